What follows belongs to an exercise in optimizing a design on an open flow for small area, a short achievable clock period and few clock cycles per item; a production flow would make more cautious choices. At most, simulation tests tie the RTL to the original design; equivalence was not proved. Runs are listed by start time; runs that overlapped did not see each other's results, and the first one shown may already differ from the original design. The series may have gaps, and a smaller design here may also do less where the tests do not look. No functional check of the RTL was part of runs 21, 22 and 28 to 35.

--- flow/design.v ---
module agc4_alu (
    input  wire        clk,
    input  wire        rst,       
    input  wire        start,
    input  wire [2:0]  op,
    input  wire [15:0] a_in,      
    input  wire [15:0] k_in,      
    output wire        ready,
    output reg         done,
    output reg  [15:0] res_a,
    output reg  [15:0] res_lp,
    output reg  [1:0]  skip
);
    localparam OP_AD   = 3'd0;
    localparam OP_SU   = 3'd1;
    localparam OP_CS   = 3'd2;
    localparam OP_MASK = 3'd3;
    localparam OP_CCS  = 3'd4;
    localparam OP_MP   = 3'd5;
    localparam OP_DV   = 3'd6;
    localparam OP_TS   = 3'd7;
    function [15:0] add16;
        input [15:0] x;
        input [15:0] y;
        reg   [16:0] s;
        begin
            s     = {1'b0, x} + {1'b0, y};
            add16 = s[15:0] + {15'd0, s[16]};    
        end
    endfunction
    function [15:0] abs16;
        input [15:0] x;
        begin
            abs16 = x[15] ? ~x : x;
        end
    endfunction
    function ovf;
        input [15:0] x;
        begin
            ovf = x[15] ^ x[14];
        end
    endfunction
    reg [15:0] simple_a;
    reg [1:0]  simple_skip;
    always @(*) begin
        simple_a    = 16'd0;
        simple_skip = 2'd0;
        case (op)
            OP_AD:   simple_a = add16(a_in, k_in);
            OP_SU:   simple_a = add16(a_in, ~k_in);
            OP_CS:   simple_a = ~k_in;
            OP_MASK: simple_a = a_in & k_in;
            OP_CCS: begin
                if (k_in == 16'o000000) begin
                    simple_a    = 16'd0;
                    simple_skip = 2'd1;
                end else if (k_in == 16'o177777) begin
                    simple_a    = 16'd0;
                    simple_skip = 2'd3;
                end else if (!k_in[15]) begin
                    simple_a    = k_in - 16'd1;
                    simple_skip = 2'd0;
                end else begin
                    simple_a    = ~k_in - 16'd1;
                    simple_skip = 2'd2;
                end
            end
            OP_TS: begin
                if (ovf(a_in)) begin
                    simple_a    = a_in[15] ? 16'o177776 : 16'o000001;
                    simple_skip = 2'd1;
                end else begin
                    simple_a    = a_in;
                    simple_skip = 2'd0;
                end
            end
            default: ;
        endcase
    end
    wire [15:0] abs_a = abs16(a_in);
    wire [15:0] abs_k = abs16(k_in);
    reg        busy;
    reg        is_div;
    reg        sign;
    reg [3:0]  count;
    reg [27:0] mcand;       
    reg [13:0] mplier;      
    reg [27:0] prod;        
    reg [14:0] rem;         
    reg [13:0] divisor;
    reg [13:0] quot;
    wire [27:0] prod_next  = mplier[0] ? prod + mcand : prod;
    wire [15:0] rem_shift  = {rem, 1'b0};
    wire        rem_ge     = rem_shift >= {2'b00, divisor};
    wire [15:0] rem_sub    = rem_shift - {2'b00, divisor};
    wire [13:0] quot_next  = {quot[12:0], rem_ge};
    wire [13:0] mp_hi = prod_next[27:14];
    wire [13:0] mp_lo = prod_next[13:0];
    assign ready = !busy;
    always @(posedge clk) begin
        if (rst) begin
            busy <= 1'b0;
            done <= 1'b0;
        end else begin
            done <= 1'b0;
            if (!busy) begin
                if (start) begin
                    if (op == OP_MP || op == OP_DV) begin
                        busy    <= 1'b1;
                        is_div  <= (op == OP_DV);
                        sign    <= a_in[15] ^ k_in[15];
                        count   <= 4'd13;
                        mcand   <= {14'd0, abs_a[13:0]};
                        mplier  <= abs_k[13:0];
                        prod    <= 28'd0;
                        rem     <= {1'b0, abs_a[13:0]};
                        divisor <= abs_k[13:0];
                        quot    <= 14'd0;
                    end else begin
                        done   <= 1'b1;
                        res_a  <= simple_a;
                        res_lp <= 16'd0;
                        skip   <= simple_skip;
                    end
                end
            end else begin
                mcand  <= {mcand[26:0], 1'b0};
                mplier <= {1'b0, mplier[13:1]};
                prod   <= prod_next;
                rem    <= rem_ge ? rem_sub[14:0] : rem_shift[14:0];
                quot   <= quot_next;
                count  <= count - 4'd1;
                if (count == 4'd0) begin
                    busy <= 1'b0;
                    done <= 1'b1;
                    skip <= 2'd0;
                    if (is_div) begin
                        res_a  <= sign ? ~{2'b00, quot_next} : {2'b00, quot_next};
                        res_lp <= 16'd0;
                    end else begin
                        res_a  <= sign ? ~{2'b00, mp_hi} : {2'b00, mp_hi};
                        res_lp <= sign ? ~{2'b00, mp_lo} : {2'b00, mp_lo};
                    end
                end
            end
        end
    end
endmodule
--- flow/run.sh ---
#!/bin/bash
# synth_recipe.tcl (not shown) runs the flow's synth.tcl, then flattens the netlist and writes it again
# the make line also repeats each setting of config.mk as NAME=value (left out here)
make -C /OpenROAD-flow-scripts/flow DESIGN_CONFIG=/design/flow/config.mk WORK_HOME=/design/flow/orfs CLKGATE_MAP_FILE= SYNTH_SCRIPT=/design/flow/synth_recipe.tcl finish
--- flow/config.mk ---
export PLATFORM = sky130hd
export DESIGN_NAME = agc4_alu
export DESIGN_NICKNAME = agc4_alu
export VERILOG_FILES = /design/flow/design.v
export SDC_FILE = /design/flow/constraint.sdc
export NUM_CORES = 4
export LEC_CHECK = 0
export CAP_MARGIN = 20
export CORE_MARGIN = 2
export CORE_UTILIZATION = 40
export PLACE_DENSITY = 0.6
export SLEW_MARGIN = 20
--- flow/constraint.sdc ---
create_clock -name core_clock -period 7.0 [get_ports {clk}]
set_input_delay 1.4000 -clock core_clock [delete_from_list [all_inputs] [get_ports {clk}]]
set_output_delay 1.4000 -clock core_clock [all_outputs]
set_load 0.01 [all_outputs]
==> run summary, run 1 <==
- Based on the critical path, the design can be clocked at up to 148 MHz.
- The most used routing layer is met2.
- The total nets after synthesis is between 1000 and 1500.
- The number of max-cap violations is 0.
- The summed instance area of the synthesized netlist is 0.0119 mm^2.
- The die outline width is ~180 um.
- The count of nets after finishing is between 1000 and 1500.
- In this run the register-to-register setup slack is about 2900 ps.
- The cell at the root of the clock tree is sky130_fd_sc_hd__clkbuf_16.
- Clock-pin slew was measured on the worst setup and hold paths at 70 ps.
- The global-route wire length before repair is between 50000 and 60000 um.
- The number of max-slew violations in the final report is 0.
- After synthesis, the netlist uses 84 different library cells.
- The path with the worst hold slack has its endpoint at mplier[1].
- By area the synthesized netlist is led by sky130_fd_sc_hd__edfxtp_1 (38%), sky130_fd_sc_hd__ha_1 (8.8%), sky130_fd_sc_hd__xnor2_1 (5.3%).
- Counting flops with a built-in enable in the synthesized netlist gives roughly 150.
- The number of hold-slack violations in the final timing report is 0.
- The minimum clock period after layout is ~6700 ps.
- Along the worst hold path, the cell count comes to 1.
- For this run, global-route usage on met2 was measured as 0.356.
- The most used flip-flop cell after synthesis is sky130_fd_sc_hd__edfxtp_1.
- At the pin with the least slew margin, the transition time is about 1000 ps.
- Hold repair after CTS inserted 0 buffers.
- Dividing the final minimum period by the clock period gives 0.964.
- With fillers left out, the area of the finished cells amounts to roughly 0.014 mm^2.
- The placed cell count is about 1700.
- The final route contains about 10000 vias.
- The first-pass iteration count of the detailed router is 5.
- The synthesized design contains around 150 register bits.
- After the first detailed-routing iteration, the DRC count stood at between 700 and 800.
- At the worst endpoint, the arrival time is ~6900 ps.
- The global router's overall resource usage is 0.217.
- The die is ~180 um tall.
- The launch instance of the worst register-to-register path is mcand[0].
- In the routed layout, each cell is associated on average with a via count of ~5.6.
- The wire length per cell is around 19 um.
- The capture point of the worst reg-to-reg path is res_a[12].
- The critical path required time is 7160 ps.
- In this run the remaining antenna-violating nets after routing total 0.
- The count of boundary I/O pins is 74.
- Averaged over all synthesized cells, the footprint is about 9.4 um^2.
- The placed instance area is between 0.01 and 0.015 mm^2.
- The worst slew margin relative to its limit is 0.306.
- The element type at the critical path start is an input pin.
- Before CTS, the worst setup slack after placement is -311 ps.
- The total of buffers placed on input and output ports is between 70 and 80.
- Across all setup checks in the final design, the least slack found is 252 ps.
- Summed over all layers, the routed wires come to approximately 33000 um.
- The CTS tree is done.
- The met3 capacity usage during global routing is 0.0269.
- The via count of the first global-routing pass is approximately 9400.
- The starting density of the core is 0.403.
- The core area is slightly below 0.03 mm^2.
- The last weighted congestion value of the routability-driven placer is 0.945.
- After global routing the overflow that remains totals 0.
- The initial antenna violation count is 0.
- The category of the worst setup path capture point is a flop.
- For this run, the register share of the synthesized area comes to 0.385.
- The remaining design rule violation count is 0.
- The final setup violation count is 0.
- The critical-path maximum fanout is 4.
- For this run, the number of Yosys warnings is 1.
- The post-layout instance count excluding filler cells is ~1800.
- Across the routed clock network, the largest skew measured is approximately 14 ps.
- The clock insertion delay at the later pin of the skew report is 430 ps.
- The number of levels the H-tree was split into is 4.
- Buffers inserted during clock tree synthesis total 17.
- For this design, the sink count on the clock tree is ~150.
- The category of the most critical setup path is in -> reg.
- The global-route met1 utilization is 0.300.
- The flow ran to the end and the layout has no timing, DRC or antenna violations.
- The floorplan row count is 63.
- The area growth from synthesis to layout is 17.4%.
- After technology mapping, the gate count stands at approximately 1300.
- Counting cells, the worst reg-to-reg path comes to 12.
- The number of diodes is 0.
- Detailed placement ended at an HPWL of 24800 um.
- The maximum number of pins on one net before global-route repair is 80.
- In the final layout, the share of cells above drive strength 1 is 0.101.
- The worst hold path begins at mplier[2].
- The post-CTS repair timing setup buffer count is 0.
- The clock passes through at most 2 buffers.
- For the final routed database, the setup TNS stands at 0 ps.
- The tightest min-delay check is of the reg -> reg type.
- In this run, post-CTS repair resized a total of 0 instances.
- The leading area contributor after synthesis is sky130_fd_sc_hd__edfxtp_1.
- The async set-reset flop share out of synthesis is 0.
- Of the post-synthesis cell area, the dominant cell type holds 0.381.
- The die outline area is slightly above 0.03 mm^2.
## worst max-delay path by stage
stage	from	end	slack, ps	cells after the start
5_1_grt	a_in[0]	res_a[14]	-50	24
6_report	a_in[0]	res_a[14]	250	24
3_5_place_dp	a_in[0]	res_a[14]	-310	24
3_3_place_gp	a_in[0]	res_a[14]	-200	24
4_1_cts	a_in[0]	res_a[14]	130	24
2_1_floorplan	a_in[0]	res_a[14]	690	22
## state kept, by name (all words and copies together) (netlist names), 2 cells and up
register / count
quot: 13
rem: 15
mplier: 14
count: 4
res_a: 16
divisor: 14
mcand: 28
skip: 2
res_lp: 15
prod: 28
## cell type report
type / instances / area [um^2]
fill: 2840 / 15500
sequential: 153 / 4580
tap: 390 / 488
clock inverter: 15 / 158
inverter: 80 / 300
multi-input combinational: 972 / 6810
clock buffer: 17 / 425
timing repair buffer: 133 / 1200
## cell families (layout without fill, tap and decap cells)
family / after synthesis / in the layout / share of synthesized area
compound gates: 328 / 328 / 0.177
xor+xnor: 137 / 137 / 0.101
fa+ha+maj: 88 / 88 / 0.0951
buf+inv: 137 / 245 / 0.0449
flops: 153 / 153 / 0.385
mux: 46 / 46 / 0.0402
simple gates: 373 / 373 / 0.157
## cells in the final DEF, fill, tap and decap left out, types with 17 or more instances in the layout
master,instances
sky130_fd_sc_hd__edfxtp_1,151
sky130_fd_sc_hd__nor2_1,121
sky130_fd_sc_hd__a21oi_1,106
sky130_fd_sc_hd__ha_1,84
sky130_fd_sc_hd__inv_1,78
sky130_fd_sc_hd__nand2_1,74
sky130_fd_sc_hd__clkdlybuf4s50_1,73
sky130_fd_sc_hd__xnor2_1,72
sky130_fd_sc_hd__xor2_1,65
sky130_fd_sc_hd__o21ai_0,58
sky130_fd_sc_hd__buf_4,58
sky130_fd_sc_hd__mux2i_1,32
sky130_fd_sc_hd__and2_1,30
sky130_fd_sc_hd__a21o_1,25
sky130_fd_sc_hd__nor3_1,22
sky130_fd_sc_hd__nand3_1,19
sky130_fd_sc_hd__o22ai_1,19
sky130_fd_sc_hd__nand2b_1,17
sky130_fd_sc_hd__clkbuf_16,17
## worst max-delay path: stages
cell and delay [ps]:
sky130_fd_sc_hd__clkdlybuf4s50_1 480, sky130_fd_sc_hd__ha_1 170, sky130_fd_sc_hd__inv_1 50, sky130_fd_sc_hd__fa_1 410, sky130_fd_sc_hd__o21bai_2 250, sky130_fd_sc_hd__a21oi_2 90
sky130_fd_sc_hd__a2111oi_1 400, sky130_fd_sc_hd__buf_4 180, sky130_fd_sc_hd__o31ai_1 80, sky130_fd_sc_hd__a211o_1 300, sky130_fd_sc_hd__o21ba_2 200, sky130_fd_sc_hd__o21bai_1 170
sky130_fd_sc_hd__a21oi_1 120, sky130_fd_sc_hd__o21bai_2 190, sky130_fd_sc_hd__ha_1 170, sky130_fd_sc_hd__inv_1 40, sky130_fd_sc_hd__or3_1 380, sky130_fd_sc_hd__nor3_2 200
sky130_fd_sc_hd__nand3_1 160, sky130_fd_sc_hd__or4_4 590, sky130_fd_sc_hd__or3_4 360, sky130_fd_sc_hd__xor2_1 180, sky130_fd_sc_hd__a221oi_2 250, sky130_fd_sc_hd__a21oi_1 60
## stage by stage
stage,hold WS [ps],util
2_1_floorplan,525,-
3_3_place_gp,533,0.453
3_5_place_dp,536,0.453
4_1_cts,558,0.473
5_1_grt,567,0.474
6_report,554,0.474
## routing by layer
metal / wire length [um] / vias up
met5: 0 / -
met4: 850 / 0
met3: 1660 / 48
met2: 15400 / 292
met1: 14900 / 4655
li1: - / 4778
## cells in the mapped netlist (7+ instances only)
| master | number |
|---|---|
| sky130_fd_sc_hd__a211oi_1 | 7 |
| sky130_fd_sc_hd__a21o_1 | 25 |
| sky130_fd_sc_hd__a21oi_1 | 106 |
| sky130_fd_sc_hd__a31oi_1 | 12 |
| sky130_fd_sc_hd__and2_1 | 30 |
| sky130_fd_sc_hd__and3_1 | 7 |
| sky130_fd_sc_hd__buf_1 | 7 |
| sky130_fd_sc_hd__buf_2 | 7 |
| sky130_fd_sc_hd__clkbuf_1 | 41 |
| sky130_fd_sc_hd__edfxtp_1 | 151 |
| sky130_fd_sc_hd__ha_1 | 84 |
| sky130_fd_sc_hd__inv_1 | 78 |
| sky130_fd_sc_hd__mux2_2 | 14 |
| sky130_fd_sc_hd__mux2i_1 | 32 |
| sky130_fd_sc_hd__nand2_1 | 74 |
| sky130_fd_sc_hd__nand2b_1 | 17 |
| sky130_fd_sc_hd__nand3_1 | 19 |
| sky130_fd_sc_hd__nand4_1 | 12 |
| sky130_fd_sc_hd__nor2_1 | 123 |
| sky130_fd_sc_hd__nor2b_1 | 13 |
| sky130_fd_sc_hd__nor3_1 | 23 |
| sky130_fd_sc_hd__o21ai_0 | 58 |
| sky130_fd_sc_hd__o21bai_1 | 12 |
| sky130_fd_sc_hd__o221ai_1 | 11 |
| sky130_fd_sc_hd__o22ai_1 | 19 |
| sky130_fd_sc_hd__o31ai_1 | 11 |
| sky130_fd_sc_hd__or3_1 | 14 |
| sky130_fd_sc_hd__xnor2_1 | 72 |
| sky130_fd_sc_hd__xor2_1 | 65 |
Testbench counts, summed over its fixed seeds: cycles 16,892, items 3,200.
Power of run 1 is not shown: the default activity estimate is doubtful for this run.
==> inputs of run 2 (changes only) <==
==> flow/design.v (replaced) <==
module agc4_alu (
    input  wire        clk,
    input  wire        rst,       
    input  wire        start,
    input  wire [2:0]  op,
    input  wire [15:0] a_in,      
    input  wire [15:0] k_in,      
    output wire        ready,
    output reg         done,
    output wire [15:0] res_a,
    output wire [15:0] res_lp,
    output reg  [1:0]  skip
);
    localparam OP_AD   = 3'd0;
    localparam OP_SU   = 3'd1;
    localparam OP_CS   = 3'd2;
    localparam OP_MASK = 3'd3;
    localparam OP_CCS  = 3'd4;
    localparam OP_MP   = 3'd5;
    localparam OP_DV   = 3'd6;
    localparam OP_TS   = 3'd7;
    reg         busy;       
    reg  [2:0]  cnt;        
    reg         md_mp;      
    reg         md_dv;      
    reg         neg;        
    reg  [15:0] h;          
    reg  [13:0] l;          
    reg  [13:0] d;          
    assign ready = !busy;
    wire [15:0] add_b  = op[0] ? ~k_in : k_in;
    wire [16:0] add_s0 = {1'b0, a_in} + {1'b0, add_b};
    wire [15:0] add_r  = add_s0[15:0] + {15'd0, add_s0[16]};
    wire [15:0] abs_k16 = k_in[15] ? ~k_in : k_in;
    wire        k_zero  = (abs_k16 == 16'd0);
    wire [15:0] ccs_r   = k_zero ? 16'd0 : abs_k16 - 16'd1;
    wire        a_ovf   = a_in[15] ^ a_in[14];
    wire [15:0] ts_r    = a_ovf ? (a_in[15] ? 16'o177776 : 16'o000001) : a_in;
    wire [13:0] abs_a = a_in[15] ? ~a_in[13:0] : a_in[13:0];
    wire [13:0] abs_k = k_in[15] ? ~k_in[13:0] : k_in[13:0];
    wire [13:0] mp_h0 = {1'b0, abs_k[13:1] & {13{abs_a[0]}}};
    wire [13:0] mp_l0 = {abs_a[0] & abs_k[0], abs_a[13:1]};
    wire [14:0] dv_r0 = {abs_a, 1'b0} - {1'b0, abs_k};
    wire [15:0] mp_s = {2'b00, h[13:0]} + {2'b00, d & {14{l[0]}}} + {1'b0, d & {14{l[1]}}, 1'b0};
    wire [14:0] dv_s1 = {h[13:0], 1'b0} + (h[14]  ? {1'b0, d} : ~{1'b0, d}) + {14'd0, ~h[14]};
    wire [14:0] dv_s2 = {dv_s1[13:0], 1'b0} + (dv_s1[14] ? {1'b0, d} : ~{1'b0, d}) + {14'd0, ~dv_s1[14]};
    wire [14:0] mp_f  = {1'b0, h[13:0]} + {1'b0, d & {14{l[0]}}};
    wire [14:0] dv_f  = {h[13:0], 1'b0} + (h[14] ? {1'b0, d} : ~{1'b0, d}) + {14'd0, ~h[14]};
    wire [13:0] dv_q  = {l[1], l[2], l[3], l[4], l[5], l[6], l[7],
                         l[8], l[9], l[10], l[11], l[12], l[13], ~dv_f[14]};
    wire [15:0] out_a  = md_dv ? {2'b00, dv_q} :
                         md_mp ? {2'b00, mp_f[14:1]} : h;
    assign res_a  = out_a ^ {16{neg}};
    assign res_lp = {2'b00, mp_f[0], l[13:1]} ^ {16{neg}};
    always @(posedge clk) begin
        if (rst) begin
            busy <= 1'b0;
            done <= 1'b0;
        end else if (busy) begin
            busy <= (cnt != 3'd0);
            done <= (cnt == 3'd0);
        end else begin
            busy <= start && (op == OP_MP || op == OP_DV);
            done <= start && !(op == OP_MP || op == OP_DV);
        end
    end
    always @(posedge clk) begin
        if (busy) begin
            cnt <= cnt - 3'd1;
            if (md_dv) begin
                h <= {1'b0, dv_s2};
                l <= {~dv_s2[14], ~dv_s1[14], l[13:2]};
            end else begin
                h <= {2'b00, mp_s[15:2]};
                l <= {mp_s[1:0], l[13:2]};
            end
        end else begin
            cnt   <= 3'd5;
            md_mp <= (op == OP_MP);
            md_dv <= (op == OP_DV);
            neg   <= (op == OP_MP || op == OP_DV) && (a_in[15] ^ k_in[15]);
            d     <= abs_k;
            skip  <= 2'd0;
            l     <= mp_l0;
            case (op)
                OP_AD, OP_SU: h <= add_r;
                OP_CS:        h <= ~k_in;
                OP_MASK:      h <= a_in & k_in;
                OP_CCS: begin
                    h    <= ccs_r;
                    skip <= {k_in[15], k_zero};
                end
                OP_MP:        h <= {2'b00, mp_h0};
                OP_DV: begin
                    h <= {1'b0, dv_r0};
                    l <= {~dv_r0[14], mp_l0[12:0]};
                end
                default: begin    
                    h    <= ts_r;
                    skip <= {1'b0, a_ovf};
                end
            endcase
        end
    end
endmodule
--- a/flow/config.mk
+++ b/flow/config.mk
@@ -6,7 +6,9 @@
 export NUM_CORES = 4
 export LEC_CHECK = 0
+export ABC_CLOCK_PERIOD_IN_PS = 3700
 export CAP_MARGIN = 20
 export CORE_MARGIN = 2
 export CORE_UTILIZATION = 40
 export PLACE_DENSITY = 0.6
+export SETUP_SLACK_MARGIN = 3.3
 export SLEW_MARGIN = 20
==> run 2 against run 1 <==
Net effect:
- global-route usage increased by 2.9 points
- die area decreased by 26%
- via count decreased by 13%
- non-clock buffer count increased by 28
- area after synthesis decreased by 27%
- largest cell class unchanged
- highest routed layer unchanged
==> run summary, run 2 <==
- The async set-reset flop share out of synthesis was 0 (unchanged).
- The number of enable-type register cells in the synthesized netlist is 19 (-87%).
- The proportion of synthesized area in mux cells is 0.0350 (-0.00524).
- The global router's overall resource usage came to 0.246 (+0.0293).
- The number of max-slew violations in the final report was 0 (unchanged).
- The number of cells on the worst reg-to-reg path is 22 (+10).
- The sequential area share after synthesis came to 0.146 (-0.239).
- The via density per instance is 5.78 (+4.0%).
- The number of cells produced by synthesis is 1086 (-14%).
- The average cell area after synthesis is 8.04 um^2 (-15%).
- The count of boundary I/O pins was 74 (unchanged).
- h holds more flip-flops than any other register.
- The area fraction in compound gates after synthesis is 0.231 (+0.0540).
- By count the netlist is led by sky130_fd_sc_hd__xor2_1 (99), sky130_fd_sc_hd__ha_1 (94), sky130_fd_sc_hd__xnor2_1 (91).
- The achievable clock frequency is 214 MHz (+45%).
- The die outline area came to 0.0230 mm^2 (-26%).
- The critical-path maximum fanout was 5 (+1).
- The worst setup path is captured at a flop.
- The summed instance area of the synthesized netlist is 0.00873 mm^2 (-27%).
- The largest registers in the layout are h (16), d (14), l (14).
- The total nets after synthesis came to 1237 (-11%).
- The starting density of the core was 0.404 (+0.000616).
- The post-route clock period utilization is 0.667 (-0.297).
- The worst hold path begins at cnt[0].
- Setup repair after global routing could not meet its margin everywhere.
- The parity-gate share of the synthesized area counting xor and xnor cells came to 0.196 (+0.0954).
- The CTS tree is done.
- The post-synthesis cell type count is 73 (-13%).
- The via total after detailed routing is 8550 (-13%).
- The half-perimeter wire length after placement came to 21900 um (-12%).
- In this run the clock root is driven by a sky130_fd_sc_hd__clkbuf_16.
- The count of routing violations after the opening detailed-route iteration came to 759 (unchanged).
- After synthesis, the largest family of logic cells by area is compound AO/OA/AOI/OAI gates.
- The worst-path cell with the longest stage delay is sky130_fd_sc_hd__edfxtp_1.
- The clock insertion delay at the later pin of the skew report was 290 ps (-140 ps).
- The run finished with no timing, DRC or antenna violations.
- The library cell used most frequently in the layout, excluding fill and tap cells, is sky130_fd_sc_hd__xor2_1.
- In the layout the commonest cells are sky130_fd_sc_hd__xor2_1 (88), sky130_fd_sc_hd__xnor2_1 (80), sky130_fd_sc_hd__a21oi_1 (76), sky130_fd_sc_hd__ha_1 (76), sky130_fd_sc_hd__buf_4 (75).
- The buffer levels on the longest clock path is 2 (unchanged).
- The remaining design rule violation count is 0 (unchanged).
- The flip-flop and latch count after synthesis was 54 (-65%).
- The worst slew margin relative to its limit is 0.331 (+0.0249).
- The first-pass iteration count of the detailed router is 6 (+1).
- The element type at the critical path start is a flop.
- The path with the worst hold slack has its endpoint at cnt[0].
- The initial antenna violation count is 0 (unchanged).
- The share of synthesized cell area in and, or, nand and nor gates came to 0.170 (+0.0129).
- The minimum clock period after layout is 4670 ps (-2080 ps).
- The area growth from synthesis to final layout is 27.7%.
- The core area is 0.0216 mm^2 (-27%).
- The count of buffering cells on the critical path with inverters included is 4 (unchanged).
- The fraction of final layout cells with drive strength greater than 1 is 0.207 (+0.106).
- The share of Yosys cell area claimed by the top area cell type is 0.135 (-0.247).
- The post-route clock skew is 5.66 ps (-8.39 ps).
- The total of buffers placed on input and output ports was 73 (unchanged).
- The number of nets still failing antenna checks after routing is 0 (unchanged).
- The critical path required time came to 7240 ps (+80 ps).
- The final setup violation count came to 0 (unchanged).
- The critical path is of the reg -> reg type.
- The global-route wire length before repair was 44100 um (-16%).
- The leading area contributor after synthesis is sky130_fd_sc_hd__ha_1.
- The setup total negative slack is 0 ps (unchanged).
- The number of levels the H-tree was split into is 2 (-2).
- The number of max-cap violations is 0 (unchanged).
- The endpoint arrival time on the critical path is 4910 ps (-2000 ps).
- The maximum number of pins on one net before global-route repair came to 52 (-35%).
- The die outline width is 152 um (-14%).
- The path class of the tightest hold or removal check is reg -> reg.
- The via count of the first global-routing pass is 8096 (-14%).
- The gate family responsible for the most delay along the worst path is compound AO/OA/AOI/OAI gates.
- In this run the critical register-to-register path is captured at h[11].
- The count of nets after finishing is 1350 (-9.0%).
- The number of hold-slack violations in the final timing report came to 0 (unchanged).
- The worst-case register-to-register setup slack is 2330 ps (-530 ps).
- The residual overflow from global routing is 0 (unchanged).
- The total routed wirelength came to 28400 um (-13%).
- The count of fill cells added during filler insertion is 2058 (-28%).
- The count of hold buffers inserted by post-cts repair is 0 (unchanged).
- The number of diodes was 0 (unchanged).
- In this run the worst setup path begins at d[1].
- The clock sink count is 54 (-65%).
- For this run, the leading register cell type out of synthesis is sky130_fd_sc_hd__dfxtp_1.
- The warning count from the yosys run was 1 (unchanged).
- The CTS clock-pin slew for the worst setup and hold paths is 70 ps (about the same).
- By area the synthesized netlist is led by sky130_fd_sc_hd__ha_1 (13%), sky130_fd_sc_hd__xor2_1 (9.9%), sky130_fd_sc_hd__xnor2_1 (9.1%).
- The adder and majority gate portion of the synthesized area is 0.178 (+0.0831).
- The wire length per cell is 19.2 um (+3.0%).
- The number of flip-flops under the largest register name is 16.
- Traced cell by cell, the critical path runs through buf_6 -> xnor2_4 -> fa_2 -> a21oi_2 -> nand4b_1 -> a31o_1 -> a311oi_2 -> a311oi_4 -> buf_6 -> xnor2_2 -> ha_1 -> buf_4 -> buf_6 -> a21o_1 -> a21o_1 -> a21o_1 -> a21oi_2 -> o21ai_1 -> a21oi_2 -> o31a_2 -> mux2i_2 -> a211o_1.
- The last weighted congestion value of the routability-driven placer is 0.937 (-0.93%).
- The slew at the pin with the worst max-slew slack is 996 ps (-42.5 ps).
- The critical path's largest stage delay is 450 ps (-140 ps).
- The cell depth of the worst min-delay path is 1 (unchanged).
- The die span in y is 152 um (-14%).
- The TritonCTS buffer count is 5 (-12).
- The launch instance of the worst register-to-register path is d[1].
- The floorplan row count is 54 (-14%).
- The most repeated cell in the gate-level netlist after synthesis is sky130_fd_sc_hd__xor2_1.
[run 2: cell types whose count changed after synthesis, moves of 33 or more]
cell,before,now
sky130_fd_sc_hd__dfxtp_1,2,35
sky130_fd_sc_hd__xor2_1,65,99
sky130_fd_sc_hd__nor2_1,123,48
sky130_fd_sc_hd__inv_1,78,42
sky130_fd_sc_hd__edfxtp_1,151,19
[run 2: timing repair]
| item | 4_1_cts | 5_1_grt |
|---|---|---|
| endpoints found under the setup margin | 35 | 31 |
| pin swaps | 81 | 65 |
| setup buffers | 57 | 18 |
| resized for setup | 161 | 58 |
[run 2: per-layer routing]
| layer | GRT usage | part of all wire | wire length, um | vias to the layer above |
|---|---|---|---|---|
| li1 | - | - | - | 4158 |
| met4 | 0.0583 | 0.021 | 597 | 0 |
| met1 | 0.341 | 0.46 | 13100 | 4085 |
| met5 | 0 | 0 | 0 | - |
| met2 | 0.415 | 0.47 | 13300 | 277 |
| met3 | 0.0207 | 0.047 | 1340 | 30 |
[run 2: how the worst max path moves through the flow]
stage | cells past startpoint | slack, ps | endpoint
CTS | 14 | 2340 | res_a[9]
finish | 22 | 2330 | h[11]
detailed placement | 20 | 1200 | h[9]
global route | 22 | 2160 | l[13]
floorplan | 22 | 2160 | h[5]
global placement | 20 | 1270 | h[9]
[run 2: final cells by class]
| cell class | instances | area, um^2 | share of cell area |
|---|---|---|---|
| Multi-Input combinational cell | 935 | 7820 | 0.701 |
| Timing Repair Buffer | 161 | 1370 | 0.123 |
| Sequential cell | 54 | 1280 | 0.115 |
| Tap cell | 280 | 350 | 0.0314 |
| Inverter | 42 | 163 | 0.0146 |
| Clock buffer | 5 | 125 | 0.0112 |
| Clock inverter | 3 | 40.0 | 0.00359 |
[run 2: cell families (layout without fill, tap and decap cells)]
kind of cell    Yosys count  count (layout)
compound gates          309             309
xor+xnor                192             192
fa+ha+maj               113             113
buf+inv                  97             211
flops                    54              54
mux                      29              29
simple gates            292             292
[run 2: metrics by stage]
stage / setup WS, ps / utilization / std cells / instance area (um^2) / hold slack, ps
final: 2330 / 0.516 / 1480 / 11100 / 414
after global routing: 2160 / 0.516 / 1480 / 11100 / 433
after detailed placement: 1200 / 0.459 / 1397 / 9930 / 403
after global placement: 1270 / 0.459 / 1397 / 9930 / 379
after floorplan: 2160 / - / 1086 / 9090 / 366
after CTS: 2340 / 0.500 / 1462 / 10800 / 419
Testbench counts for the RTL of run 2, summed over its fixed seeds: cycles 9,068, items 3,200.
Power of run 2 is not shown: the default activity estimate is doubtful for this run.
==> inputs of run 3 (changes only) <==
--- a/flow/config.mk
+++ b/flow/config.mk
@@ -6,9 +6,7 @@
 export NUM_CORES = 4
 export LEC_CHECK = 0
-export ABC_CLOCK_PERIOD_IN_PS = 3700
 export CAP_MARGIN = 20
 export CORE_MARGIN = 2
 export CORE_UTILIZATION = 40
 export PLACE_DENSITY = 0.6
-export SETUP_SLACK_MARGIN = 3.3
 export SLEW_MARGIN = 20
==> run 3 against run 2 <==
Net effect:
- non-clock buffer count down 69
- final cell count down 4.7%
- maximum frequency down 20%
==> run summary, run 3 <==
- The run finished with no timing, DRC or antenna violations.
- The warning count from the yosys run is 1 (unchanged).
- The met3 capacity usage during global routing is 0.0219 (+0.00120).
- The category of the worst setup path capture point is a flop.
- The flip-flop and latch count after synthesis was 54 (unchanged).
- The summed instance area of the synthesized netlist is 0.00873 mm^2 (unchanged).
- The async set-reset flop share out of synthesis was 0 (unchanged).
- The starting density of the core is 0.404 (unchanged).
- The residual overflow from global routing is 0 (unchanged).
- The clock insertion delay at the later pin of the skew report is 300 ps (about the same).
- The average cell area after synthesis is 8.04 um^2 (unchanged).
- The CTS clock-pin slew for the worst setup and hold paths is 70 ps (about the same).
- In this run the most used layer during global routing was met2.
- Sorting the synthesized cells by how often they occur yields sky130_fd_sc_hd__xor2_1 (99), sky130_fd_sc_hd__ha_1 (94), sky130_fd_sc_hd__xnor2_1 (91).
- The number of nets still failing antenna checks after routing is 0 (unchanged).
- The total of cells resized after clock tree synthesis is 0 (-100%).
- The buffer levels on the longest clock path is 2 (unchanged).
- The post-route clock period utilization is 0.838 (+0.171).
- The global-route met1 utilization came to 0.328 (-0.0134).
- The critical-path maximum fanout is 21 (+16).
- The number of diodes is 0 (unchanged).
- The startpoint of the tightest hold check path is cnt[0].
- The number of cells produced by synthesis was 1086 (unchanged).
- The first-pass iteration count of the detailed router is 6 (unchanged).
- The sequential area share after synthesis is 0.146 (unchanged).
- The via count of the first global-routing pass is 7650 (-5.5%).
- The total nets after synthesis is 1237 (unchanged).
- The TritonCTS buffer count was 5 (unchanged).
- The count of boundary I/O pins is 74 (unchanged).
- The total of buffers placed on input and output ports is 73 (unchanged).
- The global-route wire length before repair is 41900 um (-4.9%).
- More flip-flops sit in one register than any other, and that register is h.
- The maximum number of pins on one net before global-route repair is 52 (unchanged).
- The share of the core filled with cells is 0.457 (-0.0582).
- The initial antenna violation count is 0 (unchanged).
- STA classifies the critical path startpoint as an input pin.
- The met2 demand-to-capacity share in global routing is 0.393 (-0.0214).
- The die outline area came to 0.0230 mm^2 (unchanged).
- The number of flip-flops under the largest register name is 16 (unchanged).
- The prevailing post-synth register cell is sky130_fd_sc_hd__dfxtp_1.
- The floorplan row count is 54 (unchanged).
- The slew at the pin with the worst max-slew slack is 1070 ps (+71.2 ps).
- The via total after detailed routing is 8053 (-5.8%).
- The number of levels the H-tree was split into came to 2 (unchanged).
- Yosys attributes the largest share of cell area to sky130_fd_sc_hd__ha_1 (13%), sky130_fd_sc_hd__xor2_1 (9.9%), sky130_fd_sc_hd__xnor2_1 (9.1%).
- The most repeated cell in the gate-level netlist after synthesis is sky130_fd_sc_hd__xor2_1.
- The count of routing violations after the opening detailed-route iteration was 647 (-15%).
- The setup total negative slack is 0 ps (unchanged).
- The clock sink count is 54 (unchanged).
- The number of hold-slack violations in the final timing report is 0 (unchanged).
- In this run the critical register-to-register path is captured at l[13].
- The minimum clock period after layout is 5860 ps (+1190 ps).
- The total routed wirelength is 26500 um (-6.4%).
- The largest registers in the layout are h (16), d (14), l (14).
- The post-route clock skew is 9.03 ps (+3.36 ps).
- The area growth from synthesis to final layout is 13.3%.
- The count of nets after finishing is 1281 (-5.1%).
- The number of enable-type register cells in the synthesized netlist is 19 (unchanged).
- The last weighted congestion value of the routability-driven placer is 0.931 (-0.60%).
- The cell at the root of the clock tree is sky130_fd_sc_hd__clkbuf_16.
- The worst hold slack after final layout is 396 ps (-18.0 ps).
- The global router's overall resource usage is 0.233 (-0.0126).
- The wire length per cell is 18.8 um (-1.8%).
- The final setup violation count came to 0 (unchanged).
- The post-synthesis cell type count is 73 (unchanged).
- The die outline width was 152 um (unchanged).
- The count of hold buffers inserted by post-cts repair was 0 (unchanged).
- The fraction of final layout cells with drive strength greater than 1 is 0.0460 (-0.161).
- The category of the most critical setup path is in -> reg.
- The die span in y is 152 um (unchanged).
- The CTS tree is done.
- The post-CTS repair timing setup buffer count is 0 (-100%).
- The half-perimeter wire length after placement is 21600 um (-1.2%).
- The critical path required time is 7190 ps (-50 ps).
- Setup repair after global routing left no endpoint under its margin.
- The achievable clock frequency was 171 MHz (-20%).
- The worst register-to-register path begins at h[14].
- The number of cells on the worst reg-to-reg path was 21 (-4.5%).
- The via density per instance is 5.71 (-1.2%).
- Leaving out fill and tap cells, the most frequent cell in the layout is sky130_fd_sc_hd__xor2_1.
- The start point of the critical path is op[0].
- The leading area contributor after synthesis is sky130_fd_sc_hd__ha_1.
- The number of max-slew violations in the final report is 0 (unchanged).
- The sink of the worst hold path is cnt[0].
- The top cell types in the final layout, fill and taps aside, are sky130_fd_sc_hd__xor2_1 (99), sky130_fd_sc_hd__ha_1 (94), sky130_fd_sc_hd__xnor2_1 (91), sky130_fd_sc_hd__a21oi_1 (87), sky130_fd_sc_hd__nand2_1 (76).
- The remaining design rule violation count is 0 (unchanged).
- The cell depth of the worst min-delay path came to 1 (unchanged).
- The share of Yosys cell area claimed by the top area cell type was 0.135 (unchanged).
- The worst hold path belongs to the class reg -> reg.
- The number of max-cap violations was 0 (unchanged).
- The worst slew margin relative to its limit came to 0.283 (-0.0478).
- The core area came to 0.0216 mm^2 (unchanged).
- The endpoint arrival time on the critical path came to 6050 ps (+1140 ps).
- The worst-case register-to-register setup slack was 1480 ps (-850 ps).
## run 3: cell type report
| type | instances | area [um^2] |
|---|---|---|
| tap | 280 | 350 |
| multi-input combinational | 935 | 7080 |
| fill | 2181 | 11700 |
| sequential | 54 | 1270 |
| inverter | 42 | 158 |
| timing repair buffer | 92 | 873 |
| clock inverter | 1 | 6.26 |
| clock buffer | 7 | 154 |
## run 3: kinds of logic (layout without fill, tap and decap cells)
| group | Yosys count | count (layout) | synth area share |
|---|---|---|---|
| and+or+nand+nor | 292 | 292 | 0.170 |
| buffers and inverters | 97 | 142 | 0.0440 |
| adders and majority gates | 113 | 113 | 0.178 |
| muxes | 29 | 29 | 0.0350 |
| DFF | 54 | 54 | 0.146 |
| AOI/OAI and AO/OA | 309 | 309 | 0.231 |
| xor gates and xnor gates | 192 | 192 | 0.196 |
## run 3: worst max path at each step
stage / depth (start not counted) / to / slack, ps
6_report: 20 / h[9] / 1140
5_1_grt: 20 / h[9] / 710
4_1_cts: 20 / h[9] / 1210
3_5_place_dp: 20 / h[9] / 920
3_3_place_gp: 20 / h[9] / 950
2_1_floorplan: 21 / h[8] / 1140
## run 3: metrics by stage
stage | instance area [um^2] | worst slack [ps] | instances
2_1_floorplan | 8730 | 1140 | 1086
3_3_place_gp | 9730 | 955 | 1403
3_5_place_dp | 9730 | 925 | 1403
4_1_cts | 9890 | 1210 | 1411
5_1_grt | 9890 | 707 | 1411
6_report | 9890 | 1140 | 1411
## run 3: routing by layer
layer / vias up / wire length [um]
met5: - / 0
met4: 0 / 307
met3: 14 / 1340
met2: 238 / 12400
met1: 3778 / 12500
li1: 4023 / -
## run 3: critical path, stage by stage
cell and delay (ps):
sky130_fd_sc_hd__clkdlybuf4s50_1 860, sky130_fd_sc_hd__buf_4 390, sky130_fd_sc_hd__xor2_1 110, sky130_fd_sc_hd__ha_1 410, sky130_fd_sc_hd__nor3_1 80, sky130_fd_sc_hd__nor2_1 120
sky130_fd_sc_hd__o21ai_1 110, sky130_fd_sc_hd__o211ai_1 220, sky130_fd_sc_hd__a31o_2 170, sky130_fd_sc_hd__a21oi_1 80, sky130_fd_sc_hd__o21bai_1 150, sky130_fd_sc_hd__a21o_1 160
sky130_fd_sc_hd__ha_1 190, sky130_fd_sc_hd__nand3_1 180, sky130_fd_sc_hd__a2111oi_0 600, sky130_fd_sc_hd__xor2_1 170, sky130_fd_sc_hd__a221oi_2 280, sky130_fd_sc_hd__nor3_1 100
sky130_fd_sc_hd__a41oi_1 190, sky130_fd_sc_hd__nand2_1 60
Power of run 3 is not shown: the default activity estimate is doubtful for this run.
==> inputs of run 4 (changes only) <==
==> flow/design.v (replaced) <==
module agc4_alu (
    input  wire        clk,
    input  wire        rst,       
    input  wire        start,
    input  wire [2:0]  op,
    input  wire [15:0] a_in,      
    input  wire [15:0] k_in,      
    output wire        ready,
    output reg         done,
    output wire [15:0] res_a,
    output wire [15:0] res_lp,
    output reg  [1:0]  skip
);
    localparam OP_AD   = 3'd0;
    localparam OP_SU   = 3'd1;
    localparam OP_CS   = 3'd2;
    localparam OP_MASK = 3'd3;
    localparam OP_CCS  = 3'd4;
    localparam OP_MP   = 3'd5;
    localparam OP_DV   = 3'd6;
    localparam OP_TS   = 3'd7;
    reg         busy;       
    reg  [2:0]  cnt;        
    reg         md_dv;      
    reg         neg;        
    reg  [15:0] h;          
    reg  [13:0] l;          
    reg  [13:0] d;          
    assign ready = !busy;
    wire [15:0] abs_k16 = k_in[15] ? ~k_in : k_in;
    wire [13:0] abs_a   = a_in[15] ? ~a_in[13:0] : a_in[13:0];
    wire        is_ccs  = (op == OP_CCS);
    reg  [15:0] x1, y1;
    reg         c1, eac1;
    always @(*) begin
        if (!busy) begin
            x1   = is_ccs ? abs_k16 : a_in;
            y1   = is_ccs ? 16'o177777 : (op[0] ? ~k_in : k_in);
            c1   = 1'b0;
            eac1 = !is_ccs;
        end else if (md_dv) begin
            x1   = {1'b0, h[13:0], 1'b0};
            y1   = {1'b0, h[14] ? {1'b0, d} : ~{1'b0, d}};
            c1   = ~h[14];
            eac1 = 1'b0;
        end else begin
            x1   = {2'b00, h[13:0]};
            y1   = {2'b00, d & {14{l[0]}}};
            c1   = 1'b0;
            eac1 = 1'b0;
        end
    end
    wire        g1   = ({1'b0, x1} + {1'b0, y1}) >> 16;    
    wire [15:0] s1   = x1 + y1 + {15'd0, c1 | (eac1 & g1)};
    wire [14:0] x2 = md_dv ? {s1[13:0], 1'b0} : {1'b0, s1[14:1]};
    wire [14:0] y2 = md_dv ? (s1[14] ? {1'b0, d} : ~{1'b0, d}) : {1'b0, d & {14{l[1]}}};
    wire [14:0] s2 = x2 + y2 + {14'd0, md_dv & ~s1[14]};
    wire        k_zero = (abs_k16 == 16'd0);
    wire        a_ovf  = a_in[15] ^ a_in[14];
    wire [15:0] ts_r   = a_ovf ? (a_in[15] ? 16'o177776 : 16'o000001) : a_in;
    wire [13:0] l_rev = {l[0], l[1], l[2], l[3], l[4], l[5], l[6],
                         l[7], l[8], l[9], l[10], l[11], l[12], l[13]};
    assign res_a  = (md_dv ? {2'b00, l_rev} : h) ^ {16{neg}};
    assign res_lp = {2'b00, l} ^ {16{neg}};
    always @(posedge clk) begin
        if (rst) begin
            busy <= 1'b0;
            done <= 1'b0;
        end else if (busy) begin
            busy <= (cnt != 3'd0);
            done <= (cnt == 3'd0);
        end else begin
            busy <= start && (op == OP_MP || op == OP_DV);
            done <= start && !(op == OP_MP || op == OP_DV);
        end
    end
    always @(posedge clk) begin
        skip <= 2'd0;
        if (busy) begin
            cnt <= cnt - 3'd1;
            if (md_dv) begin
                h <= {1'b0, s2};
                l <= {~s2[14], ~s1[14], l[13:2]};
            end else begin
                h <= {2'b00, s2[14:1]};
                l <= {s2[0], s1[0], l[13:2]};
            end
        end else begin
            cnt   <= 3'd6;
            md_dv <= (op == OP_DV);
            neg   <= (op == OP_MP || op == OP_DV) && (a_in[15] ^ k_in[15]);
            d     <= abs_k16[13:0];
            l     <= abs_a;
            case (op)
                OP_AD, OP_SU: h <= s1;
                OP_CS:        h <= ~k_in;
                OP_MASK:      h <= a_in & k_in;
                OP_CCS: begin
                    h    <= k_zero ? 16'd0 : s1;
                    skip <= {k_in[15], k_zero};
                end
                OP_MP:        h <= 16'd0;
                OP_DV:        h <= {2'b00, abs_a};
                default: begin    
                    h    <= ts_r;
                    skip <= {1'b0, a_ovf};
                end
            endcase
        end
    end
endmodule
--- a/flow/config.mk
+++ b/flow/config.mk
@@ -6,7 +6,9 @@
 export NUM_CORES = 4
 export LEC_CHECK = 0
+export ABC_CLOCK_PERIOD_IN_PS = 4500
 export CAP_MARGIN = 20
 export CORE_MARGIN = 2
 export CORE_UTILIZATION = 40
 export PLACE_DENSITY = 0.6
+export SETUP_SLACK_MARGIN = 2.5
 export SLEW_MARGIN = 20
==> run 4 against run 3 <==
Net effect:
- the layout now fails its checks (setup timing)
- setup slack worse by 1200 ps
- non-clock buffer count is 181 higher
- critical path depth is 11 higher
- register-to-register slack worse by 900 ps
- worst hold slack better by 23 ps
- critical endpoint is now h[13]
- via count is 15% lower
- core utilization is 13 points higher
==> run summary, run 4 <==
- The run finished, with violations left.
- The checks that failed: setup timing.
- The share of Yosys cell area claimed by the top area cell type came to 0.121 (-0.0132).
- The number of max-cap violations is 0 (unchanged).
- The final setup violation count came to 5 (+5).
- The global router's overall resource usage is 0.308 (+0.0750).
- The count of routing violations after the opening detailed-route iteration is 571 (-12%).
- The worst hold path belongs to the class reg -> reg.
- Ranked by flip-flop count, first place goes to h.
- The total of buffers placed on input and output ports is 73 (unchanged).
- The number of diodes is 0 (unchanged).
- The number of cells on the worst reg-to-reg path is 35 (+67%).
- The number of hold-slack violations in the final timing report came to 0 (unchanged).
- The remaining design rule violation count is 0 (unchanged).
- The final design instance area without fill is 0.00889 mm^2 (-10%).
- The placed instance area came to 0.00821 mm^2 (-16%).
- The average cell area after synthesis came to 7.76 um^2 (-3.5%).
- The count of boundary I/O pins is 74 (unchanged).
- The most frequent standard cell in the layout excluding fill and tap cells is sky130_fd_sc_hd__buf_4.
- The total nets after synthesis was 862 (-30%).
- The critical path required time came to 7190 ps (about the same).
- Setup repair after global routing could not meet its margin everywhere.
- The summed instance area of the synthesized netlist is 0.00610 mm^2 (-30%).
- The half-perimeter wire length after placement is 19800 um (-8.5%).
- The wire length per cell is 21.3 um (+13%).
- In the layout the commonest cells are sky130_fd_sc_hd__buf_4 (186), sky130_fd_sc_hd__a21oi_1 (73), sky130_fd_sc_hd__xor2_1 (66), sky130_fd_sc_hd__nand2_1 (60), sky130_fd_sc_hd__clkdlybuf4s50_1 (55).
- The area growth from synthesis to final layout is 45.8%.
- The worst hold slack after final layout is 419 ps (+23.1 ps).
- The post-route clock period utilization came to 1.01 (+0.172).
- The sequential area share after synthesis came to 0.200 (+0.0547).
- STA classifies the critical path endpoint as a flop.
- The count of hold buffers inserted by post-cts repair came to 0 (unchanged).
- The met2 demand-to-capacity share in global routing is 0.518 (+0.125).
- The async set-reset flop share out of synthesis is 0 (unchanged).
- By count the netlist is led by sky130_fd_sc_hd__o21ai_0 (83), sky130_fd_sc_hd__a21oi_1 (79), sky130_fd_sc_hd__xor2_1 (69).
- In this run the most critical hold path is launched from cnt[0].
- The number of max-slew violations in the final report is 0 (unchanged).
- The share of the core filled with cells is 0.592 (+0.134).
- The met3 capacity usage during global routing was 0.0603 (+0.0384).
- The global-route wire length before repair is 38000 um (-9.2%).
- The CTS tree is done.
- The sink of the worst hold path is cnt[0].
- The most used flip-flop cell after synthesis is sky130_fd_sc_hd__dfxtp_1.
- The warning count from the yosys run was 1 (unchanged).
- Summed over all instances, the cell type with the most area after synthesis is sky130_fd_sc_hd__dfxtp_1.
- The minimum clock period after layout is 7070 ps (+1200 ps).
- The slowest stage of the critical path is the sky130_fd_sc_hd__clkdlybuf4s50_1 cell.
- The last weighted congestion value of the routability-driven placer is 0.966 (+3.7%).
- The via count of the first global-routing pass came to 6834 (-11%).
- The worst slew margin relative to its limit is 0.460 (+0.177).
- The maximum number of pins on one net before global-route repair came to 49 (-5.8%).
- The endpoint arrival time on the critical path is 7260 ps (+1210 ps).
- The core area is 0.0150 mm^2 (-30%).
- Sorting the synthesized cells by area gives the leading types as sky130_fd_sc_hd__dfxtp_1 (12%), sky130_fd_sc_hd__xor2_1 (9.9%), sky130_fd_sc_hd__xnor2_1 (7.9%).
- The die outline width is 127 um (-16%).
- The flip-flop and latch count after synthesis was 53 (-1.9%).
- The count of nets after finishing is 1082 (-16%).
- The TritonCTS buffer count is 5 (unchanged).
- The clock insertion delay at the later pin of the skew report is 310 ps (about the same).
- The tree is rooted in a sky130_fd_sc_hd__clkbuf_16.
- The clock sink count is 53 (-1.9%).
- The die outline area is 0.0162 mm^2 (-29%).
- The post-synthesis cell type count is 60 (-18%).
- In this run the critical register-to-register path is launched from md_dv.
- The cell depth of the worst min-delay path was 1 (unchanged).
- The first-pass iteration count of the detailed router is 5 (-1).
- The floorplan row count is 45 (-17%).
- The CTS clock-pin slew for the worst setup and hold paths was 80 ps (about the same).
- The slew at the pin with the worst max-slew slack is 804 ps (-263 ps).
- The initial antenna violation count was 0 (unchanged).
- The starting density of the core is 0.406 (+0.00172).
- In the final layout, the registers with the most flip-flops are h (16), d (14), l (14).
- The critical path is of the in -> reg type.
- The post-route clock skew was 8.76 ps (-0.267 ps).
- The worst-case register-to-register setup slack is 580 ps (-900 ps).
- The fraction of final layout cells with drive strength greater than 1 came to 0.311 (+0.265).
- The post-placement worst setup slack was -1000 ps (-1930 ps).
- The buffer levels on the longest clock path is 2 (unchanged).
- The element type at the critical path start is an input pin.
- The global-route met1 utilization is 0.392 (+0.0636).
- The residual overflow from global routing is 0 (unchanged).
- The number of enable-type register cells in the synthesized netlist is 16 (-3).
- The achievable clock frequency is 142 MHz (-17%).
- The number of levels the H-tree was split into is 2 (unchanged).
- The most repeated cell in the gate-level netlist after synthesis is sky130_fd_sc_hd__o21ai_0.
- The critical-path maximum fanout is 7 (-67%).
- The worst register-to-register path ends at h[13].
- The total routed wirelength came to 25500 um (-4.1%).
- The critical path's largest stage delay is 650 ps (-210 ps).
- In this run the most used layer during global routing was met2.
- The via density per instance is 5.70 (-0.16%).
- The via total after detailed routing is 6809 (-15%).
- The die span in y is 127 um (-16%).
- The number of nets still failing antenna checks after routing is 0 (unchanged).
- The worst setup slack after layout came to -65.1 ps (-1200 ps).
- The number of cells produced by synthesis is 786 (-28%).
- The number of flip-flops under the largest register name was 16 (unchanged).
[run 4: changes by cell type in the layout (fill, tap and decap cells not counted), sizes merged, moves of 18 or more]
cell / previous run / this run
ha: 94 / 34
xor2: 100 / 69
buf: 19 / 204
a21o: 27 / 7
o21ai: 63 / 87
and2: 33 / 4
xnor2: 91 / 56
clkdlybuf4s50: 73 / 55
[run 4: timing repair]
action                     in CTS  in global routing
setup buffers                  16                  8
setup endpoints to repair      18                 18
cloned                          2                  0
resized for setup              99                 30
pin swaps                      45                 35
[run 4: logic make-up after synthesis]
family | after synthesis | synth area share
AND/OR/NAND/NOR | 186 | 0.150
flip-flops | 53 | 0.200
XOR/XNOR | 126 | 0.186
AO/OA/AOI/OAI | 257 | 0.255
buffers and inverters | 86 | 0.0552
adder cells (fa/ha/maj) | 38 | 0.0829
multiplexers | 40 | 0.0693
[run 4: layer usage]
metal | share of wire | wire [um]
met5 | 0 | 0
met4 | 0.038 | 964
met2 | 0.48 | 12200
met3 | 0.065 | 1650
met1 | 0.42 | 10600
[run 4: worst max-delay path: cells and delay by family]
kind	cells	cell delay [ps]
buf+inv	6	1320
mux	2	240
compound gates	10	1400
xor+xnor	4	790
simple gates	5	1000
fa+ha+maj	4	1080
[run 4: final cells by class]
type                            instances  area (um^2)
Fill cell                            1387         6140
Inverter                               25         93.8
Tap cell                              188          235
Timing Repair Buffer                  273         2270
Clock inverter                          3         20.0
Multi-Input combinational cell        648         4920
Clock buffer                            5          125
Sequential cell                        53         1220
[run 4: metrics by stage]
| stage | TNS (ps) | cells |
|---|---|---|
| 2_1_floorplan | -1630 | 786 |
| 3_3_place_gp | -9480 | 1161 |
| 3_5_place_dp | -11870 | 1161 |
| 4_1_cts | -932 | 1187 |
| 5_1_grt | -3690 | 1195 |
| 6_report | -221 | 1195 |
[run 4: worst max path at each step]
stage             start    end  slack, ps
2_1_floorplan     op[0]  l[13]       -440
3_3_place_gp   k_in[15]  l[13]       -840
3_5_place_dp   k_in[15]  l[13]      -1000
4_1_cts           op[1]  h[13]       -160
5_1_grt        k_in[13]  l[13]       -440
6_report       k_in[13]  h[13]        -70
Testbench counts for the RTL of run 4, summed over its fixed seeds: cycles 10,046, items 3,200.
Power of run 4 is not shown: the default activity estimate is doubtful for this run.
==> inputs of run 5 (changes only) <==
--- a/flow/config.mk
+++ b/flow/config.mk
@@ -6,9 +6,9 @@
 export NUM_CORES = 4
 export LEC_CHECK = 0
-export ABC_CLOCK_PERIOD_IN_PS = 4500
+export ABC_CLOCK_PERIOD_IN_PS = 3700
 export CAP_MARGIN = 20
 export CORE_MARGIN = 2
 export CORE_UTILIZATION = 40
 export PLACE_DENSITY = 0.6
-export SETUP_SLACK_MARGIN = 2.5
+export SETUP_SLACK_MARGIN = 3.3
 export SLEW_MARGIN = 20
==> run 5 against run 4 <==
Net effect:
- the layout still fails its checks (setup timing)
- global-route usage about the same
- highest routed layer unchanged
- sequential share of layout area fell by 0.060 points
- clock-buffer cell count unchanged
- via count increased by 0.31%
- die area unchanged
- clock skew barely moved
==> run summary, run 5 <==
- The run finished, with violations left.
- The layout checks failed on setup timing.
- The starting density of the core is 0.406 (unchanged).
- The endpoint identified for the worst register-to-register timing path is h[11].
- The half-perimeter wire length after placement is 19800 um (unchanged).
- The number of cells produced by synthesis is 786 (unchanged).
- The category of the most critical setup path is in -> reg.
- Ranked by total cell area, the synthesized netlist is headed by sky130_fd_sc_hd__dfxtp_1 (12%), sky130_fd_sc_hd__xor2_1 (9.9%), sky130_fd_sc_hd__xnor2_1 (7.9%).
- The critical path's largest stage delay came to 360 ps (-290 ps).
- The count of boundary I/O pins is 74 (unchanged).
- The met2 demand-to-capacity share in global routing is 0.518 (+0.000629).
- The async set-reset flop share out of synthesis is 0 (unchanged).
- The total of buffers placed on input and output ports is 73 (unchanged).
- The number of cells on the worst reg-to-reg path came to 36 (+2.9%).
- The area fraction in compound gates after synthesis was 0.255 (unchanged).
- The via total after detailed routing is 6830 (+0.31%).
- sky130_fd_sc_hd__o21ai_0 is the most common cell in the netlist.
- The number of nets still failing antenna checks after routing is 0 (unchanged).
- The worst-case register-to-register setup slack is 600 ps (+20 ps).
- Among all stages on the critical path, the largest delay is contributed by sky130_fd_sc_hd__fa_2.
- After synthesis, the most frequently instantiated cells are sky130_fd_sc_hd__o21ai_0 (83), sky130_fd_sc_hd__a21oi_1 (79), sky130_fd_sc_hd__xor2_1 (69).
- The initial antenna violation count is 0 (unchanged).
- The count of nets after finishing was 1082 (unchanged).
- The buffer levels on the longest clock path is 2 (unchanged).
- The cell with the most instances on the worst path is sky130_fd_sc_hd__buf_4.
- The largest register by flop count is h.
- The last weighted congestion value of the routability-driven placer is 0.966 (unchanged).
- The CTS clock-pin slew for the worst setup and hold paths is 80 ps (about the same).
- The clock insertion delay at the later pin of the skew report is 320 ps (about the same).
- The global-route met1 utilization is 0.393 (+0.00129).
- The post-route clock skew is 8.83 ps (+0.0685 ps).
- The library cells used most frequently in the layout, excluding fill and tap cells, are sky130_fd_sc_hd__buf_4 (183), sky130_fd_sc_hd__a21oi_1 (72), sky130_fd_sc_hd__xor2_1 (65), sky130_fd_sc_hd__nand2_1 (60), sky130_fd_sc_hd__clkdlybuf4s50_1 (54).
- The global router's overall resource usage is 0.308 (about the same).
- The TritonCTS buffer count is 5 (unchanged).
- The residual overflow from global routing is 0 (unchanged).
- The core area came to 0.0150 mm^2 (unchanged).
- The worst setup slack after layout was -47.7 ps (+17.4 ps).
- The sequential area share after synthesis is 0.200 (unchanged).
- The largest registers in the layout are h (16), d (14), l (14).
- The slew at the pin with the worst max-slew slack is 827 ps (+23.1 ps).
- STA classifies the critical path startpoint as an input pin.
- The post-synthesis cell type count is 60 (unchanged).
- The minimum clock period after layout is 7050 ps (-17.4 ps).
- The adder and majority gate portion of the synthesized area is 0.0829 (unchanged).
- The endpoint arrival time on the critical path was 7250 ps (about the same).
- For hold timing, the worst endpoint is cnt[0].
- The worst slew margin relative to its limit was 0.445 (-0.0155).
- The average cell area after synthesis came to 7.76 um^2 (unchanged).
- The number of diodes is 0 (unchanged).
- The total nets after synthesis is 862 (unchanged).
- The floorplan row count is 45 (unchanged).
- Setup repair after global routing could not meet its margin everywhere.
- The die outline width is 127 um (unchanged).
- The critical-path maximum fanout is 7 (unchanged).
- The remaining design rule violation count is 0 (unchanged).
- The warning count from the yosys run is 1 (unchanged).
- In this run the most critical hold path is launched from cnt[0].
- The clock sink count is 53 (unchanged).
- Of all cell types, the one taking the most synthesized area is sky130_fd_sc_hd__dfxtp_1.
- Leaving out fill and tap cells, the most frequent cell in the layout is sky130_fd_sc_hd__buf_4.
- The cell depth of the worst min-delay path is 1 (unchanged).
- The tree is rooted in a sky130_fd_sc_hd__clkbuf_16.
- The worst register-to-register path begins at md_dv.
- The via count of the first global-routing pass is 6828 (-0.088%).
- The via density per instance was 5.72 (+0.31%).
- The cell family contributing the most delay on the critical path is simple AND/OR/NAND/NOR gates.
- The proportion of synthesized area in mux cells is 0.0693 (unchanged).
- The met3 capacity usage during global routing was 0.0565 (-0.00377).
- The die span in y came to 127 um (unchanged).
- The maximum number of pins on one net before global-route repair came to 49 (unchanged).
- The final setup violation count is 4 (-1).
- The post-route clock period utilization came to 1.01 (-0.00248).
- TritonCTS built the clock tree.
- The share of Yosys cell area claimed by the top area cell type is 0.121 (unchanged).
- The summed instance area of the synthesized netlist was 0.00610 mm^2 (unchanged).
- The global-route wire length before repair is 38000 um (about the same).
- The number of hold-slack violations in the final timing report is 0 (unchanged).
- The critical path required time is 7200 ps (about the same).
- The total routed wirelength was 25400 um (-0.33%).
- The achievable clock frequency is 142 MHz (+0.25%).
- The most used routing layer is met2.
- The share of synthesized cell area in and, or, nand and nor gates is 0.150 (unchanged).
- The parity-gate share of the synthesized area counting xor and xnor cells is 0.186 (unchanged).
- The die outline area is 0.0162 mm^2 (unchanged).
- The number of max-slew violations in the final report was 0 (unchanged).
- The count of buffering cells on the critical path with inverters included is 8 (+2).
- Compared with the post-synthesis result, the final layout area differs by 46.5%.
- The wire length per cell was 21.2 um (-0.33%).
- The post-placement worst setup slack is -1000 ps (unchanged).
- The dominant combinational cell family by area after synthesis is compound AO/OA/AOI/OAI gates.
- The count of routing violations after the opening detailed-route iteration is 590 (+3.3%).
- The number of max-cap violations came to 0 (unchanged).
- The prevailing post-synth register cell is sky130_fd_sc_hd__dfxtp_1.
- The number of levels the H-tree was split into is 2 (unchanged).
- The flip-flop and latch count after synthesis was 53 (unchanged).
- The first-pass iteration count of the detailed router is 5 (unchanged).
- The category of the worst setup path capture point is a flop.
- The count of hold buffers inserted by post-cts repair is 0 (unchanged).
- The fraction of final layout cells with drive strength greater than 1 is 0.314 (+0.00298).
- The number of flip-flops under the largest register name is 16 (unchanged).
- The number of enable-type register cells in the synthesized netlist is 16 (unchanged).
- The class of the tightest hold or removal check is reg -> reg.
==> run 5: worst max path at each step <==
stage / from / slack [ps] / cells after the start / to
2_1_floorplan: op[0] / -440 / 36 / l[13]
6_report: op[1] / -50 / 35 / h[11]
3_3_place_gp: k_in[15] / -840 / 33 / l[13]
5_1_grt: op[1] / -410 / 35 / l[13]
4_1_cts: op[1] / -150 / 36 / h[13]
3_5_place_dp: k_in[15] / -1000 / 32 / l[13]
==> run 5: routing by layer <==
layer	vias to the layer above	wire, um
li1	3249	-
met1	3278	10600
met2	247	12200
met3	56	1680
met4	0	935
met5	-	0
==> run 5: what timing repair did <==
| item | in CTS | in global routing |
|---|---|---|
| gates cloned | 2 | 0 |
| gates resized for setup | 101 | 41 |
| endpoints found under the setup margin | 19 | 19 |
| setup buffers | 16 | 8 |
| pin swaps | 45 | 40 |
==> run 5: kinds of logic (layout without fill, tap and decap cells) <==
family                     after synthesis  after routing
DFF                                     53             53
xor gates and xnor gates               126            126
adders and majority gates               38             38
muxes                                   40             40
and+or+nand+nor                        186            187
buffers and inverters                   86            306
AOI/OAI and AO/OA                      257            257
==> run 5: per-stage QoR <==
stage	cell area, um^2	util	instances	hold slack (ps)	setup TNS [ps]
after floorplan	6220	-	786	393	-1630
after global placement	8210	0.546	1161	401	-9480
after detailed placement	8210	0.546	1161	408	-11870
after CTS	8700	0.579	1187	420	-861
after global routing	8930	0.594	1195	460	-3250
final	8930	0.594	1195	417	-162
==> run 5: worst reg2reg max path: cells and delay by family, from the launching register on <==
| family | cells | cell delay [ps] |
|---|---|---|
| compound gates | 12 | 1660 |
| simple gates | 8 | 1080 |
| fa+ha+maj | 4 | 1130 |
| mux | 1 | 150 |
| flops | 1 | 450 |
| buf+inv | 8 | 1280 |
| xor+xnor | 3 | 530 |
==> run 5: area by class of cell <==
| cell class | count | area, um^2 |
|---|---|---|
| multi-input cells | 648 | 4950 |
| repair buffers | 273 | 2280 |
| well taps | 188 | 235 |
| clock inverters | 3 | 20.0 |
| flip-flops and latches | 53 | 1220 |
| fillers | 1391 | 6100 |
| clock buffers | 5 | 125 |
| inverters | 25 | 98.8 |
Power of run 5 is not shown: the default activity estimate is doubtful for this run.
==> inputs of run 6 (changes only) <==
--- a/flow/design.v
+++ b/flow/design.v
@@ -31,29 +31,29 @@
     wire [13:0] abs_a   = a_in[15] ? ~a_in[13:0] : a_in[13:0];
     wire        is_ccs  = (op == OP_CCS);
-    reg  [15:0] x1, y1;
-    reg         c1, eac1;
+    wire [14:0] x1 = md_dv ? {h[13:0], 1'b0} : {1'b0, h[13:0]};
+    wire [14:0] y1 = md_dv ? (h[14] ? {1'b0, d} : ~{1'b0, d}) : {1'b0, d & {14{l[0]}}};
+    wire [14:0] s1 = x1 + y1 + {14'd0, md_dv & ~h[14]};
+    reg  [15:0] x2, y2;
+    reg         c2, eac2;
     always @(*) begin
         if (!busy) begin
-            x1   = is_ccs ? abs_k16 : a_in;
-            y1   = is_ccs ? 16'o177777 : (op[0] ? ~k_in : k_in);
-            c1   = 1'b0;
-            eac1 = !is_ccs;
+            x2   = is_ccs ? abs_k16 : a_in;
+            y2   = is_ccs ? 16'o177777 : (op[0] ? ~k_in : k_in);
+            c2   = 1'b0;
+            eac2 = !is_ccs;
         end else if (md_dv) begin
-            x1   = {1'b0, h[13:0], 1'b0};
-            y1   = {1'b0, h[14] ? {1'b0, d} : ~{1'b0, d}};
-            c1   = ~h[14];
-            eac1 = 1'b0;
+            x2   = {1'b0, s1[13:0], 1'b0};
+            y2   = {1'b0, s1[14] ? {1'b0, d} : ~{1'b0, d}};
+            c2   = ~s1[14];
+            eac2 = 1'b0;
         end else begin
-            x1   = {2'b00, h[13:0]};
-            y1   = {2'b00, d & {14{l[0]}}};
-            c1   = 1'b0;
-            eac1 = 1'b0;
+            x2   = {2'b00, s1[14:1]};
+            y2   = {2'b00, d & {14{l[1]}}};
+            c2   = 1'b0;
+            eac2 = 1'b0;
         end
     end
-    wire        g1   = ({1'b0, x1} + {1'b0, y1}) >> 16;    
-    wire [15:0] s1   = x1 + y1 + {15'd0, c1 | (eac1 & g1)};
-    wire [14:0] x2 = md_dv ? {s1[13:0], 1'b0} : {1'b0, s1[14:1]};
-    wire [14:0] y2 = md_dv ? (s1[14] ? {1'b0, d} : ~{1'b0, d}) : {1'b0, d & {14{l[1]}}};
-    wire [14:0] s2 = x2 + y2 + {14'd0, md_dv & ~s1[14]};
+    wire        g2   = ({1'b0, x2} + {1'b0, y2}) >> 16;    
+    wire [15:0] s2   = x2 + y2 + {15'd0, c2 | (eac2 & g2)};
     wire        k_zero = (abs_k16 == 16'd0);
     wire        a_ovf  = a_in[15] ^ a_in[14];
@@ -80,5 +80,5 @@
             cnt <= cnt - 3'd1;
             if (md_dv) begin
-                h <= {1'b0, s2};
+                h <= {1'b0, s2[14:0]};
                 l <= {~s2[14], ~s1[14], l[13:2]};
             end else begin
@@ -93,9 +93,9 @@
             l     <= abs_a;
             case (op)
-                OP_AD, OP_SU: h <= s1;
+                OP_AD, OP_SU: h <= s2;
                 OP_CS:        h <= ~k_in;
                 OP_MASK:      h <= a_in & k_in;
                 OP_CCS: begin
-                    h    <= k_zero ? 16'd0 : s1;
+                    h    <= k_zero ? 16'd0 : s2;
                     skip <= {k_in[15], k_zero};
                 end
==> run 6 against run 5 <==
Net effect:
- the run now finishes clean
- non-clock buffer count fell by 133
- register-to-register slack got worse by 170 ps
- critical path depth fell by 4
- maximum frequency rose by 7.3%
- routed wire length fell by 1.1%
- clock skew rose by 2.8 ps
- via count fell by 4.1%
- final area fell by 8.4%
- setup slack improved by 480 ps
- critical path type is now reg -> reg
- critical endpoint is now l[13]
- largest cell class unchanged
==> run summary, run 6 <==
- The floorplan row count was 45 (unchanged).
- The achievable clock frequency came to 152 MHz (+7.3%).
- The first-pass iteration count of the detailed router was 5 (unchanged).
- The count of hold buffers inserted by post-cts repair is 0 (unchanged).
- The flip-flop and latch count after synthesis is 53 (unchanged).
- The most frequent standard cell in the layout excluding fill and tap cells is sky130_fd_sc_hd__nand2_1.
- The count of routing violations after the opening detailed-route iteration is 635 (+7.6%).
- The slew at the pin with the worst max-slew slack is 605 ps (-221 ps).
- The launch instance of the worst register-to-register path is md_dv.
- The post-synthesis cell type count is 69 (+15%).
- The clock insertion delay at the later pin of the skew report is 320 ps (about the same).
- The maximum number of pins on one net before global-route repair is 56 (+14%).
- The dominant combinational cell family by area after synthesis is compound AO/OA/AOI/OAI gates.
- The worst hold path begins at cnt[0].
- The adder and majority gate portion of the synthesized area came to 0.0811 (-0.00175).
- By area the synthesized netlist is led by sky130_fd_sc_hd__dfxtp_1 (12%), sky130_fd_sc_hd__edfxtp_1 (7.7%), sky130_fd_sc_hd__xnor2_1 (7.6%).
- The number of flip-flops under the largest register name was 16 (unchanged).
- The via density per instance is 6.05 (+5.8%).
- The last weighted congestion value of the routability-driven placer is 0.968 (+0.21%).
- The initial antenna violation count came to 0 (unchanged).
- The count of boundary I/O pins is 74 (unchanged).
- The buffer levels on the longest clock path was 2 (unchanged).
- The path with the worst hold slack has its endpoint at cnt[0].
- STA classifies the critical path startpoint as a flop.
- The CTS tree is done.
- The number of max-cap violations was 0 (unchanged).
- The final setup violation count came to 0 (-4).
- The number of nets still failing antenna checks after routing is 0 (unchanged).
- The most used flip-flop cell after synthesis is sky130_fd_sc_hd__dfxtp_1.
- sky130_fd_sc_hd__nand2_1 is the most common cell in the netlist.
- The setup total negative slack came to 0 ps (+162 ps).
- The summed instance area of the synthesized netlist is 0.00623 mm^2 (+2.2%).
- The residual overflow from global routing is 0 (unchanged).
- The via total after detailed routing was 6549 (-4.1%).
- The endpoint arrival time on the critical path is 6770 ps (-480 ps).
- Counting instances in the post-synthesis netlist gives the leading cell types as sky130_fd_sc_hd__nand2_1 (93), sky130_fd_sc_hd__nor2_1 (78), sky130_fd_sc_hd__a21oi_1 (77).
- In the layout the commonest cells are sky130_fd_sc_hd__nand2_1 (89), sky130_fd_sc_hd__nor2_1 (73), sky130_fd_sc_hd__clkdlybuf4s50_1 (72), sky130_fd_sc_hd__a21oi_1 (70), sky130_fd_sc_hd__buf_4 (58).
- The CTS clock-pin slew for the worst setup and hold paths is 70 ps (about the same).
- The die span in y came to 129 um (+1.0%).
- The cell with the most instances on the worst path is sky130_fd_sc_hd__fa_2.
- The number of cells on the worst reg-to-reg path was 31 (-14%).
- The largest register by flop count is h.
- The share of Yosys cell area claimed by the top area cell type is 0.119 (-0.00256).
- The number of cells produced by synthesis was 810 (+3.1%).
- The cell depth of the worst min-delay path is 1 (unchanged).
- The number of enable-type register cells in the synthesized netlist was 16 (unchanged).
- The worst-path cell with the longest stage delay is sky130_fd_sc_hd__edfxtp_1.
- The global router's overall resource usage is 0.300 (-0.00819).
- The total routed wirelength is 25100 um (-1.1%).
- The die outline width is 129 um (+1.0%).
- The fraction of final layout cells with drive strength greater than 1 was 0.204 (-0.109).
- The number of max-slew violations in the final report is 0 (unchanged).
- The critical path's largest stage delay is 490 ps (+130 ps).
- The number of diodes is 0 (unchanged).
- The area growth from synthesis to final layout is 31.3%.
- The via count of the first global-routing pass is 6190 (-9.3%).
- The category of the worst setup path capture point is a flop.
- The count of nets after finishing is 970 (-10%).
- The critical path required time is 7200 ps (about the same).
- The total of buffers placed on input and output ports is 73 (unchanged).
- In the final layout, the registers with the most flip-flops are h (16), d (14), l (14).
- The warning count from the yosys run is 1 (unchanged).
- The number of hold-slack violations in the final timing report is 0 (unchanged).
- The number of levels the H-tree was split into came to 2 (unchanged).
- Setup repair after global routing could not meet its margin everywhere.
- The TritonCTS buffer count is 5 (unchanged).
- The count of fill cells added during filler insertion is 1468 (+5.5%).
- The share of synthesized cell area in and, or, nand and nor gates came to 0.165 (+0.0147).
- The half-perimeter wire length after placement was 19100 um (-3.6%).
- The core area is 0.0152 mm^2 (+1.1%).
- The wire length per cell is 23.2 um (+9.2%).
- The worst-case register-to-register setup slack is 430 ps (-170 ps).
- The endpoint identified for the worst register-to-register timing path is l[13].
- The total nets after synthesis is 886 (+2.8%).
- The average cell area after synthesis was 7.69 um^2 (-0.87%).
- The proportion of synthesized area in mux cells is 0.0968 (+0.0275).
- The die outline area is 0.0166 mm^2 (+2.1%).
- The global-route wire length before repair is 37100 um (-2.5%).
- The critical-path maximum fanout came to 5 (-2).
- The category of the most critical setup path is reg -> reg.
- The remaining design rule violation count is 0 (unchanged).
- The async set-reset flop share out of synthesis is 0 (unchanged).
- The cell at the root of the clock tree is sky130_fd_sc_hd__clkbuf_16.
- The class of the tightest hold or removal check is reg -> reg.
- The starting density of the core was 0.410 (+0.00413).
- The worst slew margin relative to its limit was 0.597 (+0.152).
- The area fraction in compound gates after synthesis was 0.264 (+0.00807).
- The sequential area share after synthesis is 0.196 (-0.00422).
- Of all cell types, the one taking the most synthesized area is sky130_fd_sc_hd__dfxtp_1.
- The parity-gate share of the synthesized area counting xor and xnor cells is 0.145 (-0.0417).
- The post-route clock period utilization came to 0.938 (-0.0687).
- The clock sink count is 53 (unchanged).
- The run finished with no timing, DRC or antenna violations.
- The post-route clock skew was 11.6 ps (+2.78 ps).
- The minimum clock period after layout is 6570 ps (-481 ps).
## run 6: logic make-up after synthesis
logic type | count (synthesis)
AND/OR/NAND/NOR | 233
multiplexers | 57
adder cells (fa/ha/maj) | 38
flip-flops | 53
XOR/XNOR | 103
AO/OA/AOI/OAI | 246
buffers and inverters | 80
## run 6: layer usage
layer	GRT usage	share of wire	vias to the layer above	wire length, um
met1	0.423	0.44	3118	11000
met4	0.0723	0.020	0	514
li1	-	-	3088	-
met3	0.0449	0.079	24	1980
met5	0	0	-	0
met2	0.483	0.46	319	11600
## run 6: how the worst max path moves through the flow
stage,startpoint,to
after detailed placement,md_dv,l[13]
after global placement,md_dv,h[6]
after global routing,md_dv,l[13]
final,md_dv,l[13]
after floorplan,md_dv,l[13]
after CTS,md_dv,l[13]
## run 6: cell type report
| type | count | area (um^2) | area share |
|---|---|---|---|
| Clock buffer | 5 | 125 | 0.0153 |
| Clock inverter | 3 | 25.0 | 0.00306 |
| Inverter | 16 | 65.1 | 0.00796 |
| Multi-Input combinational cell | 678 | 5180 | 0.633 |
| Sequential cell | 53 | 1220 | 0.149 |
| Tap cell | 188 | 235 | 0.0288 |
| Timing Repair Buffer | 140 | 1330 | 0.162 |
## run 6: worst max-delay path, delay by kind of cell (launching register included)
kind,cells,cell delay (ps)
buffers and inverters,3,400
xor gates and xnor gates,1,120
and+or+nand+nor,8,940
AOI/OAI and AO/OA,12,2170
muxes,2,510
adders and majority gates,5,1800
DFF,1,490
## run 6: through the flow
step / cell area [um^2] / hold WS, ps / setup slack (ps) / std cells / util
floorplan: 6350 / 393 / 776 / 810 / -
detailed placement: 7250 / 406 / 86.6 / 1039 / 0.477
CTS: 7940 / 416 / 431 / 1074 / 0.522
finish: 8180 / 415 / 433 / 1083 / 0.538
global route: 8180 / 458 / 95.9 / 1083 / 0.538
global placement: 7250 / 402 / 92.8 / 1039 / 0.477
## run 6: timing repair
item                                    in CTS  in global routing
pin swaps                                   40                 14
gates resized for setup                     52                 32
endpoints found under the setup margin      17                 19
gates cloned                                 2                  0
setup buffers                               25                  9
Testbench counts for the RTL of run 6, summed over its fixed seeds: cycles 10,046, items 3,200.
Power of run 6 is not shown: the default activity estimate is doubtful for this run.
==> inputs of run 7 (changes only) <==
--- a/flow/config.mk
+++ b/flow/config.mk
@@ -6,9 +6,9 @@
 export NUM_CORES = 4
 export LEC_CHECK = 0
-export ABC_CLOCK_PERIOD_IN_PS = 3700
+export ABC_CLOCK_PERIOD_IN_PS = 4500
 export CAP_MARGIN = 20
 export CORE_MARGIN = 2
 export CORE_UTILIZATION = 40
 export PLACE_DENSITY = 0.6
-export SETUP_SLACK_MARGIN = 3.3
+export SETUP_SLACK_MARGIN = 2.5
 export SLEW_MARGIN = 20
==> run 7 against run 6 <==
Net effect:
- still clean
- area after synthesis is the same
- non-clock buffer count is the same
- synthesized cell count is the same
- critical path type unchanged
- critical endpoint unchanged
- highest routed layer unchanged
==> run summary, run 7 <==
- The count of boundary I/O pins was 74 (unchanged).
- The library cells used most frequently in the layout, excluding fill and tap cells, are sky130_fd_sc_hd__nand2_1 (89), sky130_fd_sc_hd__nor2_1 (73), sky130_fd_sc_hd__clkdlybuf4s50_1 (73), sky130_fd_sc_hd__a21oi_1 (70), sky130_fd_sc_hd__buf_4 (58).
- The area growth from synthesis to final layout is 31.2% (about the same).
- The critical-path maximum fanout came to 5 (unchanged).
- The number of enable-type register cells in the synthesized netlist is 16 (unchanged).
- In the synthesized netlist the dominant register cell turns out to be sky130_fd_sc_hd__dfxtp_1.
- The total nets after synthesis is 886 (unchanged).
- The initial antenna violation count came to 0 (unchanged).
- The CTS tree is done.
- The share of Yosys cell area claimed by the top area cell type came to 0.119 (unchanged).
- The worst slew margin relative to its limit was 0.595 (-0.00180).
- The biggest area contributor in the post-synthesis netlist is sky130_fd_sc_hd__dfxtp_1.
- The global-route wire length before repair is 37100 um (unchanged).
- The flip-flop and latch count after synthesis is 53 (unchanged).
- The cell depth of the worst min-delay path came to 1 (unchanged).
- The post-placement worst setup slack was 86.6 ps (unchanged).
- The starting density of the core is 0.410 (unchanged).
- Sorting the synthesized cells by area gives the leading types as sky130_fd_sc_hd__dfxtp_1 (12%), sky130_fd_sc_hd__edfxtp_1 (7.7%), sky130_fd_sc_hd__xnor2_1 (7.6%).
- The TritonCTS buffer count is 5 (unchanged).
- The count of routing violations after the opening detailed-route iteration came to 627 (-1.3%).
- The first-pass iteration count of the detailed router is 5 (unchanged).
- The async set-reset flop share out of synthesis was 0 (unchanged).
- The number of diodes is 0 (unchanged).
- The die outline width was 129 um (unchanged).
- The count of nets after finishing is 970 (unchanged).
- The total of buffers placed on input and output ports is 73 (unchanged).
- The post-route clock skew is 11.6 ps (-0.0430 ps).
- The remaining design rule violation count was 0 (unchanged).
- The die outline area is 0.0166 mm^2 (unchanged).
- The warning count from the yosys run is 1 (unchanged).
- The die span in y is 129 um (unchanged).
- The CTS clock-pin slew for the worst setup and hold paths is 70 ps (about the same).
- The sequential area share after synthesis is 0.196 (unchanged).
- The global router's overall resource usage is 0.300 (unchanged).
- The final setup violation count is 0 (unchanged).
- The buffer levels on the longest clock path is 2 (unchanged).
- sky130_fd_sc_hd__nand2_1 is the most common cell in the netlist.
- The category of the worst setup path capture point is a flop.
- The number of max-cap violations is 0 (unchanged).
- The total routed wirelength is 25200 um (+0.23%).
- The clock insertion delay at the later pin of the skew report came to 320 ps (about the same).
- The endpoint arrival time on the critical path is 6780 ps (about the same).
- The setup total negative slack was 0 ps (unchanged).
- The largest registers in the layout are h (16), d (14), l (14).
- The number of cells on the worst reg-to-reg path is 31 (unchanged).
- The worst setup slack after layout was 422 ps (-11.0 ps).
- The post-route clock period utilization was 0.940 (+0.00158).
- The fraction of final layout cells with drive strength greater than 1 came to 0.204 (unchanged).
- By startpoint and endpoint, the worst setup path is classified as reg -> reg.
- The maximum number of pins on one net before global-route repair is 56 (unchanged).
- The number of flip-flops under the largest register name is 16 (unchanged).
- The number of levels the H-tree was split into is 2 (unchanged).
- The critical path required time came to 7200 ps (about the same).
- The number of hold-slack violations in the final timing report came to 0 (unchanged).
- The via total after detailed routing came to 6560 (+0.17%).
- The run finished with no timing, DRC or antenna violations.
- The clock sink count is 53 (unchanged).
- By count the netlist is led by sky130_fd_sc_hd__nand2_1 (93), sky130_fd_sc_hd__nor2_1 (78), sky130_fd_sc_hd__a21oi_1 (77).
- The minimum clock period after layout is 6580 ps (+11.0 ps).
- The average cell area after synthesis is 7.69 um^2 (unchanged).
- Leaving out fill and tap cells, the most frequent cell in the layout is sky130_fd_sc_hd__nand2_1.
- The via count of the first global-routing pass is 6190 (unchanged).
- Setup repair after global routing could not meet its margin everywhere.
- The cell with the most instances on the worst path is sky130_fd_sc_hd__fa_2.
- The achievable clock frequency is 152 MHz (-0.17%).
- The number of nets still failing antenna checks after routing is 0 (unchanged).
- The half-perimeter wire length after placement is 19100 um (unchanged).
- In this run the clock root is driven by a sky130_fd_sc_hd__clkbuf_16.
- The largest register by flop count is h.
- The number of cells produced by synthesis was 810 (unchanged).
- The worst-path cell with the longest stage delay is sky130_fd_sc_hd__edfxtp_1.
- The count of fill cells added during filler insertion is 1469 (+0.068%).
- The core area is 0.0152 mm^2 (unchanged).
- The critical path's largest stage delay was 490 ps (about the same).
- The last weighted congestion value of the routability-driven placer is 0.968 (unchanged).
- The floorplan row count came to 45 (unchanged).
- The share of the core filled with cells was 0.538 (about the same).
- The summed instance area of the synthesized netlist was 0.00623 mm^2 (unchanged).
- The element type at the critical path start is a flop.
- The post-synthesis cell type count is 69 (unchanged).
- The wire length per cell is 23.2 um (+0.23%).
- The slew at the pin with the worst max-slew slack is 608 ps (+2.69 ps).
- The number of max-slew violations in the final report is 0 (unchanged).
- The via density per instance was 6.06 (+0.17%).
- The worst hold slack after final layout came to 415 ps (-0.00400 ps).
- The residual overflow from global routing is 0 (unchanged).
- The worst hold path belongs to the class reg -> reg.
## run 7: cell types whose count changed in the layout (fill, tap and decap cells not counted), sizes merged
cell and change:
clkdlybuf4s50 +1, dlymetal6s2s -1
## run 7: area by class of cell
| cell class | instances | area (um^2) | area share |
|---|---|---|---|
| Clock inverter | 3 | 25.0 | 0.00306 |
| Inverter | 16 | 65.1 | 0.00796 |
| Clock buffer | 5 | 125 | 0.0153 |
| Sequential cell | 53 | 1220 | 0.150 |
| Tap cell | 188 | 235 | 0.0288 |
| Multi-Input combinational cell | 678 | 5180 | 0.634 |
| Timing Repair Buffer | 140 | 1320 | 0.162 |
## run 7: kinds of logic (layout without fill, tap and decap cells)
logic type / count (synthesis) / count (layout) / synth area share
compound gates: 246 / 247 / 0.264
xor+xnor: 103 / 103 / 0.145
fa+ha+maj: 38 / 38 / 0.0811
buf+inv: 80 / 164 / 0.0526
flops: 53 / 53 / 0.196
mux: 57 / 57 / 0.0968
simple gates: 233 / 233 / 0.165
## run 7: final timing paths
path                               end  slack, ps   start
worst max-delay path             l[13]        420   md_dv
worst min-delay path            cnt[0]        410  cnt[0]
worst max register to register   l[13]        420   md_dv
worst min register to register  cnt[0]        410  cnt[0]
## run 7: metrics by stage
stage / std cells / area, um^2
finish: 1083 / 8180
global route: 1083 / 8180
CTS: 1074 / 7940
detailed placement: 1039 / 7250
global placement: 1039 / 7250
floorplan: 810 / 6350
## run 7: timing repair
item                       in CTS  in global routing
resized for setup              52                 31
setup endpoints to repair      17                 17
setup buffers                  25                  9
hold buffers                    0                  0
pin swaps                      40                 14
cloned                          2                  0
## run 7: layer usage
layer / GRT usage / part of all wire / vias up
met2: 0.483 / 0.46 / 334
met1: 0.423 / 0.43 / 3109
met3: 0.0449 / 0.083 / 30
li1: - / - / 3087
met4: 0.0723 / 0.022 / 0
met5: 0 / 0 / -
## run 7: worst max-delay path, delay by kind of cell, from the launching register on
kind	cells	cell delay (ps)
AOI/OAI and AO/OA	12	2170
adders and majority gates	5	1810
and+or+nand+nor	8	940
muxes	2	510
DFF	1	490
buffers and inverters	3	400
xor gates and xnor gates	1	120
Power of run 7 is not shown: the default activity estimate is doubtful for this run.
==> inputs of run 8 (changes only) <==
==> flow/design.v (replaced) <==
module agc4_alu (
    input  wire        clk,
    input  wire        rst,       
    input  wire        start,
    input  wire [2:0]  op,
    input  wire [15:0] a_in,      
    input  wire [15:0] k_in,      
    output wire        ready,
    output reg         done,
    output wire [15:0] res_a,
    output wire [15:0] res_lp,
    output reg  [1:0]  skip
);
    localparam OP_AD   = 3'd0;
    localparam OP_SU   = 3'd1;
    localparam OP_CS   = 3'd2;
    localparam OP_MASK = 3'd3;
    localparam OP_CCS  = 3'd4;
    localparam OP_MP   = 3'd5;
    localparam OP_DV   = 3'd6;
    localparam OP_TS   = 3'd7;
    reg         busy;       
    reg  [2:0]  cnt;        
    reg         md_dv;      
    reg         neg;        
    reg         inc;        
    reg  [15:0] h;          
    reg  [13:0] l;          
    reg  [13:0] d;          
    assign ready = !busy;
    wire [15:0] add_b = op[0] ? ~k_in : k_in;
    wire [16:0] add_s = {1'b0, a_in} + {1'b0, add_b};
    wire [15:0] abs_k16 = k_in[15] ? ~k_in : k_in;
    wire        k_zero  = (k_in == 16'o000000) || (k_in == 16'o177777);
    wire [15:0] ccs_r   = k_zero ? 16'd0 : abs_k16 - 16'd1;
    wire        a_ovf   = a_in[15] ^ a_in[14];
    wire [15:0] ts_r    = a_ovf ? (a_in[15] ? 16'o177776 : 16'o000001) : a_in;
    wire [13:0] abs_a   = a_in[15] ? ~a_in[13:0] : a_in[13:0];
    wire        inv1 = md_dv & ~h[15];
    wire        en1  = md_dv | l[0];
    wire [14:0] y1   = ({1'b0, d} & {15{en1}}) ^ {15{inv1}};
    wire [14:0] s1   = h[14:0] + y1 + {14'd0, inv1};
    wire        inv2 = md_dv & ~s1[14];
    wire        en2  = md_dv | l[1];
    wire [14:0] x2   = md_dv ? {s1[13:0], 1'b0} : {1'b0, s1[14:1]};
    wire [14:0] y2   = ({1'b0, d} & {15{en2}}) ^ {15{inv2}};
    wire [14:0] s2   = x2 + y2 + {14'd0, inv2};
    wire [13:0] l_rev = {l[0], l[1], l[2], l[3], l[4], l[5], l[6],
                         l[7], l[8], l[9], l[10], l[11], l[12], l[13]};
    wire [15:0] h_inc = h + {15'd0, inc};
    assign res_a  = (md_dv ? {2'b00, l_rev} : h_inc) ^ {16{neg}};
    assign res_lp = {2'b00, l} ^ {16{neg}};
    always @(posedge clk) begin
        if (rst) begin
            busy <= 1'b0;
            done <= 1'b0;
        end else if (busy) begin
            busy <= (cnt != 3'd0);
            done <= (cnt == 3'd0);
        end else begin
            busy <= start && (op == OP_MP || op == OP_DV);
            done <= start && !(op == OP_MP || op == OP_DV);
        end
    end
    always @(posedge clk) begin
        skip <= 2'd0;
        inc  <= 1'b0;
        if (busy) begin
            cnt <= cnt - 3'd1;
            if (md_dv) begin
                h <= {s2[14], s2[13:0], 1'b0};
                l <= {~s2[14], ~s1[14], l[13:2]};
            end else begin
                h <= {2'b00, s2[14:1]};
                l <= {s2[0], s1[0], l[13:2]};
            end
        end else begin
            cnt   <= 3'd6;
            md_dv <= (op == OP_DV);
            neg   <= (op == OP_MP || op == OP_DV) && (a_in[15] ^ k_in[15]);
            d     <= abs_k16[13:0];
            l     <= abs_a;
            case (op)
                OP_AD, OP_SU: begin
                    h   <= add_s[15:0];
                    inc <= add_s[16];
                end
                OP_CS:        h <= ~k_in;
                OP_MASK:      h <= a_in & k_in;
                OP_CCS: begin
                    h    <= ccs_r;
                    skip <= {k_in[15], k_zero};
                end
                OP_MP:        h <= 16'd0;
                OP_DV:        h <= {1'b0, abs_a, 1'b0};
                default: begin    
                    h    <= ts_r;
                    skip <= {1'b0, a_ovf};
                end
            endcase
        end
    end
endmodule
--- a/flow/config.mk
+++ b/flow/config.mk
@@ -6,9 +6,9 @@
 export NUM_CORES = 4
 export LEC_CHECK = 0
-export ABC_CLOCK_PERIOD_IN_PS = 4500
+export ABC_CLOCK_PERIOD_IN_PS = 3700
 export CAP_MARGIN = 20
 export CORE_MARGIN = 2
 export CORE_UTILIZATION = 40
 export PLACE_DENSITY = 0.6
-export SETUP_SLACK_MARGIN = 2.5
+export SETUP_SLACK_MARGIN = 3.3
 export SLEW_MARGIN = 20
==> run 8 against run 7 <==
Net effect:
- final cell count is 9.6% higher
- first-iteration DRC count is 17% lower
- critical path type unchanged
- setup slack better by 1600 ps
- register-to-register slack better by 1600 ps
- synthesized cell count is 9.6% higher
==> run summary, run 8 <==
- The flow ran to the end and the layout has no timing, DRC or antenna violations.
- The via density per instance was 5.69 (-6.1%).
- The count of boundary I/O pins is 74 (unchanged).
- In this run the most critical hold path is launched from cnt[0].
- The worst-case register-to-register setup slack is 2050 ps (+1630 ps).
- The minimum clock period after layout was 4950 ps (-1630 ps).
- The gate family responsible for the most delay along the worst path is compound AO/OA/AOI/OAI gates.
- The critical path's largest stage delay is 400 ps (-90 ps).
- Among all cell types in the netlist, the one instantiated most often is sky130_fd_sc_hd__nand2_1.
- The sequential area share after synthesis is 0.182 (-0.0144).
- The number of cells produced by synthesis was 888 (+9.6%).
- The maximum number of pins on one net before global-route repair is 90 (+61%).
- The area occupied by registers is 0.00126 mm^2 (+3.5%).
- Counting instances in the post-synthesis netlist gives the leading cell types as sky130_fd_sc_hd__nand2_1 (118), sky130_fd_sc_hd__xor2_1 (107), sky130_fd_sc_hd__a21oi_1 (66).
- The number of enable-type register cells in the synthesized netlist was 16 (unchanged).
- The average cell area after synthesis is 7.69 um^2 (about the same).
- Leaving out fill and tap cells, the most frequent cells in the layout are sky130_fd_sc_hd__nand2_1 (115), sky130_fd_sc_hd__xor2_1 (106), sky130_fd_sc_hd__a21oi_1 (59), sky130_fd_sc_hd__clkdlybuf4s50_1 (54), sky130_fd_sc_hd__buf_4 (53).
- The count of buffering cells on the critical path with inverters included is 3 (unchanged).
- The buffer levels on the longest clock path is 2 (unchanged).
- The last weighted congestion value of the routability-driven placer is 0.925 (-4.4%).
- The final setup violation count is 0 (unchanged).
- The area growth from synthesis to final layout is 29.2%.
- STA classifies the critical path startpoint as a flop.
- The remaining design rule violation count came to 0 (unchanged).
- The initial antenna violation count is 0 (unchanged).
- The wire length per cell is 19.3 um (-17%).
- The post-synthesis cell type count is 69 (unchanged).
- The met3 capacity usage during global routing is 0.0270 (-0.0179).
- The parity-gate share of the synthesized area counting xor and xnor cells is 0.216 (+0.0716).
- The number of cells on the worst reg-to-reg path is 27 (-13%).
- The via count of the first global-routing pass is 6198 (+0.13%).
- The TritonCTS buffer count is 5 (unchanged).
- The worst slew margin relative to its limit is 0.309 (-0.286).
- The post-route clock period utilization was 0.707 (-0.233).
- The number of max-cap violations is 0 (unchanged).
- The first-pass iteration count of the detailed router is 6 (+1).
- The flip-flop and latch count after synthesis is 54 (+1.9%).
- The CTS clock-pin slew for the worst setup and hold paths is 70 ps (about the same).
- The area fraction in compound gates after synthesis came to 0.234 (-0.0298).
- Setup repair after global routing could not meet its margin everywhere.
- Leaving out fill and tap cells, the most frequent cell in the layout is sky130_fd_sc_hd__nand2_1.
- The via total after detailed routing is 6749 (+2.9%).
- The category of the most critical setup path is reg -> reg.
- The total of buffers placed on input and output ports came to 73 (unchanged).
- The total routed wirelength came to 22900 um (-9.0%).
- The proportion of synthesized area in mux cells was 0.0383 (-0.0585).
- The global-route wire length before repair came to 34800 um (-6.2%).
- The clock sink count is 54 (+1.9%).
- The floorplan row count came to 47 (+4.4%).
- The capture point of the worst reg-to-reg path is l[13].
- The die outline area is 0.0181 mm^2 (+9.4%).
- The critical path required time is 7190 ps (about the same).
- The critical-path maximum fanout is 6 (+1).
- The number of hold-slack violations in the final timing report is 0 (unchanged).
- The share of the core filled with cells is 0.530 (-0.00744).
- The residual overflow from global routing is 0 (unchanged).
- The footprint of the multi-input gates is 0.00568 mm^2 (+9.7%).
- The cell at the root of the clock tree is sky130_fd_sc_hd__clkbuf_16.
- The prevailing post-synth register cell is sky130_fd_sc_hd__dfxtp_1.
- Counting flops per register, the top entry is h.
- The setup total negative slack was 0 ps (unchanged).
- The achievable clock frequency is 202 MHz (+33%).
- The starting density of the core is 0.411 (+0.000776).
- The endpoint arrival time on the critical path came to 5140 ps (-1640 ps).
- Yosys attributes the largest share of cell area to sky130_fd_sc_hd__xor2_1 (14%), sky130_fd_sc_hd__dfxtp_1 (11%), sky130_fd_sc_hd__ha_1 (9.9%).
- The core area is 0.0166 mm^2 (+9.5%).
- The cell depth of the worst min-delay path is 1 (unchanged).
- The count of routing violations after the opening detailed-route iteration came to 523 (-17%).
- The clock insertion delay at the later pin of the skew report is 310 ps (about the same).
- The async set-reset flop share out of synthesis was 0 (unchanged).
- The fraction of final layout cells with drive strength greater than 1 was 0.196 (-0.00799).
- The share of synthesized cell area in and, or, nand and nor gates is 0.166 (+0.00118).
- The worst hold slack after final layout is 420 ps (+4.95 ps).
- The slew at the pin with the worst max-slew slack is 1030 ps (+424 ps).
- The adder and majority gate portion of the synthesized area is 0.108 (+0.0265).
- The number of flip-flops under the largest register name is 16 (unchanged).
- The global router's overall resource usage was 0.246 (-0.0541).
- The sink of the worst hold path is cnt[0].
- The die outline width is 135 um (+4.6%).
- The min-delay analysis places its worst path in the category reg -> reg.
- The die span in y came to 135 um (+4.6%).
- The share of Yosys cell area claimed by the top area cell type came to 0.137 (+0.0183).
- The post-route clock skew was 7.42 ps (-4.15 ps).
- TritonCTS built the clock tree.
- The count of nets after finishing was 1061 (+9.4%).
- The met2 demand-to-capacity share in global routing is 0.366 (-0.117).
- The number of diodes is 0 (unchanged).
- The largest registers in the layout are h (16), d (14), l (14).
- The count of fill cells added during filler insertion came to 1589 (+8.2%).
- The number of nets still failing antenna checks after routing is 0 (unchanged).
- For this design, the slowest cell found on the critical path is sky130_fd_sc_hd__edfxtp_1.
- The total nets after synthesis was 983 (+11%).
- The number of max-slew violations in the final report is 0 (unchanged).
- The launch instance of the worst register-to-register path is md_dv.
- The summed instance area of the synthesized netlist is 0.00683 mm^2 (+9.7%).
- After synthesis, the largest family of logic cells by area is compound AO/OA/AOI/OAI gates.
- The most used routing layer is met2.
- The worst setup path is captured at a flop.
- The warning count from the yosys run is 1 (unchanged).
- The half-perimeter wire length after placement is 16400 um (-14%).
- The number of levels the H-tree was split into was 2 (unchanged).
- The global-route met1 utilization is 0.360 (-0.0636).
- Of all cell types, the one taking the most synthesized area is sky130_fd_sc_hd__xor2_1.
==> run 8: cell types whose count changed after synthesis, moves of 11 or more <==
cell,delta
sky130_fd_sc_hd__ha_1,+20
sky130_fd_sc_hd__nand3_1,+17
sky130_fd_sc_hd__nand2_1,+25
sky130_fd_sc_hd__o21ai_0,+34
sky130_fd_sc_hd__a221oi_1,-14
sky130_fd_sc_hd__mux2i_1,-24
sky130_fd_sc_hd__inv_1,+12
sky130_fd_sc_hd__xor2_1,+58
sky130_fd_sc_hd__nor2_1,-46
sky130_fd_sc_hd__o21ai_1,-14
sky130_fd_sc_hd__a21oi_1,-11
==> run 8: how the worst max path moves through the flow <==
stage | from | to | slack (ps) | cells past startpoint
2_1_floorplan | md_dv | l[13] | 2030 | 28
3_3_place_gp | h[15] | l[13] | 1510 | 23
3_5_place_dp | h[15] | l[13] | 1380 | 23
4_1_cts | md_dv | l[13] | 2120 | 26
5_1_grt | md_dv | l[13] | 1850 | 27
6_report | md_dv | l[13] | 2050 | 27
==> run 8: routing by layer <==
metal	vias up	share of wire
met5	-	0
met4	0	0.036
met3	43	0.049
met2	259	0.44
met1	3146	0.48
li1	3301	-
==> run 8: final cells by class <==
class | instances | share of cell area
well taps | 220 | 0.0312
clock buffers | 7 | 0.0174
multi-input cells | 740 | 0.644
flip-flops and latches | 54 | 0.143
repair buffers | 137 | 0.150
clock inverters | 1 | 0.000709
inverters | 28 | 0.0138
==> run 8: cell families (layout without fill, tap and decap cells) <==
kind of cell | after synthesis | count (layout)
compound gates | 245 | 245
mux | 24 | 24
fa+ha+maj | 57 | 57
flops | 54 | 54
buf+inv | 95 | 173
xor+xnor | 168 | 168
simple gates | 245 | 246
==> run 8: repair_timing <==
| item | 4_1_cts | 5_1_grt |
|---|---|---|
| hold buffers | 0 | 0 |
| setup buffers | 35 | 17 |
| setup endpoints to repair | 35 | 32 |
| gates cloned | 2 | 1 |
| gates resized for setup | 106 | 48 |
| pin swaps | 36 | 35 |
==> run 8: per-stage QoR <==
| step | cell area, um^2 | setup slack [ps] | instances |
|---|---|---|---|
| CTS | 8440 | 2120 | 1169 |
| detailed placement | 7710 | 1380 | 1124 |
| floorplan | 6970 | 2030 | 888 |
| global route | 8830 | 1850 | 1187 |
| finish | 8830 | 2050 | 1187 |
| global placement | 7710 | 1510 | 1124 |
Testbench counts for the RTL of run 8, summed over its fixed seeds: cycles 10,046, items 3,200.
Power of run 8 is not shown: the default activity estimate is doubtful for this run.
==> inputs of run 9 (changes only) <==
--- a/flow/design.v
+++ b/flow/design.v
@@ -37,13 +37,10 @@
     wire [15:0] ts_r    = a_ovf ? (a_in[15] ? 16'o177776 : 16'o000001) : a_in;
     wire [13:0] abs_a   = a_in[15] ? ~a_in[13:0] : a_in[13:0];
-    wire        inv1 = md_dv & ~h[15];
-    wire        en1  = md_dv | l[0];
-    wire [14:0] y1   = ({1'b0, d} & {15{en1}}) ^ {15{inv1}};
-    wire [14:0] s1   = h[14:0] + y1 + {14'd0, inv1};
-    wire        inv2 = md_dv & ~s1[14];
-    wire        en2  = md_dv | l[1];
-    wire [14:0] x2   = md_dv ? {s1[13:0], 1'b0} : {1'b0, s1[14:1]};
-    wire [14:0] y2   = ({1'b0, d} & {15{en2}}) ^ {15{inv2}};
-    wire [14:0] s2   = x2 + y2 + {14'd0, inv2};
+    wire [14:0] x1 = md_dv ? {h[13:0], 1'b0} : {1'b0, h[13:0]};
+    wire [14:0] y1 = md_dv ? (h[14] ? {1'b0, d} : ~{1'b0, d}) : {1'b0, d & {14{l[0]}}};
+    wire [14:0] s1 = x1 + y1 + {14'd0, md_dv & ~h[14]};
+    wire [14:0] x2 = md_dv ? {s1[13:0], 1'b0} : {1'b0, s1[14:1]};
+    wire [14:0] y2 = md_dv ? (s1[14] ? {1'b0, d} : ~{1'b0, d}) : {1'b0, d & {14{l[1]}}};
+    wire [14:0] s2 = x2 + y2 + {14'd0, md_dv & ~s1[14]};
     wire [13:0] l_rev = {l[0], l[1], l[2], l[3], l[4], l[5], l[6],
                          l[7], l[8], l[9], l[10], l[11], l[12], l[13]};
@@ -69,5 +66,5 @@
             cnt <= cnt - 3'd1;
             if (md_dv) begin
-                h <= {s2[14], s2[13:0], 1'b0};
+                h <= {1'b0, s2};
                 l <= {~s2[14], ~s1[14], l[13:2]};
             end else begin
@@ -93,5 +90,5 @@
                 end
                 OP_MP:        h <= 16'd0;
-                OP_DV:        h <= {1'b0, abs_a, 1'b0};
+                OP_DV:        h <= {2'b00, abs_a};
                 default: begin    
                     h    <= ts_r;
==> run 9 against run 8 <==
Net effect:
- still clean on timing, DRC and antenna
- die area increased by 2.2%
- core utilization down 0.80 points
- maximum frequency shrank 3.1%
- routed wire length down 0.39%
- via count rose by 1.7%
- flip-flop and latch count stayed put
- final cell count grew 0.93%
- critical path depth is 1 higher
- global-route usage is 0.68 points lower
- critical endpoint unchanged
- largest cell class unchanged
==> run summary, run 9 <==
- The proportion of synthesized area in mux cells is 0.0684 (+0.0301).
- The sink of the worst hold path is cnt[0].
- The summed instance area of the synthesized netlist was 0.00699 mm^2 (+2.3%).
- The minimum clock period after layout came to 5100 ps (+156 ps).
- By area, the combinational part of the netlist is dominated by XOR/XNOR gates.
- The die span in y is 136 um (+1.1%).
- The post-route clock period utilization came to 0.729 (+0.0223).
- The TritonCTS buffer count is 5 (unchanged).
- The remaining design rule violation count is 0 (unchanged).
- The cell depth of the worst min-delay path came to 1 (unchanged).
- The worst setup path is captured at a flop.
- In the layout the commonest cells are sky130_fd_sc_hd__xor2_1 (110), sky130_fd_sc_hd__nand2_1 (74), sky130_fd_sc_hd__a21oi_1 (56), sky130_fd_sc_hd__nor2_1 (54), sky130_fd_sc_hd__buf_4 (48).
- The worst-case register-to-register setup slack is 1900 ps (-160 ps).
- Sorting the synthesized cells by how often they occur yields sky130_fd_sc_hd__xor2_1 (113), sky130_fd_sc_hd__nand2_1 (74), sky130_fd_sc_hd__o21ai_0 (65).
- The core area came to 0.0172 mm^2 (+3.2%).
- The via total after detailed routing is 6863 (+1.7%).
- The area growth from synthesis to layout is 28.3%.
- The average cell area after synthesis came to 7.88 um^2 (+2.4%).
- The largest register by flop count is h.
- The last weighted congestion value of the routability-driven placer was 0.963 (+4.1%).
- The worst setup path is launched from a flop.
- The floorplan row count is 48 (+2.1%).
- The endpoint arrival time on the critical path is 5270 ps (+130 ps).
- The sequential area share after synthesis is 0.178 (-0.00410).
- The area fraction in compound gates after synthesis was 0.205 (-0.0291).
- The total of buffers placed on input and output ports is 73 (unchanged).
- The wire length per cell is 19.0 um (-1.3%).
- By area the synthesized netlist is led by sky130_fd_sc_hd__xor2_1 (14%), sky130_fd_sc_hd__dfxtp_1 (11%), sky130_fd_sc_hd__ha_1 (9.3%).
- The count of hold buffers inserted by post-cts repair was 0 (unchanged).
- The worst-path cell with the longest stage delay is sky130_fd_sc_hd__edfxtp_1.
- The number of logic stages on the critical path including buffering is 28 (+3.7%).
- Leaving out fill and tap cells, the most frequent cell in the layout is sky130_fd_sc_hd__xor2_1.
- Setup repair after global routing could not meet its margin everywhere.
- The half-perimeter wire length after placement was 15900 um (-2.6%).
- The number of max-slew violations in the final report is 0 (unchanged).
- The number of max-cap violations is 0 (unchanged).
- The cell at the root of the clock tree is sky130_fd_sc_hd__clkbuf_16.
- The via density per instance is 5.73 (+0.76%).
- The clock insertion delay at the later pin of the skew report is 300 ps (about the same).
- The startpoint identified for the worst register-to-register timing path is md_dv.
- The fraction of final layout cells with drive strength greater than 1 was 0.201 (+0.00495).
- The share of synthesized cell area in and, or, nand and nor gates came to 0.182 (+0.0154).
- The critical path's largest stage delay came to 470 ps (+70 ps).
- The share of Yosys cell area claimed by the top area cell type is 0.142 (+0.00442).
- The maximum number of pins on one net before global-route repair is 47 (-48%).
- The path class of the tightest hold or removal check is reg -> reg.
- The largest total area in the synthesized netlist belongs to sky130_fd_sc_hd__xor2_1.
- The total nets after synthesis came to 982 (-0.10%).
- The starting density of the core is 0.407 (-0.00359).
- The count of buffering cells on the critical path with inverters included is 6 (+3).
- In the post-synthesis netlist, the cell with the most instances is sky130_fd_sc_hd__xor2_1.
- The post-route clock skew is 5.51 ps (-1.90 ps).
- The total routed wirelength came to 22800 um (-0.39%).
- The number of cells produced by synthesis came to 887 (-0.11%).
- The clock sink count is 54 (unchanged).
- The number of levels the H-tree was split into is 2 (unchanged).
- The post-layout instance count excluding filler cells came to 1198 (+0.93%).
- The setup total negative slack was 0 ps (unchanged).
- The number of cells on the worst reg-to-reg path is 28 (+3.7%).
- The count of fill cells added during filler insertion is 1628 (+2.5%).
- The number of nets still failing antenna checks after routing is 0 (unchanged).
- The initial antenna violation count is 0 (unchanged).
- The slew at the pin with the worst max-slew slack is 887 ps (-145 ps).
- The parity-gate share of the synthesized area counting xor and xnor cells is 0.209 (-0.00792).
- The startpoint of the tightest hold check path is cnt[0].
- The warning count from the yosys run is 1 (unchanged).
- The final setup violation count is 0 (unchanged).
- The number of enable-type register cells in the synthesized netlist came to 16 (unchanged).
- The CTS clock-pin slew for the worst setup and hold paths was 80 ps (about the same).
- The achievable clock frequency is 196 MHz (-3.1%).
- The category of the most critical setup path is reg -> reg.
- The flow ran to the end and the layout has no timing, DRC or antenna violations.
- The worst slew margin relative to its limit is 0.406 (+0.0970).
- The gate family responsible for the most delay along the worst path is compound AO/OA/AOI/OAI gates.
- The cell with the most instances on the worst path is sky130_fd_sc_hd__buf_6.
- The global router's overall resource usage came to 0.239 (-0.00682).
- The async set-reset flop share out of synthesis is 0 (unchanged).
- The flip-flop and latch count after synthesis came to 54 (unchanged).
- The count of nets after finishing was 1067 (+0.57%).
- The number of diodes was 0 (unchanged).
- The number of hold-slack violations in the final timing report is 0 (unchanged).
- The CTS tree is done.
- The prevailing post-synth register cell is sky130_fd_sc_hd__dfxtp_1.
- The first-pass iteration count of the detailed router came to 5 (-1).
- The critical-path maximum fanout came to 6 (unchanged).
- The residual overflow from global routing is 0 (unchanged).
- The post-synthesis cell type count is 72 (+4.3%).
- The critical path required time is 7170 ps (-20 ps).
- The global-route wire length before repair is 35100 um (+0.89%).
- The count of boundary I/O pins is 74 (unchanged).
- The buffer levels on the longest clock path is 2 (unchanged).
- The via count of the first global-routing pass was 6432 (+3.8%).
- The adder and majority gate portion of the synthesized area is 0.107 (-0.000280).
- The number of flip-flops under the largest register name was 16 (unchanged).
- The count of routing violations after the opening detailed-route iteration is 608 (+16%).
- The die outline area came to 0.0185 mm^2 (+2.2%).
- The die outline width is 136 um (+1.1%).
- The largest registers in the layout are h (16), d (14), l (14).
- The placed cell count is 1134 (+0.89%).
- The capture point of the worst reg-to-reg path is l[13].
run 9: cells by family after synthesis:
| logic type | after synthesis |
|---|---|
| adder cells (fa/ha/maj) | 57 |
| multiplexers | 44 |
| AO/OA/AOI/OAI | 220 |
| XOR/XNOR | 164 |
| buffers and inverters | 88 |
| AND/OR/NAND/NOR | 260 |
| flip-flops | 54 |
run 9: worst max-delay path by stage:
stage             to  slack [ps]  start
4_1_cts        l[13]        1990  md_dv
2_1_floorplan  l[13]        2000  md_dv
3_5_place_dp   l[13]        1290  md_dv
6_report       l[13]        1900  md_dv
3_3_place_gp   l[13]        1430  md_dv
5_1_grt        l[13]        1620  md_dv
run 9: worst reg2reg max path: cells and delay by family, from the launching register on:
kind                       cells  cell delay, ps
and+or+nand+nor                7             840
buffers and inverters          6             760
DFF                            1             470
adders and majority gates      2             640
xor gates and xnor gates       4             650
AOI/OAI and AO/OA              9            1600
run 9: layout make-up:
type	count	area, um^2	share of cell area
inverter	25	95.1	0.0106
clock buffer	5	125	0.0139
tap	225	282	0.0314
sequential	54	1250	0.140
timing repair buffer	141	1390	0.155
multi-input combinational	745	5770	0.644
clock inverter	3	47.5	0.00530
run 9: routing by layer:
metal / vias up / routed length, um / global-route usage
li1: 3319 / - / -
met1: 3261 / 10600 / 0.347
met2: 243 / 10400 / 0.374
met3: 40 / 1180 / 0.0138
met4: 0 / 684 / 0.0851
met5: - / 0 / 0
run 9: timing repair:
item,CTS,global route
setup buffers,39,14
cloned,3,0
pin swaps,39,30
gates resized for setup,127,40
setup endpoints to repair,30,23
run 9: metrics by stage:
stage	hold WS, ps	area, um^2	setup WS [ps]	util
after detailed placement	425	7920	1290	0.461
final	428	8970	1900	0.522
after CTS	437	8770	1990	0.511
after global routing	455	8970	1620	0.522
after global placement	402	7920	1430	0.461
after floorplan	393	7210	2000	-
Testbench counts for the RTL of run 9, summed over its fixed seeds: cycles 10,046, items 3,200.
Power of run 9 is not shown: the default activity estimate is doubtful for this run.
==> inputs of run 10 (changes only) <==
--- a/flow/design.v
+++ b/flow/design.v
@@ -37,10 +37,16 @@
     wire [15:0] ts_r    = a_ovf ? (a_in[15] ? 16'o177776 : 16'o000001) : a_in;
     wire [13:0] abs_a   = a_in[15] ? ~a_in[13:0] : a_in[13:0];
-    wire [14:0] x1 = md_dv ? {h[13:0], 1'b0} : {1'b0, h[13:0]};
-    wire [14:0] y1 = md_dv ? (h[14] ? {1'b0, d} : ~{1'b0, d}) : {1'b0, d & {14{l[0]}}};
-    wire [14:0] s1 = x1 + y1 + {14'd0, md_dv & ~h[14]};
-    wire [14:0] x2 = md_dv ? {s1[13:0], 1'b0} : {1'b0, s1[14:1]};
-    wire [14:0] y2 = md_dv ? (s1[14] ? {1'b0, d} : ~{1'b0, d}) : {1'b0, d & {14{l[1]}}};
-    wire [14:0] s2 = x2 + y2 + {14'd0, md_dv & ~s1[14]};
+    wire        sr  = h[14];                                    
+    wire [14:0] dd  = sr ? {1'b0, d} : ~{1'b0, d};              
+    wire [14:0] t1  = {h[13:0], 1'b0} + dd + {14'd0, ~sr};
+    wire [14:0] ca  = {h[12:0], 2'b00} + dd + {14'd0, ~sr};
+    wire [15:0] x3  = md_dv ? {1'b0, h[12:0], 2'b00} : {2'b00, h[13:0]};
+    wire [15:0] y3  = md_dv ? {dd, ~sr} : {1'b0, d & {14{l[1]}}, 1'b0};
+    wire [15:0] z3  = md_dv ? {dd[14], dd} : {2'b00, d & {14{l[0]}}};
+    wire [15:0] cs_s = x3 ^ y3 ^ z3;
+    wire [15:0] cs_c = (x3 & y3) | (x3 & z3) | (y3 & z3);
+    wire [15:0] cb  = cs_s + {cs_c[14:0], md_dv & ~sr} + {15'd0, md_dv & ~sr};
+    wire        pick_b = (t1[14] == sr);
+    wire [14:0] s2  = pick_b ? cb[14:0] : ca;
     wire [13:0] l_rev = {l[0], l[1], l[2], l[3], l[4], l[5], l[6],
                          l[7], l[8], l[9], l[10], l[11], l[12], l[13]};
@@ -67,8 +73,8 @@
             if (md_dv) begin
                 h <= {1'b0, s2};
-                l <= {~s2[14], ~s1[14], l[13:2]};
+                l <= {~s2[14], ~t1[14], l[13:2]};
             end else begin
-                h <= {2'b00, s2[14:1]};
-                l <= {s2[0], s1[0], l[13:2]};
+                h <= {2'b00, cb[15:2]};
+                l <= {cb[1:0], l[13:2]};
             end
         end else begin
==> run 10 against run 9 <==
Net effect:
- area after synthesis is 5.4% higher
- via count increased by 5.5%
- worst hold slack worse by 18 ps
- core utilization is 1.3 points higher
- clock skew about the same
- non-clock buffer count is 9 lower
- final area is 7.5% higher
- die area increased by 5.3%
- synthesized cell count grew 2.9%
- routed wire length grew 13%
- flip-flop and latch count stayed put
==> run summary, run 10 <==
- The flow ran to the end and the layout has no timing, DRC or antenna violations.
- The worst setup path is captured at a flop.
- The via total after detailed routing came to 7243 (+5.5%).
- The dominant combinational cell family by area after synthesis is compound AO/OA/AOI/OAI gates.
- The critical path required time is 7180 ps (about the same).
- The core area is 0.0180 mm^2 (+4.9%).
- The number of max-slew violations in the final report is 0 (unchanged).
- The via count of the first global-routing pass is 6855 (+6.6%).
- The clock sink count is 54 (unchanged).
- The residual overflow from global routing is 0 (unchanged).
- The number of max-cap violations is 0 (unchanged).
- The count of routing violations after the opening detailed-route iteration is 616 (+1.3%).
- The setup total negative slack is 0 ps (unchanged).
- The final setup violation count is 0 (unchanged).
- The critical path's largest stage delay is 510 ps (+40 ps).
- The adder and majority gate portion of the synthesized area is 0.157 (+0.0498).
- The share of Yosys cell area claimed by the top area cell type is 0.114 (-0.0278).
- The count of fill cells added during filler insertion is 1659 (+1.9%).
- The largest total area in the synthesized netlist belongs to sky130_fd_sc_hd__ha_1.
- The achievable clock frequency is 257 MHz (+31%).
- The area fraction in compound gates after synthesis is 0.223 (+0.0180).
- The area growth from synthesis to final layout is 30.8%.
- The area occupied by registers came to 0.00127 mm^2 (+1.3%).
- The count of nets after finishing is 1122 (+5.2%).
- By count the netlist is led by sky130_fd_sc_hd__a21oi_1 (95), sky130_fd_sc_hd__xor2_1 (93), sky130_fd_sc_hd__nand2_1 (74).
- The endpoint arrival time on the critical path came to 4070 ps (-1200 ps).
- TritonCTS built the clock tree.
- The fraction of final layout cells with drive strength greater than 1 is 0.205 (+0.00315).
- The flip-flop and latch count after synthesis was 54 (unchanged).
- The total routed wirelength was 25700 um (+13%).
- The critical-path maximum fanout is 6 (unchanged).
- The most frequent standard cell in the layout excluding fill and tap cells is sky130_fd_sc_hd__xor2_1.
- Among all cell types in the netlist, the one instantiated most often is sky130_fd_sc_hd__a21oi_1.
- The number of cells produced by synthesis is 913 (+2.9%).
- The total of buffers placed on input and output ports is 73 (unchanged).
- The tightest min-delay check is of the reg -> reg type.
- The buffer levels on the longest clock path came to 2 (unchanged).
- Traced cell by cell, the critical path runs through buf_12 -> nor2b_4 -> buf_6 -> buf_6 -> a2bb2oi_4 -> fa_1 -> inv_1 -> ha_4 -> nor2b_4 -> o31ai_4 -> a211oi_2 -> buf_4 -> o21ai_2 -> nand3b_1 -> and3b_1 -> a31o_2 -> or4_1.
- The post-route clock skew is 5.77 ps (+0.263 ps).
- The sequential area share after synthesis is 0.168 (-0.00913).
- The summed instance area of the synthesized netlist is 0.00737 mm^2 (+5.4%).
- The post-synthesis cell type count is 81 (+13%).
- The number of levels the H-tree was split into is 2 (unchanged).
- The number of flip-flops under the largest register name is 16 (unchanged).
- Setup repair after global routing could not meet its margin everywhere.
- The initial antenna violation count came to 0 (unchanged).
- The clock insertion delay at the later pin of the skew report came to 300 ps (about the same).
- The die outline width was 140 um (+2.6%).
- The prevailing post-synth register cell is sky130_fd_sc_hd__dfxtp_1.
- Counting flops per register, the top entry is h.
- The TritonCTS buffer count is 5 (unchanged).
- In the final layout, the registers with the most flip-flops are h (16), d (14), l (14).
- The wire length per cell is 20.9 um (+9.8%).
- The total nets after synthesis is 1034 (+5.3%).
- The worst setup path is launched from a flop.
- The share of the core filled with cells is 0.535 (+0.0127).
- The post-route clock period utilization is 0.556 (-0.173).
- The worst setup path is of the reg -> reg kind.
- The cell at the root of the clock tree is sky130_fd_sc_hd__clkbuf_16.
- The count of boundary I/O pins came to 74 (unchanged).
- The number of diodes was 0 (unchanged).
- The number of enable-type register cells in the synthesized netlist is 16 (unchanged).
- The via density per instance is 5.88 (+2.7%).
- The number of hold-slack violations in the final timing report is 0 (unchanged).
- On the critical path, the stage with the largest delay is an instance of sky130_fd_sc_hd__edfxtp_1.
- The global router's overall resource usage is 0.247 (+0.00790).
- The warning count from the yosys run is 1 (unchanged).
- The maximum number of pins on one net before global-route repair is 41 (-13%).
- The top cell types in the final layout, fill and taps aside, are sky130_fd_sc_hd__xor2_1 (91), sky130_fd_sc_hd__a21oi_1 (88), sky130_fd_sc_hd__nand2_1 (73), sky130_fd_sc_hd__inv_1 (52), sky130_fd_sc_hd__ha_1 (48).
- The die span in y is 140 um (+2.6%).
- The minimum clock period after layout is 3890 ps (-1210 ps).
- The half-perimeter wire length after placement is 18300 um (+15%).
- The global-route wire length before repair is 38200 um (+9.0%).
- The cell depth of the worst min-delay path came to 1 (unchanged).
- The worst slew margin relative to its limit came to 0.468 (+0.0616).
- The die outline area is 0.0195 mm^2 (+5.3%).
- The count of hold buffers inserted by post-cts repair was 0 (unchanged).
- The average cell area after synthesis is 8.07 um^2 (+2.4%).
- The footprint of the multi-input gates is 0.00635 mm^2 (+9.9%).
- The last weighted congestion value of the routability-driven placer is 0.927 (-3.8%).
- The floorplan row count is 49 (+2.1%).
- The starting density of the core is 0.409 (+0.00188).
- The CTS clock-pin slew for the worst setup and hold paths is 70 ps (about the same).
- The share of synthesized cell area in and, or, nand and nor gates came to 0.157 (-0.0248).
- The number of nets still failing antenna checks after routing is 0 (unchanged).
- The slew at the pin with the worst max-slew slack is 798 ps (-89.2 ps).
- The async set-reset flop share out of synthesis is 0 (unchanged).
- Ranked by total cell area, the synthesized netlist is headed by sky130_fd_sc_hd__ha_1 (11%), sky130_fd_sc_hd__xor2_1 (11%), sky130_fd_sc_hd__dfxtp_1 (10%).
- The parity-gate share of the synthesized area counting xor and xnor cells was 0.181 (-0.0275).
- The number of cells on the worst reg-to-reg path is 17 (-39%).
- The first-pass iteration count of the detailed router is 5 (unchanged).
- The remaining design rule violation count came to 0 (unchanged).
- The proportion of synthesized area in mux cells came to 0.0543 (-0.0140).
run 10: changes by cell type in the layout (fill, tap and decap cells not counted), sizes merged, moves of 15 or more:
cell   change
inv       +28
a21oi     +31
ha        +15
o21ai     -27
xor2      -19
run 10: what timing repair did:
action,CTS,global route
cloned,3,5
setup endpoints to repair,33,26
pin swaps,24,40
setup buffers,22,19
resized for setup,119,90
run 10: final timing paths:
| path | startpoint | end | slack [ps] |
|---|---|---|---|
| max | md_dv | h[14] | 3110 |
| min | cnt[0] | cnt[0] | 410 |
| max reg2reg | md_dv | h[14] | 3110 |
| min reg2reg | cnt[0] | cnt[0] | 410 |
run 10: logic make-up (layout without fill, tap and decap cells):
kind of cell,count (synthesis),count (layout)
xor gates and xnor gates,149,149
and+or+nand+nor,231,232
DFF,54,54
AOI/OAI and AO/OA,253,253
muxes,38,38
adders and majority gates,83,83
buffers and inverters,105,193
run 10: metrics by stage:
| stage | setup slack (ps) | instances | instance area (um^2) | hold WS, ps |
|---|---|---|---|---|
| after floorplan | 3020 | 913 | 7470 | 386 |
| after global placement | 2310 | 1174 | 8260 | 397 |
| after detailed placement | 2240 | 1174 | 8260 | 402 |
| after CTS | 3030 | 1207 | 9010 | 412 |
| after global routing | 2990 | 1231 | 9640 | 432 |
| final | 3110 | 1231 | 9640 | 410 |
run 10: final cells by class:
type / count / area share
Clock buffer: 6 / 0.0144
Clock inverter: 2 / 0.00156
Inverter: 53 / 0.0210
Multi-Input combinational cell: 755 / 0.658
Sequential cell: 54 / 0.132
Tap cell: 229 / 0.0297
Timing Repair Buffer: 132 / 0.143
run 10: worst max-delay path: cells and delay by family, from the launching register on:
family	cells	cell delay, ps
compound gates	5	780
fa+ha+maj	2	640
buf+inv	5	710
flops	1	510
simple gates	5	1130
run 10: layer usage:
layer,global-route usage,wire length (um)
met3,0.0158,1240
met1,0.354,11700
met4,0.106,1010
met5,0,0
met2,0.385,11800
Testbench counts for the RTL of run 10, summed over its fixed seeds: cycles 10,046, items 3,200.
Power of run 10 is not shown: the default activity estimate is doubtful for this run.
==> inputs of run 11 (changes only) <==
--- a/flow/design.v
+++ b/flow/design.v
@@ -31,9 +31,8 @@
     wire [15:0] add_b = op[0] ? ~k_in : k_in;
     wire [16:0] add_s = {1'b0, a_in} + {1'b0, add_b};
-    wire [15:0] abs_k16 = k_in[15] ? ~k_in : k_in;
+    wire [15:0] nabs_k  = k_in[15] ? k_in : ~k_in;               
     wire        k_zero  = (k_in == 16'o000000) || (k_in == 16'o177777);
-    wire [15:0] ccs_r   = k_zero ? 16'd0 : abs_k16 - 16'd1;
     wire        a_ovf   = a_in[15] ^ a_in[14];
-    wire [15:0] ts_r    = a_ovf ? (a_in[15] ? 16'o177776 : 16'o000001) : a_in;
+    wire [15:0] ts_r    = a_ovf ? 16'o000001 : a_in;
     wire [13:0] abs_a   = a_in[15] ? ~a_in[13:0] : a_in[13:0];
     wire        sr  = h[14];                                    
@@ -81,6 +80,6 @@
             cnt   <= 3'd6;
             md_dv <= (op == OP_DV);
-            neg   <= (op == OP_MP || op == OP_DV) && (a_in[15] ^ k_in[15]);
-            d     <= abs_k16[13:0];
+            neg   <= 1'b0;
+            d     <= ~nabs_k[13:0];
             l     <= abs_a;
             case (op)
@@ -89,14 +88,26 @@
                     inc <= add_s[16];
                 end
-                OP_CS:        h <= ~k_in;
+                OP_CS: begin
+                    h    <= k_in;
+                    neg  <= 1'b1;
+                end
                 OP_MASK:      h <= a_in & k_in;
                 OP_CCS: begin
-                    h    <= ccs_r;
+                    h    <= nabs_k;
+                    inc  <= !k_zero;
+                    neg  <= 1'b1;
                     skip <= {k_in[15], k_zero};
                 end
-                OP_MP:        h <= 16'd0;
-                OP_DV:        h <= {2'b00, abs_a};
+                OP_MP: begin
+                    h    <= 16'd0;
+                    neg  <= a_in[15] ^ k_in[15];
+                end
+                OP_DV: begin
+                    h    <= {2'b00, abs_a};
+                    neg  <= a_in[15] ^ k_in[15];
+                end
                 default: begin    
                     h    <= ts_r;
+                    neg  <= a_ovf & a_in[15];
                     skip <= {1'b0, a_ovf};
                 end
==> run 11 against run 10 <==
Net effect:
- still clean
- flip-flop and latch count stayed put
- routed wire length down 10%
- critical path depth fell by 1
- synthesized cell count fell by 2.1%
- final cell count down 2.7%
- final area decreased by 6.1%
- maximum frequency increased by 2.5%
- clock skew fell by 1.4 ps
- core utilization shrank 0.94 points
- area after synthesis shrank 4.8%
- first-iteration DRC count shrank 8.8%
- clock-buffer cell count did not move
==> run summary, run 11 <==
- The run finished with no timing, DRC or antenna violations.
- The total routed wirelength is 23100 um (-10%).
- The number of diodes was 0 (unchanged).
- The buffer levels on the longest clock path is 2 (unchanged).
- The clock sink count came to 54 (unchanged).
- After synthesis, the cell types taking the most area are sky130_fd_sc_hd__ha_1 (12%), sky130_fd_sc_hd__dfxtp_1 (11%), sky130_fd_sc_hd__xor2_1 (10%).
- The global-route wire length before repair is 35400 um (-7.3%).
- The count of boundary I/O pins is 74 (unchanged).
- Setup repair after global routing could not meet its margin everywhere.
- The adder and majority gate portion of the synthesized area was 0.165 (+0.00749).
- The slew at the pin with the worst max-slew slack was 858 ps (+59.8 ps).
- The critical-path maximum fanout was 6 (unchanged).
- The post-route clock skew came to 4.40 ps (-1.37 ps).
- The number of max-cap violations came to 0 (unchanged).
- The minimum clock period after layout is 3800 ps (-95.8 ps).
- The setup total negative slack is 0 ps (unchanged).
- The initial antenna violation count was 0 (unchanged).
- The global router's overall resource usage is 0.246 (-0.00145).
- The average cell area after synthesis is 7.85 um^2 (-2.7%).
- The class of the tightest hold or removal check is reg -> reg.
- The die outline width is 136 um (-2.3%).
- The fraction of final layout cells with drive strength greater than 1 is 0.156 (-0.0484).
- From synthesis to final layout, the design area changed by 29.1%.
- The critical path required time was 7240 ps (+60 ps).
- The final setup violation count came to 0 (unchanged).
- The number of levels the H-tree was split into was 2 (unchanged).
- The total of buffers placed on input and output ports is 73 (unchanged).
- The maximum number of pins on one net before global-route repair is 46 (+12%).
- The parity-gate share of the synthesized area counting xor and xnor cells came to 0.176 (-0.00451).
- The critical path's largest stage delay is 480 ps (-30 ps).
- The uppermost signal routing layer after detailed routing is met4.
- The number of enable-type register cells in the synthesized netlist is 16 (unchanged).
- The achievable clock frequency is 263 MHz (+2.5%).
- The share of synthesized cell area in and, or, nand and nor gates is 0.170 (+0.0128).
- The routed metal-1 wirelength is 11000 um (-5.9%).
- The dominant combinational cell family by area after synthesis is compound AO/OA/AOI/OAI gates.
- The last weighted congestion value of the routability-driven placer is 0.985 (+6.3%).
- The area occupied by registers is 0.00127 mm^2 (unchanged).
- The largest registers in the layout are h (16), d (14), l (14).
- The die span in y came to 136 um (-2.3%).
- The post-route clock period utilization is 0.543 (-0.0137).
- The via count of the first global-routing pass is 6386 (-6.8%).
- TritonCTS built the clock tree.
- The total nets after synthesis was 1014 (-1.9%).
- Counting instances in the post-synthesis netlist gives the leading cell types as sky130_fd_sc_hd__nand2_1 (82), sky130_fd_sc_hd__xor2_1 (81), sky130_fd_sc_hd__a21oi_1 (75).
- The count of hold buffers inserted by post-cts repair was 0 (unchanged).
- The prevailing post-synth register cell is sky130_fd_sc_hd__dfxtp_1.
- The startpoint of the tightest hold check path is cnt[0].
- The post-synthesis cell type count is 68 (-16%).
- The remaining design rule violation count is 0 (unchanged).
- The number of flip-flops under the largest register name is 16 (unchanged).
- The cell depth of the worst min-delay path was 1 (unchanged).
- The sequential area share after synthesis came to 0.177 (+0.00841).
- The synthesized design spends more area on one cell type than any other, namely sky130_fd_sc_hd__ha_1.
- The half-perimeter wire length after placement is 16900 um (-7.7%).
- The proportion of synthesized area in mux cells was 0.0346 (-0.0197).
- The CTS clock-pin slew for the worst setup and hold paths is 70 ps (about the same).
- STA classifies the critical path endpoint as a flop.
- The residual overflow from global routing is 0 (unchanged).
- The worst setup path is launched from a flop.
- The worst setup slack after layout came to 3200 ps (+95.8 ps).
- In this design, the largest share of critical-path delay is due to adder cells.
- The count of routing violations after the opening detailed-route iteration came to 562 (-8.8%).
- The starting density of the core was 0.407 (-0.00163).
- The flip-flop and latch count after synthesis came to 54 (unchanged).
- The area fraction in compound gates after synthesis is 0.228 (+0.00541).
- In this run the critical register-to-register path is launched from h[14].
- The number of nets still failing antenna checks after routing is 0 (unchanged).
- The floorplan row count is 48 (-2.0%).
- The TritonCTS buffer count is 5 (unchanged).
- The sink of the worst hold path is cnt[0].
- The post-placement worst setup slack was 2420 ps (+188 ps).
- The number of hold-slack violations in the final timing report is 0 (unchanged).
- The sum of met3 wire segment lengths after detailed routing is 984 um (-20%).
- CTS placed an instance of sky130_fd_sc_hd__clkbuf_16 at the clock tree root.
- The number of max-slew violations in the final report came to 0 (unchanged).
- The async set-reset flop share out of synthesis is 0 (unchanged).
- The warning count from the yosys run is 1 (unchanged).
- The wire length on met2 is 10500 um (-11%).
- The core area is 0.0172 mm^2 (-4.4%).
- The first-pass iteration count of the detailed router is 6 (+1).
- The worst-case register-to-register setup slack was 3200 ps (+100 ps).
- The worst-path cell with the longest stage delay is sky130_fd_sc_hd__fa_1.
- The count of nets after finishing is 1092 (-2.7%).
- The clock insertion delay at the later pin of the skew report is 290 ps (about the same).
- The wire length per cell is 19.3 um (-7.5%).
- The endpoint identified for the worst register-to-register timing path is l[13].
- The most repeated cell in the gate-level netlist after synthesis is sky130_fd_sc_hd__nand2_1.
- The share of Yosys cell area claimed by the top area cell type is 0.118 (+0.00389).
- The endpoint arrival time on the critical path is 4030 ps (-40 ps).
- The number of cells on the worst reg-to-reg path is 16 (-1).
- Leaving out fill and tap cells, the most frequent cell in the layout is sky130_fd_sc_hd__nand2_1.
- The via density per instance is 5.72 (-2.8%).
- The number of cells produced by synthesis is 894 (-2.1%).
- The footprint of the multi-input gates is 0.00600 mm^2 (-5.5%).
- The critical path goes through bufbuf_16 -> xnor2_4 -> and2_1 -> a21oi_1 -> fa_1 -> inv_1 -> ha_4 -> nand3_1 -> o21bai_4 -> a31oi_4 -> buf_4 -> o21ai_1 -> nand4b_1 -> maj3_2 -> o221ai_4 -> a31o_1.
- The category of the most critical setup path is reg -> reg.
- The via total after detailed routing was 6848 (-5.5%).
- Ranked by flip-flop count, first place goes to h.
- The worst slew margin relative to its limit is 0.427 (-0.0410).
- The die outline area is 0.0186 mm^2 (-4.6%).
- The count of buffering cells on the critical path with inverters included is 3 (-2).
- The count of fill cells added during filler insertion is 1572 (-5.2%).
- In the layout the commonest cells are sky130_fd_sc_hd__nand2_1 (81), sky130_fd_sc_hd__xor2_1 (79), sky130_fd_sc_hd__a21oi_1 (67), sky130_fd_sc_hd__nor2_1 (67), sky130_fd_sc_hd__ha_1 (54).
- The summed instance area of the synthesized netlist is 0.00702 mm^2 (-4.8%).
==> run 11: kinds of logic (layout without fill, tap and decap cells) <==
logic type	after synthesis	in the layout
DFF	54	54
and+or+nand+nor	252	253
adders and majority gates	83	83
muxes	24	24
xor gates and xnor gates	139	139
buffers and inverters	90	168
AOI/OAI and AO/OA	252	252
==> run 11: through the flow <==
step,utilization,instance area (um^2),hold slack (ps),std cells
after floorplan,-,7190,386,894
after detailed placement,0.464,7990,404,1153
after CTS,0.503,8670,415,1179
final,0.526,9060,408,1198
after global placement,0.464,7990,395,1153
after global routing,0.526,9060,428,1198
==> run 11: repair_timing <==
action	4_1_cts	5_1_grt
gates cloned	4	1
pin swaps	10	20
setup buffers	14	18
setup endpoints to repair	30	19
gates resized for setup	97	60
==> run 11: worst register-to-register path, delay by kind of cell, from the launching register on <==
family	cells	cell delay (ps)
fa+ha+maj	3	1080
compound gates	6	1050
buf+inv	3	570
simple gates	3	520
flops	1	370
xor+xnor	1	150
==> run 11: routing by layer <==
| layer | GRT usage | up-vias |
|---|---|---|
| li1 | - | 3329 |
| met1 | 0.356 | 3248 |
| met2 | 0.393 | 232 |
| met3 | 0.0130 | 39 |
| met4 | 0.0706 | 0 |
| met5 | 0 | - |
==> run 11: worst max-delay path by stage <==
stage / from / endpoint / cells after the start
final: h[14] / l[13] / 16
after floorplan: op[0] / h[12] / 15
after detailed placement: op[0] / h[12] / 12
after CTS: h[14] / l[13] / 14
after global routing: h[14] / h[11] / 15
after global placement: md_dv / l[13] / 12
==> run 11: area by class of cell <==
cell class	count	area share
Clock buffer	6	0.0153
Clock inverter	2	0.00166
Inverter	41	0.0170
Multi-Input combinational cell	751	0.662
Sequential cell	54	0.140
Tap cell	225	0.0311
Timing Repair Buffer	119	0.133
Testbench counts for the RTL of run 11, summed over its fixed seeds: cycles 10,046, items 3,200.
Power of run 11 is not shown: the default activity estimate is doubtful for this run.
==> inputs of run 12 (changes only) <==
--- a/flow/config.mk
+++ b/flow/config.mk
@@ -6,9 +6,8 @@
 export NUM_CORES = 4
 export LEC_CHECK = 0
-export ABC_CLOCK_PERIOD_IN_PS = 3700
 export CAP_MARGIN = 20
 export CORE_MARGIN = 2
 export CORE_UTILIZATION = 40
 export PLACE_DENSITY = 0.6
-export SETUP_SLACK_MARGIN = 3.3
+export SETUP_SLACK_MARGIN = 3.8
 export SLEW_MARGIN = 20
==> run 12 against run 11 <==
Net effect:
- critical path depth is 1 higher
- flip-flop and latch count stayed put
- global-route usage is 1.6 points higher
- still clean
- clock-buffer cell count is 2 higher
- sequential share of layout area is 0.91 points lower
- first-iteration DRC count is 15% higher
==> run summary, run 12 <==
- The remaining design rule violation count was 0 (unchanged).
- The prevailing post-synth register cell is sky130_fd_sc_hd__dfxtp_1.
- The number of max-cap violations is 0 (unchanged).
- TritonCTS built the clock tree.
- Of all cell types, the one taking the most synthesized area is sky130_fd_sc_hd__ha_1.
- The most repeated cell in the gate-level netlist after synthesis is sky130_fd_sc_hd__nand2_1.
- The flip-flop and latch count after synthesis came to 54 (unchanged).
- The largest registers in the layout are h (16), d (14), l (14).
- The maximum number of pins on one net before global-route repair came to 41 (-11%).
- The path class of the tightest hold or removal check is reg -> reg.
- The global-route wire length before repair came to 37200 um (+5.0%).
- The post-route clock period utilization was 0.532 (-0.0107).
- The endpoint arrival time on the critical path is 3880 ps (-150 ps).
- The element type at the critical path start is a flop.
- The area growth from synthesis to final layout is 38.6%.
- The via count of the first global-routing pass is 6662 (+4.3%).
- The die span in y came to 136 um (unchanged).
- The first-pass iteration count of the detailed router is 6 (unchanged).
- The cell depth of the worst min-delay path is 1 (unchanged).
- The proportion of synthesized area in mux cells is 0.0346 (unchanged).
- The core area is 0.0172 mm^2 (unchanged).
- The count of nets after finishing is 1124 (+2.9%).
- Sorting the synthesized cells by how often they occur yields sky130_fd_sc_hd__nand2_1 (82), sky130_fd_sc_hd__xor2_1 (81), sky130_fd_sc_hd__a21oi_1 (75).
- The floorplan row count is 48 (unchanged).
- The signal on the critical path passes through buf_6 -> buf_12 -> nor2b_4 -> a21oi_2 -> fa_1 -> inv_1 -> ha_1 -> nand4b_1 -> a21oi_2 -> o31a_1 -> o41ai_4 -> buf_4 -> buf_4 -> buf_4 -> nand3_2 -> a21oi_2 -> a2111oi_2.
- Counting flops per register, the top entry is h.
- The number of max-slew violations in the final report came to 0 (unchanged).
- The run finished with no timing, DRC or antenna violations.
- The minimum clock period after layout is 3720 ps (-74.6 ps).
- The CTS clock-pin slew for the worst setup and hold paths is 60 ps (about the same).
- The top cell types in the final layout, fill and taps aside, are sky130_fd_sc_hd__nand2_1 (79), sky130_fd_sc_hd__xor2_1 (76), sky130_fd_sc_hd__nor2_1 (61), sky130_fd_sc_hd__buf_4 (56), sky130_fd_sc_hd__a21oi_1 (52).
- The number of levels the H-tree was split into came to 2 (unchanged).
- The post-synthesis cell type count is 68 (unchanged).
- The most frequent standard cell in the layout excluding fill and tap cells is sky130_fd_sc_hd__nand2_1.
- The number of flip-flops under the largest register name is 16 (unchanged).
- The number of diodes is 0 (unchanged).
- The critical path's largest stage delay is 590 ps (+110 ps).
- The warning count from the yosys run was 1 (unchanged).
- The via total after detailed routing is 7167 (+4.7%).
- The wire length per cell came to 20.1 um (+4.0%).
- The number of cells produced by synthesis is 894 (unchanged).
- In the post-synthesis netlist, the biggest area contributors are sky130_fd_sc_hd__ha_1 (12%), sky130_fd_sc_hd__dfxtp_1 (11%), sky130_fd_sc_hd__xor2_1 (10%).
- The residual overflow from global routing came to 0 (unchanged).
- The area fraction in compound gates after synthesis is 0.228 (unchanged).
- The worst-path cell with the longest stage delay is sky130_fd_sc_hd__fa_1.
- The buffer levels on the longest clock path is 2 (unchanged).
- The die outline width is 136 um (unchanged).
- The number of nets still failing antenna checks after routing is 0 (unchanged).
- The average cell area after synthesis was 7.85 um^2 (unchanged).
- The summed instance area of the synthesized netlist is 0.00702 mm^2 (unchanged).
- The startpoint identified for the worst register-to-register timing path is md_dv.
- The gate family responsible for the most delay along the worst path is compound AO/OA/AOI/OAI gates.
- Setup repair after global routing could not meet its margin everywhere.
- The count of boundary I/O pins is 74 (unchanged).
- The critical-path maximum fanout came to 9 (+3).
- The parity-gate share of the synthesized area counting xor and xnor cells is 0.176 (unchanged).
- The sequential area share after synthesis is 0.177 (unchanged).
- The starting density of the core came to 0.407 (unchanged).
- The total of buffers placed on input and output ports is 73 (unchanged).
- The fraction of final layout cells with drive strength greater than 1 is 0.259 (+0.102).
- The endpoint identified for the worst register-to-register timing path is h[13].
- The count of fill cells added during filler insertion is 1529 (-2.7%).
- The area occupied by registers is 0.00128 mm^2 (+0.39%).
- The worst hold path begins at cnt[0].
- The final setup violation count came to 0 (unchanged).
- The worst hold path terminates at cnt[0].
- The die outline area is 0.0186 mm^2 (unchanged).
- The async set-reset flop share out of synthesis is 0 (unchanged).
- The clock insertion delay at the later pin of the skew report is 300 ps (about the same).
- The slew at the pin with the worst max-slew slack came to 618 ps (-240 ps).
- The worst slew margin relative to its limit is 0.585 (+0.158).
- The initial antenna violation count is 0 (unchanged).
- The critical path required time is 7160 ps (-80 ps).
- The setup total negative slack is 0 ps (unchanged).
- The number of hold-slack violations in the final timing report is 0 (unchanged).
- The TritonCTS buffer count is 5 (unchanged).
- The global router's overall resource usage came to 0.262 (+0.0163).
- The category of the worst setup path capture point is a flop.
- The total routed wirelength is 24700 um (+6.8%).
- The number of cells on the worst reg-to-reg path came to 17 (+1).
- The achievable clock frequency is 269 MHz (+2.0%).
- By startpoint and endpoint, the worst setup path is classified as reg -> reg.
- The footprint of the multi-input gates is 0.00639 mm^2 (+6.5%).
- The via density per instance is 5.83 (+1.9%).
- The count of routing violations after the opening detailed-route iteration is 645 (+15%).
- The post-route clock skew is 7.66 ps (+3.26 ps).
- The count of buffering cells on the critical path with inverters included is 6 (+3).
- The worst-case register-to-register setup slack is 3280 ps (+70 ps).
- The cell at the root of the clock tree is sky130_fd_sc_hd__clkbuf_16.
- The share of Yosys cell area claimed by the top area cell type came to 0.118 (unchanged).
- The clock sink count is 54 (unchanged).
- The dominant combinational cell family by area after synthesis is compound AO/OA/AOI/OAI gates.
- The half-perimeter wire length after placement is 17100 um (+0.84%).
- The total nets after synthesis is 1014 (unchanged).
- The adder and majority gate portion of the synthesized area is 0.165 (unchanged).
- The last weighted congestion value of the routability-driven placer was 0.952 (-3.4%).
- The share of synthesized cell area in and, or, nand and nor gates is 0.170 (unchanged).
- The number of enable-type register cells in the synthesized netlist is 16 (unchanged).
==> run 12: cell counts after synthesis <==
No cell type changed its count.
==> run 12: worst max path at each step <==
| stage | cells after the start | start | slack [ps] | endpoint |
|---|---|---|---|---|
| 2_1_floorplan | 15 | op[0] | 3040 | h[12] |
| 3_3_place_gp | 10 | op[0] | 2520 | h[11] |
| 3_5_place_dp | 12 | op[0] | 2450 | h[12] |
| 4_1_cts | 14 | md_dv | 3380 | l[13] |
| 5_1_grt | 15 | md_dv | 3110 | h[11] |
| 6_report | 17 | md_dv | 3280 | h[13] |
==> run 12: cell families (layout without fill, tap and decap cells) <==
kind of cell | count (synthesis) | count (layout)
AOI/OAI and AO/OA | 252 | 252
xor gates and xnor gates | 139 | 140
adders and majority gates | 83 | 83
buffers and inverters | 90 | 199
DFF | 54 | 54
muxes | 24 | 24
and+or+nand+nor | 252 | 253
==> run 12: routing by layer <==
metal | wire length, um | GRT usage | up-vias
met5 | 0 | 0 | -
met4 | 1180 | 0.122 | 0
met3 | 1310 | 0.0172 | 53
met2 | 11400 | 0.424 | 270
met1 | 10800 | 0.356 | 3440
li1 | - | - | 3404
==> run 12: worst register-to-register path: cells and delay by family (launching register included) <==
family | cells | cell delay [ps]
DFF | 1 | 440
buffers and inverters | 6 | 700
and+or+nand+nor | 3 | 380
AOI/OAI and AO/OA | 6 | 1180
adders and majority gates | 2 | 860
==> run 12: metrics by stage <==
step	hold slack (ps)	utilization	std cells	setup slack, ps	instance area, um^2
final	406	0.564	1230	3280	9730
after global routing	421	0.564	1230	3110	9730
after CTS	407	0.539	1209	3380	9300
after detailed placement	398	0.466	1149	2450	8030
after global placement	397	0.466	1149	2520	8030
after floorplan	386	-	894	3040	7320
==> run 12: area by class of cell <==
cell class,count,share of cell area
inverter,41,0.0158
timing repair buffer,150,0.150
tap,225,0.0289
clock buffer,8,0.0172
sequential,54,0.131
multi-input combinational,752,0.657
==> run 12: repair_timing <==
action                                  in CTS  in global routing
endpoints found under the setup margin      40                 36
cloned                                       7                  0
hold buffers                                 0                  0
pin swaps                                   56                 52
gates resized for setup                    239                 79
setup buffers                               45                 21
Power of run 12 is not shown: the default activity estimate is doubtful for this run.
==> inputs of run 13 (changes only) <==
--- a/flow/config.mk
+++ b/flow/config.mk
@@ -10,4 +10,4 @@
 export CORE_UTILIZATION = 40
 export PLACE_DENSITY = 0.6
-export SETUP_SLACK_MARGIN = 3.8
+export SETUP_SLACK_MARGIN = 2.8
 export SLEW_MARGIN = 20
==> run 13 against run 12 <==
Net effect:
- first-iteration DRC count decreased by 16%
- synthesized cell count unchanged
- non-clock buffer count fell by 64
- clock skew barely moved
- global-route usage fell by 2.9 points
- routed wire length decreased by 12%
- critical path type is now in -> reg
- final cell count decreased by 5.4%
- die area stayed put
- clock-buffer cell count decreased by 1
- worst hold slack better by 0.68 ps
- setup slack lost 330 ps
- maximum frequency fell by 8.2%
==> run summary, run 13 <==
- The fraction of final layout cells with drive strength greater than 1 came to 0.0522 (-0.207).
- The count of hold buffers inserted by post-cts repair is 0 (unchanged).
- The flow ran to the end and the layout has no timing, DRC or antenna violations.
- The total routed wirelength came to 21600 um (-12%).
- The number of diodes was 0 (unchanged).
- The worst slew margin relative to its limit was 0.475 (-0.110).
- The wire length per cell came to 18.6 um (-7.5%).
- The die span in y is 136 um (unchanged).
- The post-synthesis cell type count came to 68 (unchanged).
- The via density per instance is 5.64 (-3.1%).
- The count of nets after finishing is 1058 (-5.9%).
- The average cell area after synthesis is 7.85 um^2 (unchanged).
- The path with the worst hold slack has its endpoint at cnt[0].
- The buffer levels on the longest clock path is 2 (unchanged).
- The critical-path maximum fanout is 6 (-3).
- The number of cells on the worst reg-to-reg path is 14 (-3).
- The count of boundary I/O pins is 74 (unchanged).
- The largest individual stage delay along the critical path comes from the cell sky130_fd_sc_hd__clkdlybuf4s50_1.
- The flip-flop and latch count after synthesis was 54 (unchanged).
- The number of nets still failing antenna checks after routing is 0 (unchanged).
- Setup repair after global routing could not meet its margin everywhere.
- The count of routing violations after the opening detailed-route iteration is 539 (-16%).
- Ranked by total cell area, the synthesized netlist is headed by sky130_fd_sc_hd__ha_1 (12%), sky130_fd_sc_hd__dfxtp_1 (11%), sky130_fd_sc_hd__xor2_1 (10%).
- The number of max-cap violations is 0 (unchanged).
- The core area is 0.0172 mm^2 (unchanged).
- The number of enable-type register cells in the synthesized netlist is 16 (unchanged).
- The CTS tree is done.
- The clock insertion delay at the later pin of the skew report is 290 ps (about the same).
- In the final layout, the registers with the most flip-flops are h (16), d (14), l (14).
- The capture point of the worst reg-to-reg path is h[11].
- The most repeated cell in the gate-level netlist after synthesis is sky130_fd_sc_hd__nand2_1.
- The total of buffers placed on input and output ports is 73 (unchanged).
- The most frequent standard cell in the layout excluding fill and tap cells is sky130_fd_sc_hd__nand2_1.
- The floorplan row count is 48 (unchanged).
- The maximum number of pins on one net before global-route repair is 51 (+24%).
- The critical path's largest stage delay was 550 ps (-40 ps).
- The last weighted congestion value of the routability-driven placer came to 0.973 (+2.3%).
- The first-pass iteration count of the detailed router is 5 (-1).
- The starting density of the core is 0.407 (unchanged).
- The setup total negative slack is 0 ps (unchanged).
- The total nets after synthesis is 1014 (unchanged).
- The final setup violation count came to 0 (unchanged).
- In this run the most critical hold path is launched from cnt[0].
- The async set-reset flop share out of synthesis was 0 (unchanged).
- The post-route clock skew was 7.68 ps (+0.0120 ps).
- The number of max-slew violations in the final report is 0 (unchanged).
- By instance count, the cell type seen most on the critical path is sky130_fd_sc_hd__o21ai_1.
- The critical path required time was 7190 ps (+30 ps).
- The global router's overall resource usage is 0.233 (-0.0286).
- The half-perimeter wire length after placement came to 16900 um (-0.76%).
- Sorting the synthesized cells by how often they occur yields sky130_fd_sc_hd__nand2_1 (82), sky130_fd_sc_hd__xor2_1 (81), sky130_fd_sc_hd__a21oi_1 (75).
- Leaving out fill and tap cells, the most frequent cells in the layout are sky130_fd_sc_hd__nand2_1 (82), sky130_fd_sc_hd__xor2_1 (80), sky130_fd_sc_hd__a21oi_1 (73), sky130_fd_sc_hd__clkdlybuf4s50_1 (69), sky130_fd_sc_hd__nor2_1 (67).
- The minimum clock period after layout is 4060 ps (+333 ps).
- The share of Yosys cell area claimed by the top area cell type was 0.118 (unchanged).
- The start point of the critical path is k_in[2].
- The sequential area share after synthesis is 0.177 (unchanged).
- The class of the tightest hold or removal check is reg -> reg.
- The die outline area is 0.0186 mm^2 (unchanged).
- The warning count from the yosys run is 1 (unchanged).
- The worst register-to-register path begins at md_dv.
- The worst setup path is captured at a flop.
- The endpoint arrival time on the critical path is 4250 ps (+370 ps).
- The number of cells produced by synthesis came to 894 (unchanged).
- The number of flip-flops under the largest register name was 16 (unchanged).
- The leading area contributor after synthesis is sky130_fd_sc_hd__ha_1.
- The cell at the root of the clock tree is sky130_fd_sc_hd__clkbuf_16.
- The TritonCTS buffer count was 5 (unchanged).
- The post-route clock period utilization is 0.580 (+0.0476).
- The slew at the pin with the worst max-slew slack is 787 ps (+168 ps).
- The initial antenna violation count was 0 (unchanged).
- The worst-case register-to-register setup slack is 3080 ps (-200 ps).
- The area growth from synthesis to final layout is 17.1%.
- The achievable clock frequency was 246 MHz (-8.2%).
- The clock sink count is 54 (unchanged).
- The number of levels the H-tree was split into is 2 (unchanged).
- The via total after detailed routing was 6570 (-8.3%).
- The summed instance area of the synthesized netlist is 0.00702 mm^2 (unchanged).
- The CTS clock-pin slew for the worst setup and hold paths is 70 ps (about the same).
- The remaining design rule violation count is 0 (unchanged).
- The die outline width came to 136 um (unchanged).
- The number of hold-slack violations in the final timing report is 0 (unchanged).
- STA classifies the critical path startpoint as an input pin.
- Traced cell by cell, the critical path runs through clkdlybuf4s50_1 -> xor2_1 -> ha_1 -> o21ai_1 -> o21ai_1 -> a2111oi_4 -> o31ai_2 -> a31oi_1 -> xnor2_1 -> a21oi_1 -> a2111oi_2.
- The cell depth of the worst min-delay path is 1 (unchanged).
- The via count of the first global-routing pass came to 6079 (-8.8%).
- The global-route wire length before repair was 33400 um (-10%).
- The critical path is of the in -> reg type.
- The residual overflow from global routing is 0 (unchanged).
- In the synthesized netlist the dominant register cell turns out to be sky130_fd_sc_hd__dfxtp_1.
- The largest register by flop count is h.
## run 13: cell count changes in the layout (fill, tap and decap cells not counted), moves of 7 or more
cell	delta
sky130_fd_sc_hd__xnor2_2	-9
sky130_fd_sc_hd__dlygate4sd2_1	-11
sky130_fd_sc_hd__o21ai_0	+16
sky130_fd_sc_hd__clkdlybuf4s50_1	+38
sky130_fd_sc_hd__a21oi_1	+21
sky130_fd_sc_hd__a21oi_2	-18
sky130_fd_sc_hd__buf_2	-13
sky130_fd_sc_hd__buf_6	-10
sky130_fd_sc_hd__buf_4	-44
sky130_fd_sc_hd__xnor2_1	+11
sky130_fd_sc_hd__o21ai_2	-7
sky130_fd_sc_hd__o21ai_1	-9
sky130_fd_sc_hd__ha_1	+21
sky130_fd_sc_hd__ha_4	-19
## run 13: cell families after synthesis
logic type      Yosys count  synth area share
compound gates          252             0.228
xor+xnor                139             0.176
fa+ha+maj                83             0.165
buf+inv                  90            0.0497
flops                    54             0.177
mux                      24            0.0346
simple gates            252             0.170
## run 13: worst max-delay path by stage
stage / endpoint
2_1_floorplan: h[13]
3_3_place_gp: h[12]
3_5_place_dp: h[13]
4_1_cts: res_a[14]
5_1_grt: h[13]
6_report: h[13]
## run 13: metrics by stage
step / area, um^2 / worst slack (ps) / hold slack [ps] / utilization / instances
floorplan: 7050 / 2780 / 386 / - / 894
global placement: 7910 / 2330 / 395 / 0.459 / 1152
detailed placement: 7910 / 2260 / 399 / 0.459 / 1152
CTS: 8130 / 2830 / 410 / 0.471 / 1163
global route: 8220 / 2740 / 447 / 0.477 / 1164
finish: 8220 / 2940 / 407 / 0.477 / 1164
## run 13: final cells by class
class / count / area [um^2]
clock inverters: 1 / 6.26
multi-input cells: 750 / 5520
repair buffers: 86 / 837
fillers: 1669 / 9020
clock buffers: 7 / 154
well taps: 225 / 282
flip-flops and latches: 54 / 1260
inverters: 41 / 154
## run 13: routing by layer
metal / wire length [um] / track usage / vias to the layer above / part of all wire
li1: - / - / 3273 / -
met1: 10400 / 0.339 / 3076 / 0.48
met2: 9770 / 0.370 / 195 / 0.45
met3: 992 / 0.0123 / 26 / 0.046
met4: 510 / 0.0712 / 0 / 0.024
met5: 0 / 0 / - / 0
## run 13: critical path, delay by kind of cell
family	cells	cell delay, ps
AO/OA/AOI/OAI	7	1600
buffers and inverters	1	550
adder cells (fa/ha/maj)	1	350
XOR/XNOR	2	340
## run 13: what timing repair did
item                       4_1_cts  5_1_grt
pin swaps                        1        1
hold endpoints to repair         0        0
cloned                           0        0
setup buffers                    3        1
setup endpoints to repair       24       12
resized for setup               14       18
Power of run 13 is not shown: the default activity estimate is doubtful for this run.
==> inputs of run 14 (changes only) <==
==> flow/flow/run.sh (new file) <==
#!/bin/bash
# Standard layout, with the input and output port buffers made as buf_4
# instead of the flow's default choice. Each tool's output goes to the
# ORFS logs; make's own output goes to standard.log.
set -euo pipefail
export BUFFER_PORTS_ARGS="-buffer_cell sky130_fd_sc_hd__buf_4"
bash standard.sh > standard.log 2>&1
==> flow/standard.sh (new file) <==
#!/bin/bash
# synth_recipe.tcl (not shown) runs the flow's synth.tcl, then flattens the netlist and writes it again
# the make line also repeats each setting of config.mk as NAME=value (left out here)
make -C /OpenROAD-flow-scripts/flow DESIGN_CONFIG=/design/flow/config.mk WORK_HOME=/design/flow/orfs CLKGATE_MAP_FILE= SYNTH_SCRIPT=/design/flow/synth_recipe.tcl "${@:-finish}"
--- a/flow/config.mk
+++ b/flow/config.mk
@@ -6,8 +6,9 @@
 export NUM_CORES = 4
 export LEC_CHECK = 0
+export ABC_CLOCK_PERIOD_IN_PS = 3700
 export CAP_MARGIN = 20
 export CORE_MARGIN = 2
 export CORE_UTILIZATION = 40
 export PLACE_DENSITY = 0.6
-export SETUP_SLACK_MARGIN = 2.8
+export SETUP_SLACK_MARGIN = 3.3
 export SLEW_MARGIN = 20
removed: flow/run.sh
==> run 14 against run 13 <==
Net effect:
- non-clock buffer count up 32
- area after synthesis unchanged
- flip-flop and latch count unchanged
- final area up 9.1%
- clock-buffer cell count up 1
- die area unchanged
- sequential share of layout area down 1.2 points
- core utilization up 4.3 points
- still clean on timing, DRC and antenna
==> run summary, run 14 <==
- The starting density of the core came to 0.407 (unchanged).
- The count of hold buffers inserted by post-cts repair was 0 (unchanged).
- The number of nets still failing antenna checks after routing is 0 (unchanged).
- The buffer levels on the longest clock path is 2 (unchanged).
- The number of cells produced by synthesis came to 894 (unchanged).
- The TritonCTS buffer count is 5 (unchanged).
- The via total after detailed routing is 6836 (+4.0%).
- The CTS clock-pin slew for the worst setup and hold paths came to 70 ps (about the same).
- STA classifies the critical path startpoint as a flop.
- The floorplan row count is 48 (unchanged).
- The half-perimeter wire length after placement is 16700 um (-1.5%).
- Yosys instantiated no cell more often than sky130_fd_sc_hd__nand2_1.
- The setup total negative slack is 0 ps (unchanged).
- The number of hold-slack violations in the final timing report is 0 (unchanged).
- The initial antenna violation count came to 0 (unchanged).
- The prevailing post-synth register cell is sky130_fd_sc_hd__dfxtp_1.
- The achievable clock frequency came to 268 MHz (+8.7%).
- The die outline width came to 136 um (unchanged).
- The global-route wire length before repair came to 34500 um (+3.3%).
- The number of max-cap violations is 0 (unchanged).
- The maximum number of pins on one net before global-route repair is 41 (-20%).
- The critical-path maximum fanout is 4 (-2).
- The met2 demand-to-capacity share in global routing is 0.377 (+0.00639).
- The post-synthesis cell type count is 68 (unchanged).
- In this run the worst setup path begins at d[0].
- The first-pass iteration count of the detailed router is 5 (unchanged).
- sky130_fd_sc_hd__ha_1 takes more of the synthesized area than any other cell.
- The post-route clock period utilization is 0.533 (-0.0465).
- After synthesis, the most frequently instantiated cells are sky130_fd_sc_hd__nand2_1 (82), sky130_fd_sc_hd__xor2_1 (81), sky130_fd_sc_hd__a21oi_1 (75).
- The residual overflow from global routing is 0 (unchanged).
- The class of the tightest hold or removal check is reg -> reg.
- Ranked by total cell area, the synthesized netlist is headed by sky130_fd_sc_hd__ha_1 (12%), sky130_fd_sc_hd__dfxtp_1 (11%), sky130_fd_sc_hd__xor2_1 (10%).
- The global-route met1 utilization came to 0.349 (+0.00980).
- The share of Yosys cell area claimed by the top area cell type is 0.118 (unchanged).
- TritonCTS built the clock tree.
- The number of enable-type register cells in the synthesized netlist was 16 (unchanged).
- The most frequent standard cell in the layout excluding fill and tap cells is sky130_fd_sc_hd__buf_4.
- The placed cell count is 1148 (-0.35%).
- The met3 capacity usage during global routing was 0.0104 (-0.00186).
- The number of flip-flops under the largest register name came to 16 (unchanged).
- Setup repair after global routing could not meet its margin everywhere.
- The post-route clock skew is 6.76 ps (-0.913 ps).
- The count of fill cells added during filler insertion is 1590 (-4.7%).
- The final setup violation count is 0 (unchanged).
- The die span in y was 136 um (unchanged).
- The total nets after synthesis is 1014 (unchanged).
- h holds more flip-flops than any other register.
- The global routing stage identified its most utilized layer as met2.
- The critical path required time is 7230 ps (+40 ps).
- The post-placement worst setup slack is 2430 ps (+174 ps).
- The flip-flop and latch count after synthesis is 54 (unchanged).
- The number of max-slew violations in the final report was 0 (unchanged).
- The via density per instance is 5.71 (+1.2%).
- The startpoint of the tightest hold check path is cnt[0].
- The clock sink count came to 54 (unchanged).
- Leaving out fill and tap cells, the most frequent cells in the layout are sky130_fd_sc_hd__buf_4 (106), sky130_fd_sc_hd__nand2_1 (82), sky130_fd_sc_hd__xor2_1 (80), sky130_fd_sc_hd__nor2_1 (67), sky130_fd_sc_hd__a21oi_1 (59).
- The category of the most critical setup path is reg -> reg.
- The launch instance of the worst register-to-register path is d[0].
- The worst setup slack after layout is 3270 ps (+326 ps).
- The clock insertion delay at the later pin of the skew report came to 290 ps (about the same).
- The async set-reset flop share out of synthesis is 0 (unchanged).
- The largest registers in the layout are h (16), d (14), l (14).
- The wire length per cell is 18.9 um (+1.6%).
- The via count of the first global-routing pass came to 6347 (+4.4%).
- The minimum clock period after layout is 3730 ps (-326 ps).
- The root buffer cell chosen for the clock tree is sky130_fd_sc_hd__clkbuf_16.
- The total routed wirelength is 22600 um (+4.4%).
- The global router's overall resource usage is 0.238 (+0.00487).
- The average cell area after synthesis is 7.85 um^2 (unchanged).
- The summed instance area of the synthesized netlist was 0.00702 mm^2 (unchanged).
- The core area is 0.0172 mm^2 (unchanged).
- The number of diodes came to 0 (unchanged).
- The area growth from synthesis to final layout is 27.7%.
- The slew at the pin with the worst max-slew slack is 993 ps (+207 ps).
- The warning count from the yosys run is 1 (unchanged).
- The sequential area share after synthesis is 0.177 (unchanged).
- The worst setup path is captured at a flop.
- The count of boundary I/O pins is 74 (unchanged).
- The post-layout instance count excluding filler cells is 1197 (+2.8%).
- The number of levels the H-tree was split into is 2 (unchanged).
- The count of routing violations after the opening detailed-route iteration is 700 (+30%).
- The worst slew margin relative to its limit was 0.335 (-0.139).
- The fraction of final layout cells with drive strength greater than 1 is 0.223 (+0.171).
- The endpoint arrival time on the critical path was 3960 ps (-290 ps).
- The die outline area is 0.0186 mm^2 (unchanged).
- The flow ran to the end and the layout has no timing, DRC or antenna violations.
- The count of nets after finishing is 1091 (+3.1%).
- The total of buffers placed on input and output ports is 73 (unchanged).
- The remaining design rule violation count is 0 (unchanged).
- The last weighted congestion value of the routability-driven placer is 0.930 (-4.4%).
run 14: cell counts after synthesis:
No cell type changed its count.
run 14: timing repair:
item,CTS,global route
setup buffers,15,20
endpoints found under the setup margin,21,15
resized for setup,60,56
pin swaps,6,28
gates cloned,5,1
run 14: path summary, 6_finish.rpt:
check	slack (ps)	depth (start not counted)	to
setup reg to reg	3270	15	l[13]
hold / removal	400	1	cnt[0]
hold reg to reg	400	1	cnt[0]
setup / recovery	3270	15	l[13]
run 14: cell type report:
cell class / instances / area [um^2] / share of cell area
multi-input combinational: 751 / 5990 / 0.668
sequential: 54 / 1260 / 0.141
timing repair buffer: 118 / 1080 / 0.120
tap: 225 / 282 / 0.0314
clock buffer: 8 / 189 / 0.0211
inverter: 41 / 161 / 0.0180
run 14: cells by family (layout without fill, tap and decap cells):
kind of cell    count (synthesis)  count (layout)  synth area share
compound gates                252             252             0.228
xor+xnor                      139             139             0.176
fa+ha+maj                      83              83             0.165
buf+inv                        90             167            0.0497
flops                          54              54             0.177
mux                            24              24            0.0346
simple gates                  252             253             0.170
run 14: through the flow:
| stage | hold slack, ps | instance area [um^2] | util |
|---|---|---|---|
| 3_5_place_dp | 395 | 7770 | 0.451 |
| 3_3_place_gp | 396 | 7770 | 0.451 |
| 2_1_floorplan | 386 | 7190 | - |
| 5_1_grt | 436 | 8960 | 0.520 |
| 4_1_cts | 405 | 8500 | 0.493 |
| 6_report | 405 | 8960 | 0.520 |
run 14: critical path, stage by stage, from the launching register on:
cell and delay, ps:
sky130_fd_sc_hd__edfxtp_1 510, sky130_fd_sc_hd__inv_2 90, sky130_fd_sc_hd__ha_4 290, sky130_fd_sc_hd__nor2b_4 40, sky130_fd_sc_hd__a21oi_2 130, sky130_fd_sc_hd__fa_1 490, sky130_fd_sc_hd__buf_6 150, sky130_fd_sc_hd__fa_2 380
sky130_fd_sc_hd__nor2b_4 160, sky130_fd_sc_hd__o21bai_4 80, sky130_fd_sc_hd__a31oi_4 230, sky130_fd_sc_hd__nor3_1 60, sky130_fd_sc_hd__nand4b_1 280, sky130_fd_sc_hd__maj3_2 390, sky130_fd_sc_hd__o221ai_4 220, sky130_fd_sc_hd__a31o_1 180
run 14: per-layer routing:
| metal | part of all wire | up-vias | wire [um] |
|---|---|---|---|
| li1 | - | 3342 | - |
| met1 | 0.47 | 3211 | 10600 |
| met2 | 0.45 | 246 | 10200 |
| met3 | 0.049 | 37 | 1110 |
| met4 | 0.033 | 0 | 742 |
| met5 | 0 | - | 0 |
Power of run 14 is not shown: the default activity estimate is doubtful for this run.
==> inputs of run 15 (changes only) <==
==> flow/run.sh (new file) <==
#!/bin/bash
# synth_recipe.tcl (not shown) runs the flow's synth.tcl, then flattens the netlist and writes it again
# the make line also repeats each setting of config.mk as NAME=value (left out here)
make -C /OpenROAD-flow-scripts/flow DESIGN_CONFIG=/design/flow/config.mk WORK_HOME=/design/flow/orfs CLKGATE_MAP_FILE= SYNTH_SCRIPT=/design/flow/synth_recipe.tcl finish
--- a/flow/config.mk
+++ b/flow/config.mk
@@ -6,9 +6,8 @@
 export NUM_CORES = 4
 export LEC_CHECK = 0
-export ABC_CLOCK_PERIOD_IN_PS = 3700
 export CAP_MARGIN = 20
 export CORE_MARGIN = 2
 export CORE_UTILIZATION = 40
 export PLACE_DENSITY = 0.6
-export SETUP_SLACK_MARGIN = 3.3
+export SETUP_SLACK_MARGIN = 2.2
 export SLEW_MARGIN = 20
removed: flow/flow/run.sh
removed: flow/standard.sh
==> run 15 against run 14 <==
Net effect:
- still clean
- via count decreased by 2.7%
- routed wire length fell by 4.3%
- clock skew grew 1.1 ps
- worst hold slack hardly changed
- largest cell class unchanged
- core utilization shrank 5.2 points
==> run summary, run 15 <==
- The run finished with no timing, DRC or antenna violations.
- The proportion of synthesized area in mux cells was 0.0346 (unchanged).
- The slew at the pin with the worst max-slew slack is 1050 ps (+55.6 ps).
- The summed instance area of the synthesized netlist was 0.00702 mm^2 (unchanged).
- sky130_fd_sc_hd__ha_1 takes more of the synthesized area than any other cell.
- The total of buffers placed on input and output ports is 73 (unchanged).
- The wire length per cell is 18.6 um (-1.3%).
- The parity-gate share of the synthesized area counting xor and xnor cells is 0.176 (unchanged).
- The number of max-cap violations is 0 (unchanged).
- The global-route wire length before repair is 33900 um (-1.8%).
- The largest register by flop count is h.
- The most repeated cell in the gate-level netlist after synthesis is sky130_fd_sc_hd__nand2_1.
- The die outline area is 0.0186 mm^2 (unchanged).
- The number of hold-slack violations in the final timing report is 0 (unchanged).
- The clock insertion delay at the later pin of the skew report is 300 ps (about the same).
- The achievable clock frequency came to 222 MHz (-17%).
- The TritonCTS buffer count is 5 (unchanged).
- The last weighted congestion value of the routability-driven placer was 0.918 (-1.3%).
- The initial antenna violation count is 0 (unchanged).
- The count of boundary I/O pins is 74 (unchanged).
- The via count of the first global-routing pass is 6227 (-1.9%).
- Setup repair after global routing left no endpoint under its margin.
- The CTS tree is done.
- The number of enable-type register cells in the synthesized netlist is 16 (unchanged).
- The residual overflow from global routing is 0 (unchanged).
- In the synthesized netlist, the cells that appear most often are sky130_fd_sc_hd__nand2_1 (82), sky130_fd_sc_hd__xor2_1 (81), sky130_fd_sc_hd__a21oi_1 (75).
- The async set-reset flop share out of synthesis is 0 (unchanged).
- The count of nets after finishing is 1055 (-3.3%).
- The timing endpoint of the critical path is h[11].
- The largest registers in the layout are h (16), d (14), l (14).
- The count of hold buffers inserted by post-cts repair was 0 (unchanged).
- The total routed wirelength was 21600 um (-4.3%).
- The total nets after synthesis is 1014 (unchanged).
- The class of the tightest hold or removal check is reg -> reg.
- The fraction of final layout cells with drive strength greater than 1 is 0.0299 (-0.193).
- The setup total negative slack is 0 ps (unchanged).
- In the layout the commonest cells are sky130_fd_sc_hd__nand2_1 (82), sky130_fd_sc_hd__xor2_1 (81), sky130_fd_sc_hd__a21oi_1 (75), sky130_fd_sc_hd__clkdlybuf4s50_1 (72), sky130_fd_sc_hd__nor2_1 (68).
- The cell at the root of the clock tree is sky130_fd_sc_hd__clkbuf_16.
- The average cell area after synthesis was 7.85 um^2 (unchanged).
- The remaining design rule violation count was 0 (unchanged).
- The category of the most critical setup path is reg -> reg.
- The half-perimeter wire length after placement is 17100 um (+2.7%).
- The worst-case register-to-register setup slack came to 2500 ps (-770 ps).
- The number of max-slew violations in the final report is 0 (unchanged).
- The sequential area share after synthesis is 0.177 (unchanged).
- The number of cells produced by synthesis is 894 (unchanged).
- The startpoint of the tightest hold check path is cnt[0].
- The number of diodes is 0 (unchanged).
- The warning count from the yosys run is 1 (unchanged).
- The endpoint arrival time on the critical path is 4710 ps (+750 ps).
- The count of routing violations after the opening detailed-route iteration came to 494 (-29%).
- By area, the combinational part of the netlist is dominated by compound AO/OA/AOI/OAI gates.
- The adder and majority gate portion of the synthesized area is 0.165 (unchanged).
- The via total after detailed routing is 6651 (-2.7%).
- The area fraction in compound gates after synthesis is 0.228 (unchanged).
- The floorplan row count was 48 (unchanged).
- The CTS clock-pin slew for the worst setup and hold paths was 70 ps (about the same).
- The critical path required time came to 7210 ps (-20 ps).
- The prevailing post-synth register cell is sky130_fd_sc_hd__dfxtp_1.
- The number of cells on the worst reg-to-reg path is 13 (-2).
- The capture point of the worst reg-to-reg path is h[11].
- The core area is 0.0172 mm^2 (unchanged).
- Sorting the synthesized cells by area gives the leading types as sky130_fd_sc_hd__ha_1 (12%), sky130_fd_sc_hd__dfxtp_1 (11%), sky130_fd_sc_hd__xor2_1 (10%).
- The via density per instance came to 5.73 (+0.31%).
- The most frequent standard cell in the layout excluding fill and tap cells is sky130_fd_sc_hd__nand2_1.
- The first-pass iteration count of the detailed router is 6 (+1).
- The post-route clock period utilization is 0.642 (+0.109).
- The clock sink count is 54 (unchanged).
- STA classifies the critical path endpoint as a flop.
- The number of flip-flops under the largest register name is 16 (unchanged).
- The share of synthesized cell area in and, or, nand and nor gates is 0.170 (unchanged).
- The maximum number of pins on one net before global-route repair was 77 (+88%).
- The share of Yosys cell area claimed by the top area cell type is 0.118 (unchanged).
- The number of nets still failing antenna checks after routing came to 0 (unchanged).
- The worst setup path is launched from a flop.
- The minimum clock period after layout was 4500 ps (+766 ps).
- The global router's overall resource usage is 0.235 (-0.00268).
- The number of levels the H-tree was split into is 2 (unchanged).
- The die span in y is 136 um (unchanged).
- The die outline width is 136 um (unchanged).
- The post-route clock skew is 7.84 ps (+1.07 ps).
- The area growth from synthesis to final layout is 15.0%.
- The post-synthesis cell type count is 68 (unchanged).
- The buffer levels on the longest clock path was 2 (unchanged).
- The starting density of the core is 0.407 (unchanged).
- The worst slew margin relative to its limit came to 0.299 (-0.0361).
- The critical-path maximum fanout came to 14 (+10).
- The startpoint identified for the worst register-to-register timing path is md_dv.
- The flip-flop and latch count after synthesis is 54 (unchanged).
- The start point of the critical path is md_dv.
- The final setup violation count is 0 (unchanged).
[run 15: logic make-up (layout without fill, tap and decap cells)]
family / after synthesis / count (layout)
AOI/OAI and AO/OA: 252 / 252
xor gates and xnor gates: 139 / 139
adders and majority gates: 83 / 83
buffers and inverters: 90 / 132
DFF: 54 / 54
muxes: 24 / 24
and+or+nand+nor: 252 / 252
[run 15: per-stage QoR]
step	cell area, um^2	hold slack, ps	utilization	cells	worst slack, ps
floorplan	7020	386	-	894	2290
global placement	7910	396	0.459	1153	2170
detailed placement	7910	396	0.459	1153	2170
CTS	8070	406	0.468	1161	2450
global route	8070	413	0.468	1161	2200
finish	8070	405	0.468	1161	2500
[run 15: how the worst min path moves through the flow]
stage                     cells after the start      to
after detailed placement                      1  cnt[0]
final                                         1  cnt[0]
after global routing                          1  cnt[0]
after floorplan                               1  cnt[0]
after global placement                        1  cnt[0]
after CTS                                     1  cnt[0]
[run 15: repair_timing]
action | in CTS | in global routing
setup buffers | 0 | 0
endpoints found under the setup margin | 0 | 4
resized for setup | 0 | 2
[run 15: final cells by class]
class                      instances  area (um^2)
tap                              225          282
clock buffer                       7          154
inverter                          41          154
multi-input combinational        750         5430
timing repair buffer              83          801
sequential                        54         1240
fill                            1732         9170
clock inverter                     1         7.51
[run 15: worst max-delay path, cell delays in order, from the launching register on]
cell	delay, ps
sky130_fd_sc_hd__edfxtp_1	470
sky130_fd_sc_hd__nor2b_1	850
sky130_fd_sc_hd__a21oi_1	230
sky130_fd_sc_hd__fa_1	550
sky130_fd_sc_hd__inv_1	50
sky130_fd_sc_hd__ha_1	340
sky130_fd_sc_hd__a21oi_1	170
sky130_fd_sc_hd__nor2b_1	90
sky130_fd_sc_hd__o31a_1	310
sky130_fd_sc_hd__o41ai_1	560
sky130_fd_sc_hd__nor2b_1	240
sky130_fd_sc_hd__xnor2_1	180
sky130_fd_sc_hd__mux2i_1	120
sky130_fd_sc_hd__a211oi_1	250
[run 15: per-layer routing]
metal / part of all wire / global-route usage / vias to the layer above
li1: - / - / 3264
met1: 0.48 / 0.336 / 3178
met2: 0.46 / 0.385 / 186
met3: 0.042 / 0.0130 / 23
met4: 0.022 / 0.0648 / 0
met5: 0 / 0 / -
Power of run 15 is not shown: the default activity estimate is doubtful for this run.
==> inputs of run 16 (changes only) <==
--- a/flow/config.mk
+++ b/flow/config.mk
@@ -10,4 +10,4 @@
 export CORE_UTILIZATION = 40
 export PLACE_DENSITY = 0.6
-export SETUP_SLACK_MARGIN = 2.2
+export SETUP_SLACK_MARGIN = 1.5
 export SLEW_MARGIN = 20
==> run 16 against run 15 <==
Net effect:
- still clean
- flip-flop and latch count did not move
- routed wire length shrank 2.0%
- clock-buffer cell count is the same
- maximum frequency down 3.0%
- global-route usage down 0.49 points
- core utilization is 0.094 points lower
- clock skew fell by 3.6 ps
- die area is the same
- non-clock buffer count unchanged
- final area decreased by 0.20%
- critical path type is now in -> reg
==> run summary, run 16 <==
- The via density per instance is 5.67 (-0.99%).
- The tightest min-delay check is of the reg -> reg type.
- The post-CTS repair timing setup buffer count is 0 (unchanged).
- The leading area contributor after synthesis is sky130_fd_sc_hd__ha_1.
- The global-route wire length before repair is 33000 um (-2.6%).
- The number of hold-slack violations in the final timing report was 0 (unchanged).
- The worst setup path is launched from an input pin.
- The die outline area is 0.0186 mm^2 (unchanged).
- The achievable clock frequency is 216 MHz (-3.0%).
- The first-pass iteration count of the detailed router was 5 (-1).
- The count of hold buffers inserted by post-cts repair came to 0 (unchanged).
- Ranked by flip-flop count, first place goes to h.
- The sequential area share after synthesis is 0.177 (unchanged).
- The total routed wirelength was 21200 um (-2.0%).
- The global router's overall resource usage is 0.231 (-0.00492).
- The core area is 0.0172 mm^2 (unchanged).
- The average cell area after synthesis came to 7.85 um^2 (unchanged).
- The number of max-slew violations in the final report is 0 (unchanged).
- The die outline width is 136 um (unchanged).
- By area the synthesized netlist is led by sky130_fd_sc_hd__ha_1 (12%), sky130_fd_sc_hd__dfxtp_1 (11%), sky130_fd_sc_hd__xor2_1 (10%).
- The die span in y was 136 um (unchanged).
- The fraction of final layout cells with drive strength greater than 1 was 0.0288 (-0.00107).
- The endpoint arrival time on the critical path is 4790 ps (+80 ps).
- The residual overflow from global routing is 0 (unchanged).
- The via count of the first global-routing pass came to 6018 (-3.4%).
- The post-route clock skew was 4.22 ps (-3.61 ps).
- The number of levels the H-tree was split into came to 2 (unchanged).
- In the layout the commonest cells are sky130_fd_sc_hd__nand2_1 (82), sky130_fd_sc_hd__xor2_1 (81), sky130_fd_sc_hd__a21oi_1 (75), sky130_fd_sc_hd__clkdlybuf4s50_1 (72), sky130_fd_sc_hd__nor2_1 (68).
- The number of cells produced by synthesis is 894 (unchanged).
- The warning count from the yosys run was 1 (unchanged).
- The clock sink count came to 54 (unchanged).
- The clock insertion delay at the later pin of the skew report was 290 ps (about the same).
- The total of buffers placed on input and output ports is 73 (unchanged).
- The setup total negative slack is 0 ps (unchanged).
- The slew at the pin with the worst max-slew slack is 1090 ps (+36.1 ps).
- The total of cells resized after clock tree synthesis is 0 (unchanged).
- The worst setup path is captured at a flop.
- The critical-path maximum fanout came to 6 (-8).
- The flip-flop and latch count after synthesis is 54 (unchanged).
- The post-placement worst setup slack is 2100 ps (-64.5 ps).
- The share of Yosys cell area claimed by the top area cell type is 0.118 (unchanged).
- In the synthesized netlist the dominant register cell turns out to be sky130_fd_sc_hd__dfxtp_1.
- The post-layout instance count excluding filler cells was 1161 (unchanged).
- The buffer levels on the longest clock path was 2 (unchanged).
- The CTS clock-pin slew for the worst setup and hold paths is 70 ps (about the same).
- The wire length per cell came to 18.3 um (-2.0%).
- The remaining design rule violation count was 0 (unchanged).
- The number of flip-flops under the largest register name is 16 (unchanged).
- The category of the most critical setup path is in -> reg.
- The number of max-cap violations came to 0 (unchanged).
- The post-route clock period utilization is 0.662 (+0.0200).
- From synthesis to final layout, the design area changed by 14.7%.
- The floorplan row count is 48 (unchanged).
- The critical path required time is 7150 ps (-60 ps).
- The post-synthesis cell type count is 68 (unchanged).
- The half-perimeter wire length after placement is 16800 um (-2.0%).
- After synthesis, the most frequently instantiated cells are sky130_fd_sc_hd__nand2_1 (82), sky130_fd_sc_hd__xor2_1 (81), sky130_fd_sc_hd__a21oi_1 (75).
- Setup repair after global routing left no endpoint under its margin.
- The signal on the critical path passes through clkdlybuf4s50_1 -> xor2_1 -> ha_1 -> a211oi_1 -> o21ai_0 -> a2111oi_0 -> o31ai_1 -> xor2_1 -> a2111oi_0 -> a211oi_1.
- The async set-reset flop share out of synthesis is 0 (unchanged).
- The last weighted congestion value of the routability-driven placer is 0.911 (-0.82%).
- The placed cell count came to 1153 (unchanged).
- The starting density of the core is 0.407 (unchanged).
- The maximum number of pins on one net before global-route repair came to 77 (unchanged).
- The final setup violation count came to 0 (unchanged).
- The total nets after synthesis was 1014 (unchanged).
- The flow ran to the end and the layout has no timing, DRC or antenna violations.
- The summed instance area of the synthesized netlist was 0.00702 mm^2 (unchanged).
- Leaving out fill and tap cells, the most frequent cell in the layout is sky130_fd_sc_hd__nand2_1.
- The count of boundary I/O pins came to 74 (unchanged).
- TritonCTS built the clock tree.
- The via total after detailed routing is 6585 (-0.99%).
- The worst setup slack after layout came to 2360 ps (-140 ps).
- The number of diodes was 0 (unchanged).
- The count of routing violations after the opening detailed-route iteration is 476 (-3.6%).
- The cell at the root of the clock tree is sky130_fd_sc_hd__clkbuf_16.
- In the post-synthesis netlist, the cell with the most instances is sky130_fd_sc_hd__nand2_1.
- The largest registers in the layout are h (16), d (14), l (14).
- The TritonCTS buffer count was 5 (unchanged).
- The number of enable-type register cells in the synthesized netlist is 16 (unchanged).
- The number of nets still failing antenna checks after routing is 0 (unchanged).
- The worst-path cell with the longest stage delay is sky130_fd_sc_hd__a2111oi_0.
- The count of nets after finishing is 1055 (unchanged).
- The initial antenna violation count came to 0 (unchanged).
- The minimum clock period after layout is 4640 ps (+140 ps).
- The worst slew margin relative to its limit is 0.274 (-0.0253).
- The critical path's largest stage delay is 600 ps (-250 ps).
run 16: critical path: cells and delay by family:
family	cells	cell delay [ps]
compound gates	6	2050
xor+xnor	2	460
fa+ha+maj	1	300
buf+inv	1	590
run 16: cell type report:
cell class / count / area (um^2)
clock inverter: 1 / 5.00
fill: 1699 / 9180
clock buffer: 7 / 143
sequential: 54 / 1240
tap: 225 / 282
timing repair buffer: 83 / 801
multi-input combinational: 750 / 5430
inverter: 41 / 154
run 16: cells by family after synthesis:
kind of cell,share of synthesized area
AND/OR/NAND/NOR,0.170
flip-flops,0.177
XOR/XNOR,0.176
AO/OA/AOI/OAI,0.228
buffers and inverters,0.0497
multiplexers,0.0346
adder cells (fa/ha/maj),0.165
run 16: path summary, 6_finish.rpt:
kind / from / endpoint / slack (ps) / depth (start not counted)
max reg2reg: l[0] / l[13] / 2420 / 12
max: k_in[1] / h[11] / 2360 / 10
min reg2reg: cnt[0] / cnt[0] / 410 / 1
min: cnt[0] / cnt[0] / 410 / 1
run 16: layer usage:
layer / track usage / wire, um / up-vias
met4: 0.0735 / 582 / 0
li1: - / - / 3264
met2: 0.366 / 9580 / 183
met5: 0 / 0 / -
met1: 0.333 / 10200 / 3113
met3: 0.0149 / 879 / 25
run 16: through the flow:
stage	instance area, um^2	hold slack (ps)	utilization
floorplan	7020	386	-
global placement	7910	396	0.459
detailed placement	7910	401	0.459
CTS	8050	412	0.467
global route	8050	424	0.467
finish	8050	409	0.467
Power of run 16 is not shown: the default activity estimate is doubtful for this run.
==> inputs of run 17 (changes only) <==
==> flow/flow/run.sh (new file) <==
#!/bin/bash
# Standard layout, with the input and output port buffers made as buf_2
# instead of the flow's default choice. Each tool's output goes to the
# ORFS logs; make's own output goes to standard.log.
set -euo pipefail
export BUFFER_PORTS_ARGS="-buffer_cell sky130_fd_sc_hd__buf_2"
bash standard.sh > standard.log 2>&1
==> flow/standard.sh (new file) <==
#!/bin/bash
# synth_recipe.tcl (not shown) runs the flow's synth.tcl, then flattens the netlist and writes it again
# the make line also repeats each setting of config.mk as NAME=value (left out here)
make -C /OpenROAD-flow-scripts/flow DESIGN_CONFIG=/design/flow/config.mk WORK_HOME=/design/flow/orfs CLKGATE_MAP_FILE= SYNTH_SCRIPT=/design/flow/synth_recipe.tcl "${@:-finish}"
--- a/flow/config.mk
+++ b/flow/config.mk
@@ -10,4 +10,4 @@
 export CORE_UTILIZATION = 40
 export PLACE_DENSITY = 0.6
-export SETUP_SLACK_MARGIN = 1.5
+export SETUP_SLACK_MARGIN = 3.3
 export SLEW_MARGIN = 20
removed: flow/run.sh
==> run 17 against run 16 <==
Net effect:
- core utilization up 4.5 points
- setup slack gained 940 ps
- die area stayed put
- non-clock buffer count up 34
- clock skew shrank 0.91 ps
- final cell count rose by 2.9%
- critical path depth increased by 1
- routed wire length rose by 5.4%
- first-iteration DRC count grew 8.0%
- synthesized cell count unchanged
- critical path type unchanged
- highest routed layer unchanged
==> run summary, run 17 <==
- The number of diodes came to 0 (unchanged).
- The clock insertion delay at the later pin of the skew report was 290 ps (about the same).
- The slew at the pin with the worst max-slew slack is 966 ps (-119 ps).
- Sorting the synthesized cells by how often they occur yields sky130_fd_sc_hd__nand2_1 (82), sky130_fd_sc_hd__xor2_1 (81), sky130_fd_sc_hd__a21oi_1 (75).
- The number of cells produced by synthesis came to 894 (unchanged).
- The global-route wire length before repair came to 33800 um (+2.5%).
- The wire length per cell is 18.7 um (+2.4%).
- The count of fill cells added during filler insertion is 1596 (-6.1%).
- The endpoint arrival time on the critical path was 3880 ps (-910 ps).
- The run finished with no timing, DRC or antenna violations.
- The parity-gate share of the synthesized area counting xor and xnor cells is 0.176 (unchanged).
- The minimum clock period after layout came to 3700 ps (-936 ps).
- The worst-path cell with the longest stage delay is sky130_fd_sc_hd__a2111oi_2.
- The residual overflow from global routing is 0 (unchanged).
- The number of enable-type register cells in the synthesized netlist is 16 (unchanged).
- h holds more flip-flops than any other register.
- The half-perimeter wire length after placement was 16400 um (-2.0%).
- The initial antenna violation count is 0 (unchanged).
- The TritonCTS buffer count is 5 (unchanged).
- The last weighted congestion value of the routability-driven placer came to 0.892 (-2.0%).
- The most repeated cell in the gate-level netlist after synthesis is sky130_fd_sc_hd__nand2_1.
- The number of levels the H-tree was split into is 2 (unchanged).
- The proportion of synthesized area in mux cells is 0.0346 (unchanged).
- The critical path's largest stage delay was 400 ps (-200 ps).
- The share of synthesized cell area in and, or, nand and nor gates is 0.170 (unchanged).
- The cell at the root of the clock tree is sky130_fd_sc_hd__clkbuf_16.
- Among cell families on the critical path, the largest total delay comes from compound AO/OA/AOI/OAI gates.
- The count of boundary I/O pins is 74 (unchanged).
- The critical-path maximum fanout is 6 (unchanged).
- The post-route clock period utilization came to 0.529 (-0.134).
- The synthesized design spends more area on one cell type than any other, namely sky130_fd_sc_hd__ha_1.
- The final setup violation count came to 0 (unchanged).
- The largest registers in the layout are h (16), d (14), l (14).
- The critical path is of the in -> reg type.
- The flip-flop and latch count after synthesis is 54 (unchanged).
- The first-pass iteration count of the detailed router was 5 (unchanged).
- The number of max-cap violations is 0 (unchanged).
- The clock sink count is 54 (unchanged).
- The remaining design rule violation count is 0 (unchanged).
- The most frequent standard cell in the layout excluding fill and tap cells is sky130_fd_sc_hd__nand2_1.
- The count of routing violations after the opening detailed-route iteration is 514 (+8.0%).
- The CTS clock-pin slew for the worst setup and hold paths is 70 ps (about the same).
- The number of flip-flops under the largest register name is 16 (unchanged).
- After synthesis, the largest family of logic cells by area is compound AO/OA/AOI/OAI gates.
- Among all flip-flop cells after synthesis, the most frequent one is sky130_fd_sc_hd__dfxtp_1.
- The critical path required time is 7180 ps (+30 ps).
- The total nets after synthesis was 1014 (unchanged).
- The die span in y came to 136 um (unchanged).
- Traced cell by cell, the critical path runs through buf_2 -> xor2_4 -> ha_4 -> a211oi_2 -> o21ai_2 -> a2111oi_4 -> o31ai_2 -> a31oi_1 -> xnor2_1 -> a21oi_1 -> a2111oi_2.
- The min-delay analysis places its worst path in the category reg -> reg.
- The floorplan row count is 48 (unchanged).
- The global router's overall resource usage was 0.234 (+0.00305).
- The via count of the first global-routing pass is 6205 (+3.1%).
- The element type at the critical path start is an input pin.
- The footprint of the multi-input gates is 0.00606 mm^2 (+12%).
- The fraction of final layout cells with drive strength greater than 1 came to 0.225 (+0.196).
- The die outline width is 136 um (unchanged).
- The number of max-slew violations in the final report is 0 (unchanged).
- The worst slew margin relative to its limit is 0.355 (+0.0809).
- The sequential area share after synthesis is 0.177 (unchanged).
- The die outline area is 0.0186 mm^2 (unchanged).
- The post-synthesis cell type count is 68 (unchanged).
- The area occupied by registers is 0.00127 mm^2 (+2.0%).
- The count of nets after finishing is 1089 (+3.2%).
- The total routed wirelength came to 22400 um (+5.4%).
- The area fraction in compound gates after synthesis came to 0.228 (unchanged).
- After synthesis, the cell types taking the most area are sky130_fd_sc_hd__ha_1 (12%), sky130_fd_sc_hd__dfxtp_1 (11%), sky130_fd_sc_hd__xor2_1 (10%).
- The total of buffers placed on input and output ports is 73 (unchanged).
- The post-route clock skew was 3.31 ps (-0.915 ps).
- The core area is 0.0172 mm^2 (unchanged).
- The library cells used most frequently in the layout, excluding fill and tap cells, are sky130_fd_sc_hd__nand2_1 (82), sky130_fd_sc_hd__xor2_1 (80), sky130_fd_sc_hd__buf_2 (72), sky130_fd_sc_hd__nor2_1 (67), sky130_fd_sc_hd__a21oi_1 (63).
- The average cell area after synthesis came to 7.85 um^2 (unchanged).
- The CTS tree is done.
- The starting density of the core is 0.407 (unchanged).
- The async set-reset flop share out of synthesis is 0 (unchanged).
- The adder and majority gate portion of the synthesized area is 0.165 (unchanged).
- The category of the worst setup path capture point is a flop.
- The buffer levels on the longest clock path is 2 (unchanged).
- The count of buffering cells on the critical path with inverters included was 1 (unchanged).
- Compared with the post-synthesis result, the final layout area differs by 25.9%.
- The setup total negative slack is 0 ps (unchanged).
- Setup repair after global routing could not meet its margin everywhere.
- The number of nets still failing antenna checks after routing came to 0 (unchanged).
- The number of hold-slack violations in the final timing report is 0 (unchanged).
- The warning count from the yosys run is 1 (unchanged).
- The via density per instance came to 5.73 (+1.1%).
- The summed instance area of the synthesized netlist is 0.00702 mm^2 (unchanged).
- The via total after detailed routing came to 6852 (+4.1%).
- The achievable clock frequency is 270 MHz (+25%).
- The share of Yosys cell area claimed by the top area cell type is 0.118 (unchanged).
- The maximum number of pins on one net before global-route repair is 41 (-47%).
-- run 17: timing repair --
| item | in CTS | in global routing |
|---|---|---|
| setup endpoints to repair | 23 | 13 |
| cloned | 4 | 0 |
| pin swaps | 5 | 22 |
| gates resized for setup | 52 | 68 |
| setup buffers | 11 | 24 |
| hold buffers | 0 | 0 |
-- run 17: cells by family (layout without fill, tap and decap cells) --
family                     count (synthesis)  after routing
AOI/OAI and AO/OA                        252            252
xor gates and xnor gates                 139            139
adders and majority gates                 83             83
buffers and inverters                     90            166
DFF                                       54             54
muxes                                     24             24
and+or+nand+nor                          252            252
-- run 17: cell type report --
cell class | count | area share
sequential | 54 | 0.143
inverter | 41 | 0.0178
timing repair buffer | 117 | 0.100
clock buffer | 8 | 0.0214
tap | 225 | 0.0319
multi-input combinational | 750 | 0.686
-- run 17: path summary, 6_finish.rpt --
| path | start | end | slack, ps | cells past startpoint |
|---|---|---|---|---|
| setup / recovery | k_in[1] | h[13] | 3300 | 11 |
| hold / removal | cnt[0] | cnt[0] | 400 | 1 |
| setup reg to reg | h[14] | h[11] | 3330 | 16 |
| hold reg to reg | cnt[0] | cnt[0] | 400 | 1 |
-- run 17: routing by layer --
| metal | routed length [um] | share of wire | global-route usage | up-vias |
|---|---|---|---|---|
| met3 | 1040 | 0.046 | 0.0104 | 44 |
| met5 | 0 | 0 | 0 | - |
| met1 | 10500 | 0.47 | 0.342 | 3210 |
| met4 | 981 | 0.044 | 0.0885 | 0 |
| li1 | - | - | - | 3351 |
| met2 | 9870 | 0.44 | 0.361 | 247 |
-- run 17: metrics by stage --
stage | std cells | instance area, um^2 | hold slack [ps] | setup WS (ps) | util
finish | 1195 | 8830 | 405 | 3300 | 0.513
global route | 1195 | 8830 | 427 | 3130 | 0.513
CTS | 1171 | 8230 | 409 | 3300 | 0.477
detailed placement | 1148 | 7590 | 399 | 2380 | 0.440
global placement | 1148 | 7590 | 396 | 2490 | 0.440
floorplan | 894 | 7190 | 386 | 3040 | -
Power of run 17 is not shown: the default activity estimate is doubtful for this run.
==> inputs of run 18 (changes only) <==
==> flow/flow/run.sh (replaced) <==
#!/bin/bash
# Standard layout, with the input and output port buffers made as buf_1
# instead of the flow's default choice. Each tool's output goes to the
# ORFS logs; make's own output goes to standard.log.
set -euo pipefail
export BUFFER_PORTS_ARGS="-buffer_cell sky130_fd_sc_hd__buf_1"
bash standard.sh > standard.log 2>&1
--- a/flow/config.mk
+++ b/flow/config.mk
@@ -10,4 +10,4 @@
 export CORE_UTILIZATION = 40
 export PLACE_DENSITY = 0.6
-export SETUP_SLACK_MARGIN = 3.3
+export SETUP_SLACK_MARGIN = 2.8
 export SLEW_MARGIN = 20
==> run 18 against run 17 <==
Net effect:
- clock skew increased by 3.8 ps
- flip-flop and latch count unchanged
- clock-buffer cell count decreased by 1
- routed wire length decreased by 7.7%
- setup slack got worse by 330 ps
- synthesized cell count unchanged
- critical path depth increased by 4
- die area unchanged
- largest cell class unchanged
- highest routed layer unchanged
==> run summary, run 18 <==
- The run finished with no timing, DRC or antenna violations.
- The startpoint identified for the worst register-to-register timing path is h[14].
- The post-layout instance count excluding filler cells is 1164 (-2.6%).
- The element type at the critical path start is a flop.
- The prevailing post-synth register cell is sky130_fd_sc_hd__dfxtp_1.
- The critical path goes through buf_8 -> inv_1 -> ha_1 -> nor2b_1 -> a21oi_1 -> fa_1 -> fa_1 -> nor2b_1 -> o21bai_1 -> a31oi_2 -> nor3_1 -> nand4b_1 -> maj3_1 -> o221ai_1 -> a31o_1.
- The remaining design rule violation count came to 0 (unchanged).
- The critical path's largest stage delay is 500 ps (+100 ps).
- The last weighted congestion value of the routability-driven placer is 0.909 (+1.8%).
- The clock sink count is 54 (unchanged).
- In the synthesized netlist, the cells that appear most often are sky130_fd_sc_hd__nand2_1 (82), sky130_fd_sc_hd__xor2_1 (81), sky130_fd_sc_hd__a21oi_1 (75).
- The die outline width was 136 um (unchanged).
- The total routed wirelength is 20600 um (-7.7%).
- The number of levels the H-tree was split into was 2 (unchanged).
- The first-pass iteration count of the detailed router is 5 (unchanged).
- The die span in y came to 136 um (unchanged).
- The via count of the first global-routing pass was 6026 (-2.9%).
- The cell depth of the worst min-delay path is 1 (unchanged).
- The minimum clock period after layout is 4030 ps (+333 ps).
- The number of diodes came to 0 (unchanged).
- The number of hold-slack violations in the final timing report is 0 (unchanged).
- The placed instance area is 0.00747 mm^2 (-1.6%).
- In this run the most critical hold path is launched from cnt[0].
- The critical path required time is 7240 ps (+60 ps).
- The post-route clock period utilization is 0.576 (+0.0475).
- The share of the core filled with cells is 0.447 (-0.0656).
- CTS placed an instance of sky130_fd_sc_hd__clkbuf_16 at the clock tree root.
- The final setup violation count is 0 (unchanged).
- The most repeated cell in the gate-level netlist after synthesis is sky130_fd_sc_hd__nand2_1.
- The endpoint arrival time on the critical path is 4270 ps (+390 ps).
- The slew at the pin with the worst max-slew slack came to 853 ps (-112 ps).
- Ranked by total cell area, the synthesized netlist is headed by sky130_fd_sc_hd__ha_1 (12%), sky130_fd_sc_hd__dfxtp_1 (11%), sky130_fd_sc_hd__xor2_1 (10%).
- The critical-path maximum fanout came to 23 (+17).
- The category of the most critical setup path is reg -> reg.
- In the layout the commonest cells are sky130_fd_sc_hd__nand2_1 (82), sky130_fd_sc_hd__xor2_1 (81), sky130_fd_sc_hd__a21oi_1 (74), sky130_fd_sc_hd__buf_1 (72), sky130_fd_sc_hd__nor2_1 (67).
- The final design instance area without fill is 0.00770 mm^2 (-13%).
- The starting density of the core is 0.407 (unchanged).
- The achievable clock frequency is 248 MHz (-8.2%).
- The worst setup path is captured at a flop.
- Among all stages on the critical path, the largest delay is contributed by sky130_fd_sc_hd__fa_1.
- Setup repair after global routing left no endpoint under its margin.
- The total nets after synthesis is 1014 (unchanged).
- The count of nets after finishing came to 1058 (-2.8%).
- The worst slew margin relative to its limit is 0.431 (+0.0763).
- The async set-reset flop share out of synthesis was 0 (unchanged).
- The largest registers in the layout are h (16), d (14), l (14).
- The maximum number of pins on one net before global-route repair is 76 (+85%).
- The class of the tightest hold or removal check is reg -> reg.
- The summed instance area of the synthesized netlist is 0.00702 mm^2 (unchanged).
- The count of routing violations after the opening detailed-route iteration is 381 (-26%).
- The largest register by flop count is h.
- The via density per instance is 5.63 (-1.8%).
- The leading area contributor after synthesis is sky130_fd_sc_hd__ha_1.
- The average cell area after synthesis came to 7.85 um^2 (unchanged).
- The total of buffers placed on input and output ports is 73 (unchanged).
- Leaving out fill and tap cells, the most frequent cell in the layout is sky130_fd_sc_hd__nand2_1.
- The sink of the worst hold path is cnt[0].
- The core area is 0.0172 mm^2 (unchanged).
- The count of hold buffers inserted by post-cts repair is 0 (unchanged).
- The number of cells produced by synthesis is 894 (unchanged).
- The capture point of the worst reg-to-reg path is l[13].
- The half-perimeter wire length after placement is 16100 um (-2.0%).
- The warning count from the yosys run is 1 (unchanged).
- The wire length per cell is 17.7 um (-5.2%).
- The initial antenna violation count is 0 (unchanged).
- The flip-flop and latch count after synthesis was 54 (unchanged).
- From synthesis to final layout, the design area changed by 9.75%.
- The worst-case register-to-register setup slack is 2970 ps (-360 ps).
- The placed cell count is 1153 (+0.44%).
- The setup total negative slack is 0 ps (unchanged).
- The CTS tree is done.
- The number of max-slew violations in the final report is 0 (unchanged).
- The fraction of final layout cells with drive strength greater than 1 came to 0.0405 (-0.184).
- The buffer levels on the longest clock path came to 2 (unchanged).
- The via total after detailed routing is 6551 (-4.4%).
- The number of max-cap violations came to 0 (unchanged).
- The die outline area is 0.0186 mm^2 (unchanged).
- The residual overflow from global routing is 0 (unchanged).
- The clock insertion delay at the later pin of the skew report is 290 ps (about the same).
- The number of cells on the worst reg-to-reg path is 15 (-1).
- The count of boundary I/O pins was 74 (unchanged).
- The TritonCTS buffer count was 5 (unchanged).
- The sequential area share after synthesis was 0.177 (unchanged).
- The count of fill cells added during filler insertion is 1750 (+9.6%).
- The share of Yosys cell area claimed by the top area cell type was 0.118 (unchanged).
- The post-synthesis cell type count is 68 (unchanged).
- The post-route clock skew is 7.16 ps (+3.85 ps).
- The global-route wire length before repair came to 32400 um (-4.2%).
- The CTS clock-pin slew for the worst setup and hold paths is 70 ps (about the same).
- The number of enable-type register cells in the synthesized netlist was 16 (unchanged).
- The number of flip-flops under the largest register name is 16 (unchanged).
- The number of nets still failing antenna checks after routing is 0 (unchanged).
- The floorplan row count is 48 (unchanged).
- The global router's overall resource usage was 0.224 (-0.0100).
==> run 18: changes by cell type in the layout (fill, tap and decap cells not counted), moves of 12 or more <==
cell / delta
sky130_fd_sc_hd__xnor2_1: +12
sky130_fd_sc_hd__buf_4: -24
sky130_fd_sc_hd__buf_1: +72
sky130_fd_sc_hd__buf_2: -72
sky130_fd_sc_hd__ha_1: +12
==> run 18: kinds of logic after synthesis <==
group | count (synthesis) | synth area share
buf+inv | 90 | 0.0497
fa+ha+maj | 83 | 0.165
flops | 54 | 0.177
xor+xnor | 139 | 0.176
compound gates | 252 | 0.228
simple gates | 252 | 0.170
mux | 24 | 0.0346
==> run 18: worst max path at each step <==
stage	depth (start not counted)	start	endpoint
2_1_floorplan	14	op[0]	h[13]
3_3_place_gp	11	op[0]	h[13]
3_5_place_dp	11	op[0]	h[13]
4_1_cts	15	h[14]	l[13]
5_1_grt	12	md_dv	h[11]
6_report	15	h[14]	l[13]
==> run 18: worst max-delay path: cells and delay by family (launching register included) <==
| family | cells | cell delay (ps) |
|---|---|---|
| adder cells (fa/ha/maj) | 4 | 1690 |
| AO/OA/AOI/OAI | 5 | 1010 |
| AND/OR/NAND/NOR | 4 | 590 |
| flip-flops | 1 | 340 |
| buffers and inverters | 2 | 340 |
==> run 18: per-stage QoR <==
stage,hold slack [ps],worst slack (ps)
floorplan,386,2780
global placement,396,2630
detailed placement,399,2570
CTS,409,2820
global route,422,2790
finish,410,2970
==> run 18: what timing repair did <==
item	CTS	global route
pin swaps	0	1
cloned	0	1
endpoints found under the hold margin	0	0
setup buffers	0	2
gates resized for setup	4	11
endpoints found under the setup margin	4	7
==> run 18: cell type report <==
type	instances	area (um^2)	share of cell area
inverters	41	154	0.0200
repair buffers	86	408	0.0529
well taps	225	282	0.0365
multi-input cells	750	5470	0.710
clock inverters	1	5.00	0.000650
clock buffers	7	143	0.0185
flip-flops and latches	54	1240	0.161
==> run 18: routing by layer <==
layer / part of all wire / up-vias / global-route usage
met3: 0.042 / 30 / 0.0101
met5: 0 / - / 0
li1: - / 3276 / -
met2: 0.45 / 197 / 0.356
met1: 0.48 / 3048 / 0.320
met4: 0.032 / 0 / 0.0804
Power of run 18 is not shown: the default activity estimate is doubtful for this run.
==> inputs of run 19 (changes only) <==
==> flow/flow/run.sh (replaced) <==
#!/bin/bash
# Standard layout, with the input and output port buffers made as buf_2
# instead of the flow's default choice. Each tool's output goes to the
# ORFS logs; make's own output goes to standard.log.
set -euo pipefail
export BUFFER_PORTS_ARGS="-buffer_cell sky130_fd_sc_hd__buf_2"
bash standard.sh > standard.log 2>&1
--- a/flow/config.mk
+++ b/flow/config.mk
@@ -12,2 +12,3 @@
 export SETUP_SLACK_MARGIN = 2.8
 export SLEW_MARGIN = 20
+export TNS_END_PERCENT = 10
==> run 19 against run 18 <==
Net effect:
- flip-flop and latch count unchanged
- highest routed layer unchanged
- via count decreased by 0.52%
- die area unchanged
- critical path depth unchanged
- final cell count decreased by 0.34%
- global-route usage about the same
==> run summary, run 19 <==
- The run finished with no timing, DRC or antenna violations.
- Traced cell by cell, the critical path runs through buf_8 -> inv_1 -> ha_1 -> nor2b_1 -> a21oi_1 -> fa_1 -> fa_1 -> nor2b_1 -> o21bai_1 -> a31oi_2 -> nor3_1 -> nand4b_1 -> maj3_1 -> o221ai_2 -> a21oi_1.
- The via total after detailed routing is 6517 (-0.52%).
- The flip-flop and latch count after synthesis is 54 (unchanged).
- The total nets after synthesis came to 1014 (unchanged).
- Compared with the post-synthesis result, the final layout area differs by 10.7%.
- The die span in y is 136 um (unchanged).
- The placed instance area is 0.00753 mm^2 (+0.80%).
- The tree is rooted in a sky130_fd_sc_hd__clkbuf_16.
- The number of cells produced by synthesis is 894 (unchanged).
- The fraction of final layout cells with drive strength greater than 1 came to 0.114 (+0.0740).
- The residual overflow from global routing came to 0 (unchanged).
- The final design instance area without fill is 0.00777 mm^2 (+0.86%).
- The number of hold-slack violations in the final timing report is 0 (unchanged).
- The number of max-slew violations in the final report is 0 (unchanged).
- On the critical path the largest part of the delay comes from adder cells.
- The TritonCTS buffer count is 5 (unchanged).
- The achievable clock frequency is 249 MHz (+0.30%).
- The setup total negative slack is 0 ps (unchanged).
- The floorplan row count is 48 (unchanged).
- The critical path required time came to 7160 ps (-80 ps).
- The final setup violation count is 0 (unchanged).
- The clock sink count came to 54 (unchanged).
- The die outline width was 136 um (unchanged).
- The half-perimeter wire length after placement is 16300 um (+1.0%).
- The total routed wirelength is 20600 um (about the same).
- The element type at the critical path start is a flop.
- The last weighted congestion value of the routability-driven placer is 0.901 (-0.84%).
- The category of the worst setup path capture point is a flop.
- The endpoint arrival time on the critical path is 4180 ps (-90 ps).
- The minimum clock period after layout is 4020 ps (-11.9 ps).
- The count of fill cells added during filler insertion came to 1759 (+0.51%).
- The slew at the pin with the worst max-slew slack came to 842 ps (-10.8 ps).
- The post-route clock skew is 11.1 ps (+3.91 ps).
- The critical-path maximum fanout is 23 (unchanged).
- The number of levels the H-tree was split into is 2 (unchanged).
- The async set-reset flop share out of synthesis is 0 (unchanged).
- The number of nets still failing antenna checks after routing came to 0 (unchanged).
- The count of buffering cells on the critical path with inverters included is 2 (unchanged).
- The min-delay analysis places its worst path in the category reg -> reg.
- The maximum number of pins on one net before global-route repair is 76 (unchanged).
- The global router's overall resource usage is 0.224 (about the same).
- The via count of the first global-routing pass was 6061 (+0.58%).
- The clock insertion delay at the later pin of the skew report is 300 ps (about the same).
- The remaining design rule violation count is 0 (unchanged).
- The count of hold buffers inserted by post-cts repair is 0 (unchanged).
- The buffer levels on the longest clock path is 2 (unchanged).
- The wire length per cell is 17.8 um (+0.32%).
- The placed cell count is 1149 (-0.35%).
- Setup repair after global routing could not meet its margin everywhere.
- Ranked by instance count, the synthesized netlist is headed by sky130_fd_sc_hd__nand2_1 (82), sky130_fd_sc_hd__xor2_1 (81), sky130_fd_sc_hd__a21oi_1 (75).
- The number of diodes was 0 (unchanged).
- The post-layout instance count excluding filler cells came to 1160 (-0.34%).
- The CTS clock-pin slew for the worst setup and hold paths came to 70 ps (about the same).
- The largest register by flop count is h.
- The global-route wire length before repair came to 32400 um (+0.17%).
- The average cell area after synthesis is 7.85 um^2 (unchanged).
- The biggest area contributor in the post-synthesis netlist is sky130_fd_sc_hd__ha_1.
- The prevailing post-synth register cell is sky130_fd_sc_hd__dfxtp_1.
- The sequential area share after synthesis is 0.177 (unchanged).
- The number of max-cap violations is 0 (unchanged).
- The CTS tree is done.
- The summed instance area of the synthesized netlist came to 0.00702 mm^2 (unchanged).
- The first-pass iteration count of the detailed router is 5 (unchanged).
- In the layout the commonest cells are sky130_fd_sc_hd__nand2_1 (82), sky130_fd_sc_hd__xor2_1 (81), sky130_fd_sc_hd__a21oi_1 (74), sky130_fd_sc_hd__buf_2 (72), sky130_fd_sc_hd__nor2_1 (68).
- The count of boundary I/O pins is 74 (unchanged).
- The count of nets after finishing was 1054 (-0.38%).
- The largest registers in the layout are h (16), d (14), l (14).
- The starting density of the core was 0.407 (unchanged).
- The via density per instance is 5.62 (-0.18%).
- The post-route clock period utilization was 0.575 (-0.00171).
- The number of flip-flops under the largest register name is 16 (unchanged).
- The total of buffers placed on input and output ports was 73 (unchanged).
- The category of the most critical setup path is reg -> reg.
- The worst-path cell with the longest stage delay is sky130_fd_sc_hd__fa_1.
- The share of Yosys cell area claimed by the top area cell type is 0.118 (unchanged).
- The post-synthesis cell type count is 68 (unchanged).
- sky130_fd_sc_hd__nand2_1 is the most common cell in the netlist.
- The initial antenna violation count is 0 (unchanged).
- By area the synthesized netlist is led by sky130_fd_sc_hd__ha_1 (12%), sky130_fd_sc_hd__dfxtp_1 (11%), sky130_fd_sc_hd__xor2_1 (10%).
- The warning count from the yosys run is 1 (unchanged).
- The number of enable-type register cells in the synthesized netlist came to 16 (unchanged).
- The critical path's largest stage delay is 490 ps (about the same).
- The count of routing violations after the opening detailed-route iteration is 501 (+31%).
- The most frequent standard cell in the layout excluding fill and tap cells is sky130_fd_sc_hd__nand2_1.
- The die outline area is 0.0186 mm^2 (unchanged).
- The core area was 0.0172 mm^2 (unchanged).
- The worst slew margin relative to its limit is 0.437 (+0.00606).
-- run 19: changes by cell type in the layout (fill, tap and decap cells not counted), sizes merged --
cell	previous run	this run
clkinv	1	2
buf	84	81
clkbuf	9	6
inv	41	42
-- run 19: final cells by class --
class | count | area, um^2 | area share
multi-input cells | 750 | 5480 | 0.705
flip-flops and latches | 54 | 1240 | 0.160
repair buffers | 82 | 468 | 0.0602
well taps | 225 | 282 | 0.0362
inverters | 41 | 154 | 0.0198
clock buffers | 5 | 125 | 0.0161
clock inverters | 3 | 20.0 | 0.00258
-- run 19: cells by family (layout without fill, tap and decap cells) --
logic type,Yosys count,in the layout,synth area share
simple gates,252,252,0.170
buf+inv,90,131,0.0497
flops,54,54,0.177
mux,24,24,0.0346
compound gates,252,252,0.228
fa+ha+maj,83,83,0.165
xor+xnor,139,139,0.176
-- run 19: worst paths after layout --
| check | start | endpoint | slack [ps] | cells past startpoint |
|---|---|---|---|---|
| worst max-delay path | h[14] | h[14] | 2980 | 15 |
| worst min register to register | cnt[0] | cnt[0] | 410 | 1 |
| worst min-delay path | cnt[0] | cnt[0] | 410 | 1 |
| worst max register to register | h[14] | h[14] | 2980 | 15 |
-- run 19: layer usage --
| metal | GRT usage | part of all wire | routed length [um] | up-vias |
|---|---|---|---|---|
| met4 | 0.0613 | 0.021 | 434 | 0 |
| met3 | 0.00932 | 0.046 | 955 | 21 |
| li1 | - | - | - | 3257 |
| met2 | 0.360 | 0.45 | 9260 | 179 |
| met5 | 0 | 0 | 0 | - |
| met1 | 0.325 | 0.48 | 9990 | 3060 |
-- run 19: stage by stage --
step,worst slack (ps),util,hold WS (ps)
global route,2750,0.451,457
detailed placement,2320,0.437,401
floorplan,2780,-,386
finish,2980,0.451,408
global placement,2370,0.437,396
CTS,2760,0.446,412
-- run 19: timing repair --
item | CTS | global route
pin swaps | 0 | 0
setup buffers | 0 | 2
endpoints found under the setup margin | 6 | 6
gates cloned | 0 | 1
resized for setup | 6 | 10
Power of run 19 is not shown: the default activity estimate is doubtful for this run.
==> inputs of run 20 (changes only) <==
--- a/flow/config.mk
+++ b/flow/config.mk
@@ -12,3 +12,2 @@
 export SETUP_SLACK_MARGIN = 2.8
 export SLEW_MARGIN = 20
-export TNS_END_PERCENT = 10
==> run 20 against run 19 <==
Net effect:
- routed wire length hardly changed
- register-to-register slack better by 20 ps
- non-clock buffer count stayed put
- maximum frequency is 0.52% higher
- sequential share of layout area hardly changed
- first-iteration DRC count is 20% higher
- critical endpoint unchanged
- still clean
- critical path type unchanged
- clock-buffer cell count stayed put
- clock skew is 1.6 ps lower
==> run summary, run 20 <==
- The startpoint of the tightest hold check path is cnt[0].
- Walking the worst path, the cells encountered are buf_8 -> inv_1 -> ha_1 -> nor2b_1 -> a21oi_1 -> fa_1 -> fa_1 -> nor2b_1 -> o21bai_1 -> a31oi_2 -> nor3_1 -> nand4b_1 -> maj3_1 -> o221ai_2 -> a21oi_1.
- The cell family contributing the most delay on the critical path is adder cells.
- The critical path in this run is classified as reg -> reg.
- The number of enable-type register cells in the synthesized netlist was 16 (unchanged).
- The number of cells on the worst reg-to-reg path is 15 (unchanged).
- The sequential area share after synthesis came to 0.177 (unchanged).
- The via density per instance came to 5.61 (-0.15%).
- The fraction of final layout cells with drive strength greater than 1 came to 0.116 (+0.00107).
- The cell depth of the worst min-delay path came to 1 (unchanged).
- The async set-reset flop share out of synthesis is 0 (unchanged).
- The residual overflow from global routing is 0 (unchanged).
- The die outline area is 0.0186 mm^2 (unchanged).
- In the synthesized netlist, the cells that appear most often are sky130_fd_sc_hd__nand2_1 (82), sky130_fd_sc_hd__xor2_1 (81), sky130_fd_sc_hd__a21oi_1 (75).
- The worst-path cell with the longest stage delay is sky130_fd_sc_hd__fa_1.
- The leading area contributor after synthesis is sky130_fd_sc_hd__ha_1.
- The number of cells produced by synthesis is 894 (unchanged).
- The worst slew margin relative to its limit is 0.436 (-0.000920).
- The achievable clock frequency was 250 MHz (+0.52%).
- The core area was 0.0172 mm^2 (unchanged).
- The last weighted congestion value of the routability-driven placer is 0.901 (unchanged).
- The die outline width is 136 um (unchanged).
- The number of flip-flops under the largest register name came to 16 (unchanged).
- The count of nets after finishing was 1054 (unchanged).
- More flip-flops sit in one register than any other, and that register is h.
- The critical path starts at h[14].
- The remaining design rule violation count is 0 (unchanged).
- The minimum clock period after layout came to 4000 ps (-20.7 ps).
- The endpoint arrival time on the critical path is 4160 ps (-20 ps).
- The most common cell in the synthesized netlist is sky130_fd_sc_hd__nand2_1.
- The count of boundary I/O pins was 74 (unchanged).
- The initial antenna violation count was 0 (unchanged).
- The clock insertion delay at the later pin of the skew report is 300 ps (about the same).
- Setup repair after global routing could not meet its margin everywhere.
- The number of nets still failing antenna checks after routing is 0 (unchanged).
- The total nets after synthesis is 1014 (unchanged).
- The run finished with no timing, DRC or antenna violations.
- The clock sink count is 54 (unchanged).
- The number of logic stages on the critical path including buffering is 15 (unchanged).
- The post-synthesis cell type count is 68 (unchanged).
- The total routed wirelength was 20600 um (about the same).
- The prevailing post-synth register cell is sky130_fd_sc_hd__dfxtp_1.
- The global-route met1 utilization is 0.325 (unchanged).
- The CTS clock-pin slew for the worst setup and hold paths is 70 ps (about the same).
- The total of buffers placed on input and output ports is 73 (unchanged).
- The critical path's largest stage delay was 490 ps (about the same).
- The class of the tightest hold or removal check is reg -> reg.
- The maximum number of pins on one net before global-route repair is 76 (unchanged).
- The die span in y is 136 um (unchanged).
- The number of levels the H-tree was split into is 2 (unchanged).
- TritonCTS built the clock tree.
- The most used routing layer is met2.
- The slew at the pin with the worst max-slew slack is 844 ps (+1.38 ps).
- The via total after detailed routing is 6507 (-0.15%).
- The post-route clock skew is 9.47 ps (-1.59 ps).
- The average cell area after synthesis came to 7.85 um^2 (unchanged).
- The met3 capacity usage during global routing was 0.00932 (unchanged).
- The via count of the first global-routing pass is 6061 (unchanged).
- The number of hold-slack violations in the final timing report came to 0 (unchanged).
- The TritonCTS buffer count is 5 (unchanged).
- The count of fill cells added during filler insertion is 1756 (-0.17%).
- The number of diodes was 0 (unchanged).
- The first-pass iteration count of the detailed router is 5 (unchanged).
- The global-route wire length before repair is 32400 um (unchanged).
- The floorplan row count came to 48 (unchanged).
- The warning count from the yosys run was 1 (unchanged).
- The met2 demand-to-capacity share in global routing is 0.360 (unchanged).
- The global router's overall resource usage is 0.224 (unchanged).
- The summed instance area of the synthesized netlist was 0.00702 mm^2 (unchanged).
- The flip-flop and latch count after synthesis is 54 (unchanged).
- The setup total negative slack came to 0 ps (unchanged).
- The critical path required time is 7160 ps (about the same).
- The starting density of the core is 0.407 (unchanged).
- The buffer levels on the longest clock path is 2 (unchanged).
- The count of buffering cells on the critical path with inverters included is 2 (unchanged).
- In this run the critical register-to-register path is launched from h[14].
- Sorting the synthesized cells by area gives the leading types as sky130_fd_sc_hd__ha_1 (12%), sky130_fd_sc_hd__dfxtp_1 (11%), sky130_fd_sc_hd__xor2_1 (10%).
- The number of max-slew violations in the final report is 0 (unchanged).
- The post-route clock period utilization is 0.572 (-0.00296).
- The share of Yosys cell area claimed by the top area cell type is 0.118 (unchanged).
- Clock tree synthesis selected as its root buffer the cell sky130_fd_sc_hd__clkbuf_16.
- The count of routing violations after the opening detailed-route iteration is 601 (+20%).
- The element type at the critical path start is a flop.
- The number of max-cap violations is 0 (unchanged).
- The largest registers in the layout are h (16), d (14), l (14).
- The final setup violation count is 0 (unchanged).
- Leaving out fill and tap cells, the most frequent cell in the layout is sky130_fd_sc_hd__nand2_1.
- The worst setup path is captured at a flop.
- The wire length per cell is 17.8 um (about the same).
- The critical-path maximum fanout was 23 (unchanged).
- The top cell types in the final layout, fill and taps aside, are sky130_fd_sc_hd__nand2_1 (82), sky130_fd_sc_hd__xor2_1 (80), sky130_fd_sc_hd__a21oi_1 (74), sky130_fd_sc_hd__buf_2 (72), sky130_fd_sc_hd__nor2_1 (68).
- The area growth from synthesis to final layout is 10.8%.
- The half-perimeter wire length after placement is 16300 um (unchanged).
## run 20: worst register-to-register path, cell delays in order, from the launching register on
cell and delay [ps]:
sky130_fd_sc_hd__dfxtp_1 350, sky130_fd_sc_hd__buf_8 230, sky130_fd_sc_hd__inv_1 120, sky130_fd_sc_hd__ha_1 340, sky130_fd_sc_hd__nor2b_1 60, sky130_fd_sc_hd__a21oi_1 170
sky130_fd_sc_hd__fa_1 490, sky130_fd_sc_hd__fa_1 470, sky130_fd_sc_hd__nor2b_1 190, sky130_fd_sc_hd__o21bai_1 130, sky130_fd_sc_hd__a31oi_2 280, sky130_fd_sc_hd__nor3_1 90
sky130_fd_sc_hd__nand4b_1 240, sky130_fd_sc_hd__maj3_1 390, sky130_fd_sc_hd__o221ai_2 230, sky130_fd_sc_hd__a21oi_1 100
## run 20: path summary, 6_finish.rpt
check	to	slack (ps)
setup / recovery	h[14]	3000
hold / removal	cnt[0]	410
setup reg to reg	h[14]	3000
hold reg to reg	cnt[0]	410
## run 20: cells by family after synthesis
logic type | after synthesis | share of synthesized area
flops | 54 | 0.177
fa+ha+maj | 83 | 0.165
simple gates | 252 | 0.170
mux | 24 | 0.0346
xor+xnor | 139 | 0.176
buf+inv | 90 | 0.0497
compound gates | 252 | 0.228
## run 20: repair_timing
item / CTS / global route
hold buffers: 0 / 0
cloned: 0 / 1
setup buffers: 0 / 2
resized for setup: 6 / 12
setup endpoints to repair: 6 / 6
## run 20: final cells by class
cell class / instances / area (um^2) / share of cell area
Multi-Input combinational cell: 750 / 5490 / 0.705
Sequential cell: 54 / 1240 / 0.160
Timing Repair Buffer: 82 / 470 / 0.0605
Tap cell: 225 / 282 / 0.0362
Inverter: 41 / 154 / 0.0198
Clock buffer: 5 / 125 / 0.0161
Clock inverter: 3 / 20.0 / 0.00257
## run 20: stage by stage
step	setup slack [ps]	hold slack, ps	area [um^2]	instances	utilization
after global placement	2370	396	7530	1149	0.437
after floorplan	2780	386	7050	894	-
after detailed placement	2320	401	7530	1149	0.437
after global routing	2760	457	7780	1160	0.451
after CTS	2760	412	7690	1157	0.446
final	3000	409	7780	1160	0.451
## run 20: layer usage
metal	routed length, um	vias to the layer above
met3	1020	19
li1	-	3262
met5	0	-
met2	9290	197
met1	9900	3029
met4	412	0
Power of run 20 is not shown: the default activity estimate is doubtful for this run.
==> inputs of run 21 (changes only) <==
--- a/flow/design.v
+++ b/flow/design.v
@@ -37,5 +37,5 @@
     wire [13:0] abs_a   = a_in[15] ? ~a_in[13:0] : a_in[13:0];
     wire        sr  = h[14];                                    
-    wire [14:0] dd  = sr ? {1'b0, d} : ~{1'b0, d};              
+    wire [14:0] dd  = {~sr, d};                                 
     wire [14:0] t1  = {h[13:0], 1'b0} + dd + {14'd0, ~sr};
     wire [14:0] ca  = {h[12:0], 2'b00} + dd + {14'd0, ~sr};
@@ -71,4 +71,5 @@
             cnt <= cnt - 3'd1;
             if (md_dv) begin
+                d <= d ^ {14{sr ^ s2[14]}};
                 h <= {1'b0, s2};
                 l <= {~s2[14], ~t1[14], l[13:2]};
@@ -81,5 +82,5 @@
             md_dv <= (op == OP_DV);
             neg   <= 1'b0;
-            d     <= ~nabs_k[13:0];
+            d     <= (op == OP_DV) ? nabs_k[13:0] : ~nabs_k[13:0];
             l     <= abs_a;
             case (op)
==> run 21 against run 20 <==
Net effect:
- area after synthesis increased by 9.0%
- critical endpoint is now d[12]
- first-iteration DRC count increased by 4.7%
- setup slack got worse by 120 ps
==> run summary, run 21 <==
- The starting density of the core is 0.408 (+0.000503).
- The cell depth of the worst min-delay path was 1 (unchanged).
- The post-route clock skew is 8.60 ps (-0.879 ps).
- The number of nets still failing antenna checks after routing came to 0 (unchanged).
- The largest registers in the layout are h (16), d (14), l (14).
- The footprint of the multi-input gates is 0.00604 mm^2 (+10%).
- The number of flip-flops under the largest register name is 16 (unchanged).
- The warning count from the yosys run came to 1 (unchanged).
- The clock insertion delay at the later pin of the skew report is 310 ps (about the same).
- The endpoint arrival time on the critical path came to 4180 ps (+20 ps).
- The count of nets after finishing is 1136 (+7.8%).
- The area occupied by registers came to 0.00125 mm^2 (+0.40%).
- The die outline area came to 0.0203 mm^2 (+8.7%).
- The initial antenna violation count is 0 (unchanged).
- The via density per instance is 5.99 (+6.7%).
- The final setup violation count is 0 (unchanged).
- The sequential area share after synthesis is 0.162 (-0.0146).
- The clock sink count is 54 (unchanged).
- The die outline width is 142 um (+4.3%).
- The count of fill cells added during filler insertion is 1874 (+6.7%).
- The count of hold buffers inserted by post-cts repair is 0 (unchanged).
- The parity-gate share of the synthesized area counting xor and xnor cells is 0.160 (-0.0169).
- The post-route clock period utilization is 0.588 (+0.0165).
- The summed instance area of the synthesized netlist is 0.00765 mm^2 (+9.0%).
- The class of the tightest hold or removal check is reg -> reg.
- The global router's overall resource usage is 0.254 (+0.0304).
- The count of boundary I/O pins is 74 (unchanged).
- The wire length per cell is 20.5 um (+15%).
- The area fraction in compound gates after synthesis is 0.242 (+0.0142).
- The CTS clock-pin slew for the worst setup and hold paths is 80 ps (about the same).
- The worst setup slack after layout is 2880 ps (-116 ps).
- After synthesis, the cell types taking the most area are sky130_fd_sc_hd__ha_1 (11%), sky130_fd_sc_hd__dfxtp_1 (9.9%), sky130_fd_sc_hd__xor2_1 (7.9%).
- The share of Yosys cell area claimed by the top area cell type is 0.110 (-0.00810).
- The post-synthesis cell type count is 81 (+19%).
- The achievable clock frequency is 243 MHz (-2.8%).
- The number of enable-type register cells in the synthesized netlist is 16 (unchanged).
- Counting flops per register, the top entry is h.
- Leaving out fill and tap cells, the most frequent cell in the layout is sky130_fd_sc_hd__nor2_1.
- The count of routing violations after the opening detailed-route iteration is 629 (+4.7%).
- The sink of the worst hold path is cnt[0].
- STA classifies the critical path startpoint as a flop.
- The run finished with no timing, DRC or antenna violations.
- The category of the most critical setup path is reg -> reg.
- The cell at the root of the clock tree is sky130_fd_sc_hd__clkbuf_16.
- The minimum clock period after layout is 4120 ps (+116 ps).
- The buffer levels on the longest clock path is 2 (unchanged).
- The residual overflow from global routing is 0 (unchanged).
- The slew at the pin with the worst max-slew slack came to 1040 ps (+200 ps).
- The setup total negative slack is 0 ps (unchanged).
- The first-pass iteration count of the detailed router is 5 (unchanged).
- The number of max-slew violations in the final report is 0 (unchanged).
- The total routed wirelength is 25700 um (+24%).
- The via total after detailed routing is 7483 (+15%).
- The half-perimeter wire length after placement came to 19100 um (+18%).
- The proportion of synthesized area in mux cells is 0.0335 (-0.00106).
- The area growth from synthesis to final layout was 10.8% (about the same).
- The startpoint identified for the worst register-to-register timing path is h[14].
- The average cell area after synthesis is 7.77 um^2 (-1.1%).
- The global-route wire length before repair is 39700 um (+22%).
- The fraction of final layout cells with drive strength greater than 1 was 0.149 (+0.0331).
- The share of synthesized cell area in and, or, nand and nor gates was 0.187 (+0.0169).
- The worst slew margin relative to its limit is 0.301 (-0.135).
- The biggest area contributor in the post-synthesis netlist is sky130_fd_sc_hd__ha_1.
- Yosys instantiated no cell more often than sky130_fd_sc_hd__nor2_1.
- The maximum number of pins on one net before global-route repair is 59 (-22%).
- Setup repair after global routing could not meet its margin everywhere.
- The async set-reset flop share out of synthesis is 0 (unchanged).
- The flip-flop and latch count after synthesis is 54 (unchanged).
- The prevailing post-synth register cell is sky130_fd_sc_hd__dfxtp_1.
- The library cells used most frequently in the layout, excluding fill and tap cells, are sky130_fd_sc_hd__nor2_1 (88), sky130_fd_sc_hd__a21oi_1 (79), sky130_fd_sc_hd__nand2_1 (78), sky130_fd_sc_hd__buf_2 (72), sky130_fd_sc_hd__xor2_1 (69).
- The number of hold-slack violations in the final timing report is 0 (unchanged).
- The total of buffers placed on input and output ports came to 73 (unchanged).
- The number of levels the H-tree was split into came to 2 (unchanged).
- The adder and majority gate portion of the synthesized area was 0.151 (-0.0133).
- After synthesis, the largest family of logic cells by area is compound AO/OA/AOI/OAI gates.
- The remaining design rule violation count is 0 (unchanged).
- The number of cells produced by synthesis is 985 (+10%).
- The last weighted congestion value of the routability-driven placer is 0.955 (+6.0%).
- The number of diodes was 0 (unchanged).
- The floorplan row count is 50 (+4.2%).
- The worst setup path is captured at a flop.
- The critical-path maximum fanout was 10 (-57%).
- The number of max-cap violations is 0 (unchanged).
- The number of cells on the worst reg-to-reg path is 11 (-4).
- The via count of the first global-routing pass is 6912 (+14%).
- The worst hold path begins at cnt[0].
- The post-placement worst setup slack is 2140 ps (-180 ps).
- The capture point of the worst reg-to-reg path is d[12].
- The die span in y is 142 um (+4.3%).
- The total nets after synthesis is 1106 (+9.1%).
- The critical path required time is 7060 ps (-100 ps).
- In the synthesized netlist, the cells that appear most often are sky130_fd_sc_hd__nor2_1 (89), sky130_fd_sc_hd__a21oi_1 (79), sky130_fd_sc_hd__nand2_1 (78).
- The worst-case register-to-register setup slack is 2880 ps (-120 ps).
- The TritonCTS buffer count was 5 (unchanged).
- The CTS tree is done.
- The core area is 0.0188 mm^2 (+8.9%).
==> run 21: cell families after synthesis <==
kind of cell,after synthesis
AOI/OAI and AO/OA,269
xor gates and xnor gates,137
adders and majority gates,83
buffers and inverters,119
DFF,54
muxes,25
and+or+nand+nor,298
==> run 21: how the worst max path moves through the flow <==
stage,endpoint,depth (start not counted),slack (ps),start
after floorplan,h[13],13,2780,op[0]
after CTS,d[12],12,2820,md_dv
final,d[12],11,2880,h[14]
after global placement,d[3],12,2180,md_dv
after global routing,d[12],14,2730,md_dv
after detailed placement,d[1],12,2140,md_dv
==> run 21: timing repair <==
item                       4_1_cts  5_1_grt
setup endpoints to repair       22       22
pin swaps                        5        0
setup buffers                    7        1
gates cloned                     2        0
resized for setup               11       13
==> run 21: metrics by stage <==
stage           util  cell area [um^2]  cells  hold slack, ps
2_1_floorplan      -              7670    985             386
3_3_place_gp   0.429              8060   1232             397
3_5_place_dp   0.429              8060   1232             404
4_1_cts        0.448              8420   1249             415
5_1_grt        0.452              8480   1250             450
6_report       0.452              8480   1250             411
==> run 21: critical path, stage by stage, from the launching register on <==
cell,delay (ps)
sky130_fd_sc_hd__dfxtp_1,700
sky130_fd_sc_hd__clkinv_2,400
sky130_fd_sc_hd__ha_1,360
sky130_fd_sc_hd__ha_1,250
sky130_fd_sc_hd__a211oi_2,270
sky130_fd_sc_hd__o21ai_2,130
sky130_fd_sc_hd__nand4b_2,130
sky130_fd_sc_hd__a21boi_1,140
sky130_fd_sc_hd__o32ai_2,690
sky130_fd_sc_hd__o31ai_4,150
sky130_fd_sc_hd__mux2i_1,150
sky130_fd_sc_hd__or4b_1,490
==> run 21: routing by layer <==
| metal | up-vias | track usage | part of all wire |
|---|---|---|---|
| met1 | 3570 | 0.375 | 0.46 |
| met3 | 18 | 0.0461 | 0.090 |
| li1 | 3587 | - | - |
| met4 | 0 | 0.0505 | 0.012 |
| met2 | 308 | 0.388 | 0.43 |
| met5 | - | 0 | 0 |
==> run 21: cell type report <==
| cell class | count | area share |
|---|---|---|
| Clock buffer | 6 | 0.0177 |
| Tap cell | 234 | 0.0345 |
| Clock inverter | 2 | 0.00221 |
| Multi-Input combinational cell | 814 | 0.713 |
| Sequential cell | 54 | 0.147 |
| Inverter | 54 | 0.0241 |
| Timing Repair Buffer | 86 | 0.0617 |
Power of run 21 is not shown: the default activity estimate is doubtful for this run.
==> inputs of run 22 (changes only) <==
--- a/flow/design.v
+++ b/flow/design.v
@@ -24,5 +24,4 @@
     reg         md_dv;      
     reg         neg;        
-    reg         inc;        
     reg  [15:0] h;          
     reg  [13:0] l;          
@@ -30,12 +29,27 @@
     assign ready = !busy;
     wire [15:0] add_b = op[0] ? ~k_in : k_in;
-    wire [16:0] add_s = {1'b0, a_in} + {1'b0, add_b};
+    wire [15:0] add_g = a_in & add_b;
+    wire [15:0] add_p = a_in ^ add_b;
+    reg  [15:0] cg, cp;                  
+    integer     i, j;
+    always @(*) begin
+        cg = add_g;
+        cp = add_p;
+        for (i = 0; i < 4; i = i + 1)
+            for (j = 15; j >= (1 << i); j = j - 1) begin
+                cg[j] = cg[j] | (cp[j] & cg[j - (1 << i)]);
+                cp[j] = cp[j] & cp[j - (1 << i)];
+            end
+    end
+    wire        add_c = cg[15];          
+    wire [15:0] add_r = add_p ^ ({cg[14:0], 1'b0} | ({cp[14:0], 1'b1} & {16{add_c}}));
     wire [15:0] nabs_k  = k_in[15] ? k_in : ~k_in;               
     wire        k_zero  = (k_in == 16'o000000) || (k_in == 16'o177777);
+    wire [15:0] ccs_r   = k_zero ? 16'd0 : ~nabs_k - 16'd1;        
     wire        a_ovf   = a_in[15] ^ a_in[14];
     wire [15:0] ts_r    = a_ovf ? 16'o000001 : a_in;
     wire [13:0] abs_a   = a_in[15] ? ~a_in[13:0] : a_in[13:0];
     wire        sr  = h[14];                                    
-    wire [14:0] dd  = {~sr, d};                                 
+    wire [14:0] dd  = sr ? {1'b0, d} : ~{1'b0, d};              
     wire [14:0] t1  = {h[13:0], 1'b0} + dd + {14'd0, ~sr};
     wire [14:0] ca  = {h[12:0], 2'b00} + dd + {14'd0, ~sr};
@@ -50,6 +64,5 @@
     wire [13:0] l_rev = {l[0], l[1], l[2], l[3], l[4], l[5], l[6],
                          l[7], l[8], l[9], l[10], l[11], l[12], l[13]};
-    wire [15:0] h_inc = h + {15'd0, inc};
-    assign res_a  = (md_dv ? {2'b00, l_rev} : h_inc) ^ {16{neg}};
+    assign res_a  = (md_dv ? {2'b00, l_rev} : h) ^ {16{neg}};
     assign res_lp = {2'b00, l} ^ {16{neg}};
     always @(posedge clk) begin
@@ -67,9 +80,7 @@
     always @(posedge clk) begin
         skip <= 2'd0;
-        inc  <= 1'b0;
         if (busy) begin
             cnt <= cnt - 3'd1;
             if (md_dv) begin
-                d <= d ^ {14{sr ^ s2[14]}};
                 h <= {1'b0, s2};
                 l <= {~s2[14], ~t1[14], l[13:2]};
@@ -82,11 +93,8 @@
             md_dv <= (op == OP_DV);
             neg   <= 1'b0;
-            d     <= (op == OP_DV) ? nabs_k[13:0] : ~nabs_k[13:0];
+            d     <= ~nabs_k[13:0];
             l     <= abs_a;
             case (op)
-                OP_AD, OP_SU: begin
-                    h   <= add_s[15:0];
-                    inc <= add_s[16];
-                end
+                OP_AD, OP_SU: h <= add_r;
                 OP_CS: begin
                     h    <= k_in;
@@ -95,7 +103,5 @@
                 OP_MASK:      h <= a_in & k_in;
                 OP_CCS: begin
-                    h    <= nabs_k;
-                    inc  <= !k_zero;
-                    neg  <= 1'b1;
+                    h    <= ccs_r;
                     skip <= {k_in[15], k_zero};
                 end
==> run 22 against run 21 <==
Net effect:
- maximum frequency rose by 1.8%
- clock-buffer cell count decreased by 1
- synthesized cell count is 3.7% lower
- setup slack improved by 72 ps
- critical path depth stayed put
- routed wire length shrank 7.1%
- clock skew down 2.7 ps
- core utilization is 0.13 points lower
- die area is 2.8% lower
- final area down 3.9%
- final cell count fell by 3.4%
- sequential share of layout area is 0.34 points higher
==> run summary, run 22 <==
- The most frequent standard cell in the layout excluding fill and tap cells is sky130_fd_sc_hd__a21oi_1.
- The critical-path maximum fanout is 25 (+15).
- The critical path's largest stage delay is 420 ps (-280 ps).
- The category of the most critical setup path is in -> reg.
- The worst-path cell with the longest stage delay is sky130_fd_sc_hd__fa_1.
- The flow ran to the end and the layout has no timing, DRC or antenna violations.
- The TritonCTS buffer count came to 5 (unchanged).
- The critical path required time is 7160 ps (+100 ps).
- The synthesized design spends more area on one cell type than any other, namely sky130_fd_sc_hd__ha_1.
- The post-synthesis cell type count is 83 (+2.5%).
- The post-route clock period utilization is 0.578 (-0.0102).
- The number of max-cap violations is 0 (unchanged).
- The number of hold-slack violations in the final timing report is 0 (unchanged).
- The number of levels the H-tree was split into was 2 (unchanged).
- In the post-synthesis netlist, the cell with the most instances is sky130_fd_sc_hd__a21oi_1.
- The total of buffers placed on input and output ports is 73 (unchanged).
- The count of buffering cells on the critical path with inverters included is 1 (unchanged).
- The slew at the pin with the worst max-slew slack is 996 ps (-47.6 ps).
- The largest registers in the layout are h (16), d (14), l (14).
- The element type at the critical path start is an input pin.
- The via total after detailed routing is 7072 (-5.5%).
- The setup total negative slack was 0 ps (unchanged).
- The count of routing violations after the opening detailed-route iteration came to 547 (-13%).
- The half-perimeter wire length after placement came to 18500 um (-3.4%).
- The core area was 0.0181 mm^2 (-3.6%).
- The largest register by flop count is h.
- The placed cell count is 1195 (-3.0%).
- The total nets after synthesis is 1069 (-3.3%).
- The average cell area after synthesis is 7.83 um^2 (+0.81%).
- The sequential area share after synthesis was 0.164 (+0.00211).
- The footprint of the multi-input gates is 0.00580 mm^2 (-4.1%).
- The worst setup slack after layout was 2950 ps (+71.7 ps).
- The gate family responsible for the most delay along the worst path is compound AO/OA/AOI/OAI gates.
- The number of max-slew violations in the final report came to 0 (unchanged).
- The global router's overall resource usage is 0.240 (-0.0137).
- The warning count from the yosys run is 1 (unchanged).
- The async set-reset flop share out of synthesis is 0 (unchanged).
- The wire length per cell is 19.8 um (-3.8%).
- The endpoint arrival time on the critical path was 4210 ps (+30 ps).
- The tightest min-delay check is of the reg -> reg type.
- Relative to the synthesized area, the layout overhead comes to 9.58%.
- The starting density of the core is 0.411 (+0.00320).
- The final setup violation count is 0 (unchanged).
- The residual overflow from global routing is 0 (unchanged).
- TritonCTS built the clock tree.
- The post-placement worst setup slack came to 2200 ps (+63.1 ps).
- The number of diodes is 0 (unchanged).
- The count of nets after finishing is 1097 (-3.4%).
- In this run the clock root is driven by a sky130_fd_sc_hd__clkbuf_16.
- The summed instance area of the synthesized netlist was 0.00743 mm^2 (-2.9%).
- Sorting the synthesized cells by how often they occur yields sky130_fd_sc_hd__a21oi_1 (91), sky130_fd_sc_hd__nand2_1 (82), sky130_fd_sc_hd__xnor2_1 (67).
- The maximum number of pins on one net before global-route repair came to 87 (+47%).
- The die span in y was 140 um (-1.4%).
- The first-pass iteration count of the detailed router is 5 (unchanged).
- The via count of the first global-routing pass is 6589 (-4.7%).
- The total routed wirelength is 23800 um (-7.1%).
- The buffer levels on the longest clock path is 2 (unchanged).
- The flip-flop and latch count after synthesis came to 53 (-1.9%).
- The number of flip-flops under the largest register name is 16 (unchanged).
- The floorplan row count is 49 (-2.0%).
- The die outline area is 0.0197 mm^2 (-2.8%).
- The die outline width came to 140 um (-1.4%).
- The count of hold buffers inserted by post-cts repair is 0 (unchanged).
- The count of fill cells added during filler insertion is 1793 (-4.3%).
- The share of Yosys cell area claimed by the top area cell type is 0.111 (+0.00156).
- The clock insertion delay at the later pin of the skew report was 290 ps (-20 ps).
- For this run, the leading register cell type out of synthesis is sky130_fd_sc_hd__dfxtp_1.
- The top cell types in the final layout, fill and taps aside, are sky130_fd_sc_hd__a21oi_1 (90), sky130_fd_sc_hd__nand2_1 (82), sky130_fd_sc_hd__buf_2 (71), sky130_fd_sc_hd__xnor2_1 (67), sky130_fd_sc_hd__ha_1 (65).
- The number of cells produced by synthesis is 949 (-3.7%).
- The count of boundary I/O pins is 74 (unchanged).
- The remaining design rule violation count was 0 (unchanged).
- The number of nets still failing antenna checks after routing is 0 (unchanged).
- The worst slew margin relative to its limit was 0.330 (+0.0290).
- In the post-synthesis netlist, the biggest area contributors are sky130_fd_sc_hd__ha_1 (11%), sky130_fd_sc_hd__dfxtp_1 (10%), sky130_fd_sc_hd__xnor2_1 (7.9%).
- The global-route wire length before repair is 37200 um (-6.2%).
- The clock sink count is 53 (-1.9%).
- The minimum clock period after layout is 4050 ps (-71.7 ps).
- The number of enable-type register cells in the synthesized netlist is 16 (unchanged).
- The worst setup path is captured at a flop.
- The via density per instance was 5.86 (-2.1%).
- The fraction of final layout cells with drive strength greater than 1 is 0.132 (-0.0167).
- The initial antenna violation count was 0 (unchanged).
- The post-route clock skew is 5.86 ps (-2.74 ps).
- The CTS clock-pin slew for the worst setup and hold paths is 70 ps (about the same).
- The achievable clock frequency came to 247 MHz (+1.8%).
- Setup repair after global routing left no endpoint under its margin.
- The area occupied by registers is 0.00122 mm^2 (-1.7%).
- The last weighted congestion value of the routability-driven placer is 0.967 (+1.2%).
- The post-layout instance count excluding filler cells is 1207 (-3.4%).
- The critical path goes through buf_4 -> xor2_1 -> ha_1 -> and4_1 -> a221oi_2 -> nand2_1 -> fa_1 -> xnor2_1 -> o21ai_0 -> a2111oi_2 -> a21oi_1.
run 22: worst register-to-register path: cells and delay by family (launching register included):
kind / cells / cell delay, ps
AO/OA/AOI/OAI: 7 / 1530
adder cells (fa/ha/maj): 2 / 930
AND/OR/NAND/NOR: 3 / 730
flip-flops: 1 / 520
buffers and inverters: 1 / 200
run 22: area by class of cell:
type	instances	area share
Timing Repair Buffer	86	0.0610
Clock inverter	3	0.00615
Multi-Input combinational cell	787	0.712
Sequential cell	53	0.150
Tap cell	229	0.0352
Clock buffer	5	0.0154
Inverter	44	0.0203
run 22: logic make-up (layout without fill, tap and decap cells):
group	Yosys count	in the layout	synth area share
AOI/OAI and AO/OA	282	282	0.255
and+or+nand+nor	280	280	0.191
xor gates and xnor gates	129	129	0.155
buffers and inverters	109	138	0.0620
adders and majority gates	82	82	0.154
DFF	53	53	0.164
muxes	14	14	0.0195
run 22: metal layers:
| layer | global-route usage | share of wire | vias to the layer above |
|---|---|---|---|
| li1 | - | - | 3476 |
| met5 | 0 | 0 | - |
| met1 | 0.344 | 0.47 | 3337 |
| met2 | 0.385 | 0.45 | 223 |
| met3 | 0.0144 | 0.047 | 36 |
| met4 | 0.0840 | 0.031 | 0 |
run 22: stage by stage:
step | hold WS, ps | area, um^2 | utilization
after floorplan | 386 | 7440 | -
after global placement | 397 | 7860 | 0.434
after detailed placement | 397 | 7860 | 0.434
after CTS | 407 | 8060 | 0.445
after global routing | 426 | 8140 | 0.450
final | 407 | 8140 | 0.450
run 22: timing repair:
item	in CTS	in global routing
setup endpoints to repair	12	9
setup buffers	0	4
pin swaps	0	1
resized for setup	8	15
run 22: path summary, 6_finish.rpt:
kind	start	endpoint	slack [ps]	cells past startpoint
setup / recovery	k_in[15]	h[1]	2950	11
hold reg to reg	cnt[0]	cnt[0]	410	1
setup reg to reg	md_dv	h[10]	3020	13
hold / removal	cnt[0]	cnt[0]	410	1
Power of run 22 is not shown: the default activity estimate is doubtful for this run.
==> inputs of run 23 (changes only) <==
--- a/flow/design.v
+++ b/flow/design.v
@@ -24,4 +24,5 @@
     reg         md_dv;      
     reg         neg;        
+    reg         inc;        
     reg  [15:0] h;          
     reg  [13:0] l;          
@@ -29,22 +30,7 @@
     assign ready = !busy;
     wire [15:0] add_b = op[0] ? ~k_in : k_in;
-    wire [15:0] add_g = a_in & add_b;
-    wire [15:0] add_p = a_in ^ add_b;
-    reg  [15:0] cg, cp;                  
-    integer     i, j;
-    always @(*) begin
-        cg = add_g;
-        cp = add_p;
-        for (i = 0; i < 4; i = i + 1)
-            for (j = 15; j >= (1 << i); j = j - 1) begin
-                cg[j] = cg[j] | (cp[j] & cg[j - (1 << i)]);
-                cp[j] = cp[j] & cp[j - (1 << i)];
-            end
-    end
-    wire        add_c = cg[15];          
-    wire [15:0] add_r = add_p ^ ({cg[14:0], 1'b0} | ({cp[14:0], 1'b1} & {16{add_c}}));
+    wire [16:0] add_s = {1'b0, a_in} + {1'b0, add_b};
     wire [15:0] nabs_k  = k_in[15] ? k_in : ~k_in;               
     wire        k_zero  = (k_in == 16'o000000) || (k_in == 16'o177777);
-    wire [15:0] ccs_r   = k_zero ? 16'd0 : ~nabs_k - 16'd1;        
     wire        a_ovf   = a_in[15] ^ a_in[14];
     wire [15:0] ts_r    = a_ovf ? 16'o000001 : a_in;
@@ -64,5 +50,6 @@
     wire [13:0] l_rev = {l[0], l[1], l[2], l[3], l[4], l[5], l[6],
                          l[7], l[8], l[9], l[10], l[11], l[12], l[13]};
-    assign res_a  = (md_dv ? {2'b00, l_rev} : h) ^ {16{neg}};
+    wire [15:0] h_inc = h + {15'd0, inc};
+    assign res_a  = (md_dv ? {2'b00, l_rev} : h_inc) ^ {16{neg}};
     assign res_lp = {2'b00, l} ^ {16{neg}};
     always @(posedge clk) begin
@@ -80,4 +67,5 @@
     always @(posedge clk) begin
         skip <= 2'd0;
+        inc  <= 1'b0;
         if (busy) begin
             cnt <= cnt - 3'd1;
@@ -96,5 +84,8 @@
             l     <= abs_a;
             case (op)
-                OP_AD, OP_SU: h <= add_r;
+                OP_AD, OP_SU: begin
+                    h   <= add_s[15:0];
+                    inc <= add_s[16];
+                end
                 OP_CS: begin
                     h    <= k_in;
@@ -103,5 +94,7 @@
                 OP_MASK:      h <= a_in & k_in;
                 OP_CCS: begin
-                    h    <= ccs_r;
+                    h    <= nabs_k;
+                    inc  <= !k_zero;
+                    neg  <= 1'b1;
                     skip <= {k_in[15], k_zero};
                 end
--- a/flow/config.mk
+++ b/flow/config.mk
@@ -8,6 +8,6 @@
 export CAP_MARGIN = 20
 export CORE_MARGIN = 2
-export CORE_UTILIZATION = 40
-export PLACE_DENSITY = 0.6
+export CORE_UTILIZATION = 70
+export PLACE_DENSITY = 0.8
 export SETUP_SLACK_MARGIN = 2.8
 export SLEW_MARGIN = 20
==> run 23 against run 22 <==
Net effect:
- first-iteration DRC count shrank 1.8%
- clock-buffer cell count increased by 1
- setup slack got worse by 18 ps
- sequential share of layout area up 1.4 points
- critical path depth fell by 1
==> run summary, run 23 <==
- The number of hold-slack violations in the final timing report was 0 (unchanged).
- The number of nets still failing antenna checks after routing came to 0 (unchanged).
- Walking the worst path, the cells encountered are clkbuf_4 -> xor2_1 -> ha_1 -> a211oi_2 -> o21ai_1 -> a2111oi_2 -> o31ai_1 -> xor2_1 -> a2111oi_1 -> a211oi_1.
- From synthesis to final layout, the design area changed by 7.42%.
- The worst setup path is of the in -> reg kind.
- The post-route clock period utilization was 0.580 (+0.00256).
- The number of max-cap violations is 0 (unchanged).
- The number of logic stages on the critical path including buffering came to 10 (-1).
- The worst setup path is captured at a flop.
- The count of fill cells added during filler insertion was 715 (-60%).
- The element type at the critical path start is an input pin.
- The post-synthesis cell type count is 68 (-18%).
- The core area is 0.00977 mm^2 (-46%).
- The number of flip-flops under the largest register name came to 16 (unchanged).
- The starting density of the core was 0.718 (+0.307).
- The share of Yosys cell area claimed by the top area cell type was 0.118 (+0.00654).
- The leading area contributor after synthesis is sky130_fd_sc_hd__ha_1.
- The sequential area share after synthesis is 0.177 (+0.0125).
- The TritonCTS buffer count is 5 (unchanged).
- The half-perimeter wire length after placement is 15800 um (-14%).
- Setup repair after global routing left no endpoint under its margin.
- The die outline width is 104 um (-26%).
- The maximum number of pins on one net before global-route repair is 80 (-8.0%).
- The total routed wirelength was 20300 um (-15%).
- The via total after detailed routing is 6924 (-2.1%).
- The total of buffers placed on input and output ports is 73 (unchanged).
- The count of routing violations after the opening detailed-route iteration came to 537 (-1.8%).
- The count of hold buffers inserted by post-cts repair is 0 (unchanged).
- The CTS clock-pin slew for the worst setup and hold paths is 100 ps (+30 ps).
- The worst slew margin relative to its limit is 0.350 (+0.0204).
- The remaining design rule violation count is 0 (unchanged).
- The number of cells produced by synthesis is 894 (-5.8%).
- The flip-flop and latch count after synthesis came to 54 (+1.9%).
- The endpoint arrival time on the critical path was 4250 ps (+40 ps).
- The floorplan row count is 36 (-27%).
- The tree is rooted in a sky130_fd_sc_hd__clkbuf_8.
- In the layout the commonest cells are sky130_fd_sc_hd__nand2_1 (82), sky130_fd_sc_hd__xor2_1 (81), sky130_fd_sc_hd__a21oi_1 (74), sky130_fd_sc_hd__buf_2 (72), sky130_fd_sc_hd__nor2_1 (68).
- Ranked by total cell area, the synthesized netlist is headed by sky130_fd_sc_hd__ha_1 (12%), sky130_fd_sc_hd__dfxtp_1 (11%), sky130_fd_sc_hd__xor2_1 (10%).
- The first-pass iteration count of the detailed router came to 6 (+1).
- The via count of the first global-routing pass was 6434 (-2.4%).
- The count of nets after finishing is 1051 (-4.2%).
- The clock insertion delay at the later pin of the skew report is 320 ps (+30 ps).
- The die outline area is 0.0108 mm^2 (-45%).
- The final setup violation count is 0 (unchanged).
- The flow ran to the end and the layout has no timing, DRC or antenna violations.
- The number of max-slew violations in the final report was 0 (unchanged).
- The critical path's largest stage delay is 640 ps (+220 ps).
- The capture point of the worst reg-to-reg path is l[13].
- The sum of met3 wire segment lengths after detailed routing is 1760 um (+56%).
- The summed instance area of the synthesized netlist was 0.00702 mm^2 (-5.6%).
- The minimum clock period after layout is 4060 ps (+17.9 ps).
- The wire length per cell came to 19.1 um (-3.5%).
- The global-route wire length before repair is 32700 um (-12%).
- The register with the most flip-flops in the final layout is h.
- The number of levels the H-tree was split into was 2 (unchanged).
- The area occupied by registers is 0.00124 mm^2 (+1.3%).
- TritonCTS built the clock tree.
- The achievable clock frequency is 246 MHz (-0.44%).
- The prevailing post-synth register cell is sky130_fd_sc_hd__dfxtp_1.
- The setup total negative slack is 0 ps (unchanged).
- The async set-reset flop share out of synthesis came to 0 (unchanged).
- The routed metal-1 wirelength came to 8470 um (-25%).
- The footprint of the multi-input gates is 0.00548 mm^2 (-5.5%).
- The warning count from the yosys run was 1 (unchanged).
- Sorting the synthesized cells by how often they occur yields sky130_fd_sc_hd__nand2_1 (82), sky130_fd_sc_hd__xor2_1 (81), sky130_fd_sc_hd__a21oi_1 (75).
- The number of enable-type register cells in the synthesized netlist is 16 (unchanged).
- The share of the core filled with cells is 0.771 (+0.321).
- The initial antenna violation count was 0 (unchanged).
- The slew at the pin with the worst max-slew slack is 971 ps (-24.9 ps).
- The class of the tightest hold or removal check is reg -> reg.
- The critical path required time is 7180 ps (+20 ps).
- The uppermost signal routing layer after detailed routing is met4.
- The post-route clock skew is 8.43 ps (+2.57 ps).
- The number of diodes was 0 (unchanged).
- The average cell area after synthesis is 7.85 um^2 (+0.25%).
- The clock sink count was 54 (+1.9%).
- The critical-path maximum fanout is 16 (-36%).
- The largest registers in the layout are h (16), d (14), l (14).
- The global router's overall resource usage was 0.373 (+0.132).
- The worst-path cell with the longest stage delay is sky130_fd_sc_hd__a2111oi_1.
- The timing endpoint of the critical path is h[11].
- The fraction of final layout cells with drive strength greater than 1 is 0.109 (-0.0225).
- The total nets after synthesis came to 1014 (-5.1%).
- The start point of the critical path is op[0].
- The residual overflow from global routing is 0 (unchanged).
- The number of cells on the worst reg-to-reg path is 13 (unchanged).
- The buffer levels on the longest clock path came to 2 (unchanged).
- Yosys instantiated no cell more often than sky130_fd_sc_hd__nand2_1.
- The last weighted congestion value of the routability-driven placer is 1.04 (+7.1%).
- The worst-case register-to-register setup slack was 3040 ps (+20 ps).
- Leaving out fill and tap cells, the most frequent cell in the layout is sky130_fd_sc_hd__nand2_1.
- By instance count, the cell type seen most on the critical path is sky130_fd_sc_hd__xor2_1.
- The wire length on met2 is 9300 um (-13%).
- The launch instance of the worst register-to-register path is md_dv.
- The via density per instance is 6.50 (+11%).
- The count of buffering cells on the critical path with inverters included is 1 (unchanged).
- The die span in y is 104 um (-26%).
- The gate family responsible for the most delay along the worst path is compound AO/OA/AOI/OAI gates.
- The count of boundary I/O pins came to 74 (unchanged).
## run 23: changes by cell type after synthesis, moves of 9 or more
cell | previous run | this run
sky130_fd_sc_hd__nor3_1 | 20 | 10
sky130_fd_sc_hd__mux2i_1 | 10 | 22
sky130_fd_sc_hd__xor2_1 | 61 | 81
sky130_fd_sc_hd__o211ai_1 | 13 | 1
sky130_fd_sc_hd__o21ai_0 | 45 | 54
sky130_fd_sc_hd__nor2_1 | 51 | 68
sky130_fd_sc_hd__xnor2_1 | 67 | 56
sky130_fd_sc_hd__a21oi_1 | 91 | 75
## run 23: layout make-up
cell class                      count  area share
Clock inverter                      2     0.00133
Tap cell                          133      0.0221
Sequential cell                    54       0.165
Clock buffer                        6     0.00962
Timing Repair Buffer               79      0.0558
Multi-Input combinational cell    750       0.726
Inverter                           41      0.0204
## run 23: per-stage QoR
| stage | cells | setup slack [ps] | hold slack [ps] | instance area, um^2 |
|---|---|---|---|---|
| after floorplan | 894 | 2780 | 386 | 7050 |
| after global placement | 1057 | 2510 | 395 | 7420 |
| after detailed placement | 1057 | 2430 | 422 | 7420 |
| after CTS | 1065 | 2880 | 436 | 7510 |
| after global routing | 1065 | 2810 | 443 | 7540 |
| final | 1065 | 2940 | 430 | 7540 |
## run 23: cell families (layout without fill, tap and decap cells)
group                      after synthesis  after routing  share of synthesized area
and+or+nand+nor                        252            252                      0.170
AOI/OAI and AO/OA                      252            252                      0.228
xor gates and xnor gates               139            139                      0.176
DFF                                     54             54                      0.177
buffers and inverters                   90            128                     0.0497
adders and majority gates               83             83                      0.165
muxes                                   24             24                     0.0346
## run 23: worst register-to-register path, cell delays in order (launching register included)
cell	delay, ps
sky130_fd_sc_hd__edfxtp_1	360
sky130_fd_sc_hd__buf_6	480
sky130_fd_sc_hd__nor2b_4	200
sky130_fd_sc_hd__a22oi_1	280
sky130_fd_sc_hd__fa_1	510
sky130_fd_sc_hd__fa_1	470
sky130_fd_sc_hd__nor2b_1	180
sky130_fd_sc_hd__o21bai_1	120
sky130_fd_sc_hd__a31oi_2	230
sky130_fd_sc_hd__nor3_1	80
sky130_fd_sc_hd__nand4b_1	230
sky130_fd_sc_hd__maj3_1	370
sky130_fd_sc_hd__o221ai_1	220
sky130_fd_sc_hd__a31o_1	170
## run 23: routing by layer
metal | up-vias | global-route usage
met3 | 52 | 0.0307
met4 | 0 | 0.143
met2 | 419 | 0.614
met5 | - | 0
li1 | 3257 | -
met1 | 3196 | 0.510
## run 23: timing repair
action | CTS | global route
gates resized for setup | 4 | 7
setup endpoints to repair | 8 | 5
setup buffers | 0 | 0
## run 23: worst min-delay path by stage
stage / from / end / slack [ps] / cells past startpoint
floorplan: cnt[0] / cnt[0] / 390 / 1
global placement: cnt[0] / cnt[0] / 400 / 1
detailed placement: cnt[0] / cnt[0] / 420 / 1
CTS: cnt[0] / cnt[0] / 440 / 1
global route: cnt[0] / cnt[0] / 440 / 1
finish: cnt[0] / cnt[0] / 430 / 1
Testbench counts for the RTL of run 23, summed over its fixed seeds: cycles 10,046, items 3,200.
Power of run 23 is not shown: the default activity estimate is doubtful for this run.
==> inputs of run 24 (changes only) <==
--- a/flow/config.mk
+++ b/flow/config.mk
@@ -8,6 +8,7 @@
 export CAP_MARGIN = 20
 export CORE_MARGIN = 2
-export CORE_UTILIZATION = 70
-export PLACE_DENSITY = 0.8
+export CORE_UTILIZATION = 55
+export CTS_BUF_LIST = sky130_fd_sc_hd__clkbuf_8
+export PLACE_DENSITY = 0.7
 export SETUP_SLACK_MARGIN = 2.8
 export SLEW_MARGIN = 20
==> run 24 against run 23 <==
Net effect:
- still clean on timing, DRC and antenna
- register-to-register slack gained 60 ps
- via count fell by 5.3%
- die area up 26%
- setup slack improved by 70 ps
- clock-buffer cell count unchanged
- critical path depth down 2
- first-iteration DRC count down 13%
- maximum frequency up 1.8%
- flip-flop and latch count is the same
- core utilization shrank 16 points
- non-clock buffer count is 1 higher
==> run summary, run 24 <==
- The post-route clock period utilization is 0.570 (-0.0101).
- The share of Yosys cell area claimed by the top area cell type was 0.118 (unchanged).
- The number of enable-type register cells in the synthesized netlist was 16 (unchanged).
- The post-route clock skew came to 6.29 ps (-2.14 ps).
- The residual overflow from global routing is 0 (unchanged).
- The setup total negative slack is 0 ps (unchanged).
- On the critical path the largest part of the delay comes from simple AND/OR/NAND/NOR gates.
- The async set-reset flop share out of synthesis was 0 (unchanged).
- The number of hold-slack violations in the final timing report is 0 (unchanged).
- The element type at the critical path start is a flop.
- The via total after detailed routing is 6555 (-5.3%).
- The slowest stage of the critical path belongs to the cell sky130_fd_sc_hd__dfxtp_1.
- The critical path's largest stage delay came to 510 ps (-130 ps).
- The summed instance area of the synthesized netlist is 0.00702 mm^2 (unchanged).
- The post-synthesis cell type count came to 68 (unchanged).
- The worst setup slack after layout is 3010 ps (+70.5 ps).
- The CTS clock-pin slew for the worst setup and hold paths was 100 ps (about the same).
- The number of max-cap violations is 0 (unchanged).
- The post-CTS repair timing setup buffer count was 0 (unchanged).
- The area growth from synthesis to final layout is 8.93%.
- In the final layout, the registers with the most flip-flops are h (16), d (14), l (14).
- The global-route wire length before repair is 31200 um (-4.5%).
- The count of nets after finishing is 1052 (+0.095%).
- By count the netlist is led by sky130_fd_sc_hd__nand2_1 (82), sky130_fd_sc_hd__xor2_1 (81), sky130_fd_sc_hd__a21oi_1 (75).
- The core area is 0.0125 mm^2 (+28%).
- In the layout the commonest cells are sky130_fd_sc_hd__nand2_1 (82), sky130_fd_sc_hd__xor2_1 (81), sky130_fd_sc_hd__a21oi_1 (74), sky130_fd_sc_hd__buf_2 (72), sky130_fd_sc_hd__nor2_1 (68).
- The total nets after synthesis is 1014 (unchanged).
- The number of nets still failing antenna checks after routing is 0 (unchanged).
- The buffer levels on the longest clock path is 2 (unchanged).
- The initial antenna violation count is 0 (unchanged).
- The via count of the first global-routing pass is 5941 (-7.7%).
- The worst hold slack after final layout came to 410 ps (-19.6 ps).
- The flip-flop and latch count after synthesis is 54 (unchanged).
- The via density per instance came to 5.93 (-8.8%).
- The number of levels the H-tree was split into was 2 (unchanged).
- The average cell area after synthesis is 7.85 um^2 (unchanged).
- The prevailing post-synth register cell is sky130_fd_sc_hd__dfxtp_1.
- The clock sink count is 54 (unchanged).
- The largest register by flop count is h.
- The number of max-slew violations in the final report was 0 (unchanged).
- The minimum clock period after layout is 3990 ps (-70.5 ps).
- Ranked by total cell area, the synthesized netlist is headed by sky130_fd_sc_hd__ha_1 (12%), sky130_fd_sc_hd__dfxtp_1 (11%), sky130_fd_sc_hd__xor2_1 (10%).
- The count of hold buffers inserted by post-cts repair came to 0 (unchanged).
- The critical path required time was 5600 ps (-1580 ps).
- The critical-path maximum fanout is 6 (-10).
- The final setup violation count is 0 (unchanged).
- The worst slew margin relative to its limit was 0.314 (-0.0364).
- CTS placed an instance of sky130_fd_sc_hd__clkbuf_8 at the clock tree root.
- The category of the most critical setup path is reg -> out.
- The sequential area share after synthesis is 0.177 (unchanged).
- TritonCTS built the clock tree.
- The number of cells produced by synthesis was 894 (unchanged).
- The achievable clock frequency is 250 MHz (+1.8%).
- Setup repair after global routing left no endpoint under its margin.
- The global router's overall resource usage is 0.295 (-0.0773).
- The maximum number of pins on one net before global-route repair is 47 (-41%).
- The most common cell in the synthesized netlist is sky130_fd_sc_hd__nand2_1.
- The endpoint arrival time on the critical path is 2590 ps (-1660 ps).
- The number of diodes is 0 (unchanged).
- The run finished with no timing, DRC or antenna violations.
- The cell with the most instances on the worst path is sky130_fd_sc_hd__ha_1.
- The leading area contributor after synthesis is sky130_fd_sc_hd__ha_1.
- The number of flip-flops under the largest register name is 16 (unchanged).
- The die span in y is 117 um (+12%).
- The last weighted congestion value of the routability-driven placer was 0.987 (-4.8%).
- The total routed wirelength came to 19500 um (-4.0%).
- The critical path goes through ha_1 -> ha_1 -> and2_0 -> nand2_1 -> or3_1 -> a21oi_1 -> xor2_1 -> buf_2.
- The half-perimeter wire length after placement is 15500 um (-2.3%).
- The slew at the pin with the worst max-slew slack is 1030 ps (+54.4 ps).
- The die outline width came to 117 um (+12%).
- The wire length per cell is 17.6 um (-7.5%).
- The remaining design rule violation count was 0 (unchanged).
- The TritonCTS buffer count was 5 (unchanged).
- The count of routing violations after the opening detailed-route iteration is 469 (-13%).
- The floorplan row count is 41 (+14%).
- The die outline area is 0.0137 mm^2 (+26%).
- The count of buffering cells on the critical path with inverters included came to 1 (unchanged).
- The post-placement worst setup slack is 2560 ps (+134 ps).
- The count of boundary I/O pins is 74 (unchanged).
- The library cell used most frequently in the layout, excluding fill and tap cells, is sky130_fd_sc_hd__nand2_1.
- The starting density of the core is 0.561 (-0.157).
- The total of buffers placed on input and output ports was 73 (unchanged).
- The worst setup path is captured at an output port.
- The clock insertion delay at the later pin of the skew report is 320 ps (about the same).
- The first-pass iteration count of the detailed router is 4 (-2).
- The fraction of final layout cells with drive strength greater than 1 came to 0.110 (+0.000955).
- The tightest min-delay check is of the reg -> reg type.
- The warning count from the yosys run came to 1 (unchanged).
-- run 24: per-layer routing --
metal	GRT usage	vias up	part of all wire	routed length, um
li1	-	3265	-	-
met1	0.439	3052	0.48	9400
met2	0.459	212	0.44	8520
met3	0.0191	26	0.055	1070
met4	0.0933	0	0.026	501
met5	0	-	0	0
-- run 24: cell type report --
cell class | instances | area, um^2
Sequential cell | 54 | 1240
Tap cell | 172 | 215
Inverter | 41 | 154
Clock inverter | 2 | 33.8
Clock buffer | 6 | 82.6
Timing Repair Buffer | 80 | 445
Multi-Input combinational cell | 750 | 5470
Fill cell | 1233 | 4870
-- run 24: final timing paths --
| path | startpoint | end | slack, ps | cells past startpoint |
|---|---|---|---|---|
| max reg2reg | h[14] | h[14] | 3100 | 15 |
| min | cnt[0] | cnt[0] | 410 | 1 |
| min reg2reg | cnt[0] | cnt[0] | 410 | 1 |
| max | h[0] | res_a[14] | 3010 | 8 |
-- run 24: cells by family after synthesis --
| group | after synthesis | share of synthesized area |
|---|---|---|
| compound gates | 252 | 0.228 |
| mux | 24 | 0.0346 |
| flops | 54 | 0.177 |
| fa+ha+maj | 83 | 0.165 |
| xor+xnor | 139 | 0.176 |
| buf+inv | 90 | 0.0497 |
| simple gates | 252 | 0.170 |
-- run 24: repair_timing --
action / 4_1_cts / 5_1_grt
cloned: 0 / 0
resized for setup: 2 / 13
endpoints found under the setup margin: 5 / 6
-- run 24: metrics by stage --
| step | cells | area, um^2 | util |
|---|---|---|---|
| after floorplan | 894 | 7050 | - |
| after global placement | 1097 | 7470 | 0.597 |
| after global routing | 1105 | 7650 | 0.611 |
| final | 1105 | 7650 | 0.611 |
| after CTS | 1105 | 7590 | 0.607 |
| after detailed placement | 1097 | 7470 | 0.597 |
-- run 24: worst register-to-register path, stage by stage, from the launching register on --
cell and delay (ps):
sky130_fd_sc_hd__dfxtp_1 360, sky130_fd_sc_hd__buf_8 230, sky130_fd_sc_hd__inv_1 110, sky130_fd_sc_hd__ha_1 350, sky130_fd_sc_hd__nor2b_1 60, sky130_fd_sc_hd__a21oi_1 160, sky130_fd_sc_hd__fa_1 490, sky130_fd_sc_hd__fa_1 470
sky130_fd_sc_hd__nor2b_1 180, sky130_fd_sc_hd__o21bai_1 130, sky130_fd_sc_hd__a31oi_2 240, sky130_fd_sc_hd__nor3_1 80, sky130_fd_sc_hd__nand4b_1 240, sky130_fd_sc_hd__maj3_1 370, sky130_fd_sc_hd__o221ai_1 220, sky130_fd_sc_hd__a21oi_1 100
Power of run 24 is not shown: the default activity estimate is doubtful for this run.
==> inputs of run 25 (changes only) <==
--- a/flow/config.mk
+++ b/flow/config.mk
@@ -9,6 +9,5 @@
 export CORE_MARGIN = 2
 export CORE_UTILIZATION = 55
-export CTS_BUF_LIST = sky130_fd_sc_hd__clkbuf_8
 export PLACE_DENSITY = 0.7
-export SETUP_SLACK_MARGIN = 2.8
+export SETUP_SLACK_MARGIN = 2.5
 export SLEW_MARGIN = 20
==> run 25 against run 24 <==
Net effect:
- still clean on timing, DRC and antenna
- sequential share of layout area about the same
- flip-flop and latch count is the same
- final cell count is the same
- clock skew about the same
- critical path depth is 7 higher
- final area decreased by 0.23%
- synthesized cell count stayed put
- non-clock buffer count unchanged
- worst hold slack worse by 4.3 ps
- critical path type is now reg -> reg
==> run summary, run 25 <==
- By instance count, the leading cell after synthesis is sky130_fd_sc_hd__nand2_1.
- The worst slew margin relative to its limit is 0.326 (+0.0117).
- The CTS clock-pin slew for the worst setup and hold paths is 70 ps (-30 ps).
- The sequential area share after synthesis is 0.177 (unchanged).
- The last weighted congestion value of the routability-driven placer is 0.943 (-4.4%).
- The TritonCTS buffer count is 5 (unchanged).
- Leaving out fill and tap cells, the most frequent cells in the layout are sky130_fd_sc_hd__nand2_1 (82), sky130_fd_sc_hd__xor2_1 (81), sky130_fd_sc_hd__a21oi_1 (75), sky130_fd_sc_hd__buf_2 (72), sky130_fd_sc_hd__nor2_1 (68).
- The worst hold slack after final layout is 406 ps (-4.31 ps).
- The run finished with no timing, DRC or antenna violations.
- The number of diodes was 0 (unchanged).
- Compared with the post-synthesis result, the final layout area differs by 8.68%.
- The number of max-cap violations is 0 (unchanged).
- The total of buffers placed on input and output ports is 73 (unchanged).
- The count of routing violations after the opening detailed-route iteration is 546 (+16%).
- The final design instance area without fill is 0.00763 mm^2 (-0.23%).
- The post-synthesis cell type count is 68 (unchanged).
- The die outline width is 117 um (unchanged).
- The largest registers in the layout are h (16), d (14), l (14).
- The endpoint arrival time on the critical path is 4420 ps (+1830 ps).
- The starting density of the core is 0.561 (unchanged).
- The count of buffering cells on the critical path with inverters included is 2 (+1).
- The die outline area is 0.0137 mm^2 (unchanged).
- The count of hold buffers inserted by post-cts repair is 0 (unchanged).
- The critical-path maximum fanout is 23 (+17).
- The element type at the critical path start is a flop.
- The floorplan row count is 41 (unchanged).
- The half-perimeter wire length after placement is 15600 um (+0.53%).
- The global-route wire length before repair is 31900 um (+2.2%).
- The global router's overall resource usage is 0.301 (+0.00568).
- The die span in y came to 117 um (unchanged).
- The clock insertion delay at the later pin of the skew report is 290 ps (-30 ps).
- The initial antenna violation count is 0 (unchanged).
- The number of enable-type register cells in the synthesized netlist is 16 (unchanged).
- The core area is 0.0125 mm^2 (unchanged).
- The cell at the root of the clock tree is sky130_fd_sc_hd__clkbuf_16.
- The maximum number of pins on one net before global-route repair is 54 (+15%).
- The buffer levels on the longest clock path is 2 (unchanged).
- The wire length per cell is 18.2 um (+3.2%).
- The critical path goes through buf_4 -> inv_1 -> ha_1 -> nor2b_1 -> a21oi_1 -> fa_1 -> fa_1 -> nor2b_1 -> o21bai_1 -> a31oi_1 -> nor3_1 -> nand4b_1 -> maj3_1 -> o221ai_1 -> a31o_1.
- The count of nets after finishing is 1052 (unchanged).
- The count of fill cells added during filler insertion is 1223 (-0.81%).
- The total routed wirelength is 20100 um (+3.2%).
- The average cell area after synthesis is 7.85 um^2 (unchanged).
- The post-route clock period utilization was 0.597 (+0.0271).
- The fraction of final layout cells with drive strength greater than 1 was 0.107 (-0.00322).
- The largest register by flop count is h.
- The flip-flop and latch count after synthesis was 54 (unchanged).
- The number of max-slew violations in the final report is 0 (unchanged).
- The residual overflow from global routing was 0 (unchanged).
- The path class of the tightest hold or removal check is reg -> reg.
- The footprint of the multi-input gates is 0.00544 mm^2 (-0.62%).
- By count the netlist is led by sky130_fd_sc_hd__nand2_1 (82), sky130_fd_sc_hd__xor2_1 (81), sky130_fd_sc_hd__a21oi_1 (75).
- The worst-path cell with the longest stage delay is sky130_fd_sc_hd__fa_1.
- Setup repair after global routing left no endpoint under its margin.
- The first-pass iteration count of the detailed router is 6 (+2).
- The critical path required time is 7240 ps (+1640 ps).
- The number of hold-slack violations in the final timing report is 0 (unchanged).
- The async set-reset flop share out of synthesis was 0 (unchanged).
- The placed instance area came to 0.00744 mm^2 (-0.39%).
- The final setup violation count is 0 (unchanged).
- The summed instance area of the synthesized netlist is 0.00702 mm^2 (unchanged).
- The share of Yosys cell area claimed by the top area cell type is 0.118 (unchanged).
- The remaining design rule violation count is 0 (unchanged).
- The slew at the pin with the worst max-slew slack is 1010 ps (-17.5 ps).
- The achievable clock frequency is 239 MHz (-4.5%).
- The area occupied by registers is 0.00124 mm^2 (unchanged).
- The count of boundary I/O pins is 74 (unchanged).
- The library cell used most frequently in the layout, excluding fill and tap cells, is sky130_fd_sc_hd__nand2_1.
- The via density per instance is 5.96 (+0.40%).
- The clock sink count is 54 (unchanged).
- The number of levels the H-tree was split into is 2 (unchanged).
- On the critical path the largest part of the delay comes from adder cells.
- The minimum clock period after layout is 4180 ps (+190 ps).
- The total nets after synthesis is 1014 (unchanged).
- The via total after detailed routing came to 6581 (+0.40%).
- After synthesis, the cell types taking the most area are sky130_fd_sc_hd__ha_1 (12%), sky130_fd_sc_hd__dfxtp_1 (11%), sky130_fd_sc_hd__xor2_1 (10%).
- The setup total negative slack is 0 ps (unchanged).
- The critical path is of the reg -> reg type.
- The post-route clock skew is 6.52 ps (+0.229 ps).
- The leading area contributor after synthesis is sky130_fd_sc_hd__ha_1.
- The CTS tree is done.
- The critical path's largest stage delay was 490 ps (-20 ps).
- The number of flip-flops under the largest register name was 16 (unchanged).
- The most used flip-flop cell after synthesis is sky130_fd_sc_hd__dfxtp_1.
- The number of cells produced by synthesis is 894 (unchanged).
- The warning count from the yosys run came to 1 (unchanged).
- The via count of the first global-routing pass is 5977 (+0.61%).
- The category of the worst setup path capture point is a flop.
- The number of nets still failing antenna checks after routing is 0 (unchanged).
==> run 25: cell counts after synthesis <==
No cell type changed its count.
==> run 25: final timing paths <==
path | start | end | slack (ps) | cells after the start
setup / recovery | h[14] | l[13] | 2820 | 15
hold / removal | cnt[0] | cnt[0] | 410 | 1
setup reg to reg | h[14] | l[13] | 2820 | 15
hold reg to reg | cnt[0] | cnt[0] | 410 | 1
==> run 25: worst reg2reg max path: stages, from the launching register on <==
cell,delay (ps)
sky130_fd_sc_hd__dfxtp_1,310
sky130_fd_sc_hd__buf_4,330
sky130_fd_sc_hd__inv_1,150
sky130_fd_sc_hd__ha_1,360
sky130_fd_sc_hd__nor2b_1,70
sky130_fd_sc_hd__a21oi_1,180
sky130_fd_sc_hd__fa_1,490
sky130_fd_sc_hd__fa_1,470
sky130_fd_sc_hd__nor2b_1,200
sky130_fd_sc_hd__o21bai_1,110
sky130_fd_sc_hd__a31oi_1,310
sky130_fd_sc_hd__nor3_1,110
sky130_fd_sc_hd__nand4b_1,270
sky130_fd_sc_hd__maj3_1,370
sky130_fd_sc_hd__o221ai_1,240
sky130_fd_sc_hd__a31o_1,180
==> run 25: layer usage <==
metal | global-route usage | share of wire
met1 | 0.446 | 0.48
met2 | 0.474 | 0.44
met3 | 0.0185 | 0.056
met4 | 0.0863 | 0.026
met5 | 0 | 0
==> run 25: kinds of logic after synthesis <==
logic type	count (synthesis)	share of synthesized area
AO/OA/AOI/OAI	252	0.228
XOR/XNOR	139	0.176
adder cells (fa/ha/maj)	83	0.165
buffers and inverters	90	0.0497
flip-flops	54	0.177
multiplexers	24	0.0346
AND/OR/NAND/NOR	252	0.170
==> run 25: layout make-up <==
| type | count | share of cell area |
|---|---|---|
| clock buffers | 6 | 0.0182 |
| clock inverters | 2 | 0.00148 |
| inverters | 41 | 0.0202 |
| multi-input cells | 750 | 0.713 |
| flip-flops and latches | 54 | 0.163 |
| well taps | 172 | 0.0282 |
| repair buffers | 80 | 0.0561 |
==> run 25: repair_timing <==
item,CTS,global route
setup buffers,1,1
pin swaps,0,0
setup endpoints to repair,6,5
endpoints found under the hold margin,0,0
gates resized for setup,3,3
==> run 25: stage by stage <==
step	utilization	instances	setup WS [ps]
floorplan	-	894	2530
finish	0.609	1105	2820
detailed placement	0.595	1095	2060
global placement	0.595	1095	2160
global route	0.609	1105	2540
CTS	0.608	1104	2640
Power of run 25 is not shown: the default activity estimate is doubtful for this run.
==> inputs of run 26 (changes only) <==
--- a/flow/config.mk
+++ b/flow/config.mk
@@ -10,4 +10,4 @@
 export CORE_UTILIZATION = 55
 export PLACE_DENSITY = 0.7
-export SETUP_SLACK_MARGIN = 2.5
+export SETUP_SLACK_MARGIN = 3.1
 export SLEW_MARGIN = 20
==> run 26 against run 25 <==
Net effect:
- register-to-register slack gained 400 ps
- area after synthesis is the same
- sequential share of layout area decreased by 0.80 points
- non-clock buffer count increased by 8
- clock-buffer cell count up 1
- flip-flop and latch count unchanged
- synthesized cell count unchanged
- die area unchanged
- global-route usage up 1.3 points
- final cell count rose by 0.90%
- critical path depth is the same
- largest cell class unchanged
- highest routed layer unchanged
==> run summary, run 26 <==
- The count of boundary I/O pins is 74 (unchanged).
- The share of Yosys cell area claimed by the top area cell type is 0.118 (unchanged).
- The count of nets after finishing is 1062 (+0.95%).
- Leaving out fill and tap cells, the most frequent cells in the layout are sky130_fd_sc_hd__nand2_1 (82), sky130_fd_sc_hd__xor2_1 (80), sky130_fd_sc_hd__buf_2 (72), sky130_fd_sc_hd__a21oi_1 (69), sky130_fd_sc_hd__nor2_1 (67).
- The element type at the critical path start is a flop.
- The number of enable-type register cells in the synthesized netlist is 16 (unchanged).
- The floorplan row count came to 41 (unchanged).
- The final setup violation count was 0 (unchanged).
- The via count of the first global-routing pass is 6321 (+5.8%).
- The worst slew margin relative to its limit is 0.261 (-0.0644).
- The flow ran to the end and the layout has no timing, DRC or antenna violations.
- The remaining design rule violation count is 0 (unchanged).
- The via density per instance is 6.17 (+3.6%).
- The area growth from synthesis to final layout is 15.5%.
- The count of routing violations after the opening detailed-route iteration is 485 (-11%).
- The post-route clock skew is 6.92 ps (+0.406 ps).
- h holds more flip-flops than any other register.
- The minimum clock period after layout is 3780 ps (-402 ps).
- The async set-reset flop share out of synthesis is 0 (unchanged).
- The critical path goes through buf_4 -> nor2b_4 -> buf_6 -> a21oi_1 -> fa_1 -> inv_1 -> ha_1 -> and3_1 -> nand2_1 -> a31oi_4 -> nor3_1 -> nand4b_1 -> maj3_1 -> o221ai_2 -> a31o_1.
- Summed over all instances, the cell type with the most area after synthesis is sky130_fd_sc_hd__ha_1.
- The CTS clock-pin slew for the worst setup and hold paths was 70 ps (about the same).
- The die outline width was 117 um (unchanged).
- The most frequent standard cell in the layout excluding fill and tap cells is sky130_fd_sc_hd__nand2_1.
- The total of buffers placed on input and output ports is 73 (unchanged).
- The warning count from the yosys run is 1 (unchanged).
- The wire length per cell is 19.5 um (+6.9%).
- The die outline area is 0.0137 mm^2 (unchanged).
- The worst-path cell with the longest stage delay is sky130_fd_sc_hd__fa_1.
- The average cell area after synthesis is 7.85 um^2 (unchanged).
- The number of diodes is 0 (unchanged).
- The largest registers in the layout are h (16), d (14), l (14).
- The TritonCTS buffer count came to 5 (unchanged).
- The setup total negative slack is 0 ps (unchanged).
- The starting density of the core is 0.561 (unchanged).
- The buffer levels on the longest clock path was 2 (unchanged).
- The CTS tree is done.
- The number of nets still failing antenna checks after routing was 0 (unchanged).
- The clock sink count is 54 (unchanged).
- The fraction of final layout cells with drive strength greater than 1 came to 0.159 (+0.0519).
- The total routed wirelength is 21700 um (+7.9%).
- The achievable clock frequency is 265 MHz (+11%).
- The half-perimeter wire length after placement was 16500 um (+6.1%).
- The residual overflow from global routing was 0 (unchanged).
- The via total after detailed routing was 6878 (+4.5%).
- The maximum number of pins on one net before global-route repair is 46 (-15%).
- Ranked by instance count, the synthesized netlist is headed by sky130_fd_sc_hd__nand2_1 (82), sky130_fd_sc_hd__xor2_1 (81), sky130_fd_sc_hd__a21oi_1 (75).
- Setup repair after global routing left no endpoint under its margin.
- The worst setup path is captured at a flop.
- The summed instance area of the synthesized netlist was 0.00702 mm^2 (unchanged).
- The critical-path maximum fanout is 6 (-74%).
- The global router's overall resource usage is 0.314 (+0.0126).
- The number of hold-slack violations in the final timing report is 0 (unchanged).
- The die span in y is 117 um (unchanged).
- The critical path's largest stage delay came to 520 ps (+30 ps).
- The number of flip-flops under the largest register name is 16 (unchanged).
- The last weighted congestion value of the routability-driven placer came to 0.973 (+3.2%).
- The cell at the root of the clock tree is sky130_fd_sc_hd__clkbuf_16.
- The number of max-cap violations is 0 (unchanged).
- The worst setup path is of the reg -> reg kind.
- The slew at the pin with the worst max-slew slack is 1100 ps (+96.2 ps).
- In the post-synthesis netlist, the biggest area contributors are sky130_fd_sc_hd__ha_1 (12%), sky130_fd_sc_hd__dfxtp_1 (11%), sky130_fd_sc_hd__xor2_1 (10%).
- The endpoint arrival time on the critical path came to 4020 ps (-400 ps).
- The core area is 0.0125 mm^2 (unchanged).
- The post-route clock period utilization is 0.540 (-0.0575).
- In the synthesized netlist the dominant register cell turns out to be sky130_fd_sc_hd__dfxtp_1.
- The flip-flop and latch count after synthesis is 54 (unchanged).
- The count of hold buffers inserted by post-cts repair is 0 (unchanged).
- The sequential area share after synthesis came to 0.177 (unchanged).
- The initial antenna violation count is 0 (unchanged).
- The number of max-slew violations in the final report is 0 (unchanged).
- The first-pass iteration count of the detailed router is 6 (unchanged).
- The post-synthesis cell type count was 68 (unchanged).
- The global-route wire length before repair is 33300 um (+4.4%).
- The clock insertion delay at the later pin of the skew report came to 290 ps (about the same).
- The number of cells produced by synthesis came to 894 (unchanged).
- The number of levels the H-tree was split into was 2 (unchanged).
- The total nets after synthesis is 1014 (unchanged).
- The worst hold path belongs to the class reg -> reg.
- In the post-synthesis netlist, the cell with the most instances is sky130_fd_sc_hd__nand2_1.
- The critical path required time is 7240 ps (about the same).
==> run 26: cells by family (layout without fill, tap and decap cells) <==
kind of cell               Yosys count  in the layout  synth area share
adders and majority gates           83             83             0.165
buffers and inverters               90            137            0.0497
muxes                               24             24            0.0346
DFF                                 54             54             0.177
AOI/OAI and AO/OA                  252            252             0.228
and+or+nand+nor                    252            254             0.170
xor gates and xnor gates           139            139             0.176
==> run 26: path summary, 6_finish.rpt <==
path | start | end | slack (ps) | depth (start not counted)
worst max-delay path | md_dv | l[13] | 3220 | 15
worst max register to register | md_dv | l[13] | 3220 | 15
worst min register to register | cnt[0] | cnt[0] | 410 | 1
worst min-delay path | cnt[0] | cnt[0] | 410 | 1
==> run 26: routing by layer <==
metal  GRT usage  vias up  share of wire
met3      0.0422       45          0.077
met5           0        -              0
met2       0.502      301           0.46
li1            -     3283              -
met4       0.120        0          0.035
met1       0.432     3249           0.43
==> run 26: timing repair <==
item,4_1_cts,5_1_grt
gates resized for setup,19,39
setup buffers,2,5
cloned,2,3
pin swaps,3,7
setup endpoints to repair,12,14
==> run 26: final cells by class <==
type                       count  area (um^2)
clock buffer                   7          154
clock inverter                 1         8.76
fill                        1117         4410
inverter                      41          154
multi-input combinational    752         5730
sequential                    54         1250
tap                          172          215
timing repair buffer          88          589
==> run 26: worst max-delay path: cells and delay by family (launching register included) <==
kind	cells	cell delay, ps
buf+inv	3	410
flops	1	440
fa+ha+maj	3	1210
simple gates	5	900
compound gates	4	750
==> run 26: through the flow <==
stage	std cells	cell area [um^2]	worst slack (ps)	hold slack (ps)	util
global placement	1095	7510	2470	395	0.600
floorplan	894	7170	3030	386	-
finish	1115	8110	3220	406	0.648
detailed placement	1095	7510	2370	403	0.600
CTS	1107	7830	3080	412	0.626
global route	1115	8110	3070	423	0.648
Power of run 26 is not shown: the default activity estimate is doubtful for this run.
==> inputs of run 27 (changes only) <==
--- a/flow/config.mk
+++ b/flow/config.mk
@@ -10,4 +10,4 @@
 export CORE_UTILIZATION = 55
 export PLACE_DENSITY = 0.7
-export SETUP_SLACK_MARGIN = 3.1
+export SETUP_SLACK_MARGIN = 2.8
 export SLEW_MARGIN = 20
==> run 27 against run 26 <==
Net effect:
- die area did not move
- first-iteration DRC count fell by 2.7%
- core utilization fell by 3.3 points
- final area fell by 5.0%
- sequential share of layout area rose by 0.66 points
- setup slack got worse by 170 ps
- critical path depth fell by 7
- routed wire length fell by 9.5%
- flip-flop and latch count did not move
- via count fell by 4.6%
- critical path type is now reg -> out
- critical endpoint is now res_a[14]
==> run summary, run 27 <==
- The run finished with no timing, DRC or antenna violations.
- The post-CTS repair timing setup buffer count was 0 (-2).
- Leaving out fill and tap cells, the most frequent cell in the layout is sky130_fd_sc_hd__nand2_1.
- The element type at the critical path start is a flop.
- The half-perimeter wire length after placement is 15500 um (-6.2%).
- The slew at the pin with the worst max-slew slack is 1060 ps (-40.9 ps).
- The via total after detailed routing is 6564 (-4.6%).
- The minimum clock period after layout is 3950 ps (+171 ps).
- The number of max-slew violations in the final report is 0 (unchanged).
- The fraction of final layout cells with drive strength greater than 1 is 0.110 (-0.0487).
- The setup total negative slack came to 0 ps (unchanged).
- The clock sink count is 54 (unchanged).
- Summed over all instances, the cell type with the most area after synthesis is sky130_fd_sc_hd__ha_1.
- The remaining design rule violation count came to 0 (unchanged).
- Sorting the synthesized cells by how often they occur yields sky130_fd_sc_hd__nand2_1 (82), sky130_fd_sc_hd__xor2_1 (81), sky130_fd_sc_hd__a21oi_1 (75).
- The count of routing violations after the opening detailed-route iteration is 472 (-2.7%).
- The area growth from synthesis to final layout is 9.66%.
- The start point of the critical path is h[0].
- The number of max-cap violations is 0 (unchanged).
- In this run the clock root is driven by a sky130_fd_sc_hd__clkbuf_16.
- The floorplan row count came to 41 (unchanged).
- The global router's overall resource usage is 0.296 (-0.0177).
- The starting density of the core was 0.561 (unchanged).
- The maximum number of pins on one net before global-route repair was 47 (+2.2%).
- Setup repair after global routing left no endpoint under its margin.
- The clock insertion delay at the later pin of the skew report is 290 ps (about the same).
- The endpoint arrival time on the critical path is 2550 ps (-1470 ps).
- The critical-path maximum fanout is 6 (unchanged).
- The wire length per cell is 17.8 um (-8.7%).
- The flip-flop and latch count after synthesis was 54 (unchanged).
- The number of diodes came to 0 (unchanged).
- The die outline area is 0.0137 mm^2 (unchanged).
- The count of nets after finishing is 1052 (-0.94%).
- The achievable clock frequency is 253 MHz (-4.3%).
- The count of boundary I/O pins was 74 (unchanged).
- The worst slew margin relative to its limit is 0.289 (+0.0274).
- The average cell area after synthesis was 7.85 um^2 (unchanged).
- The register with the most flip-flops in the final layout is h.
- The number of levels the H-tree was split into was 2 (unchanged).
- The buffer levels on the longest clock path is 2 (unchanged).
- The category of the worst setup path capture point is an output port.
- The TritonCTS buffer count came to 5 (unchanged).
- The summed instance area of the synthesized netlist came to 0.00702 mm^2 (unchanged).
- The startpoint identified for the worst hold timing path is cnt[0].
- The number of nets still failing antenna checks after routing was 0 (unchanged).
- The warning count from the yosys run was 1 (unchanged).
- The number of hold-slack violations in the final timing report was 0 (unchanged).
- The via density per instance is 5.94 (-3.7%).
- The via count of the first global-routing pass was 5966 (-5.6%).
- The CTS tree is done.
- The last weighted congestion value of the routability-driven placer is 0.987 (+1.4%).
- The largest registers in the layout are h (16), d (14), l (14).
- sky130_fd_sc_hd__nand2_1 is the most common cell in the netlist.
- The critical path required time was 5600 ps (-1640 ps).
- The post-route clock skew is 4.65 ps (-2.27 ps).
- By area the synthesized netlist is led by sky130_fd_sc_hd__ha_1 (12%), sky130_fd_sc_hd__dfxtp_1 (11%), sky130_fd_sc_hd__xor2_1 (10%).
- The share of Yosys cell area claimed by the top area cell type was 0.118 (unchanged).
- The CTS clock-pin slew for the worst setup and hold paths came to 70 ps (about the same).
- The initial antenna violation count was 0 (unchanged).
- The global-route wire length before repair is 31300 um (-6.0%).
- The top cell types in the final layout, fill and taps aside, are sky130_fd_sc_hd__nand2_1 (82), sky130_fd_sc_hd__xor2_1 (81), sky130_fd_sc_hd__a21oi_1 (74), sky130_fd_sc_hd__buf_2 (72), sky130_fd_sc_hd__nor2_1 (68).
- The die outline width is 117 um (unchanged).
- The first-pass iteration count of the detailed router was 5 (-1).
- The post-route clock period utilization is 0.564 (+0.0245).
- The total routed wirelength was 19600 um (-9.5%).
- The number of cells produced by synthesis is 894 (unchanged).
- The residual overflow from global routing is 0 (unchanged).
- The core area is 0.0125 mm^2 (unchanged).
- The total of buffers placed on input and output ports is 73 (unchanged).
- The number of flip-flops under the largest register name is 16 (unchanged).
- The sequential area share after synthesis is 0.177 (unchanged).
- The category of the most critical setup path is reg -> out.
- The async set-reset flop share out of synthesis is 0 (unchanged).
- The final setup violation count is 0 (unchanged).
- The die span in y is 117 um (unchanged).
- The number of enable-type register cells in the synthesized netlist is 16 (unchanged).
- In this run the critical register-to-register path is launched from h[14].
- The total nets after synthesis was 1014 (unchanged).
- The post-synthesis cell type count is 68 (unchanged).
- The post-placement worst setup slack came to 2560 ps (+190 ps).
- The count of fill cells added during filler insertion is 1230 (+10%).
- The worst setup slack after layout was 3050 ps (-171 ps).
- The prevailing post-synth register cell is sky130_fd_sc_hd__dfxtp_1.
- The class of the tightest hold or removal check is reg -> reg.
- The count of hold buffers inserted by post-cts repair is 0 (unchanged).
-- run 27: cell counts after synthesis --
No cell type changed its count.
-- run 27: cell type report --
| cell class | instances | area [um^2] | area share |
|---|---|---|---|
| clock buffer | 8 | 168 | 0.0218 |
| multi-input combinational | 750 | 5470 | 0.711 |
| timing repair buffer | 80 | 445 | 0.0579 |
| inverter | 41 | 154 | 0.0200 |
| sequential | 54 | 1240 | 0.161 |
| tap | 172 | 215 | 0.0280 |
-- run 27: cells by family after synthesis --
logic type               after synthesis  share of synthesized area
XOR/XNOR                             139                      0.176
flip-flops                            54                      0.177
AND/OR/NAND/NOR                      252                      0.170
buffers and inverters                 90                     0.0497
AO/OA/AOI/OAI                        252                      0.228
multiplexers                          24                     0.0346
adder cells (fa/ha/maj)               83                      0.165
-- run 27: per-layer routing --
layer / vias up / track usage / part of all wire
li1: 3273 / - / -
met1: 3051 / 0.441 / 0.47
met2: 213 / 0.458 / 0.44
met3: 27 / 0.0165 / 0.062
met4: 0 / 0.0996 / 0.027
met5: - / 0 / 0
-- run 27: repair_timing --
item / in CTS / in global routing
setup endpoints to repair: 5 / 7
hold endpoints to repair: 0 / 0
resized for setup: 2 / 13
pin swaps: 0 / 1
-- run 27: path summary, 6_finish.rpt --
| kind | slack (ps) | cells after the start | endpoint |
|---|---|---|---|
| max reg2reg | 3080 | 15 | h[14] |
| min | 410 | 1 | cnt[0] |
| max | 3050 | 8 | res_a[14] |
| min reg2reg | 410 | 1 | cnt[0] |
-- run 27: critical path: stages, from the launching register on --
cell	delay (ps)
sky130_fd_sc_hd__dfxtp_1	500
sky130_fd_sc_hd__ha_1	310
sky130_fd_sc_hd__ha_1	210
sky130_fd_sc_hd__and2_0	320
sky130_fd_sc_hd__nand2_1	100
sky130_fd_sc_hd__or3_1	310
sky130_fd_sc_hd__a21oi_1	210
sky130_fd_sc_hd__xor2_1	150
sky130_fd_sc_hd__buf_2	150
-- run 27: metrics by stage --
stage          instance area (um^2)  std cells  hold slack (ps)  utilization
6_report                       7700       1105              406        0.615
5_1_grt                        7700       1105              445        0.615
4_1_cts                        7640       1105              411        0.611
3_5_place_dp                   7470       1097              401        0.597
3_3_place_gp                   7470       1097              396        0.597
2_1_floorplan                  7050        894              386            -
Power of run 27 is not shown: the default activity estimate is doubtful for this run.
==> inputs of run 28 (changes only) <==
--- a/flow/design.v
+++ b/flow/design.v
@@ -52,5 +52,5 @@
     wire [15:0] h_inc = h + {15'd0, inc};
     assign res_a  = (md_dv ? {2'b00, l_rev} : h_inc) ^ {16{neg}};
-    assign res_lp = {2'b00, l} ^ {16{neg}};
+    assign res_lp = {neg, neg, l};
     always @(posedge clk) begin
         if (rst) begin
@@ -75,5 +75,5 @@
             end else begin
                 h <= {2'b00, cb[15:2]};
-                l <= {cb[1:0], l[13:2]};
+                l <= {cb[1:0] ^ {2{neg}}, l[13:2]};    
             end
         end else begin
==> run 28 against run 27 <==
Net effect:
- first-iteration DRC count is 3.0% lower
- sequential share of layout area increased by 0.30 points
- flip-flop and latch count did not move
==> run summary, run 28 <==
- The critical path goes through inv_1 -> ha_1 -> nor2b_1 -> a21oi_1 -> fa_1 -> inv_1 -> fa_2 -> a211oi_2 -> o21ai_1 -> a2111o_1 -> a41o_1 -> o311ai_4 -> a21oi_1 -> a221o_1.
- The class of the tightest hold or removal check is reg -> reg.
- The last weighted congestion value of the routability-driven placer is 0.962 (-2.5%).
- The slew at the pin with the worst max-slew slack was 1120 ps (+53.3 ps).
- The number of nets still failing antenna checks after routing is 0 (unchanged).
- The first-pass iteration count of the detailed router is 5 (unchanged).
- The async set-reset flop share out of synthesis was 0 (unchanged).
- The core area came to 0.0121 mm^2 (-3.6%).
- The total nets after synthesis was 985 (-2.9%).
- The warning count from the yosys run was 1 (unchanged).
- The category of the most critical setup path is reg -> reg.
- The die outline width is 115 um (-1.3%).
- The initial antenna violation count is 0 (unchanged).
- In the final layout, the registers with the most flip-flops are h (16), d (14), l (14).
- The critical path's largest stage delay was 520 ps (+20 ps).
- The placed instance area is 0.00726 mm^2 (-2.9%).
- The number of max-slew violations in the final report is 0 (unchanged).
- The met3 capacity usage during global routing is 0.0282 (+0.0118).
- In the layout the commonest cells are sky130_fd_sc_hd__a21oi_1 (80), sky130_fd_sc_hd__nand2_1 (74), sky130_fd_sc_hd__buf_2 (72), sky130_fd_sc_hd__xor2_1 (71), sky130_fd_sc_hd__o21ai_0 (68).
- The number of hold-slack violations in the final timing report is 0 (unchanged).
- The clock insertion delay at the later pin of the skew report is 290 ps (about the same).
- The summed instance area of the synthesized netlist was 0.00683 mm^2 (-2.7%).
- The global router's overall resource usage is 0.320 (+0.0243).
- The floorplan row count is 40 (-2.4%).
- The final design instance area without fill is 0.00758 mm^2 (-1.5%).
- The count of fill cells added during filler insertion is 1072 (-13%).
- The post-route clock skew was 9.26 ps (+4.61 ps).
- After synthesis, the most frequently instantiated cells are sky130_fd_sc_hd__a21oi_1 (80), sky130_fd_sc_hd__nand2_1 (74), sky130_fd_sc_hd__xor2_1 (71).
- The number of max-cap violations is 0 (unchanged).
- The endpoint arrival time on the critical path is 4320 ps (+1770 ps).
- The worst-path cell with the longest stage delay is sky130_fd_sc_hd__fa_1.
- The number of diodes is 0 (unchanged).
- The prevailing post-synth register cell is sky130_fd_sc_hd__dfxtp_1.
- The footprint of the multi-input gates is 0.00531 mm^2 (-2.9%).
- The most frequent standard cell in the layout excluding fill and tap cells is sky130_fd_sc_hd__a21oi_1.
- The via density per instance came to 6.11 (+2.8%).
- The leading area contributor after synthesis is sky130_fd_sc_hd__ha_1.
- The share of Yosys cell area claimed by the top area cell type is 0.121 (+0.00328).
- The buffer levels on the longest clock path is 2 (unchanged).
- The most used routing layer is met2.
- The die span in y was 115 um (-1.3%).
- The final setup violation count is 0 (unchanged).
- The worst slew margin relative to its limit came to 0.256 (-0.0329).
- The post-synthesis cell type count is 73 (+7.4%).
- The flip-flop and latch count after synthesis came to 54 (unchanged).
- The half-perimeter wire length after placement is 16400 um (+6.2%).
- The clock sink count came to 54 (unchanged).
- The critical-path maximum fanout was 3 (-3).
- The residual overflow from global routing is 0 (unchanged).
- The via count of the first global-routing pass was 6279 (+5.2%).
- The average cell area after synthesis came to 7.89 um^2 (+0.55%).
- The post-route clock period utilization is 0.593 (+0.0290).
- The count of routing violations after the opening detailed-route iteration was 458 (-3.0%).
- The maximum number of pins on one net before global-route repair came to 43 (-8.5%).
- The CTS clock-pin slew for the worst setup and hold paths is 70 ps (about the same).
- The number of enable-type register cells in the synthesized netlist is 16 (unchanged).
- The via total after detailed routing came to 6615 (+0.78%).
- The critical path required time came to 7170 ps (+1570 ps).
- The number of flip-flops under the largest register name came to 16 (unchanged).
- The count of nets after finishing is 1034 (-1.7%).
- The count of boundary I/O pins came to 74 (unchanged).
- STA classifies the critical path startpoint as a flop.
- The number of cells produced by synthesis came to 865 (-3.2%).
- Setup repair after global routing could not meet its margin everywhere.
- The starting density of the core is 0.566 (+0.00541).
- The global-route wire length before repair is 33000 um (+5.5%).
- The die outline area was 0.0133 mm^2 (-2.6%).
- The remaining design rule violation count is 0 (unchanged).
- The cell at the root of the clock tree is sky130_fd_sc_hd__clkbuf_16.
- The achievable clock frequency is 241 MHz (-4.9%).
- By area the synthesized netlist is led by sky130_fd_sc_hd__ha_1 (12%), sky130_fd_sc_hd__dfxtp_1 (11%), sky130_fd_sc_hd__xor2_1 (9.1%).
- The register with the most flip-flops in the final layout is h.
- TritonCTS built the clock tree.
- The global-route met1 utilization is 0.446 (+0.00523).
- The total routed wirelength is 21200 um (+7.8%).
- The minimum clock period after layout is 4150 ps (+203 ps).
- The number of levels the H-tree was split into is 2 (unchanged).
- The sequential area share after synthesis came to 0.182 (+0.00492).
- The run finished with no timing, DRC or antenna violations.
- The category of the worst setup path capture point is a flop.
- The TritonCTS buffer count is 5 (unchanged).
- The met2 demand-to-capacity share in global routing came to 0.516 (+0.0576).
- The worst hold slack after final layout was 420 ps (+14.0 ps).
- The area occupied by registers is 0.00124 mm^2 (+0.30%).
- The total of buffers placed on input and output ports is 73 (unchanged).
- The setup total negative slack is 0 ps (unchanged).
- The fraction of final layout cells with drive strength greater than 1 was 0.129 (+0.0186).
- The most common cell in the synthesized netlist is sky130_fd_sc_hd__a21oi_1.
- From synthesis to final layout, the design area changed by 11.0%.
- The wire length per cell is 19.5 um (+10%).
run 28: cell types whose count changed after synthesis, sizes merged, moves of 5 or more:
cell,delta
nor3,+7
o21ai,+13
nand2b,-5
xnor2,-7
o22ai,-7
xor2,-10
a31oi,-9
nand2,-8
nor2,-6
run 28: area by class of cell:
| cell class | instances | share of cell area |
|---|---|---|
| clock buffer | 6 | 0.0198 |
| clock inverter | 2 | 0.00182 |
| inverter | 42 | 0.0208 |
| multi-input combinational | 724 | 0.701 |
| sequential | 54 | 0.164 |
| tap | 168 | 0.0277 |
| timing repair buffer | 87 | 0.0644 |
run 28: kinds of logic (layout without fill, tap and decap cells):
logic type               count (synthesis)  count (layout)  share of synthesized area
AO/OA/AOI/OAI                          254             254                      0.235
adder cells (fa/ha/maj)                 82              82                      0.168
multiplexers                            26              26                     0.0385
AND/OR/NAND/NOR                        240             240                      0.168
XOR/XNOR                               122             122                      0.158
buffers and inverters                   87             137                     0.0502
flip-flops                              54              54                      0.182
run 28: timing repair:
action / CTS / global route
setup buffers: 5 / 4
hold buffers: 0 / 0
setup endpoints to repair: 13 / 6
gates cloned: 0 / 0
resized for setup: 9 / 9
pin swaps: 0 / 2
run 28: per-stage QoR:
step	utilization	setup slack, ps	instances
2_1_floorplan	-	2760	865
3_3_place_gp	0.602	1970	1066
3_5_place_dp	0.602	1840	1066
4_1_cts	0.621	2760	1079
5_1_grt	0.628	2700	1083
6_report	0.628	2850	1083
run 28: final timing paths:
| path | startpoint | slack [ps] | cells past startpoint | to |
|---|---|---|---|---|
| max reg2reg | d[0] | 2850 | 14 | l[13] |
| min reg2reg | cnt[0] | 420 | 1 | cnt[0] |
| min | cnt[0] | 420 | 1 | cnt[0] |
| max | d[0] | 2850 | 14 | l[13] |
run 28: routing by layer:
| metal | routed length, um | vias up |
|---|---|---|
| met1 | 9170 | 3102 |
| li1 | - | 3200 |
| met2 | 9570 | 278 |
| met3 | 1640 | 35 |
| met5 | 0 | - |
| met4 | 789 | 0 |
run 28: worst max-delay path: cells and delay by family, from the launching register on:
family                   cells  cell delay, ps
AO/OA/AOI/OAI                8            2050
adder cells (fa/ha/maj)      3            1290
buffers and inverters        2             130
flip-flops                   1             420
AND/OR/NAND/NOR              1             130
Power of run 28 is not shown: the default activity estimate is doubtful for this run.
==> inputs of run 29 (changes only) <==
--- a/flow/config.mk
+++ b/flow/config.mk
@@ -10,4 +10,4 @@
 export CORE_UTILIZATION = 55
 export PLACE_DENSITY = 0.7
-export SETUP_SLACK_MARGIN = 2.8
+export SETUP_SLACK_MARGIN = 3.1
 export SLEW_MARGIN = 20
==> run 29 against run 28 <==
Net effect:
- clock-buffer cell count unchanged
- critical path depth unchanged
- routed wire length up 2.6%
- flip-flop and latch count unchanged
- clock skew down 0.96 ps
- non-clock buffer count up 8
- sequential share of layout area down 0.43 points
- worst hold slack worse by 5.3 ps
- die area unchanged
- synthesized cell count unchanged
- final cell count up 0.74%
==> run summary, run 29 <==
- The leading area contributor after synthesis is sky130_fd_sc_hd__ha_1.
- The total routed wirelength was 21700 um (+2.6%).
- The initial antenna violation count was 0 (unchanged).
- The fraction of final layout cells with drive strength greater than 1 was 0.179 (+0.0498).
- The critical path ends at l[13].
- The library cell used most frequently in the layout, excluding fill and tap cells, is sky130_fd_sc_hd__a21oi_1.
- The slew at the pin with the worst max-slew slack is 1150 ps (+29.4 ps).
- Setup repair after global routing could not meet its margin everywhere.
- The endpoint arrival time on the critical path is 4150 ps (-170 ps).
- The floorplan row count came to 40 (unchanged).
- The number of cells on the worst reg-to-reg path is 14 (unchanged).
- The die span in y is 115 um (unchanged).
- The number of nets still failing antenna checks after routing is 0 (unchanged).
- The number of cells produced by synthesis is 865 (unchanged).
- The via total after detailed routing was 6764 (+2.3%).
- The maximum number of pins on one net before global-route repair was 44 (+2.3%).
- The commonest cells after synthesis are sky130_fd_sc_hd__a21oi_1 (80), sky130_fd_sc_hd__nand2_1 (74), sky130_fd_sc_hd__xor2_1 (71).
- The async set-reset flop share out of synthesis is 0 (unchanged).
- The total nets after synthesis is 985 (unchanged).
- The warning count from the yosys run is 1 (unchanged).
- The clock sink count is 54 (unchanged).
- The sequential area share after synthesis is 0.182 (unchanged).
- The setup total negative slack came to 0 ps (unchanged).
- The flip-flop and latch count after synthesis came to 54 (unchanged).
- The count of hold buffers inserted by post-cts repair is 0 (unchanged).
- The startpoint identified for the worst register-to-register timing path is d[0].
- The wire length per cell is 19.9 um (+1.8%).
- The post-route clock period utilization was 0.567 (-0.0261).
- The worst-case register-to-register setup slack is 3030 ps (+180 ps).
- The starting density of the core is 0.566 (unchanged).
- The core area was 0.0121 mm^2 (unchanged).
- The achievable clock frequency is 252 MHz (+4.6%).
- The number of max-slew violations in the final report was 0 (unchanged).
- The count of nets after finishing is 1042 (+0.77%).
- The global router's overall resource usage is 0.320 (about the same).
- The cell sitting at the root of the clock tree is a sky130_fd_sc_hd__clkbuf_16.
- In the layout the commonest cells are sky130_fd_sc_hd__a21oi_1 (76), sky130_fd_sc_hd__nand2_1 (74), sky130_fd_sc_hd__buf_2 (72), sky130_fd_sc_hd__xor2_1 (69), sky130_fd_sc_hd__o21ai_0 (63).
- The post-route clock skew is 8.31 ps (-0.956 ps).
- The remaining design rule violation count is 0 (unchanged).
- The number of hold-slack violations in the final timing report is 0 (unchanged).
- In this run the critical register-to-register path is captured at l[13].
- The CTS clock-pin slew for the worst setup and hold paths is 70 ps (about the same).
- In this run the worst hold path is classified as reg -> reg.
- The start point of the critical path is d[0].
- The critical-path maximum fanout is 4 (+1).
- The die outline area was 0.0133 mm^2 (unchanged).
- The category of the worst setup path capture point is a flop.
- The largest register by flop count is h.
- The number of flip-flops under the largest register name is 16 (unchanged).
- TritonCTS built the clock tree.
- The largest registers in the layout are h (16), d (14), l (14).
- The number of diodes is 0 (unchanged).
- The last weighted congestion value of the routability-driven placer is 0.966 (+0.43%).
- The minimum clock period after layout is 3970 ps (-182 ps).
- The first-pass iteration count of the detailed router is 6 (+1).
- The summed instance area of the synthesized netlist is 0.00683 mm^2 (unchanged).
- The area growth from synthesis to layout is 15.5%.
- The total of buffers placed on input and output ports was 73 (unchanged).
- The category of the most critical setup path is reg -> reg.
- The count of boundary I/O pins is 74 (unchanged).
- Among all flip-flop cells after synthesis, the most frequent one is sky130_fd_sc_hd__dfxtp_1.
- The post-synthesis cell type count is 73 (unchanged).
- The count of routing violations after the opening detailed-route iteration is 549 (+20%).
- The via count of the first global-routing pass is 6279 (unchanged).
- The average cell area after synthesis is 7.89 um^2 (unchanged).
- The number of levels the H-tree was split into is 2 (unchanged).
- The run finished with no timing, DRC or antenna violations.
- The half-perimeter wire length after placement was 16100 um (-2.1%).
- The worst slew margin relative to its limit is 0.233 (-0.0225).
- The buffer levels on the longest clock path is 2 (unchanged).
- The element type at the critical path start is a flop.
- The share of Yosys cell area claimed by the top area cell type is 0.121 (unchanged).
- The TritonCTS buffer count is 5 (unchanged).
- The most repeated cell in the gate-level netlist after synthesis is sky130_fd_sc_hd__a21oi_1.
- The via density per instance came to 6.20 (+1.5%).
- The number of max-cap violations came to 0 (unchanged).
- The final setup violation count came to 0 (unchanged).
- The number of enable-type register cells in the synthesized netlist is 16 (unchanged).
- Yosys attributes the largest share of cell area to sky130_fd_sc_hd__ha_1 (12%), sky130_fd_sc_hd__dfxtp_1 (11%), sky130_fd_sc_hd__xor2_1 (9.1%).
- The global-route wire length before repair came to 33200 um (+0.54%).
- The residual overflow from global routing is 0 (unchanged).
- The die outline width is 115 um (unchanged).
- The critical path required time was 7180 ps (about the same).
- The clock insertion delay at the later pin of the skew report is 300 ps (about the same).
## run 29: cells by family (layout without fill, tap and decap cells)
| logic type | after synthesis | in the layout | synth area share |
|---|---|---|---|
| AO/OA/AOI/OAI | 254 | 254 | 0.235 |
| XOR/XNOR | 122 | 122 | 0.158 |
| adder cells (fa/ha/maj) | 82 | 82 | 0.168 |
| multiplexers | 26 | 26 | 0.0385 |
| AND/OR/NAND/NOR | 240 | 240 | 0.168 |
| buffers and inverters | 87 | 145 | 0.0502 |
| flip-flops | 54 | 54 | 0.182 |
## run 29: stage by stage
stage | utilization | hold slack [ps] | setup WS, ps | area, um^2 | cells
finish | 0.654 | 415 | 3030 | 7890 | 1091
global route | 0.654 | 430 | 2930 | 7890 | 1091
CTS | 0.630 | 414 | 3020 | 7600 | 1080
detailed placement | 0.605 | 400 | 2260 | 7290 | 1064
global placement | 0.605 | 398 | 2370 | 7290 | 1064
floorplan | - | 386 | 2920 | 6960 | 865
## run 29: worst min path at each step
| stage | start | to | depth (start not counted) |
|---|---|---|---|
| CTS | cnt[0] | cnt[0] | 1 |
| global placement | cnt[0] | cnt[0] | 1 |
| floorplan | cnt[0] | cnt[0] | 1 |
| detailed placement | cnt[0] | cnt[0] | 1 |
| global route | cnt[0] | cnt[0] | 1 |
| finish | cnt[0] | cnt[0] | 1 |
## run 29: metal layers
layer,GRT usage,vias up,share of wire
li1,-,3218,-
met4,0.108,0,0.035
met5,0,-,0
met1,0.445,3160,0.43
met2,0.517,331,0.45
met3,0.0403,55,0.087
## run 29: layout make-up
cell class,count,area [um^2]
clock buffers,6,139
clock inverters,2,12.5
multi-input cells,724,5490
well taps,168,210
flip-flops and latches,54,1260
repair buffers,95,611
inverters,42,158
fillers,1057,4180
## run 29: worst max-delay path, stage by stage, from the launching register on
cell                       delay, ps
sky130_fd_sc_hd__edfxtp_1        490
sky130_fd_sc_hd__inv_2           110
sky130_fd_sc_hd__ha_4            210
sky130_fd_sc_hd__nor2b_4         120
sky130_fd_sc_hd__a21oi_2          60
sky130_fd_sc_hd__fa_1            560
sky130_fd_sc_hd__inv_2            60
sky130_fd_sc_hd__fa_2            410
sky130_fd_sc_hd__a211oi_4        250
sky130_fd_sc_hd__o21ai_2          90
sky130_fd_sc_hd__a2111o_1        410
sky130_fd_sc_hd__a41o_1          310
sky130_fd_sc_hd__o311ai_4        340
sky130_fd_sc_hd__a21oi_2         100
sky130_fd_sc_hd__a221o_1         330
## run 29: timing repair
action / in CTS / in global routing
pin swaps: 1 / 11
cloned: 1 / 1
resized for setup: 20 / 44
setup buffers: 7 / 10
endpoints found under the setup margin: 19 / 14
Power of run 29 is not shown: the default activity estimate is doubtful for this run.
==> inputs of run 30 (changes only) <==
--- a/flow/config.mk
+++ b/flow/config.mk
@@ -10,4 +10,4 @@
 export CORE_UTILIZATION = 55
 export PLACE_DENSITY = 0.7
-export SETUP_SLACK_MARGIN = 3.1
+export SETUP_SLACK_MARGIN = 3.4
 export SLEW_MARGIN = 20
==> run 30 against run 29 <==
Net effect:
- still clean on timing, DRC and antenna
- die area unchanged
- maximum frequency up 1.5%
- core utilization up 5.9 points
- non-clock buffer count up 38
- final area up 9.0%
- critical path depth unchanged
- clock-buffer cell count unchanged
- synthesized cell count unchanged
- flip-flop and latch count unchanged
- critical path type unchanged
- highest routed layer unchanged
==> run summary, run 30 <==
- The run finished with no timing, DRC or antenna violations.
- The post-route clock period utilization came to 0.559 (-0.00843).
- The setup total negative slack is 0 ps (unchanged).
- The maximum number of pins on one net before global-route repair is 44 (unchanged).
- Walking the worst path, the cells encountered are buf_12 -> buf_6 -> and2_1 -> a21oi_1 -> fa_1 -> inv_1 -> ha_4 -> nor3_1 -> nor2_1 -> a2111o_1 -> a41o_1 -> o311ai_4 -> a21oi_1 -> a221o_1.
- The area growth from synthesis to final layout is 25.8%.
- The core area is 0.0121 mm^2 (unchanged).
- The element type at the critical path start is a flop.
- The number of levels the H-tree was split into is 2 (unchanged).
- The adder and majority gate portion of the synthesized area was 0.168 (unchanged).
- The parity-gate share of the synthesized area counting xor and xnor cells came to 0.158 (unchanged).
- After synthesis, the largest family of logic cells by area is compound AO/OA/AOI/OAI gates.
- The commonest cells after synthesis are sky130_fd_sc_hd__a21oi_1 (80), sky130_fd_sc_hd__nand2_1 (74), sky130_fd_sc_hd__xor2_1 (71).
- The path with the worst hold slack has its endpoint at cnt[0].
- The initial antenna violation count is 0 (unchanged).
- The worst-path cell with the longest stage delay is sky130_fd_sc_hd__fa_1.
- The cell depth of the worst min-delay path came to 1 (unchanged).
- The CTS clock-pin slew for the worst setup and hold paths came to 70 ps (about the same).
- The capture point of the worst reg-to-reg path is l[13].
- The post-route clock skew is 8.56 ps (+0.252 ps).
- The warning count from the yosys run was 1 (unchanged).
- The buffer levels on the longest clock path is 2 (unchanged).
- In this run the critical register-to-register path is launched from md_dv.
- The library cells used most frequently in the layout, excluding fill and tap cells, are sky130_fd_sc_hd__nand2_1 (73), sky130_fd_sc_hd__buf_2 (71), sky130_fd_sc_hd__xor2_1 (68), sky130_fd_sc_hd__a21oi_1 (67), sky130_fd_sc_hd__nor2_1 (60).
- The prevailing post-synth register cell is sky130_fd_sc_hd__dfxtp_1.
- The via density per instance is 6.47 (+4.4%).
- The floorplan row count is 40 (unchanged).
- The setup path with the least slack is of type reg -> reg.
- The number of hold-slack violations in the final timing report is 0 (unchanged).
- The share of the core filled with cells is 0.712 (+0.0586).
- The area fraction in compound gates after synthesis is 0.235 (unchanged).
- The via total after detailed routing is 7308 (+8.0%).
- The cell at the root of the clock tree is sky130_fd_sc_hd__clkbuf_16.
- The number of diodes is 0 (unchanged).
- The critical path required time is 7180 ps (about the same).
- The summed instance area of the synthesized netlist is 0.00683 mm^2 (unchanged).
- The count of hold buffers inserted by post-cts repair is 0 (unchanged).
- The number of max-cap violations is 0 (unchanged).
- The slew at the pin with the worst max-slew slack came to 1280 ps (+132 ps).
- The count of routing violations after the opening detailed-route iteration came to 810 (+48%).
- The critical-path maximum fanout came to 7 (+3).
- The clock insertion delay at the later pin of the skew report is 290 ps (about the same).
- The global router's overall resource usage is 0.337 (+0.0170).
- The total of buffers placed on input and output ports is 73 (unchanged).
- More flip-flops sit in one register than any other, and that register is h.
- The global-route wire length before repair came to 34700 um (+4.3%).
- The remaining design rule violation count is 0 (unchanged).
- Setup repair after global routing could not meet its margin everywhere.
- The clock sink count came to 54 (unchanged).
- The startpoint of the tightest hold check path is cnt[0].
- The count of nets after finishing is 1080 (+3.6%).
- The synthesized design spends more area on one cell type than any other, namely sky130_fd_sc_hd__ha_1.
- The critical path's largest stage delay is 510 ps (-50 ps).
- The half-perimeter wire length after placement is 16000 um (-0.57%).
- The number of nets still failing antenna checks after routing is 0 (unchanged).
- The number of cells on the worst reg-to-reg path is 14 (unchanged).
- The flip-flop and latch count after synthesis came to 54 (unchanged).
- The TritonCTS buffer count is 5 (unchanged).
- The via count of the first global-routing pass is 6631 (+5.6%).
- The die outline width is 115 um (unchanged).
- The post-placement worst setup slack is 2230 ps (-34.1 ps).
- The first-pass iteration count of the detailed router came to 5 (-1).
- The final setup violation count came to 0 (unchanged).
- The worst setup slack after layout came to 3090 ps (+59.0 ps).
- The share of synthesized cell area in and, or, nand and nor gates is 0.168 (unchanged).
- The residual overflow from global routing is 0 (unchanged).
- Leaving out fill and tap cells, the most frequent cell in the layout is sky130_fd_sc_hd__nand2_1.
- The number of enable-type register cells in the synthesized netlist is 16 (unchanged).
- The worst slew margin relative to its limit is 0.145 (-0.0884).
- Among the stages of the critical path, the cell type that occurs most often is sky130_fd_sc_hd__a21oi_1.
- The async set-reset flop share out of synthesis was 0 (unchanged).
- The die outline area is 0.0133 mm^2 (unchanged).
- The post-synthesis cell type count was 73 (unchanged).
- The share of Yosys cell area claimed by the top area cell type is 0.121 (unchanged).
- The average cell area after synthesis is 7.89 um^2 (unchanged).
- The die span in y is 115 um (unchanged).
- The number of cells produced by synthesis is 865 (unchanged).
- The fraction of final layout cells with drive strength greater than 1 was 0.256 (+0.0772).
- The number of flip-flops under the largest register name is 16 (unchanged).
- In this run the worst hold path is classified as reg -> reg.
- The largest registers in the layout are h (16), d (14), l (14).
- The minimum clock period after layout is 3910 ps (-59.0 ps).
- The proportion of synthesized area in mux cells is 0.0385 (unchanged).
- TritonCTS built the clock tree.
- The endpoint arrival time on the critical path is 4100 ps (-50 ps).
- By area the synthesized netlist is led by sky130_fd_sc_hd__ha_1 (12%), sky130_fd_sc_hd__dfxtp_1 (11%), sky130_fd_sc_hd__xor2_1 (9.1%).
- The starting density of the core is 0.566 (unchanged).
- The sequential area share after synthesis is 0.182 (unchanged).
- The last weighted congestion value of the routability-driven placer is 1.00 (+3.6%).
- The most common cell in the synthesized netlist is sky130_fd_sc_hd__a21oi_1.
- The total routed wirelength is 24200 um (+11%).
- The worst-case register-to-register setup slack is 3090 ps (+60 ps).
- The worst setup path is captured at a flop.
- The achievable clock frequency came to 256 MHz (+1.5%).
- The total nets after synthesis is 985 (unchanged).
- The count of boundary I/O pins is 74 (unchanged).
- The wire length per cell is 21.4 um (+7.5%).
- The number of max-slew violations in the final report is 0 (unchanged).
==> run 30: final cells by class <==
| cell class | instances | area, um^2 |
|---|---|---|
| sequential | 54 | 1270 |
| timing repair buffer | 133 | 986 |
| inverter | 42 | 158 |
| fill | 890 | 3470 |
| clock buffer | 6 | 150 |
| multi-input combinational | 724 | 5800 |
| tap | 168 | 210 |
| clock inverter | 2 | 13.8 |
==> run 30: worst max-delay path by stage <==
| stage | slack [ps] | depth (start not counted) | start | to |
|---|---|---|---|---|
| floorplan | 2920 | 13 | op[0] | h[13] |
| global placement | 2460 | 13 | md_dv | l[13] |
| detailed placement | 2230 | 13 | md_dv | l[13] |
| CTS | 3280 | 14 | d[0] | l[13] |
| global route | 2940 | 14 | md_dv | l[13] |
| finish | 3090 | 14 | md_dv | l[13] |
==> run 30: cells by family after synthesis <==
kind of cell,Yosys count
AOI/OAI and AO/OA,254
and+or+nand+nor,240
xor gates and xnor gates,122
buffers and inverters,87
adders and majority gates,82
DFF,54
muxes,26
==> run 30: per-stage QoR <==
step / hold slack (ps) / instances / cell area (um^2)
after global placement: 395 / 1065 / 7320
final: 406 / 1129 / 8590
after detailed placement: 399 / 1065 / 7320
after global routing: 437 / 1129 / 8590
after floorplan: 386 / 865 / 7000
after CTS: 410 / 1106 / 8090
==> run 30: repair_timing <==
action	in CTS	in global routing
pin swaps	15	35
resized for setup	71	65
gates cloned	2	1
setup buffers	31	22
endpoints found under the setup margin	28	16
==> run 30: metal layers <==
metal | wire length (um) | global-route usage | vias up
met4 | 1520 | 0.173 | 0
met5 | 0 | 0 | -
met3 | 2470 | 0.0502 | 113
li1 | - | - | 3293
met2 | 10800 | 0.530 | 481
met1 | 9350 | 0.452 | 3421
==> run 30: critical path: cells and delay by family, from the launching register on <==
family / cells / cell delay, ps
AOI/OAI and AO/OA: 6 / 1720
adders and majority gates: 2 / 760
buffers and inverters: 3 / 460
DFF: 1 / 440
and+or+nand+nor: 3 / 440
Power of run 30 is not shown: the default activity estimate is doubtful for this run.
==> inputs of run 31 (changes only) <==
--- a/flow/design.v
+++ b/flow/design.v
@@ -27,5 +27,7 @@
     reg  [15:0] h;          
     reg  [13:0] l;          
-    reg  [13:0] d;          
+    reg  [15:0] d;          
+    reg         e0, e1;     
+    reg         fneg;       
     assign ready = !busy;
     wire [15:0] add_b = op[0] ? ~k_in : k_in;
@@ -37,13 +39,15 @@
     wire [13:0] abs_a   = a_in[15] ? ~a_in[13:0] : a_in[13:0];
     wire        sr  = h[14];                                    
-    wire [14:0] dd  = sr ? {1'b0, d} : ~{1'b0, d};              
-    wire [14:0] t1  = {h[13:0], 1'b0} + dd + {14'd0, ~sr};
-    wire [14:0] ca  = {h[12:0], 2'b00} + dd + {14'd0, ~sr};
-    wire [15:0] x3  = md_dv ? {1'b0, h[12:0], 2'b00} : {2'b00, h[13:0]};
-    wire [15:0] y3  = md_dv ? {dd, ~sr} : {1'b0, d & {14{l[1]}}, 1'b0};
-    wire [15:0] z3  = md_dv ? {dd[14], dd} : {2'b00, d & {14{l[0]}}};
-    wire [15:0] cs_s = x3 ^ y3 ^ z3;
-    wire [15:0] cs_c = (x3 & y3) | (x3 & z3) | (y3 & z3);
-    wire [15:0] cb  = cs_s + {cs_c[14:0], md_dv & ~sr} + {15'd0, md_dv & ~sr};
+    wire [14:0] dd  = {1'b0, d[13:0]} ^ {15{fneg}};             
+    wire [14:0] t1  = {h[13:0], 1'b0} + dd + {14'd0, fneg};
+    wire [14:0] ca  = {h[12:0], 2'b00} + dd + {14'd0, fneg};
+    wire [15:0] d0  = (d & {16{e0}}) ^ {16{fneg}};
+    wire [15:0] d1  = (d & {16{e1}}) ^ {16{fneg}};
+    wire [17:0] x3  = {2'b00, h[13:0], 2'b00};
+    wire [17:0] y3  = {fneg, d1, fneg};
+    wire [17:0] z3  = {fneg, fneg, d0};
+    wire [17:0] cs_s = x3 ^ y3 ^ z3;
+    wire [17:0] cs_c = (x3 & y3) | (x3 & z3) | (y3 & z3);
+    wire [17:0] cb  = cs_s + {cs_c[16:0], fneg} + {17'd0, fneg};
     wire        pick_b = (t1[14] == sr);
     wire [14:0] s2  = pick_b ? cb[14:0] : ca;
@@ -70,10 +74,13 @@
         if (busy) begin
             cnt <= cnt - 3'd1;
+            fneg <= md_dv & ~s2[14];
+            e0   <= md_dv | l[2];
+            e1   <= md_dv | l[3];
             if (md_dv) begin
                 h <= {1'b0, s2};
                 l <= {~s2[14], ~t1[14], l[13:2]};
             end else begin
-                h <= {2'b00, cb[15:2]};
-                l <= {cb[1:0] ^ {2{neg}}, l[13:2]};    
+                h <= {2'b00, cb[17:4]};
+                l <= {cb[3:2] ^ {2{neg}}, l[13:2]};    
             end
         end else begin
@@ -81,5 +88,8 @@
             md_dv <= (op == OP_DV);
             neg   <= 1'b0;
-            d     <= ~nabs_k[13:0];
+            d     <= (op == OP_DV) ? {2'b00, ~nabs_k[13:0]} : {~nabs_k[13:0], 2'b00};
+            fneg  <= (op == OP_DV);
+            e0    <= (op == OP_DV) | abs_a[0];
+            e1    <= (op == OP_DV) | abs_a[1];
             l     <= abs_a;
             case (op)
--- a/flow/config.mk
+++ b/flow/config.mk
@@ -10,4 +10,4 @@
 export CORE_UTILIZATION = 55
 export PLACE_DENSITY = 0.7
-export SETUP_SLACK_MARGIN = 3.4
+export SETUP_SLACK_MARGIN = 2.8
 export SLEW_MARGIN = 20
==> run 31 against run 30 <==
Net effect:
- still clean on timing, DRC and antenna
- critical path depth down 2
- clock skew up 1.7 ps
- maximum frequency down 2.6%
==> run summary, run 31 <==
- The run finished with no timing, DRC or antenna violations.
- The number of cells produced by synthesis came to 923 (+6.7%).
- The maximum number of pins on one net before global-route repair is 56 (+27%).
- The global router's overall resource usage was 0.309 (-0.0282).
- The floorplan row count was 42 (+5.0%).
- The critical-path maximum fanout came to 37 (+30).
- The flip-flop and latch count after synthesis is 59 (+9.3%).
- In this run the most critical hold path is launched from cnt[0].
- The commonest cells after synthesis are sky130_fd_sc_hd__xnor2_1 (92), sky130_fd_sc_hd__nand2_1 (88), sky130_fd_sc_hd__xor2_1 (80).
- The critical path required time was 7220 ps (+40 ps).
- The global-route wire length before repair is 34300 um (-0.95%).
- The final design instance area without fill is 0.00813 mm^2 (-5.3%).
- The initial antenna violation count came to 0 (unchanged).
- The half-perimeter wire length after placement came to 17300 um (+8.0%).
- The largest registers in the layout are d (16), h (16), l (14).
- The average cell area after synthesis is 8.05 um^2 (+2.0%).
- The slew at the pin with the worst max-slew slack is 1000 ps (-278 ps).
- The count of routing violations after the opening detailed-route iteration was 588 (-27%).
- The die outline area came to 0.0145 mm^2 (+8.6%).
- The post-route clock skew is 10.2 ps (+1.65 ps).
- TritonCTS built the clock tree.
- The last weighted congestion value of the routability-driven placer is 1.00 (about the same).
- Sorting the synthesized cells by area gives the leading types as sky130_fd_sc_hd__ha_1 (12%), sky130_fd_sc_hd__dfxtp_1 (11%), sky130_fd_sc_hd__xnor2_1 (11%).
- The async set-reset flop share out of synthesis is 0 (unchanged).
- The total routed wirelength is 22100 um (-8.5%).
- The first-pass iteration count of the detailed router was 5 (unchanged).
- The number of enable-type register cells in the synthesized netlist came to 18 (+2).
- The largest total area in the synthesized netlist belongs to sky130_fd_sc_hd__ha_1.
- The count of boundary I/O pins is 74 (unchanged).
- Leaving out fill and tap cells, the most frequent cell in the layout is sky130_fd_sc_hd__xnor2_1.
- The most repeated cell in the gate-level netlist after synthesis is sky130_fd_sc_hd__xnor2_1.
- The class of the tightest hold or removal check is reg -> reg.
- The share of Yosys cell area claimed by the top area cell type came to 0.123 (+0.00193).
- The total of cells resized after clock tree synthesis is 2 (-97%).
- The summed instance area of the synthesized netlist came to 0.00743 mm^2 (+8.9%).
- The clock insertion delay at the later pin of the skew report was 330 ps (+40 ps).
- The number of hold-slack violations in the final timing report is 0 (unchanged).
- The post-CTS repair timing setup buffer count is 0 (-100%).
- The residual overflow from global routing is 0 (unchanged).
- The worst slew margin relative to its limit is 0.316 (+0.172).
- The endpoint arrival time on the critical path is 4230 ps (+130 ps).
- The total nets after synthesis came to 1050 (+6.6%).
- The fraction of final layout cells with drive strength greater than 1 is 0.122 (-0.134).
- The count of hold buffers inserted by post-cts repair is 0 (unchanged).
- The area growth from synthesis to final layout is 9.41%.
- The warning count from the yosys run is 1 (unchanged).
- The top cell types in the final layout, fill and taps aside, are sky130_fd_sc_hd__xnor2_1 (92), sky130_fd_sc_hd__nand2_1 (88), sky130_fd_sc_hd__xor2_1 (80), sky130_fd_sc_hd__ha_1 (73), sky130_fd_sc_hd__buf_2 (72).
- The minimum clock period after layout is 4020 ps (+104 ps).
- Setup repair after global routing could not meet its margin everywhere.
- The TritonCTS buffer count came to 9 (+4).
- The CTS clock-pin slew for the worst setup and hold paths was 50 ps (-20 ps).
- The number of diodes is 0 (unchanged).
- The via count of the first global-routing pass was 6286 (-5.2%).
- STA classifies the critical path startpoint as an input pin.
- The starting density of the core is 0.561 (-0.00477).
- The category of the worst setup path capture point is a flop.
- The die span in y is 120 um (+4.2%).
- The achievable clock frequency is 249 MHz (-2.6%).
- The number of nets still failing antenna checks after routing is 0 (unchanged).
- The number of max-slew violations in the final report was 0 (unchanged).
- The placed instance area was 0.00782 mm^2 (+6.9%).
- The number of levels the H-tree was split into came to 3 (+1).
- The remaining design rule violation count is 0 (unchanged).
- The count of nets after finishing came to 1079 (-0.093%).
- The post-layout instance count excluding filler cells is 1133 (+0.35%).
- The post-route clock period utilization came to 0.574 (+0.0149).
- The sequential area share after synthesis is 0.183 (+0.00135).
- The via density per instance is 6.06 (-6.4%).
- In the synthesized netlist the dominant register cell turns out to be sky130_fd_sc_hd__dfxtp_1.
- The clock sink count is 59 (+9.3%).
- The number of max-cap violations is 0 (unchanged).
- The placed cell count is 1117 (+4.9%).
- The setup total negative slack is 0 ps (unchanged).
- The die outline width is 120 um (+4.2%).
- The core area was 0.0132 mm^2 (+9.8%).
- The via total after detailed routing is 6864 (-6.1%).
- The final setup violation count was 0 (unchanged).
- The share of the core filled with cells is 0.614 (-0.0981).
- The start point of the critical path is op[0].
- The worst setup path is of the in -> reg kind.
- The cell at the root of the clock tree is sky130_fd_sc_hd__clkbuf_16.
- The launch instance of the worst register-to-register path is fneg.
- The wire length per cell is 19.5 um (-8.8%).
- The total of buffers placed on input and output ports is 73 (unchanged).
- The post-synthesis cell type count is 70 (-4.1%).
- The buffer levels on the longest clock path is 2 (unchanged).
[run 31: cell count changes after synthesis, sizes merged, moves of 8 or more]
cell    change
a21o        +8
a21oi      -20
a22oi       +9
and2       -12
clkbuf     +10
nand2      +14
nor2b       -8
o21ai      -19
xnor2      +42
xor2        +9
[run 31: kinds of logic (layout without fill, tap and decap cells)]
family	Yosys count	count (layout)	synth area share
xor gates and xnor gates	173	173	0.206
and+or+nand+nor	233	233	0.143
muxes	23	23	0.0315
AOI/OAI and AO/OA	241	241	0.215
adders and majority gates	89	89	0.166
DFF	59	59	0.183
buffers and inverters	105	139	0.0557
[run 31: final timing paths]
| kind | endpoint | slack [ps] | depth (start not counted) |
|---|---|---|---|
| min reg2reg | cnt[0] | 420 | 1 |
| max reg2reg | h[13] | 3030 | 12 |
| min | cnt[0] | 420 | 1 |
| max | h[14] | 2980 | 12 |
[run 31: through the flow]
step,setup slack (ps),hold WS (ps)
3_3_place_gp,2250,402
4_1_cts,2770,416
3_5_place_dp,2180,406
6_report,2980,416
2_1_floorplan,2840,393
5_1_grt,2750,437
[run 31: routing by layer]
layer,part of all wire,GRT usage,vias up
met5,0,0,-
met1,0.44,0.420,3173
met3,0.073,0.0429,46
met2,0.45,0.497,309
li1,-,-,3336
met4,0.039,0.123,0
[run 31: final cells by class]
type / count / area (um^2)
clock inverter: 2 / 10.0
timing repair buffer: 79 / 424
sequential: 59 / 1370
fill: 1237 / 5110
inverter: 44 / 165
clock buffer: 14 / 275
multi-input combinational: 759 / 5670
tap: 176 / 220
[run 31: critical path: stages]
cell,delay [ps]
sky130_fd_sc_hd__buf_6,280
sky130_fd_sc_hd__xor2_1,200
sky130_fd_sc_hd__ha_1,230
sky130_fd_sc_hd__fa_1,230
sky130_fd_sc_hd__a21oi_1,70
sky130_fd_sc_hd__o21ai_0,270
sky130_fd_sc_hd__nand2_1,150
sky130_fd_sc_hd__a2111oi_1,530
sky130_fd_sc_hd__nor2_1,140
sky130_fd_sc_hd__a211oi_1,330
sky130_fd_sc_hd__nand3_1,130
sky130_fd_sc_hd__a32o_1,250
Power of run 31 is not shown: the default activity estimate is doubtful for this run.
==> inputs of run 32 (changes only) <==
--- a/flow/config.mk
+++ b/flow/config.mk
@@ -10,4 +10,4 @@
 export CORE_UTILIZATION = 55
 export PLACE_DENSITY = 0.7
-export SETUP_SLACK_MARGIN = 2.8
+export SETUP_SLACK_MARGIN = 3.3
 export SLEW_MARGIN = 20
==> run 32 against run 31 <==
Net effect:
- still clean on timing, DRC and antenna
- synthesized cell count unchanged
- area after synthesis stayed put
- final area up 4.5%
- critical path type is now reg -> out
==> run summary, run 32 <==
- The number of diodes is 0 (unchanged).
- The post-route clock period utilization came to 0.525 (-0.0493).
- The total routed wirelength is 22500 um (+1.5%).
- The summed instance area of the synthesized netlist came to 0.00743 mm^2 (unchanged).
- The sequential area share after synthesis is 0.183 (unchanged).
- The final setup violation count is 0 (unchanged).
- The total of buffers placed on input and output ports is 73 (unchanged).
- The last weighted congestion value of the routability-driven placer was 0.974 (-2.7%).
- The critical-path maximum fanout is 5 (-86%).
- The flow ran to the end and the layout has no timing, DRC or antenna violations.
- The core area is 0.0132 mm^2 (unchanged).
- The global router's overall resource usage is 0.310 (+0.000553).
- The worst register-to-register path ends at h[14].
- In the post-synthesis netlist, the biggest area contributors are sky130_fd_sc_hd__ha_1 (12%), sky130_fd_sc_hd__dfxtp_1 (11%), sky130_fd_sc_hd__xnor2_1 (11%).
- The number of enable-type register cells in the synthesized netlist is 18 (unchanged).
- The half-perimeter wire length after placement is 17100 um (-1.2%).
- The starting density of the core is 0.561 (unchanged).
- The setup total negative slack is 0 ps (unchanged).
- The cell at the root of the clock tree is sky130_fd_sc_hd__clkbuf_16.
- The worst setup path is launched from a flop.
- The worst slew margin relative to its limit is 0.313 (-0.00318).
- For this run, the leading register cell type out of synthesis is sky130_fd_sc_hd__dfxtp_1.
- The critical path starts at h[11].
- The critical path required time came to 5600 ps (-1620 ps).
- The die outline area is 0.0145 mm^2 (unchanged).
- In the final layout, the registers with the most flip-flops are d (16), h (16), l (14).
- The total nets after synthesis is 1050 (unchanged).
- The number of cells produced by synthesis is 923 (unchanged).
- The post-synthesis cell type count is 70 (unchanged).
- Following the worst setup path forward leads to its endpoint at res_a[14].
- The endpoint arrival time on the critical path is 2270 ps (-1960 ps).
- The via density per instance is 5.99 (-1.1%).
- The clock sink count is 59 (unchanged).
- The worst setup path is of the reg -> out kind.
- The count of boundary I/O pins is 74 (unchanged).
- The via count of the first global-routing pass is 6242 (-0.70%).
- sky130_fd_sc_hd__ha_1 takes more of the synthesized area than any other cell.
- The first-pass iteration count of the detailed router is 5 (unchanged).
- TritonCTS built the clock tree.
- The global-route wire length before repair came to 34700 um (+0.96%).
- The footprint of the multi-input gates is 0.00586 mm^2 (+3.3%).
- The worst hold path belongs to the class reg -> reg.
- The post-route clock skew is 7.43 ps (-2.78 ps).
- The number of max-slew violations in the final report is 0 (unchanged).
- The initial antenna violation count was 0 (unchanged).
- The floorplan row count came to 42 (unchanged).
- The count of hold buffers inserted by post-cts repair is 0 (unchanged).
- The async set-reset flop share out of synthesis is 0 (unchanged).
- The most repeated cell in the gate-level netlist after synthesis is sky130_fd_sc_hd__xnor2_1.
- The area growth from synthesis to layout is 14.3%.
- The most frequent standard cell in the layout excluding fill and tap cells is sky130_fd_sc_hd__xnor2_1.
- The remaining design rule violation count was 0 (unchanged).
- The CTS clock-pin slew for the worst setup and hold paths is 50 ps (about the same).
- The count of fill cells added during filler insertion is 1242 (+0.40%).
- The share of Yosys cell area claimed by the top area cell type was 0.123 (unchanged).
- The buffer levels on the longest clock path is 2 (unchanged).
- The minimum clock period after layout is 3670 ps (-345 ps).
- The warning count from the yosys run is 1 (unchanged).
- Setup repair after global routing could not meet its margin everywhere.
- The wire length per cell is 19.6 um (+0.43%).
- The achievable clock frequency came to 272 MHz (+9.4%).
- The count of routing violations after the opening detailed-route iteration is 645 (+9.7%).
- The die span in y is 120 um (unchanged).
- The die outline width is 120 um (unchanged).
- The count of nets after finishing is 1091 (+1.1%).
- The worst-case register-to-register setup slack is 3450 ps (+420 ps).
- The average cell area after synthesis came to 8.05 um^2 (unchanged).
- The residual overflow from global routing is 0 (unchanged).
- The flip-flop and latch count after synthesis was 59 (unchanged).
- The commonest cells after synthesis are sky130_fd_sc_hd__xnor2_1 (92), sky130_fd_sc_hd__nand2_1 (88), sky130_fd_sc_hd__xor2_1 (80).
- The slew at the pin with the worst max-slew slack is 1030 ps (+26.8 ps).
- Leaving out fill and tap cells, the most frequent cells in the layout are sky130_fd_sc_hd__xnor2_1 (90), sky130_fd_sc_hd__nand2_1 (87), sky130_fd_sc_hd__xor2_1 (78), sky130_fd_sc_hd__buf_2 (72), sky130_fd_sc_hd__ha_1 (70).
- The area occupied by registers is 0.00139 mm^2 (+1.6%).
- The number of hold-slack violations in the final timing report was 0 (unchanged).
- The number of levels the H-tree was split into is 3 (unchanged).
- The maximum number of pins on one net before global-route repair is 55 (-1.8%).
- The TritonCTS buffer count is 9 (unchanged).
- The fraction of final layout cells with drive strength greater than 1 was 0.172 (+0.0501).
- The number of nets still failing antenna checks after routing is 0 (unchanged).
- The number of cells on the worst reg-to-reg path was 13 (+1).
- The category of the worst setup path capture point is an output port.
- The number of max-cap violations is 0 (unchanged).
- The clock insertion delay at the later pin of the skew report was 330 ps (about the same).
- The via total after detailed routing is 6860 (-0.058%).
- The startpoint identified for the worst register-to-register timing path is fneg.
run 32: cell types whose count changed in the layout (fill, tap and decap cells not counted), moves of 4 or more:
cell / before / now
sky130_fd_sc_hd__o21ai_0: 48 / 41
sky130_fd_sc_hd__buf_4: 5 / 15
sky130_fd_sc_hd__dfxtp_4: 1 / 6
sky130_fd_sc_hd__o21ai_1: 5 / 10
sky130_fd_sc_hd__dfxtp_1: 37 / 30
sky130_fd_sc_hd__nor3_1: 11 / 7
run 32: final cells by class:
cell class / count / area share
clock inverter: 7 / 0.0109
clock buffer: 9 / 0.0265
sequential: 59 / 0.164
multi-input combinational: 759 / 0.690
inverter: 44 / 0.0194
timing repair buffer: 91 / 0.0641
tap: 176 / 0.0259
run 32: routing by layer:
layer / part of all wire / GRT usage / vias to the layer above / wire, um
met1: 0.44 / 0.427 / 3227 / 9980
met4: 0.027 / 0.103 / 0 / 616
met2: 0.47 / 0.504 / 248 / 10400
li1: - / - / 3340 / -
met3: 0.063 / 0.0377 / 45 / 1420
met5: 0 / 0 / - / 0
run 32: cell families (layout without fill, tap and decap cells):
logic type / count (synthesis) / in the layout / share of synthesized area
AOI/OAI and AO/OA: 241 / 241 / 0.215
and+or+nand+nor: 233 / 233 / 0.143
xor gates and xnor gates: 173 / 173 / 0.206
buffers and inverters: 105 / 151 / 0.0557
adders and majority gates: 89 / 89 / 0.166
DFF: 59 / 59 / 0.183
muxes: 23 / 23 / 0.0315
run 32: repair_timing:
| action | CTS | global route |
|---|---|---|
| pin swaps | 3 | 6 |
| resized for setup | 26 | 30 |
| setup buffers | 3 | 9 |
| setup endpoints to repair | 26 | 21 |
run 32: how the worst min path moves through the flow:
stage | start | to | slack (ps) | cells past startpoint
finish | cnt[0] | cnt[0] | 420 | 1
global placement | cnt[0] | cnt[0] | 400 | 1
detailed placement | cnt[0] | cnt[0] | 410 | 1
global route | cnt[0] | cnt[0] | 440 | 1
floorplan | cnt[0] | cnt[0] | 390 | 1
CTS | cnt[0] | cnt[0] | 420 | 1
run 32: worst max-delay path: stages, from the launching register on:
cell and delay, ps:
sky130_fd_sc_hd__dfxtp_1 560, sky130_fd_sc_hd__and3_1 300, sky130_fd_sc_hd__nand3_2 120, sky130_fd_sc_hd__or3_4 410, sky130_fd_sc_hd__xnor2_2 140, sky130_fd_sc_hd__nor2_1 120, sky130_fd_sc_hd__xor2_1 150, sky130_fd_sc_hd__buf_2 150
run 32: through the flow:
step	cells	hold WS, ps	setup WS [ps]	cell area (um^2)	util
CTS	1136	423	3310	8310	0.627
detailed placement	1117	413	2570	7860	0.593
floorplan	923	393	3230	7530	-
global placement	1117	401	2630	7860	0.593
finish	1145	418	3330	8500	0.642
global route	1145	443	3250	8500	0.642
Power of run 32 is not shown: the default activity estimate is doubtful for this run.
==> inputs of run 33 (changes only) <==
--- a/flow/config.mk
+++ b/flow/config.mk
@@ -10,4 +10,4 @@
 export CORE_UTILIZATION = 55
 export PLACE_DENSITY = 0.7
-export SETUP_SLACK_MARGIN = 3.3
+export SETUP_SLACK_MARGIN = 3.6
 export SLEW_MARGIN = 20
==> run 33 against run 32 <==
Net effect:
- final area up 13%
- clock skew rose by 4.6 ps
- via count up 10%
- worst hold slack got worse by 0.83 ps
- area after synthesis did not move
- register-to-register slack improved by 110 ps
- synthesized cell count did not move
- final cell count increased by 5.7%
- die area is the same
- first-iteration DRC count grew 2.9%
- non-clock buffer count is 64 higher
- global-route usage rose by 2.5 points
- critical path type unchanged
- largest cell class unchanged
==> run summary, run 33 <==
- The flip-flop and latch count after synthesis is 59 (unchanged).
- The category of the worst setup path capture point is an output port.
- The cell at the root of the clock tree is sky130_fd_sc_hd__clkbuf_16.
- The number of max-cap violations is 0 (unchanged).
- For hold timing, the worst endpoint is cnt[0].
- The slew at the pin with the worst max-slew slack is 1040 ps (+16.5 ps).
- The number of max-slew violations in the final report came to 0 (unchanged).
- The half-perimeter wire length after placement is 17300 um (+1.5%).
- The number of levels the H-tree was split into came to 3 (unchanged).
- The setup total negative slack is 0 ps (unchanged).
- The summed instance area of the synthesized netlist is 0.00743 mm^2 (unchanged).
- The minimum clock period after layout was 3630 ps (-46.7 ps).
- The first-pass iteration count of the detailed router is 6 (+1).
- The startpoint of the tightest hold check path is cnt[0].
- The via count of the first global-routing pass is 6763 (+8.3%).
- The post-route clock period utilization is 0.518 (-0.00667).
- The endpoint arrival time on the critical path is 2230 ps (-40 ps).
- The area occupied by registers is 0.00140 mm^2 (+0.72%).
- In this run the critical register-to-register path is launched from fneg.
- The worst-case register-to-register setup slack is 3560 ps (+110 ps).
- The post-route clock skew is 12.0 ps (+4.55 ps).
- The post-synthesis cell type count was 70 (unchanged).
- The share of Yosys cell area claimed by the top area cell type is 0.123 (unchanged).
- The total routed wirelength is 26000 um (+16%).
- From synthesis to final layout, the design area changed by 28.6%.
- The via total after detailed routing is 7547 (+10%).
- The die span in y came to 120 um (unchanged).
- The number of diodes is 0 (unchanged).
- The share of the core filled with cells is 0.722 (+0.0805).
- The async set-reset flop share out of synthesis came to 0 (unchanged).
- The class of the tightest hold or removal check is reg -> reg.
- The worst hold slack after final layout is 418 ps (-0.828 ps).
- The buffer levels on the longest clock path is 2 (unchanged).
- The floorplan row count came to 42 (unchanged).
- The global router's overall resource usage is 0.335 (+0.0253).
- The sequential area share after synthesis was 0.183 (unchanged).
- The global-route wire length before repair is 37600 um (+8.6%).
- The starting density of the core is 0.561 (unchanged).
- The maximum number of pins on one net before global-route repair is 55 (unchanged).
- The footprint of the multi-input gates is 0.00633 mm^2 (+8.1%).
- Yosys attributes the largest share of cell area to sky130_fd_sc_hd__ha_1 (12%), sky130_fd_sc_hd__dfxtp_1 (11%), sky130_fd_sc_hd__xnor2_1 (11%).
- The initial antenna violation count was 0 (unchanged).
- The worst slew margin relative to its limit is 0.305 (-0.00848).
- The total nets after synthesis was 1050 (unchanged).
- The cell depth of the worst min-delay path was 1 (unchanged).
- The count of nets after finishing is 1156 (+6.0%).
- The average cell area after synthesis is 8.05 um^2 (unchanged).
- In this run the critical register-to-register path is captured at h[14].
- The warning count from the yosys run is 1 (unchanged).
- The prevailing post-synth register cell is sky130_fd_sc_hd__dfxtp_1.
- The core area is 0.0132 mm^2 (unchanged).
- The die outline width is 120 um (unchanged).
- The wire length per cell came to 21.5 um (+9.6%).
- The last weighted congestion value of the routability-driven placer was 0.965 (-0.88%).
- The number of enable-type register cells in the synthesized netlist is 18 (unchanged).
- The die outline area is 0.0145 mm^2 (unchanged).
- By instance count, the leading cell after synthesis is sky130_fd_sc_hd__xnor2_1.
- The critical path required time is 5600 ps (about the same).
- The clock sink count was 59 (unchanged).
- The via density per instance was 6.24 (+4.1%).
- The most frequent standard cell in the layout excluding fill and tap cells is sky130_fd_sc_hd__xnor2_1.
- The final setup violation count is 0 (unchanged).
- Setup repair after global routing could not meet its margin everywhere.
- The number of cells produced by synthesis is 923 (unchanged).
- The count of boundary I/O pins is 74 (unchanged).
- The fraction of final layout cells with drive strength greater than 1 was 0.279 (+0.106).
- The clock insertion delay at the later pin of the skew report is 330 ps (about the same).
- The worst setup path is launched from a flop.
- In the final layout, the registers with the most flip-flops are d (16), h (16), l (14).
- Ranked by instance count, the synthesized netlist is headed by sky130_fd_sc_hd__xnor2_1 (92), sky130_fd_sc_hd__nand2_1 (88), sky130_fd_sc_hd__xor2_1 (80).
- In the layout the commonest cells are sky130_fd_sc_hd__xnor2_1 (89), sky130_fd_sc_hd__nand2_1 (86), sky130_fd_sc_hd__xor2_1 (71), sky130_fd_sc_hd__buf_2 (67), sky130_fd_sc_hd__buf_4 (67).
- The leading area contributor after synthesis is sky130_fd_sc_hd__ha_1.
- The residual overflow from global routing was 0 (unchanged).
- The final design instance area without fill is 0.00956 mm^2 (+13%).
- The remaining design rule violation count is 0 (unchanged).
- The CTS clock-pin slew for the worst setup and hold paths is 60 ps (about the same).
- The setup path with the least slack is of type reg -> out.
- The critical-path maximum fanout is 3 (-2).
- TritonCTS built the clock tree.
- The placed instance area came to 0.00788 mm^2 (+0.29%).
- The TritonCTS buffer count was 9 (unchanged).
- The number of nets still failing antenna checks after routing is 0 (unchanged).
- The total of buffers placed on input and output ports is 73 (unchanged).
- The count of routing violations after the opening detailed-route iteration is 664 (+2.9%).
- The achievable clock frequency is 276 MHz (+1.3%).
- The count of fill cells added during filler insertion is 1005 (-19%).
- The run finished with no timing, DRC or antenna violations.
- The number of cells on the worst reg-to-reg path is 14 (+1).
- The number of hold-slack violations in the final timing report was 0 (unchanged).
## run 33: cell type report
type / instances / share of cell area
Sequential cell: 59 / 0.146
Clock inverter: 3 / 0.00170
Tap cell: 176 / 0.0230
Clock buffer: 13 / 0.0296
Multi-Input combinational cell: 760 / 0.662
Inverter: 44 / 0.0175
Timing Repair Buffer: 155 / 0.119
## run 33: kinds of logic (layout without fill, tap and decap cells)
family / Yosys count / in the layout / share of synthesized area
and+or+nand+nor: 233 / 233 / 0.143
AOI/OAI and AO/OA: 241 / 241 / 0.215
muxes: 23 / 23 / 0.0315
adders and majority gates: 89 / 89 / 0.166
xor gates and xnor gates: 173 / 174 / 0.206
DFF: 59 / 59 / 0.183
buffers and inverters: 105 / 215 / 0.0557
## run 33: timing repair
action	in CTS	in global routing
hold buffers	0	0
cloned	1	3
endpoints found under the setup margin	35	29
resized for setup	71	102
setup buffers	27	45
pin swaps	14	38
## run 33: worst max path at each step
stage	slack [ps]	start	depth (start not counted)	endpoint
after floorplan	3230	op[0]	13	h[13]
final	3370	inc	9	res_a[14]
after detailed placement	2560	op[0]	9	h[11]
after global routing	3320	h[0]	9	res_a[14]
after CTS	3410	inc	9	res_a[11]
after global placement	2600	op[0]	9	h[11]
## run 33: worst max-delay path, cell delays in order, from the launching register on
cell and delay [ps]:
sky130_fd_sc_hd__dfxtp_4 380, sky130_fd_sc_hd__ha_4 150, sky130_fd_sc_hd__ha_4 130, sky130_fd_sc_hd__and3_4 200
sky130_fd_sc_hd__nand3_4 100, sky130_fd_sc_hd__or3_4 360, sky130_fd_sc_hd__xnor2_2 150, sky130_fd_sc_hd__nor2_2 110
sky130_fd_sc_hd__xor2_1 160, sky130_fd_sc_hd__buf_2 160
## run 33: layer usage
metal	routed length (um)	GRT usage
met3	2390	0.0491
met2	12000	0.534
met5	0	0
met4	1330	0.141
met1	10300	0.454
## run 33: metrics by stage
stage | std cells | setup slack, ps
finish | 1210 | 3370
global route | 1210 | 3320
CTS | 1161 | 3410
detailed placement | 1117 | 2560
global placement | 1117 | 2600
floorplan | 923 | 3230
Power of run 33 is not shown: the default activity estimate is doubtful for this run.
==> inputs of run 34 (changes only) <==
==> flow/design.v: back to that of run 28 <==
--- a/flow/config.mk
+++ b/flow/config.mk
@@ -8,6 +8,6 @@
 export CAP_MARGIN = 20
 export CORE_MARGIN = 2
-export CORE_UTILIZATION = 55
-export PLACE_DENSITY = 0.7
-export SETUP_SLACK_MARGIN = 3.6
+export CORE_UTILIZATION = 70
+export PLACE_DENSITY = 0.8
+export SETUP_SLACK_MARGIN = 2.8
 export SLEW_MARGIN = 20
==> run 34 against run 33 <==
Net effect:
- die area down 27%
- flip-flop and latch count decreased by 5
- clock-buffer cell count is 8 lower
- routed wire length is 21% lower
- area after synthesis decreased by 8.1%
- setup slack lost 420 ps
- maximum frequency is 10% lower
- clock skew rose by 4.3 ps
- first-iteration DRC count decreased by 20%
==> run summary, run 34 <==
- The maximum number of pins on one net before global-route repair is 73 (+33%).
- The slew at the pin with the worst max-slew slack is 1090 ps (+51.6 ps).
- The global router's overall resource usage is 0.385 (+0.0496).
- The setup total negative slack is 0 ps (unchanged).
- The post-route clock period utilization is 0.578 (+0.0602).
- Setup repair after global routing could not meet its margin everywhere.
- The number of hold-slack violations in the final timing report is 0 (unchanged).
- The critical-path maximum fanout is 11 (+8).
- The number of levels the H-tree was split into is 2 (-1).
- The core area is 0.00964 mm^2 (-27%).
- The largest registers in the layout are h (16), d (14), l (14).
- The timing endpoint of the critical path is l[13].
- The half-perimeter wire length after placement is 15500 um (-10%).
- TritonCTS built the clock tree.
- The die span in y is 103 um (-15%).
- The via density per instance is 6.59 (+5.6%).
- The worst register-to-register path ends at l[13].
- The area growth from synthesis to layout is 9.42%.
- In this run the critical register-to-register path is launched from h[14].
- The number of flip-flops under the largest register name is 16.
- The total of buffers placed on input and output ports is 73 (unchanged).
- The fraction of final layout cells with drive strength greater than 1 was 0.126 (-0.153).
- The sequential area share after synthesis was 0.182 (-0.00135).
- The die outline area came to 0.0106 mm^2 (-27%).
- The count of nets after finishing was 1032 (-11%).
- The clock insertion delay at the later pin of the skew report is 330 ps (about the same).
- The async set-reset flop share out of synthesis is 0 (unchanged).
- The category of the most critical setup path is reg -> reg.
- The critical path goes through buf_12 -> inv_1 -> ha_1 -> nor2b_1 -> a21oi_1 -> fa_1 -> inv_1 -> fa_2 -> a211oi_2 -> o21ai_2 -> a2111o_1 -> a41o_1 -> o311ai_4 -> a21oi_1 -> a221o_1.
- The worst slew margin relative to its limit is 0.268 (-0.0371).
- The starting density of the core was 0.708 (+0.147).
- The number of max-slew violations in the final report is 0 (unchanged).
- After synthesis, the cell types taking the most area are sky130_fd_sc_hd__ha_1 (12%), sky130_fd_sc_hd__dfxtp_1 (11%), sky130_fd_sc_hd__xor2_1 (9.1%).
- The count of routing violations after the opening detailed-route iteration is 530 (-20%).
- The worst-path cell with the longest stage delay is sky130_fd_sc_hd__fa_1.
- Tracing the worst setup path back leads to its startpoint at h[14].
- The remaining design rule violation count is 0 (unchanged).
- The via total after detailed routing is 6888 (-8.7%).
- The summed instance area of the synthesized netlist is 0.00683 mm^2 (-8.1%).
- The warning count from the yosys run is 1 (unchanged).
- The global-route wire length before repair was 31400 um (-17%).
- The endpoint arrival time on the critical path was 4270 ps (+2040 ps).
- The number of enable-type register cells in the synthesized netlist was 16 (-2).
- The commonest cells after synthesis are sky130_fd_sc_hd__a21oi_1 (80), sky130_fd_sc_hd__nand2_1 (74), sky130_fd_sc_hd__xor2_1 (71).
- The die outline width is 103 um (-15%).
- The minimum clock period after layout is 4050 ps (+422 ps).
- The number of cells on the worst reg-to-reg path is 15 (+1).
- The prevailing post-synth register cell is sky130_fd_sc_hd__dfxtp_1.
- The initial antenna violation count is 0 (unchanged).
- The wire length per cell was 19.8 um (-8.1%).
- The cell at the root of the clock tree is sky130_fd_sc_hd__clkbuf_8.
- The leading area contributor after synthesis is sky130_fd_sc_hd__ha_1.
- The flip-flop and latch count after synthesis is 54 (-8.5%).
- The largest register by flop count is h.
- The most frequent standard cell in the layout excluding fill and tap cells is sky130_fd_sc_hd__a21oi_1.
- The total routed wirelength is 20700 um (-21%).
- The total nets after synthesis is 985 (-6.2%).
- The number of nets still failing antenna checks after routing is 0 (unchanged).
- The run finished with no timing, DRC or antenna violations.
- The achievable clock frequency is 247 MHz (-10%).
- The CTS clock-pin slew for the worst setup and hold paths came to 110 ps (+50 ps).
- The element type at the critical path start is a flop.
- The average cell area after synthesis came to 7.89 um^2 (-2.0%).
- The number of max-cap violations is 0 (unchanged).
- The via count of the first global-routing pass was 6311 (-6.7%).
- The number of cells produced by synthesis came to 865 (-6.3%).
- In the layout the commonest cells are sky130_fd_sc_hd__a21oi_1 (80), sky130_fd_sc_hd__nand2_1 (74), sky130_fd_sc_hd__buf_2 (72), sky130_fd_sc_hd__xor2_1 (71), sky130_fd_sc_hd__o21ai_0 (68).
- The count of boundary I/O pins came to 74 (unchanged).
- The last weighted congestion value of the routability-driven placer is 1.05 (+8.8%).
- The buffer levels on the longest clock path is 2 (unchanged).
- The critical path required time is 7230 ps (+1630 ps).
- The first-pass iteration count of the detailed router is 8 (+2).
- The worst-case register-to-register setup slack came to 2950 ps (-610 ps).
- sky130_fd_sc_hd__a21oi_1 is the most common cell in the netlist.
- The post-synthesis cell type count is 73 (+4.3%).
- The post-route clock skew was 16.3 ps (+4.34 ps).
- The floorplan row count is 36 (-14%).
- The clock sink count is 54 (-8.5%).
- The residual overflow from global routing was 0 (unchanged).
- The final setup violation count is 0 (unchanged).
- The number of diodes is 0 (unchanged).
- The TritonCTS buffer count is 5 (-4).
- The count of fill cells added during filler insertion is 768 (-24%).
- The class of the tightest hold or removal check is reg -> reg.
- The share of Yosys cell area claimed by the top area cell type is 0.121 (-0.00193).
- The critical path's largest stage delay is 520 ps (+140 ps).
- The worst setup path is captured at a flop.
## run 34: cell count changes in the layout (fill, tap and decap cells not counted), sizes merged, moves of 8 or more
cell | previous run | this run
a21o | 18 | 10
a21oi | 60 | 80
a22oi | 12 | 3
and2 | 3 | 15
buf | 148 | 83
clkbuf | 20 | 7
nand2 | 88 | 74
nor2b | 6 | 14
o21ai | 53 | 72
xnor2 | 92 | 50
xor2 | 80 | 71
## run 34: how the worst min path moves through the flow
stage	startpoint	endpoint	slack (ps)	cells past startpoint
2_1_floorplan	cnt[0]	cnt[0]	390	1
3_3_place_gp	cnt[0]	cnt[0]	400	1
3_5_place_dp	cnt[0]	cnt[0]	400	1
4_1_cts	cnt[0]	cnt[0]	420	1
5_1_grt	cnt[0]	cnt[0]	440	1
6_report	cnt[0]	cnt[0]	420	1
## run 34: cells by family after synthesis
family | Yosys count | share of synthesized area
xor gates and xnor gates | 122 | 0.158
adders and majority gates | 82 | 0.168
DFF | 54 | 0.182
muxes | 26 | 0.0385
buffers and inverters | 87 | 0.0502
AOI/OAI and AO/OA | 254 | 0.235
and+or+nand+nor | 240 | 0.168
## run 34: repair_timing
item,in CTS,in global routing
setup buffers,1,4
gates resized for setup,10,14
endpoints found under the setup margin,6,7
gates cloned,0,2
hold buffers,0,0
pin swaps,1,7
## run 34: metrics by stage
stage	setup WS [ps]	instances	cell area [um^2]	hold WS, ps	utilization
2_1_floorplan	2760	865	6850	386	-
3_5_place_dp	2250	1031	7210	405	0.748
4_1_cts	2820	1040	7360	420	0.763
3_3_place_gp	2380	1031	7210	396	0.748
5_1_grt	2790	1046	7470	438	0.775
6_report	2950	1046	7470	420	0.775
## run 34: cell type report
class                           instances  area [um^2]  area share
Clock buffer                            5         68.8     0.00921
Timing Repair Buffer                   85          513      0.0687
Inverter                               42          158      0.0211
Clock inverter                          3         25.0     0.00335
Multi-Input combinational cell        724         5300       0.709
Tap cell                              133          166      0.0223
Sequential cell                        54         1240       0.167
## run 34: per-layer routing
metal,vias to the layer above,global-route usage,share of wire
met1,3179,0.496,0.39
met2,414,0.644,0.45
li1,3199,-,-
met5,-,0,0
met4,0,0.182,0.058
met3,96,0.0468,0.097
## run 34: critical path: cells and delay by family, from the launching register on
kind                     cells  cell delay, ps
AO/OA/AOI/OAI                8            1920
adder cells (fa/ha/maj)      3            1210
buffers and inverters        3             260
flip-flops                   1             400
AND/OR/NAND/NOR              1             130
Power of run 34 is not shown: the default activity estimate is doubtful for this run.
==> inputs of run 35 (changes only) <==
==> flow/design.v: back to that of run 31 <==
--- a/flow/config.mk
+++ b/flow/config.mk
@@ -8,6 +8,6 @@
 export CAP_MARGIN = 20
 export CORE_MARGIN = 2
-export CORE_UTILIZATION = 70
-export PLACE_DENSITY = 0.8
-export SETUP_SLACK_MARGIN = 2.8
+export CORE_UTILIZATION = 55
+export PLACE_DENSITY = 0.7
+export SETUP_SLACK_MARGIN = 3.0
 export SLEW_MARGIN = 20
==> run 35 against run 34 <==
Net effect:
- still clean on timing, DRC and antenna
- register-to-register slack improved by 310 ps
- flip-flop and latch count rose by 5
- routed wire length rose by 4.9%
- highest routed layer unchanged
==> run summary, run 35 <==
- The run finished with no timing, DRC or antenna violations.
- The number of nets still failing antenna checks after routing came to 0 (unchanged).
- The via total after detailed routing is 6790 (-1.4%).
- The worst setup path is launched from an input pin.
- The global router's overall resource usage is 0.300 (-0.0851).
- The gate family responsible for the most delay along the worst path is compound AO/OA/AOI/OAI gates.
- The remaining design rule violation count is 0 (unchanged).
- The count of routing violations after the opening detailed-route iteration is 576 (+8.7%).
- The critical path required time is 7220 ps (about the same).
- The signal on the critical path passes through buf_6 -> xor2_1 -> ha_1 -> fa_1 -> a21oi_1 -> o21ai_0 -> nand2_1 -> a2111oi_2 -> nor2_1 -> a211oi_1 -> nand3_1 -> a32o_1.
- The average cell area after synthesis is 8.05 um^2 (+2.0%).
- The final setup violation count is 0 (unchanged).
- The TritonCTS buffer count is 9 (+4).
- The initial antenna violation count was 0 (unchanged).
- The first-pass iteration count of the detailed router was 5 (-3).
- The area growth from synthesis to final layout is 10.1%.
- The total of buffers placed on input and output ports is 73 (unchanged).
- The number of diodes is 0 (unchanged).
- The maximum number of pins on one net before global-route repair is 55 (-25%).
- The critical path's largest stage delay is 390 ps (-130 ps).
- The number of cells produced by synthesis is 923 (+6.7%).
- The number of max-slew violations in the final report is 0 (unchanged).
- The die outline area is 0.0145 mm^2 (+37%).
- The via count of the first global-routing pass is 6239 (-1.1%).
- In the final layout, the registers with the most flip-flops are d (16), h (16), l (14).
- The global-route wire length before repair is 33500 um (+6.8%).
- The cell depth of the worst min-delay path came to 1 (unchanged).
- In the layout the commonest cells are sky130_fd_sc_hd__xnor2_1 (91), sky130_fd_sc_hd__nand2_1 (88), sky130_fd_sc_hd__xor2_1 (80), sky130_fd_sc_hd__ha_1 (73), sky130_fd_sc_hd__buf_2 (72).
- The worst-case register-to-register setup slack is 3260 ps (+310 ps).
- The wire length per cell came to 19.1 um (-3.3%).
- The floorplan row count is 42 (+17%).
- The leading area contributor after synthesis is sky130_fd_sc_hd__ha_1.
- The core area is 0.0132 mm^2 (+37%).
- The count of nets after finishing is 1081 (+4.7%).
- The flip-flop and latch count after synthesis is 59 (+9.3%).
- The worst slew margin relative to its limit came to 0.194 (-0.0740).
- The achievable clock frequency is 260 MHz (+5.0%).
- The total routed wirelength is 21700 um (+4.9%).
- The die outline width is 120 um (+17%).
- In this run the worst hold path is classified as reg -> reg.
- The residual overflow from global routing is 0 (unchanged).
- The post-route clock period utilization is 0.550 (-0.0277).
- The share of the core filled with cells was 0.618 (-0.157).
- The count of boundary I/O pins is 74 (unchanged).
- The slowest stage of the critical path is the sky130_fd_sc_hd__a2111oi_2 cell.
- The CTS tree is done.
- The slew at the pin with the worst max-slew slack is 1180 ps (+84.5 ps).
- The setup total negative slack is 0 ps (unchanged).
- The async set-reset flop share out of synthesis is 0 (unchanged).
- The total nets after synthesis was 1050 (+6.6%).
- The number of max-cap violations came to 0 (unchanged).
- The wire length on met2 is 9910 um (+6.0%).
- The buffer levels on the longest clock path is 2 (unchanged).
- The starting density of the core is 0.561 (-0.147).
- Setup repair after global routing could not meet its margin everywhere.
- The warning count from the yosys run is 1 (unchanged).
- Among all flip-flop cells after synthesis, the most frequent one is sky130_fd_sc_hd__dfxtp_1.
- The cell at the root of the clock tree is sky130_fd_sc_hd__clkbuf_16.
- The minimum clock period after layout is 3850 ps (-194 ps).
- The fraction of final layout cells with drive strength greater than 1 came to 0.131 (+0.00543).
- The number of enable-type register cells in the synthesized netlist is 18 (+2).
- The routed metal-1 wirelength is 9480 um (+17%).
- The number of logic stages on the critical path including buffering is 12 (-3).
- The endpoint arrival time on the critical path was 4070 ps (-200 ps).
- The summed instance area of the synthesized netlist came to 0.00743 mm^2 (+8.9%).
- The clock sink count is 59 (+9.3%).
- The half-perimeter wire length after placement is 16800 um (+8.0%).
- STA classifies the critical path endpoint as a flop.
- The post-synthesis cell type count was 70 (-4.1%).
- The post-route clock skew is 9.61 ps (-6.72 ps).
- The number of cells on the worst reg-to-reg path came to 13 (-2).
- The clock insertion delay at the later pin of the skew report is 330 ps (about the same).
- The critical path is of the in -> reg type.
- Leaving out fill and tap cells, the most frequent cell in the layout is sky130_fd_sc_hd__xnor2_1.
- The number of levels the H-tree was split into came to 3 (+1).
- The count of buffering cells on the critical path with inverters included is 1 (-2).
- The placed instance area was 0.00784 mm^2 (+8.6%).
- The count of hold buffers inserted by post-cts repair was 0 (unchanged).
- After synthesis, the cell types taking the most area are sky130_fd_sc_hd__ha_1 (12%), sky130_fd_sc_hd__dfxtp_1 (11%), sky130_fd_sc_hd__xnor2_1 (11%).
- The last weighted congestion value of the routability-driven placer is 1.02 (-3.2%).
- The CTS clock-pin slew for the worst setup and hold paths was 50 ps (-60 ps).
- The uppermost signal routing layer after detailed routing is met4.
- The die span in y was 120 um (+17%).
- In the post-synthesis netlist, the cell with the most instances is sky130_fd_sc_hd__xnor2_1.
- The share of Yosys cell area claimed by the top area cell type is 0.123 (+0.00193).
- The final design instance area without fill is 0.00819 mm^2 (+9.6%).
- The number of hold-slack violations in the final timing report is 0 (unchanged).
- The critical-path maximum fanout is 37 (+26).
- By count the netlist is led by sky130_fd_sc_hd__xnor2_1 (92), sky130_fd_sc_hd__nand2_1 (88), sky130_fd_sc_hd__xor2_1 (80).
- The via density per instance is 5.98 (-9.2%).
- The sequential area share after synthesis is 0.183 (+0.00135).
- The sum of met3 wire segment lengths after detailed routing was 1690 um (-16%).
==> run 35: routing by layer <==
| metal | vias up | global-route usage |
|---|---|---|
| met5 | - | 0 |
| met3 | 49 | 0.0396 |
| met4 | 0 | 0.0959 |
| li1 | 3328 | - |
| met2 | 281 | 0.490 |
| met1 | 3132 | 0.410 |
==> run 35: what timing repair did <==
| item | in CTS | in global routing |
|---|---|---|
| endpoints found under the setup margin | 10 | 19 |
| setup buffers | 0 | 1 |
| resized for setup | 5 | 11 |
==> run 35: final timing paths <==
check,startpoint,to
max,op[0],h[14]
min,cnt[0],cnt[0]
max reg2reg,e1,h[13]
min reg2reg,cnt[0],cnt[0]
==> run 35: layout make-up <==
class | instances | area [um^2]
multi-input combinational | 759 | 5690
fill | 1232 | 5050
sequential | 59 | 1380
timing repair buffer | 81 | 443
clock buffer | 11 | 243
tap | 176 | 220
inverter | 44 | 165
clock inverter | 5 | 51.3
==> run 35: logic make-up after synthesis <==
| logic type | synth area share |
|---|---|
| compound gates | 0.215 |
| mux | 0.0315 |
| xor+xnor | 0.206 |
| buf+inv | 0.0557 |
| simple gates | 0.143 |
| fa+ha+maj | 0.166 |
| flops | 0.183 |
==> run 35: stage by stage <==
step,setup WS (ps),cells,hold WS (ps)
global placement,2380,1118,404
finish,3150,1135,414
detailed placement,2370,1118,406
global route,2970,1135,450
floorplan,3040,923,393
CTS,2960,1134,420
Power of run 35 is not shown: the default activity estimate is doubtful for this run.

-- re-timing with driven ports --
No port has a modelled driver above. Below, the same layouts with a new extraction and two added sets of constraints. Step 1 sets driving cells, clkbuf_16 on the clock port and buf_2 on the other inputs (assumed; they add their load-dependent delay and slew). Step 2 also shifts input and output timing later by t, the mid clock arrival at the registers, as if the neighbouring blocks saw the same clock. Slacks: ideal / step 1 / step 2; pairs: ideal / step 1.
run	t, ns	slack for setup (ns)	worst setup path after step 2	clock arrival spread, ns
run 1	0.465	0.252 / 0.270 / -0.194	input to register	0.015 / 0.015
run 2	0.334	2.331 / 2.313 / 2.154	input to register	0.006 / 0.006
run 3	0.336	1.137 / 1.155 / 0.819	input to register	0.009 / 0.009
run 4	0.349	-0.065 / -0.053 / -0.403	input to register	0.009 / 0.009
run 5	0.351	-0.048 / -0.047 / -0.398	input to register	0.009 / 0.009
run 6	0.353	0.433 / 0.433 / 0.324	input to register	0.011 / 0.012
run 7	0.352	0.422 / 0.422 / 0.315	input to register	0.012 / 0.011
run 8	0.343	2.054 / 2.054 / 2.054	register to register	0.008 / 0.008
run 9	0.333	1.898 / 1.898 / 1.898	register to register	0.006 / 0.006
run 10	0.335	3.106 / 3.106 / 2.791	input to register	0.006 / 0.006
run 11	0.329	3.201 / 3.201 / 3.035	input to register	0.006 / 0.005
run 12	0.336	3.276 / 3.276 / 2.984	input to register	0.009 / 0.009
run 13	0.328	2.943 / 2.938 / 2.630	input to register	0.009 / 0.008
run 14	0.323	3.269 / 3.269 / 3.037	input to register	0.007 / 0.007
run 15	0.332	2.503 / 2.503 / 2.217	input to register	0.008 / 0.008
run 16	0.330	2.363 / 2.380 / 2.050	input to register	0.005 / 0.004
run 17	0.324	3.299 / 3.257 / 2.933	input to register	0.003 / 0.004
run 18	0.324	2.966 / 2.966 / 2.718	input to register	0.007 / 0.008
run 19	0.328	2.978 / 2.978 / 2.699	input to register	0.011 / 0.011
run 20	0.328	2.999 / 2.999 / 2.776	input to register	0.009 / 0.009
run 21	0.350	2.883 / 2.883 / 2.628	input to register	0.009 / 0.009
run 22	0.332	2.955 / 2.971 / 2.639	input to register	0.006 / 0.006
run 23	0.353	2.937 / 2.941 / 2.590	input to register	0.008 / 0.009
run 24	0.345	3.007 / 2.978 / 2.795	input to register	0.006 / 0.006
run 25	0.324	2.818 / 2.818 / 2.506	input to register	0.006 / 0.007
run 26	0.333	3.220 / 3.190 / 2.930	input to register	0.007 / 0.007
run 27	0.327	3.049 / 3.013 / 2.773	input to register	0.005 / 0.005
run 28	0.326	2.846 / 2.846 / 2.663	input to register	0.010 / 0.010
run 29	0.326	3.028 / 3.028 / 2.836	input to register	0.009 / 0.009
run 30	0.327	3.087 / 3.087 / 3.004	input to register	0.009 / 0.009
run 31	0.365	2.983 / 2.985 / 2.619	input to register	0.010 / 0.011
run 32	0.368	3.328 / 3.288 / 3.073	input to register	0.008 / 0.007
run 33	0.360	3.375 / 3.339 / 3.086	input to register	0.012 / 0.012
run 34	0.348	2.953 / 2.946 / 2.598	input to register	0.016 / 0.016
run 35	0.363	3.147 / 3.144 / 2.781	input to register	0.009 / 0.009
Met with ideal ports but missed after step 2: setup timing in run 1. The setup slack of run 1, which loses most, moves by +0.018 ns with the drivers and by -0.446 ns with both steps.
